From an optimization exercise on the open Yosys and OpenROAD flow, aimed at small area, a short achievable clock period and few clock cycles per item; shortcuts taken in it are not production practice.
Where RTL was checked, it was by simulation tests only, not by an equivalence proof against the original.
Runs are listed by start time; runs that overlapped did not see each other's results, and the first one shown may already differ from the original design.
Not every run is shown, and edits may drop behaviour that the tests do not exercise.
The RTL of runs 3 to 6, 8, 11, 12, 16 to 18, 21, 26, 27 and 29 was laid out without a check of its function.
Power and IR drop assume default switching activity.

===== design/flow/run.sh =====
#!/bin/bash
# synth_recipe.tcl (not shown) runs the flow's synth.tcl, then flattens the netlist and writes it again
# the make line also repeats each setting of config.mk as NAME=value (left out here)
make -C /OpenROAD-flow-scripts/flow DESIGN_CONFIG=/design/flow/config.mk WORK_HOME=/design/flow/orfs CLKGATE_MAP_FILE= SYNTH_SCRIPT=/design/flow/synth_recipe.tcl finish

===== design/flow/config.mk =====
export PLATFORM = sky130hd
export DESIGN_NAME = tfv_frontend
export DESIGN_NICKNAME = tfv_frontend
export VERILOG_FILES = /design/flow/design.v
export SDC_FILE = /design/flow/constraint.sdc
export NUM_CORES = 4
export LEC_CHECK = 0
export CAP_MARGIN = 20
export CORE_MARGIN = 2
export CORE_UTILIZATION = 40
export SLEW_MARGIN = 20

===== design/flow/constraint.sdc =====
create_clock -name core_clock -period 6.0 [get_ports {clk}]
set_input_delay 1.2000 -clock core_clock [delete_from_list [all_inputs] [get_ports {clk}]]
set_output_delay 1.2000 -clock core_clock [all_outputs]
set_load 0.01 [all_outputs]

===== design/flow/design.v =====
module tfv_frontend (
    input              clk,
    input              rst,             
    input              start,           
    input              clear,           
    input      [7:0]   codec_sel,       
    input      [1:0]   transport_sel,   
    input      [31:0]  buf_len,         
    output             mem_req,
    output     [10:0]  mem_addr,
    input              mem_gnt,
    input      [7:0]   mem_rdata,
    output     [1:0]   state,           
    output     [3:0]   err_code,
    output     [7:0]   err_detail,
    output     [31:0]  err_offset,
    output     [63:0]  err_expected,
    output     [63:0]  err_actual,
    output     [15:0]  crc_result,
    output     [7:0]   rec_count,
    output     [31:0]  rec_size,
    output             dg_valid,
    output     [15:0]  dg_packet_id,
    output     [7:0]   dg_seq_id,
    output     [15:0]  dg_decl_len,
    output     [119:0] dev_id
);
    localparam [31:0] IBUF_SIZE = 32'd2048;
    localparam [1:0] ST_IDLE = 2'd0, ST_BUSY = 2'd1, ST_OK = 2'd2, ST_ERR = 2'd3;
    localparam [7:0] CODEC_C8 = 8'h08, CODEC_C8E = 8'h8E, CODEC_C16 = 8'h10;
    localparam [3:0] E_INVALID_PARAM = 4'd1, E_TOO_SHORT = 4'd2, E_LENGTH = 4'd3,
                     E_PREAMBLE = 4'd4, E_CHECKSUM = 4'd5, E_MARKER = 4'd6,
                     E_DEVID_LEN = 4'd7, E_CODEC = 4'd8, E_REC_COUNT = 4'd9;
    localparam [4:0] P_PARAM  = 5'd0,
                     S_LEN    = 5'd1,
                     S_PRE    = 5'd2,
                     S_CRC    = 5'd3,
                     S_TRL    = 5'd4,
                     D_LEN    = 5'd5,
                     D_PID    = 5'd6,
                     D_MARK   = 5'd7,
                     D_SEQ    = 5'd8,
                     D_IDL    = 5'd9,
                     D_DEV    = 5'd10,
                     SPLIT    = 5'd11,
                     SP_CID   = 5'd12,
                     SP_N1    = 5'd13,
                     SP_N2    = 5'd14,
                     SP_DIV   = 5'd15,
                     SP_REM   = 5'd16;
    reg [1:0]   st;
    reg [4:0]   step;
    reg [7:0]   codec_r;
    reg [1:0]   tr_r;
    reg [31:0]  n_r;
    reg         rd_busy;
    reg         rd_wait;
    reg         rd_crc;        
    reg         rd_dev;        
    reg [31:0]  rd_addr;
    reg [31:0]  rd_left;
    reg [31:0]  acc;           
    reg [15:0]  crc;
    reg         crc_reached;
    reg [31:0]  pbase;
    reg [31:0]  plen;
    reg [15:0]  dglen_r;
    reg [15:0]  pid_r;
    reg [7:0]   seq_r;
    reg [119:0] devid_r;
    reg [7:0]   n1_r;
    reg [31:0]  size_r;
    reg [5:0]   div_cnt;
    reg [31:0]  div_rem;
    reg [31:0]  div_quo;
    reg [3:0]   e_code;
    reg [7:0]   e_detail;
    reg [31:0]  e_off;
    reg [63:0]  e_exp;
    reg [63:0]  e_act;
    reg [15:0]  crc_next;
    integer     k;
    always @* begin
        crc_next = crc ^ {8'h00, mem_rdata};
        for (k = 0; k < 8; k = k + 1)
            crc_next = crc_next[0] ? ((crc_next >> 1) ^ 16'hA001) : (crc_next >> 1);
    end
    wire [32:0] div_sh   = {div_rem, div_quo[31]};
    wire        div_fits = div_sh >= {25'd0, n1_r};
    wire codec_ok = (codec_r == CODEC_C8) || (codec_r == CODEC_C8E) || (codec_r == CODEC_C16);
    assign mem_req  = (st == ST_BUSY) && rd_busy && !rd_wait && (rd_left != 32'd0);
    assign mem_addr = rd_addr[10:0];
    always @(posedge clk) begin
        if (rst) begin
            st          <= ST_IDLE;
            step        <= P_PARAM;
            codec_r     <= 8'd0;
            tr_r        <= 2'd0;
            n_r         <= 32'd0;
            rd_busy     <= 1'b0;
            rd_wait     <= 1'b0;
            rd_crc      <= 1'b0;
            rd_dev      <= 1'b0;
            rd_addr     <= 32'd0;
            rd_left     <= 32'd0;
            acc         <= 32'd0;
            crc         <= 16'd0;
            crc_reached <= 1'b0;
            pbase       <= 32'd0;
            plen        <= 32'd0;
            dglen_r     <= 16'd0;
            pid_r       <= 16'd0;
            seq_r       <= 8'd0;
            devid_r     <= 120'd0;
            n1_r        <= 8'd0;
            size_r      <= 32'd0;
            div_cnt     <= 6'd0;
            div_rem     <= 32'd0;
            div_quo     <= 32'd0;
            e_code      <= 4'd0;
            e_detail    <= 8'd0;
            e_off       <= 32'd0;
            e_exp       <= 64'd0;
            e_act       <= 64'd0;
        end else if (st != ST_BUSY) begin
            if (clear) begin
                st <= ST_IDLE;
            end else if (start) begin
                st          <= ST_BUSY;
                step        <= P_PARAM;
                codec_r     <= codec_sel;
                tr_r        <= transport_sel;
                n_r         <= buf_len;
                rd_busy     <= 1'b0;
                rd_wait     <= 1'b0;
                crc         <= 16'd0;
                crc_reached <= 1'b0;
                devid_r     <= 120'd0;
                size_r      <= 32'd0;
            end
        end else begin
            if (rd_busy) begin
                if (rd_wait) begin
                    acc     <= {acc[23:0], mem_rdata};
                    if (rd_crc)
                        crc <= crc_next;
                    if (rd_dev)
                        devid_r <= {devid_r[111:0], mem_rdata};
                    rd_wait <= 1'b0;
                    if (rd_left == 32'd0)
                        rd_busy <= 1'b0;
                end else if (rd_left == 32'd0) begin
                    rd_busy <= 1'b0;
                end else if (mem_gnt) begin
                    rd_wait <= 1'b1;
                    rd_addr <= rd_addr + 32'd1;
                    rd_left <= rd_left - 32'd1;
                end
            end else begin
                rd_crc <= 1'b0;
                rd_dev <= 1'b0;
                case (step)
                P_PARAM: begin
                    if (!codec_ok) begin
                        st <= ST_ERR; e_code <= E_INVALID_PARAM; e_detail <= 8'd1;
                        e_off <= 32'd0; e_exp <= 64'd0; e_act <= {56'd0, codec_r};
                    end else if (tr_r > 2'd1) begin
                        st <= ST_ERR; e_code <= E_INVALID_PARAM; e_detail <= 8'd2;
                        e_off <= 32'd0; e_exp <= 64'd0; e_act <= {62'd0, tr_r};
                    end else if (n_r > IBUF_SIZE) begin
                        st <= ST_ERR; e_code <= E_INVALID_PARAM; e_detail <= 8'd3;
                        e_off <= 32'd0; e_exp <= {32'd0, IBUF_SIZE}; e_act <= {32'd0, n_r};
                    end else if (tr_r == 2'd0) begin
                        if (n_r < 32'd8) begin
                            st <= ST_ERR; e_code <= E_TOO_SHORT; e_detail <= 8'd0;
                            e_off <= 32'd0; e_exp <= 64'd8; e_act <= {32'd0, n_r};
                        end else begin
                            rd_busy <= 1'b1; rd_addr <= 32'd4; rd_left <= 32'd4;
                            step <= S_LEN;
                        end
                    end else begin
                        if (n_r < 32'd2) begin
                            st <= ST_ERR; e_code <= E_TOO_SHORT; e_detail <= 8'd0;
                            e_off <= 32'd0; e_exp <= 64'd2; e_act <= {32'd0, n_r};
                        end else begin
                            rd_busy <= 1'b1; rd_addr <= 32'd0; rd_left <= 32'd2;
                            step <= D_LEN;
                        end
                    end
                end
                S_LEN: begin
                    if ({1'b0, acc} + 33'd12 != {1'b0, n_r}) begin
                        st <= ST_ERR; e_code <= E_LENGTH; e_detail <= 8'd0;
                        e_off <= 32'd4; e_exp <= {31'd0, {1'b0, acc} + 33'd12};
                        e_act <= {32'd0, n_r};
                    end else begin
                        rd_busy <= 1'b1; rd_addr <= 32'd0; rd_left <= 32'd4;
                        step <= S_PRE;
                    end
                end
                S_PRE: begin
                    if (acc != 32'd0) begin
                        st <= ST_ERR; e_code <= E_PREAMBLE; e_detail <= 8'd0;
                        e_off <= 32'd0; e_exp <= 64'd0; e_act <= {32'd0, acc};
                    end else begin
                        pbase   <= 32'd8;
                        plen    <= n_r - 32'd12;
                        rd_busy <= 1'b1; rd_addr <= 32'd8; rd_left <= n_r - 32'd12;
                        rd_crc  <= 1'b1;
                        step    <= S_CRC;
                    end
                end
                S_CRC: begin
                    crc_reached <= 1'b1;
                    rd_busy <= 1'b1; rd_addr <= n_r - 32'd4; rd_left <= 32'd4;
                    step    <= S_TRL;
                end
                S_TRL: begin
                    if (acc != {16'd0, crc}) begin
                        st <= ST_ERR; e_code <= E_CHECKSUM; e_detail <= 8'd0;
                        e_off <= n_r - 32'd4; e_exp <= {48'd0, crc}; e_act <= {32'd0, acc};
                    end else begin
                        step <= SPLIT;
                    end
                end
                D_LEN: begin
                    dglen_r <= acc[15:0];
                    if ({16'd0, acc[15:0]} + 32'd2 != n_r) begin
                        st <= ST_ERR; e_code <= E_LENGTH; e_detail <= 8'd0;
                        e_off <= 32'd0; e_exp <= {32'd0, {16'd0, acc[15:0]} + 32'd2};
                        e_act <= {32'd0, n_r};
                    end else if (n_r < 32'd23) begin
                        st <= ST_ERR; e_code <= E_TOO_SHORT; e_detail <= 8'd0;
                        e_off <= 32'd0; e_exp <= 64'd23; e_act <= {32'd0, n_r};
                    end else begin
                        rd_busy <= 1'b1; rd_addr <= 32'd2; rd_left <= 32'd2;
                        step <= D_PID;
                    end
                end
                D_PID: begin
                    pid_r   <= acc[15:0];
                    rd_busy <= 1'b1; rd_addr <= 32'd4; rd_left <= 32'd1;
                    step    <= D_MARK;
                end
                D_MARK: begin
                    if (acc[7:0] != 8'h01) begin
                        st <= ST_ERR; e_code <= E_MARKER; e_detail <= 8'd0;
                        e_off <= 32'd4; e_exp <= 64'd1; e_act <= {56'd0, acc[7:0]};
                    end else begin
                        rd_busy <= 1'b1; rd_addr <= 32'd5; rd_left <= 32'd1;
                        step <= D_SEQ;
                    end
                end
                D_SEQ: begin
                    seq_r   <= acc[7:0];
                    rd_busy <= 1'b1; rd_addr <= 32'd6; rd_left <= 32'd2;
                    step    <= D_IDL;
                end
                D_IDL: begin
                    if (acc[15:0] != 16'd15) begin
                        st <= ST_ERR; e_code <= E_DEVID_LEN; e_detail <= 8'd0;
                        e_off <= 32'd6; e_exp <= 64'd15; e_act <= {48'd0, acc[15:0]};
                    end else begin
                        rd_busy <= 1'b1; rd_addr <= 32'd8; rd_left <= 32'd15;
                        rd_dev  <= 1'b1;
                        step    <= D_DEV;
                    end
                end
                D_DEV: begin
                    pbase <= 32'd23;
                    plen  <= n_r - 32'd23;
                    step  <= SPLIT;
                end
                SPLIT: begin
                    if (plen < 32'd3) begin
                        st <= ST_ERR; e_code <= E_TOO_SHORT; e_detail <= 8'd0;
                        e_off <= pbase; e_exp <= 64'd3; e_act <= {32'd0, plen};
                    end else begin
                        rd_busy <= 1'b1; rd_addr <= pbase; rd_left <= 32'd1;
                        step <= SP_CID;
                    end
                end
                SP_CID: begin
                    if (acc[7:0] != codec_r) begin
                        st <= ST_ERR; e_code <= E_CODEC; e_detail <= 8'd0;
                        e_off <= pbase; e_exp <= {56'd0, codec_r}; e_act <= {56'd0, acc[7:0]};
                    end else begin
                        rd_busy <= 1'b1; rd_addr <= pbase + 32'd1; rd_left <= 32'd1;
                        step <= SP_N1;
                    end
                end
                SP_N1: begin
                    n1_r    <= acc[7:0];
                    rd_busy <= 1'b1; rd_addr <= pbase + plen - 32'd1; rd_left <= 32'd1;
                    step    <= SP_N2;
                end
                SP_N2: begin
                    if (acc[7:0] != n1_r) begin
                        st <= ST_ERR; e_code <= E_REC_COUNT; e_detail <= 8'd0;
                        e_off <= pbase + plen - 32'd1; e_exp <= {56'd0, n1_r};
                        e_act <= {56'd0, acc[7:0]};
                    end else if (n1_r == 8'd0) begin
                        if (plen != 32'd3) begin
                            st <= ST_ERR; e_code <= E_REC_COUNT; e_detail <= 8'd0;
                            e_off <= pbase + 32'd2; e_exp <= 64'd0;
                            e_act <= {32'd0, plen - 32'd3};
                        end else begin
                            size_r <= 32'd0;
                            st     <= ST_OK;
                        end
                    end else begin
                        div_rem <= 32'd0;
                        div_quo <= plen - 32'd3;
                        div_cnt <= 6'd32;
                        step    <= SP_DIV;
                    end
                end
                SP_DIV: begin
                    if (div_fits) begin
                        div_rem <= div_sh[31:0] - {24'd0, n1_r};
                        div_quo <= {div_quo[30:0], 1'b1};
                    end else begin
                        div_rem <= div_sh[31:0];
                        div_quo <= {div_quo[30:0], 1'b0};
                    end
                    div_cnt <= div_cnt - 6'd1;
                    if (div_cnt == 6'd1)
                        step <= SP_REM;
                end
                SP_REM: begin
                    if (div_rem != 32'd0) begin
                        st <= ST_ERR; e_code <= E_REC_COUNT; e_detail <= 8'd0;
                        e_off <= pbase + 32'd2; e_exp <= 64'd0; e_act <= {32'd0, div_rem};
                    end else begin
                        size_r <= div_quo;
                        st     <= ST_OK;
                    end
                end
                default: begin
                    step <= P_PARAM;
                end
                endcase
            end
        end
    end
    wire done    = (st == ST_OK) || (st == ST_ERR);
    wire ok      = (st == ST_OK);
    wire is_err  = (st == ST_ERR);
    wire dg_ok   = ok && (tr_r == 2'd1);
    assign state        = st;
    assign err_code     = is_err ? e_code   : 4'd0;
    assign err_detail   = is_err ? e_detail : 8'd0;
    assign err_offset   = is_err ? e_off    : 32'd0;
    assign err_expected = is_err ? e_exp    : 64'd0;
    assign err_actual   = is_err ? e_act    : 64'd0;
    assign crc_result   = (done && crc_reached) ? crc : 16'd0;
    assign rec_count    = ok ? n1_r   : 8'd0;
    assign rec_size     = ok ? size_r : 32'd0;
    assign dg_valid     = dg_ok;
    assign dg_packet_id = dg_ok ? pid_r   : 16'd0;
    assign dg_seq_id    = dg_ok ? seq_r   : 8'd0;
    assign dg_decl_len  = dg_ok ? dglen_r : 16'd0;
    assign dev_id       = dg_ok ? devid_r : 120'd0;
endmodule

==> results of run 1 <==
==> worst max path at each step <==
stage,start,end,cells after the start
floorplan,pbase[2],e_off[31],15
global placement,n_r[17],rd_left[15],13
detailed placement,pbase[2],e_off[31],15
CTS,pbase[2],e_off[31],15
global route,pbase[2],e_off[31],15
finish,pbase[2],e_off[31],15
==> cell families (layout without fill, tap and decap cells) <==
family | Yosys count | count (layout) | share of synthesized area [%]
compound gates | 1113 | 1113 | 20.65
xor+xnor | 298 | 298 | 7.688
fa+ha+maj | 90 | 90 | 3.275
buf+inv | 605 | 762 | 7.530
flops | 552 | 552 | 31.72
mux | 36 | 36 | 1.049
other cells | 1 | 70 | 0.01076
simple gates | 1959 | 1959 | 28.08
==> per-layer routing <==
| layer | wire length (um) | vias to the layer above | part of all wire (%) |
|---|---|---|---|
| met5 | 0 | - | 0 |
| met4 | 11880 | 0 | 7.6 |
| met3 | 14210 | 395 | 9.1 |
| met2 | 69510 | 1793 | 44 |
| met1 | 60620 | 17398 | 39 |
| li1 | - | 16714 | - |
==> sequential cells by signal, summed over array words and instances (netlist names), 32 cells and up <==
signal,cells
devid_r,120
e_exp,33
acc,32
div_quo,32
div_rem,32
e_act,32
e_off,32
n_r,32
plen,32
rd_left,32
size_r,32
==> power by group through the flow <==
stage               Combinational [mW]  Sequential, mW  Clock, mW
finish                           0.996            3.79       4.28
CTS                              0.964            3.79       4.34
global placement                 0.953            3.87          0
global route                      1.04            3.79       4.46
detailed placement               0.961            3.87          0
floorplan                        0.645            3.83          0
==> worst register-to-register path: stages, from the launching register on <==
cell and delay [ps]:
dfxtp_1 460, inv_1 200, ha_1 320, inv_1 40, ha_1 230, fa_1 440
a211oi_1 340, o2111ai_1 250, a31oi_1 260, o21ai_0 230, a2111oi_0 1000, nor3_1 230
o32ai_1 380, xor2_1 180, a22oi_1 100, a211oi_1 260
==> cell type report <==
| type | instances | area share, % |
|---|---|---|
| diodes | 1 | 0.005996 |
| flip-flops and latches | 552 | 26.49 |
| clock inverters | 33 | 0.9144 |
| multi-input cells | 3565 | 51.65 |
| well taps | 1155 | 3.463 |
| repair buffers | 525 | 11.94 |
| clock buffers | 89 | 4.506 |
| inverters | 115 | 1.034 |
==> metrics by stage <==
step	utilization [%]	std cells	setup WS (ps)
after global routing	48.26	6034	704.5
final	48.26	6035	981.2
after floorplan	-	4722	2110
after global placement	45.57	5907	449.1
after detailed placement	45.63	5910	1084
after CTS	48.24	6032	1042
==> cells in the final DEF, fill, tap and decap left out, types with 114 or more instances in the layout <==
cell type,instances
a21oi_1,504
buf_4,130
dfxtp_1,549
xor2_1,114
clkdlybuf4s50_1,387
and3_1,134
nand2_1,571
xnor2_1,179
nand3_1,265
nor2_1,299
o21ai_0,147
nor3_1,131
and2_1,210
inv_1,114
==> qor.yml, run 1 <==
grt_use_met3_pct: 7.074
end_kind: "flop"
cts_resized: 0
met2_usage_pct: 51.89
final-max-slew-violation-count: 0
critPathMaxFanout: 8
outcome: "finished clean"
max_stage_delay_ps: 1000
fp.dieW_um: 299.1
placed_area_um2: 39460
p_seq_share_pct: 41.8
p_int_mw: 6.513
fp.dieH_um: 299.1
use_met1_pct: 41.71
nNetsFinal: 4972
power.switching_mw: 2.554
hold_ws_ps: 443.3
cts_buffer_depth: 3
synth_cells: 4654
clkPwrFrac_pct: 47.2
syn_area_um2: 34840
dp_hpwl_um: 115200
swShare_pct: 28.17
fin_skew_ps: 33.18
period_share_pct: 83.65
cellPowerDensity_nw_per_um2: 217.2
r2r_slack_ps: 980
grt_pass1_wl_um: 226500
critPathTopFamily: "compound AO/OA/AOI/OAI gates"
cts_buffers: 68
synth_commonest_cells: "573 x nand2_1, 552 x dfxtp_1, 504 x a21oi_1"
final_hold_viol_count: 0
fin_area_um2: 41740
setup_viol: 0
fin_setup_tns_ps: 0
fill_cells: 8788
cts_tree: "built"
comb_power_share_pct: 11.0
worstPathArrival_ps: 5530
cts.clk_slew.worst_paths_ps: 60
io_buffers: 388
slowest_stage: "a2111oi_0"
grt_pass1_vias: 33768
num_vias: 36300
drive_gt1_share_pct: 7.317
holdPathStages: 2
path_class: "reg -> reg"
htreeDepth: 3
gr-max-usage-layer: "met2"
wire_per_inst_um: 25.89
cts_sinks: 552
timing.slew.headroom_pct: 11.80
synth-seq-cells: 552
layout_min_cycle_time_ps: 5019
vdd_drop_max_mv: 0.3138
r2r-end: "e_off[31]"
synth_edf_count: 0
clock-root-buffer: "clkbuf_16"
multiInputGateArea_um2: 21560
synth_area_leader_cell: "dfxtp_1"
ios: 458
core_um2: 86480
p_leak_nw: 15.27
cp-start-kind: "flop"
cts_hold_buf: 0
syn_area_per_cell_um2: 7.487
gp_congestion: 1.050
drc: 0
synthArstFlopShare_pct: 0
ys_seq_area_share_pct: 31.72
fmax_mhz: 199.3
grt_max_degree: 189
rows: 108
yosys_warnings: 1
rsz0062_at_grt: "no"
viasPerCell: 6.015
clk_latency_ps: 640
drt_pass1_iterations: 8
cp_num_buf_inv: 2
yosys-top-cells-area: "dfxtp_1 32%, a21oi_1 7.2%, nand2_1 6.2%, xnor2_1 4.5%, nand3_1 3.8%"
initial_core_util_pct: 40.29
die_area_um2: 89480
reg2reg_from: "pbase[2]"
holdCritPathClass: "reg -> reg"
holdPathEnd: "size_r[9]"
drt_iter0_markers: 4531
synth_top_area_share_pct: 31.72
wirelength_um: 156200
seqCellArea_um2: 11060
required_ps: 6520
r2r_cells: 15
min-delay-start: "size_r[9]"
max_slew.worst_pin.slew_ps: 1313
drv_cap: 0
grt_antenna_before_repair: 3
yosysMostFrequentCell: "nand2_1"
synthFlopType: "dfxtp_1"
cp_cell_sequence: "inv_1 -> ha_1 -> inv_1 -> ha_1 -> fa_1 -> a211oi_1 -> o2111ai_1 -> a31oi_1 -> o21ai_0 -> a2111oi_0 -> nor3_1 -> o32ai_1 -> xor2_1 -> a22oi_1 -> a211oi_1"
grt_overflow: 0
area_delta_synth_final_pct: 19.78
grtUsageTotal_pct: 33.35
ant_nets: 0
synth.distinct_cells: 96
power_mw: 9.067
postCtsSetupBuffers: 0
Testbench counts, summed over its fixed seeds: cycles 139,601, frames 384.
==> inputs of run 2 (changes only) <==
==> design/flow/design.v (replaced) <==
module tfv_frontend (
    input              clk,
    input              rst,             
    input              start,           
    input              clear,           
    input      [7:0]   codec_sel,       
    input      [1:0]   transport_sel,   
    input      [31:0]  buf_len,         
    output             mem_req,
    output     [10:0]  mem_addr,
    input              mem_gnt,
    input      [7:0]   mem_rdata,
    output     [1:0]   state,           
    output     [3:0]   err_code,
    output     [7:0]   err_detail,
    output     [31:0]  err_offset,
    output     [63:0]  err_expected,
    output     [63:0]  err_actual,
    output     [15:0]  crc_result,
    output     [7:0]   rec_count,
    output     [31:0]  rec_size,
    output             dg_valid,
    output     [15:0]  dg_packet_id,
    output     [7:0]   dg_seq_id,
    output     [15:0]  dg_decl_len,
    output     [119:0] dev_id
);
    localparam [1:0] ST_IDLE = 2'd0, ST_BUSY = 2'd1, ST_OK = 2'd2, ST_ERR = 2'd3;
    localparam [3:0] E_INVALID_PARAM = 4'd1, E_TOO_SHORT = 4'd2, E_LENGTH = 4'd3,
                     E_PREAMBLE = 4'd4, E_CHECKSUM = 4'd5, E_MARKER = 4'd6,
                     E_DEVID_LEN = 4'd7, E_CODEC = 4'd8, E_REC_COUNT = 4'd9;
    localparam [2:0] K_NONE  = 3'd0,
                     K_LEN   = 3'd1,    
                     K_PRE   = 3'd2,    
                     K_CODEC = 3'd3,    
                     K_N1    = 3'd4,    
                     K_N2    = 3'd5,    
                     K_IDL   = 3'd6,    
                     K_LAST  = 3'd7;    
    reg [1:0]   st;
    reg [7:0]   codec_r;
    reg [1:0]   tr_r;
    reg [31:0]  n_r;
    wire        dg = tr_r[0];
    reg         rq;
    reg [10:0]  ra;
    reg         pre;           
    reg         dv;            
    reg [2:0]   dk;            
    reg         dc;            
    reg [143:0] sr;
    reg [15:0]  crc;
    reg [7:0]   n1;
    reg         cm;            
    reg         nm;            
    reg [10:0]  q;
    reg [7:0]   rm;
    reg [3:0]   dcnt;
    reg         dact;
    reg         ep;            
    reg         fin;           
    reg [3:0]   code;
    reg [1:0]   sub;
    function [15:0] crc8;
        input [15:0] c;
        input [7:0]  b;
        integer k;
        begin
            crc8 = c ^ {8'h00, b};
            for (k = 0; k < 8; k = k + 1)
                crc8 = crc8[0] ? ((crc8 >> 1) ^ 16'hA001) : (crc8 >> 1);
        end
    endfunction
    wire [11:0] n12  = n_r[11:0];
    wire [12:0] nmk  = {1'b0, n12} - (dg ? 13'd2 : 13'd12);
    wire in_codec_ok = (codec_sel == 8'h08) || (codec_sel == 8'h8E) || (codec_sel == 8'h10);
    wire in_n_big    = (buf_len > 32'd2048);
    wire in_short    = transport_sel[0] ? (buf_len < 32'd2) : (buf_len < 32'd8);
    wire in_dg_pre   = (buf_len[11:0] >= 12'd26);
    wire take_start  = (st != ST_BUSY) && start && !clear;
    wire take_clear  = (st != ST_BUSY) && clear;
    wire [11:0] ra_inc = {1'b0, ra} + 12'd1;
    reg  [10:0] ra_nx;
    reg         rq_last;
    reg  [2:0]  rk;
    always @* begin
        ra_nx   = ra_inc[10:0];
        rq_last = 1'b0;
        rk      = K_NONE;
        if (!dg) begin
            if (ra == 11'd7) ra_nx = 11'd0;
            if (ra == 11'd3) ra_nx = 11'd8;
            rq_last = (ra_inc == n12);
            if (ra == 11'd7)      rk = K_LEN;
            else if (ra == 11'd3) rk = K_PRE;
            else if (ra == 11'd8) rk = K_CODEC;
            else if (ra == 11'd9) rk = K_N1;
            else if (rq_last)     rk = K_LAST;
        end else if (pre) begin
            if (ra == 11'd23)      begin ra_nx = 11'd24;      rk = K_CODEC; end
            else if (ra == 11'd24) begin ra_nx = nmk[10:0] + 11'd1; rk = K_N1; end
            else                   begin ra_nx = 11'd0;       rk = K_N2; end
        end else begin
            case (ra[4:0])
            5'd1: ra_nx = 11'd4;
            5'd4: ra_nx = 11'd6;
            5'd7: ra_nx = 11'd2;
            5'd3: ra_nx = 11'd5;
            5'd5: ra_nx = 11'd8;
            default: ;
            endcase
            rq_last = (ra == 11'd22) || (ra == 11'd1 && n12 < 12'd23);
            if (ra == 11'd1)       rk = K_LEN;
            else if (ra == 11'd4)  rk = K_PRE;
            else if (ra == 11'd7)  rk = K_IDL;
            else if (ra == 11'd22) rk = K_LAST;
        end
    end
    wire take = rq && mem_gnt;
    wire        proc  = (st == ST_BUSY) && dv && !ep && !fin;
    wire [7:0]  rd    = mem_rdata;
    wire [31:0] low   = {sr[23:0], rd};
    wire        len_eq = dg ? (low[15:0] == {4'd0, nmk[11:0]})
                            : (!nmk[12] && low == {20'd0, nmk[11:0]});
    wire [8:0]  dsh   = {rm, q[10]};
    wire        dfit  = dsh >= {1'b0, n1};
    wire [8:0]  dsub  = dsh - {1'b0, n1};
    wire        plen_lt3 = dg ? (n12 < 12'd26) : (n12 < 12'd15);
    wire        crc_bad  = !dg && (sr[31:0] != {16'd0, crc});
    wire [32:0] lexp = {1'b0, dg ? 16'd0 : sr[31:16], sr[15:0]} + (dg ? 33'd2 : 33'd12);
    always @(posedge clk) begin
        dv <= take;
        if (take) begin
            ra <= ra_nx;
            dk <= rk;
            dc <= !dg && (ra >= 11'd12);
            if (dg && pre && ra != 11'd23 && ra != 11'd24)
                pre <= 1'b0;
            if (rq_last)
                rq <= 1'b0;
        end
        if (dact && st == ST_BUSY) begin
            rm   <= dfit ? dsub[7:0] : dsh[7:0];
            q    <= {q[9:0], dfit};
            dcnt <= dcnt - 4'd1;
            if (dcnt == 4'd0)
                dact <= 1'b0;
        end
        if (rst) begin
            st   <= ST_IDLE;
            rq   <= 1'b0;
            code <= 4'd0;
            crc  <= 16'd0;
        end else if (st != ST_BUSY) begin
            if (take_clear) begin
                st   <= ST_IDLE;
                code <= 4'd0;
                crc  <= 16'd0;
            end else if (take_start) begin
                st      <= ST_BUSY;
                codec_r <= codec_sel;
                tr_r    <= transport_sel;
                n_r     <= buf_len;
                crc     <= 16'd0;
                cm      <= 1'b0;
                nm      <= 1'b0;
                fin     <= 1'b0;
                dact    <= 1'b0;
                q       <= buf_len[10:0] - (transport_sel[0] ? 11'd26 : 11'd15);
                ep      <= 1'b1;
                rq      <= 1'b0;
                sub     <= 2'd0;
                if (!in_codec_ok) begin
                    code <= E_INVALID_PARAM; sub <= 2'd1;
                end else if (transport_sel[1]) begin
                    code <= E_INVALID_PARAM; sub <= 2'd2;
                end else if (in_n_big) begin
                    code <= E_INVALID_PARAM; sub <= 2'd3;
                end else if (in_short) begin
                    code <= E_TOO_SHORT;
                end else begin
                    code <= 4'd0;
                    ep   <= 1'b0;
                    rq   <= 1'b1;
                    if (!transport_sel[0]) begin
                        ra <= 11'd4; pre <= 1'b0;
                    end else if (in_dg_pre) begin
                        ra <= 11'd23; pre <= 1'b1;
                    end else begin
                        ra <= 11'd0; pre <= 1'b0;
                    end
                end
            end
        end else begin
            if (ep) begin
                st <= ST_ERR;
                if (code == E_LENGTH)
                    sr[32:0] <= lexp;
            end else if (fin) begin
                if (!dact) begin
                    st <= ST_ERR;
                    if (crc_bad) begin
                        code <= E_CHECKSUM;
                    end else if (plen_lt3) begin
                        code <= E_TOO_SHORT; sub <= 2'd2;
                    end else if (cm) begin
                        code <= E_CODEC;
                    end else if (nm) begin
                        code <= E_REC_COUNT; sub <= 2'd0;
                    end else if (n1 == 8'd0) begin
                        if (q != 11'd0) begin
                            code <= E_REC_COUNT; sub <= 2'd1;
                        end else
                            st <= ST_OK;
                    end else if (rm != 8'd0) begin
                        code <= E_REC_COUNT; sub <= 2'd2;
                    end else
                        st <= ST_OK;
                end
            end else if (proc) begin
                sr <= {sr[135:0], rd};
                if (dc)
                    crc <= crc8(crc, sr[31:24]);
                case (dk)
                K_LEN: begin
                    if (!len_eq) begin
                        code <= E_LENGTH; ep <= 1'b1; rq <= 1'b0;
                    end else if (dg && n12 < 12'd23) begin
                        code <= E_TOO_SHORT; sub <= 2'd1; ep <= 1'b1; rq <= 1'b0;
                    end
                end
                K_PRE: begin
                    if (dg ? (rd != 8'd1) : (low != 32'd0)) begin
                        code <= dg ? E_MARKER : E_PREAMBLE; ep <= 1'b1; rq <= 1'b0;
                    end
                end
                K_IDL: begin
                    if (low[15:0] != 16'd15) begin
                        code <= E_DEVID_LEN; ep <= 1'b1; rq <= 1'b0;
                    end
                end
                K_CODEC: begin
                    if (rd != codec_r) begin
                        cm <= 1'b1; rm <= rd;
                    end
                end
                K_N1: begin
                    n1 <= rd;
                    if (rd != 8'd0 && !cm) begin
                        dact <= 1'b1; rm <= 8'd0; dcnt <= 4'd10;
                    end
                end
                K_N2: begin
                    if (!cm && rd != n1) begin
                        nm <= 1'b1; rm <= rd; dact <= 1'b0;
                    end
                end
                K_LAST: begin
                    fin <= 1'b1;
                    if (!dg && !cm && sr[31:24] != n1) begin
                        nm <= 1'b1; rm <= sr[31:24]; dact <= 1'b0;
                    end
                end
                default: ;
                endcase
            end
        end
    end
    wire ok    = (st == ST_OK);
    wire dg_ok = ok && dg;
    wire c1 = (code == E_INVALID_PARAM);
    wire c2 = (code == E_TOO_SHORT);
    wire c3 = (code == E_LENGTH);
    wire c4 = (code == E_PREAMBLE);
    wire c5 = (code == E_CHECKSUM);
    wire c6 = (code == E_MARKER);
    wire c7 = (code == E_DEVID_LEN);
    wire c8 = (code == E_CODEC);
    wire c9 = (code == E_REC_COUNT);
    wire [10:0] pbase = dg ? 11'd23 : 11'd8;
    wire [10:0] n_off = n_r[10:0] - (c5 ? 11'd4 : dg ? 11'd1 : 11'd5);
    wire [1:0]  plen2 = dg ? n_r[1:0] + 2'd1 : n_r[1:0];
    reg [10:0] off;
    reg [32:0] exp_v;
    reg [31:0] act_v;
    always @* begin
        off   = 11'd0;
        exp_v = 33'd0;
        act_v = 32'd0;
        case (code)
        E_INVALID_PARAM: begin
            exp_v = (sub == 2'd3) ? 33'd2048 : 33'd0;
            act_v = (sub == 2'd1) ? {24'd0, codec_r} : (sub == 2'd2) ? {30'd0, tr_r} : n_r;
        end
        E_TOO_SHORT: begin
            if (sub == 2'd2) begin
                off = pbase; exp_v = 33'd3; act_v = {30'd0, plen2};
            end else begin
                exp_v = (sub == 2'd1) ? 33'd23 : dg ? 33'd2 : 33'd8;
                act_v = n_r;
            end
        end
        E_LENGTH: begin
            off = dg ? 11'd0 : 11'd4; exp_v = sr[32:0]; act_v = n_r;
        end
        E_PREAMBLE: begin
            act_v = sr[31:0];
        end
        E_CHECKSUM: begin
            off = n_off; exp_v = {17'd0, crc}; act_v = sr[31:0];
        end
        E_MARKER: begin
            off = 11'd4; exp_v = 33'd1; act_v = {24'd0, sr[7:0]};
        end
        E_DEVID_LEN: begin
            off = 11'd6; exp_v = 33'd15; act_v = {16'd0, sr[15:0]};
        end
        E_CODEC: begin
            off = pbase; exp_v = {25'd0, codec_r}; act_v = {24'd0, rm};
        end
        E_REC_COUNT: begin
            if (sub == 2'd0) begin
                off = n_off; exp_v = {25'd0, n1}; act_v = {24'd0, rm};
            end else begin
                off = pbase + 11'd2;
                act_v = (sub == 2'd1) ? {21'd0, q} : {24'd0, rm};
            end
        end
        default: ;
        endcase
    end
    assign mem_req      = rq;
    assign mem_addr     = ra;
    assign state        = st;
    assign err_code     = code;
    assign err_detail   = c1 ? {6'd0, sub} : 8'd0;
    assign err_offset   = {21'd0, off};
    assign err_expected = {31'd0, exp_v};
    assign err_actual   = {32'd0, act_v};
    assign crc_result   = crc;
    assign rec_count    = ok ? n1 : 8'd0;
    assign rec_size     = ok ? {21'd0, q} : 32'd0;
    assign dg_valid     = dg_ok;
    assign dg_packet_id = dg_ok ? sr[143:128] : 16'd0;
    assign dg_seq_id    = dg_ok ? sr[127:120] : 8'd0;
    assign dg_decl_len  = dg_ok ? {4'd0, nmk[11:0]} : 16'd0;
    assign dev_id       = dg_ok ? sr[119:0] : 120'd0;
endmodule
==> run 2 against run 1 <==
Still clean. Sequential share of layout area increased by 7.8 points. Synthesized cell count decreased by 61%. Setup slack got worse by 430 ps. Clock power decreased by 57%. Via count decreased by 59%. Design area decreased by 49%. Routed wire length decreased by 62%. Global-route usage decreased by 7.7 points.
==> qor.yml, run 2 <==
largest_reg_flops: 144
fill_cells: 3864
antenna_cells: 0
fp.dieH_um: 210.5
holdPathEnd: "sr[81]"
yosysMostFrequentCell: "edfxtp_1"
grt_pass1_vias: 13938
reg2reg_from: "tr_r[0]"
synth_area_leader_cell: "edfxtp_1"
cpMostUsedCell: "nor2b_1"
p_int_mw: 3.499
yosys-top-cells-area: "edfxtp_1 36%, dfxtp_1 7.0%, and3_1 5.6%, xnor2_1 5.2%, buf_4 5.1%"
cts_hold_buf: 0
max_stage_delay_ps: 630
synth-seq-cells: 264
multiInputGateArea_um2: 8613
final-max-slew-violation-count: 0
path_class: "reg -> out"
synth_commonest_cells: "204 x edfxtp_1, 152 x and3_1, 151 x nor2_1"
fin_setup_tns_ps: 0
layout_min_cycle_time_ps: 5446
cts_buffers: 31
clk_latency_ps: 580
synth_edf_count: 204
max_slew.worst_pin.slew_ps: 1121
critPathTopFamily: "simple AND/OR/NAND/NOR gates"
timing.slew.headroom_pct: 25.08
outcome: "finished clean"
comb_power_share_pct: 17.0
critPathMaxFanout: 16
final_cell_mix: "342 x clkdlybuf4s50_1, 204 x edfxtp_1, 152 x and3_1, 151 x nor2_1, 122 x nand2_1"
syn_area_per_cell_um2: 9.416
cp_num_buf_inv: 2
power_mw: 4.870
drive_gt1_share_pct: 4.352
synthArstFlopShare_pct: 0
synth_top_area_share_pct: 35.90
min-delay-start: "sr[73]"
gp_congestion: 0.9435
seqCellArea_um2: 7327
worstPathArrival_ps: 4250
holdCritPathClass: "reg -> reg"
core_um2: 42040
synth.distinct_cells: 75
p_seq_share_pct: 44.9
fmax_mhz: 183.6
postCtsSetupBuffers: 0
r2r_cells: 10
rows: 75
synthFlopType: "edfxtp_1"
top_register: "sr"
drt_iter0_markers: 1507
vdd_drop_max_mv: 0.2461
drt_pass1_iterations: 8
area_delta_synth_final_pct: 25.33
num_vias: 14908
fp.dieW_um: 210.5
r2r-end: "sr[29]"
grt_antenna_before_repair: 0
holdPathStages: 0
ys_seq_area_share_pct: 42.95
cellPowerDensity_nw_per_um2: 227.7
htreeDepth: 1
clkPwrFrac_pct: 38.1
io_buffers: 342
setup_viol: 0
p_leak_nw: 8.125
r2r_slack_ps: 1850
place_inst: 2575
grtUsageTotal_pct: 25.60
end_kind: "output pin"
drc: 0
cts_resized: 0
required_ps: 4800
dp_hpwl_um: 43110
initial_core_util_pct: 40.58
power.switching_mw: 1.371
ios: 458
largestRegisters: "sr x144, n_r x32, crc x16"
grt_max_degree: 138
rsz0062_at_grt: "no"
cts_buffer_depth: 3
cp-start-kind: "flop"
grt_pass1_wl_um: 87020
cts.clk_slew.worst_paths_ps: 60
syn_area_um2: 17060
cts_sinks: 264
hold_ws_ps: 438.6
final_cell_count_no_fill: 2630
cts_tree: "built"
die_area_um2: 44320
fin_skew_ps: 13.46
final_common_cell: "clkdlybuf4s50_1"
yosys_warnings: 1
wire_per_inst_um: 22.67
viasPerCell: 5.668
final_hold_viol_count: 0
cp_cell_sequence: "nor2b_1 -> nor2b_1 -> nand2_1 -> clkinv_1 -> nor2_1 -> ha_1 -> a21boi_0 -> or4_1 -> or3_1 -> a21oi_1 -> clkdlybuf4s50_1"
drv_cap: 0
final_util_pct: 50.86
swShare_pct: 28.15
ant_nets: 0
clock-root-buffer: "clkbuf_16"
grt_overflow: 0
slowest_stage: "nor2b_1"
synth_cells: 1812
nNetsFinal: 2161
wirelength_um: 59630
period_share_pct: 90.77
-- run 2: worst max-delay path by stage --
| stage | from | cells past startpoint | slack [ps] | to |
|---|---|---|---|---|
| after floorplan | rst | 6 | 1250 | rm[0] |
| after global placement | code[3] | 11 | 1220 | err_offset[9] |
| after detailed placement | code[3] | 11 | 1220 | err_offset[9] |
| after CTS | code[3] | 11 | 580 | err_offset[9] |
| after global routing | code[3] | 11 | 310 | err_offset[9] |
| final | code[3] | 11 | 550 | err_offset[9] |
-- run 2: power groups by stage --
stage / Clock, mW / Sequential [mW] / Combinational, mW
after global placement: 0 / 2.22 / 0.803
after detailed placement: 0 / 2.22 / 0.811
after CTS: 1.89 / 2.18 / 0.817
after global routing: 1.96 / 2.19 / 0.900
after floorplan: 0 / 2.15 / 0.616
final: 1.86 / 2.19 / 0.827
-- run 2: kinds of logic after synthesis --
group                    Yosys count  share of synthesized area, %
flip-flops                       264                         42.95
AND/OR/NAND/NOR                  689                         21.31
AO/OA/AOI/OAI                    339                         13.79
adder cells (fa/ha/maj)           37                         2.845
buffers and inverters            306                         9.292
multiplexers                      19                         1.159
XOR/XNOR                         157                         8.639
other                              1                       0.02198
-- run 2: routing by layer --
metal	wire, um	vias up	track usage (%)
met5	0	-	0
met4	2100	0	8.621
met3	4267	124	4.038
met2	27800	672	42.29
met1	25460	7234	34.27
li1	-	6878	-
-- run 2: layout make-up --
| class | count | area share (%) |
|---|---|---|
| tap | 539 | 3.154 |
| sequential | 264 | 34.27 |
| timing repair buffer | 364 | 16.80 |
| inverter | 52 | 0.9245 |
| clock inverter | 17 | 0.8250 |
| multi-input combinational | 1356 | 40.28 |
| clock buffer | 38 | 3.751 |
-- run 2: stage by stage --
step / setup WS, ps / instance area (um2)
6_report: 553.6 / 21380
5_1_grt: 306.6 / 21380
4_1_cts: 584.3 / 21380
3_5_place_dp: 1217 / 20400
3_3_place_gp: 1223 / 20400
2_1_floorplan: 1248 / 17490
-- run 2: worst reg2reg max path: cells and delay by family (launching register included) --
kind            cells  cell delay (ps)
simple gates        4             1460
flops               1              700
buf+inv             1              680
fa+ha+maj           2              590
compound gates      2              250
xor+xnor            1              210
Testbench counts for the RTL of run 2, summed over its fixed seeds: cycles 63,058, frames 384.
==> inputs of run 3 (changes only) <==
--- a/design/flow/design.v
+++ b/design/flow/design.v
@@ -48,7 +48,8 @@
     reg         dv;            
     reg [2:0]   dk;            
     reg         dc;            
-    reg [143:0] sr;
+    reg [143:0] srn;           
+    wire [143:0] sr = ~srn;
     reg [15:0]  crc;
     reg [7:0]   n1;
     reg         cm;            
@@ -59,6 +60,7 @@
     reg         dact;
     reg         ep;            
     reg         fin;           
+    reg         cbad;          
     reg [3:0]   code;
     reg [1:0]   sub;
     function [15:0] crc8;
@@ -126,14 +128,42 @@
     wire        dfit  = dsh >= {1'b0, n1};
     wire [8:0]  dsub  = dsh - {1'b0, n1};
     wire        plen_lt3 = dg ? (n12 < 12'd26) : (n12 < 12'd15);
-    wire        crc_bad  = !dg && (sr[31:0] != {16'd0, crc});
+    wire        cb_now   = !dg && (low != {16'd0, crc});
+    wire        n2_bad   = !dg && !cm && (sr[31:24] != n1);
+    wire        fe_cb    = fin ? cbad : cb_now;
+    wire        fe_nm    = fin ? nm : (nm || n2_bad);
+    reg  [1:0]  fe_st;
+    reg  [3:0]  fe_code;
+    reg  [1:0]  fe_sub;
+    always @* begin
+        fe_st   = ST_ERR;
+        fe_code = 4'd0;
+        fe_sub  = 2'd0;
+        if (fe_cb) begin
+            fe_code = E_CHECKSUM;
+        end else if (plen_lt3) begin
+            fe_code = E_TOO_SHORT; fe_sub = 2'd2;
+        end else if (cm) begin
+            fe_code = E_CODEC;
+        end else if (fe_nm) begin
+            fe_code = E_REC_COUNT;
+        end else if (n1 == 8'd0) begin
+            if (q != 11'd0) begin
+                fe_code = E_REC_COUNT; fe_sub = 2'd1;
+            end else
+                fe_st = ST_OK;
+        end else if (rm != 8'd0) begin
+            fe_code = E_REC_COUNT; fe_sub = 2'd2;
+        end else
+            fe_st = ST_OK;
+    end
     wire [32:0] lexp = {1'b0, dg ? 16'd0 : sr[31:16], sr[15:0]} + (dg ? 33'd2 : 33'd12);
     always @(posedge clk) begin
         dv <= take;
         if (take) begin
             ra <= ra_nx;
             dk <= rk;
-            dc <= !dg && (ra >= 11'd12);
+            dc <= !dg && (ra >= 11'd11) && !rq_last;
             if (dg && pre && ra != 11'd23 && ra != 11'd24)
                 pre <= 1'b0;
             if (rq_last)
@@ -195,32 +225,17 @@
             if (ep) begin
                 st <= ST_ERR;
                 if (code == E_LENGTH)
-                    sr[32:0] <= lexp;
+                    srn[32:0] <= ~lexp;
             end else if (fin) begin
                 if (!dact) begin
-                    st <= ST_ERR;
-                    if (crc_bad) begin
-                        code <= E_CHECKSUM;
-                    end else if (plen_lt3) begin
-                        code <= E_TOO_SHORT; sub <= 2'd2;
-                    end else if (cm) begin
-                        code <= E_CODEC;
-                    end else if (nm) begin
-                        code <= E_REC_COUNT; sub <= 2'd0;
-                    end else if (n1 == 8'd0) begin
-                        if (q != 11'd0) begin
-                            code <= E_REC_COUNT; sub <= 2'd1;
-                        end else
-                            st <= ST_OK;
-                    end else if (rm != 8'd0) begin
-                        code <= E_REC_COUNT; sub <= 2'd2;
-                    end else
-                        st <= ST_OK;
+                    st   <= fe_st;
+                    code <= fe_code;
+                    sub  <= fe_sub;
                 end
             end else if (proc) begin
-                sr <= {sr[135:0], rd};
+                srn <= {srn[135:0], ~rd};
                 if (dc)
-                    crc <= crc8(crc, sr[31:24]);
+                    crc <= crc8(crc, sr[23:16]);
                 case (dk)
                 K_LEN: begin
                     if (!len_eq) begin
@@ -256,10 +271,17 @@
                     end
                 end
                 K_LAST: begin
-                    fin <= 1'b1;
-                    if (!dg && !cm && sr[31:24] != n1) begin
+                    cbad <= cb_now;
+                    if (n2_bad) begin
                         nm <= 1'b1; rm <= sr[31:24]; dact <= 1'b0;
                     end
+                    if (dact && !n2_bad) begin
+                        fin <= 1'b1;
+                    end else begin
+                        st   <= fe_st;
+                        code <= fe_code;
+                        sub  <= fe_sub;
+                    end
                 end
                 default: ;
                 endcase
--- a/design/flow/config.mk
+++ b/design/flow/config.mk
@@ -8,4 +8,5 @@
 export CAP_MARGIN = 20
 export CORE_MARGIN = 2
 export CORE_UTILIZATION = 40
+export SETUP_SLACK_MARGIN = 2.5
 export SLEW_MARGIN = 20
==> run 3 against run 2 <==
First-iteration DRC count up 16%. Area after synthesis down 1.9%. Cell count up 8.1%. Routed wire length up 21%. Clock power about the same. Setup slack better by 1300 ps. Synthesized cell count up 1.3%. Critical endpoint unchanged. Largest power group unchanged.
==> qor.yml, run 3 <==
clock-root-buffer: "clkbuf_16"
power.switching_mw: 1.355
synth_edf_count: 205
drc: 0
core_um2: 41020
grt_overflow: 0
power_mw: 4.796
fp.dieW_um: 208.5
drt_iter0_markers: 1751
rsz0062_at_grt: "yes"
cts_tree: "built"
layout_min_cycle_time_ps: 4144
synthFlopType: "edfxtp_1"
clkPwrFrac_pct: 38.8
required_ps: 4800
cts_buffer_depth: 3
synth_cells: 1835
synth.distinct_cells: 86
timing.slew.headroom_pct: 28.64
worstPathArrival_ps: 2940
period_share_pct: 69.06
nNetsFinal: 2378
holdPathStages: 0
antenna_cells: 0
p_leak_nw: 9.880
synth_top_area_share_pct: 36.79
syn_area_per_cell_um2: 9.118
p_int_mw: 3.441
drv_cap: 0
syn_area_um2: 16730
fin_skew_ps: 35.59
drive_gt1_share_pct: 27.48
setup_viol: 0
area_delta_synth_final_pct: 41.12
grt_pass1_wl_um: 98890
num_vias: 16227
synth_area_leader_cell: "edfxtp_1"
cp-start-kind: "flop"
rows: 74
drt_pass1_iterations: 6
top_register: "srn"
yosys-top-cells-area: "edfxtp_1 37%, nor2_1 7.2%, dfxtp_1 7.2%, xnor2_1 5.3%, buf_4 5.2%"
wirelength_um: 72380
synth-seq-cells: 265
largest_reg_flops: 144
dp_hpwl_um: 47560
path_class: "reg -> out"
post-place-ws_ps: 1433
yosysMostFrequentCell: "nor2_1"
worst_slack_ps: 1856
grt_max_degree: 112
critPathMaxFanout: 4
vdd_drop_max_mv: 0.1352
cp_cell_sequence: "buf_6 -> clkinvlp_4 -> nor2_4 -> ha_4 -> a21boi_4 -> or4_4 -> or3_4 -> a21oi_2 -> buf_2"
yosys_warnings: 1
end_kind: "output pin"
final_hold_viol_count: 0
cellPowerDensity_nw_per_um2: 203.1
wire_per_inst_um: 25.46
final_common_cell: "nor2_1"
ys_seq_area_share_pct: 43.97
max_slew.worst_pin.slew_ps: 1062
initial_core_util_pct: 40.79
cts.clk_slew.worst_paths_ps: 70
viasPerCell: 5.708
max_stage_delay_ps: 530
ios: 458
grt_antenna_before_repair: 0
clk_latency_ps: 610
swShare_pct: 28.25
comb_power_share_pct: 18.2
io_buffers: 342
final-max-slew-violation-count: 0
cts_sinks: 265
fin_setup_tns_ps: 0
htreeDepth: 1
cts_buffers: 31
grt_pass1_vias: 15062
cts_hold_buf: 0
synth_commonest_cells: "323 x nor2_1, 205 x edfxtp_1, 139 x nand2_1"
fp.dieH_um: 208.5
gp_congestion: 0.9372
synthArstFlopShare_pct: 0
p_seq_share_pct: 43.0
fmax_mhz: 241.3
die_area_um2: 43480
final_cell_mix: "294 x nor2_1, 205 x edfxtp_1, 118 x nand2_1, 116 x buf_4, 115 x conb_1"
outcome: "finished clean"
grtUsageTotal_pct: 30.27
r2r_cells: 7
holdCritPathClass: "reg -> reg"
largestRegisters: "srn x144, n_r x32, crc x16"
slowest_stage: "or4_4"
ant_nets: 0
==> run 3: changes by cell type after synthesis, sizes merged, moves of 10 or more <==
cell,delta
a22oi,-15
clkbuf,-25
mux2i,+20
and2,-25
nor2b,-10
buf,+11
a22o,-33
nor3,+21
and3,-136
nand2,+17
o21ai,+46
nor2,+172
==> run 3: final cells by class <==
cell class	count	area [um2]
tap	532	665.6
fill	3680	17410
inverter	49	216.5
sequential	265	7377
multi-input combinational	1396	9353
timing repair buffer	543	5002
clock buffer	41	854.6
clock inverter	17	142.6
==> run 3: repair_timing <==
item                                   4_1_cts  5_1_grt
pin swaps                                   55       70
setup endpoints to repair                  388      411
setup buffers                               92       54
endpoints found under the hold margin        0        0
cloned                                      13       18
resized for setup                          529      502
==> run 3: logic make-up after synthesis <==
| family | share of synthesized area [%] |
|---|---|
| fa+ha+maj | 2.902 |
| other cells | 0.02241 |
| flops | 43.97 |
| compound gates | 12.83 |
| mux | 2.715 |
| buf+inv | 9.251 |
| simple gates | 19.64 |
| xor+xnor | 8.667 |
==> run 3: worst max-delay path: cells and delay by family (launching register included) <==
| kind | cells | cell delay [ps] |
|---|---|---|
| AND/OR/NAND/NOR | 3 | 1050 |
| AO/OA/AOI/OAI | 2 | 270 |
| buffers and inverters | 3 | 400 |
| flip-flops | 1 | 400 |
| adder cells (fa/ha/maj) | 1 | 210 |
==> run 3: worst paths after layout <==
path / startpoint / endpoint / slack, ps
setup / recovery: tr_r[0] / err_offset[9] / 1860
hold / removal: srn[39] / srn[47] / 430
setup reg to reg: srn[15] / code[0] / 2420
hold reg to reg: srn[39] / srn[47] / 430
==> run 3: layer usage <==
layer	vias up	share of wire [%]	wire length (um)	global-route usage [%]
met1	7870	41	29430	41.05
met4	0	3.9	2809	11.06
met5	-	0	0	0
met2	1029	46	32970	48.48
li1	7159	-	-	-
met3	169	9.9	7168	5.358
==> run 3: per-stage QoR <==
step | cell area [um2] | util, % | hold slack [ps] | instances
6_report | 23610 | 57.57 | 431.1 | 2843
5_1_grt | 23610 | 57.57 | 452.5 | 2843
4_1_cts | 22740 | 55.45 | 432.4 | 2771
3_5_place_dp | 20160 | 49.14 | 432.0 | 2608
3_3_place_gp | 20160 | 49.14 | 429.2 | 2608
2_1_floorplan | 17240 | - | 424.4 | 1949
==> run 3: power groups by stage <==
stage / logic [mW] / registers, mW / clock network, mW
2_1_floorplan: 0.394 / 2.06 / 0
3_3_place_gp: 0.628 / 2.10 / 0
4_1_cts: 0.731 / 2.06 / 1.88
5_1_grt: 0.916 / 2.06 / 1.96
6_report: 0.872 / 2.06 / 1.86
3_5_place_dp: 0.629 / 2.10 / 0
==> inputs of run 4 (changes only) <==
--- a/design/flow/config.mk
+++ b/design/flow/config.mk
@@ -8,5 +8,5 @@
 export CAP_MARGIN = 20
 export CORE_MARGIN = 2
 export CORE_UTILIZATION = 40
-export SETUP_SLACK_MARGIN = 2.5
+export SETUP_SLACK_MARGIN = 3.5
 export SLEW_MARGIN = 20
==> run 4 against run 3 <==
Hold slack improved by 78 ps. Setup slack lost 14 ps. Synthesized cell count is the same. First-iteration DRC count is 12% higher. Die area did not move. Sequential share of layout area fell by 6.3 points. Global-route usage rose by 4.0 points. Clock power rose by 2%. Via count increased by 11%. Largest power group unchanged.
==> qor.yml, run 4 <==
num_vias: 18015
synth_top_area_share_pct: 36.79
worstPathArrival_ps: 2960
nNetsFinal: 2682
ant_nets: 0
cts_hold_buf: 0
ys_seq_area_share_pct: 43.97
holdPathStages: 0
wire_per_inst_um: 25.73
syn_area_per_cell_um2: 9.118
yosys_warnings: 1
grtUsageTotal_pct: 34.26
yosys-top-cells-area: "edfxtp_1 37%, nor2_1 7.2%, dfxtp_1 7.2%, xnor2_1 5.3%, buf_4 5.2%"
syn_area_um2: 16730
cellPowerDensity_nw_per_um2: 170.8
setup_viol: 0
critPathMaxFanout: 4
r2r_slack_ps: 2300
fmax_mhz: 240.5
fin_setup_tns_ps: 0
max_slew.worst_pin.slew_ps: 913.1
min-delay-start: "srn[81]"
synth_cells: 1835
fp.dieH_um: 208.5
layout_min_cycle_time_ps: 4158
drt_pass1_iterations: 8
cts.clk_slew.worst_paths_ps: 60
drv_cap: 0
cts_tree: "built"
largestRegisters: "srn x144, n_r x32, crc x16"
clock-root-buffer: "clkbuf_16"
rsz0062_at_grt: "yes"
grt_max_degree: 51
period_share_pct: 69.29
synth.distinct_cells: 86
synth-seq-cells: 265
final_common_cell: "buf_6"
vdd_drop_max_mv: 0.2366
required_ps: 4800
grt_overflow: 0
yosysMostFrequentCell: "nor2_1"
grt_pass1_wl_um: 111700
rows: 74
cts_buffer_depth: 3
cp-start-kind: "flop"
area_delta_synth_final_pct: 79.00
antenna_cells: 0
dp_hpwl_um: 47300
initial_core_util_pct: 40.79
r2r-end: "rq"
top_register: "srn"
outcome: "finished clean"
synthArstFlopShare_pct: 0
largest_reg_flops: 144
core_um2: 41020
final_hold_viol_count: 0
holdCritPathClass: "reg -> reg"
gp_congestion: 0.9701
drc: 0
final_cell_mix: "334 x buf_6, 223 x buf_4, 205 x edfxtp_1, 172 x nor2_4, 133 x nor2_1"
io_buffers: 342
wirelength_um: 80910
final-max-slew-violation-count: 0
holdPathEnd: "srn[89]"
fp.dieW_um: 208.5
drt_iter0_markers: 1959
viasPerCell: 5.728
r2r_cells: 16
synth_commonest_cells: "323 x nor2_1, 205 x edfxtp_1, 139 x nand2_1"
reg2reg_from: "n_r[1]"
power_mw: 5.114
synthFlopType: "edfxtp_1"
hold_ws_ps: 509.2
drive_gt1_share_pct: 51.13
grt_antenna_before_repair: 4
path_class: "reg -> out"
clk_latency_ps: 620
p_leak_nw: 11.99
fin_skew_ps: 32.46
grt_pass1_vias: 16656
end_kind: "output pin"
timing.slew.headroom_pct: 39.12
cts_sinks: 265
synth_edf_count: 205
htreeDepth: 1
cts_buffers: 31
die_area_um2: 43480
synth_area_leader_cell: "edfxtp_1"
ios: 458
## run 4: cell types whose count changed in the layout (fill, tap and decap cells not counted), moves of 27 or more
cell	delta
buf_12	+37
buf_4	+107
buf_6	+293
buf_8	+32
clkbuf_2	-79
clkdlybuf4s50_1	-66
dfxtp_1	-27
dlygate4sd2_1	-36
nor2_1	-161
nor2_4	+166
## run 4: worst max-delay path: stages, from the launching register on
cell,delay (ps)
dfxtp_4,360
inv_6,70
nand2_8,50
nor2_4,160
nand2_4,80
clkinv_4,60
nor2_4,30
ha_4,210
a21boi_4,140
or4_4,560
or3_1,340
a21oi_2,140
buf_2,150
## run 4: layer usage
layer | vias to the layer above | part of all wire, % | routed length, um | GRT usage [%]
met4 | 6 | 5.0 | 4028 | 12.97
li1 | 7774 | - | - | -
met1 | 8757 | 38 | 30480 | 45.07
met2 | 1225 | 46 | 37600 | 55.10
met3 | 253 | 11 | 8772 | 7.683
met5 | - | 0.038 | 31 | 0
## run 4: kinds of logic after synthesis
| logic type | count (synthesis) | synth area share (%) |
|---|---|---|
| AO/OA/AOI/OAI | 331 | 12.83 |
| XOR/XNOR | 160 | 8.667 |
| adder cells (fa/ha/maj) | 37 | 2.902 |
| buffers and inverters | 289 | 9.251 |
| flip-flops | 265 | 43.97 |
| multiplexers | 44 | 2.715 |
| other | 1 | 0.02241 |
| AND/OR/NAND/NOR | 708 | 19.64 |
## run 4: report_power, final
| part | switching, mW | internal (mW) |
|---|---|---|
| clock | 0.847 | 1.05 |
| sequential | 0.0565 | 1.98 |
| combinational | 0.586 | 0.590 |
| total | 1.49 | 3.62 |
## run 4: per-stage QoR
stage               instances  worst slack (ps)  instance area (um2)  util (%)
detailed placement       2609              1589                21790     53.12
floorplan                1949              2299                19370         -
global route             3145              1774                29950     73.02
global placement         2609              1630                21790     53.12
finish                   3145              1842                29950     73.02
CTS                      3016              1801                27650     67.41
## run 4: cell type report
cell class / count / area (um2)
Sequential cell: 265 / 7471
Fill cell: 2774 / 11070
Timing Repair Buffer: 842 / 9131
Tap cell: 532 / 665.6
Clock inverter: 21 / 185.2
Timing Repair inverter: 1 / 7.507
Multi-Input combinational cell: 1400 / 11430
Clock buffer: 35 / 800.8
Inverter: 49 / 259.0
## run 4: how the worst max path moves through the flow
stage                         end  cells after the start  startpoint  slack, ps
global placement    err_offset[9]                      8     tr_r[0]       1630
CTS                 err_offset[9]                     12     code[3]       1800
global route        err_offset[9]                     12     code[3]       1770
detailed placement  err_offset[9]                      8     tr_r[0]       1590
finish              err_offset[9]                     12     code[3]       1840
floorplan           err_offset[9]                     13     code[3]       2300
## run 4: timing repair
| item | 4_1_cts | 5_1_grt |
|---|---|---|
| pin swaps | 126 | 103 |
| setup buffers | 320 | 129 |
| cloned | 31 | 0 |
| endpoints found under the setup margin | 550 | 518 |
| gates resized for setup | 1487 | 578 |
==> inputs of run 5 (changes only) <==
--- a/design/flow/design.v
+++ b/design/flow/design.v
@@ -40,7 +40,7 @@
     reg [1:0]   st;
     reg [7:0]   codec_r;
     reg [1:0]   tr_r;
-    reg [31:0]  n_r;
+    reg [11:0]  n_r;           
     wire        dg = tr_r[0];
     reg         rq;
     reg [10:0]  ra;
@@ -73,7 +73,7 @@
                 crc8 = crc8[0] ? ((crc8 >> 1) ^ 16'hA001) : (crc8 >> 1);
         end
     endfunction
-    wire [11:0] n12  = n_r[11:0];
+    wire [11:0] n12  = n_r;
     wire [12:0] nmk  = {1'b0, n12} - (dg ? 13'd2 : 13'd12);
     wire in_codec_ok = (codec_sel == 8'h08) || (codec_sel == 8'h8E) || (codec_sel == 8'h10);
     wire in_n_big    = (buf_len > 32'd2048);
@@ -190,7 +190,8 @@
                 st      <= ST_BUSY;
                 codec_r <= codec_sel;
                 tr_r    <= transport_sel;
-                n_r     <= buf_len;
+                n_r     <= buf_len[11:0];
+                srn[31:0] <= ~buf_len;    
                 crc     <= 16'd0;
                 cm      <= 1'b0;
                 nm      <= 1'b0;
@@ -312,18 +313,18 @@
         case (code)
         E_INVALID_PARAM: begin
             exp_v = (sub == 2'd3) ? 33'd2048 : 33'd0;
-            act_v = (sub == 2'd1) ? {24'd0, codec_r} : (sub == 2'd2) ? {30'd0, tr_r} : n_r;
+            act_v = (sub == 2'd1) ? {24'd0, codec_r} : (sub == 2'd2) ? {30'd0, tr_r} : sr[31:0];
         end
         E_TOO_SHORT: begin
             if (sub == 2'd2) begin
                 off = pbase; exp_v = 33'd3; act_v = {30'd0, plen2};
             end else begin
                 exp_v = (sub == 2'd1) ? 33'd23 : dg ? 33'd2 : 33'd8;
-                act_v = n_r;
+                act_v = {20'd0, n_r};
             end
         end
         E_LENGTH: begin
-            off = dg ? 11'd0 : 11'd4; exp_v = sr[32:0]; act_v = n_r;
+            off = dg ? 11'd0 : 11'd4; exp_v = sr[32:0]; act_v = {20'd0, n_r};
         end
         E_PREAMBLE: begin
             act_v = sr[31:0];
@@ -365,6 +366,6 @@
     assign dg_valid     = dg_ok;
     assign dg_packet_id = dg_ok ? sr[143:128] : 16'd0;
     assign dg_seq_id    = dg_ok ? sr[127:120] : 8'd0;
-    assign dg_decl_len  = dg_ok ? {4'd0, nmk[11:0]} : 16'd0;
+    assign dg_decl_len  = dg_ok ? {5'd0, nmk[10:0]} : 16'd0;
     assign dev_id       = dg_ok ? sr[119:0] : 120'd0;
 endmodule
--- a/design/flow/config.mk
+++ b/design/flow/config.mk
@@ -8,5 +8,5 @@
 export CAP_MARGIN = 20
 export CORE_MARGIN = 2
 export CORE_UTILIZATION = 40
-export SETUP_SLACK_MARGIN = 3.5
+export SETUP_SLACK_MARGIN = 2.5
 export SLEW_MARGIN = 20
==> run 5 against run 4 <==
Clock power shrank 5%. Register-to-register slack lost 130 ps. First-iteration DRC count shrank 8.5%. Critical path depth shrank 2. Area after synthesis shrank 3.2%. Via count shrank 11%. Critical endpoint unchanged. Largest cell class unchanged.
==> qor.yml, run 5 <==
synth_edf_count: 185
grt_max_degree: 63
fin_skew_ps: 15.14
synth_top_area_share_pct: 34.30
grtUsageTotal_pct: 30.83
r2r_slack_ps: 2170
setup_viol: 0
grt_pass1_vias: 14756
period_share_pct: 66.89
grt_overflow: 0
clock-root-buffer: "clkbuf_16"
r2r-end: "code[0]"
outcome: "finished clean"
rsz0062_at_grt: "yes"
fin_setup_tns_ps: 0
syn_area_um2: 16200
drt_pass1_iterations: 12
core_um2: 39820
gp_congestion: 1.002
cts_hold_buf: 0
crit_end: "err_offset[9]"
fmax_mhz: 249.2
synthFlopType: "edfxtp_1"
fill_cells: 3615
rows: 73
io_buffers: 341
ios: 458
cts_buffers: 29
nNetsFinal: 2321
crit_start: "code[2]"
drt_iter0_markers: 1792
cp-start-kind: "flop"
synth_cells: 1827
antenna_cells: 0
grt_pass1_wl_um: 97190
synthArstFlopShare_pct: 0
yosys_warnings: 1
final_util_pct: 57.03
ys_seq_area_share_pct: 41.72
drive_gt1_share_pct: 19.67
synth_area_leader_cell: "edfxtp_1"
yosysMostFrequentCell: "nor2_1"
synth-seq-cells: 245
drv_cap: 0
worst_slack_ps: 1987
p_leak_nw: 9.939
dp_hpwl_um: 47130
drc: 0
wire_per_inst_um: 24.76
critPathMaxFanout: 4
fp.dieH_um: 205.2
holdCritPathClass: "reg -> reg"
num_vias: 15959
synth.distinct_cells: 87
end_kind: "output pin"
max_slew.worst_pin.slew_ps: 1120
top_register: "srn"
final_hold_viol_count: 0
viasPerCell: 5.747
clk_latency_ps: 590
timing.slew.headroom_pct: 25.04
required_ps: 4800
post-place-ws_ps: 1394
cellPowerDensity_nw_per_um2: 204.6
final-max-slew-violation-count: 0
cts_buffer_depth: 3
cts_sinks: 245
final_common_cell: "nor2_1"
path_class: "reg -> out"
synth_commonest_cells: "331 x nor2_1, 185 x edfxtp_1, 120 x clkbuf_1"
largestRegisters: "srn x144, crc x16, n_r x12"
fp.dieW_um: 205.2
syn_area_per_cell_um2: 8.865
die_area_um2: 42120
wirelength_um: 68770
reg2reg_from: "tr_r[0]"
ant_nets: 0
vdd_drop_max_mv: 0.1433
htreeDepth: 1
layout_min_cycle_time_ps: 4013
initial_core_util_pct: 40.67
cts.clk_slew.worst_paths_ps: 70
r2r_cells: 15
area_delta_synth_final_pct: 40.23
yosys-top-cells-area: "edfxtp_1 34%, nor2_1 7.7%, dfxtp_1 7.4%, buf_4 5.5%, xnor2_1 4.7%"
cts_tree: "built"
final_cell_mix: "299 x nor2_1, 185 x edfxtp_1, 118 x dlygate4sd2_1, 116 x conb_1, 107 x buf_4"
worstPathArrival_ps: 2810
largest_reg_flops: 144
grt_antenna_before_repair: 1
run 5: changes by cell type in the layout (fill, tap and decap cells not counted), moves of 39 or more:
cell,change
buf_12,-42
buf_2,-39
buf_4,-116
buf_6,-285
clkdlybuf4s50_1,+70
dlygate4sd2_1,+106
nor2_1,+166
nor2_4,-147
run 5: power breakdown:
group / switching (mW) / total, mW / internal, mW
registers: 0.101 / 1.96 / 1.86
clock network: 0.760 / 1.80 / 1.04
logic: 0.504 / 0.881 / 0.377
run 5: layer usage:
layer / track usage, % / up-vias / share of wire (%)
met3: 6.779 / 200 / 10
met5: 0 / - / 0
met4: 12.49 / 0 / 4.7
met1: 41.42 / 7739 / 40
li1: - / 7053 / -
met2: 48.25 / 967 / 45
run 5: what timing repair did:
action / 4_1_cts / 5_1_grt
endpoints found under the setup margin: 314 / 221
pin swaps: 71 / 45
setup buffers: 90 / 28
gates cloned: 8 / 5
gates resized for setup: 543 / 206
run 5: worst min-delay path by stage:
stage | start | to | slack (ps) | depth (start not counted)
2_1_floorplan | srn[25] | srn[33] | 420 | 0
3_3_place_gp | srn[95] | srn[103] | 430 | 0
3_5_place_dp | srn[118] | srn[126] | 430 | 0
4_1_cts | srn[63] | srn[71] | 450 | 0
5_1_grt | srn[109] | srn[117] | 460 | 0
6_report | srn[93] | srn[101] | 440 | 0
run 5: cells by family after synthesis:
| kind of cell | after synthesis | share of synthesized area [%] |
|---|---|---|
| AOI/OAI and AO/OA | 357 | 14.74 |
| xor gates and xnor gates | 163 | 9.240 |
| adders and majority gates | 37 | 2.998 |
| buffers and inverters | 305 | 9.865 |
| DFF | 245 | 41.72 |
| muxes | 19 | 1.182 |
| other | 1 | 0.02315 |
| and+or+nand+nor | 700 | 20.23 |
run 5: stage by stage:
step / std cells / hold WS, ps / cell area, um2 / total power [mW]
6_report: 2777 / 443.9 / 22710 / 4.647
5_1_grt: 2777 / 455.1 / 22710 / 4.776
4_1_cts: 2744 / 446.6 / 21800 / 4.561
3_5_place_dp: 2592 / 433.0 / 19660 / 2.686
3_3_place_gp: 2592 / 429.7 / 19660 / 2.684
2_1_floorplan: 1942 / 424.4 / 16750 / 2.395
run 5: worst max-delay path, cell delays in order (launching register included):
cell      delay [ps]
dfxtp_4          360
nor2b_4          140
and3_4           240
nor2_4            50
ha_4             230
a21boi_4         140
or4_4            480
nor3_4           150
xnor2_1           90
nor2_1           170
buf_2            150
run 5: final cells by class:
cell class / instances / area (um2) / area share (%)
Clock buffer: 43 / 857.1 / 3.774
Tap cell: 525 / 656.9 / 2.892
Multi-Input combinational cell: 1396 / 9281 / 40.87
Clock inverter: 11 / 107.6 / 0.4738
Timing Repair Buffer: 502 / 4796 / 21.12
Sequential cell: 245 / 6777 / 29.84
Inverter: 55 / 235.2 / 1.036
==> inputs of run 6 (changes only) <==
--- a/design/flow/design.v
+++ b/design/flow/design.v
@@ -38,12 +38,15 @@
                      K_IDL   = 3'd6,    
                      K_LAST  = 3'd7;    
     reg [1:0]   st;
+    reg         errq;          
+    reg         okq;           
+    reg         dgq;           
     reg [7:0]   codec_r;
     reg [1:0]   tr_r;
-    reg [11:0]  n_r;           
+    reg [11:0]  nx;            
     wire        dg = tr_r[0];
     reg         rq;
-    reg [10:0]  ra;
+    reg [10:0]  ra;            
     reg         pre;           
     reg         dv;            
     reg [2:0]   dk;            
@@ -62,7 +65,8 @@
     reg         fin;           
     reg         cbad;          
     reg [3:0]   code;
-    reg [1:0]   sub;
+    reg [1:0]   sub;           
+    reg [1:0]   det;           
     function [15:0] crc8;
         input [15:0] c;
         input [7:0]  b;
@@ -73,35 +77,33 @@
                 crc8 = crc8[0] ? ((crc8 >> 1) ^ 16'hA001) : (crc8 >> 1);
         end
     endfunction
-    wire [11:0] n12  = n_r;
-    wire [12:0] nmk  = {1'b0, n12} - (dg ? 13'd2 : 13'd12);
     wire in_codec_ok = (codec_sel == 8'h08) || (codec_sel == 8'h8E) || (codec_sel == 8'h10);
     wire in_n_big    = (buf_len > 32'd2048);
     wire in_short    = transport_sel[0] ? (buf_len < 32'd2) : (buf_len < 32'd8);
     wire in_dg_pre   = (buf_len[11:0] >= 12'd26);
     wire take_start  = (st != ST_BUSY) && start && !clear;
     wire take_clear  = (st != ST_BUSY) && clear;
-    wire [11:0] ra_inc = {1'b0, ra} + 12'd1;
+    wire [10:0] ra_inc = ra + 11'd1;
     reg  [10:0] ra_nx;
     reg         rq_last;
     reg  [2:0]  rk;
     always @* begin
-        ra_nx   = ra_inc[10:0];
+        ra_nx   = ra_inc;
         rq_last = 1'b0;
         rk      = K_NONE;
         if (!dg) begin
             if (ra == 11'd7) ra_nx = 11'd0;
             if (ra == 11'd3) ra_nx = 11'd8;
-            rq_last = (ra_inc == n12);
+            rq_last = (ra == nx[10:0]);
             if (ra == 11'd7)      rk = K_LEN;
             else if (ra == 11'd3) rk = K_PRE;
             else if (ra == 11'd8) rk = K_CODEC;
             else if (ra == 11'd9) rk = K_N1;
             else if (rq_last)     rk = K_LAST;
         end else if (pre) begin
-            if (ra == 11'd23)      begin ra_nx = 11'd24;      rk = K_CODEC; end
-            else if (ra == 11'd24) begin ra_nx = nmk[10:0] + 11'd1; rk = K_N1; end
-            else                   begin ra_nx = 11'd0;       rk = K_N2; end
+            if (ra == 11'd23)      begin ra_nx = 11'd24;             rk = K_CODEC; end
+            else if (ra == 11'd24) begin ra_nx = nx[10:0] + 11'd1;   rk = K_N1; end
+            else                   begin ra_nx = 11'd0;              rk = K_N2; end
         end else begin
             case (ra[4:0])
             5'd1: ra_nx = 11'd4;
@@ -111,7 +113,7 @@
             5'd5: ra_nx = 11'd8;
             default: ;
             endcase
-            rq_last = (ra == 11'd22) || (ra == 11'd1 && n12 < 12'd23);
+            rq_last = (ra == 11'd22) || (ra == 11'd1 && nx < 12'd21);
             if (ra == 11'd1)       rk = K_LEN;
             else if (ra == 11'd4)  rk = K_PRE;
             else if (ra == 11'd7)  rk = K_IDL;
@@ -122,21 +124,22 @@
     wire        proc  = (st == ST_BUSY) && dv && !ep && !fin;
     wire [7:0]  rd    = mem_rdata;
     wire [31:0] low   = {sr[23:0], rd};
-    wire        len_eq = dg ? (low[15:0] == {4'd0, nmk[11:0]})
-                            : (!nmk[12] && low == {20'd0, nmk[11:0]});
+    wire [12:0] nm11  = {1'b0, nx} - 13'd11;
+    wire        len_eq = dg ? (low[15:0] == {4'd0, nx})
+                            : (!nm11[12] && low == {20'd0, nm11[11:0]});
     wire [8:0]  dsh   = {rm, q[10]};
     wire        dfit  = dsh >= {1'b0, n1};
     wire [8:0]  dsub  = dsh - {1'b0, n1};
-    wire        plen_lt3 = dg ? (n12 < 12'd26) : (n12 < 12'd15);
+    wire        plen_lt3 = dg ? (nx < 12'd24) : (nx < 12'd14);
     wire        cb_now   = !dg && (low != {16'd0, crc});
     wire        n2_bad   = !dg && !cm && (sr[31:24] != n1);
     wire        fe_cb    = fin ? cbad : cb_now;
     wire        fe_nm    = fin ? nm : (nm || n2_bad);
-    reg  [1:0]  fe_st;
+    reg         fe_ok;
     reg  [3:0]  fe_code;
     reg  [1:0]  fe_sub;
     always @* begin
-        fe_st   = ST_ERR;
+        fe_ok   = 1'b0;
         fe_code = 4'd0;
         fe_sub  = 2'd0;
         if (fe_cb) begin
@@ -151,13 +154,71 @@
             if (q != 11'd0) begin
                 fe_code = E_REC_COUNT; fe_sub = 2'd1;
             end else
-                fe_st = ST_OK;
+                fe_ok = 1'b1;
         end else if (rm != 8'd0) begin
             fe_code = E_REC_COUNT; fe_sub = 2'd2;
         end else
-            fe_st = ST_OK;
+            fe_ok = 1'b1;
+    end
+    wire [10:0] pbase = dg ? 11'd23 : 11'd8;
+    reg  [11:0] nk;
+    always @* begin
+        case (code)
+        E_CHECKSUM:  nk = 12'hFFD;                        
+        E_REC_COUNT: nk = dg ? 12'h001 : 12'hFFC;         
+        default:     nk = dg ? 12'h002 : 12'h001;         
+        endcase
+    end
+    wire [11:0] nadd  = nx + nk;
+    wire [1:0]  plen2 = dg ? nx[1:0] - 2'd1 : nx[1:0] + 2'd1;
+    wire [32:0] lexp  = {1'b0, dg ? 16'd0 : sr[31:16], sr[15:0]} + (dg ? 33'd2 : 33'd12);
+    reg [10:0] off;
+    reg [32:0] exp_v;
+    reg [31:0] act_v;
+    always @* begin
+        off   = 11'd0;
+        exp_v = 33'd0;
+        act_v = sr[31:0];
+        case (code)
+        E_INVALID_PARAM: begin
+            exp_v = (sub == 2'd3) ? 33'd2048 : 33'd0;
+            if (sub == 2'd1) act_v = {24'd0, codec_r};
+            if (sub == 2'd2) act_v = {30'd0, tr_r};
+        end
+        E_TOO_SHORT: begin
+            if (sub == 2'd2) begin
+                off = pbase; exp_v = 33'd3; act_v = {30'd0, plen2};
+            end else begin
+                exp_v = (sub == 2'd1) ? 33'd23 : dg ? 33'd2 : 33'd8;
+                act_v = {20'd0, nadd};
+            end
+        end
+        E_LENGTH: begin
+            off = dg ? 11'd0 : 11'd4; exp_v = lexp; act_v = {20'd0, nadd};
+        end
+        E_CHECKSUM: begin
+            off = nadd[10:0]; exp_v = {17'd0, crc};
+        end
+        E_MARKER: begin
+            off = 11'd4; exp_v = 33'd1; act_v = {24'd0, sr[7:0]};
+        end
+        E_DEVID_LEN: begin
+            off = 11'd6; exp_v = 33'd15; act_v = {16'd0, sr[15:0]};
+        end
+        E_CODEC: begin
+            off = pbase; exp_v = {25'd0, codec_r}; act_v = {24'd0, rm};
+        end
+        E_REC_COUNT: begin
+            if (sub == 2'd0) begin
+                off = nadd[10:0]; exp_v = {25'd0, n1}; act_v = {24'd0, rm};
+            end else begin
+                off = pbase + 11'd2;
+                act_v = (sub == 2'd1) ? {21'd0, q} : {24'd0, rm};
+            end
+        end
+        default: ;
+        endcase
     end
-    wire [32:0] lexp = {1'b0, dg ? 16'd0 : sr[31:16], sr[15:0]} + (dg ? 33'd2 : 33'd12);
     always @(posedge clk) begin
         dv <= take;
         if (take) begin
@@ -178,19 +239,32 @@
         end
         if (rst) begin
             st   <= ST_IDLE;
+            errq <= 1'b0;
+            okq  <= 1'b0;
+            dgq  <= 1'b0;
             rq   <= 1'b0;
+            ra   <= 11'd0;
             code <= 4'd0;
+            det  <= 2'd0;
             crc  <= 16'd0;
         end else if (st != ST_BUSY) begin
             if (take_clear) begin
                 st   <= ST_IDLE;
+                errq <= 1'b0;
+                okq  <= 1'b0;
+                dgq  <= 1'b0;
+                ra   <= 11'd0;
                 code <= 4'd0;
+                det  <= 2'd0;
                 crc  <= 16'd0;
             end else if (take_start) begin
                 st      <= ST_BUSY;
+                errq    <= 1'b0;
+                okq     <= 1'b0;
+                dgq     <= 1'b0;
                 codec_r <= codec_sel;
                 tr_r    <= transport_sel;
-                n_r     <= buf_len[11:0];
+                nx      <= buf_len[11:0] - (transport_sel[0] ? 12'd2 : 12'd1);
                 srn[31:0] <= ~buf_len;    
                 crc     <= 16'd0;
                 cm      <= 1'b0;
@@ -201,12 +275,13 @@
                 ep      <= 1'b1;
                 rq      <= 1'b0;
                 sub     <= 2'd0;
+                det     <= 2'd0;
                 if (!in_codec_ok) begin
-                    code <= E_INVALID_PARAM; sub <= 2'd1;
+                    code <= E_INVALID_PARAM; sub <= 2'd1; det <= 2'd1;
                 end else if (transport_sel[1]) begin
-                    code <= E_INVALID_PARAM; sub <= 2'd2;
+                    code <= E_INVALID_PARAM; sub <= 2'd2; det <= 2'd2;
                 end else if (in_n_big) begin
-                    code <= E_INVALID_PARAM; sub <= 2'd3;
+                    code <= E_INVALID_PARAM; sub <= 2'd3; det <= 2'd3;
                 end else if (in_short) begin
                     code <= E_TOO_SHORT;
                 end else begin
@@ -224,12 +299,17 @@
             end
         end else begin
             if (ep) begin
-                st <= ST_ERR;
-                if (code == E_LENGTH)
-                    srn[32:0] <= ~lexp;
+                st        <= ST_ERR;
+                errq      <= 1'b1;
+                ra        <= off;
+                srn[64:0] <= ~{exp_v, act_v};
             end else if (fin) begin
                 if (!dact) begin
-                    st   <= fe_st;
+                    if (fe_ok) begin
+                        st <= ST_OK; okq <= 1'b1; dgq <= dg; ra <= 11'd0;
+                    end else begin
+                        ep <= 1'b1;
+                    end
                     code <= fe_code;
                     sub  <= fe_sub;
                 end
@@ -241,7 +321,7 @@
                 K_LEN: begin
                     if (!len_eq) begin
                         code <= E_LENGTH; ep <= 1'b1; rq <= 1'b0;
-                    end else if (dg && n12 < 12'd23) begin
+                    end else if (dg && nx < 12'd21) begin
                         code <= E_TOO_SHORT; sub <= 2'd1; ep <= 1'b1; rq <= 1'b0;
                     end
                 end
@@ -279,7 +359,11 @@
                     if (dact && !n2_bad) begin
                         fin <= 1'b1;
                     end else begin
-                        st   <= fe_st;
+                        if (fe_ok) begin
+                            st <= ST_OK; okq <= 1'b1; dgq <= dg; ra <= 11'd0;
+                        end else begin
+                            ep <= 1'b1;
+                        end
                         code <= fe_code;
                         sub  <= fe_sub;
                     end
@@ -289,83 +373,20 @@
             end
         end
     end
-    wire ok    = (st == ST_OK);
-    wire dg_ok = ok && dg;
-    wire c1 = (code == E_INVALID_PARAM);
-    wire c2 = (code == E_TOO_SHORT);
-    wire c3 = (code == E_LENGTH);
-    wire c4 = (code == E_PREAMBLE);
-    wire c5 = (code == E_CHECKSUM);
-    wire c6 = (code == E_MARKER);
-    wire c7 = (code == E_DEVID_LEN);
-    wire c8 = (code == E_CODEC);
-    wire c9 = (code == E_REC_COUNT);
-    wire [10:0] pbase = dg ? 11'd23 : 11'd8;
-    wire [10:0] n_off = n_r[10:0] - (c5 ? 11'd4 : dg ? 11'd1 : 11'd5);
-    wire [1:0]  plen2 = dg ? n_r[1:0] + 2'd1 : n_r[1:0];
-    reg [10:0] off;
-    reg [32:0] exp_v;
-    reg [31:0] act_v;
-    always @* begin
-        off   = 11'd0;
-        exp_v = 33'd0;
-        act_v = 32'd0;
-        case (code)
-        E_INVALID_PARAM: begin
-            exp_v = (sub == 2'd3) ? 33'd2048 : 33'd0;
-            act_v = (sub == 2'd1) ? {24'd0, codec_r} : (sub == 2'd2) ? {30'd0, tr_r} : sr[31:0];
-        end
-        E_TOO_SHORT: begin
-            if (sub == 2'd2) begin
-                off = pbase; exp_v = 33'd3; act_v = {30'd0, plen2};
-            end else begin
-                exp_v = (sub == 2'd1) ? 33'd23 : dg ? 33'd2 : 33'd8;
-                act_v = {20'd0, n_r};
-            end
-        end
-        E_LENGTH: begin
-            off = dg ? 11'd0 : 11'd4; exp_v = sr[32:0]; act_v = {20'd0, n_r};
-        end
-        E_PREAMBLE: begin
-            act_v = sr[31:0];
-        end
-        E_CHECKSUM: begin
-            off = n_off; exp_v = {17'd0, crc}; act_v = sr[31:0];
-        end
-        E_MARKER: begin
-            off = 11'd4; exp_v = 33'd1; act_v = {24'd0, sr[7:0]};
-        end
-        E_DEVID_LEN: begin
-            off = 11'd6; exp_v = 33'd15; act_v = {16'd0, sr[15:0]};
-        end
-        E_CODEC: begin
-            off = pbase; exp_v = {25'd0, codec_r}; act_v = {24'd0, rm};
-        end
-        E_REC_COUNT: begin
-            if (sub == 2'd0) begin
-                off = n_off; exp_v = {25'd0, n1}; act_v = {24'd0, rm};
-            end else begin
-                off = pbase + 11'd2;
-                act_v = (sub == 2'd1) ? {21'd0, q} : {24'd0, rm};
-            end
-        end
-        default: ;
-        endcase
-    end
     assign mem_req      = rq;
     assign mem_addr     = ra;
     assign state        = st;
     assign err_code     = code;
-    assign err_detail   = c1 ? {6'd0, sub} : 8'd0;
-    assign err_offset   = {21'd0, off};
-    assign err_expected = {31'd0, exp_v};
-    assign err_actual   = {32'd0, act_v};
+    assign err_detail   = {6'd0, det};
+    assign err_offset   = {21'd0, ra};
+    assign err_expected = {31'd0, errq ? sr[64:32] : 33'd0};
+    assign err_actual   = {32'd0, errq ? sr[31:0] : 32'd0};
     assign crc_result   = crc;
-    assign rec_count    = ok ? n1 : 8'd0;
-    assign rec_size     = ok ? {21'd0, q} : 32'd0;
-    assign dg_valid     = dg_ok;
-    assign dg_packet_id = dg_ok ? sr[143:128] : 16'd0;
-    assign dg_seq_id    = dg_ok ? sr[127:120] : 8'd0;
-    assign dg_decl_len  = dg_ok ? {5'd0, nmk[10:0]} : 16'd0;
-    assign dev_id       = dg_ok ? sr[119:0] : 120'd0;
+    assign rec_count    = okq ? n1 : 8'd0;
+    assign rec_size     = okq ? {21'd0, q} : 32'd0;
+    assign dg_valid     = dgq;
+    assign dg_packet_id = dgq ? sr[143:128] : 16'd0;
+    assign dg_seq_id    = dgq ? sr[127:120] : 8'd0;
+    assign dg_decl_len  = dgq ? {5'd0, nx[10:0]} : 16'd0;
+    assign dev_id       = dgq ? sr[119:0] : 120'd0;
 endmodule
--- a/design/flow/config.mk
+++ b/design/flow/config.mk
@@ -8,5 +8,5 @@
 export CAP_MARGIN = 20
 export CORE_MARGIN = 2
 export CORE_UTILIZATION = 40
-export SETUP_SLACK_MARGIN = 2.5
+export SETUP_SLACK_MARGIN = 3.0
 export SLEW_MARGIN = 20
==> run 6 against run 5 <==
Via count is 9.9% higher. Sequential share of layout area is 1.7 points lower. Sequential power is 8% higher. Clock-buffer cell count is 5 lower. Global-route usage is 0.39 points lower. Die area is 11% higher. Synthesized cell count is 13% higher. First-iteration DRC count is 4.5% lower.
==> qor.yml, run 6 <==
clkPwrFrac_pct: 36.0
fin_area_um2: 24500
p_leak_nw: 9.886
yosysMostFrequentCell: "nor2b_1"
fmax_mhz: 296.7
fp.dieW_um: 216.3
ys_seq_area_share_pct: 38.03
drive_gt1_share_pct: 22.38
drv_cap: 0
r2r_cells: 17
yosys-top-cells-area: "edfxtp_1 31%, nor2b_1 7.6%, dfxtp_1 7.2%, buf_4 5.4%, xnor2_1 4.7%"
cp-start-kind: "flop"
drt_iter0_markers: 1711
slowest_stage: "dfxtp_4"
cellPowerDensity_nw_per_um2: 204.2
min-delay-start: "srn[135]"
critPathMaxFanout: 5
grtUsageTotal_pct: 30.45
cp_cell_sequence: "nand2_2 -> or3_4 -> nand3_4 -> inv_4 -> a31oi_4 -> ha_2 -> inv_2 -> fa_2 -> nor2b_2 -> o21ai_2 -> a21oi_2 -> o21ai_2 -> a21oi_2 -> xor2_2 -> buf_6 -> a21oi_2 -> a311o_1"
yosys_warnings: 1
synthFlopType: "edfxtp_1"
cts_sinks: 250
syn_area_um2: 18030
final_hold_viol_count: 0
grt_max_degree: 65
fin_setup_tns_ps: 0
drt_pass1_iterations: 8
power.switching_mw: 1.525
synth_commonest_cells: "220 x nor2b_1, 185 x edfxtp_1, 179 x nor2_1"
p_int_mw: 3.479
cts.clk_slew.worst_paths_ps: 60
synth_cells: 2060
io_buffers: 341
path_class: "reg -> reg"
area_delta_synth_final_pct: 35.89
clock-root-buffer: "clkbuf_16"
cp_num_buf_inv: 3
antenna_cells: 0
ant_nets: 0
core_um2: 44320
fill_cells: 4031
reg2reg_from: "code[2]"
gp_congestion: 0.9375
max_stage_delay_ps: 400
wirelength_um: 75660
required_ps: 6340
die_area_um2: 46790
layout_min_cycle_time_ps: 3371
grt_pass1_wl_um: 108100
syn_area_per_cell_um2: 8.752
comb_power_share_pct: 21.6
viasPerCell: 5.686
htreeDepth: 1
fp.dieH_um: 216.3
holdPathStages: 0
cpMostUsedCell: "a21oi_2"
rows: 77
cts_buffer_depth: 3
cts_tree: "built"
dp_hpwl_um: 49520
nNetsFinal: 2568
timing.slew.headroom_pct: 22.21
synth-seq-cells: 250
synth_edf_count: 185
critPathTopFamily: "compound AO/OA/AOI/OAI gates"
worstPathArrival_ps: 3710
drc: 0
end_kind: "flop"
initial_core_util_pct: 40.68
outcome: "finished clean"
cts_buffers: 29
synthArstFlopShare_pct: 0
power_mw: 5.004
fin_skew_ps: 19.76
final_common_cell: "edfxtp_1"
ios: 458
wire_per_inst_um: 24.52
holdPathEnd: "srn[143]"
swShare_pct: 30.48
placed_area_um2: 21330
hold_ws_ps: 450.4
period_share_pct: 56.18
holdCritPathClass: "reg -> reg"
grt_overflow: 0
final_cell_mix: "185 x edfxtp_1, 173 x nor2b_1, 172 x nor2_1, 157 x buf_4, 119 x dlygate4sd2_1"
final_util_pct: 55.29
max_slew.worst_pin.slew_ps: 1149
grt_pass1_vias: 16602
r2r_slack_ps: 2630
num_vias: 17542
grt_antenna_before_repair: 3
synth_top_area_share_pct: 30.81
synth.distinct_cells: 77
p_seq_share_pct: 42.4
rsz0062_at_grt: "yes"
final-max-slew-violation-count: 0
synth_area_leader_cell: "edfxtp_1"
vdd_drop_max_mv: 0.1577
clk_latency_ps: 590
setup_viol: 0
cts_hold_buf: 0
[run 6: cell type report]
class	count	area, um2	share of cell area [%]
inverters	57	220.2	0.8988
flip-flops and latches	250	6903	28.17
repair buffers	541	5010	20.45
well taps	592	740.7	3.023
clock inverters	16	171.4	0.6996
clock buffers	38	789.5	3.222
repair inverters	1	7.507	0.03064
multi-input cells	1590	10660	43.50
[run 6: what timing repair did]
| action | CTS | global route |
|---|---|---|
| endpoints found under the setup margin | 396 | 245 |
| cloned | 11 | 7 |
| pin swaps | 30 | 25 |
| resized for setup | 434 | 459 |
| setup buffers | 125 | 32 |
[run 6: kinds of logic after synthesis]
group / after synthesis / synth area share [%]
compound gates: 416 / 15.36
simple gates: 822 / 24.07
fa+ha+maj: 43 / 3.151
mux: 27 / 1.520
flops: 250 / 38.03
buf+inv: 336 / 9.840
other cells: 1 / 0.02080
xor+xnor: 165 / 8.015
[run 6: power groups by stage]
stage               combinational (mW)  clock (mW)  sequential [mW]
floorplan                        0.742           0             2.07
global placement                 0.870           0             2.19
detailed placement               0.887           0             2.19
CTS                               1.03        1.82             2.12
global route                      1.17        1.88             2.13
finish                            1.08        1.80             2.12
[run 6: stage by stage]
stage	std cells	setup WS, ps
6_report	3085	2629
5_1_grt	3085	2506
4_1_cts	3046	2677
3_5_place_dp	2856	1571
3_3_place_gp	2856	1616
2_1_floorplan	2175	2809
[run 6: layer usage]
layer	track usage (%)	vias to the layer above	part of all wire, %
li1	-	7898	-
met1	41.26	8437	41
met2	49.37	1006	46
met3	4.968	197	8.7
met4	10.32	4	3.9
met5	0	-	0.044
[run 6: worst max path at each step]
stage,end,slack (ps),cells after the start,startpoint
CTS,flop,2680,16,code[2]
global placement,ra[3],1620,9,buf_len[6]
floorplan,flop,2810,18,tr_r[0]
global route,flop,2510,17,code[2]
finish,flop,2630,17,code[2]
detailed placement,ra[3],1570,8,buf_len[20]
==> inputs of run 7 (changes only) <==
--- a/design/flow/design.v
+++ b/design/flow/design.v
@@ -38,9 +38,9 @@
                      K_IDL   = 3'd6,    
                      K_LAST  = 3'd7;    
     reg [1:0]   st;
-    reg         errq;          
-    reg         okq;           
-    reg         dgq;           
+    reg         nerr;          
+    reg         nok;           
+    reg         ndg;           
     reg [7:0]   codec_r;
     reg [1:0]   tr_r;
     reg [11:0]  nx;            
@@ -62,6 +62,8 @@
     reg [3:0]   dcnt;
     reg         dact;
     reg         ep;            
+    reg         ep2;           
+    reg         ra11;          
     reg         fin;           
     reg         cbad;          
     reg [3:0]   code;
@@ -170,6 +172,7 @@
         endcase
     end
     wire [11:0] nadd  = nx + nk;
+    wire [11:0] nr    = {ra11, ra};    
     wire [1:0]  plen2 = dg ? nx[1:0] - 2'd1 : nx[1:0] + 2'd1;
     wire [32:0] lexp  = {1'b0, dg ? 16'd0 : sr[31:16], sr[15:0]} + (dg ? 33'd2 : 33'd12);
     reg [10:0] off;
@@ -190,14 +193,14 @@
                 off = pbase; exp_v = 33'd3; act_v = {30'd0, plen2};
             end else begin
                 exp_v = (sub == 2'd1) ? 33'd23 : dg ? 33'd2 : 33'd8;
-                act_v = {20'd0, nadd};
+                act_v = {20'd0, nr};
             end
         end
         E_LENGTH: begin
-            off = dg ? 11'd0 : 11'd4; exp_v = lexp; act_v = {20'd0, nadd};
+            off = dg ? 11'd0 : 11'd4; exp_v = sr[64:32]; act_v = {20'd0, nr};
         end
         E_CHECKSUM: begin
-            off = nadd[10:0]; exp_v = {17'd0, crc};
+            off = ra; exp_v = {17'd0, crc};
         end
         E_MARKER: begin
             off = 11'd4; exp_v = 33'd1; act_v = {24'd0, sr[7:0]};
@@ -210,7 +213,7 @@
         end
         E_REC_COUNT: begin
             if (sub == 2'd0) begin
-                off = nadd[10:0]; exp_v = {25'd0, n1}; act_v = {24'd0, rm};
+                off = ra; exp_v = {25'd0, n1}; act_v = {24'd0, rm};
             end else begin
                 off = pbase + 11'd2;
                 act_v = (sub == 2'd1) ? {21'd0, q} : {24'd0, rm};
@@ -239,9 +242,9 @@
         end
         if (rst) begin
             st   <= ST_IDLE;
-            errq <= 1'b0;
-            okq  <= 1'b0;
-            dgq  <= 1'b0;
+            nerr <= 1'b1;
+            nok  <= 1'b1;
+            ndg  <= 1'b1;
             rq   <= 1'b0;
             ra   <= 11'd0;
             code <= 4'd0;
@@ -250,18 +253,18 @@
         end else if (st != ST_BUSY) begin
             if (take_clear) begin
                 st   <= ST_IDLE;
-                errq <= 1'b0;
-                okq  <= 1'b0;
-                dgq  <= 1'b0;
+                nerr <= 1'b1;
+                nok  <= 1'b1;
+                ndg  <= 1'b1;
                 ra   <= 11'd0;
                 code <= 4'd0;
                 det  <= 2'd0;
                 crc  <= 16'd0;
             end else if (take_start) begin
                 st      <= ST_BUSY;
-                errq    <= 1'b0;
-                okq     <= 1'b0;
-                dgq     <= 1'b0;
+                nerr    <= 1'b1;
+                nok     <= 1'b1;
+                ndg     <= 1'b1;
                 codec_r <= codec_sel;
                 tr_r    <= transport_sel;
                 nx      <= buf_len[11:0] - (transport_sel[0] ? 12'd2 : 12'd1);
@@ -273,6 +276,7 @@
                 dact    <= 1'b0;
                 q       <= buf_len[10:0] - (transport_sel[0] ? 11'd26 : 11'd15);
                 ep      <= 1'b1;
+                ep2     <= 1'b0;
                 rq      <= 1'b0;
                 sub     <= 2'd0;
                 det     <= 2'd0;
@@ -298,15 +302,20 @@
                 end
             end
         end else begin
-            if (ep) begin
+            if (ep2) begin
                 st        <= ST_ERR;
-                errq      <= 1'b1;
+                nerr      <= 1'b0;
                 ra        <= off;
                 srn[64:0] <= ~{exp_v, act_v};
+            end else if (ep) begin
+                ep2        <= 1'b1;
+                ra         <= nadd[10:0];
+                ra11       <= nadd[11];
+                srn[64:32] <= ~lexp;
             end else if (fin) begin
                 if (!dact) begin
                     if (fe_ok) begin
-                        st <= ST_OK; okq <= 1'b1; dgq <= dg; ra <= 11'd0;
+                        st <= ST_OK; nok <= 1'b0; ndg <= !dg; ra <= 11'd0;
                     end else begin
                         ep <= 1'b1;
                     end
@@ -360,7 +369,7 @@
                         fin <= 1'b1;
                     end else begin
                         if (fe_ok) begin
-                            st <= ST_OK; okq <= 1'b1; dgq <= dg; ra <= 11'd0;
+                            st <= ST_OK; nok <= 1'b0; ndg <= !dg; ra <= 11'd0;
                         end else begin
                             ep <= 1'b1;
                         end
@@ -379,14 +388,14 @@
     assign err_code     = code;
     assign err_detail   = {6'd0, det};
     assign err_offset   = {21'd0, ra};
-    assign err_expected = {31'd0, errq ? sr[64:32] : 33'd0};
-    assign err_actual   = {32'd0, errq ? sr[31:0] : 32'd0};
+    assign err_expected = {31'd0, !nerr ? sr[64:32] : 33'd0};
+    assign err_actual   = {32'd0, !nerr ? sr[31:0] : 32'd0};
     assign crc_result   = crc;
-    assign rec_count    = okq ? n1 : 8'd0;
-    assign rec_size     = okq ? {21'd0, q} : 32'd0;
-    assign dg_valid     = dgq;
-    assign dg_packet_id = dgq ? sr[143:128] : 16'd0;
-    assign dg_seq_id    = dgq ? sr[127:120] : 8'd0;
-    assign dg_decl_len  = dgq ? {5'd0, nx[10:0]} : 16'd0;
-    assign dev_id       = dgq ? sr[119:0] : 120'd0;
+    assign rec_count    = !nok ? n1 : 8'd0;
+    assign rec_size     = !nok ? {21'd0, q} : 32'd0;
+    assign dg_valid     = !ndg;
+    assign dg_packet_id = !ndg ? sr[143:128] : 16'd0;
+    assign dg_seq_id    = !ndg ? sr[127:120] : 8'd0;
+    assign dg_decl_len  = !ndg ? {5'd0, nx[10:0]} : 16'd0;
+    assign dev_id       = !ndg ? sr[119:0] : 120'd0;
 endmodule
--- a/design/flow/config.mk
+++ b/design/flow/config.mk
@@ -8,5 +8,5 @@
 export CAP_MARGIN = 20
 export CORE_MARGIN = 2
 export CORE_UTILIZATION = 40
-export SETUP_SLACK_MARGIN = 3.0
+export SETUP_SLACK_MARGIN = 3.4
 export SLEW_MARGIN = 20
==> run 7 against run 6 <==
Via count increased by 17%. Sequential power about the same. Sequential cell count rose by 2. Critical path type unchanged. Largest cell class unchanged. Largest power group unchanged.
==> qor.yml, run 7 <==
die_area_um2: 47730
synth_cells: 2147
wire_per_inst_um: 26.56
power_mw: 5.144
fin_area_um2: 29770
grt_pass1_wl_um: 121300
cts_tree: "built"
fin_setup_tns_ps: 0
ant_nets: 0
timing.slew.headroom_pct: 29.09
grt_pass1_vias: 18217
r2r_cells: 9
synth_edf_count: 187
synth_top_area_share_pct: 30.52
yosys-top-cells-area: "edfxtp_1 31%, nor2_1 8.1%, dfxtp_1 7.1%, buf_4 5.3%, xnor2_1 4.3%"
vdd_drop_max_mv: 0.2543
htreeDepth: 1
cts_hold_buf: 0
syn_area_per_cell_um2: 8.570
drive_gt1_share_pct: 45.20
fill_cells: 3504
place_inst: 2926
grtUsageTotal_pct: 34.01
gp_congestion: 0.9405
post-place-ws_ps: 1526
comb_power_share_pct: 24.8
fmax_mhz: 326.6
holdPathEnd: "srn[113]"
cts_buffers: 30
cpMostUsedCell: "a21o_1"
p_seq_share_pct: 41.0
area_delta_synth_final_pct: 61.82
p_leak_nw: 12.13
cts.clk_slew.worst_paths_ps: 60
clk_latency_ps: 610
swShare_pct: 32.49
core_um2: 45380
min-delay-start: "srn[105]"
final_common_cell: "buf_4"
fp.dieH_um: 218.5
drv_cap: 0
dp_hpwl_um: 51100
drt_iter0_markers: 2447
synth-seq-cells: 252
period_share_pct: 51.04
p_int_mw: 3.473
multiInputGateArea_um2: 12720
hold_ws_ps: 454.8
fp.dieW_um: 218.5
num_vias: 20531
synth.distinct_cells: 96
synthArstFlopShare_pct: 0
nNetsFinal: 2900
required_ps: 6280
critPathMaxFanout: 4
worstPathArrival_ps: 3340
layout_min_cycle_time_ps: 3062
r2r_slack_ps: 2940
path_class: "reg -> reg"
placed_area_um2: 21570
seqCellArea_um2: 7015
drt_pass1_iterations: 7
clock-root-buffer: "clkbuf_16"
holdCritPathClass: "reg -> reg"
rows: 78
final_util_pct: 65.61
final_cell_mix: "301 x buf_4, 224 x buf_6, 197 x nor2_1, 187 x edfxtp_1, 154 x nor2_4"
rsz0062_at_grt: "yes"
synth_area_leader_cell: "edfxtp_1"
final_hold_viol_count: 0
worst_slack_ps: 2938
max_slew.worst_pin.slew_ps: 1064
grt_antenna_before_repair: 2
power.switching_mw: 1.671
end_kind: "flop"
yosysMostFrequentCell: "nor2_1"
viasPerCell: 5.993
grt_overflow: 0
cp-start-kind: "flop"
wirelength_um: 91000
setup_viol: 0
ys_seq_area_share_pct: 37.59
final-max-slew-violation-count: 0
ios: 458
syn_area_um2: 18400
grt_max_degree: 80
initial_core_util_pct: 40.54
synth_commonest_cells: "399 x nor2_1, 187 x edfxtp_1, 131 x buf_4"
clkPwrFrac_pct: 34.3
cp_cell_sequence: "buf_6 -> a21o_1 -> a21o_1 -> or4b_4 -> a21oi_4 -> and2_4 -> a21oi_2 -> or3_4 -> a211oi_4"
reg2reg_from: "nx[0]"
drc: 0
r2r-end: "sub[0]"
holdPathStages: 0
yosys_warnings: 1
io_buffers: 341
cellPowerDensity_nw_per_um2: 172.8
fin_skew_ps: 25.86
cts_sinks: 252
cts_buffer_depth: 3
max_stage_delay_ps: 530
synthFlopType: "edfxtp_1"
slowest_stage: "or4b_4"
outcome: "finished clean"
final_cell_count_no_fill: 3426
run 7: changes by cell type in the layout (fill, tap and decap cells not counted), moves of 45 or more:
| cell | delta |
|---|---|
| nor2_4 | +151 |
| buf_6 | +173 |
| clkbuf_2 | -70 |
| dlygate4sd2_1 | -90 |
| clkdlybuf4s50_1 | -57 |
| buf_2 | +100 |
| nor2_2 | +45 |
| nor2b_1 | -144 |
| buf_4 | +144 |
run 7: layout make-up:
cell class | instances | share of cell area [%]
clock buffers | 38 | 2.622
well taps | 600 | 2.522
multi-input cells | 1656 | 42.72
clock inverters | 17 | 0.4707
inverters | 50 | 0.7270
repair buffers | 812 | 27.37
diodes | 1 | 0.008405
flip-flops and latches | 252 | 23.56
run 7: how the worst max path moves through the flow:
stage,start,endpoint,depth (start not counted)
floorplan,mem_rdata[5],sub[0],8
global placement,buf_len[24],ra[7],9
detailed placement,mem_rdata[2],ra[4],9
CTS,code[2],ra11,13
global route,code[2],ra[10],17
finish,nx[0],sub[0],9
run 7: critical path: cells and delay by family, from the launching register on:
| family | cells | cell delay [ps] |
|---|---|---|
| buffers and inverters | 1 | 180 |
| AOI/OAI and AO/OA | 5 | 1000 |
| and+or+nand+nor | 3 | 1070 |
| DFF | 1 | 500 |
run 7: routing by layer:
layer  share of wire [%]  wire, um  track usage (%)  up-vias
met5               0.015        14                0        -
met4                 6.3      5742            16.64        2
met3                  12     10670            7.683      384
met2                  44     40320            52.34     1548
met1                  38     34250            44.93     9852
li1                    -         -                -     8745
run 7: logic make-up (layout without fill, tap and decap cells):
kind of cell / after synthesis / count (layout) / share of synthesized area, %
and+or+nand+nor: 849 / 850 / 21.95
AOI/OAI and AO/OA: 447 / 448 / 15.86
buffers and inverters: 356 / 917 / 11.68
DFF: 252 / 252 / 37.59
xor gates and xnor gates: 157 / 157 / 7.474
adders and majority gates: 43 / 43 / 3.087
muxes: 42 / 42 / 2.339
other: 1 / 117 / 0.02038
run 7: repair_timing:
action | 4_1_cts | 5_1_grt
pin swaps | 133 | 230
setup buffers | 249 | 160
endpoints found under the setup margin | 583 | 500
gates resized for setup | 1168 | 998
gates cloned | 26 | 9
run 7: power by group through the flow:
stage	clock network (mW)	registers [mW]	logic, mW
after floorplan	0	2.07	0.730
after global placement	0	2.19	0.836
after detailed placement	0	2.19	0.848
after CTS	1.77	2.10	1.10
after global routing	1.85	2.11	1.34
final	1.76	2.11	1.27
Testbench counts for the RTL of run 7, summed over its fixed seeds: cycles 62,792, frames 384.
==> inputs of run 8 (changes only) <==
--- a/design/flow/design.v
+++ b/design/flow/design.v
@@ -163,15 +163,18 @@
             fe_ok = 1'b1;
     end
     wire [10:0] pbase = dg ? 11'd23 : 11'd8;
-    reg  [11:0] nk;
+    wire [11:0] nx_p1 = nx + 12'd1;     
+    wire [11:0] nx_p2 = nx + 12'd2;     
+    wire [11:0] nx_m3 = nx - 12'd3;     
+    wire [11:0] nx_m4 = nx - 12'd4;     
+    reg  [11:0] nadd;
     always @* begin
         case (code)
-        E_CHECKSUM:  nk = 12'hFFD;                        
-        E_REC_COUNT: nk = dg ? 12'h001 : 12'hFFC;         
-        default:     nk = dg ? 12'h002 : 12'h001;         
+        E_CHECKSUM:  nadd = nx_m3;
+        E_REC_COUNT: nadd = dg ? nx_p1 : nx_m4;
+        default:     nadd = dg ? nx_p2 : nx_p1;
         endcase
     end
-    wire [11:0] nadd  = nx + nk;
     wire [11:0] nr    = {ra11, ra};    
     wire [1:0]  plen2 = dg ? nx[1:0] - 2'd1 : nx[1:0] + 2'd1;
     wire [32:0] lexp  = {1'b0, dg ? 16'd0 : sr[31:16], sr[15:0]} + (dg ? 33'd2 : 33'd12);
--- a/design/flow/config.mk
+++ b/design/flow/config.mk
@@ -8,5 +8,5 @@
 export CAP_MARGIN = 20
 export CORE_MARGIN = 2
 export CORE_UTILIZATION = 40
-export SETUP_SLACK_MARGIN = 3.4
+export SETUP_SLACK_MARGIN = 3.0
 export SLEW_MARGIN = 20
==> run 8 against run 7 <==
Critical endpoint is now sub[1]. Still clean. Critical path depth up 2. Combinational power down 22%. Setup slack worse by 130 ps.
==> qor.yml, run 8 <==
synth_cells: 2246
comb_power_share_pct: 19.9
drc: 0
clk_latency_ps: 590
worstPathArrival_ps: 3490
worst_slack_ps: 2809
wire_per_inst_um: 27.19
vdd_drop_max_mv: 0.2197
p_seq_share_pct: 42.8
num_vias: 19736
synth-seq-cells: 252
core_um2: 45580
multiInputGateArea_um2: 10840
die_area_um2: 48150
synth_area_leader_cell: "edfxtp_1"
fmax_mhz: 313.4
grt_overflow: 0
synth.distinct_cells: 91
fp.dieW_um: 219.4
fin_setup_tns_ps: 0
area_delta_synth_final_pct: 34.10
synth_top_area_share_pct: 30.25
gp_congestion: 0.9540
drt_pass1_iterations: 7
path_class: "reg -> reg"
fin_skew_ps: 23.25
period_share_pct: 53.18
htreeDepth: 1
required_ps: 6300
nNetsFinal: 2731
cts_hold_buf: 0
yosys-top-cells-area: "edfxtp_1 30%, nor2_1 7.5%, dfxtp_1 7.0%, buf_4 5.3%, xnor2_1 4.0%"
synth_edf_count: 187
cts_tree: "built"
viasPerCell: 6.052
critPathMaxFanout: 3
fin_area_um2: 24890
wirelength_um: 88670
grtUsageTotal_pct: 35.27
cts_buffers: 31
drive_gt1_share_pct: 19.43
power.switching_mw: 1.555
layout_min_cycle_time_ps: 3191
cts_buffer_depth: 3
final_common_cell: "nor2_1"
final-max-slew-violation-count: 0
cp-start-kind: "flop"
fp.dieH_um: 219.4
swShare_pct: 31.10
seqCellArea_um2: 6975
cts_sinks: 252
final_cell_mix: "347 x nor2_1, 187 x edfxtp_1, 174 x nand2_1, 156 x buf_4, 153 x dlygate4sd2_1"
grt_pass1_wl_um: 125500
antenna_cells: 0
grt_antenna_before_repair: 3
ys_seq_area_share_pct: 37.26
placed_area_um2: 22010
ant_nets: 0
syn_area_um2: 18560
final_hold_viol_count: 0
rows: 78
synthFlopType: "edfxtp_1"
ios: 458
max_slew.worst_pin.slew_ps: 1086
syn_area_per_cell_um2: 8.265
synth_commonest_cells: "372 x nor2_1, 187 x edfxtp_1, 178 x nand2_1"
fill_cells: 4331
drt_iter0_markers: 2575
place_inst: 3032
initial_core_util_pct: 40.73
timing.slew.headroom_pct: 26.86
p_int_mw: 3.446
cts.clk_slew.worst_paths_ps: 60
dp_hpwl_um: 57860
r2r_slack_ps: 2810
power_mw: 5.001
setup_viol: 0
end_kind: "flop"
clkPwrFrac_pct: 37.3
final_cell_count_no_fill: 3261
yosysMostFrequentCell: "nor2_1"
drv_cap: 0
synthArstFlopShare_pct: 0
rsz0062_at_grt: "yes"
io_buffers: 341
clock-root-buffer: "clkbuf_16"
post-place-ws_ps: 1723
holdCritPathClass: "reg -> reg"
p_leak_nw: 10.01
grt_pass1_vias: 18312
grt_max_degree: 60
outcome: "finished clean"
cellPowerDensity_nw_per_um2: 200.9
yosys_warnings: 1
run 8: cell types whose count changed after synthesis, sizes merged, moves of 17 or more:
cell    change
nand2      +52
nor2       -27
o211ai     +26
o221ai     -20
xor2       +17
run 8: layer usage:
| metal | global-route usage, % | vias to the layer above | part of all wire (%) |
|---|---|---|---|
| met5 | 0 | - | 0.030 |
| met4 | 12.61 | 4 | 4.0 |
| met3 | 6.722 | 218 | 9.9 |
| met2 | 56.34 | 1291 | 46 |
| met1 | 47.48 | 9640 | 40 |
| li1 | - | 8583 | - |
run 8: metrics by stage:
step	util (%)	hold slack, ps
floorplan	-	427.5
global placement	48.28	431.6
detailed placement	48.28	435.6
CTS	53.66	451.2
global route	54.62	465.0
finish	54.62	450.7
run 8: critical path, cell delays in order (launching register included):
cell	delay [ps]
edfxtp_1	380
buf_12	140
clkinvlp_4	80
buf_6	130
ha_4	160
a21o_4	210
a2111oi_4	380
nand4_1	300
a2111oi_4	520
o21bai_1	140
mux2_4	310
a21oi_4	140
run 8: timing repair:
action	in CTS	in global routing
gates resized for setup	601	186
pin swaps	43	32
cloned	19	4
setup buffers	127	22
endpoints found under the setup margin	460	169
run 8: logic make-up (layout without fill, tap and decap cells):
family                     after synthesis  after routing  synth area share, %
adders and majority gates               38             38                2.683
and+or+nand+nor                        880            881                22.12
muxes                                   25             25                1.375
xor gates and xnor gates               169            169                7.974
other                                    1            116              0.02020
AOI/OAI and AO/OA                      514            515                18.36
DFF                                    252            252                37.26
buffers and inverters                  367            665                10.20
run 8: cell type report:
cell class / count / area share, %
Multi-Input combinational cell: 1744 / 43.54
Sequential cell: 252 / 28.02
Timing Repair Buffer: 550 / 20.48
Clock buffer: 48 / 3.534
Tap cell: 600 / 3.016
Inverter: 56 / 0.9098
Clock inverter: 8 / 0.4071
Timing Repair inverter: 3 / 0.09048
run 8: final timing paths:
path / end / depth (start not counted) / from
hold reg to reg: srn[103] / 0 / srn[95]
hold / removal: srn[103] / 0 / srn[95]
setup reg to reg: sub[1] / 11 / nx[2]
setup / recovery: sub[1] / 11 / nx[2]
run 8: power by group through the flow:
| stage | Combinational, mW | Clock [mW] | Sequential, mW |
|---|---|---|---|
| 2_1_floorplan | 0.695 | 0 | 2.08 |
| 3_3_place_gp | 0.848 | 0 | 2.20 |
| 3_5_place_dp | 0.861 | 0 | 2.20 |
| 4_1_cts | 0.953 | 1.89 | 2.13 |
| 5_1_grt | 1.08 | 1.94 | 2.15 |
| 6_report | 0.996 | 1.87 | 2.14 |
==> inputs of run 9 (changes only) <==
--- a/design/flow/design.v
+++ b/design/flow/design.v
@@ -163,18 +163,15 @@
             fe_ok = 1'b1;
     end
     wire [10:0] pbase = dg ? 11'd23 : 11'd8;
-    wire [11:0] nx_p1 = nx + 12'd1;     
-    wire [11:0] nx_p2 = nx + 12'd2;     
-    wire [11:0] nx_m3 = nx - 12'd3;     
-    wire [11:0] nx_m4 = nx - 12'd4;     
-    reg  [11:0] nadd;
+    reg  [11:0] nk;
     always @* begin
         case (code)
-        E_CHECKSUM:  nadd = nx_m3;
-        E_REC_COUNT: nadd = dg ? nx_p1 : nx_m4;
-        default:     nadd = dg ? nx_p2 : nx_p1;
+        E_CHECKSUM:  nk = 12'hFFD;                        
+        E_REC_COUNT: nk = dg ? 12'h001 : 12'hFFC;         
+        default:     nk = dg ? 12'h002 : 12'h001;         
         endcase
     end
+    wire [11:0] nadd  = nx + nk;
     wire [11:0] nr    = {ra11, ra};    
     wire [1:0]  plen2 = dg ? nx[1:0] - 2'd1 : nx[1:0] + 2'd1;
     wire [32:0] lexp  = {1'b0, dg ? 16'd0 : sr[31:16], sr[15:0]} + (dg ? 33'd2 : 33'd12);
--- a/design/flow/config.mk
+++ b/design/flow/config.mk
@@ -8,5 +8,5 @@
 export CAP_MARGIN = 20
 export CORE_MARGIN = 2
 export CORE_UTILIZATION = 40
-export SETUP_SLACK_MARGIN = 3.0
+export SETUP_SLACK_MARGIN = 2.7
 export SLEW_MARGIN = 20
==> run 9 against run 8 <==
Cell count shrank 6.5%. Non-clock buffer count is 117 lower. Die area shrank 0.86%. Routed wire length is 18% lower. Still clean. Largest power group unchanged. Combinational power decreased by 9.6%. Total power about the same. Clock skew rose by 1.2 ps. Sequential share of layout area grew 1.8 points.
==> qor.yml, run 9 <==
num_vias: 17718
synth_cells: 2147
path_class: "reg -> out"
drt_pass1_iterations: 8
io_buffers: 341
gr-max-usage-layer: "met2"
outcome: "finished clean"
critPathMaxFanout: 10
syn_area_um2: 18400
ios: 458
drc: 0
antenna_cells: 0
yosys_warnings: 1
setup_viol: 0
period_share_pct: 54.45
timing.slew.headroom_pct: 28.46
ys_seq_area_share_pct: 37.59
vdd_drop_max_mv: 0.2501
end_kind: "output pin"
wirelength_um: 72280
synth_commonest_cells: "399 x nor2_1, 187 x edfxtp_1, 131 x buf_4"
min-delay-start: "srn[71]"
grt_overflow: 0
synth-seq-cells: 252
cp-start-kind: "flop"
r2r_cells: 12
wire_per_inst_um: 23.71
clock-root-buffer: "clkbuf_16"
area_delta_synth_final_pct: 26.44
cts.clk_slew.worst_paths_ps: 60
r2r-end: "ra11"
worstPathArrival_ps: 2070
fill_cells: 4261
rsz0062_at_grt: "yes"
use_met1_pct: 39.58
place_inst: 2931
synth_edf_count: 187
grt_pass1_vias: 16209
htreeDepth: 1
drt_iter0_markers: 1895
final-max-slew-violation-count: 0
cts_buffer_depth: 3
viasPerCell: 5.813
yosysMostFrequentCell: "nor2_1"
gp_congestion: 0.9459
r2r_slack_ps: 2770
nNetsFinal: 2522
p_leak_nw: 8.336
cts_sinks: 252
grt_max_degree: 80
rows: 78
required_ps: 4800
layout_min_cycle_time_ps: 3267
fmax_mhz: 306.1
final_hold_viol_count: 0
fp.dieW_um: 218.5
max_slew.worst_pin.slew_ps: 1071
fin_skew_ps: 24.40
holdPathEnd: "srn[79]"
synth_area_leader_cell: "edfxtp_1"
dp_hpwl_um: 51180
cellPowerDensity_nw_per_um2: 214.9
multiInputGateArea_um2: 10060
ant_nets: 0
holdCritPathClass: "reg -> reg"
grtUsageTotal_pct: 29.01
cts_buffers: 30
placed_area_um2: 21360
synthArstFlopShare_pct: 0
grt_pass1_wl_um: 104900
synthFlopType: "edfxtp_1"
fin_area_um2: 23260
drive_gt1_share_pct: 9.436
yosys-top-cells-area: "edfxtp_1 31%, nor2_1 8.1%, dfxtp_1 7.1%, buf_4 5.3%, xnor2_1 4.3%"
reg2reg_from: "code[0]"
drv_cap: 0
core_um2: 45380
final_cell_count_no_fill: 3048
grt_use_met3_pct: 4.621
synth.distinct_cells: 96
holdPathStages: 0
final_cell_mix: "396 x nor2_1, 324 x clkdlybuf4s50_1, 187 x edfxtp_1, 124 x nand2_1, 116 x conb_1"
cts_tree: "built"
grt_antenna_before_repair: 0
die_area_um2: 47730
fin_setup_tns_ps: 0
final_common_cell: "nor2_1"
met2_usage_pct: 46.13
initial_core_util_pct: 40.54
syn_area_per_cell_um2: 8.570
clk_latency_ps: 600
cts_hold_buf: 0
seqCellArea_um2: 6938
synth_top_area_share_pct: 30.52
fp.dieH_um: 218.5
## run 9: changes by cell type after synthesis, sizes merged, moves of 17 or more
| cell | before | now |
|---|---|---|
| nand2 | 178 | 126 |
| nor2 | 372 | 399 |
| o211ai | 47 | 21 |
| o221ai | 6 | 26 |
| xor2 | 84 | 67 |
## run 9: per-layer routing
metal / share of wire (%) / vias to the layer above / routed length (um)
li1: - / 7951 / -
met1: 41 / 8533 / 29560
met2: 46 / 1066 / 33260
met3: 9.6 / 168 / 6903
met4: 3.5 / 0 / 2553
met5: 0 / - / 0
## run 9: worst max path at each step
stage            startpoint        endpoint  slack [ps]
5_1_grt             tr_r[0]            ra11        2620
2_1_floorplan    buf_len[7]           ra[4]        2720
4_1_cts             tr_r[0]            ra11        2690
3_5_place_dp   mem_rdata[5]           ra[4]        1560
3_3_place_gp   mem_rdata[5]           ra[4]        1650
6_report              nx[6]  dg_decl_len[6]        2730
## run 9: metrics by stage
step | util (%) | hold WS (ps) | worst slack (ps) | total power, mW
after global routing | 51.26 | 452.6 | 2623 | 5.172
final | 51.26 | 449.9 | 2733 | 4.999
after detailed placement | 47.06 | 434.7 | 1562 | 3.016
after CTS | 50.07 | 450.1 | 2689 | 4.972
after floorplan | - | 427.5 | 2722 | 2.776
after global placement | 47.06 | 433.2 | 1654 | 3.009
## run 9: logic make-up (layout without fill, tap and decap cells)
kind of cell | count (synthesis) | after routing | synth area share [%]
compound gates | 447 | 448 | 15.86
xor+xnor | 157 | 157 | 7.474
fa+ha+maj | 43 | 43 | 3.087
buf+inv | 356 | 541 | 11.68
flops | 252 | 252 | 37.59
mux | 42 | 42 | 2.339
other cells | 1 | 116 | 0.02038
simple gates | 849 | 849 | 21.95
## run 9: critical path, cell delays in order, from the launching register on
cell and delay [ps]:
edfxtp_1 720, nor2b_1 200, clkdlybuf4s50_1 540
## run 9: final cells by class
class / count / area share [%]
Multi-Input combinational cell: 1655 / 43.25
Timing Repair Buffer: 433 / 18.23
Clock buffer: 40 / 3.797
Tap cell: 600 / 3.227
Inverter: 50 / 0.8229
Timing Repair inverter: 2 / 0.05378
Clock inverter: 16 / 0.7906
Sequential cell: 252 / 29.82
## run 9: power breakdown
part	switching [mW]	total (mW)	internal, mW
combinational	0.528	0.900	0.372
clock	0.790	1.96	1.17
sequential	0.174	2.14	1.97
## run 9: repair_timing
item	4_1_cts	5_1_grt
pin swaps	4	8
setup buffers	20	38
endpoints found under the setup margin	306	98
cloned	2	1
resized for setup	32	52
Testbench counts for the RTL of run 9, summed over its fixed seeds: cycles 62,792, frames 384.
==> inputs of run 10 (changes only) <==
--- a/design/flow/config.mk
+++ b/design/flow/config.mk
@@ -8,5 +8,5 @@
 export CAP_MARGIN = 20
 export CORE_MARGIN = 2
 export CORE_UTILIZATION = 40
-export SETUP_SLACK_MARGIN = 2.7
+export SETUP_SLACK_MARGIN = 3.0
 export SLEW_MARGIN = 20
==> run 10 against run 9 <==
Synthesized cell count did not move. Total power is 2.6% higher. Hold slack got worse by 2.7 ps. Maximum frequency is 5.6% higher. Core utilization increased by 2.4 points. Sequential cell count unchanged. Setup slack better by 170 ps. Global-route usage is 1.2 points higher. Critical endpoint is now rec_count[3].
==> qor.yml, run 10 <==
num_vias: 18221
fill_cells: 4246
multiInputGateArea_um2: 10530
wirelength_um: 76390
gp_congestion: 0.9515
worstPathArrival_ps: 1900
syn_area_per_cell_um2: 8.570
grt_pass1_vias: 16769
synth-seq-cells: 252
cellPowerDensity_nw_per_um2: 210.6
yosys_warnings: 1
timing.slew.headroom_pct: 26.55
synth_edf_count: 187
drive_gt1_share_pct: 17.35
dp_hpwl_um: 51170
area_delta_synth_final_pct: 32.31
fin_setup_tns_ps: 0
cts_tree: "built"
initial_core_util_pct: 40.54
required_ps: 4800
final_cell_mix: "389 x nor2_1, 205 x dlygate4sd2_1, 187 x edfxtp_1, 159 x buf_4, 120 x nand2_1"
cts_buffer_depth: 3
outcome: "finished clean"
die_area_um2: 47730
holdCritPathClass: "reg -> reg"
path_class: "reg -> out"
seqCellArea_um2: 6975
period_share_pct: 51.59
r2r-end: "sub[1]"
layout_min_cycle_time_ps: 3095
final_common_cell: "nor2_1"
synth_commonest_cells: "399 x nor2_1, 187 x edfxtp_1, 131 x buf_4"
clock-root-buffer: "clkbuf_16"
yosys-top-cells-area: "edfxtp_1 31%, nor2_1 8.1%, dfxtp_1 7.1%, buf_4 5.3%, xnor2_1 4.3%"
htreeDepth: 1
critPathMaxFanout: 11
crit_start: "nok"
grt_pass1_wl_um: 109100
fp.dieH_um: 218.5
ios: 458
fp.dieW_um: 218.5
fmax_mhz: 323.1
ys_seq_area_share_pct: 37.59
max_slew.worst_pin.slew_ps: 1102
final_hold_viol_count: 0
synthFlopType: "edfxtp_1"
p_leak_nw: 10.23
reg2reg_from: "nx[0]"
fin_skew_ps: 12.52
cts.clk_slew.worst_paths_ps: 60
drc: 0
rsz0062_at_grt: "yes"
grt_max_degree: 69
drt_pass1_iterations: 7
r2r_cells: 10
wire_per_inst_um: 24.30
vdd_drop_max_mv: 0.2163
grt_antenna_before_repair: 0
r2r_slack_ps: 2970
worst_slack_ps: 2905
cp-start-kind: "flop"
ant_nets: 0
cts_sinks: 252
end_kind: "output pin"
final-max-slew-violation-count: 0
drv_cap: 0
nNetsFinal: 2616
post-place-ws_ps: 1642
yosysMostFrequentCell: "nor2_1"
io_buffers: 341
synth_area_leader_cell: "edfxtp_1"
synthArstFlopShare_pct: 0
synth_cells: 2147
synth.distinct_cells: 96
cts_buffers: 30
setup_viol: 0
crit_end: "rec_count[3]"
grtUsageTotal_pct: 30.21
viasPerCell: 5.795
core_um2: 45380
grt_overflow: 0
syn_area_um2: 18400
clk_latency_ps: 600
drt_iter0_markers: 1818
synth_top_area_share_pct: 30.52
rows: 78
[run 10: cell types whose count changed in the layout (fill, tap and decap cells not counted), moves of 5 or more]
cell             change
xnor2_1              -5
clkbuf_2            +23
clkdlybuf4s50_1    -250
dfxtp_2             +21
dfxtp_1             -24
nor2_1               -7
buf_4               +78
ha_1                 -5
nor4_1               -7
buf_6                +8
dlymetal6s2s_1      +17
dlygate4sd2_1      +202
inv_1                -5
[run 10: metrics by stage]
step	utilization (%)	hold slack [ps]	instance area, um2	power [mW]	std cells
2_1_floorplan	-	427.5	19100	2.789	2262
3_3_place_gp	47.25	433.1	21440	3.013	2927
3_5_place_dp	47.26	434.0	21450	3.028	2927
4_1_cts	52.15	447.4	23670	5.067	3103
5_1_grt	53.63	450.8	24340	5.300	3142
6_report	53.64	447.2	24340	5.127	3144
[run 10: cells by family (layout without fill, tap and decap cells)]
family | count (synthesis) | after routing | share of synthesized area [%]
simple gates | 849 | 849 | 21.95
compound gates | 447 | 448 | 15.86
buf+inv | 356 | 635 | 11.68
flops | 252 | 252 | 37.59
xor+xnor | 157 | 157 | 7.474
fa+ha+maj | 43 | 43 | 3.087
mux | 42 | 42 | 2.339
other cells | 1 | 118 | 0.02038
[run 10: cell type report]
cell class	count	share of cell area, %
clock inverters	23	1.172
repair buffers	529	19.79
flip-flops and latches	252	28.65
inverters	50	0.8275
clock buffers	33	3.218
multi-input cells	1655	43.24
diodes	2	0.02056
well taps	600	3.084
[run 10: worst min-delay path by stage]
stage / startpoint / to / slack [ps] / cells after the start
after floorplan: srn[92] / srn[100] / 430 / 0
after global placement: srn[70] / srn[78] / 430 / 0
after detailed placement: srn[82] / srn[90] / 430 / 0
after CTS: srn[82] / srn[90] / 450 / 0
after global routing: srn[82] / srn[90] / 450 / 0
final: srn[82] / srn[90] / 450 / 0
[run 10: what timing repair did]
action | CTS | global route
setup endpoints to repair | 432 | 191
pin swaps | 36 | 45
gates cloned | 4 | 1
hold buffers | 0 | 0
resized for setup | 358 | 165
setup buffers | 116 | 38
[run 10: metal layers]
layer | GRT usage, % | vias to the layer above | wire length (um)
met5 | 0 | - | 0
met4 | 10.84 | 0 | 3079
met3 | 4.106 | 201 | 7513
met2 | 48.50 | 1085 | 35130
met1 | 41.47 | 8794 | 30660
li1 | - | 8141 | -
[run 10: where the power goes]
group / switching, mW / total, mW / internal (mW)
Combinational: 0.617 / 1.04 / 0.427
Clock: 0.808 / 1.97 / 1.17
Sequential: 0.140 / 2.11 / 1.97
Total: 1.56 / 5.13 / 3.56
[run 10: worst max-delay path, stage by stage (launching register included)]
cell and delay (ps):
dfxtp_4 420, buf_6 190, nor2_1 120, clkdlybuf4s50_1 560
==> inputs of run 11 (changes only) <==
--- a/design/flow/design.v
+++ b/design/flow/design.v
@@ -64,6 +64,9 @@
     reg         ep;            
     reg         ep2;           
     reg         ra11;          
+    reg  [1:0]  ksel;          
+    reg         n2ne;          
+    reg         tz;            
     reg         fin;           
     reg         cbad;          
     reg [3:0]   code;
@@ -133,8 +136,8 @@
     wire        dfit  = dsh >= {1'b0, n1};
     wire [8:0]  dsub  = dsh - {1'b0, n1};
     wire        plen_lt3 = dg ? (nx < 12'd24) : (nx < 12'd14);
-    wire        cb_now   = !dg && (low != {16'd0, crc});
-    wire        n2_bad   = !dg && !cm && (sr[31:24] != n1);
+    wire        cb_now   = !dg && !(tz && low[15:0] == crc);
+    wire        n2_bad   = !dg && !cm && n2ne;
     wire        fe_cb    = fin ? cbad : cb_now;
     wire        fe_nm    = fin ? nm : (nm || n2_bad);
     reg         fe_ok;
@@ -165,11 +168,9 @@
     wire [10:0] pbase = dg ? 11'd23 : 11'd8;
     reg  [11:0] nk;
     always @* begin
-        case (code)
-        E_CHECKSUM:  nk = 12'hFFD;                        
-        E_REC_COUNT: nk = dg ? 12'h001 : 12'hFFC;         
-        default:     nk = dg ? 12'h002 : 12'h001;         
-        endcase
+        if (ksel[0])      nk = 12'hFFD;                   
+        else if (ksel[1]) nk = dg ? 12'h001 : 12'hFFC;    
+        else              nk = dg ? 12'h002 : 12'h001;    
     end
     wire [11:0] nadd  = nx + nk;
     wire [11:0] nr    = {ra11, ra};    
@@ -277,6 +278,7 @@
                 q       <= buf_len[10:0] - (transport_sel[0] ? 11'd26 : 11'd15);
                 ep      <= 1'b1;
                 ep2     <= 1'b0;
+                ksel    <= 2'd0;
                 rq      <= 1'b0;
                 sub     <= 2'd0;
                 det     <= 2'd0;
@@ -321,9 +323,12 @@
                     end
                     code <= fe_code;
                     sub  <= fe_sub;
+                    ksel <= {fe_code == E_REC_COUNT && fe_sub == 2'd0, fe_code == E_CHECKSUM};
                 end
             end else if (proc) begin
                 srn <= {srn[135:0], ~rd};
+                n2ne <= (sr[23:16] != n1);
+                tz   <= (sr[15:0] == 16'd0);
                 if (dc)
                     crc <= crc8(crc, sr[23:16]);
                 case (dk)
@@ -375,6 +380,7 @@
                         end
                         code <= fe_code;
                         sub  <= fe_sub;
+                        ksel <= {fe_code == E_REC_COUNT && fe_sub == 2'd0, fe_code == E_CHECKSUM};
                     end
                 end
                 default: ;
==> design/flow/flow/run.sh (new file) <==
#!/bin/bash
export BUFFER_PORTS_ARGS="-buffer_cell sky130_fd_sc_hd__buf_1"
bash standard.sh > standard.log 2>&1
==> design/flow/standard.sh (new file) <==
#!/bin/bash
# synth_recipe.tcl (not shown) runs the flow's synth.tcl, then flattens the netlist and writes it again
# the make line also repeats each setting of config.mk as NAME=value (left out here)
make -C /OpenROAD-flow-scripts/flow DESIGN_CONFIG=/design/flow/config.mk WORK_HOME=/design/flow/orfs CLKGATE_MAP_FILE= SYNTH_SCRIPT=/design/flow/synth_recipe.tcl "${@:-finish}"
--- a/design/flow/config.mk
+++ b/design/flow/config.mk
@@ -8,5 +8,5 @@
 export CAP_MARGIN = 20
 export CORE_MARGIN = 2
 export CORE_UTILIZATION = 40
-export SETUP_SLACK_MARGIN = 3.0
+export SETUP_SLACK_MARGIN = 3.2
 export SLEW_MARGIN = 20
removed: design/flow/run.sh
==> run 11 against run 10 <==
Highest routed layer is now met5. Global-route usage grew 0.22 points. Sequential power rose by 2%. Clock-buffer cell count grew 12. Synthesized cell count is 0.84% higher. Setup slack improved by 76 ps. Die area down 0.33%. First-iteration DRC count rose by 25%. Critical endpoint is now ra[10].
==> qor.yml, run 11 <==
final_cell_mix: "272 x nor2_1, 216 x buf_1, 191 x edfxtp_1, 166 x buf_4, 140 x nand2_1"
layout_min_cycle_time_ps: 3019
synth_edf_count: 191
cp_num_buf_inv: 3
fmax_mhz: 331.2
ys_seq_area_share_pct: 38.37
slowest_stage: "edfxtp_1"
p_seq_share_pct: 44.3
clock-root-buffer: "clkbuf_16"
vdd_drop_max_mv: 0.2354
rsz0062_at_grt: "yes"
ios: 458
fin_setup_tns_ps: 0
drc: 0
met2_wirelength_um: 36970
wire_per_inst_um: 25.36
synth_cells: 2165
yosys_warnings: 1
viasPerCell: 5.971
cts.clk_slew.worst_paths_ps: 60
power_mw: 4.841
io_buffers: 341
max_stage_delay_ps: 440
dr_wl_met3_um: 8250
synth_top_area_share_pct: 31.28
grtUsageTotal_pct: 30.43
fp.dieW_um: 218.1
grt_max_degree: 82
final_util_pct: 53.90
grt_pass1_vias: 16843
comb_power_share_pct: 17.7
critPathTopFamily: "compound AO/OA/AOI/OAI gates"
num_vias: 19054
synth-seq-cells: 256
outcome: "finished clean"
end_kind: "flop"
initial_core_util_pct: 40.50
placed_area_um2: 19510
grt_antenna_before_repair: 2
gp_congestion: 0.9391
cp-start-kind: "flop"
multiInputGateArea_um2: 11270
synthArstFlopShare_pct: 0
wirelength_met1_um: 31720
cellPowerDensity_nw_per_um2: 198.3
grt_overflow: 0
synth.distinct_cells: 90
final-max-slew-violation-count: 0
p_leak_nw: 8.923
r2r_slack_ps: 2980
p_int_mw: 3.378
cpMostUsedCell: "ha_4"
clk_latency_ps: 610
syn_area_um2: 18340
wirelength_um: 80910
rows: 78
antenna_cells: 0
cts_sinks: 256
final_hold_viol_count: 0
swShare_pct: 30.23
reg2reg_from: "tr_r[0]"
period_share_pct: 50.32
syn_area_per_cell_um2: 8.470
drt_iter0_markers: 2276
nNetsFinal: 2667
r2r-end: "ra[10]"
fp.dieH_um: 218.1
hold_ws_ps: 446.2
worstPathArrival_ps: 3480
cp_cell_sequence: "buf_6 -> inv_6 -> ha_4 -> or2_4 -> ha_4 -> inv_2 -> fa_2 -> nor2b_4 -> o2111ai_2 -> a31oi_2 -> a31oi_1 -> xor2_1 -> a21o_1 -> a22o_1 -> a211oi_2"
synth_area_leader_cell: "edfxtp_1"
timing.slew.headroom_pct: 37.30
drive_gt1_share_pct: 24.12
cts_buffer_depth: 3
min-delay-start: "srn[114]"
final_cell_count_no_fill: 3191
cts_tree: "built"
synthFlopType: "edfxtp_1"
worst-path-stages: 15
r2r_cells: 15
post-place-ws_ps: 1850
area_delta_synth_final_pct: 33.11
yosysMostFrequentCell: "nor2_1"
final_common_cell: "nor2_1"
drt_pass1_iterations: 6
power.switching_mw: 1.463
die_area_um2: 47570
fill_cells: 4113
cts_buffers: 30
yosys-top-cells-area: "edfxtp_1 31%, nor2_1 7.5%, dfxtp_1 7.1%, buf_4 5.2%, xnor2_1 4.1%"
synth_commonest_cells: "368 x nor2_1, 191 x edfxtp_1, 147 x nand2_1"
core_um2: 45280
setup_viol: 0
drv_cap: 0
max_slew.worst_pin.slew_ps: 940.5
path_class: "reg -> reg"
top_layer: "met5"
grt_pass1_wl_um: 109000
dp_hpwl_um: 51560
holdCritPathClass: "reg -> reg"
critPathMaxFanout: 3
htreeDepth: 1
fin_skew_ps: 21.92
worst_slack_ps: 2981
clkPwrFrac_pct: 38.0
seqCellArea_um2: 7058
ant_nets: 0
place_inst: 2950
required_ps: 6460
fin_area_um2: 24410
holdPathEnd: "srn[122]"
holdPathStages: 0
run 11: cell count changes after synthesis, sizes merged, moves of 9 or more:
| cell | previous run | this run |
|---|---|---|
| a31oi | 10 | 20 |
| mux2i | 34 | 21 |
| nor2 | 399 | 368 |
| a22oi | 14 | 24 |
| o211ai | 21 | 40 |
| nand3b | 2 | 11 |
| a211oi | 22 | 13 |
| xor2 | 67 | 81 |
| o221ai | 26 | 13 |
| nand2 | 126 | 147 |
run 11: logic make-up (layout without fill, tap and decap cells):
family / after synthesis / in the layout / synth area share (%)
compound gates: 476 / 477 / 17.08
xor+xnor: 166 / 166 / 7.928
fa+ha+maj: 45 / 45 / 3.234
buf+inv: 353 / 661 / 10.07
flops: 256 / 256 / 38.37
mux: 24 / 24 / 1.351
other cells: 1 / 116 / 0.02045
simple gates: 844 / 846 / 21.94
run 11: timing repair:
| item | in CTS | in global routing |
|---|---|---|
| pin swaps | 45 | 129 |
| gates resized for setup | 137 | 548 |
| endpoints found under the setup margin | 502 | 333 |
| setup buffers | 98 | 66 |
| gates cloned | 5 | 16 |
| hold buffers | 0 | 0 |
run 11: worst reg2reg max path, delay by kind of cell (launching register included):
kind	cells	cell delay [ps]
flip-flops	1	440
AO/OA/AOI/OAI	6	980
buffers and inverters	3	270
AND/OR/NAND/NOR	2	290
XOR/XNOR	1	320
adder cells (fa/ha/maj)	3	570
run 11: cell type report:
class                           count  share of cell area, %
Tap cell                          600                  3.075
Inverter                           57                 0.9226
Timing Repair Buffer              548                  16.91
Clock inverter                     11                 0.4613
Multi-Input combinational cell   1674                  46.16
Sequential cell                   256                  28.91
Clock buffer                       45                  3.557
run 11: how the worst max path moves through the flow:
| stage | startpoint | endpoint |
|---|---|---|
| after floorplan | mem_rdata[4] | code[1] |
| after global placement | mem_rdata[6] | ra[4] |
| after detailed placement | mem_rdata[6] | ra[4] |
| after CTS | ksel[1] | ra[10] |
| after global routing | tr_r[0] | ra[10] |
| final | tr_r[0] | ra[10] |
run 11: power by group through the flow:
stage | Sequential (mW) | Clock [mW] | Combinational (mW)
2_1_floorplan | 2.09 | 0 | 0.605
3_3_place_gp | 2.20 | 0 | 0.669
3_5_place_dp | 2.20 | 0 | 0.679
4_1_cts | 2.14 | 1.85 | 0.783
5_1_grt | 2.15 | 1.92 | 0.920
6_report | 2.15 | 1.84 | 0.855
run 11: metal layers:
| metal | up-vias | global-route usage (%) |
|---|---|---|
| li1 | 8280 | - |
| met1 | 9183 | 41.33 |
| met2 | 1342 | 48.16 |
| met3 | 245 | 5.010 |
| met4 | 4 | 12.36 |
| met5 | - | 0 |
==> inputs of run 12 (changes only) <==
--- a/design/flow/design.v
+++ b/design/flow/design.v
@@ -75,11 +75,12 @@
     function [15:0] crc8;
         input [15:0] c;
         input [7:0]  b;
-        integer k;
+        reg   [7:0]  t;
+        reg          p;
         begin
-            crc8 = c ^ {8'h00, b};
-            for (k = 0; k < 8; k = k + 1)
-                crc8 = crc8[0] ? ((crc8 >> 1) ^ 16'hA001) : (crc8 >> 1);
+            t    = c[7:0] ^ b;
+            p    = ^t;
+            crc8 = {8'h00, c[15:8]} ^ {2'b00, t, 6'd0} ^ {1'b0, t, 7'd0} ^ {p, p, 13'd0, p};
         end
     endfunction
     wire in_codec_ok = (codec_sel == 8'h08) || (codec_sel == 8'h8E) || (codec_sel == 8'h10);
--- a/design/flow/config.mk
+++ b/design/flow/config.mk
@@ -8,5 +8,6 @@
 export CAP_MARGIN = 20
 export CORE_MARGIN = 2
 export CORE_UTILIZATION = 40
-export SETUP_SLACK_MARGIN = 3.2
+export CTS_BUF_LIST = sky130_fd_sc_hd__clkbuf_4 sky130_fd_sc_hd__clkbuf_8
+export SETUP_SLACK_MARGIN = 3.0
 export SLEW_MARGIN = 20
==> run 12 against run 11 <==
Area after synthesis grew 0.37%. First-iteration DRC count shrank 11%. Register-to-register slack lost 130 ps. Total power grew 3.4%. Core utilization shrank 4.8 points. Routed wire length shrank 6.9%. Synthesized cell count grew 0.83%. Global-route usage shrank 0.71 points. Combinational power grew 25%. Largest power group unchanged.
==> qor.yml, run 12 <==
drive_gt1_share_pct: 14.36
fmax_mhz: 317.9
placed_area_um2: 19750
grtUsageTotal_pct: 29.72
yosys-top-cells-area: "edfxtp_1 31%, nor2_1 7.9%, dfxtp_1 7.1%, buf_4 5.2%, xnor2_1 4.2%"
grt_antenna_before_repair: 1
synth_commonest_cells: "388 x nor2_1, 191 x edfxtp_1, 151 x nand2_1"
grt_max_degree: 81
final_cell_mix: "381 x nor2_1, 335 x buf_1, 191 x edfxtp_1, 149 x nand2_1, 117 x buf_4"
drc: 0
die_area_um2: 47740
yosysMostFrequentCell: "nor2_1"
gp_congestion: 0.9257
syn_area_um2: 18410
cts.clk_slew.worst_paths_ps: 70
vdd_drop_max_mv: 0.2317
synth_area_leader_cell: "edfxtp_1"
clock-root-buffer: "clkbuf_8"
drt_pass1_iterations: 5
area_delta_synth_final_pct: 21.12
cts_tree: "built"
wirelength_um: 75360
drv_cap: 0
cts_sinks: 256
grt_overflow: 0
syn_area_per_cell_um2: 8.431
clk_latency_ps: 630
fp.dieH_um: 218.5
nNetsFinal: 2626
end_kind: "flop"
dp_hpwl_um: 51500
period_share_pct: 52.42
final-max-slew-violation-count: 0
required_ps: 6550
num_vias: 18435
rows: 78
path_class: "reg -> reg"
final_util_pct: 49.12
hold_ws_ps: 445.1
fin_skew_ps: 16.54
critPathMaxFanout: 3
r2r_slack_ps: 2850
holdCritPathClass: "reg -> reg"
outcome: "finished clean"
core_um2: 45380
synth_edf_count: 191
drt_iter0_markers: 2025
timing.slew.headroom_pct: 29.27
yosys_warnings: 1
worstPathArrival_ps: 3690
antenna_cells: 0
p_leak_nw: 8.016
rsz0062_at_grt: "yes"
ys_seq_area_share_pct: 38.23
synth_top_area_share_pct: 31.16
fin_area_um2: 22290
final_hold_viol_count: 0
grt_pass1_vias: 16801
layout_min_cycle_time_ps: 3145
max_slew.worst_pin.slew_ps: 1051
final_common_cell: "nor2_1"
synthArstFlopShare_pct: 0
cts_hold_buf: 0
cp-start-kind: "flop"
wire_per_inst_um: 23.82
synth_cells: 2183
io_buffers: 341
cts_buffer_depth: 3
htreeDepth: 2
cellPowerDensity_nw_per_um2: 224.5
ant_nets: 0
fin_setup_tns_ps: 0
cts_buffers: 46
synth.distinct_cells: 78
ios: 458
setup_viol: 0
synth-seq-cells: 256
initial_core_util_pct: 40.56
viasPerCell: 5.828
grt_pass1_wl_um: 107100
synthFlopType: "edfxtp_1"
fp.dieW_um: 218.5
[run 12: cell types whose count changed in the layout (fill, tap and decap cells not counted), moves of 21 or more]
| cell | delta |
|---|---|
| buf_1 | +119 |
| clkbuf_8 | +44 |
| buf_6 | -85 |
| nor2_1 | +109 |
| nor2_4 | -80 |
| clkbuf_4 | +21 |
| clkbuf_16 | -41 |
| nand3_1 | -36 |
| buf_4 | -49 |
[run 12: final cells by class]
cell class | count | area [um2]
tap | 600 | 750.7
fill | 4375 | 23090
timing repair inverter | 1 | 5.005
inverter | 59 | 232.7
clock buffer | 70 | 825.8
timing repair buffer | 480 | 2570
multi-input combinational | 1682 | 10730
sequential | 256 | 7051
clock inverter | 15 | 123.9
[run 12: worst max-delay path, cell delays in order (launching register included)]
cell,delay (ps)
edfxtp_1,390
clkinvlp_4,160
buf_12,160
ha_4,240
or2_2,90
ha_2,170
inv_1,60
fa_2,380
nor2b_2,160
o2111ai_2,140
a31oi_2,210
a31oi_1,130
xor2_1,180
a211oi_1,260
o21ai_1,100
a211oi_1,240
[run 12: repair_timing]
item                       in CTS  in global routing
setup endpoints to repair     344                168
setup buffers                  68                 38
pin swaps                      34                 27
gates cloned                    2                  2
resized for setup              74                 58
[run 12: metal layers]
metal	GRT usage (%)	up-vias	routed length, um
met3	5.456	233	7270
met1	40.02	8795	31070
li1	-	8269	-
met4	14.31	0	3874
met5	0	-	0
met2	45.92	1138	33140
[run 12: cell families (layout without fill, tap and decap cells)]
family                   Yosys count  count (layout)  share of synthesized area [%]
multiplexers                      27              27                          1.489
AO/OA/AOI/OAI                    468             468                          17.17
adder cells (fa/ha/maj)           45              45                          3.222
other                              1             116                        0.02037
AND/OR/NAND/NOR                  862             863                          22.05
buffers and inverters            361             625                          10.06
flip-flops                       256             256                          38.23
XOR/XNOR                         163             163                          7.757
[run 12: final timing paths]
path              startpoint       end  cells after the start
setup / recovery     tr_r[0]    ra[10]                     15
hold / removal      srn[131]  srn[139]                      0
setup reg to reg     tr_r[0]    ra[10]                     15
hold reg to reg     srn[131]  srn[139]                      0
[run 12: where the power goes]
group	internal (mW)	switching [mW]
sequential	2.01	0.194
combinational	0.439	0.630
clock	0.933	0.800
[run 12: metrics by stage]
stage | worst slack [ps] | power [mW] | std cells
floorplan | 2528 | 2.909 | 2298
global placement | 1865 | 3.138 | 2967
detailed placement | 1840 | 3.152 | 2967
CTS | 2917 | 4.957 | 3122
global route | 2783 | 5.192 | 3163
finish | 2855 | 5.004 | 3163
==> inputs of run 13 (changes only) <==
--- a/design/flow/design.v
+++ b/design/flow/design.v
@@ -64,7 +64,7 @@
     reg         ep;            
     reg         ep2;           
     reg         ra11;          
-    reg  [1:0]  ksel;          
+    reg  [1:0]  kc;            
     reg         n2ne;          
     reg         tz;            
     reg         fin;           
@@ -169,9 +169,12 @@
     wire [10:0] pbase = dg ? 11'd23 : 11'd8;
     reg  [11:0] nk;
     always @* begin
-        if (ksel[0])      nk = 12'hFFD;                   
-        else if (ksel[1]) nk = dg ? 12'h001 : 12'hFFC;    
-        else              nk = dg ? 12'h002 : 12'h001;    
+        case (kc)
+        2'd0:    nk = 12'h001;    
+        2'd1:    nk = 12'h002;    
+        2'd2:    nk = 12'hFFD;    
+        default: nk = 12'hFFC;    
+        endcase
     end
     wire [11:0] nadd  = nx + nk;
     wire [11:0] nr    = {ra11, ra};    
@@ -279,7 +282,7 @@
                 q       <= buf_len[10:0] - (transport_sel[0] ? 11'd26 : 11'd15);
                 ep      <= 1'b1;
                 ep2     <= 1'b0;
-                ksel    <= 2'd0;
+                kc      <= {1'b0, transport_sel[0]};
                 rq      <= 1'b0;
                 sub     <= 2'd0;
                 det     <= 2'd0;
@@ -295,13 +298,13 @@
                     code <= 4'd0;
                     ep   <= 1'b0;
                     rq   <= 1'b1;
-                    if (!transport_sel[0]) begin
-                        ra <= 11'd4; pre <= 1'b0;
-                    end else if (in_dg_pre) begin
-                        ra <= 11'd23; pre <= 1'b1;
-                    end else begin
-                        ra <= 11'd0; pre <= 1'b0;
-                    end
+                end
+                if (!transport_sel[0]) begin
+                    ra <= 11'd4; pre <= 1'b0;
+                end else if (in_dg_pre) begin
+                    ra <= 11'd23; pre <= 1'b1;
+                end else begin
+                    ra <= 11'd0; pre <= 1'b0;
                 end
             end
         end else begin
@@ -324,7 +327,10 @@
                     end
                     code <= fe_code;
                     sub  <= fe_sub;
-                    ksel <= {fe_code == E_REC_COUNT && fe_sub == 2'd0, fe_code == E_CHECKSUM};
+                    if (fe_code == E_CHECKSUM)
+                        kc <= 2'd2;
+                    else if (fe_code == E_REC_COUNT && fe_sub == 2'd0)
+                        kc <= dg ? 2'd0 : 2'd3;
                 end
             end else if (proc) begin
                 srn <= {srn[135:0], ~rd};
@@ -381,7 +387,10 @@
                         end
                         code <= fe_code;
                         sub  <= fe_sub;
-                        ksel <= {fe_code == E_REC_COUNT && fe_sub == 2'd0, fe_code == E_CHECKSUM};
+                        if (fe_code == E_CHECKSUM)
+                        kc <= 2'd2;
+                    else if (fe_code == E_REC_COUNT && fe_sub == 2'd0)
+                        kc <= dg ? 2'd0 : 2'd3;
                     end
                 end
                 default: ;
==> design/flow/config.mk (replaced) <==
export PLATFORM = sky130hd
export DESIGN_NAME = tfv_frontend
export DESIGN_NICKNAME = tfv_frontend
export VERILOG_FILES = /design/flow/design.v
export SDC_FILE = /design/flow/constraint.sdc
export NUM_CORES = 4
export LEC_CHECK = 0
export ABC_CLOCK_PERIOD_IN_PS = 3000
export CAP_MARGIN = 20
export CORE_MARGIN = 2
export CORE_UTILIZATION = 40
export SETUP_SLACK_MARGIN = 3.0
export SLEW_MARGIN = 20
==> run 13 against run 12 <==
Setup slack improved by 130 ps. Combinational power about the same. Clock power increased by 8%. Routed wire length decreased by 2.1%. Maximum frequency increased by 4.3%. Synthesized cell count about the same. Core utilization decreased by 1.0 points. Clock skew increased by 0.88 ps. Cell count decreased by 0.76%.
==> qor.yml, run 13 <==
outcome: "finished clean"
grtUsageTotal_pct: 29.46
grt_overflow: 0
fp.dieH_um: 218.0
num_vias: 18377
initial_core_util_pct: 40.44
period_share_pct: 50.26
synth.distinct_cells: 81
fp.dieW_um: 218.0
yosys_warnings: 1
post_synth_and_or_nand_nor_area_fraction_pct: 23.05
cts_buffers: 30
min-delay-start: "srn[104]"
wire_per_inst_um: 23.50
synth-seq-cells: 256
gr-max-usage-layer: "met2"
htreeDepth: 1
synth_comb_area_leader: "simple AND/OR/NAND/NOR gates"
cts_sinks: 256
cp-start-kind: "flop"
synth_mux_area_share_pct: 0.8473
setup_viol: 0
viasPerCell: 5.854
rsz0062_at_grt: "yes"
yosys-top-cells-area: "edfxtp_1 31%, nor2_1 8.2%, dfxtp_1 7.1%, xnor2_1 5.5%, buf_4 5.2%"
core_um2: 45280
drt_iter0_markers: 2318
fin_setup_tns_ps: 0
io_buffers: 341
grt_pass1_wl_um: 105600
required_ps: 6340
synth_top_area_share_pct: 31.32
synth_xor_area_share_pct: 8.083
critPathMaxFanout: 3
cellPowerDensity_nw_per_um2: 233.9
drv_cap: 0
syn_area_per_cell_um2: 8.380
final_common_cell: "nor2_1"
drive_gt1_share_pct: 11.50
cts_hold_buf: 0
synth_cells: 2185
yosys.area_share.adder_pct: 3.102
dp_hpwl_um: 51760
wirelength_um: 73760
clk_latency_ps: 600
path_class: "reg -> reg"
final-max-slew-violation-count: 0
nNetsFinal: 2613
cts.clk_slew.worst_paths_ps: 60
grt_pass1_vias: 16416
drc: 0
fin_skew_ps: 17.42
worstPathArrival_ps: 3360
holdCritPathClass: "reg -> reg"
synth_compound_area_share_pct: 16.53
gp_congestion: 0.9670
rows: 78
p_leak_nw: 7.650
power_mw: 5.094
grt_antenna_before_repair: 1
vdd_drop_max_mv: 0.2453
worst_slack_ps: 2985
fmax_mhz: 331.6
synthArstFlopShare_pct: 0
clock-root-buffer: "clkbuf_16"
layout_min_cycle_time_ps: 3015
final_cell_mix: "397 x nor2_1, 331 x buf_1, 191 x edfxtp_1, 170 x nand2_1, 119 x buf_4"
synth_area_leader_cell: "edfxtp_1"
synthFlopType: "edfxtp_1"
die_area_um2: 47510
final_hold_viol_count: 0
met2_usage_pct: 45.95
cts_tree: "built"
drt_pass1_iterations: 6
synth_commonest_cells: "401 x nor2_1, 191 x edfxtp_1, 172 x nand2_1"
synth_edf_count: 191
cts_buffer_depth: 3
use_met1_pct: 41.02
area_delta_synth_final_pct: 18.93
end_kind: "flop"
antenna_cells: 0
grt_max_degree: 99
syn_area_um2: 18310
max_slew.worst_pin.slew_ps: 1045
ant_nets: 0
post-place-ws_ps: 2184
timing.slew.headroom_pct: 30.32
ios: 458
grt_use_met3_pct: 4.268
ys_seq_area_share_pct: 38.43
yosysMostFrequentCell: "nor2_1"
## run 13: changes by cell type in the layout (fill, tap and decap cells not counted), moves of 10 or more
cell	delta
a22oi_1	+10
clkbuf_16	+29
clkbuf_4	-22
clkbuf_8	-46
mux2i_1	-13
nand2_1	+21
nand3_1	+11
nor2_1	+16
nor3_1	+13
o211ai_1	-17
o21ai_0	-27
o21ai_1	+14
xnor2_1	+33
xor2_1	-20
## run 13: repair_timing
action                                  4_1_cts  5_1_grt
gates resized for setup                      44       66
pin swaps                                     6       17
endpoints found under the setup margin      358      106
setup buffers                                74       36
gates cloned                                  1        0
## run 13: layer usage
metal | vias to the layer above | part of all wire (%)
met2 | 1208 | 45
li1 | 8195 | -
met1 | 8764 | 41
met3 | 210 | 9.6
met4 | 0 | 4.7
met5 | - | 0
## run 13: report_power, final
part | internal (mW) | switching, mW
Sequential | 2.00 | 0.184
Clock | 1.08 | 0.787
Combinational | 0.435 | 0.615
## run 13: cells by family (layout without fill, tap and decap cells)
group | count (synthesis) | count (layout)
and+or+nand+nor | 901 | 901
AOI/OAI and AO/OA | 448 | 448
buffers and inverters | 352 | 591
DFF | 256 | 256
xor gates and xnor gates | 169 | 169
adders and majority gates | 43 | 43
muxes | 15 | 15
other | 1 | 116
## run 13: per-stage QoR
stage | hold WS [ps] | util [%] | area (um2) | std cells
floorplan | 427.5 | - | 18960 | 2300
global placement | 434.9 | 43.09 | 19510 | 2971
detailed placement | 432.5 | 43.10 | 19520 | 2972
CTS | 448.3 | 46.97 | 21270 | 3103
global route | 456.7 | 48.09 | 21780 | 3139
finish | 449.9 | 48.09 | 21780 | 3139
## run 13: final timing paths
path              depth (start not counted)  slack, ps  endpoint
setup / recovery                          9       2980   srn[52]
hold / removal                            0        450  srn[112]
setup reg to reg                          9       2980   srn[52]
hold reg to reg                           0        450  srn[112]
## run 13: cell type report
| cell class | count | area, um2 |
|---|---|---|
| Fill cell | 4498 | 23510 |
| Multi-Input combinational cell | 1692 | 10280 |
| Sequential cell | 256 | 7052 |
| Timing Repair Buffer | 477 | 2454 |
| Clock buffer | 36 | 793.3 |
| Tap cell | 600 | 750.7 |
| Inverter | 57 | 231.5 |
| Clock inverter | 20 | 207.7 |
| Timing Repair inverter | 1 | 7.507 |
## run 13: worst max-delay path, stage by stage, from the launching register on
cell,delay (ps)
edfxtp_1,530
buf_6,180
or4_4,560
nor3_4,270
buf_6,140
nand2_2,60
or4_4,420
xor2_1,170
mux2_2,260
o22a_1,170
Testbench counts for the RTL of run 13, summed over its fixed seeds: cycles 62,792, frames 384.
==> inputs of run 14 (changes only) <==
--- a/design/flow/config.mk
+++ b/design/flow/config.mk
@@ -5,7 +5,6 @@
 export SDC_FILE = /design/flow/constraint.sdc
 export NUM_CORES = 4
 export LEC_CHECK = 0
-export ABC_CLOCK_PERIOD_IN_PS = 3000
 export CAP_MARGIN = 20
 export CORE_MARGIN = 2
 export CORE_UTILIZATION = 40
==> run 14 against run 13 <==
Still clean. First-iteration DRC count unchanged. Sequential power about the same. Clock-buffer cell count unchanged. Core utilization is the same. Sequential share of layout area did not move. Clock power barely moved. Highest routed layer unchanged.
==> qor.yml, run 14 <==
vdd_drop_max_mv: 0.2453
synth-seq-cells: 256
synth_commonest_cells: "401 x nor2_1, 191 x edfxtp_1, 172 x nand2_1"
worst_slack_ps: 2985
synth_comb_area_leader: "simple AND/OR/NAND/NOR gates"
die_area_um2: 47510
holdCritPathClass: "reg -> reg"
drive_gt1_share_pct: 11.50
cp-start-kind: "flop"
ant_nets: 0
fp.dieH_um: 218.0
drv_cap: 0
max_slew.worst_pin.slew_ps: 1045
grt_max_degree: 99
antenna_cells: 0
clk_latency_ps: 600
syn_area_um2: 18310
synth_area_leader_cell: "edfxtp_1"
nNetsFinal: 2613
cts_hold_buf: 0
fill_cells: 4498
timing.slew.headroom_pct: 30.32
dp_hpwl_um: 51760
p_seq_share_pct: 42.8
drc: 0
critPathMaxFanout: 3
final_common_cell: "nor2_1"
synth_compound_area_share_pct: 16.53
initial_core_util_pct: 40.44
area_delta_synth_final_pct: 18.93
yosysMostFrequentCell: "nor2_1"
swShare_pct: 31.13
cts_tree: "built"
cellPowerDensity_nw_per_um2: 233.9
yosys_warnings: 1
fp.dieW_um: 218.0
core_um2: 45280
cp_cell_sequence: "buf_6 -> or4_4 -> nor3_4 -> buf_6 -> nand2_2 -> or4_4 -> xor2_1 -> mux2_2 -> o22a_1"
outcome: "finished clean"
grt_overflow: 0
worstPathArrival_ps: 3360
layout_min_cycle_time_ps: 3015
hold_ws_ps: 449.9
seqCellArea_um2: 7052
synth_mux_area_share_pct: 0.8473
synth.distinct_cells: 81
ios: 458
clkPwrFrac_pct: 36.6
post-place-ws_ps: 2184
p_leak_nw: 7.650
wire_per_inst_um: 23.50
synth_xor_area_share_pct: 8.083
num_vias: 18377
p_int_mw: 3.508
final_hold_viol_count: 0
grt_pass1_vias: 16416
ys_seq_area_share_pct: 38.43
cts_buffer_depth: 3
yosys-top-cells-area: "edfxtp_1 31%, nor2_1 8.2%, dfxtp_1 7.1%, xnor2_1 5.5%, buf_4 5.2%"
post_synth_and_or_nand_nor_area_fraction_pct: 23.05
wirelength_um: 73760
io_buffers: 341
synthFlopType: "edfxtp_1"
gp_congestion: 0.9670
period_share_pct: 50.26
cts_sinks: 256
max_stage_delay_ps: 560
comb_power_share_pct: 20.6
synth_cells: 2185
path_class: "reg -> reg"
setup_viol: 0
grt_antenna_before_repair: 1
drt_iter0_markers: 2318
grtUsageTotal_pct: 29.46
synth_edf_count: 191
rows: 78
cts.clk_slew.worst_paths_ps: 60
syn_area_per_cell_um2: 8.380
yosys.area_share.adder_pct: 3.102
synthArstFlopShare_pct: 0
clock-root-buffer: "clkbuf_16"
fmax_mhz: 331.6
required_ps: 6340
power.switching_mw: 1.586
htreeDepth: 1
synth_top_area_share_pct: 31.32
rsz0062_at_grt: "yes"
final-max-slew-violation-count: 0
final_cell_mix: "397 x nor2_1, 331 x buf_1, 191 x edfxtp_1, 170 x nand2_1, 119 x buf_4"
fin_setup_tns_ps: 0
multiInputGateArea_um2: 10280
fin_skew_ps: 17.42
power_mw: 5.094
end_kind: "flop"
grt_pass1_wl_um: 105600
viasPerCell: 5.854
cts_buffers: 30
slowest_stage: "or4_4"
drt_pass1_iterations: 6
## run 14: cell counts in the layout (fill, tap and decap cells not counted)
No cell type changed its count.
## run 14: area by class of cell
cell class | count | area share (%)
clock buffer | 36 | 3.642
clock inverter | 20 | 0.9537
inverter | 57 | 1.063
multi-input combinational | 1692 | 47.21
sequential | 256 | 32.38
tap | 600 | 3.447
timing repair buffer | 477 | 11.27
timing repair inverter | 1 | 0.03447
## run 14: cells by family (layout without fill, tap and decap cells)
group | Yosys count | in the layout
AO/OA/AOI/OAI | 448 | 448
AND/OR/NAND/NOR | 901 | 901
flip-flops | 256 | 256
other | 1 | 116
multiplexers | 15 | 15
buffers and inverters | 352 | 591
adder cells (fa/ha/maj) | 43 | 43
XOR/XNOR | 169 | 169
## run 14: worst max-delay path, delay by kind of cell (launching register included)
family,cells,cell delay (ps)
buffers and inverters,2,320
and+or+nand+nor,4,1310
AOI/OAI and AO/OA,1,170
xor gates and xnor gates,1,170
DFF,1,530
muxes,1,260
## run 14: through the flow
step                      area, um2  utilization, %  std cells
after detailed placement      19520           43.10       2972
after global routing          21780           48.09       3139
after floorplan               18960               -       2300
final                         21780           48.09       3139
after CTS                     21270           46.97       3103
after global placement        19510           43.09       2971
## run 14: power groups by stage
stage               Sequential [mW]  Combinational (mW)  Clock, mW
CTS                            2.18               0.996       1.89
global placement               2.24               0.871          0
floorplan                      2.11               0.770          0
finish                         2.18                1.05       1.86
global route                   2.18                1.14       1.95
detailed placement             2.24               0.876          0
## run 14: timing repair
action / 4_1_cts / 5_1_grt
setup buffers: 74 / 36
gates cloned: 1 / 0
endpoints found under the setup margin: 358 / 106
gates resized for setup: 44 / 66
pin swaps: 6 / 17
## run 14: final timing paths
| check | to | slack (ps) | from | depth (start not counted) |
|---|---|---|---|---|
| max reg2reg | srn[52] | 2980 | flop | 9 |
| min | srn[112] | 450 | srn[104] | 0 |
| min reg2reg | srn[112] | 450 | srn[104] | 0 |
| max | srn[52] | 2980 | flop | 9 |
## run 14: layer usage
metal  vias to the layer above  GRT usage, %  part of all wire, %
met1                      8764         41.02                   41
li1                       8195             -                    -
met2                      1208         45.95                   45
met4                         0         11.72                  4.7
met3                       210         4.268                  9.6
met5                         -             0                    0
==> inputs of run 15 (changes only) <==
--- a/design/flow/config.mk
+++ b/design/flow/config.mk
@@ -7,6 +7,6 @@
 export LEC_CHECK = 0
 export CAP_MARGIN = 20
 export CORE_MARGIN = 2
-export CORE_UTILIZATION = 40
+export CORE_UTILIZATION = 60
 export SETUP_SLACK_MARGIN = 3.0
 export SLEW_MARGIN = 20
==> run 15 against run 14 <==
Still clean on timing, DRC and antenna. Clock-buffer cell count did not move. Global-route usage up 12 points. Clock skew is 5.2 ps lower. Sequential cell count unchanged. Cell count decreased by 7.5%. Routed wire length shrank 5.6%. First-iteration DRC count up 16%. Core utilization up 23 points. Setup slack gained 11 ps. Maximum frequency increased by 0.36%.
==> qor.yml, run 15 <==
cts_buffers: 28
slowest_stage: "or4_1"
synth-seq-cells: 256
layout_min_cycle_time_ps: 3005
r2r_slack_ps: 3000
grt_pass1_wl_um: 99220
viasPerCell: 6.431
worstPathArrival_ps: 3290
syn_area_per_cell_um2: 8.380
rsz0062_at_grt: "yes"
cellPowerDensity_nw_per_um2: 236.2
outcome: "finished clean"
grtUsageTotal_pct: 41.40
drive_gt1_share_pct: 10.51
yosys-top-cells-area: "edfxtp_1 31%, nor2_1 8.2%, dfxtp_1 7.1%, xnor2_1 5.5%, buf_4 5.2%"
min-delay-start: "srn[69]"
p_seq_share_pct: 43.3
final_cell_mix: "398 x nor2_1, 328 x buf_1, 191 x edfxtp_1, 170 x nand2_1, 116 x conb_1"
reg2reg_from: "tr_r[0]"
drt_pass1_iterations: 6
ios: 458
final-max-slew-violation-count: 0
synth_edf_count: 191
area_delta_synth_final_pct: 16.77
synth_commonest_cells: "401 x nor2_1, 191 x edfxtp_1, 172 x nand2_1"
yosys_warnings: 1
dp_hpwl_um: 47580
wirelength_um: 69600
grt_overflow: 0
place_inst: 2757
final_cell_count_no_fill: 2903
cp-start-kind: "flop"
power.switching_mw: 1.563
holdCritPathClass: "reg -> reg"
htreeDepth: 1
fp.dieW_um: 178.7
vdd_drop_max_mv: 0.2555
synthArstFlopShare_pct: 0
die_area_um2: 31930
core_um2: 29870
swShare_pct: 30.95
max_slew.worst_pin.slew_ps: 1080
grt_antenna_before_repair: 1
cts.clk_slew.worst_paths_ps: 70
io_buffers: 341
period_share_pct: 50.08
nNetsFinal: 2588
post-place-ws_ps: 2197
fill_cells: 2385
cts_tree: "built"
grt_max_degree: 100
r2r-end: "srn[64]"
clock-root-buffer: "clkbuf_16"
path_class: "reg -> reg"
synth_cells: 2185
clkPwrFrac_pct: 36.1
setup_viol: 0
yosysMostFrequentCell: "nor2_1"
critPathMaxFanout: 6
max_stage_delay_ps: 510
fp.dieH_um: 178.7
drv_cap: 0
gp_congestion: 0.9901
cts_buffer_depth: 3
fin_setup_tns_ps: 0
synthFlopType: "edfxtp_1"
ys_seq_area_share_pct: 38.43
drc: 0
fin_skew_ps: 12.18
syn_area_um2: 18310
comb_power_share_pct: 20.6
r2r_cells: 10
clk_latency_ps: 570
rows: 63
required_ps: 6290
end_kind: "flop"
final_common_cell: "nor2_1"
initial_core_util_pct: 61.29
synth_top_area_share_pct: 31.32
holdPathStages: 0
holdPathEnd: "srn[77]"
cpMostUsedCell: "o21ai_1"
cts_hold_buf: 0
p_int_mw: 3.487
drt_iter0_markers: 2688
power_mw: 5.050
wire_per_inst_um: 23.98
ant_nets: 0
cp_cell_sequence: "clkinvlp_4 -> ha_4 -> a21o_1 -> a21oi_4 -> nor3_4 -> nand4_1 -> or2_1 -> or4_1 -> o21ai_1 -> o21ai_1"
cts_sinks: 256
timing.slew.headroom_pct: 28.03
grt_pass1_vias: 16464
synth.distinct_cells: 81
final_hold_viol_count: 0
synth_area_leader_cell: "edfxtp_1"
worst_slack_ps: 2995
p_leak_nw: 7.565
fmax_mhz: 332.8
num_vias: 18669
## run 15: cell counts after synthesis
No cell type changed its count.
## run 15: timing repair
action	4_1_cts	5_1_grt
cloned	2	0
endpoints found under the setup margin	314	193
resized for setup	47	53
pin swaps	8	16
setup buffers	54	37
## run 15: stage by stage
stage / hold WS [ps] / utilization (%) / instance area, um2
after floorplan: 427.5 / - / 18960
after global placement: 432.2 / 64.32 / 19220
after detailed placement: 434.0 / 64.32 / 19220
after CTS: 448.7 / 69.79 / 20850
after global routing: 456.7 / 71.57 / 21380
final: 450.8 / 71.58 / 21380
## run 15: cell families (layout without fill, tap and decap cells)
| group | Yosys count | after routing | synth area share [%] |
|---|---|---|---|
| other | 1 | 117 | 0.02048 |
| AND/OR/NAND/NOR | 901 | 901 | 23.05 |
| multiplexers | 15 | 15 | 0.8473 |
| AO/OA/AOI/OAI | 448 | 448 | 16.53 |
| buffers and inverters | 352 | 564 | 9.942 |
| XOR/XNOR | 169 | 169 | 8.083 |
| adder cells (fa/ha/maj) | 43 | 43 | 3.102 |
| flip-flops | 256 | 256 | 38.43 |
## run 15: area by class of cell
cell class	count	area, um2	area share, %
inverters	57	227.7	1.065
well taps	390	488.0	2.282
clock inverters	16	191.4	0.8953
flip-flops and latches	256	7048	32.96
clock buffers	36	782.0	3.657
diodes	1	2.502	0.01170
multi-input cells	1692	10280	48.10
repair buffers	455	2359	11.03
## run 15: power groups by stage
| stage | clock network [mW] | logic, mW | registers [mW] |
|---|---|---|---|
| 2_1_floorplan | 0 | 0.770 | 2.11 |
| 3_3_place_gp | 0 | 0.851 | 2.24 |
| 3_5_place_dp | 0 | 0.861 | 2.24 |
| 4_1_cts | 1.82 | 0.969 | 2.18 |
| 5_1_grt | 1.89 | 1.12 | 2.19 |
| 6_report | 1.82 | 1.04 | 2.19 |
## run 15: worst max path at each step
stage / end / startpoint / slack [ps] / depth (start not counted)
after global routing: code[0] / buf_len[7] / 2880 / 9
after floorplan: code[0] / buf_len[8] / 2670 / 9
final: srn[64] / tr_r[0] / 3000 / 10
after CTS: code[0] / buf_len[5] / 3000 / 9
after global placement: code[2] / mem_rdata[4] / 2220 / 9
after detailed placement: code[2] / mem_rdata[4] / 2200 / 9
## run 15: layer usage
layer  GRT usage, %  routed length [um]  part of all wire (%)  vias to the layer above
met5              0                   0                     0                        -
li1               -                   -                     -                     8134
met1          54.43               25000                    36                     8675
met2          63.29               31060                    45                     1535
met4          21.24                3899                   5.6                        0
met3          10.50                9652                    14                      325
## run 15: critical path, delay by kind of cell (launching register included)
family	cells	cell delay, ps
buffers and inverters	1	260
adder cells (fa/ha/maj)	1	330
AO/OA/AOI/OAI	4	430
AND/OR/NAND/NOR	4	1260
flip-flops	1	450
==> inputs of run 16 (changes only) <==
--- a/design/flow/design.v
+++ b/design/flow/design.v
@@ -63,10 +63,15 @@
     reg         dact;
     reg         ep;            
     reg         ep2;           
+    reg         c1;            
     reg         ra11;          
     reg  [1:0]  kc;            
     reg         n2ne;          
     reg         tz;            
+    reg         pz;            
+    reg         plen;          
+    reg         pidl;          
+    reg         pcrc;          
     reg         fin;           
     reg         cbad;          
     reg [3:0]   code;
@@ -83,10 +88,11 @@
             crc8 = {8'h00, c[15:8]} ^ {2'b00, t, 6'd0} ^ {1'b0, t, 7'd0} ^ {p, p, 13'd0, p};
         end
     endfunction
-    wire in_codec_ok = (codec_sel == 8'h08) || (codec_sel == 8'h8E) || (codec_sel == 8'h10);
-    wire in_n_big    = (buf_len > 32'd2048);
-    wire in_short    = transport_sel[0] ? (buf_len < 32'd2) : (buf_len < 32'd8);
+    wire in_first_ok = transport_sel[0] ? (buf_len != 32'd0) : (buf_len > 32'd4);
     wire in_dg_pre   = (buf_len[11:0] >= 12'd26);
+    wire p_codec_ok  = (codec_r == 8'h08) || (codec_r == 8'h8E) || (codec_r == 8'h10);
+    wire p_n_big     = (sr[31:0] > 32'd2048);
+    wire p_short     = dg ? (sr[31:1] == 31'd0) : (sr[31:3] == 29'd0);
     wire take_start  = (st != ST_BUSY) && start && !clear;
     wire take_clear  = (st != ST_BUSY) && clear;
     wire [10:0] ra_inc = ra + 11'd1;
@@ -131,13 +137,12 @@
     wire [7:0]  rd    = mem_rdata;
     wire [31:0] low   = {sr[23:0], rd};
     wire [12:0] nm11  = {1'b0, nx} - 13'd11;
-    wire        len_eq = dg ? (low[15:0] == {4'd0, nx})
-                            : (!nm11[12] && low == {20'd0, nm11[11:0]});
+    wire        len_eq = plen && (rd == (dg ? nx[7:0] : nm11[7:0]));
     wire [8:0]  dsh   = {rm, q[10]};
     wire        dfit  = dsh >= {1'b0, n1};
     wire [8:0]  dsub  = dsh - {1'b0, n1};
     wire        plen_lt3 = dg ? (nx < 12'd24) : (nx < 12'd14);
-    wire        cb_now   = !dg && !(tz && low[15:0] == crc);
+    wire        cb_now   = !dg && !(tz && pcrc && rd == crc[7:0]);
     wire        n2_bad   = !dg && !cm && n2ne;
     wire        fe_cb    = fin ? cbad : cb_now;
     wire        fe_nm    = fin ? nm : (nm || n2_bad);
@@ -280,25 +285,14 @@
                 fin     <= 1'b0;
                 dact    <= 1'b0;
                 q       <= buf_len[10:0] - (transport_sel[0] ? 11'd26 : 11'd15);
-                ep      <= 1'b1;
+                ep      <= 1'b0;
                 ep2     <= 1'b0;
+                c1      <= 1'b1;
                 kc      <= {1'b0, transport_sel[0]};
-                rq      <= 1'b0;
+                rq      <= in_first_ok;
+                code    <= 4'd0;
                 sub     <= 2'd0;
                 det     <= 2'd0;
-                if (!in_codec_ok) begin
-                    code <= E_INVALID_PARAM; sub <= 2'd1; det <= 2'd1;
-                end else if (transport_sel[1]) begin
-                    code <= E_INVALID_PARAM; sub <= 2'd2; det <= 2'd2;
-                end else if (in_n_big) begin
-                    code <= E_INVALID_PARAM; sub <= 2'd3; det <= 2'd3;
-                end else if (in_short) begin
-                    code <= E_TOO_SHORT;
-                end else begin
-                    code <= 4'd0;
-                    ep   <= 1'b0;
-                    rq   <= 1'b1;
-                end
                 if (!transport_sel[0]) begin
                     ra <= 11'd4; pre <= 1'b0;
                 end else if (in_dg_pre) begin
@@ -308,6 +302,21 @@
                 end
             end
         end else begin
+            c1 <= 1'b0;
+            if (c1) begin
+                if (!p_codec_ok) begin
+                    code <= E_INVALID_PARAM; sub <= 2'd1; det <= 2'd1;
+                end else if (tr_r[1]) begin
+                    code <= E_INVALID_PARAM; sub <= 2'd2; det <= 2'd2;
+                end else if (p_n_big) begin
+                    code <= E_INVALID_PARAM; sub <= 2'd3; det <= 2'd3;
+                end else if (p_short) begin
+                    code <= E_TOO_SHORT;
+                end
+                if (!p_codec_ok || tr_r[1] || p_n_big || p_short) begin
+                    ep <= 1'b1; rq <= 1'b0;
+                end
+            end
             if (ep2) begin
                 st        <= ST_ERR;
                 nerr      <= 1'b0;
@@ -336,6 +345,11 @@
                 srn <= {srn[135:0], ~rd};
                 n2ne <= (sr[23:16] != n1);
                 tz   <= (sr[15:0] == 16'd0);
+                pz   <= ({sr[15:0], rd} == 24'd0);
+                plen <= dg ? (rd == {4'd0, nx[11:8]})
+                           : (!nm11[12] && {sr[15:0], rd} == {12'd0, nm11[11:8]});
+                pidl <= (rd == 8'd0);
+                pcrc <= (rd == (dc ? crc8(crc, sr[23:16]) >> 8 : crc >> 8));
                 if (dc)
                     crc <= crc8(crc, sr[23:16]);
                 case (dk)
@@ -347,12 +361,12 @@
                     end
                 end
                 K_PRE: begin
-                    if (dg ? (rd != 8'd1) : (low != 32'd0)) begin
+                    if (dg ? (rd != 8'd1) : !(pz && rd == 8'd0)) begin
                         code <= dg ? E_MARKER : E_PREAMBLE; ep <= 1'b1; rq <= 1'b0;
                     end
                 end
                 K_IDL: begin
-                    if (low[15:0] != 16'd15) begin
+                    if (!(pidl && rd == 8'd15)) begin
                         code <= E_DEVID_LEN; ep <= 1'b1; rq <= 1'b0;
                     end
                 end
--- a/design/flow/config.mk
+++ b/design/flow/config.mk
@@ -7,6 +7,6 @@
 export LEC_CHECK = 0
 export CAP_MARGIN = 20
 export CORE_MARGIN = 2
-export CORE_UTILIZATION = 60
+export CORE_UTILIZATION = 40
 export SETUP_SLACK_MARGIN = 3.0
 export SLEW_MARGIN = 20
==> run 16 against run 15 <==
Core utilization down 24 points. Clock power up 5%. Maximum frequency down 1.5%. Critical path depth down 2. Sequential share of layout area down 0.20 points. Total power down 0.18%. Critical endpoint is now code[1]. Setup slack worse by 46 ps.
==> qor.yml, run 16 <==
outcome: "finished clean"
ys_seq_area_share_pct: 38.64
final_cell_mix: "383 x nor2_1, 334 x buf_1, 196 x edfxtp_1, 150 x nand2_1, 116 x conb_1"
grtUsageTotal_pct: 30.17
yosys.area_share.adder_pct: 3.054
max_slew.worst_pin.slew_ps: 1059
cts_buffers: 30
setup_viol: 0
fin_skew_ps: 20.16
layout_min_cycle_time_ps: 3051
final_common_cell: "nor2_1"
worstPathArrival_ps: 3570
post-place-ws_ps: 1929
holdCritPathClass: "reg -> reg"
drt_pass1_iterations: 8
hold_ws_ps: 445.4
r2r-end: "code[1]"
syn_area_um2: 18600
rsz0062_at_grt: "yes"
grt_pass1_wl_um: 109100
yosys-top-cells-area: "edfxtp_1 32%, nor2_1 7.9%, dfxtp_1 7.0%, buf_4 5.2%, xnor2_1 4.8%"
drc: 0
holdPathStages: 0
fp.dieH_um: 219.6
cts_buffer_depth: 3
synth_edf_count: 196
wire_per_inst_um: 24.38
fmax_mhz: 327.8
die_area_um2: 48240
wirelength_um: 77250
timing.slew.headroom_pct: 28.85
final_util_pct: 47.53
cts_sinks: 261
fp.dieW_um: 219.6
drive_gt1_share_pct: 10.69
synth-seq-cells: 261
fin_setup_tns_ps: 0
num_vias: 18809
grt_overflow: 0
synth_mux_area_share_pct: 1.258
min-delay-start: "srn[71]"
final-max-slew-violation-count: 0
power_mw: 5.041
path_class: "reg -> reg"
synthFlopType: "edfxtp_1"
end_kind: "flop"
clk_latency_ps: 610
synth_commonest_cells: "392 x nor2_1, 196 x edfxtp_1, 153 x nand2_1"
synth_compound_area_share_pct: 17.53
critPathMaxFanout: 11
slowest_stage: "edfxtp_1"
clock-root-buffer: "clkbuf_16"
r2r_cells: 8
vdd_drop_max_mv: 0.2636
synth_cells: 2225
synth_comb_area_leader: "simple AND/OR/NAND/NOR gates"
cp-start-kind: "flop"
cts_tree: "built"
worst_slack_ps: 2949
ant_nets: 0
drt_iter0_markers: 2466
cellPowerDensity_nw_per_um2: 229.2
grt_pass1_vias: 16385
gp_congestion: 0.9959
post_synth_and_or_nand_nor_area_fraction_pct: 21.76
syn_area_per_cell_um2: 8.359
ios: 458
r2r_slack_ps: 2950
yosys_warnings: 1
area_delta_synth_final_pct: 18.22
drv_cap: 0
grt_antenna_before_repair: 0
period_share_pct: 50.85
synth_area_leader_cell: "edfxtp_1"
synth.distinct_cells: 81
max_stage_delay_ps: 810
yosysMostFrequentCell: "nor2_1"
grt_max_degree: 86
synth_xor_area_share_pct: 7.676
core_um2: 46260
synth_top_area_share_pct: 31.64
io_buffers: 341
p_leak_nw: 7.829
cp_cell_sequence: "nand4_1 -> nor4_1 -> nand3b_1 -> o31a_1 -> a21oi_1 -> a21oi_1 -> a211o_1 -> a22oi_1"
nNetsFinal: 2637
cts.clk_slew.worst_paths_ps: 60
initial_core_util_pct: 40.21
required_ps: 6520
cpMostUsedCell: "a21oi_1"
rows: 79
final_hold_viol_count: 0
synthArstFlopShare_pct: 0
dp_hpwl_um: 54060
htreeDepth: 1
antenna_cells: 0
holdPathEnd: "srn[79]"
viasPerCell: 5.935
[run 16: changes by cell type after synthesis, sizes merged, moves of 10 or more]
cell / before / now
nand3b: 24 / 4
o22a: 13 / 0
nand3: 48 / 79
o22ai: 13 / 23
o21ai: 93 / 107
a21oi: 92 / 117
nor3: 52 / 68
nor4: 44 / 33
xnor2: 115 / 102
mux2i: 11 / 23
nand2: 172 / 153
[run 16: through the flow]
stage / cell area [um2] / cells
final: 21990 / 3169
after global routing: 21990 / 3169
after CTS: 21290 / 3105
after detailed placement: 19810 / 3013
after global placement: 19800 / 3013
after floorplan: 19230 / 2340
[run 16: worst max-delay path: cells and delay by family, from the launching register on]
family / cells / cell delay [ps]
AO/OA/AOI/OAI: 5 / 1310
AND/OR/NAND/NOR: 3 / 860
flip-flops: 1 / 810
[run 16: area by class of cell]
class	instances	area (um2)
Fill cell	4505	24270
Sequential cell	261	7204
Multi-Input combinational cell	1714	10300
Tap cell	607	759.5
Inverter	62	244.0
Timing Repair Buffer	470	2447
Clock inverter	11	111.4
Clock buffer	44	918.4
[run 16: report_power, final]
group | total (mW) | switching [mW] | internal (mW)
sequential | 2.19 | 0.165 | 2.03
clock | 1.92 | 0.817 | 1.11
combinational | 0.926 | 0.555 | 0.371
total | 5.04 | 1.54 | 3.50
[run 16: worst max path at each step]
stage                      start       to  slack, ps  cells after the start
global route               st[1]    ra[5]       2850                     10
detailed placement  mem_rdata[3]    ra[5]       1930                      9
global placement    mem_rdata[3]    ra[5]       1980                      9
CTS                        ra[7]    ra[5]       2990                      8
finish                      flop  code[1]       2950                      8
floorplan           mem_rdata[2]    ra[5]       2710                     10
[run 16: timing repair]
action / 4_1_cts / 5_1_grt
cloned: 1 / 1
setup buffers: 36 / 62
endpoints found under the setup margin: 332 / 74
endpoints found under the hold margin: 0 / 0
hold buffers: 0 / 0
pin swaps: 4 / 2
gates resized for setup: 39 / 38
[run 16: cell families after synthesis]
family | Yosys count
xor gates and xnor gates | 163
other | 1
adders and majority gates | 43
and+or+nand+nor | 879
muxes | 23
buffers and inverters | 366
DFF | 261
AOI/OAI and AO/OA | 489
[run 16: layer usage]
metal	track usage, %	wire length, um	vias to the layer above
met5	0	0	-
met2	47.15	35180	1151
met4	12.73	3336	0
met1	41.22	31430	9110
met3	5.135	7302	199
li1	-	-	8349
==> inputs of run 17 (changes only) <==
--- a/design/flow/design.v
+++ b/design/flow/design.v
@@ -68,10 +68,6 @@
     reg  [1:0]  kc;            
     reg         n2ne;          
     reg         tz;            
-    reg         pz;            
-    reg         plen;          
-    reg         pidl;          
-    reg         pcrc;          
     reg         fin;           
     reg         cbad;          
     reg [3:0]   code;
@@ -137,12 +133,13 @@
     wire [7:0]  rd    = mem_rdata;
     wire [31:0] low   = {sr[23:0], rd};
     wire [12:0] nm11  = {1'b0, nx} - 13'd11;
-    wire        len_eq = plen && (rd == (dg ? nx[7:0] : nm11[7:0]));
+    wire        len_eq = dg ? (low[15:0] == {4'd0, nx})
+                            : (!nm11[12] && low == {20'd0, nm11[11:0]});
     wire [8:0]  dsh   = {rm, q[10]};
     wire        dfit  = dsh >= {1'b0, n1};
     wire [8:0]  dsub  = dsh - {1'b0, n1};
     wire        plen_lt3 = dg ? (nx < 12'd24) : (nx < 12'd14);
-    wire        cb_now   = !dg && !(tz && pcrc && rd == crc[7:0]);
+    wire        cb_now   = !dg && !(tz && low[15:0] == crc);
     wire        n2_bad   = !dg && !cm && n2ne;
     wire        fe_cb    = fin ? cbad : cb_now;
     wire        fe_nm    = fin ? nm : (nm || n2_bad);
@@ -345,11 +342,6 @@
                 srn <= {srn[135:0], ~rd};
                 n2ne <= (sr[23:16] != n1);
                 tz   <= (sr[15:0] == 16'd0);
-                pz   <= ({sr[15:0], rd} == 24'd0);
-                plen <= dg ? (rd == {4'd0, nx[11:8]})
-                           : (!nm11[12] && {sr[15:0], rd} == {12'd0, nm11[11:8]});
-                pidl <= (rd == 8'd0);
-                pcrc <= (rd == (dc ? crc8(crc, sr[23:16]) >> 8 : crc >> 8));
                 if (dc)
                     crc <= crc8(crc, sr[23:16]);
                 case (dk)
@@ -361,12 +353,12 @@
                     end
                 end
                 K_PRE: begin
-                    if (dg ? (rd != 8'd1) : !(pz && rd == 8'd0)) begin
+                    if (dg ? (rd != 8'd1) : (low != 32'd0)) begin
                         code <= dg ? E_MARKER : E_PREAMBLE; ep <= 1'b1; rq <= 1'b0;
                     end
                 end
                 K_IDL: begin
-                    if (!(pidl && rd == 8'd15)) begin
+                    if (low[15:0] != 16'd15) begin
                         code <= E_DEVID_LEN; ep <= 1'b1; rq <= 1'b0;
                     end
                 end
==> run 17 against run 16 <==
First-iteration DRC count decreased by 2.6%. Routed wire length grew 0.26%. Global-route usage rose by 0.97 points. Clock-buffer cell count down 2. Critical path depth unchanged. Clock power down 5%. Sequential power is 3% lower. Sequential cell count is 4 lower. Combinational power decreased by 19%. Synthesized cell count down 3.2%. Hold slack better by 5.0 ps. Maximum frequency decreased by 0.64%. Largest cell class unchanged. Largest power group unchanged. Highest routed layer unchanged.
==> qor.yml, run 17 <==
synthFlopType: "edfxtp_1"
fp.dieH_um: 217.9
drt_pass1_iterations: 6
holdPathEnd: "srn[76]"
r2r-end: "ep"
dp_hpwl_um: 54170
synthArstFlopShare_pct: 0
antenna_cells: 0
cellPowerDensity_nw_per_um2: 220.5
htreeDepth: 1
gp_congestion: 0.9878
syn_area_um2: 18300
fin_setup_tns_ps: 0
synth_top_area_share_pct: 31.51
yosys-top-cells-area: "edfxtp_1 32%, nor2_1 8.1%, dfxtp_1 7.1%, buf_4 5.3%, xnor2_1 4.0%"
syn_area_per_cell_um2: 8.496
swShare_pct: 30.35
final_hold_viol_count: 0
ys_seq_area_share_pct: 38.62
fin_skew_ps: 25.94
worstPathArrival_ps: 3410
grtUsageTotal_pct: 31.14
core_um2: 45280
end_kind: "flop"
slowest_stage: "edfxtp_1"
min-delay-start: "srn[68]"
cp_cell_sequence: "nand4_1 -> nor4_2 -> nand4_1 -> o41ai_4 -> buf_4 -> a21oi_1 -> o21ai_1 -> a21boi_1"
cts_buffers: 31
rsz0062_at_grt: "yes"
area_delta_synth_final_pct: 16.38
cts_sinks: 257
cp-start-kind: "flop"
cp_num_buf_inv: 1
cts_hold_buf: 0
critPathTopFamily: "simple AND/OR/NAND/NOR gates"
grt_max_degree: 85
period_share_pct: 51.18
clk_latency_ps: 610
r2r_cells: 8
clock-root-buffer: "clkbuf_16"
multiInputGateArea_um2: 10120
power.switching_mw: 1.425
die_area_um2: 47480
max_slew.worst_pin.slew_ps: 939.7
p_seq_share_pct: 45.3
initial_core_util_pct: 40.41
synth_cells: 2154
setup_viol: 0
grt_overflow: 0
final-max-slew-violation-count: 0
synth-seq-cells: 257
grt_pass1_vias: 16474
drc: 0
synth.distinct_cells: 86
placed_area_um2: 19450
fill_cells: 4542
p_int_mw: 3.270
fp.dieW_um: 217.9
synth_area_leader_cell: "edfxtp_1"
r2r_slack_ps: 2930
rows: 78
cts_buffer_depth: 3
seqCellArea_um2: 7078
drt_iter0_markers: 2403
nNetsFinal: 2543
post-place-ws_ps: 2043
wirelength_um: 77450
outcome: "finished clean"
vdd_drop_max_mv: 0.2139
viasPerCell: 6.011
comb_power_share_pct: 16.0
final_common_cell: "nor2_1"
holdPathStages: 0
cpMostUsedCell: "nand4_1"
hold_ws_ps: 450.4
clkPwrFrac_pct: 38.7
timing.slew.headroom_pct: 36.87
power_mw: 4.696
critPathMaxFanout: 12
max_stage_delay_ps: 770
path_class: "reg -> reg"
p_leak_nw: 7.536
wire_per_inst_um: 25.23
ant_nets: 0
num_vias: 18454
required_ps: 6340
drive_gt1_share_pct: 9.636
synth_commonest_cells: "393 x nor2_1, 192 x edfxtp_1, 141 x clkbuf_1"
synth_edf_count: 192
layout_min_cycle_time_ps: 3071
cts_tree: "built"
yosysMostFrequentCell: "nor2_1"
fmax_mhz: 325.6
drv_cap: 0
ios: 458
grt_pass1_wl_um: 110300
worst_slack_ps: 2929
holdCritPathClass: "reg -> reg"
grt_antenna_before_repair: 0
final_cell_mix: "390 x nor2_1, 331 x buf_1, 192 x edfxtp_1, 116 x conb_1, 114 x nand2_1"
yosys_warnings: 1
fin_area_um2: 21300
io_buffers: 341
cts.clk_slew.worst_paths_ps: 60
## run 17: changes by cell type in the layout (fill, tap and decap cells not counted), sizes merged, moves of 11 or more
cell    before  now
nor3        68   57
buf        467  434
nand3       79   47
nand3b       4   28
nand2      153  117
or3         12   27
xor2        61   82
xnor2      102   84
## run 17: metrics by stage
stage,std cells,utilization [%]
global route,3070,47.03
CTS,3047,46.39
global placement,2938,42.95
finish,3070,47.03
floorplan,2269,-
detailed placement,2938,42.95
## run 17: worst max path at each step
stage                           endpoint  depth (start not counted)  slack, ps
after floorplan                  code[2]                          9       2840
after global placement             ra[0]                          9       2130
after detailed placement           ra[4]                          9       2040
after CTS                 dg_decl_len[2]                          2       2990
after global routing               ra[8]                          8       2960
final                                 ep                          8       2930
## run 17: layout make-up
| type | instances | area share [%] |
|---|---|---|
| multi-input combinational | 1655 | 47.52 |
| timing repair buffer | 440 | 9.999 |
| timing repair inverter | 1 | 0.02350 |
| clock inverter | 16 | 0.4935 |
| clock buffer | 42 | 4.077 |
| sequential | 257 | 33.23 |
| tap | 600 | 3.525 |
| inverter | 59 | 1.128 |
## run 17: repair_timing
action                                  4_1_cts  5_1_grt
endpoints found under the setup margin      292      109
setup buffers                                48       23
gates cloned                                  3        0
gates resized for setup                      41       30
pin swaps                                     0        2
## run 17: metal layers
| metal | routed length (um) | part of all wire, % | vias up | track usage [%] |
|---|---|---|---|---|
| met4 | 3959 | 5.1 | 0 | 14.58 |
| met3 | 7738 | 10 | 226 | 5.607 |
| met5 | 0 | 0 | - | 0 |
| li1 | - | - | 8075 | - |
| met2 | 34660 | 45 | 1234 | 48.42 |
| met1 | 31090 | 40 | 8919 | 41.94 |
## run 17: cell families (layout without fill, tap and decap cells)
logic type / after synthesis / in the layout / synth area share, %
adders and majority gates: 43 / 43 / 3.104
xor gates and xnor gates: 166 / 166 / 7.945
buffers and inverters: 358 / 558 / 10.15
other: 1 / 116 / 0.02049
DFF: 257 / 257 / 38.62
muxes: 27 / 27 / 1.490
AOI/OAI and AO/OA: 480 / 481 / 17.43
and+or+nand+nor: 822 / 822 / 21.24
## run 17: power by group through the flow
stage	logic (mW)	registers, mW	clock network [mW]
after floorplan	0.575	2.07	0
after global placement	0.644	2.18	0
after detailed placement	0.657	2.18	0
after CTS	0.718	2.12	1.84
after global routing	0.815	2.13	1.91
final	0.751	2.13	1.82
## run 17: worst reg2reg max path, cell delays in order (launching register included)
cell,delay (ps)
edfxtp_1,770
nand4_1,330
nor4_2,580
nand4_1,250
o41ai_4,380
buf_4,190
a21oi_1,90
o21ai_1,130
a21boi_1,80
==> inputs of run 18 (changes only) <==
--- a/design/flow/design.v
+++ b/design/flow/design.v
@@ -231,10 +231,10 @@
     end
     always @(posedge clk) begin
         dv <= take;
+        dk <= rk;
+        dc <= !dg && (ra >= 11'd11) && !rq_last;
         if (take) begin
             ra <= ra_nx;
-            dk <= rk;
-            dc <= !dg && (ra >= 11'd11) && !rq_last;
             if (dg && pre && ra != 11'd23 && ra != 11'd24)
                 pre <= 1'b0;
             if (rq_last)
@@ -253,7 +253,6 @@
             nok  <= 1'b1;
             ndg  <= 1'b1;
             rq   <= 1'b0;
-            ra   <= 11'd0;
             code <= 4'd0;
             det  <= 2'd0;
             crc  <= 16'd0;
@@ -263,7 +262,6 @@
                 nerr <= 1'b1;
                 nok  <= 1'b1;
                 ndg  <= 1'b1;
-                ra   <= 11'd0;
                 code <= 4'd0;
                 det  <= 2'd0;
                 crc  <= 16'd0;
@@ -327,7 +325,7 @@
             end else if (fin) begin
                 if (!dact) begin
                     if (fe_ok) begin
-                        st <= ST_OK; nok <= 1'b0; ndg <= !dg; ra <= 11'd0;
+                        st <= ST_OK; nok <= 1'b0; ndg <= !dg;
                     end else begin
                         ep <= 1'b1;
                     end
@@ -387,7 +385,7 @@
                         fin <= 1'b1;
                     end else begin
                         if (fe_ok) begin
-                            st <= ST_OK; nok <= 1'b0; ndg <= !dg; ra <= 11'd0;
+                            st <= ST_OK; nok <= 1'b0; ndg <= !dg;
                         end else begin
                             ep <= 1'b1;
                         end
@@ -409,7 +407,7 @@
     assign state        = st;
     assign err_code     = code;
     assign err_detail   = {6'd0, det};
-    assign err_offset   = {21'd0, ra};
+    assign err_offset   = {21'd0, !nerr ? ra : 11'd0};
     assign err_expected = {31'd0, !nerr ? sr[64:32] : 33'd0};
     assign err_actual   = {32'd0, !nerr ? sr[31:0] : 32'd0};
     assign crc_result   = crc;
==> run 18 against run 17 <==
Clock power is essentially flat. Register-to-register slack better by 90 ps. Hold slack about the same. Largest cell class unchanged. Clock skew fell by 3.6 ps. Total power up 15%. Combinational power rose by about 70%. Global-route usage hardly changed. Sequential cell count did not move. Highest routed layer is now met5. Setup slack better by 67 ps. Critical endpoint is now dev_id[17].
==> qor.yml, run 18 <==
clock-root-buffer: "clkbuf_16"
ant_nets: 0
wirelength_um: 79350
worst_slack_ps: 2996
io_buffers: 341
synth_commonest_cells: "380 x nor2_1, 199 x edfxtp_1, 137 x clkbuf_1"
num_vias: 18896
cts_sinks: 257
p_seq_share_pct: 42.2
synth_cells: 2187
grt_pass1_wl_um: 111600
drt_pass1_iterations: 7
end_kind: "output pin"
placed_area_um2: 19860
final_cell_mix: "376 x nor2_1, 334 x buf_1, 199 x edfxtp_1, 129 x buf_4, 128 x nand2_1"
slowest_stage: "edfxtp_1"
viasPerCell: 5.984
setup_viol: 0
fin_skew_ps: 22.35
clk_latency_ps: 600
syn_area_um2: 18570
critPathMaxFanout: 5
synth_top_area_share_pct: 32.19
gp_congestion: 0.9773
dp_hpwl_um: 54370
cts_hold_buf: 0
period_share_pct: 50.06
synth-seq-cells: 257
ys_seq_area_share_pct: 38.44
fp.dieH_um: 219.4
required_ps: 4800
outcome: "finished clean"
cts.clk_slew.worst_paths_ps: 60
fp.dieW_um: 219.4
drt_iter0_markers: 1964
cpMostUsedCell: "buf_4"
yosys_warnings: 1
cp_cell_sequence: "buf_4 -> buf_4 -> nor2_1 -> buf_1"
power.switching_mw: 1.830
drv_cap: 0
final_util_pct: 48.17
p_leak_nw: 7.657
p_int_mw: 3.569
worstPathArrival_ps: 1800
path_class: "reg -> out"
final_hold_viol_count: 0
grt_max_degree: 82
holdPathStages: 0
initial_core_util_pct: 40.74
grt_antenna_before_repair: 2
die_area_um2: 48160
final_common_cell: "nor2_1"
core_um2: 45580
r2r-end: "srn[63]"
fin_area_um2: 21950
yosysMostFrequentCell: "nor2_1"
timing.slew.headroom_pct: 19.70
max_slew.worst_pin.slew_ps: 1194
crit_end: "dev_id[17]"
synth.distinct_cells: 89
drive_gt1_share_pct: 10.99
cellPowerDensity_nw_per_um2: 245.9
holdCritPathClass: "reg -> reg"
nNetsFinal: 2631
yosys-top-cells-area: "edfxtp_1 32%, nor2_1 7.7%, dfxtp_1 6.3%, buf_4 4.7%, xnor2_1 4.4%"
final-max-slew-violation-count: 0
max_stage_delay_ps: 570
vdd_drop_max_mv: 0.2025
rsz0062_at_grt: "yes"
syn_area_per_cell_um2: 8.490
grt_pass1_vias: 16826
r2r_cells: 8
cts_buffers: 31
fin_setup_tns_ps: 0
final_cell_count_no_fill: 3158
comb_power_share_pct: 23.7
wire_per_inst_um: 25.13
synth_edf_count: 199
rows: 78
fmax_mhz: 332.9
grt_overflow: 0
clkPwrFrac_pct: 34.0
layout_min_cycle_time_ps: 3004
cts_tree: "built"
synthFlopType: "edfxtp_1"
grtUsageTotal_pct: 31.17
ios: 458
area_delta_synth_final_pct: 18.24
drc: 0
post-place-ws_ps: 2002
cts_buffer_depth: 3
synth_area_leader_cell: "edfxtp_1"
htreeDepth: 1
r2r_slack_ps: 3020
antenna_cells: 0
swShare_pct: 33.89
cp-start-kind: "flop"
place_inst: 2994
synthArstFlopShare_pct: 0
-- run 18: cell count changes after synthesis, moves of 17 or more --
cell,previous run,this run
nand3b_1,28,11
nand3_1,47,70
a22oi_1,17,38
o21ai_0,101,128
a21oi_1,113,96
o221ai_1,30,2
-- run 18: how the worst min path moves through the flow --
stage,start,endpoint,slack [ps]
after floorplan,srn[92],srn[100],430
after detailed placement,srn[89],srn[97],430
after global placement,srn[131],srn[139],430
final,srn[76],srn[84],450
after CTS,srn[76],srn[84],450
after global routing,srn[81],srn[89],460
-- run 18: per-layer routing --
layer / vias to the layer above / global-route usage, % / wire [um]
li1: 8329 / - / -
met1: 9076 / 41.48 / 31290
met2: 1240 / 49.18 / 35760
met3: 249 / 5.405 / 8081
met4: 2 / 14.62 / 4202
met5: - / 0 / 13
-- run 18: cell type report --
class | count | area [um2]
Clock buffer | 36 | 794.5
Multi-Input combinational cell | 1700 | 10380
Fill cell | 4517 | 23620
Sequential cell | 257 | 7144
Inverter | 62 | 247.7
Tap cell | 600 | 750.7
Clock inverter | 22 | 175.2
Timing Repair Buffer | 481 | 2457
-- run 18: cell families (layout without fill, tap and decap cells) --
kind of cell / Yosys count / after routing / share of synthesized area [%]
buf+inv: 345 / 601 / 9.542
other cells: 1 / 116 / 0.02020
fa+ha+maj: 43 / 43 / 3.060
compound gates: 511 / 511 / 18.28
xor+xnor: 165 / 165 / 7.858
simple gates: 843 / 843 / 21.59
mux: 22 / 22 / 1.213
flops: 257 / 257 / 38.44
-- run 18: power by group through the flow --
stage               Combinational [mW]  Clock (mW)  Sequential, mW
finish                            1.28        1.84            2.28
global route                      1.38        1.92            2.28
CTS                               1.22        1.86            2.27
detailed placement                1.04           0            2.36
global placement                  1.03           0            2.37
floorplan                        0.893           0            2.17
-- run 18: through the flow --
stage          total power, mW  hold WS [ps]
3_5_place_dp             3.407         434.0
5_1_grt                  5.583         461.1
3_3_place_gp             3.402         433.0
2_1_floorplan            3.062         427.5
6_report                 5.399         450.4
4_1_cts                  5.351         451.1
-- run 18: worst max-delay path, delay by kind of cell, from the launching register on --
family | cells | cell delay [ps]
DFF | 1 | 570
and+or+nand+nor | 1 | 90
buffers and inverters | 3 | 550
-- run 18: timing repair --
item                       4_1_cts  5_1_grt
cloned                           1        0
resized for setup               37       36
setup buffers                   77       28
setup endpoints to repair      438      236
pin swaps                        6        7
==> inputs of run 19 (changes only) <==
==> design/flow/design.v: back to that of run 13 <==
--- a/design/flow/config.mk
+++ b/design/flow/config.mk
@@ -8,5 +8,7 @@
 export CAP_MARGIN = 20
 export CORE_MARGIN = 2
 export CORE_UTILIZATION = 40
+export CTS_CLUSTER_DIAMETER = 150
+export CTS_CLUSTER_SIZE = 20
 export SETUP_SLACK_MARGIN = 3.0
 export SLEW_MARGIN = 20
==> run 19 against run 18 <==
Clock-buffer cell count fell by 9. Largest cell class unchanged. Maximum frequency fell by 1.9%. Still clean on timing, DRC and antenna. Design area fell by 2.6%. Critical endpoint is now sub[0].
==> qor.yml, run 19 <==
antenna_cells: 0
outcome: "finished clean"
synth_cells: 2185
critPathMaxFanout: 5
htreeDepth: 1
synthArstFlopShare_pct: 0
yosysMostFrequentCell: "nor2_1"
yosys-top-cells-area: "edfxtp_1 31%, nor2_1 8.2%, dfxtp_1 7.1%, xnor2_1 5.5%, buf_4 5.2%"
final_util_pct: 47.22
grt_antenna_before_repair: 0
final_common_cell: "nor2_1"
synth_area_leader_cell: "edfxtp_1"
syn_area_per_cell_um2: 8.380
cellPowerDensity_nw_per_um2: 207.3
synth_commonest_cells: "401 x nor2_1, 191 x edfxtp_1, 172 x nand2_1"
required_ps: 6300
grtUsageTotal_pct: 29.09
drt_iter0_markers: 2006
fp.dieH_um: 218.0
fin_skew_ps: 39.79
drt_pass1_iterations: 5
yosys_warnings: 1
hold_ws_ps: 452.1
clock-root-buffer: "clkbuf_16"
gp_congestion: 0.9670
cts_tree: "built"
p_leak_nw: 7.448
initial_core_util_pct: 40.44
period_share_pct: 51.04
fin_setup_tns_ps: 0
setup_viol: 0
synth.distinct_cells: 81
ios: 458
synth_top_area_share_pct: 31.32
placed_area_um2: 19520
rsz0062_at_grt: "yes"
holdCritPathClass: "reg -> reg"
final_cell_mix: "396 x nor2_1, 331 x buf_1, 191 x edfxtp_1, 168 x nand2_1, 120 x buf_4"
ant_nets: 0
io_buffers: 341
die_area_um2: 47510
max_slew.worst_pin.slew_ps: 1027
area_delta_synth_final_pct: 16.77
nNetsFinal: 2601
synth_edf_count: 191
cts_buffer_depth: 3
drv_cap: 0
cts.clk_slew.worst_paths_ps: 100
worstPathArrival_ps: 3360
cts_sinks: 256
end_kind: "flop"
clk_latency_ps: 540
fin_area_um2: 21380
final_hold_viol_count: 0
grt_overflow: 0
final-max-slew-violation-count: 0
fp.dieW_um: 218.0
grt_pass1_wl_um: 104600
grt_max_degree: 99
synth-seq-cells: 256
rows: 78
fmax_mhz: 326.5
drive_gt1_share_pct: 10.70
viasPerCell: 5.843
syn_area_um2: 18310
core_um2: 45280
wire_per_inst_um: 23.45
path_class: "in -> reg"
grt_pass1_vias: 16232
synthFlopType: "edfxtp_1"
drc: 0
cts_buffers: 16
timing.slew.headroom_pct: 31.54
ys_seq_area_share_pct: 38.43
cts_hold_buf: 0
cp-start-kind: "input port"
wirelength_um: 73010
dp_hpwl_um: 51760
layout_min_cycle_time_ps: 3063
num_vias: 18188
vdd_drop_max_mv: 0.2093
[run 19: power breakdown]
part	leakage [nW]	internal, mW	switching (mW)
Sequential	2.26	2.00	0.186
Combinational	4.95	0.439	0.613
Clock	0.235	0.576	0.624
[run 19: logic make-up after synthesis]
family	count (synthesis)	synth area share [%]
buffers and inverters	352	9.942
XOR/XNOR	169	8.083
flip-flops	256	38.43
AND/OR/NAND/NOR	901	23.05
other	1	0.02048
adder cells (fa/ha/maj)	43	3.102
AO/OA/AOI/OAI	448	16.53
multiplexers	15	0.8473
[run 19: metrics by stage]
stage | setup WS, ps | power [mW] | cells
floorplan | 2673 | 2.879 | 2300
global placement | 2275 | 3.115 | 2971
detailed placement | 2184 | 3.121 | 2972
CTS | 2958 | 4.379 | 3067
global route | 2920 | 4.599 | 3113
finish | 2937 | 4.433 | 3113
[run 19: critical path: stages]
cell      delay [ps]
buf_8            100
or4_4            530
or3_4            420
nand4b_1         210
a21oi_2          190
buf_4            140
buf_4            100
o21ai_1          190
nor2_1           220
nor2_1            50
[run 19: path summary, 6_finish.rpt]
kind / start / endpoint / slack, ps / cells past startpoint
max: buf_len[8] / sub[0] / 2940 / 10
min: srn[72] / srn[80] / 450 / 0
max reg2reg: flop / srn[63] / 3020 / 9
min reg2reg: srn[72] / srn[80] / 450 / 0
[run 19: layout make-up]
class / count / area, um2
clock buffers: 27 / 462.9
flip-flops and latches: 256 / 7052
fillers: 4539 / 23900
clock inverters: 1 / 30.03
repair buffers: 479 / 2490
well taps: 600 / 750.7
inverters: 57 / 231.5
multi-input cells: 1692 / 10360
repair inverters: 1 / 7.507
[run 19: per-layer routing]
metal / up-vias / routed length [um] / global-route usage (%)
li1: 8136 / - / -
met1: 8738 / 30000 / 40.89
met2: 1125 / 32850 / 45.59
met3: 189 / 7041 / 3.989
met4: 0 / 3115 / 10.50
met5: - / 0 / 0
[run 19: timing repair]
action | in CTS | in global routing
cloned | 1 | 0
hold endpoints to repair | 0 | 0
gates resized for setup | 50 | 67
setup buffers | 66 | 46
setup endpoints to repair | 365 | 188
pin swaps | 7 | 21
Testbench counts for the RTL of run 19, summed over its fixed seeds: cycles 62,792, frames 384.
==> inputs of run 20 (changes only) <==
==> design/flow/config.mk (replaced) <==
export PLATFORM = sky130hd
export DESIGN_NAME = tfv_frontend
export DESIGN_NICKNAME = tfv_frontend
export VERILOG_FILES = /design/flow/design.v
export SDC_FILE = /design/flow/constraint.sdc
export NUM_CORES = 4
export LEC_CHECK = 0
export ABC_AREA = 1
export CAP_MARGIN = 20
export CORE_MARGIN = 2
export CORE_UTILIZATION = 40
export SETUP_SLACK_MARGIN = 3.0
export SLEW_MARGIN = 20
==> run 20 against run 19 <==
Combinational power grew 89%. Global-route usage is 3.1 points higher. Critical path depth fell by 8. Non-clock buffer count down 88. Clock-buffer cell count rose by 4. Sequential share of layout area down 0.41 points. Sequential power grew 11%. Cell count is 14% higher. Largest power group unchanged. Design area increased by 1.2%. Critical path type is now reg -> out. Clock skew is 15 ps lower.
==> qor.yml, run 20 <==
outcome: "finished clean"
placed_area_um2: 20180
synthFlopType: "edfxtp_1"
grtUsageTotal_pct: 32.23
grt_use_met3_pct: 6.507
critPathMaxFanout: 9
timing.slew.headroom_pct: 41.99
yosys-top-cells-area: "edfxtp_1 30%, nand2_1 10%, nor2_1 9.1%, dfxtp_1 6.8%, buf_4 5.3%"
gp_congestion: 0.9800
drc: 0
required_ps: 4800
layout_min_cycle_time_ps: 2990
fin_skew_ps: 24.46
cts_sinks: 256
synth_edf_count: 191
grt_antenna_before_repair: 0
vdd_drop_max_mv: 0.3030
grt_pass1_wl_um: 119300
viasPerCell: 5.685
cts.clk_slew.worst_paths_ps: 60
synth_commonest_cells: "505 x nand2_1, 461 x nor2_1, 248 x inv_1"
cp-start-kind: "flop"
synthArstFlopShare_pct: 0
io_buffers: 341
synth-seq-cells: 256
fill_cells: 4856
syn_area_um2: 19000
ys_seq_area_share_pct: 37.03
final-max-slew-violation-count: 0
final_common_cell: "nand2_1"
cts_buffer_depth: 3
cts_tree: "built"
syn_area_per_cell_um2: 7.283
synth_area_leader_cell: "edfxtp_1"
yosys_warnings: 1
fin_setup_tns_ps: 0
die_area_um2: 49260
rsz0062_at_grt: "yes"
slowest_stage: "edfxtp_1"
num_vias: 20114
met2_usage_pct: 50.99
ant_nets: 0
cts_buffers: 29
max_slew.worst_pin.slew_ps: 870.2
cp_cell_sequence: "nor2_1 -> buf_1"
area_delta_synth_final_pct: 13.85
grt_overflow: 0
power_mw: 6.185
synth_cells: 2609
grt_max_degree: 67
cellPowerDensity_nw_per_um2: 285.9
fmax_mhz: 334.4
antenna_cells: 0
dp_hpwl_um: 63180
setup_viol: 0
final_cell_mix: "502 x nand2_1, 454 x nor2_1, 335 x buf_1, 241 x inv_1, 191 x edfxtp_1"
fin_area_um2: 21630
drt_pass1_iterations: 9
rows: 79
htreeDepth: 1
synth.distinct_cells: 71
use_met1_pct: 44.31
multiInputGateArea_um2: 10030
holdCritPathClass: "reg -> reg"
p_leak_nw: 8.479
period_share_pct: 49.83
worstPathArrival_ps: 1790
drive_gt1_share_pct: 6.789
max_stage_delay_ps: 680
fp.dieH_um: 222.0
nNetsFinal: 3007
drt_iter0_markers: 2360
clock-root-buffer: "clkbuf_16"
drv_cap: 0
clk_latency_ps: 600
end_kind: "output pin"
worst_slack_ps: 3010
wire_per_inst_um: 23.73
synth_top_area_share_pct: 30.18
fp.dieW_um: 222.0
ios: 458
wirelength_um: 83960
final_hold_viol_count: 0
post-place-ws_ps: 2117
core_um2: 46750
yosysMostFrequentCell: "nand2_1"
gr-max-usage-layer: "met2"
path_class: "reg -> out"
grt_pass1_vias: 17934
seqCellArea_um2: 7046
initial_core_util_pct: 40.64
run 20: layer usage:
layer	share of wire, %	wire [um]	vias to the layer above
met5	0	0	-
li1	-	-	9094
met3	11	9275	186
met1	41	34160	9539
met2	45	37660	1295
met4	3.4	2864	0
run 20: where the power goes:
part           total, mW  switching [mW]  internal [mW]  leakage, nW
Clock               1.79           0.778           1.02        0.453
Combinational       1.98            1.38          0.606         5.76
Sequential          2.41           0.304           2.11         2.26
Total               6.18            2.46           3.73         8.48
run 20: repair_timing:
action,in CTS,in global routing
hold buffers,0,0
pin swaps,0,4
setup buffers,15,13
gates cloned,3,2
setup endpoints to repair,458,158
gates resized for setup,25,26
run 20: logic make-up after synthesis:
logic type | after synthesis | synth area share [%]
simple gates | 1238 | 27.46
buf+inv | 507 | 13.06
compound gates | 473 | 15.20
flops | 256 | 37.03
xor+xnor | 91 | 4.234
fa+ha+maj | 43 | 2.989
other cells | 1 | 0.01973
run 20: area by class of cell:
type	instances	share of cell area (%)
tap	607	3.511
timing repair buffer	391	8.357
sequential	256	32.57
clock buffer	31	3.389
clock inverter	22	0.9370
multi-input combinational	1961	46.36
timing repair inverter	4	0.1157
inverter	266	4.760
run 20: critical path: cells and delay by family, from the launching register on:
kind                   cells  cell delay [ps]
and+or+nand+nor            1              330
buffers and inverters      1              190
DFF                        1              680
run 20: stage by stage:
| stage | cells | hold WS (ps) | utilization [%] |
|---|---|---|---|
| detailed placement | 3451 | 438.3 | 43.17 |
| floorplan | 2724 | 427.5 | - |
| global placement | 3451 | 432.6 | 43.17 |
| finish | 3538 | 450.4 | 46.27 |
| global route | 3538 | 462.2 | 46.27 |
| CTS | 3522 | 452.1 | 45.72 |
run 20: path summary, 6_finish.rpt:
kind / startpoint / to / slack, ps / cells past startpoint
setup / recovery: flop / err_actual[0] / 3010 / 2
hold / removal: srn[72] / srn[80] / 450 / 0
setup reg to reg: code[1] / flop / 3070 / 10
hold reg to reg: srn[72] / srn[80] / 450 / 0
==> inputs of run 21 (changes only) <==
==> design/flow/design.v: back to that of run 18 <==
--- a/design/flow/config.mk
+++ b/design/flow/config.mk
@@ -5,9 +5,10 @@
 export SDC_FILE = /design/flow/constraint.sdc
 export NUM_CORES = 4
 export LEC_CHECK = 0
-export ABC_AREA = 1
 export CAP_MARGIN = 20
 export CORE_MARGIN = 2
 export CORE_UTILIZATION = 40
+export CTS_CLUSTER_DIAMETER = 150
+export CTS_CLUSTER_SIZE = 20
 export SETUP_SLACK_MARGIN = 3.0
 export SLEW_MARGIN = 20
==> run 21 against run 20 <==
Sequential power decreased by 6%. Synthesized cell count shrank 16%. Total power is 24% lower. Combinational power down 35%. Cell count decreased by 11%. Clock power is 35% lower. Design area down 0.39%. Global-route usage is 1.2 points lower. Maximum frequency down 1.9%. Critical endpoint is now srn[63].
==> qor.yml, run 21 <==
fin_skew_ps: 28.73
synth-seq-cells: 257
cts_buffers: 16
wire_per_inst_um: 25.20
cp_num_buf_inv: 0
synth_commonest_cells: "380 x nor2_1, 199 x edfxtp_1, 137 x clkbuf_1"
syn_area_per_cell_um2: 8.490
comb_power_share_pct: 27.1
synth_edf_count: 199
p_seq_share_pct: 48.1
grtUsageTotal_pct: 31.08
drv_cap: 0
place_inst: 2994
fin_setup_tns_ps: 0
synth_area_leader_cell: "edfxtp_1"
fp.dieW_um: 219.4
cts_tree: "built"
initial_core_util_pct: 40.74
final_cell_count_no_fill: 3132
critPathTopFamily: "simple AND/OR/NAND/NOR gates"
synth.distinct_cells: 89
gp_congestion: 0.9773
grt_use_met3_pct: 4.574
synthArstFlopShare_pct: 0
slowest_stage: "edfxtp_1"
cellPowerDensity_nw_per_um2: 219.5
nNetsFinal: 2620
clock-root-buffer: "clkbuf_16"
setup_viol: 0
end_kind: "flop"
worstPathArrival_ps: 3330
path_class: "reg -> reg"
met2_usage_pct: 49.91
drt_iter0_markers: 2053
cp-start-kind: "flop"
yosys_warnings: 1
fill_cells: 4553
cpMostUsedCell: "nor4_4"
final_hold_viol_count: 0
core_um2: 45580
max_stage_delay_ps: 550
syn_area_um2: 18570
drive_gt1_share_pct: 10.35
vdd_drop_max_mv: 0.1958
rows: 78
die_area_um2: 48160
p_leak_nw: 7.438
critPathMaxFanout: 4
max_slew.worst_pin.slew_ps: 1134
cts_sinks: 257
power_mw: 4.730
ios: 458
num_vias: 18785
grt_pass1_wl_um: 111200
synth_cells: 2187
power.switching_mw: 1.663
cts_buffer_depth: 3
drc: 0
ys_seq_area_share_pct: 38.44
synthFlopType: "edfxtp_1"
viasPerCell: 5.998
required_ps: 6280
grt_max_degree: 82
period_share_pct: 50.82
layout_min_cycle_time_ps: 3049
area_delta_synth_final_pct: 16.07
fmax_mhz: 328.0
final_common_cell: "nor2_1"
yosysMostFrequentCell: "nor2_1"
drt_pass1_iterations: 6
grt_pass1_vias: 16608
swShare_pct: 35.15
clkPwrFrac_pct: 24.8
synth_top_area_share_pct: 32.19
grt_overflow: 0
dp_hpwl_um: 54370
rsz0062_at_grt: "yes"
io_buffers: 341
p_int_mw: 3.067
use_met1_pct: 41.90
grt_antenna_before_repair: 1
cp_cell_sequence: "nor4_4 -> nand4bb_1 -> or3_4 -> or4_4 -> nor4_4 -> xnor2_1 -> a31oi_1 -> o22a_1"
gr-max-usage-layer: "met2"
yosys-top-cells-area: "edfxtp_1 32%, nor2_1 7.7%, dfxtp_1 6.3%, buf_4 4.7%, xnor2_1 4.4%"
timing.slew.headroom_pct: 23.74
cts.clk_slew.worst_paths_ps: 90
wirelength_um: 78940
holdCritPathClass: "reg -> reg"
final-max-slew-violation-count: 0
clk_latency_ps: 540
outcome: "finished clean"
final_cell_mix: "376 x nor2_1, 334 x buf_1, 199 x edfxtp_1, 130 x buf_4, 128 x nand2_1"
fp.dieH_um: 219.4
htreeDepth: 1
ant_nets: 0
## run 21: metal layers
layer | wire [um] | up-vias
met5 | 0 | -
met4 | 3810 | 0
met3 | 7422 | 221
met2 | 35910 | 1192
met1 | 31800 | 9091
li1 | - | 8281
## run 21: repair_timing
action                     4_1_cts  5_1_grt
gates resized for setup         34       55
cloned                           1        0
hold endpoints to repair         0        0
setup endpoints to repair      397      245
pin swaps                        6       24
hold buffers                     0        0
setup buffers                   72       37
## run 21: cell type report
| class | count | area, um2 | area share (%) |
|---|---|---|---|
| Inverter | 62 | 251.5 | 1.167 |
| Sequential cell | 257 | 7144 | 33.15 |
| Tap cell | 600 | 750.7 | 3.484 |
| Clock inverter | 1 | 5.005 | 0.02322 |
| Antenna cell | 1 | 2.502 | 0.01161 |
| Multi-Input combinational cell | 1700 | 10420 | 48.36 |
| Clock buffer | 26 | 459.2 | 2.131 |
| Timing Repair Buffer | 485 | 2515 | 11.67 |
## run 21: metrics by stage
step           hold slack [ps]  area, um2  setup WS, ps  utilization [%]
6_report                 452.5      21550          2951            47.28
5_1_grt                  462.5      21550          2883            47.28
3_5_place_dp             434.0      19860          2002            43.57
4_1_cts                  455.5      21050          2922            46.18
2_1_floorplan            427.5      19140          2746                -
3_3_place_gp             433.0      19860          2110            43.57
## run 21: worst paths after layout
path / from / end / slack, ps / cells past startpoint
setup / recovery: flop / srn[63] / 2950 / 8
hold / removal: srn[68] / srn[76] / 450 / 0
setup reg to reg: flop / srn[63] / 2950 / 8
hold reg to reg: srn[68] / srn[76] / 450 / 0
## run 21: logic make-up after synthesis
| family | synth area share [%] |
|---|---|
| AO/OA/AOI/OAI | 18.28 |
| AND/OR/NAND/NOR | 21.59 |
| XOR/XNOR | 7.858 |
| buffers and inverters | 9.542 |
| flip-flops | 38.44 |
| other | 0.02020 |
| multiplexers | 1.213 |
| adder cells (fa/ha/maj) | 3.060 |
## run 21: power by group through the flow
stage / combinational [mW] / sequential (mW) / clock [mW]
after detailed placement: 1.04 / 2.36 / 0
after CTS: 1.20 / 2.28 / 1.20
after global routing: 1.39 / 2.27 / 1.25
final: 1.28 / 2.27 / 1.17
after floorplan: 0.893 / 2.17 / 0
after global placement: 1.03 / 2.37 / 0
==> inputs of run 22 (changes only) <==
==> design/flow/design.v: back to that of run 13 <==
==> design/flow/config.mk (replaced) <==
export PLATFORM = sky130hd
export DESIGN_NAME = tfv_frontend
export DESIGN_NICKNAME = tfv_frontend
export VERILOG_FILES = /design/flow/design.v
export SDC_FILE = /design/flow/constraint.sdc
export NUM_CORES = 4
export LEC_CHECK = 0
export ABC_AREA = 1
export CAP_MARGIN = 20
export CORE_MARGIN = 2
export CORE_UTILIZATION = 40
export SETUP_SLACK_MARGIN = 3.0
export SLEW_MARGIN = 20
export TNS_END_PERCENT = 10
==> run 22 against run 21 <==
Routed wire length is 5.3% higher. Setup slack worse by 150 ps. Clock skew is 1.1 ps higher. Clock-buffer cell count is 7 higher. Critical endpoint is now dg_decl_len[3]. Hold slack worse by 4.1 ps.
==> qor.yml, run 22 <==
dr_wl_met3_um: 8367
r2r_slack_ps: 2880
synth_top_area_share_pct: 30.18
grt_max_degree: 67
worstPathArrival_ps: 2000
p_leak_nw: 8.450
area_delta_synth_final_pct: 13.24
final_cell_mix: "505 x nand2_1, 458 x nor2_1, 341 x buf_1, 244 x inv_1, 191 x edfxtp_1"
cp_num_buf_inv: 2
critPathMaxFanout: 10
reg2reg_from: "ep2"
synthFlopType: "edfxtp_1"
hold_ws_ps: 448.4
placed_area_um2: 20190
r2r-end: "ra[6]"
slowest_stage: "edfxtp_1"
viasPerCell: 5.669
ios: 458
max_stage_delay_ps: 760
wirelength_met1_um: 34390
cts_hold_buf: 0
fin_skew_ps: 29.79
num_vias: 20064
synth_edf_count: 191
yosys_warnings: 1
yosysMostFrequentCell: "nand2_1"
fin_setup_tns_ps: 0
critPathTopFamily: "flip-flops"
synthArstFlopShare_pct: 0
final_common_cell: "nand2_1"
met2_wirelength_um: 37760
fp.dieW_um: 222.0
cp-start-kind: "flop"
synth-seq-cells: 256
drc: 0
cts_buffer_depth: 3
seqCellArea_um2: 7046
drt_pass1_iterations: 6
grt_pass1_vias: 17691
final_cell_count_no_fill: 3539
wirelength_um: 83140
gp_congestion: 0.9875
cts.clk_slew.worst_paths_ps: 60
drt_iter0_markers: 2570
path_class: "reg -> out"
wire_per_inst_um: 23.49
layout_min_cycle_time_ps: 3200
die_area_um2: 49260
dp_hpwl_um: 63080
place_inst: 3453
worst-path-stages: 3
synth_commonest_cells: "505 x nand2_1, 461 x nor2_1, 248 x inv_1"
cellPowerDensity_nw_per_um2: 286.1
crit_end: "dg_decl_len[3]"
synth_cells: 2609
grt_antenna_before_repair: 2
htreeDepth: 1
final_hold_viol_count: 0
cp_cell_sequence: "inv_1 -> nor2_1 -> buf_1"
grtUsageTotal_pct: 31.57
clock-root-buffer: "clkbuf_16"
synth.distinct_cells: 71
cts_sinks: 256
outcome: "finished clean"
multiInputGateArea_um2: 10000
io_buffers: 341
drive_gt1_share_pct: 6.075
fmax_mhz: 312.5
clk_latency_ps: 610
required_ps: 4800
final-max-slew-violation-count: 0
core_um2: 46750
end_kind: "output pin"
fin_area_um2: 21520
ys_seq_area_share_pct: 37.03
yosys-top-cells-area: "edfxtp_1 30%, nand2_1 10%, nor2_1 9.1%, dfxtp_1 6.8%, buf_4 5.3%"
rows: 79
r2r_cells: 8
setup_viol: 0
syn_area_um2: 19000
nNetsFinal: 3005
synth_area_leader_cell: "edfxtp_1"
top_layer: "met4"
holdCritPathClass: "reg -> reg"
drv_cap: 0
ant_nets: 0
period_share_pct: 53.33
cts_tree: "built"
cts_buffers: 29
initial_core_util_pct: 40.64
fp.dieH_um: 222.0
syn_area_per_cell_um2: 7.283
vdd_drop_max_mv: 0.2132
grt_overflow: 0
grt_pass1_wl_um: 117400
rsz0062_at_grt: "yes"
crit_start: "nx[3]"
timing.slew.headroom_pct: 38.86
fill_cells: 4831
max_slew.worst_pin.slew_ps: 908.8
## run 22: cell types whose count changed in the layout (fill, tap and decap cells not counted), moves of 21 or more
cell	before	now
a21oi_1	90	132
buf_4	130	40
inv_1	54	244
nand2_1	128	505
nand2b_1	21	0
nand3_1	67	115
nor2_1	376	458
nor2b_1	37	0
nor4_1	34	10
o21ai_0	125	160
o221ai_1	2	36
xnor2_1	93	30
## run 22: worst min path at each step
stage,start,cells past startpoint,slack (ps),to
global route,srn[67],0,460,srn[75]
CTS,srn[67],0,450,srn[75]
global placement,srn[68],0,430,srn[76]
detailed placement,srn[67],0,430,srn[75]
finish,srn[67],0,450,srn[75]
floorplan,srn[92],0,430,srn[100]
## run 22: metrics by stage
stage | utilization (%) | setup slack (ps) | total power [mW]
2_1_floorplan | - | 2821 | 3.653
3_3_place_gp | 43.19 | 2055 | 4.268
3_5_place_dp | 43.19 | 1970 | 4.275
4_1_cts | 45.29 | 2657 | 6.054
5_1_grt | 46.02 | 2795 | 6.416
6_report | 46.02 | 2801 | 6.156
## run 22: worst register-to-register path, stage by stage (launching register included)
cell	delay, ps
edfxtp_1	510
buf_4	310
nor2_4	500
inv_2	390
nor2_1	410
inv_2	170
o31ai_1	590
a21oi_1	90
nor2_1	110
## run 22: layout make-up
type | count | share of cell area [%]
well taps | 607 | 3.529
repair buffers | 390 | 8.140
clock buffers | 33 | 3.442
inverters | 266 | 4.751
clock inverters | 21 | 0.8082
multi-input cells | 1961 | 46.47
repair inverters | 3 | 0.09303
diodes | 2 | 0.02326
flip-flops and latches | 256 | 32.74
## run 22: cell families after synthesis
family                     count (synthesis)  share of synthesized area, %
and+or+nand+nor                         1238                         27.46
buffers and inverters                    507                         13.06
AOI/OAI and AO/OA                        473                         15.20
DFF                                      256                         37.03
xor gates and xnor gates                  91                         4.234
adders and majority gates                 43                         2.989
other                                      1                       0.01973
## run 22: power by group
group / total (mW) / internal [mW] / switching, mW
registers: 2.42 / 2.11 / 0.315
logic: 1.95 / 0.606 / 1.35
clock network: 1.78 / 0.978 / 0.803
## run 22: timing repair
action	in CTS	in global routing
pin swaps	0	1
resized for setup	9	22
setup endpoints to repair	432	313
cloned	1	2
setup buffers	1	25
## run 22: layer usage
| layer | global-route usage (%) | vias up |
|---|---|---|
| met5 | 0 | - |
| met4 | 9.111 | 0 |
| met3 | 4.625 | 147 |
| met2 | 50.27 | 1283 |
| met1 | 44.51 | 9528 |
| li1 | - | 9106 |
Testbench counts for the RTL of run 22, summed over its fixed seeds: cycles 62,792, frames 384.
==> inputs of run 23 (changes only) <==
--- a/design/flow/config.mk
+++ b/design/flow/config.mk
@@ -9,6 +9,7 @@
 export CAP_MARGIN = 20
 export CORE_MARGIN = 2
 export CORE_UTILIZATION = 40
+export CTS_CLUSTER_DIAMETER = 150
+export CTS_CLUSTER_SIZE = 20
 export SETUP_SLACK_MARGIN = 3.0
 export SLEW_MARGIN = 20
-export TNS_END_PERCENT = 10
==> run 23 against run 22 <==
Clock skew is 35 ps higher. Still clean on timing, DRC and antenna. Routed wire length is 1.0% higher. Highest routed layer unchanged. Combinational power about the same. First-iteration DRC count increased by 0.35%. Via count up 0.22%. Non-clock buffer count up 4. Sequential cell count unchanged. Sequential share of layout area increased by 0.45 points. Clock power shrank 32%. Area after synthesis is the same. Register-to-register slack better by 170 ps.
==> qor.yml, run 23 <==
fmax_mhz: 337.9
holdCritPathClass: "reg -> reg"
wirelength_um: 83990
fin_area_um2: 21220
cp-start-kind: "flop"
grt_pass1_vias: 17779
ios: 458
cts.clk_slew.worst_paths_ps: 90
syn_area_per_cell_um2: 7.283
rsz0062_at_grt: "no"
final_util_pct: 45.40
max_slew.worst_pin.slew_ps: 905.2
cts_sinks: 256
rows: 79
fin_setup_tns_ps: 0
synthFlopType: "edfxtp_1"
synth_cells: 2609
synth_commonest_cells: "505 x nand2_1, 461 x nor2_1, 248 x inv_1"
synth_edf_count: 191
gp_congestion: 0.9800
worstPathArrival_ps: 1760
r2r_slack_ps: 3050
cts_buffer_depth: 3
clk_latency_ps: 560
core_um2: 46750
cp_cell_sequence: "nor2_1 -> buf_1"
drt_pass1_iterations: 6
hold_ws_ps: 452.9
cts_buffers: 16
worst_slack_ps: 3040
synth_top_area_share_pct: 30.18
placed_area_um2: 20180
final_hold_viol_count: 0
critPathMaxFanout: 9
r2r_cells: 8
end_kind: "output pin"
drt_iter0_markers: 2579
post-place-ws_ps: 2117
path_class: "reg -> out"
grt_antenna_before_repair: 0
drive_gt1_share_pct: 6.256
grt_overflow: 0
p_leak_nw: 8.272
fill_cells: 4856
period_share_pct: 49.33
layout_min_cycle_time_ps: 2960
drv_cap: 0
slowest_stage: "edfxtp_1"
fin_skew_ps: 64.46
initial_core_util_pct: 40.64
final-max-slew-violation-count: 0
outcome: "finished clean"
syn_area_um2: 19000
reg2reg_from: "code[0]"
clock-root-buffer: "clkbuf_16"
num_vias: 20108
synth.distinct_cells: 71
dp_hpwl_um: 63180
required_ps: 4800
viasPerCell: 5.719
synth-seq-cells: 256
cellPowerDensity_nw_per_um2: 263.9
die_area_um2: 49260
crit_end: "err_actual[0]"
yosysMostFrequentCell: "nand2_1"
htreeDepth: 1
grt_max_degree: 67
ant_nets: 0
max_stage_delay_ps: 690
final_common_cell: "nand2_1"
final_cell_mix: "500 x nand2_1, 456 x nor2_1, 334 x buf_1, 239 x inv_1, 191 x edfxtp_1"
grt_pass1_wl_um: 118800
synthArstFlopShare_pct: 0
grtUsageTotal_pct: 32.18
antenna_cells: 0
synth_area_leader_cell: "edfxtp_1"
wire_per_inst_um: 23.89
fp.dieH_um: 222.0
yosys_warnings: 1
yosys-top-cells-area: "edfxtp_1 30%, nand2_1 10%, nor2_1 9.1%, dfxtp_1 6.8%, buf_4 5.3%"
ys_seq_area_share_pct: 37.03
io_buffers: 341
fp.dieW_um: 222.0
nNetsFinal: 2997
timing.slew.headroom_pct: 39.65
drc: 0
cts_tree: "built"
vdd_drop_max_mv: 0.1752
setup_viol: 0
area_delta_synth_final_pct: 11.69
run 23: cell count changes in the layout (fill, tap and decap cells not counted), moves of 3 or more:
cell and delta:
inv_1 -5, nand2_2 +5, buf_12 +5, clkbuf_16 -10, nand2_1 -5, clkbuf_2 +6
clkinv_2 -6, buf_1 -7, nor4_1 -3, clkbuf_1 +6, nor4_2 +3, clkinv_1 -8
run 23: worst min-delay path by stage:
stage              from        to  cells after the start
3_3_place_gp   srn[125]  srn[133]                      0
5_1_grt        srn[104]  srn[112]                      0
4_1_cts         srn[71]   srn[79]                      0
6_report        srn[81]   srn[89]                      0
2_1_floorplan   srn[92]  srn[100]                      0
3_5_place_dp   srn[123]  srn[131]                      0
run 23: power by group:
group	switching (mW)	internal, mW	total (mW)
Combinational	1.37	0.606	1.98
Clock	0.647	0.559	1.21
Sequential	0.312	2.10	2.41
Total	2.33	3.27	5.60
run 23: metrics by stage:
step,instances,power (mW)
floorplan,2724,3.653
global placement,3451,4.276
detailed placement,3451,4.284
CTS,3497,5.520
global route,3516,5.834
finish,3516,5.601
run 23: what timing repair did:
action                                  4_1_cts  5_1_grt
pin swaps                                     0        9
setup buffers                                14       17
gates resized for setup                      25       31
cloned                                        4        1
hold endpoints to repair                      0        0
hold buffers                                  0        0
endpoints found under the setup margin      456      137
run 23: layout make-up:
class	instances	area (um2)	share of cell area [%]
flip-flops and latches	256	7046	33.20
well taps	607	759.5	3.578
inverters	266	1033	4.869
clock buffers	28	488.0	2.299
repair inverters	4	25.02	0.1179
repair buffers	394	1832	8.631
multi-input cells	1961	10040	47.31
run 23: cells by family after synthesis:
family,after synthesis,share of synthesized area (%)
DFF,256,37.03
buffers and inverters,507,13.06
and+or+nand+nor,1238,27.46
AOI/OAI and AO/OA,473,15.20
other,1,0.01973
xor gates and xnor gates,91,4.234
adders and majority gates,43,2.989
run 23: worst max-delay path: cells and delay by family, from the launching register on:
family | cells | cell delay (ps)
DFF | 1 | 690
and+or+nand+nor | 1 | 330
buffers and inverters | 1 | 190
run 23: per-layer routing:
metal	up-vias	share of wire [%]	global-route usage [%]
met5	-	0	0
met3	162	11	6.255
met1	9596	41	44.36
li1	9063	-	-
met2	1287	45	51.33
met4	0	3.2	9.089
==> inputs of run 24 (changes only) <==
--- a/design/flow/config.mk
+++ b/design/flow/config.mk
@@ -11,5 +11,5 @@
 export CORE_UTILIZATION = 40
 export CTS_CLUSTER_DIAMETER = 150
 export CTS_CLUSTER_SIZE = 20
-export SETUP_SLACK_MARGIN = 3.0
+export SETUP_SLACK_MARGIN = 3.3
 export SLEW_MARGIN = 20
==> run 24 against run 23 <==
Maximum frequency rose by 3.2%. Non-clock buffer count rose by 117. Sequential power fell by 2%. Register-to-register slack improved by 210 ps. Synthesized cell count did not move. Clock power barely moved. Largest cell class unchanged. Global-route usage rose by 2.1 points. Routed wire length rose by 7.6%. Hold slack improved by 31 ps. Clock skew fell by 29 ps.
==> qor.yml, run 24 <==
power_mw: 6.118
clk_latency_ps: 540
clkPwrFrac_pct: 19.7
worst-path-stages: 6
outcome: "finished clean"
r2r_slack_ps: 3260
final_common_cell: "nand2_1"
wirelength_met1_um: 35720
synth_top_area_share_pct: 30.18
final_cell_mix: "494 x nand2_1, 321 x nor2_1, 229 x inv_1, 191 x edfxtp_1, 175 x buf_1"
final_cell_count_no_fill: 3633
drive_gt1_share_pct: 20.83
p_leak_nw: 9.996
initial_core_util_pct: 40.64
critPathMaxFanout: 4
yosys-top-cells-area: "edfxtp_1 30%, nand2_1 10%, nor2_1 9.1%, dfxtp_1 6.8%, buf_4 5.3%"
crit_end: "dev_id[0]"
worstPathArrival_ps: 1670
place_inst: 3455
fin_setup_tns_ps: 0
synth_commonest_cells: "505 x nand2_1, 461 x nor2_1, 248 x inv_1"
drv_cap: 0
drt_iter0_markers: 2626
cp-start-kind: "flop"
grt_antenna_before_repair: 0
cts.clk_slew.worst_paths_ps: 100
grt_pass1_vias: 18408
cts_buffers: 16
fp.dieW_um: 222.0
synth_area_leader_cell: "edfxtp_1"
dp_hpwl_um: 62480
met2_wirelength_um: 40130
synthFlopType: "edfxtp_1"
max_stage_delay_ps: 390
die_area_um2: 49260
p_seq_share_pct: 38.8
fin_skew_ps: 35.08
max_slew.worst_pin.slew_ps: 830.8
r2r_cells: 17
viasPerCell: 5.762
synth.distinct_cells: 71
wire_per_inst_um: 24.87
num_vias: 20933
path_class: "reg -> out"
fmax_mhz: 348.7
gp_congestion: 1.007
required_ps: 4800
cts_tree: "built"
ios: 458
syn_area_per_cell_um2: 7.283
cpMostUsedCell: "buf_12"
period_share_pct: 47.80
ant_nets: 0
core_um2: 46750
vdd_drop_max_mv: 0.1884
cp_cell_sequence: "buf_12 -> buf_12 -> buf_8 -> buf_16 -> nor2_4 -> buf_6"
area_delta_synth_final_pct: 30.31
ys_seq_area_share_pct: 37.03
power.switching_mw: 2.531
grt_max_degree: 48
timing.slew.headroom_pct: 44.19
synth_edf_count: 191
r2r-end: "srn[60]"
yosysMostFrequentCell: "nand2_1"
nNetsFinal: 3112
yosys_warnings: 1
slowest_stage: "dfxtp_4"
drt_pass1_iterations: 6
dr_wl_met3_um: 10240
layout_min_cycle_time_ps: 2868
htreeDepth: 1
setup_viol: 0
rsz0062_at_grt: "yes"
final_hold_viol_count: 0
cellPowerDensity_nw_per_um2: 247.1
rows: 79
clock-root-buffer: "clkbuf_16"
comb_power_share_pct: 41.6
final-max-slew-violation-count: 0
crit_start: "ndg"
io_buffers: 341
grtUsageTotal_pct: 34.24
grt_overflow: 0
cts_sinks: 256
grt_pass1_wl_um: 125300
drc: 0
cts_hold_buf: 0
wirelength_um: 90370
end_kind: "output pin"
synth_cells: 2609
critPathTopFamily: "buffers and inverters"
fill_cells: 4470
p_int_mw: 3.587
syn_area_um2: 19000
holdCritPathClass: "reg -> reg"
synthArstFlopShare_pct: 0
swShare_pct: 41.37
fp.dieH_um: 222.0
top_layer: "met4"
cts_buffer_depth: 3
cp_num_buf_inv: 5
synth-seq-cells: 256
==> run 24: cell families after synthesis <==
family	synth area share [%]
other	0.01973
buffers and inverters	13.06
AOI/OAI and AO/OA	15.20
and+or+nand+nor	27.46
DFF	37.03
adders and majority gates	2.989
xor gates and xnor gates	4.234
==> run 24: per-stage QoR <==
step / util [%] / instance area (um2) / hold WS [ps] / worst slack, ps
2_1_floorplan: - / 19510 / 427.5 / 2958
3_3_place_gp: 43.27 / 20230 / 434.8 / 2213
3_5_place_dp: 43.33 / 20260 / 432.5 / 2212
4_1_cts: 49.54 / 23160 / 456.7 / 3040
5_1_grt: 52.95 / 24760 / 503.5 / 3114
6_report: 52.96 / 24760 / 483.7 / 3132
==> run 24: how the worst min path moves through the flow <==
stage / slack [ps] / cells after the start / to / start
2_1_floorplan: 430 / 0 / srn[100] / srn[92]
3_3_place_gp: 430 / 0 / srn[79] / srn[71]
3_5_place_dp: 430 / 0 / srn[89] / srn[81]
4_1_cts: 460 / 0 / srn[134] / srn[126]
5_1_grt: 500 / 0 / srn[73] / srn[65]
6_report: 480 / 2 / dcnt[0] / dcnt[0]
==> run 24: tightest hold or removal path, cell delays in order, from the launching register on <==
cell     delay [ps]
dfxtp_1         330
nand2_1          60
a21oi_1          60
==> run 24: routing by layer <==
metal,track usage [%],up-vias
li1,-,9314
met1,46.50,9938
met2,53.36,1450
met3,7.448,231
met4,12.97,0
met5,0,-
==> run 24: cell type report <==
cell class | count | area (um2) | area share [%]
timing repair buffer | 511 | 4302 | 17.37
tap | 607 | 759.5 | 3.067
sequential | 256 | 7056 | 28.49
multi-input combinational | 1961 | 11090 | 44.80
inverter | 266 | 1045 | 4.219
antenna | 2 | 5.005 | 0.02021
clock buffer | 28 | 488.0 | 1.971
timing repair inverter | 2 | 15.01 | 0.06064
==> run 24: power by group through the flow <==
stage / Sequential, mW / Clock [mW] / Combinational (mW)
floorplan: 2.27 / 0 / 1.39
global placement: 2.46 / 0 / 1.81
detailed placement: 2.47 / 0 / 1.82
CTS: 2.36 / 1.22 / 2.28
global route: 2.38 / 1.26 / 2.71
finish: 2.37 / 1.20 / 2.54
==> run 24: what timing repair did <==
item	in CTS	in global routing
gates cloned	23	2
setup buffers	79	44
gates resized for setup	377	331
setup endpoints to repair	511	374
pin swaps	84	62
==> inputs of run 25 (changes only) <==
--- a/design/flow/config.mk
+++ b/design/flow/config.mk
@@ -11,5 +11,5 @@
 export CORE_UTILIZATION = 40
 export CTS_CLUSTER_DIAMETER = 150
 export CTS_CLUSTER_SIZE = 20
-export SETUP_SLACK_MARGIN = 3.3
+export SETUP_SLACK_MARGIN = 3.2
 export SLEW_MARGIN = 20
==> run 25 against run 24 <==
Clock power is essentially flat. Via count decreased by 2.2%. Maximum frequency rose by 0.57%. Largest cell class unchanged.
==> qor.yml, run 25 <==
synth_mux_area_share_pct: 0
wire_per_inst_um: 24.16
grt_use_met3_pct: 6.745
fin_setup_tns_ps: 0
drt_iter0_markers: 2747
yosys-top-cells-area: "edfxtp_1 30%, nand2_1 10%, nor2_1 9.1%, dfxtp_1 6.8%, buf_4 5.3%"
final_hold_viol_count: 0
clk_latency_ps: 550
grtUsageTotal_pct: 33.10
outcome: "finished clean"
die_area_um2: 49260
use_met1_pct: 45.78
nNetsFinal: 3056
grt_max_degree: 46
worst_slack_ps: 3148
power_mw: 5.717
end_kind: "output pin"
fp.dieW_um: 222.0
vdd_drop_max_mv: 0.1860
grt_pass1_vias: 17960
synth_comb_area_leader: "simple AND/OR/NAND/NOR gates"
place_inst: 3447
final_cell_mix: "495 x nand2_1, 443 x nor2_1, 312 x buf_1, 234 x inv_1, 191 x edfxtp_1"
ys_seq_area_share_pct: 37.03
worstPathArrival_ps: 1650
yosys.area_share.adder_pct: 2.989
drive_gt1_share_pct: 10.11
ant_nets: 0
cts_hold_buf: 0
post-place-ws_ps: 2010
ios: 458
gr-max-usage-layer: "met2"
syn_area_um2: 19000
synth_edf_count: 191
cts_tree: "built"
area_delta_synth_final_pct: 16.22
final_cell_count_no_fill: 3578
initial_core_util_pct: 40.64
clock-root-buffer: "clkbuf_16"
synth_cells: 2609
cts.clk_slew.worst_paths_ps: 110
required_ps: 4800
syn_area_per_cell_um2: 7.283
period_share_pct: 47.53
gp_congestion: 0.9751
io_buffers: 341
dp_hpwl_um: 63250
cts_buffer_depth: 3
synth_top_area_share_pct: 30.18
htreeDepth: 1
fp.dieH_um: 222.0
synth_xor_area_share_pct: 4.234
cts_buffers: 16
drc: 0
holdCritPathClass: "reg -> reg"
cp-start-kind: "flop"
cellPowerDensity_nw_per_um2: 258.9
yosys_warnings: 1
critPathMaxFanout: 7
max_slew.worst_pin.slew_ps: 784.5
yosysMostFrequentCell: "nand2_1"
layout_min_cycle_time_ps: 2852
grt_pass1_wl_um: 121800
final_common_cell: "nand2_1"
met2_usage_pct: 51.91
rsz0062_at_grt: "yes"
drt_pass1_iterations: 6
path_class: "reg -> out"
setup_viol: 0
rows: 79
grt_antenna_before_repair: 4
final-max-slew-violation-count: 0
num_vias: 20465
viasPerCell: 5.720
grt_overflow: 0
synth-seq-cells: 256
wirelength_um: 86430
fmax_mhz: 350.7
synth.distinct_cells: 71
synth_compound_area_share_pct: 15.20
synthFlopType: "edfxtp_1"
post_synth_and_or_nand_nor_area_fraction_pct: 27.46
core_um2: 46750
fin_skew_ps: 59.87
synth_area_leader_cell: "edfxtp_1"
synthArstFlopShare_pct: 0
synth_commonest_cells: "505 x nand2_1, 461 x nor2_1, 248 x inv_1"
cts_sinks: 256
final_util_pct: 47.24
drv_cap: 0
p_leak_nw: 8.741
timing.slew.headroom_pct: 47.30
-- run 25: worst paths after layout --
check / startpoint / end / slack [ps] / depth (start not counted)
worst max-delay path: ndg / dev_id[101] / 3150 / 4
worst min-delay path: srn[79] / srn[87] / 460 / 0
worst max register to register: tr_r[0] / srn[57] / 3250 / 13
worst min register to register: srn[79] / srn[87] / 460 / 0
-- run 25: logic make-up after synthesis --
logic type,Yosys count
other,1
XOR/XNOR,91
AND/OR/NAND/NOR,1238
buffers and inverters,507
adder cells (fa/ha/maj),43
AO/OA/AOI/OAI,473
flip-flops,256
-- run 25: metal layers --
metal / routed length (um) / up-vias
met4: 2963 / 2
met1: 35590 / 9750
met3: 9348 / 174
li1: - / 9189
met5: 12 / -
met2: 38520 / 1350
-- run 25: per-stage QoR --
stage               hold WS [ps]  area, um2
CTS                        455.5      21320
floorplan                  427.5      19480
finish                     455.5      22080
detailed placement         437.2      20170
global placement           435.8      20170
global route               469.2      22080
-- run 25: what timing repair did --
action                                  CTS  global route
gates cloned                              7             5
setup buffers                            49            39
pin swaps                                 6            11
gates resized for setup                  48           108
endpoints found under the setup margin  508           267
-- run 25: cell type report --
cell class                 count  area (um2)
timing repair buffer         452        2466
multi-input combinational   1963       10260
inverter                     266        1036
timing repair inverter         3       20.02
tap                          607       759.5
clock buffer                  28       488.0
fill                        4882       24670
antenna                        3       7.507
sequential                   256        7049
-- run 25: worst max-delay path: stages (launching register included) --
cell and delay [ps]:
dfxtp_4 440, buf_12 160, buf_4 150, nor2_1 150, buf_1 200
-- run 25: power by group --
part / total [mW] / internal (mW) / leakage [nW] / switching (mW)
clock network: 1.21 / 0.560 / 0.234 / 0.648
registers: 2.40 / 2.10 / 2.26 / 0.297
logic: 2.11 / 0.676 / 6.24 / 1.43
==> inputs of run 26 (changes only) <==
==> design/flow/design.v: back to that of run 16 <==
--- a/design/flow/config.mk
+++ b/design/flow/config.mk
@@ -11,5 +11,5 @@
 export CORE_UTILIZATION = 40
 export CTS_CLUSTER_DIAMETER = 150
 export CTS_CLUSTER_SIZE = 20
-export SETUP_SLACK_MARGIN = 3.2
+export SETUP_SLACK_MARGIN = 3.15
 export SLEW_MARGIN = 20
==> run 26 against run 25 <==
Still clean on timing, DRC and antenna. Synthesized cell count increased by 1.5%. Combinational power is 26% lower. Clock-buffer cell count unchanged. Via count increased by 1.2%. Critical endpoint is now err_actual[20].
==> qor.yml, run 26 <==
critPathMaxFanout: 8
critPathTopFamily: "flip-flops"
period_share_pct: 47.33
max_slew.worst_pin.slew_ps: 1027
multiInputGateArea_um2: 10130
num_vias: 20704
syn_area_um2: 19180
seqCellArea_um2: 7198
io_buffers: 341
slowest_stage: "edfxtp_1"
cts_buffers: 17
final_hold_viol_count: 0
rsz0062_at_grt: "yes"
placed_area_um2: 20430
synth_commonest_cells: "536 x nand2_1, 447 x nor2_1, 228 x inv_1"
rows: 80
power.switching_mw: 2.001
ios: 458
comb_power_share_pct: 30.5
setup_viol: 0
ant_nets: 0
clock-root-buffer: "clkbuf_16"
worstPathArrival_ps: 1640
drive_gt1_share_pct: 8.277
grt_pass1_wl_um: 128200
final_cell_mix: "523 x nand2_1, 430 x nor2_1, 339 x buf_1, 225 x inv_1, 196 x edfxtp_1"
die_area_um2: 49710
fin_skew_ps: 37.46
grtUsageTotal_pct: 35.17
synth_area_leader_cell: "edfxtp_1"
synth_edf_count: 196
yosysMostFrequentCell: "nand2_1"
htreeDepth: 1
fill_cells: 5006
grt_overflow: 0
final_common_cell: "nand2_1"
cp_cell_sequence: "nor2_1 -> buf_1"
max_stage_delay_ps: 690
p_int_mw: 3.110
dp_hpwl_um: 69240
final-max-slew-violation-count: 0
synth_top_area_share_pct: 30.69
gp_congestion: 0.9986
fin_setup_tns_ps: 0
vdd_drop_max_mv: 0.1733
swShare_pct: 39.14
drc: 0
antenna_cells: 0
yosys-top-cells-area: "edfxtp_1 31%, nand2_1 10%, nor2_1 8.7%, dfxtp_1 6.8%, buf_4 5.2%"
wirelength_um: 91190
timing.slew.headroom_pct: 31.55
synthFlopType: "edfxtp_1"
end_kind: "output pin"
fp.dieH_um: 223.0
cts_hold_buf: 0
yosys_warnings: 1
grt_antenna_before_repair: 0
cp-start-kind: "flop"
cp_num_buf_inv: 1
layout_min_cycle_time_ps: 2840
p_leak_nw: 8.629
clkPwrFrac_pct: 24.6
synthArstFlopShare_pct: 0
area_delta_synth_final_pct: 13.66
wire_per_inst_um: 25.42
core_um2: 47550
cts_buffer_depth: 3
cts.clk_slew.worst_paths_ps: 110
syn_area_per_cell_um2: 7.242
clk_latency_ps: 550
synth_cells: 2648
fmax_mhz: 352.1
cellPowerDensity_nw_per_um2: 234.5
grt_max_degree: 66
p_seq_share_pct: 44.9
viasPerCell: 5.772
fin_area_um2: 21800
synth-seq-cells: 261
outcome: "finished clean"
holdCritPathClass: "reg -> reg"
cts_tree: "built"
fp.dieW_um: 223.0
synth.distinct_cells: 64
path_class: "reg -> out"
drv_cap: 0
required_ps: 4800
drt_iter0_markers: 2572
grt_pass1_vias: 18421
initial_core_util_pct: 40.33
nNetsFinal: 3059
drt_pass1_iterations: 9
cts_sinks: 261
ys_seq_area_share_pct: 37.48
-- run 26: changes by cell type after synthesis, sizes merged, moves of 9 or more --
cell and change:
a21oi -25, a22oi -10, buf -11, clkbuf +22, inv +9, nand2 +25
nor2 -26, o21ai +23
-- run 26: cell families after synthesis --
logic type	after synthesis	synth area share, %
AOI/OAI and AO/OA	459	14.35
xor gates and xnor gates	97	4.548
adders and majority gates	43	2.962
buffers and inverters	531	13.34
DFF	261	37.48
other	1	0.01956
and+or+nand+nor	1256	27.30
-- run 26: cell type report --
class                           instances  share of cell area [%]
Clock buffer                           28                   2.141
Clock inverter                          2                  0.1320
Inverter                              279                   4.920
Multi-Input combinational cell       1971                   46.49
Sequential cell                       261                   33.03
Tap cell                              615                   3.530
Timing Repair Buffer                  430                   9.730
Timing Repair inverter                  1                 0.03444
-- run 26: power groups by stage --
stage / Clock [mW] / Combinational [mW] / Sequential (mW)
6_report: 1.26 / 1.56 / 2.30
5_1_grt: 1.32 / 1.69 / 2.30
4_1_cts: 1.27 / 1.49 / 2.29
3_5_place_dp: 0 / 1.40 / 2.36
3_3_place_gp: 0 / 1.39 / 2.36
2_1_floorplan: 0 / 1.06 / 2.20
-- run 26: layer usage --
layer | global-route usage (%) | routed length (um) | up-vias
met2 | 56.34 | 41190 | 1310
met5 | 0 | 0 | -
met3 | 5.452 | 8956 | 205
met4 | 14.57 | 4245 | 0
li1 | - | - | 9227
met1 | 47.43 | 36790 | 9962
-- run 26: final timing paths --
path / slack (ps) / cells after the start / from / endpoint
hold reg to reg: 460 / 0 / srn[82] / srn[90]
setup reg to reg: 3200 / 12 / tr_r[0] / srn[61]
setup / recovery: 3160 / 2 / flop / err_actual[20]
hold / removal: 460 / 0 / srn[82] / srn[90]
-- run 26: stage by stage --
step	power [mW]	hold WS, ps	utilization (%)	cells	setup slack (ps)
2_1_floorplan	3.260	427.5	-	2763	2914
3_3_place_gp	3.747	433.3	42.97	3497	2400
3_5_place_dp	3.760	433.3	42.97	3497	2459
4_1_cts	5.055	453.3	45.06	3565	3106
5_1_grt	5.312	461.9	45.84	3587	3021
6_report	5.111	455.3	45.84	3587	3160
-- run 26: repair_timing --
action / 4_1_cts / 5_1_grt
gates resized for setup: 36 / 58
cloned: 3 / 0
pin swaps: 6 / 6
setup buffers: 35 / 22
setup endpoints to repair: 415 / 255
==> inputs of run 27 (changes only) <==
==> design/flow/design.v: back to that of run 18 <==
==> run 27 against run 26 <==
Clock-buffer cell count down 1. Critical path depth rose by 2. Core utilization up 2.5 points. Non-clock buffer count is 84 higher. Sequential cell count fell by 4. Total power grew 19%.
==> qor.yml, run 27 <==
critPathMaxFanout: 6
fill_cells: 4841
nNetsFinal: 3134
synth_comb_area_leader: "simple AND/OR/NAND/NOR gates"
timing.slew.headroom_pct: 52.21
final_common_cell: "nand2_1"
grt_pass1_vias: 18940
path_class: "reg -> out"
ant_nets: 0
wire_per_inst_um: 25.92
grt_max_degree: 79
synth_area_leader_cell: "edfxtp_1"
synth-seq-cells: 257
num_vias: 20927
fin_skew_ps: 39.51
critPathTopFamily: "buffers and inverters"
end_kind: "output pin"
antenna_cells: 0
worst_slack_ps: 3084
max_stage_delay_ps: 440
cts_buffer_depth: 3
synth_xor_area_share_pct: 4.743
fin_setup_tns_ps: 0
crit_end: "rec_count[2]"
cts.clk_slew.worst_paths_ps: 100
rows: 79
cp-start-kind: "flop"
yosys.area_share.adder_pct: 2.987
synth_mux_area_share_pct: 0
synth_compound_area_share_pct: 14.70
post-place-ws_ps: 2165
final-max-slew-violation-count: 0
synth_commonest_cells: "498 x nand2_1, 472 x nor2_1, 254 x inv_1"
ys_seq_area_share_pct: 37.52
synth_edf_count: 199
gp_congestion: 1.054
rsz0062_at_grt: "yes"
syn_area_um2: 19020
area_delta_synth_final_pct: 18.82
drt_pass1_iterations: 5
post_synth_and_or_nand_nor_area_fraction_pct: 26.95
r2r_slack_ps: 3130
ios: 458
worstPathArrival_ps: 1720
r2r_cells: 16
clk_latency_ps: 550
synth_cells: 2621
drt_iter0_markers: 2592
clock-root-buffer: "clkbuf_16"
die_area_um2: 49310
max_slew.worst_pin.slew_ps: 711.4
core_um2: 46750
cts_tree: "built"
cts_buffers: 16
synthFlopType: "edfxtp_1"
synth.distinct_cells: 66
p_leak_nw: 9.076
grtUsageTotal_pct: 36.40
holdCritPathClass: "reg -> reg"
crit_start: "n1[2]"
period_share_pct: 48.60
cp_num_buf_inv: 3
wirelength_um: 94690
grt_pass1_wl_um: 132100
viasPerCell: 5.729
synthArstFlopShare_pct: 0
dp_hpwl_um: 70120
grt_overflow: 0
syn_area_per_cell_um2: 7.257
cts_sinks: 257
fp.dieW_um: 222.1
fp.dieH_um: 222.1
required_ps: 4800
synth_top_area_share_pct: 31.42
yosysMostFrequentCell: "nand2_1"
drc: 0
cp_cell_sequence: "clkinvlp_4 -> buf_4 -> nor2_1 -> buf_1"
worst-path-stages: 4
r2r-end: "srn[56]"
final_cell_mix: "482 x nand2_1, 452 x nor2_1, 336 x buf_1, 239 x inv_1, 199 x edfxtp_1"
htreeDepth: 1
final_hold_viol_count: 0
yosys-top-cells-area: "edfxtp_1 31%, nand2_1 9.8%, nor2_1 9.3%, dfxtp_1 6.1%, inv_1 5.0%"
slowest_stage: "edfxtp_1"
vdd_drop_max_mv: 0.1929
outcome: "finished clean"
fmax_mhz: 342.9
grt_antenna_before_repair: 1
yosys_warnings: 1
drive_gt1_share_pct: 11.69
cellPowerDensity_nw_per_um2: 268.7
setup_viol: 0
cts_hold_buf: 0
initial_core_util_pct: 40.68
io_buffers: 341
drv_cap: 0
reg2reg_from: "tr_r[0]"
layout_min_cycle_time_ps: 2916
[run 27: cell count changes in the layout (fill, tap and decap cells not counted), moves of 15 or more]
cell	delta
o21ai_1	-18
nand2_1	-41
buf_4	+80
nand3_1	-21
nor2_1	+22
a21oi_1	+15
[run 27: what timing repair did]
item / 4_1_cts / 5_1_grt
resized for setup: 64 / 74
gates cloned: 4 / 3
pin swaps: 11 / 13
setup endpoints to repair: 497 / 184
setup buffers: 66 / 74
[run 27: power by group]
group	internal, mW	total (mW)	switching (mW)
sequential	2.11	2.39	0.276
combinational	0.778	2.47	1.69
clock	0.535	1.22	0.682
[run 27: worst min-delay path by stage]
stage	to	startpoint	cells past startpoint
global route	srn[121]	srn[113]	0
global placement	srn[130]	srn[122]	0
CTS	srn[133]	srn[125]	0
finish	srn[133]	srn[125]	0
floorplan	srn[100]	srn[92]	0
detailed placement	srn[133]	srn[125]	0
[run 27: per-stage QoR]
stage	total power, mW	cells	hold slack [ps]	utilization [%]	instance area (um2)
finish	6.074	3653	455.7	48.34	22600
global route	6.308	3653	465.0	48.34	22600
CTS	5.847	3576	453.8	46.39	21690
detailed placement	4.528	3478	434.9	43.61	20390
global placement	4.530	3478	438.1	43.61	20390
floorplan	3.742	2736	427.5	-	19530
[run 27: per-layer routing]
| layer | wire length [um] | vias to the layer above | global-route usage (%) |
|---|---|---|---|
| met5 | 0 | - | 0 |
| met4 | 5003 | 0 | 15.50 |
| met3 | 9707 | 237 | 6.639 |
| met2 | 41640 | 1398 | 57.18 |
| met1 | 38330 | 9958 | 49.18 |
| li1 | - | 9334 | - |
[run 27: final cells by class]
type                       count  area, um2  area share, %
multi-input combinational   1959      10240          45.33
sequential                   257       7147          31.62
timing repair buffer         514       2838          12.56
inverter                     286       1127          4.988
tap                          607      759.5          3.361
clock buffer                  27      462.9          2.048
timing repair inverter         2      15.01        0.06644
clock inverter                 1      5.005        0.02215
[run 27: logic make-up (layout without fill, tap and decap cells)]
group / after synthesis / after routing
fa+ha+maj: 43 / 43
simple gates: 1225 / 1225
other cells: 1 / 116
buf+inv: 521 / 830
flops: 257 / 257
compound gates: 471 / 472
xor+xnor: 103 / 103
[run 27: worst register-to-register path: stages (launching register included)]
cell	delay (ps)
edfxtp_1	380
buf_6	110
clkinvlp_4	130
buf_12	180
ha_4	290
nand3_2	90
nand3_2	90
nand2_2	70
nor2_4	120
nand2_2	70
nor2_4	160
nand3_4	150
nor3_4	250
nand4_1	130
xor2_1	180
o21ai_1	160
nand2_1	60
==> inputs of run 28 (changes only) <==
==> design/flow/design.v: back to that of run 13 <==
--- a/design/flow/config.mk
+++ b/design/flow/config.mk
@@ -11,5 +11,5 @@
 export CORE_UTILIZATION = 40
 export CTS_CLUSTER_DIAMETER = 150
 export CTS_CLUSTER_SIZE = 20
-export SETUP_SLACK_MARGIN = 3.15
+export SETUP_SLACK_MARGIN = 3.1
 export SLEW_MARGIN = 20
==> run 28 against run 27 <==
Area after synthesis is essentially flat. Largest power group is now sequential cells. Clock skew rose by 10 ps. First-iteration DRC count increased by 3.4%. Total power is 7.7% lower. Synthesized cell count decreased by 0.46%. Hold slack improved by 0.73 ps. Core utilization shrank 2.5 points. Register-to-register slack worse by 30 ps. Combinational power decreased by about 20%. Design area down 5.2%. Non-clock buffer count fell by 103.
==> qor.yml, run 28 <==
final_cell_mix: "498 x nand2_1, 455 x nor2_1, 334 x buf_1, 237 x inv_1, 191 x edfxtp_1"
core_um2: 46750
dp_hpwl_um: 62420
htreeDepth: 1
fin_area_um2: 21420
multiInputGateArea_um2: 10070
fp.dieH_um: 222.0
synth.distinct_cells: 71
cts_buffer_depth: 3
worstPathArrival_ps: 3130
cts_hold_buf: 0
timing.slew.headroom_pct: 24.81
vdd_drop_max_mv: 0.2153
grt_pass1_vias: 17395
final-max-slew-violation-count: 0
wirelength_um: 83750
grtUsageTotal_pct: 31.71
ys_seq_area_share_pct: 37.03
synth_commonest_cells: "505 x nand2_1, 461 x nor2_1, 248 x inv_1"
fill_cells: 4818
critPathMaxFanout: 11
outcome: "finished clean"
holdCritPathClass: "reg -> reg"
grt_max_degree: 62
power_mw: 5.606
cp-start-kind: "flop"
nNetsFinal: 3012
r2r_cells: 17
fp.dieW_um: 222.0
ant_nets: 0
placed_area_um2: 20200
die_area_um2: 49260
viasPerCell: 5.745
drv_cap: 0
drt_iter0_markers: 2681
synth_cells: 2609
yosys_warnings: 1
synth-seq-cells: 256
synth_edf_count: 191
grt_overflow: 0
initial_core_util_pct: 40.64
path_class: "reg -> reg"
required_ps: 6230
drive_gt1_share_pct: 7.079
cellPowerDensity_nw_per_um2: 261.7
synth_area_leader_cell: "edfxtp_1"
cts_sinks: 256
synth_mux_area_share_pct: 0
rsz0062_at_grt: "yes"
final_hold_viol_count: 0
wire_per_inst_um: 23.72
post-place-ws_ps: 2243
max_slew.worst_pin.slew_ps: 1127
yosys.area_share.adder_pct: 2.989
cts_buffers: 16
cts_tree: "built"
grt_pass1_wl_um: 117200
final_common_cell: "nand2_1"
drt_pass1_iterations: 6
synth_xor_area_share_pct: 4.234
holdPathStages: 0
drc: 0
rows: 79
fin_setup_tns_ps: 0
io_buffers: 341
syn_area_um2: 19000
synth_compound_area_share_pct: 15.20
clk_latency_ps: 550
p_leak_nw: 8.364
num_vias: 20284
syn_area_per_cell_um2: 7.283
synth_top_area_share_pct: 30.18
clock-root-buffer: "clkbuf_16"
ios: 458
cts.clk_slew.worst_paths_ps: 90
antenna_cells: 0
hold_ws_ps: 456.4
period_share_pct: 48.31
post_synth_and_or_nand_nor_area_fraction_pct: 27.46
fin_skew_ps: 49.97
synthArstFlopShare_pct: 0
gp_congestion: 0.9770
area_delta_synth_final_pct: 12.71
fmax_mhz: 345.0
yosys-top-cells-area: "edfxtp_1 30%, nand2_1 10%, nor2_1 9.1%, dfxtp_1 6.8%, buf_4 5.3%"
seqCellArea_um2: 7048
yosysMostFrequentCell: "nand2_1"
setup_viol: 0
synthFlopType: "edfxtp_1"
layout_min_cycle_time_ps: 2898
synth_comb_area_leader: "simple AND/OR/NAND/NOR gates"
grt_antenna_before_repair: 1
worst_slack_ps: 3102
end_kind: "flop"
run 28: cell type report:
| type | instances | area share (%) |
|---|---|---|
| repair buffers | 411 | 9.336 |
| well taps | 607 | 3.546 |
| repair inverters | 2 | 0.07011 |
| flip-flops and latches | 256 | 32.91 |
| multi-input cells | 1961 | 47.04 |
| clock buffers | 28 | 2.278 |
| inverters | 266 | 4.820 |
run 28: worst paths after layout:
kind | end | start | slack, ps
max | srn[44] | tr_r[0] | 3100
min | srn[78] | srn[70] | 460
max reg2reg | srn[44] | tr_r[0] | 3100
min reg2reg | srn[78] | srn[70] | 460
run 28: cells by family after synthesis:
family	after synthesis
other	1
AND/OR/NAND/NOR	1238
XOR/XNOR	91
buffers and inverters	507
AO/OA/AOI/OAI	473
adder cells (fa/ha/maj)	43
flip-flops	256
run 28: power breakdown:
part	total, mW	switching, mW	internal (mW)
Clock	1.20	0.645	0.560
Sequential	2.43	0.329	2.10
Combinational	1.97	1.35	0.618
Total	5.61	2.32	3.28
run 28: worst max-delay path, stage by stage (launching register included):
cell      delay (ps)
edfxtp_1         430
buf_4            150
inv_4             60
buf_12           150
ha_4             280
nand2_1           70
nand3_1          120
nand2_2           80
nor2_4           120
inv_1            100
nor2_4           160
nand3_2          120
inv_2            100
nand2_2           70
nor2_2           160
nor2_1            80
nor2_1           210
o22ai_1          100
run 28: layer usage:
metal	vias to the layer above	share of wire [%]	GRT usage (%)
met3	178	10	5.115
met2	1362	45	50.14
met1	9646	41	44.85
li1	9096	-	-
met4	2	3.5	8.740
met5	-	0.031	0
run 28: stage by stage:
step	utilization, %	instances
2_1_floorplan	-	2724
3_3_place_gp	43.15	3448
3_5_place_dp	43.21	3449
4_1_cts	44.85	3498
5_1_grt	45.81	3531
6_report	45.81	3531
run 28: timing repair:
action                                  4_1_cts  5_1_grt
gates resized for setup                      27       46
gates cloned                                  1        3
setup buffers                                20       30
pin swaps                                     1        9
endpoints found under the setup margin      413      302
Testbench counts for the RTL of run 28, summed over its fixed seeds: cycles 62,792, frames 384.
==> inputs of run 29 (changes only) <==
==> design/flow/design.v: back to that of run 16 <==
--- a/design/flow/config.mk
+++ b/design/flow/config.mk
@@ -11,5 +11,5 @@
 export CORE_UTILIZATION = 40
 export CTS_CLUSTER_DIAMETER = 150
 export CTS_CLUSTER_SIZE = 20
-export SETUP_SLACK_MARGIN = 3.1
+export SETUP_SLACK_MARGIN = 3.25
 export SLEW_MARGIN = 20
==> run 29 against run 28 <==
Register-to-register slack gained 90 ps. Routed wire length rose by 12%. First-iteration DRC count fell by 0.71%. Clock skew down 8.8 ps. Sequential power down 6%. Synthesized cell count up 1.5%. Global-route usage rose by 3.0 points. Area after synthesis increased by 0.92%. Critical path depth is 13 lower. Hold slack lost 7.0 ps. Design area increased by 12%. Clock power is 5% higher.
==> qor.yml, run 29 <==
outcome: "finished clean"
rsz0062_at_grt: "yes"
required_ps: 4800
cts_buffer_depth: 3
ios: 458
r2r-end: "srn[59]"
drt_iter0_markers: 2662
io_buffers: 341
hold_ws_ps: 449.4
synth_comb_area_leader: "simple AND/OR/NAND/NOR gates"
grt_max_degree: 66
grt_antenna_before_repair: 4
final_cell_mix: "521 x nand2_1, 346 x nor2_1, 242 x buf_1, 216 x inv_1, 196 x edfxtp_1"
final_hold_viol_count: 0
cts_sinks: 261
holdCritPathClass: "reg -> reg"
synth_edf_count: 196
gp_congestion: 0.9889
nNetsFinal: 3124
grt_pass1_wl_um: 126900
drt_pass1_iterations: 6
fp.dieW_um: 223.0
wire_per_inst_um: 25.72
num_vias: 20995
cts_buffers: 17
timing.slew.headroom_pct: 46.88
synth_cells: 2648
fin_setup_tns_ps: 0
die_area_um2: 49710
synth_commonest_cells: "536 x nand2_1, 447 x nor2_1, 228 x inv_1"
clk_latency_ps: 560
drv_cap: 0
p_leak_nw: 9.662
cellPowerDensity_nw_per_um2: 228.3
area_delta_synth_final_pct: 25.08
synth.distinct_cells: 64
vdd_drop_max_mv: 0.1922
synth-seq-cells: 261
r2r_cells: 14
synth_top_area_share_pct: 30.69
fp.dieH_um: 223.0
ys_seq_area_share_pct: 37.48
htreeDepth: 1
rows: 80
grtUsageTotal_pct: 34.68
yosys.area_share.adder_pct: 2.962
post_synth_and_or_nand_nor_area_fraction_pct: 27.30
initial_core_util_pct: 40.33
cts.clk_slew.worst_paths_ps: 90
fin_skew_ps: 41.15
synthFlopType: "edfxtp_1"
synth_area_leader_cell: "edfxtp_1"
path_class: "reg -> out"
cts_tree: "built"
antenna_cells: 0
dp_hpwl_um: 68090
fmax_mhz: 346.7
setup_viol: 0
syn_area_um2: 19180
syn_area_per_cell_um2: 7.242
yosysMostFrequentCell: "nand2_1"
drive_gt1_share_pct: 16.92
ant_nets: 0
holdPathEnd: "srn[123]"
synth_mux_area_share_pct: 0
yosys-top-cells-area: "edfxtp_1 31%, nand2_1 10%, nor2_1 8.7%, dfxtp_1 6.8%, buf_4 5.2%"
grt_overflow: 0
wirelength_um: 93920
period_share_pct: 48.07
worst_slack_ps: 3116
yosys_warnings: 1
clock-root-buffer: "clkbuf_16"
drc: 0
viasPerCell: 5.749
synthArstFlopShare_pct: 0
grt_pass1_vias: 18591
min-delay-start: "srn[115]"
max_slew.worst_pin.slew_ps: 790.8
synth_xor_area_share_pct: 4.548
layout_min_cycle_time_ps: 2884
holdPathStages: 0
end_kind: "output pin"
final-max-slew-violation-count: 0
critPathMaxFanout: 7
cp-start-kind: "flop"
worstPathArrival_ps: 1680
core_um2: 47550
r2r_slack_ps: 3190
final_common_cell: "nand2_1"
synth_compound_area_share_pct: 14.35
post-place-ws_ps: 2181
run 29: stage by stage:
| step | std cells | instance area (um2) | power [mW] | utilization, % |
|---|---|---|---|---|
| CTS | 3574 | 21760 | 5.080 | 45.77 |
| global placement | 3490 | 20410 | 3.715 | 42.93 |
| global route | 3652 | 23980 | 5.682 | 50.44 |
| floorplan | 2763 | 19730 | 3.264 | - |
| detailed placement | 3490 | 20410 | 3.729 | 42.93 |
| finish | 3652 | 23980 | 5.476 | 50.44 |
run 29: where the power goes:
group	internal [mW]	switching, mW	total (mW)
sequential	2.08	0.200	2.28
clock	0.549	0.706	1.26
combinational	0.728	1.21	1.94
total	3.36	2.12	5.48
run 29: cell families (layout without fill, tap and decap cells):
logic type / count (synthesis) / count (layout)
adder cells (fa/ha/maj): 43 / 43
other: 1 / 116
AND/OR/NAND/NOR: 1256 / 1256
AO/OA/AOI/OAI: 459 / 459
flip-flops: 261 / 261
buffers and inverters: 531 / 805
XOR/XNOR: 97 / 97
run 29: cell type report:
cell class | instances | area [um2]
well taps | 615 | 769.5
inverters | 279 | 1106
multi-input cells | 1971 | 10780
flip-flops and latches | 261 | 7203
fillers | 4631 | 23560
clock inverters | 2 | 28.78
repair inverters | 3 | 20.02
repair buffers | 493 | 3606
clock buffers | 28 | 466.7
run 29: worst max-delay path by stage:
stage	from	to
after floorplan	rst	n2ne
after global placement	mem_rdata[0]	ra[7]
after detailed placement	mem_rdata[0]	kc[1]
after CTS	ep	n1[5]
after global routing	sub[1]	flop
final	ndg	dev_id[5]
run 29: critical path, cell delays in order, from the launching register on:
cell       delay (ps)
dfxtp_4           520
clkbuf_16         250
buf_16            160
nor2_4             40
buf_6             140
run 29: what timing repair did:
action                     CTS  global route
gates cloned                 9            19
hold buffers                 0             0
setup buffers               45            59
resized for setup          110           414
setup endpoints to repair  393           344
pin swaps                    4            85
run 29: metal layers:
layer	vias up	share of wire [%]	track usage, %
met2	1353	46	56.16
met4	6	4.6	13.03
met5	-	0.045	0
li1	9362	-	-
met1	10054	39	45.99
met3	220	9.9	6.638
==> inputs of run 30 (changes only) <==
==> design/flow/design.v: back to that of run 13 <==
--- a/design/flow/config.mk
+++ b/design/flow/config.mk
@@ -8,8 +8,8 @@
 export ABC_AREA = 1
 export CAP_MARGIN = 20
 export CORE_MARGIN = 2
-export CORE_UTILIZATION = 40
+export CORE_UTILIZATION = 50
 export CTS_CLUSTER_DIAMETER = 150
 export CTS_CLUSTER_SIZE = 20
-export SETUP_SLACK_MARGIN = 3.25
+export SETUP_SLACK_MARGIN = 3.1
 export SLEW_MARGIN = 20
==> run 30 against run 29 <==
Synthesized cell count down 1.5%. Core utilization up 6.3 points. Global-route usage up 4.4 points. Non-clock buffer count down 81. Design area down 11%. Clock skew down 7.2 ps. Maximum frequency down 1.8%. Routed wire length down 13%. Setup slack worse by 54 ps. Die area down 20%. Sequential power up 6%. Critical path type is now in -> reg.
==> qor.yml, run 30 <==
cts_tree: "built"
cts_sinks: 256
cp-start-kind: "input port"
gp_congestion: 1.054
rsz0062_at_grt: "yes"
fmax_mhz: 340.3
synth_xor_area_share_pct: 4.234
fp.dieW_um: 198.9
required_ps: 6190
path_class: "in -> reg"
synth_comb_area_leader: "simple AND/OR/NAND/NOR gates"
cts_hold_buf: 0
grt_overflow: 0
max_slew.worst_pin.slew_ps: 1033
fin_skew_ps: 33.91
slowest_stage: "inv_1"
cellPowerDensity_nw_per_um2: 261.3
io_buffers: 341
drv_cap: 0
r2r_cells: 14
viasPerCell: 5.963
grt_max_degree: 63
yosys_warnings: 1
final_hold_viol_count: 0
holdCritPathClass: "reg -> reg"
layout_min_cycle_time_ps: 2938
max_stage_delay_ps: 550
synth_top_area_share_pct: 30.18
initial_core_util_pct: 50.57
yosysMostFrequentCell: "nand2_1"
end_kind: "flop"
num_vias: 20512
synth-seq-cells: 256
power_mw: 5.577
synthArstFlopShare_pct: 0
drive_gt1_share_pct: 6.965
fp.dieH_um: 198.9
cpMostUsedCell: "buf_4"
clock-root-buffer: "clkbuf_16"
final-max-slew-violation-count: 0
cts_buffers: 16
htreeDepth: 1
wirelength_um: 81500
dp_hpwl_um: 61300
outcome: "finished clean"
grt_pass1_vias: 17731
drt_iter0_markers: 2607
fin_setup_tns_ps: 0
drt_pass1_iterations: 9
setup_viol: 0
grt_antenna_before_repair: 0
synthFlopType: "edfxtp_1"
final_cell_mix: "498 x nand2_1, 456 x nor2_1, 332 x buf_1, 242 x inv_1, 191 x edfxtp_1"
synth_compound_area_share_pct: 15.20
fill_cells: 3734
wire_per_inst_um: 23.69
period_share_pct: 48.97
post_synth_and_or_nand_nor_area_fraction_pct: 27.46
yosys.area_share.adder_pct: 2.989
critPathMaxFanout: 24
worstPathArrival_ps: 3130
ant_nets: 0
grtUsageTotal_pct: 39.11
synth.distinct_cells: 71
cp_cell_sequence: "buf_1 -> buf_4 -> inv_1 -> nand3_2 -> clkinvlp_4 -> buf_4"
drc: 0
synth_area_leader_cell: "edfxtp_1"
final_common_cell: "nand2_1"
syn_area_per_cell_um2: 7.283
clk_latency_ps: 530
grt_pass1_wl_um: 114100
die_area_um2: 39580
syn_area_um2: 19000
hold_ws_ps: 453.8
nNetsFinal: 3017
rows: 71
synth_edf_count: 191
synth_cells: 2609
vdd_drop_max_mv: 0.1928
yosys-top-cells-area: "edfxtp_1 30%, nand2_1 10%, nor2_1 9.1%, dfxtp_1 6.8%, buf_4 5.3%"
timing.slew.headroom_pct: 30.62
area_delta_synth_final_pct: 12.31
ys_seq_area_share_pct: 37.03
core_um2: 37580
cts_buffer_depth: 3
p_leak_nw: 8.417
synth_mux_area_share_pct: 0
synth_commonest_cells: "505 x nand2_1, 461 x nor2_1, 248 x inv_1"
holdPathStages: 0
cts.clk_slew.worst_paths_ps: 80
antenna_cells: 0
ios: 458
==> run 30: changes by cell type after synthesis, sizes merged, moves of 9 or more <==
cell,previous run,this run
o21ai,192,169
a22oi,11,21
buf,165,176
clkbuf,87,65
nand2,536,511
inv,273,264
a21oi,111,136
nor2,456,482
==> run 30: final timing paths <==
| check | startpoint | slack (ps) | end |
|---|---|---|---|
| worst max-delay path | rst | 3060 | srn[115] |
| worst min-delay path | srn[126] | 450 | srn[134] |
| worst max register to register | tr_r[0] | 3140 | srn[52] |
| worst min register to register | srn[126] | 450 | srn[134] |
==> run 30: critical path, delay by kind of cell <==
| family | cells | cell delay [ps] |
|---|---|---|
| buf+inv | 5 | 1450 |
| simple gates | 1 | 460 |
==> run 30: logic make-up (layout without fill, tap and decap cells) <==
group | Yosys count | in the layout
other | 1 | 116
XOR/XNOR | 91 | 91
AND/OR/NAND/NOR | 1238 | 1238
flip-flops | 256 | 256
adder cells (fa/ha/maj) | 43 | 43
AO/OA/AOI/OAI | 473 | 474
buffers and inverters | 507 | 711
==> run 30: cell type report <==
type	instances	area, um2	share of cell area, %
Timing Repair Buffer	412	2001	9.375
Multi-Input combinational cell	1962	10090	47.27
Inverter	266	1041	4.878
Sequential cell	256	7046	33.01
Timing Repair inverter	5	38.79	0.1818
Clock buffer	28	488.0	2.287
Tap cell	511	639.4	2.996
==> run 30: per-layer routing <==
layer  wire [um]  part of all wire [%]  up-vias  GRT usage [%]
met5           0                     0        -              0
met1       31620                    39     9682          53.29
met2       35910                    44     1497          61.84
met3       10040                    12      229          7.036
li1            -                     -     9104              -
met4        3941                   4.8        0          15.09
==> run 30: timing repair <==
| item | CTS | global route |
|---|---|---|
| setup buffers | 21 | 31 |
| gates resized for setup | 31 | 32 |
| pin swaps | 3 | 7 |
| endpoints found under the setup margin | 406 | 203 |
| cloned | 6 | 2 |
==> run 30: power breakdown <==
| part | internal [mW] | leakage [nW] | switching, mW | total, mW |
|---|---|---|---|---|
| sequential | 2.10 | 2.26 | 0.319 | 2.42 |
| combinational | 0.628 | 5.92 | 1.34 | 1.97 |
| clock | 0.559 | 0.234 | 0.625 | 1.18 |
==> run 30: stage by stage <==
stage / instance area (um2) / worst slack, ps / cells / util (%)
global route: 21340 / 2996 / 3440 / 56.79
detailed placement: 20090 / 2123 / 3352 / 53.47
global placement: 20040 / 2131 / 3350 / 53.32
finish: 21340 / 3062 / 3440 / 56.79
CTS: 20960 / 3041 / 3407 / 55.77
floorplan: 19480 / 2958 / 2724 / -
Testbench counts for the RTL of run 30, summed over its fixed seeds: cycles 62,792, frames 384.
==> inputs of run 31 (changes only) <==
--- a/design/flow/config.mk
+++ b/design/flow/config.mk
@@ -8,8 +8,8 @@
 export ABC_AREA = 1
 export CAP_MARGIN = 20
 export CORE_MARGIN = 2
-export CORE_UTILIZATION = 50
+export CORE_UTILIZATION = 40
 export CTS_CLUSTER_DIAMETER = 150
-export CTS_CLUSTER_SIZE = 20
+export CTS_CLUSTER_SIZE = 16
 export SETUP_SLACK_MARGIN = 3.1
 export SLEW_MARGIN = 20
==> run 31 against run 30 <==
Via count down 1.4%. Global-route usage down 7.4 points. Sequential cell count unchanged. Synthesized cell count unchanged. Die area up 24%. Core utilization down 11 points. Maximum frequency up 1.5%. Combinational power about the same.
==> qor.yml, run 31 <==
outcome: "finished clean"
initial_core_util_pct: 40.64
fin_setup_tns_ps: 0
synth_commonest_cells: "505 x nand2_1, 461 x nor2_1, 248 x inv_1"
seqCellArea_um2: 7048
wirelength_um: 83440
max_slew.worst_pin.slew_ps: 1086
cts_buffer_depth: 3
final_hold_viol_count: 0
wire_per_inst_um: 23.64
synth_area_leader_cell: "edfxtp_1"
drc: 0
layout_min_cycle_time_ps: 2894
cts_sinks: 256
fmax_mhz: 345.6
holdPathEnd: "srn[129]"
required_ps: 6440
holdCritPathClass: "reg -> reg"
grt_pass1_wl_um: 117300
clk_latency_ps: 560
r2r_cells: 15
p_leak_nw: 8.344
timing.slew.headroom_pct: 27.51
r2r-end: "srn[52]"
synth_top_area_share_pct: 30.18
synth_cells: 2609
htreeDepth: 1
drt_pass1_iterations: 8
max_stage_delay_ps: 760
cp_cell_sequence: "buf_1 -> buf_4 -> nor2_4 -> inv_1 -> a2111oi_4 -> o2111ai_4 -> o211ai_1 -> nand2_1"
fin_skew_ps: 43.56
yosys_warnings: 1
place_inst: 3449
synthFlopType: "edfxtp_1"
vdd_drop_max_mv: 0.2049
drive_gt1_share_pct: 6.740
rows: 79
grt_max_degree: 62
syn_area_um2: 19000
cts_tree: "built"
clock-root-buffer: "clkbuf_16"
grt_antenna_before_repair: 1
gp_congestion: 0.9770
core_um2: 46750
final_common_cell: "nand2_1"
syn_area_per_cell_um2: 7.283
viasPerCell: 5.730
yosys-top-cells-area: "edfxtp_1 30%, nand2_1 10%, nor2_1 9.1%, dfxtp_1 6.8%, buf_4 5.3%"
r2r_slack_ps: 3110
grtUsageTotal_pct: 31.76
rsz0062_at_grt: "yes"
holdPathStages: 0
drv_cap: 0
cts.clk_slew.worst_paths_ps: 80
ys_seq_area_share_pct: 37.03
end_kind: "flop"
synth-seq-cells: 256
cts_hold_buf: 0
synthArstFlopShare_pct: 0
drt_iter0_markers: 2746
final-max-slew-violation-count: 0
fp.dieW_um: 222.0
nNetsFinal: 3008
slowest_stage: "a2111oi_4"
ant_nets: 0
num_vias: 20226
multiInputGateArea_um2: 10070
yosysMostFrequentCell: "nand2_1"
io_buffers: 341
fill_cells: 4831
critPathMaxFanout: 24
final_cell_mix: "499 x nand2_1, 456 x nor2_1, 334 x buf_1, 238 x inv_1, 191 x edfxtp_1"
synth.distinct_cells: 71
die_area_um2: 49260
min-delay-start: "srn[121]"
cellPowerDensity_nw_per_um2: 265.1
setup_viol: 0
area_delta_synth_final_pct: 12.52
antenna_cells: 0
grt_overflow: 0
worstPathArrival_ps: 3330
cp-start-kind: "input port"
grt_pass1_vias: 17447
final_cell_count_no_fill: 3530
synth_edf_count: 191
cts_buffers: 19
dp_hpwl_um: 62420
fp.dieH_um: 222.0
ios: 458
path_class: "in -> reg"
period_share_pct: 48.23
reg2reg_from: "tr_r[0]"
run 31: critical path, delay by kind of cell:
| family | cells | cell delay, ps |
|---|---|---|
| AOI/OAI and AO/OA | 3 | 1400 |
| buffers and inverters | 3 | 450 |
| and+or+nand+nor | 2 | 260 |
run 31: cells by family after synthesis:
| kind of cell | Yosys count | synth area share, % |
|---|---|---|
| AOI/OAI and AO/OA | 473 | 15.20 |
| xor gates and xnor gates | 91 | 4.234 |
| adders and majority gates | 43 | 2.989 |
| buffers and inverters | 507 | 13.06 |
| DFF | 256 | 37.03 |
| other | 1 | 0.01973 |
| and+or+nand+nor | 1238 | 27.46 |
run 31: power breakdown:
part / internal [mW] / switching, mW
clock network: 0.603 / 0.674
registers: 2.10 / 0.329
logic: 0.615 / 1.34
run 31: routing by layer:
metal	vias to the layer above	global-route usage [%]	part of all wire, %
li1	9086	-	-
met1	9559	44.12	41
met2	1385	50.51	45
met3	194	5.937	11
met4	2	8.871	3.3
met5	-	0	0.017
run 31: layout make-up:
class,instances,share of cell area [%]
Timing Repair inverter,2,0.07022
Sequential cell,256,32.96
Tap cell,607,3.552
Clock buffer,33,2.470
Multi-Input combinational cell,1961,47.08
Inverter,266,4.816
Clock inverter,1,0.04096
Timing Repair Buffer,404,9.006
run 31: worst max-delay path by stage:
stage	cells after the start	slack, ps	start	to
2_1_floorplan	7	2960	rst	dact
3_3_place_gp	9	2100	clear	flop
3_5_place_dp	6	2240	rst	srn[66]
4_1_cts	3	3100	ndg	dev_id[10]
5_1_grt	18	3020	mem_rdata[6]	ep
6_report	8	3110	rst	rm[7]
run 31: timing repair:
item,in CTS,in global routing
setup endpoints to repair,436,323
pin swaps,1,9
gates cloned,2,1
resized for setup,27,40
setup buffers,23,21
run 31: metrics by stage:
step | area, um2 | hold WS (ps) | worst slack, ps | util, % | total power, mW
2_1_floorplan | 19480 | 427.5 | 2958 | - | 3.655
3_3_place_gp | 20170 | 434.1 | 2101 | 43.15 | 4.251
3_5_place_dp | 20200 | 436.2 | 2243 | 43.21 | 4.272
4_1_cts | 21050 | 452.7 | 3104 | 45.01 | 5.575
5_1_grt | 21380 | 455.7 | 3018 | 45.73 | 5.913
6_report | 21380 | 455.4 | 3106 | 45.73 | 5.669
==> inputs of run 32 (changes only) <==
--- a/design/flow/config.mk
+++ b/design/flow/config.mk
@@ -10,6 +10,6 @@
 export CORE_MARGIN = 2
 export CORE_UTILIZATION = 40
 export CTS_CLUSTER_DIAMETER = 150
-export CTS_CLUSTER_SIZE = 16
-export SETUP_SLACK_MARGIN = 3.1
+export CTS_CLUSTER_SIZE = 20
+export SETUP_SLACK_MARGIN = 3.15
 export SLEW_MARGIN = 20
==> run 32 against run 31 <==
Critical path depth decreased by 5. Cell count grew 0.62%. Sequential share of layout area shrank 0.38 points. Largest power group unchanged. Design area up 1.2%. Maximum frequency increased by 1.8%. Sequential cell count is the same. Combinational power barely moved.
==> qor.yml, run 32 <==
cts_tree: "built"
antenna_cells: 0
grt_pass1_wl_um: 117900
synthFlopType: "edfxtp_1"
final-max-slew-violation-count: 0
fmax_mhz: 351.8
final_common_cell: "nand2_1"
worstPathArrival_ps: 1640
min-delay-start: "srn[70]"
yosys.area_share.adder_pct: 2.989
r2r-end: "srn[64]"
reg2reg_from: "tr_r[0]"
holdPathStages: 0
core_um2: 46750
yosys-top-cells-area: "edfxtp_1 30%, nand2_1 10%, nor2_1 9.1%, dfxtp_1 6.8%, buf_4 5.3%"
setup_viol: 0
p_seq_share_pct: 43.2
holdCritPathClass: "reg -> reg"
holdPathEnd: "srn[78]"
layout_min_cycle_time_ps: 2842
synth.distinct_cells: 71
grt_pass1_vias: 17520
viasPerCell: 5.769
timing.slew.headroom_pct: 48.09
synth_cells: 2609
wirelength_um: 84000
synth_commonest_cells: "505 x nand2_1, 461 x nor2_1, 248 x inv_1"
drive_gt1_share_pct: 8.115
grtUsageTotal_pct: 31.90
synth_area_leader_cell: "edfxtp_1"
drc: 0
post_synth_and_or_nand_nor_area_fraction_pct: 27.46
final_cell_mix: "495 x nand2_1, 455 x nor2_1, 334 x buf_1, 234 x inv_1, 191 x edfxtp_1"
yosys_warnings: 1
cellPowerDensity_nw_per_um2: 259.7
required_ps: 4800
synth_edf_count: 191
cts.clk_slew.worst_paths_ps: 90
path_class: "reg -> out"
worst_slack_ps: 3158
synth_top_area_share_pct: 30.18
io_buffers: 341
nNetsFinal: 3033
cp_cell_sequence: "clkinvlp_4 -> nor2_1 -> buf_1"
cts_buffer_depth: 3
drt_pass1_iterations: 6
cp-start-kind: "flop"
fp.dieW_um: 222.0
gp_congestion: 0.9770
power.switching_mw: 2.329
syn_area_per_cell_um2: 7.283
grt_overflow: 0
ios: 458
ant_nets: 0
drv_cap: 0
rsz0062_at_grt: "yes"
max_slew.worst_pin.slew_ps: 771.5
clkPwrFrac_pct: 21.4
synth-seq-cells: 256
synth_compound_area_share_pct: 15.20
htreeDepth: 1
p_leak_nw: 8.464
area_delta_synth_final_pct: 13.88
final_hold_viol_count: 0
initial_core_util_pct: 40.64
synth_comb_area_leader: "simple AND/OR/NAND/NOR gates"
dp_hpwl_um: 62420
post-place-ws_ps: 2243
fin_setup_tns_ps: 0
grt_max_degree: 62
cp_num_buf_inv: 2
critPathMaxFanout: 6
p_int_mw: 3.291
cts_hold_buf: 0
syn_area_um2: 19000
synthArstFlopShare_pct: 0
cts_buffers: 16
num_vias: 20493
grt_antenna_before_repair: 1
fp.dieH_um: 222.0
swShare_pct: 41.44
fin_skew_ps: 52.35
clock-root-buffer: "clkbuf_16"
ys_seq_area_share_pct: 37.03
wire_per_inst_um: 23.65
yosysMostFrequentCell: "nand2_1"
period_share_pct: 47.37
clk_latency_ps: 560
outcome: "finished clean"
synth_xor_area_share_pct: 4.234
r2r_slack_ps: 3190
synth_mux_area_share_pct: 0
critPathTopFamily: "flip-flops"
comb_power_share_pct: 35.3
drt_iter0_markers: 2629
rows: 79
r2r_cells: 16
cts_sinks: 256
end_kind: "output pin"
max_stage_delay_ps: 530
slowest_stage: "edfxtp_1"
vdd_drop_max_mv: 0.2140
die_area_um2: 49260
==> run 32: kinds of logic after synthesis <==
logic type	after synthesis
other cells	1
buf+inv	507
flops	256
simple gates	1238
fa+ha+maj	43
compound gates	473
xor+xnor	91
==> run 32: power groups by stage <==
stage          registers [mW]  logic [mW]  clock network [mW]
2_1_floorplan            2.27        1.39                   0
6_report                 2.43        1.99                1.20
5_1_grt                  2.44        2.15                1.27
3_5_place_dp             2.48        1.79                   0
4_1_cts                  2.41        1.88                1.21
3_3_place_gp             2.48        1.77                   0
==> run 32: worst max-delay path by stage <==
stage | to | slack [ps] | cells after the start | from
global route | srn[60] | 3130 | 19 | tr_r[0]
floorplan | dact | 2960 | 7 | rst
finish | dg_decl_len[1] | 3160 | 3 | nx[1]
global placement | flop | 2100 | 9 | clear
CTS | flop | 3010 | 10 | code[3]
detailed placement | srn[66] | 2240 | 6 | rst
==> run 32: final cells by class <==
type / count / area, um2
fill: 4811 / 25110
multi-input combinational: 1961 / 10110
sequential: 256 / 7052
timing repair buffer: 432 / 2175
inverter: 266 / 1040
tap: 607 / 759.5
clock buffer: 28 / 488.0
timing repair inverter: 2 / 15.01
==> run 32: what timing repair did <==
action                     in CTS  in global routing
setup endpoints to repair     458                256
setup buffers                  27                 44
pin swaps                       3                  8
hold endpoints to repair        0                  0
cloned                          1                  3
gates resized for setup        35                 57
==> run 32: per-stage QoR <==
step                power (mW)  hold WS (ps)  cells  utilization [%]  area [um2]
detailed placement       4.272         436.2   3449            43.21       20200
global route             5.862         458.8   3552            46.28       21640
global placement         4.251         434.1   3448            43.15       20170
CTS                      5.506         456.1   3505            45.06       21070
floorplan                3.655         427.5   2724                -       19480
finish                   5.620         456.9   3552            46.28       21640
==> run 32: per-layer routing <==
metal	share of wire [%]	global-route usage, %
met3	11	5.049
met1	41	44.93
met4	3.8	9.133
met2	45	50.59
met5	0.017	0
==> run 32: worst reg2reg max path: cells and delay by family, from the launching register on <==
kind / cells / cell delay (ps)
AOI/OAI and AO/OA: 1 / 130
DFF: 1 / 430
adders and majority gates: 1 / 280
and+or+nand+nor: 9 / 1140
buffers and inverters: 5 / 540
==> inputs of run 33 (changes only) <==
--- a/design/flow/config.mk
+++ b/design/flow/config.mk
@@ -10,6 +10,6 @@
 export CORE_MARGIN = 2
 export CORE_UTILIZATION = 40
 export CTS_CLUSTER_DIAMETER = 150
-export CTS_CLUSTER_SIZE = 20
+export CTS_CLUSTER_SIZE = 16
 export SETUP_SLACK_MARGIN = 3.15
 export SLEW_MARGIN = 20
==> run 33 against run 32 <==
Sequential share of layout area about the same. Critical path depth grew 11. Global-route usage up 0.071 points. Core utilization hardly changed.
==> qor.yml, run 33 <==
outcome: "finished clean"
p_seq_share_pct: 42.8
synth_cells: 2609
timing.slew.headroom_pct: 44.08
initial_core_util_pct: 40.64
period_share_pct: 47.90
ant_nets: 0
grt_overflow: 0
clkPwrFrac_pct: 22.4
multiInputGateArea_um2: 10110
path_class: "in -> reg"
cts_buffer_depth: 3
drc: 0
critPathTopFamily: "buffers and inverters"
fin_area_um2: 21650
drt_pass1_iterations: 6
final_util_pct: 46.31
wire_per_inst_um: 23.69
grt_pass1_wl_um: 118100
cellPowerDensity_nw_per_um2: 262.5
setup_viol: 0
fin_skew_ps: 44.48
grt_max_degree: 62
yosys_warnings: 1
gp_congestion: 0.9770
end_kind: "flop"
synth_commonest_cells: "505 x nand2_1, 461 x nor2_1, 248 x inv_1"
max_slew.worst_pin.slew_ps: 837.7
slowest_stage: "o31ai_1"
grt_antenna_before_repair: 2
syn_area_per_cell_um2: 7.283
drt_iter0_markers: 2589
synth.distinct_cells: 71
synth_top_area_share_pct: 30.18
p_leak_nw: 8.469
grtUsageTotal_pct: 31.97
seqCellArea_um2: 7051
viasPerCell: 5.738
drv_cap: 0
fill_cells: 4807
cts.clk_slew.worst_paths_ps: 80
fp.dieW_um: 222.0
final_common_cell: "nand2_1"
required_ps: 6480
rsz0062_at_grt: "yes"
swShare_pct: 41.34
grt_pass1_vias: 17548
layout_min_cycle_time_ps: 2874
critPathMaxFanout: 8
yosys-top-cells-area: "edfxtp_1 30%, nand2_1 10%, nor2_1 9.1%, dfxtp_1 6.8%, buf_4 5.3%"
core_um2: 46750
ios: 458
syn_area_um2: 19000
io_buffers: 341
cp-start-kind: "input port"
drive_gt1_share_pct: 7.914
worstPathArrival_ps: 3350
synthArstFlopShare_pct: 0
clk_latency_ps: 560
nNetsFinal: 3029
synth_area_leader_cell: "edfxtp_1"
max_stage_delay_ps: 490
clock-root-buffer: "clkbuf_16"
p_int_mw: 3.334
cp_cell_sequence: "buf_1 -> buf_4 -> clkinvlp_4 -> buf_4 -> nand2_1 -> nand4_1 -> nor2_1 -> nand2_1 -> nand2_1 -> o31ai_1 -> inv_1 -> o21ai_0 -> nand2_1 -> o21ai_0"
synthFlopType: "edfxtp_1"
comb_power_share_pct: 34.8
final-max-slew-violation-count: 0
antenna_cells: 0
holdCritPathClass: "reg -> reg"
fmax_mhz: 347.9
dp_hpwl_um: 62420
cts_buffers: 19
num_vias: 20375
wirelength_um: 84140
cts_tree: "built"
die_area_um2: 49260
final_cell_mix: "496 x nand2_1, 455 x nor2_1, 333 x buf_1, 235 x inv_1, 191 x edfxtp_1"
htreeDepth: 1
cp_num_buf_inv: 5
synth-seq-cells: 256
final_hold_viol_count: 0
placed_area_um2: 20200
rows: 79
fp.dieH_um: 222.0
cpMostUsedCell: "nand2_1"
fin_setup_tns_ps: 0
synth_edf_count: 191
cts_sinks: 256
yosysMostFrequentCell: "nand2_1"
ys_seq_area_share_pct: 37.03
power.switching_mw: 2.349
vdd_drop_max_mv: 0.2049
area_delta_synth_final_pct: 13.95
-- run 33: cell counts after synthesis --
Identical to the previous run, type by type.
-- run 33: cell type report --
type,instances,share of cell area [%]
Multi-Input combinational cell,1961,46.69
Sequential cell,256,32.56
Timing Repair Buffer,425,9.905
Inverter,266,4.785
Tap cell,607,3.508
Clock buffer,33,2.439
Timing Repair inverter,2,0.06934
Clock inverter,1,0.04045
-- run 33: per-stage QoR --
stage | instances | power, mW | setup slack, ps | hold WS (ps)
finish | 3551 | 5.683 | 3126 | 455.2
global route | 3551 | 5.933 | 3050 | 455.7
CTS | 3511 | 5.591 | 3117 | 452.7
detailed placement | 3449 | 4.272 | 2243 | 436.2
global placement | 3448 | 4.251 | 2101 | 434.1
floorplan | 2724 | 3.655 | 2958 | 427.5
-- run 33: power by group through the flow --
| stage | Combinational (mW) | Clock (mW) | Sequential (mW) |
|---|---|---|---|
| finish | 1.98 | 1.27 | 2.43 |
| global route | 2.15 | 1.34 | 2.44 |
| CTS | 1.89 | 1.29 | 2.41 |
| detailed placement | 1.79 | 0 | 2.48 |
| global placement | 1.77 | 0 | 2.48 |
| floorplan | 1.39 | 0 | 2.27 |
-- run 33: cells by family after synthesis --
family,Yosys count,share of synthesized area (%)
buffers and inverters,507,13.06
adder cells (fa/ha/maj),43,2.989
XOR/XNOR,91,4.234
flip-flops,256,37.03
AND/OR/NAND/NOR,1238,27.46
AO/OA/AOI/OAI,473,15.20
other,1,0.01973
-- run 33: worst paths after layout --
| kind | start | to | slack [ps] | cells after the start |
|---|---|---|---|---|
| max | mem_rdata[6] | rm[3] | 3130 | 14 |
| min | srn[125] | srn[133] | 460 | 0 |
| max reg2reg | tr_r[0] | srn[44] | 3190 | 16 |
| min reg2reg | srn[125] | srn[133] | 460 | 0 |
-- run 33: layer usage --
layer / vias to the layer above / routed length, um / track usage [%] / part of all wire (%)
li1: 9137 / - / - / -
met1: 9729 / 34520 / 44.28 / 41
met2: 1314 / 37760 / 50.80 / 45
met3: 193 / 8793 / 6.109 / 10
met4: 2 / 3048 / 9.154 / 3.6
met5: - / 16 / 0 / 0.019
-- run 33: repair_timing --
| item | in CTS | in global routing |
|---|---|---|
| endpoints found under the hold margin | 0 | 0 |
| hold buffers | 0 | 0 |
| setup buffers | 26 | 37 |
| gates cloned | 2 | 3 |
| resized for setup | 39 | 50 |
| endpoints found under the setup margin | 460 | 257 |
| pin swaps | 1 | 9 |
-- run 33: worst register-to-register path: stages (launching register included) --
cell and delay (ps):
edfxtp_1 500, inv_4 60, buf_12 170, ha_4 310
nand3_1 80, nand3_1 110, nand2_2 80, nor2_4 120
inv_1 100, nor2_4 160, nand3_2 120, inv_2 110
nand2_2 80, nor2_4 130, nor2_1 70, nor2_1 210
o22ai_1 100
==> inputs of run 34 (changes only) <==
--- a/design/flow/config.mk
+++ b/design/flow/config.mk
@@ -10,6 +10,6 @@
 export CORE_MARGIN = 2
 export CORE_UTILIZATION = 40
 export CTS_CLUSTER_DIAMETER = 150
-export CTS_CLUSTER_SIZE = 16
-export SETUP_SLACK_MARGIN = 3.15
+export CTS_CLUSTER_SIZE = 20
+export SETUP_SLACK_MARGIN = 3.18
 export SLEW_MARGIN = 20
==> run 34 against run 33 <==
Area after synthesis stayed put. Design area shrank 0.13%. Synthesized cell count did not move. Hold slack barely moved. Still clean. Non-clock buffer count is 2 lower. Highest routed layer unchanged. Routed wire length fell by 0.53%. Sequential cell count is the same. Largest cell class unchanged. Critical endpoint is now srn[60]. Clock-buffer cell count is 5 lower.
==> qor.yml, run 34 <==
outcome: "finished clean"
synth_top_area_share_pct: 30.18
area_delta_synth_final_pct: 13.80
grt_pass1_vias: 18082
synth_compound_area_share_pct: 15.20
ys_seq_area_share_pct: 37.03
syn_area_per_cell_um2: 7.283
cts_buffer_depth: 3
drt_iter0_markers: 2547
yosys.area_share.adder_pct: 2.989
wire_per_inst_um: 23.62
synthFlopType: "edfxtp_1"
ios: 458
cts_buffers: 16
vdd_drop_max_mv: 0.1665
die_area_um2: 49260
io_buffers: 341
path_class: "reg -> reg"
drive_gt1_share_pct: 7.902
fp.dieH_um: 222.0
holdCritPathClass: "reg -> reg"
synth_cells: 2609
grt_overflow: 0
p_leak_nw: 8.522
wirelength_um: 83700
required_ps: 6260
max_slew.worst_pin.slew_ps: 829.2
period_share_pct: 46.61
fin_setup_tns_ps: 0
grt_max_degree: 50
cellPowerDensity_nw_per_um2: 260.5
final_cell_mix: "500 x nand2_1, 455 x nor2_1, 323 x buf_1, 239 x inv_1, 191 x edfxtp_1"
synth_commonest_cells: "505 x nand2_1, 461 x nor2_1, 248 x inv_1"
worstPathArrival_ps: 3060
rsz0062_at_grt: "yes"
dp_hpwl_um: 62590
synth_edf_count: 191
drc: 0
cts_hold_buf: 0
cts.clk_slew.worst_paths_ps: 100
drv_cap: 0
fin_skew_ps: 46.38
layout_min_cycle_time_ps: 2796
clock-root-buffer: "clkbuf_16"
grtUsageTotal_pct: 32.36
antenna_cells: 0
gp_congestion: 0.9960
yosys_warnings: 1
critPathMaxFanout: 4
initial_core_util_pct: 40.64
end_kind: "flop"
drt_pass1_iterations: 5
final-max-slew-violation-count: 0
synth_comb_area_leader: "simple AND/OR/NAND/NOR gates"
core_um2: 46750
synth_xor_area_share_pct: 4.234
fmax_mhz: 357.6
fin_area_um2: 21620
setup_viol: 0
cp-start-kind: "flop"
yosysMostFrequentCell: "nand2_1"
yosys-top-cells-area: "edfxtp_1 30%, nand2_1 10%, nor2_1 9.1%, dfxtp_1 6.8%, buf_4 5.3%"
synthArstFlopShare_pct: 0
fp.dieW_um: 222.0
syn_area_um2: 19000
cts_sinks: 256
grt_pass1_wl_um: 119500
ant_nets: 0
viasPerCell: 5.725
synth-seq-cells: 256
cts_tree: "built"
synth.distinct_cells: 71
timing.slew.headroom_pct: 44.29
final_common_cell: "nand2_1"
final_hold_viol_count: 0
grt_antenna_before_repair: 2
placed_area_um2: 20240
htreeDepth: 1
synth_area_leader_cell: "edfxtp_1"
synth_mux_area_share_pct: 0
post_synth_and_or_nand_nor_area_fraction_pct: 27.46
num_vias: 20283
nNetsFinal: 3024
clk_latency_ps: 550
rows: 79
## run 34: logic make-up after synthesis
| family | count (synthesis) |
|---|---|
| and+or+nand+nor | 1238 |
| AOI/OAI and AO/OA | 473 |
| adders and majority gates | 43 |
| DFF | 256 |
| xor gates and xnor gates | 91 |
| other | 1 |
| buffers and inverters | 507 |
## run 34: final timing paths
path                            startpoint  endpoint  slack, ps  depth (start not counted)
worst min-delay path               srn[80]   srn[88]        460                          0
worst max register to register        flop   srn[60]       3200                         17
worst max-delay path                  flop   srn[60]       3200                         17
worst min register to register     srn[80]   srn[88]        460                          0
## run 34: where the power goes
group          switching [mW]  internal (mW)
clock                   0.641          0.560
sequential              0.293           2.10
combinational            1.40          0.636
total                    2.33           3.30
## run 34: worst max-delay path: stages (launching register included)
cell and delay (ps):
edfxtp_1 400, inv_1 130, ha_1 360, nand3_1 90, nand3_1 90, nand2_1 110
nor2_4 140, inv_1 90, nor2_4 140, nand3_2 120, inv_2 110, nand2_1 110
nor2_2 170, nand2_1 70, nand2_1 70, nand2_1 120, nor2_1 130, o21ai_1 70
## run 34: what timing repair did
item,4_1_cts,5_1_grt
pin swaps,5,9
endpoints found under the hold margin,0,0
setup endpoints to repair,484,221
gates cloned,3,1
gates resized for setup,32,62
setup buffers,33,24
## run 34: layer usage
metal	track usage (%)	vias up	part of all wire (%)	wire (um)
li1	-	9132	-	-
met1	44.75	9555	40	33850
met2	50.89	1398	45	37330
met3	5.380	196	11	8966
met4	11.88	2	4.2	3537
met5	0	-	0.014	12
## run 34: area by class of cell
type / instances / area, um2
multi-input cells: 1962 / 10150
clock buffers: 28 / 488.0
fillers: 4852 / 25130
repair inverters: 1 / 7.507
well taps: 607 / 759.5
flip-flops and latches: 256 / 7049
repair buffers: 423 / 2146
inverters: 266 / 1028
## run 34: stage by stage
stage	setup slack, ps	hold slack (ps)	std cells	util [%]	power, mW
after floorplan	2958	427.5	2724	-	3.655
after global placement	2134	434.7	3453	43.23	4.261
after detailed placement	2306	437.3	3454	43.29	4.285
after CTS	3194	457.7	3518	45.35	5.549
after global routing	3064	472.4	3543	46.25	5.899
final	3204	455.0	3543	46.25	5.634
==> inputs of run 35 (changes only) <==
--- a/design/flow/config.mk
+++ b/design/flow/config.mk
@@ -10,6 +10,6 @@
 export CORE_MARGIN = 2
 export CORE_UTILIZATION = 40
 export CTS_CLUSTER_DIAMETER = 150
-export CTS_CLUSTER_SIZE = 20
-export SETUP_SLACK_MARGIN = 3.18
+export CTS_CLUSTER_SIZE = 24
+export SETUP_SLACK_MARGIN = 3.15
 export SLEW_MARGIN = 20
==> run 35 against run 34 <==
Still clean on timing, DRC and antenna. Maximum frequency is 1.8% lower. Total power is 2.0% lower. Clock-buffer cell count is 5 lower. Cell count hardly changed. Clock power is 8% lower. Global-route usage is 0.37 points lower. Sequential cell count stayed put. Sequential power hardly changed. Register-to-register slack hardly changed. Largest cell class unchanged. Highest routed layer unchanged.
==> qor.yml, run 35 <==
worstPathArrival_ps: 1650
yosys_warnings: 1
clk_latency_ps: 540
synth_cells: 2609
power_mw: 5.522
drive_gt1_share_pct: 8.007
reg2reg_from: "tr_r[0]"
path_class: "reg -> out"
dp_hpwl_um: 62420
ys_seq_area_share_pct: 37.03
viasPerCell: 5.726
drc: 0
period_share_pct: 47.44
fmax_mhz: 351.3
nNetsFinal: 3025
clock-root-buffer: "clkbuf_16"
fp.dieW_um: 222.0
post-place-ws_ps: 2243
final_common_cell: "nand2_1"
synthArstFlopShare_pct: 0
area_delta_synth_final_pct: 13.45
gp_congestion: 0.9770
fin_setup_tns_ps: 0
worst_slack_ps: 3153
core_um2: 46750
grt_antenna_before_repair: 1
wire_per_inst_um: 23.61
synth_commonest_cells: "505 x nand2_1, 461 x nor2_1, 248 x inv_1"
cts_buffers: 14
antenna_cells: 0
synth_edf_count: 191
die_area_um2: 49260
synth_top_area_share_pct: 30.18
fin_skew_ps: 49.25
synth.distinct_cells: 71
grtUsageTotal_pct: 31.99
holdPathEnd: "srn[78]"
cts_hold_buf: 0
ios: 458
r2r_cells: 19
yosysMostFrequentCell: "nand2_1"
setup_viol: 0
yosys-top-cells-area: "edfxtp_1 30%, nand2_1 10%, nor2_1 9.1%, dfxtp_1 6.8%, buf_4 5.3%"
min-delay-start: "srn[70]"
final_cell_mix: "496 x nand2_1, 455 x nor2_1, 334 x buf_1, 234 x inv_1, 191 x edfxtp_1"
rows: 79
final-max-slew-violation-count: 0
layout_min_cycle_time_ps: 2847
drt_pass1_iterations: 6
max_slew.worst_pin.slew_ps: 786.5
cts.clk_slew.worst_paths_ps: 100
holdCritPathClass: "reg -> reg"
drt_iter0_markers: 2656
rsz0062_at_grt: "yes"
cts_buffer_depth: 3
synth_area_leader_cell: "edfxtp_1"
drv_cap: 0
required_ps: 4800
hold_ws_ps: 458.3
syn_area_um2: 19000
grt_pass1_wl_um: 118100
cts_tree: "built"
grt_max_degree: 62
final_hold_viol_count: 0
p_leak_nw: 8.420
cts_sinks: 256
synth-seq-cells: 256
htreeDepth: 1
timing.slew.headroom_pct: 47.17
io_buffers: 341
critPathMaxFanout: 6
cp-start-kind: "flop"
synthFlopType: "edfxtp_1"
grt_overflow: 0
holdPathStages: 0
r2r-end: "srn[60]"
fp.dieH_um: 222.0
final_util_pct: 46.11
syn_area_per_cell_um2: 7.283
end_kind: "output pin"
wirelength_um: 83610
ant_nets: 0
vdd_drop_max_mv: 0.1603
r2r_slack_ps: 3210
outcome: "finished clean"
grt_pass1_vias: 17484
initial_core_util_pct: 40.64
cellPowerDensity_nw_per_um2: 256.1
num_vias: 20283
run 35: cell count changes in the layout (fill, tap and decap cells not counted), sizes merged:
| cell | change |
|---|---|
| clkinvlp | +4 |
| clkinv | +2 |
| inv | -4 |
| clkbuf | -19 |
| a21oi | -1 |
| buf | +17 |
run 35: worst max path at each step:
stage	from	end	slack (ps)	cells past startpoint
2_1_floorplan	rst	dact	2960	7
3_3_place_gp	clear	flop	2100	9
3_5_place_dp	rst	srn[66]	2240	6
4_1_cts	tr_r[0]	srn[60]	3140	18
5_1_grt	rst	dact	3050	11
6_report	nx[1]	dg_decl_len[1]	3150	3
run 35: per-stage QoR:
stage                     instances  cell area, um2
after floorplan                2724           19480
after global placement         3448           20170
after detailed placement       3449           20200
after CTS                      3505           21070
after global routing           3542           21560
final                          3542           21560
run 35: final cells by class:
cell class              count  area [um2]
clock buffers              23       415.4
well taps                 607       759.5
flip-flops and latches    256        7053
fillers                  4808       25200
inverters                 266        1040
repair buffers            426        2137
multi-input cells        1961       10130
clock inverters             1       8.758
repair inverters            2       15.01
run 35: repair_timing:
action	4_1_cts	5_1_grt
setup buffers	29	36
pin swaps	2	10
setup endpoints to repair	461	247
gates resized for setup	39	56
cloned	3	1
run 35: kinds of logic after synthesis:
logic type	after synthesis	synth area share (%)
simple gates	1238	27.46
buf+inv	507	13.06
compound gates	473	15.20
flops	256	37.03
xor+xnor	91	4.234
fa+ha+maj	43	2.989
other cells	1	0.01973
run 35: critical path: stages (launching register included):
cell	delay, ps
edfxtp_1	540
clkinvlp_4	280
nor2_1	130
buf_1	160
run 35: where the power goes:
part	internal, mW	switching (mW)
Sequential	2.10	0.326
Clock	0.485	0.619
Combinational	0.629	1.36
run 35: layer usage:
layer	routed length, um	up-vias	share of wire, %	GRT usage, %
met2	37830	1330	45	50.95
met3	8738	172	10	5.579
met4	2623	2	3.1	8.675
li1	-	9109	-	-
met5	16	-	0.019	0
met1	34400	9670	41	44.74

-- separate check: timing with driven ports --
No port has a modelled driver above. Below, the same layouts with a new extraction and two added sets of constraints.
Step 1, drivers: a clkbuf_16 drives clk and a buf_2 each remaining input, both assumed.
Step 2 adds t to the input delays and takes it off the output delays; t is the mean of the earliest and latest rising clock arrival at the registers after step 1. Input paths then give back, and output paths get back, about the clock's delay inside the block.
Three values: ideal ports, drivers, drivers and shift; two values: the first two.
run | t (ns) | setup WS [ns] | hold WS [ns] | worst register clock-pin slew, ns
run 1 | 0.697 | 0.981 / 0.981 / 0.981 | 0.443 / 0.443 / 0.443 | 0.07 / 0.07
run 2 | 0.633 | 0.554 / 0.498 / 1.131 | 0.439 / 0.439 / 0.439 | 0.06 / 0.06
run 3 | 0.644 | 1.856 / 1.802 / 1.832 | 0.431 / 0.431 / 0.431 | 0.07 / 0.07
run 4 | 0.665 | 1.842 / 1.783 / 1.961 | 0.509 / 0.509 / 0.509 | 0.07 / 0.07
run 5 | 0.637 | 1.987 / 1.931 / 1.882 | 0.444 / 0.444 / 0.444 | 0.07 / 0.07
run 6 | 0.633 | 2.629 / 2.629 / 2.408 | 0.450 / 0.450 / 0.450 | 0.06 / 0.06
run 7 | 0.663 | 2.938 / 2.886 / 2.398 | 0.455 / 0.455 / 0.455 | 0.07 / 0.07
run 8 | 0.644 | 2.809 / 2.809 / 2.333 | 0.451 / 0.451 / 0.451 | 0.06 / 0.06
run 9 | 0.647 | 2.733 / 2.674 / 2.165 | 0.450 / 0.450 / 0.450 | 0.06 / 0.06
run 10 | 0.648 | 2.905 / 2.847 / 2.388 | 0.447 / 0.447 / 0.447 | 0.07 / 0.07
run 11 | 0.655 | 2.981 / 2.981 / 2.416 | 0.446 / 0.446 / 0.446 | 0.07 / 0.07
run 12 | 0.671 | 2.855 / 2.855 / 2.211 | 0.445 / 0.445 / 0.445 | 0.07 / 0.07
run 13 | 0.645 | 2.985 / 2.985 / 2.374 | 0.450 / 0.450 / 0.450 | 0.07 / 0.07
run 14 | 0.645 | 2.985 / 2.985 / 2.374 | 0.450 / 0.450 / 0.450 | 0.07 / 0.07
run 15 | 0.623 | 2.995 / 2.995 / 2.387 | 0.451 / 0.451 / 0.451 | 0.07 / 0.07
run 16 | 0.657 | 2.949 / 2.949 / 2.343 | 0.445 / 0.445 / 0.445 | 0.07 / 0.07
run 17 | 0.651 | 2.929 / 2.921 / 2.474 | 0.450 / 0.450 / 0.450 | 0.07 / 0.07
run 18 | 0.647 | 2.996 / 2.936 / 2.433 | 0.450 / 0.450 / 0.450 | 0.07 / 0.07
run 19 | 0.577 | 2.937 / 2.959 / 2.382 | 0.452 / 0.452 / 0.452 | 0.10 / 0.10
run 20 | 0.641 | 3.010 / 2.952 / 2.456 | 0.450 / 0.450 / 0.450 | 0.07 / 0.07
run 21 | 0.590 | 2.951 / 2.951 / 2.421 | 0.452 / 0.452 / 0.452 | 0.10 / 0.10
run 22 | 0.649 | 2.800 / 2.742 / 2.288 | 0.448 / 0.448 / 0.448 | 0.07 / 0.07
run 23 | 0.589 | 3.040 / 2.981 / 2.516 | 0.453 / 0.453 / 0.453 | 0.11 / 0.11
run 24 | 0.584 | 3.132 / 3.070 / 2.719 | 0.484 / 0.484 / 0.484 | 0.10 / 0.10
run 25 | 0.584 | 3.148 / 3.088 / 2.662 | 0.455 / 0.455 / 0.455 | 0.11 / 0.11
run 26 | 0.595 | 3.160 / 3.100 / 2.634 | 0.455 / 0.455 / 0.455 | 0.11 / 0.11
run 27 | 0.597 | 3.084 / 3.022 / 2.624 | 0.456 / 0.456 / 0.456 | 0.11 / 0.11
run 28 | 0.586 | 3.102 / 3.053 / 2.573 | 0.456 / 0.456 / 0.456 | 0.11 / 0.11
run 29 | 0.598 | 3.116 / 3.057 / 2.757 | 0.449 / 0.449 / 0.449 | 0.11 / 0.11
run 30 | 0.578 | 3.062 / 3.033 / 2.525 | 0.454 / 0.454 / 0.454 | 0.10 / 0.10
run 31 | 0.596 | 3.106 / 3.052 / 2.548 | 0.455 / 0.455 / 0.455 | 0.09 / 0.09
run 32 | 0.588 | 3.158 / 3.097 / 2.696 | 0.457 / 0.457 / 0.457 | 0.11 / 0.11
run 33 | 0.601 | 3.126 / 3.094 / 2.569 | 0.455 / 0.455 / 0.455 | 0.10 / 0.10
run 34 | 0.589 | 3.204 / 3.141 / 2.699 | 0.455 / 0.455 / 0.455 | 0.11 / 0.11
run 35 | 0.578 | 3.153 / 3.091 / 2.649 | 0.458 / 0.458 / 0.458 | 0.12 / 0.12
After both steps every run listed still meets setup and hold. The setup slack of run 12, which loses most, moves by 0.000 ns with the drivers and by -0.644 ns with both steps.
